This is an optimization exercise on Yosys and OpenROAD, whose aim is small area, a short achievable clock period and few clock cycles per item, not a production implementation.
At most, simulation tests tie the RTL to the original design; equivalence was not proved.
Order is by start time. A run may have started before the one above it ended, and the first run may already hold edits.
Not every run is shown, and edits may drop behaviour that the tests do not exercise.
The RTL of runs 5 to 9, 11 to 13, 21, 22, 25, 28, 29 and 34 to 40 was laid out without a check of its function.

==> design.v <==
module spi_i2c_ctrl #(
    parameter [23:0] CORE_CLOCK_HZ = 24'd16000000
) (
    input             clk,
    input             rst,
    input             cmd_valid,
    input      [31:0] cmd,
    output            cmd_ready,
    output reg        rsp_valid,
    output reg  [7:0] result_code,
    output reg  [7:0] result_value,
    output reg [15:0] ci,
    output            faulted,
    output reg  [1:0] fault_cause,
    output reg [31:0] fault_cmd,
    output            wait_spi,
    output            wait_twi,
    output            wait_settle,
    output reg        cs_drive,
    output reg        cs_level,
    output reg        evt_pindir,
    output reg  [7:0] spcr,
    output      [7:0] spsr,
    output reg  [7:0] spdr_tx,
    output reg  [7:0] spdr_rx,
    output      [7:0] twcr,
    output      [7:0] twsr,
    output reg  [7:0] twbr,
    output reg  [7:0] twar,
    output reg  [7:0] twdr,
    output reg        spi_pending,
    output reg  [1:0] twi_pending,
    input             spi_step,
    input       [7:0] spi_step_byte,
    input             twi_step,
    input       [4:0] twi_step_status,
    input       [7:0] twi_step_byte,
    input             twi_settle,
    input       [4:0] twi_settle_status
);
    localparam [7:0] OP_SPI_VALIDATE  = 8'h01;
    localparam [7:0] OP_SPI_LOOKUP    = 8'h02;
    localparam [7:0] OP_SPI_CONFIGURE = 8'h03;
    localparam [7:0] OP_SPI_SELECT    = 8'h04;
    localparam [7:0] OP_SPI_DESELECT  = 8'h05;
    localparam [7:0] OP_SPI_TRANSFER  = 8'h06;
    localparam [7:0] OP_SPI_SEND      = 8'h07;
    localparam [7:0] OP_I2C_INIT      = 8'h10;
    localparam [7:0] OP_I2C_OWNADDR   = 8'h11;
    localparam [7:0] OP_I2C_START     = 8'h12;
    localparam [7:0] OP_I2C_ADDRESS   = 8'h13;
    localparam [7:0] OP_I2C_SEND      = 8'h14;
    localparam [7:0] OP_I2C_READACK   = 8'h15;
    localparam [7:0] OP_I2C_READNACK  = 8'h16;
    localparam [7:0] OP_I2C_STOP      = 8'h17;
    localparam [7:0] OP_I2C_STATUS    = 8'h18;
    localparam [31:0] MASK_N   = 32'hFFFFFFFF;
    localparam [31:0] MASK_A   = 32'hFFFF00FF;
    localparam [31:0] MASK_A7  = 32'hFFFF80FF;
    localparam [31:0] MASK_AB  = 32'hFF0000FF;
    localparam [31:0] MASK_L   = 32'hFFFCFCFF;
    localparam [31:0] MASK_V   = 32'hFDFF00FF;
    localparam [31:0] MASK_CFG = 32'hE00000FF;
    localparam [31:0] MASK_H   = 32'h000000FF;
    localparam [7:0] E_OK         = 8'h00;
    localparam [7:0] E_INV_MODE   = 8'h01;
    localparam [7:0] E_SPEED      = 8'h02;
    localparam [7:0] E_NULL_CFG   = 8'h03;
    localparam [7:0] E_BAD_ADDR   = 8'h04;
    localparam [7:0] E_BAD_DIR    = 8'h05;
    localparam [7:0] E_BAD_RATE   = 8'h06;
    localparam [7:0] E_BAD_CS     = 8'h07;
    localparam [1:0] F_NONE    = 2'd0;
    localparam [1:0] F_ILLEGAL = 2'd1;
    localparam [1:0] F_SEQ     = 2'd2;
    localparam [2:0] BUS_IDLE  = 3'd0;
    localparam [2:0] BUS_START = 3'd1;
    localparam [2:0] BUS_ADDRW = 3'd2;
    localparam [2:0] BUS_ADDRR = 3'd3;
    localparam [2:0] BUS_DATA  = 3'd4;
    localparam [2:0] BUS_STOPP = 3'd5;
    localparam [1:0] TP_NONE  = 2'd0;
    localparam [1:0] TP_START = 2'd1;
    localparam [1:0] TP_BYTE  = 2'd2;
    localparam [3:0] S_IDLE    = 4'd0;
    localparam [3:0] S_DECODE  = 4'd1;
    localparam [3:0] S_DIV     = 4'd2;
    localparam [3:0] S_INITCHK = 4'd3;
    localparam [3:0] S_SETTLE  = 4'd4;
    localparam [3:0] S_BODY    = 4'd5;
    localparam [3:0] S_WSPI    = 4'd6;
    localparam [3:0] S_WTWI    = 4'd7;
    localparam [3:0] S_FAULT   = 4'd8;
    reg  [3:0]  state;
    reg  [31:0] cmd_r;
    reg  [2:0]  bus;
    reg         spif;
    reg         wcol;
    reg         spi2x;
    assign spsr = {spif, wcol, 5'b00000, spi2x};
    reg         twint, twea, twsta, twsto, twwc, twen, twie;
    assign twcr = {twint, twea, twsta, twsto, twwc, twen, 1'b0, twie};
    reg  [4:0]  tws;
    reg  [1:0]  twps;
    assign twsr = {tws, 1'b0, twps};
    assign cmd_ready   = (state == S_IDLE);
    assign faulted     = (state == S_FAULT);
    assign wait_spi    = (state == S_WSPI);
    assign wait_twi    = (state == S_WTWI);
    assign wait_settle = (state == S_SETTLE);
    wire [7:0]  op      = cmd_r[7:0];
    wire [7:0]  fa      = cmd_r[15:8];
    wire [7:0]  fb      = cmd_r[23:16];
    wire        f_mstr  = cmd_r[24];
    wire        f_x2    = cmd_r[25];
    wire        f_lsb   = cmd_r[26];
    wire        f_ie    = cmd_r[27];
    wire        f_pres  = cmd_r[28];
    wire [23:0] hz      = cmd_r[31:8];
    reg  [31:0] op_mask;
    reg         op_known;
    always @(*) begin
        op_known = 1'b1;
        case (op)
            OP_SPI_VALIDATE:  op_mask = MASK_V;
            OP_SPI_LOOKUP:    op_mask = MASK_L;
            OP_SPI_CONFIGURE: op_mask = MASK_CFG;
            OP_SPI_SELECT:    op_mask = MASK_A;
            OP_SPI_DESELECT:  op_mask = MASK_A;
            OP_SPI_TRANSFER:  op_mask = MASK_A;
            OP_SPI_SEND:      op_mask = MASK_A;
            OP_I2C_INIT:      op_mask = MASK_H;
            OP_I2C_OWNADDR:   op_mask = MASK_A7;
            OP_I2C_START:     op_mask = MASK_N;
            OP_I2C_ADDRESS:   op_mask = MASK_AB;
            OP_I2C_SEND:      op_mask = MASK_A;
            OP_I2C_READACK:   op_mask = MASK_N;
            OP_I2C_READNACK:  op_mask = MASK_N;
            OP_I2C_STOP:      op_mask = MASK_N;
            OP_I2C_STATUS:    op_mask = MASK_N;
            default: begin
                op_mask  = MASK_N;
                op_known = 1'b0;
            end
        endcase
    end
    wire legal = op_known && ((cmd_r & op_mask) == {24'd0, op});
    function spi_legal(input ds, input [7:0] d);
        begin
            if (ds)
                spi_legal = (d == 8'd2) || (d == 8'd8) || (d == 8'd32) || (d == 8'd64);
            else
                spi_legal = (d == 8'd4) || (d == 8'd16) || (d == 8'd64) || (d == 8'd128);
        end
    endfunction
    function [1:0] spi_class(input [7:0] d);
        begin
            case (d)
                8'd2, 8'd4:    spi_class = 2'd0;
                8'd8, 8'd16:   spi_class = 2'd1;
                8'd32:         spi_class = 2'd2;
                default:       spi_class = 2'd3;
            endcase
        end
    endfunction
    wire       div_ok      = spi_legal(f_x2, fa);
    wire [7:0] lookup_val  = {4'b0000, fb[1:0], fa[1:0]};
    wire [7:0] cfg_pattern = {f_ie, 1'b1, f_lsb, f_mstr, fb[1:0], spi_class(fa)};
    reg  [24:0] div_rem;
    reg  [23:0] div_quo;
    reg  [4:0]  div_cnt;
    wire [24:0] div_shift = {div_rem[23:0], CORE_CLOCK_HZ[div_cnt]};
    wire [24:0] div_diff  = div_shift - {1'b0, hz};
    wire        div_ge    = ~div_diff[24];
    wire [23:0] q_minus   = div_quo - 24'd16;
    wire [22:0] br_full   = q_minus[23:1];
    wire        br_ok     = (div_quo >= 24'd16) && (br_full <= 23'd255);
    wire [7:0]  br_val    = br_full[7:0];
    reg seq_ok;
    always @(*) begin
        case (op)
            OP_I2C_INIT:     seq_ok = (bus == BUS_IDLE);
            OP_I2C_START:    seq_ok = (bus == BUS_IDLE) || (bus == BUS_DATA);
            OP_I2C_ADDRESS:  seq_ok = (bus == BUS_START);
            OP_I2C_SEND:     seq_ok = (bus == BUS_ADDRW) || (bus == BUS_DATA);
            OP_I2C_READACK,
            OP_I2C_READNACK: seq_ok = (bus == BUS_ADDRR) || (bus == BUS_DATA);
            OP_I2C_STOP:     seq_ok = (bus == BUS_START) || (bus == BUS_ADDRW) ||
                                      (bus == BUS_ADDRR) || (bus == BUS_DATA);
            default:         seq_ok = 1'b1;
        endcase
    end
    wire addr_bad = (fa == 8'd0) || (fa > 8'd127);
    wire dir_bad  = (fb > 8'd1);
    wire [7:0] sla = {fa[6:0], fb[0]};
    task finish(input [7:0] code, input [7:0] value);
        begin
            result_code  <= code;
            result_value <= value;
            ci           <= ci + 16'd1;
            rsp_valid    <= 1'b1;
            state        <= S_IDLE;
        end
    endtask
    task fault(input [1:0] cause);
        begin
            fault_cause <= cause;
            fault_cmd   <= cmd_r;
            state       <= S_FAULT;
        end
    endtask
    task write_twcr(input [7:0] v);
        begin
            twea <= v[6];
            twsta <= v[5];
            twsto <= v[4];
            twen <= v[2];
            twie <= v[0];
            if (v[7]) begin
                twint <= 1'b0;
                if (v[2] && v[4])
                    twi_pending <= TP_NONE;
                else if (v[2] && v[5])
                    twi_pending <= TP_START;
                else if (v[2])
                    twi_pending <= TP_BYTE;
            end
        end
    endtask
    task write_twdr(input [7:0] v);
        begin
            if (twint) begin
                twdr <= v;
                twwc <= 1'b0;
            end else begin
                twwc <= 1'b1;
            end
        end
    endtask
    always @(posedge clk) begin
        if (rst) begin
            state        <= S_IDLE;
            cmd_r        <= 32'd0;
            bus          <= BUS_IDLE;
            rsp_valid    <= 1'b0;
            result_code  <= 8'd0;
            result_value <= 8'd0;
            ci           <= 16'd0;
            fault_cause  <= F_NONE;
            fault_cmd    <= 32'd0;
            cs_drive     <= 1'b0;
            cs_level     <= 1'b0;
            evt_pindir   <= 1'b0;
            spcr         <= 8'h00;
            spif         <= 1'b0;
            wcol         <= 1'b0;
            spi2x        <= 1'b0;
            spdr_tx      <= 8'h00;
            spdr_rx      <= 8'h00;
            spi_pending  <= 1'b0;
            twint        <= 1'b0;
            twea         <= 1'b0;
            twsta        <= 1'b0;
            twsto        <= 1'b0;
            twwc         <= 1'b0;
            twen         <= 1'b0;
            twie         <= 1'b0;
            tws          <= 5'b11111;
            twps         <= 2'b00;
            twbr         <= 8'h00;
            twar         <= 8'hFE;
            twdr         <= 8'hFF;
            twi_pending  <= TP_NONE;
            div_rem      <= 25'd0;
            div_quo      <= 24'd0;
            div_cnt      <= 5'd0;
        end else begin
            rsp_valid  <= 1'b0;
            evt_pindir <= 1'b0;
            if (spi_step) begin
                spdr_rx     <= spi_step_byte;
                spif        <= 1'b1;
                spi_pending <= 1'b0;
            end
            if (twi_step) begin
                tws <= twi_step_status;
                if (twi_pending == TP_BYTE)
                    twdr <= twi_step_byte;
                twint       <= 1'b1;
                twi_pending <= TP_NONE;
            end
            if (twi_settle) begin
                twsto <= 1'b0;
                tws   <= twi_settle_status;
            end
            case (state)
                S_IDLE: begin
                    if (cmd_valid) begin
                        cmd_r <= cmd;
                        state <= S_DECODE;
                    end
                end
                S_DECODE: begin
                    if (!legal) begin
                        fault(F_ILLEGAL);
                    end else begin
                        case (op)
                            OP_SPI_VALIDATE: begin
                                if (div_ok) finish(E_OK, 8'h00);
                                else        finish(E_SPEED, 8'h00);
                            end
                            OP_SPI_LOOKUP: begin
                                finish(E_OK, lookup_val);
                            end
                            OP_SPI_CONFIGURE: begin
                                if (!f_pres)
                                    finish(E_NULL_CFG, 8'h00);
                                else if (!div_ok)
                                    finish(E_SPEED, 8'h00);
                                else if (fb > 8'd3)
                                    finish(E_INV_MODE, 8'h00);
                                else begin
                                    spcr       <= cfg_pattern;
                                    spi2x      <= f_x2;
                                    evt_pindir <= f_mstr;
                                    finish(E_OK, cfg_pattern);
                                end
                            end
                            OP_SPI_SELECT, OP_SPI_DESELECT: begin
                                if (fa != 8'd0) begin
                                    finish(E_BAD_CS, 8'h00);
                                end else begin
                                    cs_drive <= 1'b1;
                                    cs_level <= (op == OP_SPI_DESELECT);
                                    finish(E_OK, 8'h00);
                                end
                            end
                            OP_SPI_TRANSFER, OP_SPI_SEND: begin
                                spdr_tx <= fa;
                                if (spi_pending)
                                    wcol <= 1'b1;
                                else if (spcr[6])
                                    spi_pending <= 1'b1;
                                state <= S_WSPI;
                            end
                            OP_I2C_INIT: begin
                                if (hz == 24'd0) begin
                                    finish(E_BAD_RATE, 8'h00);
                                end else begin
                                    div_rem <= 25'd0;
                                    div_quo <= 24'd0;
                                    div_cnt <= 5'd23;
                                    state   <= S_DIV;
                                end
                            end
                            OP_I2C_OWNADDR: begin
                                twar <= {fa[6:0], 1'b0};
                                finish(E_OK, 8'h00);
                            end
                            OP_I2C_ADDRESS: begin
                                if (addr_bad)
                                    finish(E_BAD_ADDR, 8'h00);
                                else if (dir_bad)
                                    finish(E_BAD_DIR, 8'h00);
                                else if (bus == BUS_STOPP)
                                    state <= S_SETTLE;
                                else
                                    state <= S_BODY;
                            end
                            OP_I2C_STATUS: begin
                                finish(E_OK, {tws, 3'b000});
                            end
                            default: begin
                                if (bus == BUS_STOPP)
                                    state <= S_SETTLE;
                                else
                                    state <= S_BODY;
                            end
                        endcase
                    end
                end
                S_DIV: begin
                    if (div_ge) begin
                        div_rem <= div_diff;
                        div_quo <= {div_quo[22:0], 1'b1};
                    end else begin
                        div_rem <= div_shift;
                        div_quo <= {div_quo[22:0], 1'b0};
                    end
                    if (div_cnt == 5'd0)
                        state <= S_INITCHK;
                    else
                        div_cnt <= div_cnt - 5'd1;
                end
                S_INITCHK: begin
                    if (!br_ok)
                        finish(E_BAD_RATE, 8'h00);
                    else if (bus == BUS_STOPP)
                        state <= S_SETTLE;
                    else
                        state <= S_BODY;
                end
                S_SETTLE: begin
                    if (!twsto) begin
                        bus   <= BUS_IDLE;
                        state <= S_BODY;
                    end
                end
                S_BODY: begin
                    if (!seq_ok) begin
                        fault(F_SEQ);
                    end else begin
                        case (op)
                            OP_I2C_INIT: begin
                                twps <= 2'b00;
                                twbr <= br_val;
                                write_twcr(8'h04);
                                finish(E_OK, br_val);
                            end
                            OP_I2C_START: begin
                                write_twcr(8'hA4);
                                state <= S_WTWI;
                            end
                            OP_I2C_ADDRESS: begin
                                write_twdr(sla);
                                write_twcr(8'h84);
                                state <= S_WTWI;
                            end
                            OP_I2C_SEND: begin
                                write_twdr(fa);
                                write_twcr(8'h84);
                                state <= S_WTWI;
                            end
                            OP_I2C_READACK: begin
                                write_twcr(8'hC4);
                                state <= S_WTWI;
                            end
                            OP_I2C_READNACK: begin
                                write_twcr(8'h84);
                                state <= S_WTWI;
                            end
                            default: begin
                                write_twcr(8'h94);
                                bus <= BUS_STOPP;
                                finish(E_OK, 8'h00);
                            end
                        endcase
                    end
                end
                S_WSPI: begin
                    if (spif) begin
                        spif <= 1'b0;
                        wcol <= 1'b0;
                        if (op == OP_SPI_TRANSFER)
                            finish(E_OK, spdr_rx);
                        else
                            finish(E_OK, 8'h00);
                    end
                end
                S_WTWI: begin
                    if (twint) begin
                        case (op)
                            OP_I2C_START: begin
                                bus <= BUS_START;
                                finish(E_OK, {tws, 3'b000});
                            end
                            OP_I2C_ADDRESS: begin
                                bus <= fb[0] ? BUS_ADDRR : BUS_ADDRW;
                                finish(E_OK, {tws, 3'b000});
                            end
                            OP_I2C_SEND: begin
                                bus <= BUS_DATA;
                                finish(E_OK, {tws, 3'b000});
                            end
                            default: begin
                                bus <= BUS_DATA;
                                finish(E_OK, twdr);
                            end
                        endcase
                    end
                end
                default: begin
                end
            endcase
        end
    end
endmodule
==> run.sh <==
#!/bin/bash
# synth_recipe.tcl (not shown) runs the flow's synth.tcl, then flattens the netlist and writes it again
# the make line also repeats each setting of config.mk as NAME=value (left out here)
make -C /OpenROAD-flow-scripts/flow DESIGN_CONFIG=/design/flow/config.mk WORK_HOME=/design/flow/orfs CLKGATE_MAP_FILE= SYNTH_SCRIPT=/design/flow/synth_recipe.tcl finish
==> config.mk <==
export PLATFORM = sky130hd
export DESIGN_NAME = spi_i2c_ctrl
export DESIGN_NICKNAME = spi_i2c_ctrl
export VERILOG_FILES = /design/flow/design.v
export SDC_FILE = /design/flow/constraint.sdc
export NUM_CORES = 4
export LEC_CHECK = 0
export CAP_MARGIN = 20
export CORE_MARGIN = 2
export CORE_UTILIZATION = 40
export SLEW_MARGIN = 20
==> constraint.sdc <==
create_clock -name core_clock -period 8.0 [get_ports {clk}]
set_input_delay 1.6000 -clock core_clock [delete_from_list [all_inputs] [get_ports {clk}]]
set_output_delay 1.6000 -clock core_clock [all_outputs]
set_load 0.01 [all_outputs]
==> results of run 1 <==
[Yosys cell counts (8+ instances only)]
cell type	instances
nand4_1	12
nand2b_1	20
xnor2_1	16
buf_4	25
inv_1	48
or2_2	9
nor2b_1	8
and3_1	10
nand2_1	187
and2_1	10
ha_1	32
nand3_1	48
a211oi_1	13
mux2i_1	73
a21oi_1	162
a211o_1	9
nor2_1	202
a21o_1	14
xor2_1	23
mux2_2	9
nor3_1	26
or3_1	15
dfxtp_1	230
o21ai_0	77
clkbuf_1	82
nor4_1	14
[cell usage in the layout (no fill, tap or decap), drive strengths merged, types with 32 or more instances in the layout]
master	count
a21oi	162
clkbuf	41
clkdlybuf4s50	196
dfxtp	230
ha	32
inv	48
mux2i	73
nand2	187
nand3	48
nor2	202
o21ai	77
[path summary, 6_finish.rpt]
check             end  cells past startpoint
min          cs_drive                      2
min reg2reg  cs_drive                      2
max reg2reg     ci[8]                     10
max             ci[8]                     10
[routing by layer]
layer,routed length [µm],track usage
met1,16100,0.307
met2,16900,0.389
met3,1950,0.0302
met4,718,0.0535
met5,0,0
[cell families (layout without fill, tap and decap cells)]
logic type	count (synthesis)	in the layout	share of synthesized area
AND/OR/NAND/NOR	589	589	0.229
AO/OA/AOI/OAI	344	344	0.178
flip-flops	230	230	0.394
buffers and inverters	162	304	0.0602
multiplexers	83	83	0.0722
XOR/XNOR	39	39	0.0292
adder cells (fa/ha/maj)	34	34	0.0369
other	1	16	0.000321
[sequential cells by signal (all words and copies together) (netlist names), 5 cells and up, named ones only]
register      cells
ci               16
cmd_r            32
div_cnt           5
div_quo          24
div_rem          24
fault_cmd        32
result_value      8
spcr              8
spdr_rx           8
spdr_tx           8
twar              7
twbr              8
twdr              8
tws               5
[worst max-delay path, cell delays in order, from the launching register on]
cell and delay, ps:
dfxtp_1 340, nor3_2 590, nand3_1 250, o41ai_1 570, a2111oi_4 230, a22oi_2 280
nor4b_2 830, buf_4 340, nand4_1 270, or3_1 430, a21oi_1 130
[final cells by class]
cell class                      count  share of cell area
Clock buffer                       41              0.0542
Tap cell                          384              0.0326
Sequential cell                   230               0.312
Clock inverter                      7             0.00917
Timing Repair Buffer              208               0.141
Multi-Input combinational cell   1105               0.439
Inverter                           48              0.0122
[per-stage QoR]
step / setup slack [ps] / area [µm²] / hold slack (ps)
after floorplan: 4260 / 11700 / 432
after global placement: 3950 / 13800 / 433
after detailed placement: 3800 / 13800 / 444
after CTS: 3780 / 14700 / 452
after global routing: 3370 / 14700 / 454
final: 3660 / 14700 / 449
==> results.py, run 1 <==
metrics = {
    "yosys": {
        "synth-edff-count": 0,
        "seq_area_frac_synth": 0.394,
        "synth_top_area_share": 0.394,
        "yosys-top-cells-area": "dfxtp_1 (39%), a21oi_1 (6.9%), nor2_1 (6.5%), mux2i_1 (6.3%), nand2_1 (6.0%)",
        "synth_seq_cells": 230,
        "yosysTopAreaCell": "dfxtp_1",
        "ys_async_sr_fraction": 0,
        "ys_warn_count": 1,
        "yosysUniqueCellTypes": 70,
        "dominantRegCellSynth": "dfxtp_1",
        "avgSynthCellArea_um2": 7.88,
        "syn_inst": 1482,
        "synth_area_mm2": 0.0117,
    },
    "final_layout": {
        "seqCellArea_mm2": 0.00460,
        "nets": 1716,
        "synthToLayoutAreaGrowth_pct": 26.2,
        "multiInputGateArea_mm2": 0.00646,
        "n_antenna_cell": 0,
        "fillCellCount": 2791,
        "stdcell_count": 2023,
        "drive_above_1_share": 0.0500,
        "final_util": 0.513,
    },
    "floorplan": {
        "num_io_pins": 214,
        "die_h_um": 175,
        "dieArea_mm2": 0.0306,
        "fp.dieW_um": 175,
        "start_util": 0.407,
        "row_count": 62,
        "core-area_mm2": 0.0287,
    },
    "worst_setup_path": {
        "cp.required_ps": 8450,
        "endpoint_kind": "flop",
        "crit_type": "flop to flop",
        "cp_max_fo": 14,
        "r2r_start": "cmd_r[5]",
        "ff2ff_setup_slack_ps": 3660,
        "start_kind": "flop",
        "cp.arrival_ps": 4790,
        "cp-startpoint": "cmd_r[5]",
    },
    "detailed_routing": {
        "drcViolationCount": 0,
        "ant_nets": 0,
        "route.vias.total": 10900,
        "routed_wl_mm": 35.6,
        "drt_first_pass_iters": 7,
        "drt_first_iter_violations": 789,
        "vias_per_cell": 5.39,
        "wire_per_inst_um": 17.6,
    },
    "sta": {
        "fmax_mhz": 230,
        "worst_pin_slew_ps": 1170,
        "rsz0062_at_grt": "no",
        "finalCriticalPeriod_ps": 4340,
        "fin_setup_tns_ps": 0,
        "relSlewSlack": 0.210,
        "final-hold-violation-count": 0,
        "fin_skew_ps": 8.60,
        "fin_crit_sh": 0.543,
        "slew_viol_final": 0,
        "setup_violations": 0,
    },
    "global_route": {
        "grt_pass1_wl_mm": 56.4,
        "grt_antenna_before_repair": 0,
        "grt_max_degree": 105,
        "first_global_vias": 10300,
        "grt_usage": 0.228,
        "gr-total-overflow": 0,
    },
    "status": {
        "status": "no timing/DRC/antenna violations",
    },
    "clock_tree": {
        "clkSinkCount": 230,
        "tritoncts": "built",
        "clk_latency_ps": 530,
        "htree_levels": 1,
        "numCtsBuffers": 26,
        "cts_root_buffer": "clkbuf_16",
        "ctsResizeCount": 0,
        "clk_path_buf_depth": 3,
        "clk_pin_slew_ps": 60,
        "cts_setup_buffers": 0,
        "hold_buffers": 0,
    },
    "run": {
        "cap_violations": 0,
    },
    "worst_hold_path": {
        "hp-start": "cs_drive",
        "hp-class": "flop to flop",
    },
    "placed_design": {
        "io_buffers": 197,
        "gp_congestion": 0.911,
        "dp_cells": 1974,
        "post-dp-hpwl_mm": 25.8,
    },
}
Testbench counts, summed over its fixed seeds: cycles 16,856, commands 3,200.
Power of run 1 is not shown: the default activity estimate is doubtful for this run.
==> run 2, diff against run 1 <==
==> design.v (replaced) <==
module spi_i2c_ctrl #(
    parameter [23:0] CORE_CLOCK_HZ = 24'd16000000    
) (
    input             clk,
    input             rst,
    input             cmd_valid,
    input      [31:0] cmd,
    output            cmd_ready,
    output reg        rsp_valid,
    output      [7:0] result_code,
    output reg  [7:0] result_value,
    output reg [15:0] ci,
    output            faulted,
    output      [1:0] fault_cause,
    output     [31:0] fault_cmd,
    output            wait_spi,
    output            wait_twi,
    output            wait_settle,
    output reg        cs_drive,
    output reg        cs_level,
    output reg        evt_pindir,
    output reg  [7:0] spcr,
    output      [7:0] spsr,
    output reg  [7:0] spdr_tx,
    output reg  [7:0] spdr_rx,
    output      [7:0] twcr,
    output      [7:0] twsr,
    output reg  [7:0] twbr,
    output      [7:0] twar,
    output reg  [7:0] twdr,
    output reg        spi_pending,
    output reg  [1:0] twi_pending,
    input             spi_step,
    input       [7:0] spi_step_byte,
    input             twi_step,
    input       [4:0] twi_step_status,
    input       [7:0] twi_step_byte,
    input             twi_settle,
    input       [4:0] twi_settle_status
);
    localparam [7:0] OP_SPI_VALIDATE  = 8'h01;
    localparam [7:0] OP_SPI_LOOKUP    = 8'h02;
    localparam [7:0] OP_SPI_CONFIGURE = 8'h03;
    localparam [7:0] OP_SPI_SELECT    = 8'h04;
    localparam [7:0] OP_SPI_DESELECT  = 8'h05;
    localparam [7:0] OP_SPI_TRANSFER  = 8'h06;
    localparam [7:0] OP_SPI_SEND      = 8'h07;
    localparam [7:0] OP_I2C_INIT      = 8'h10;
    localparam [7:0] OP_I2C_OWNADDR   = 8'h11;
    localparam [7:0] OP_I2C_START     = 8'h12;
    localparam [7:0] OP_I2C_ADDRESS   = 8'h13;
    localparam [7:0] OP_I2C_SEND      = 8'h14;
    localparam [7:0] OP_I2C_READACK   = 8'h15;
    localparam [7:0] OP_I2C_READNACK  = 8'h16;
    localparam [7:0] OP_I2C_STOP      = 8'h17;
    localparam [7:0] OP_I2C_STATUS    = 8'h18;
    localparam [2:0] E_OK         = 3'd0;
    localparam [2:0] E_INV_MODE   = 3'd1;
    localparam [2:0] E_SPEED      = 3'd2;
    localparam [2:0] E_NULL_CFG   = 3'd3;
    localparam [2:0] E_BAD_ADDR   = 3'd4;
    localparam [2:0] E_BAD_DIR    = 3'd5;
    localparam [2:0] E_BAD_RATE   = 3'd6;
    localparam [2:0] E_BAD_CS     = 3'd7;
    localparam [2:0] BUS_IDLE  = 3'd0;
    localparam [2:0] BUS_START = 3'd1;
    localparam [2:0] BUS_ADDRW = 3'd2;
    localparam [2:0] BUS_ADDRR = 3'd3;
    localparam [2:0] BUS_DATA  = 3'd4;
    localparam [2:0] BUS_STOPP = 3'd5;
    localparam [1:0] TP_NONE  = 2'd0;
    localparam [1:0] TP_START = 2'd1;
    localparam [1:0] TP_BYTE  = 2'd2;
    localparam [23:0] HZ_MIN = 24'd30304;
    localparam [23:0] HZ_MAX = 24'd1000000;
    localparam [19:0] REM0   = 20'd15625;
    reg         idle;        
    reg         w_spi;       
    reg         w_twi;       
    reg         w_set;       
    reg         div;         
    reg  [1:0]  fcause;      
    reg  [31:0] cmd_r;       
    reg  [2:0]  bus;
    reg  [2:0]  rcode;
    reg         spif, wcol, spi2x;
    reg         twint, twea, twsta, twsto, twwc, twen;
    reg  [4:0]  tws;
    reg  [1:0]  twps;
    reg  [6:0]  twar_r;
    reg  [19:0] rem;         
    reg  [8:0]  quo;         
    wire flt = fcause[1] | fcause[0];
    assign cmd_ready   = idle;
    assign faulted     = flt;
    assign fault_cause = fcause;
    assign fault_cmd   = cmd_r & {32{flt}};
    assign wait_spi    = w_spi;
    assign wait_twi    = w_twi;
    assign wait_settle = w_set;
    assign result_code = {5'b00000, rcode};
    assign spsr        = {spif, wcol, 5'b00000, spi2x};
    assign twcr        = {twint, twea, twsta, twsto, twwc, twen, 1'b0, 1'b0};
    assign twsr        = {tws, 1'b0, twps};
    assign twar        = {twar_r, 1'b0};
    wire [31:0] cw   = idle ? cmd : cmd_r;
    wire [7:0]  op   = cw[7:0];
    wire [7:0]  fa   = cw[15:8];
    wire [7:0]  fb   = cw[23:16];
    wire [23:0] hz   = cw[31:8];
    reg  [31:0] op_mask;
    reg         op_known;
    always @(*) begin
        op_known = 1'b1;
        case (op)
            OP_SPI_VALIDATE:  op_mask = 32'hFDFF00FF;
            OP_SPI_LOOKUP:    op_mask = 32'hFFFCFCFF;
            OP_SPI_CONFIGURE: op_mask = 32'hE00000FF;
            OP_SPI_SELECT,
            OP_SPI_DESELECT,
            OP_SPI_TRANSFER,
            OP_SPI_SEND,
            OP_I2C_SEND:      op_mask = 32'hFFFF00FF;
            OP_I2C_INIT:      op_mask = 32'h000000FF;
            OP_I2C_OWNADDR:   op_mask = 32'hFFFF80FF;
            OP_I2C_ADDRESS:   op_mask = 32'hFF0000FF;
            OP_I2C_START,
            OP_I2C_READACK,
            OP_I2C_READNACK,
            OP_I2C_STOP,
            OP_I2C_STATUS:    op_mask = 32'hFFFFFFFF;
            default: begin
                op_mask  = 32'hFFFFFFFF;
                op_known = 1'b0;
            end
        endcase
    end
    wire legal = op_known && ((cw[31:8] & op_mask[31:8]) == 24'd0);
    wire div_ok = cw[25] ? (fa == 8'd2 || fa == 8'd8 || fa == 8'd32 || fa == 8'd64)
                         : (fa == 8'd4 || fa == 8'd16 || fa == 8'd64 || fa == 8'd128);
    wire [1:0] div_class = (fa == 8'd2 || fa == 8'd4)  ? 2'd0 :
                           (fa == 8'd8 || fa == 8'd16) ? 2'd1 :
                           (fa == 8'd32)               ? 2'd2 : 2'd3;
    wire [7:0] cfg_pattern = {cw[27], 1'b1, cw[26], cw[24], fb[1:0], div_class};
    wire hz_ok    = (hz >= HZ_MIN) && (hz <= HZ_MAX);
    wire addr_bad = (fa == 8'd0) || fa[7];
    wire dir_bad  = (fb[7:1] != 7'd0);
    wire       stopp   = (bus == BUS_STOPP);
    wire [2:0] bus_eff = stopp ? BUS_IDLE : bus;
    reg seq_ok;
    always @(*) begin
        case (op)
            OP_I2C_START:    seq_ok = (bus_eff == BUS_IDLE) || (bus_eff == BUS_DATA);
            OP_I2C_ADDRESS:  seq_ok = (bus_eff == BUS_START);
            OP_I2C_SEND:     seq_ok = (bus_eff == BUS_ADDRW) || (bus_eff == BUS_DATA);
            OP_I2C_READACK,
            OP_I2C_READNACK: seq_ok = (bus_eff == BUS_ADDRR) || (bus_eff == BUS_DATA);
            default:         seq_ok = (bus_eff == BUS_START) || (bus_eff == BUS_ADDRW) ||
                                      (bus_eff == BUS_ADDRR) || (bus_eff == BUS_DATA);
        endcase
    end
    wire [20:0] dv_t    = {rem, 1'b0};
    wire [21:0] dv_diff = {1'b0, dv_t} - {2'b00, cmd_r[27:8]};
    wire        dv_ge   = ~dv_diff[21];
    wire [19:0] dv_rem  = dv_ge ? dv_diff[19:0] : dv_t[19:0];
    wire        dv_last = quo[8];
    wire [8:0]  dv_q    = {quo[7:0], dv_ge};
    wire [7:0]  br_val  = dv_q[7:0] - 8'd8;
    reg        fin;           
    reg  [2:0] fin_code;
    reg  [7:0] fin_val;
    reg        f_ill, f_seq;   
    reg        go_spi, go_twi, go_set, go_div, div_start;
    reg        body;          
    reg        wr_cfg, wr_cs, wr_twar, wr_spdr, spi_rd, init_done, bus_idle;
    always @(*) begin
        fin = 1'b0; fin_code = E_OK; fin_val = 8'h00;
        f_ill = 1'b0; f_seq = 1'b0;
        go_spi = 1'b0; go_twi = 1'b0; go_set = 1'b0; go_div = 1'b0; div_start = 1'b0;
        body = 1'b0;
        wr_cfg = 1'b0; wr_cs = 1'b0; wr_twar = 1'b0; wr_spdr = 1'b0; spi_rd = 1'b0;
        init_done = 1'b0; bus_idle = 1'b0;
        if (idle) begin
            if (cmd_valid) begin
                if (!legal) begin
                    f_ill = 1'b1;
                end else begin
                    case (op)
                        OP_SPI_VALIDATE: begin
                            fin = 1'b1;
                            if (!div_ok) fin_code = E_SPEED;
                        end
                        OP_SPI_LOOKUP: begin
                            fin = 1'b1;
                            fin_val = {4'b0000, fb[1:0], fa[1:0]};
                        end
                        OP_SPI_CONFIGURE: begin
                            fin = 1'b1;
                            if (!cw[28])
                                fin_code = E_NULL_CFG;
                            else if (!div_ok)
                                fin_code = E_SPEED;
                            else if (fb > 8'd3)
                                fin_code = E_INV_MODE;
                            else begin
                                wr_cfg  = 1'b1;
                                fin_val = cfg_pattern;
                            end
                        end
                        OP_SPI_SELECT, OP_SPI_DESELECT: begin
                            fin = 1'b1;
                            if (fa != 8'd0) fin_code = E_BAD_CS;
                            else            wr_cs = 1'b1;
                        end
                        OP_SPI_TRANSFER, OP_SPI_SEND: begin
                            wr_spdr = 1'b1;
                            if (spif) begin
                                spi_rd = 1'b1;
                                fin = 1'b1;
                                if (!op[0]) fin_val = spdr_rx;
                            end else begin
                                go_spi = 1'b1;
                            end
                        end
                        OP_I2C_INIT: begin
                            if (!hz_ok) begin
                                fin = 1'b1;
                                fin_code = E_BAD_RATE;
                            end else if (!stopp && bus != BUS_IDLE) begin
                                f_seq = 1'b1;
                            end else begin
                                go_div = 1'b1;
                                div_start = 1'b1;
                                if (stopp && twsto) go_set = 1'b1;
                                else                bus_idle = 1'b1;
                            end
                        end
                        OP_I2C_OWNADDR: begin
                            fin = 1'b1;
                            wr_twar = 1'b1;
                        end
                        OP_I2C_STATUS: begin
                            fin = 1'b1;
                            fin_val = {tws, 3'b000};
                        end
                        OP_I2C_ADDRESS: begin
                            if (addr_bad) begin
                                fin = 1'b1;
                                fin_code = E_BAD_ADDR;
                            end else if (dir_bad) begin
                                fin = 1'b1;
                                fin_code = E_BAD_DIR;
                            end else if (stopp && twsto) begin
                                go_set = 1'b1;
                            end else begin
                                body = 1'b1;
                            end
                        end
                        default: begin
                            if (stopp && twsto) go_set = 1'b1;
                            else                body = 1'b1;
                        end
                    endcase
                end
            end
        end else if (div) begin
            if (w_set && twi_settle)
                bus_idle = 1'b1;
            if (dv_last) begin
                if (!w_set || twi_settle) begin
                    fin = 1'b1;
                    fin_val = br_val;
                    init_done = 1'b1;
                end else begin
                    go_div = 1'b1;
                    go_set = 1'b1;
                    div_start = 1'b1;
                end
            end else begin
                go_div = 1'b1;
                go_set = w_set && !twi_settle;
            end
        end else if (w_set) begin
            if (twi_settle) body = 1'b1;
            else            go_set = 1'b1;
        end else if (w_spi) begin
            if (spi_step) begin
                spi_rd = 1'b1;
                fin = 1'b1;
                if (!op[0]) fin_val = spi_step_byte;
            end else begin
                go_spi = 1'b1;
            end
        end else if (w_twi) begin
            if (twi_step) begin
                fin = 1'b1;
                if (op[2:0] == 3'd5 || op[2:0] == 3'd6) fin_val = twi_step_byte;
                else                                    fin_val = {twi_step_status, 3'b000};
            end else begin
                go_twi = 1'b1;
            end
        end
        if (body) begin
            if (!seq_ok) begin
                f_seq = 1'b1;
                bus_idle = stopp;
            end else if (op == OP_I2C_STOP) begin
                fin = 1'b1;
            end else begin
                go_twi = 1'b1;
            end
        end
    end
    always @(posedge clk) begin
        if (idle)
            cmd_r <= cmd;
        rem <= div_start ? REM0 : dv_rem;
        quo <= div_start ? 9'd1 : dv_q;
    end
    always @(posedge clk) begin
        if (rst) begin
            idle         <= 1'b1;
            w_spi        <= 1'b0;
            w_twi        <= 1'b0;
            w_set        <= 1'b0;
            div          <= 1'b0;
            fcause       <= 2'd0;
            bus          <= BUS_IDLE;
            rsp_valid    <= 1'b0;
            rcode        <= 3'd0;
            result_value <= 8'd0;
            ci           <= 16'd0;
            cs_drive     <= 1'b0;
            cs_level     <= 1'b0;
            evt_pindir   <= 1'b0;
            spcr         <= 8'h00;
            spif         <= 1'b0;
            wcol         <= 1'b0;
            spi2x        <= 1'b0;
            spdr_tx      <= 8'h00;
            spdr_rx      <= 8'h00;
            spi_pending  <= 1'b0;
            twint        <= 1'b0;
            twea         <= 1'b0;
            twsta        <= 1'b0;
            twsto        <= 1'b0;
            twwc         <= 1'b0;
            twen         <= 1'b0;
            tws          <= 5'b11111;
            twps         <= 2'b00;
            twbr         <= 8'h00;
            twar_r       <= 7'h7F;
            twdr         <= 8'hFF;
            twi_pending  <= TP_NONE;
        end else begin
            idle  <= (idle & ~cmd_valid) | fin;
            w_spi <= go_spi;
            w_twi <= go_twi;
            w_set <= go_set;
            div   <= go_div;
            if (f_ill) fcause[0] <= 1'b1;
            if (f_seq) fcause[1] <= 1'b1;
            rsp_valid  <= fin;
            evt_pindir <= wr_cfg & cw[24];
            if (fin) begin
                rcode        <= fin_code;
                result_value <= fin_val;
                ci           <= ci + 16'd1;
            end
            if (spi_step) begin
                spdr_rx     <= spi_step_byte;
                spif        <= 1'b1;
                spi_pending <= 1'b0;
            end
            if (twi_step) begin
                tws <= twi_step_status;
                if (twi_pending == TP_BYTE)
                    twdr <= twi_step_byte;
                twint       <= 1'b1;
                twi_pending <= TP_NONE;
            end
            if (twi_settle) begin
                twsto <= 1'b0;
                tws   <= twi_settle_status;
            end
            if (wr_cfg) begin
                spcr  <= cfg_pattern;
                spi2x <= cw[25];
            end
            if (wr_cs) begin
                cs_drive <= 1'b1;
                cs_level <= op[0];
            end
            if (wr_spdr) begin
                spdr_tx <= fa;
                if (spi_pending)
                    wcol <= 1'b1;
                else if (spcr[6])
                    spi_pending <= 1'b1;
            end
            if (spi_rd) begin
                spif <= 1'b0;
                wcol <= 1'b0;
            end
            if (wr_twar)
                twar_r <= fa[6:0];
            if (bus_idle)
                bus <= BUS_IDLE;
            if (init_done) begin
                twps  <= 2'b00;
                twbr  <= br_val;
                twea  <= 1'b0;
                twsta <= 1'b0;
                twsto <= 1'b0;
                twen  <= 1'b1;
            end
            if (body && seq_ok) begin
                twint <= 1'b0;
                twen  <= 1'b1;
                twea  <= (op == OP_I2C_READACK);
                twsta <= (op == OP_I2C_START);
                twsto <= (op == OP_I2C_STOP);
                case (op)
                    OP_I2C_START:   twi_pending <= TP_START;
                    OP_I2C_STOP:    twi_pending <= TP_NONE;
                    default:        twi_pending <= TP_BYTE;
                endcase
                if (op == OP_I2C_ADDRESS || op == OP_I2C_SEND) begin
                    if (twint) begin
                        twdr <= (op == OP_I2C_ADDRESS) ? {fa[6:0], fb[0]} : fa;
                        twwc <= 1'b0;
                    end else begin
                        twwc <= 1'b1;
                    end
                end
                case (op)
                    OP_I2C_START:   bus <= BUS_START;
                    OP_I2C_ADDRESS: bus <= fb[0] ? BUS_ADDRR : BUS_ADDRW;
                    OP_I2C_STOP:    bus <= BUS_STOPP;
                    default:        bus <= BUS_DATA;
                endcase
            end
        end
    end
endmodule
==> results.py, run 2 <==
metrics = {
    "status": {
        "status": "no timing/DRC/antenna violations",
    },
    "final_layout": {
        "stdcell_count": 1603,
        "synthToLayoutAreaGrowth_pct": 28.0,
        "regMostFlops": "cmd_r",
        "fillCellCount": 2263,
        "drive_above_1_share": 0.0880,
        "layout_commonest_cell": "clkdlybuf4s50_1",
        "largest_reg_flops": 32,
        "final_cell_mix": "clkdlybuf4s50_1 (196), dfxtp_1 (165), nor2_1 (142)",
        "nets": 1362,
        "largestRegisters": "cmd_r: 32 flops, rem: 20 flops, ci: 16 flops",
        "n_antenna_cell": 0,
    },
    "clock_tree": {
        "clk_pin_slew_ps": 80,
        "cts_root_buffer": "clkbuf_16",
        "cts_setup_buffers": 0,
        "htree_levels": 4,
        "tritoncts": "built",
        "numCtsBuffers": 17,
        "clk_path_buf_depth": 2,
        "clkSinkCount": 166,
        "ctsResizeCount": 0,
        "clk_latency_ps": 450,
        "hold_buffers": 0,
    },
    "yosys": {
        "seq_area_frac_synth": 0.354,
        "ys_async_sr_fraction": 0,
        "yosys-top-cells-area": "dfxtp_1 (35%), mux2i_1 (6.3%), nor2_1 (5.7%), a21oi_1 (3.7%), mux2_2 (3.4%)",
        "synth_compound_area_frac": 0.186,
        "syn_inst": 1110,
        "synth_area_mm2": 0.00938,
        "synth_seq_cells": 166,
        "yosysUniqueCellTypes": 93,
        "avgSynthCellArea_um2": 8.45,
        "dominantRegCellSynth": "dfxtp_1",
        "ys_warn_count": 1,
        "synth-edff-count": 0,
        "synth-simple-area-share": 0.229,
        "synthMuxAreaShare": 0.108,
        "netlist_top_cells_count": "dfxtp_1 (166), nor2_1 (143), nand2_1 (81), a21oi_1 (70), mux2i_1 (59)",
        "yosysMostFrequentCell": "dfxtp_1",
        "synthAdderAreaFrac": 0.0366,
        "synth_comb_area_leader": "simple AND/OR/NAND/NOR gates",
        "yosys.area_share.xor_xnor": 0.0168,
        "yosysTopAreaCell": "dfxtp_1",
        "synth_top_area_share": 0.354,
    },
    "sta": {
        "final-hold-violation-count": 0,
        "slew_viol_final": 0,
        "rsz0062_at_grt": "no",
        "fin_setup_tns_ps": 0,
        "fmax_mhz": 178,
        "relSlewSlack": 0.267,
        "setup_violations": 0,
        "fin_skew_ps": 17.8,
        "finalCriticalPeriod_ps": 5610,
        "worst_pin_slew_ps": 1100,
        "fin_crit_sh": 0.701,
    },
    "worst_setup_path": {
        "cp.required_ps": 8330,
        "slowest_stage": "nor4_4",
        "cpPeakStageDelay_ps": 620,
        "crit_chain": "clkdlybuf4s50_1, mux2i_1, ha_1, nand2_2, nor3_1, a31oi_1, nor4_4, a31oi_2, or3_1, buf_4, a211oi_2, mux2_1",
        "crit_type": "primary input to flop",
        "cp.arrival_ps": 5940,
        "cp_max_fo": 27,
        "start_kind": "primary input",
        "endpoint_kind": "flop",
    },
    "floorplan": {
        "core-area_mm2": 0.0233,
        "row_count": 56,
        "fp.dieW_um": 157,
        "start_util": 0.403,
        "die_h_um": 157,
        "dieArea_mm2": 0.0247,
        "num_io_pins": 214,
    },
    "detailed_routing": {
        "route.vias.total": 8685,
        "ant_nets": 0,
        "drt_first_iter_violations": 609,
        "drcViolationCount": 0,
        "wire_per_inst_um": 18.6,
        "drt_first_pass_iters": 5,
        "vias_per_cell": 5.42,
        "routed_wl_mm": 29.8,
    },
    "placed_design": {
        "io_buffers": 197,
        "post-dp-hpwl_mm": 22.5,
        "gp_congestion": 0.906,
        "dp_cells": 1572,
    },
    "global_route": {
        "grt_antenna_before_repair": 0,
        "first_global_vias": 8213,
        "grt_pass1_wl_mm": 45.7,
        "grt_max_degree": 64,
        "gr-total-overflow": 0,
        "grt_usage": 0.239,
    },
    "worst_hold_path": {
        "hp-class": "flop to flop",
    },
    "run": {
        "cap_violations": 0,
    },
}
run 2: path summary, 6_finish.rpt:
path	slack, ps	depth (start not counted)	to	startpoint
max	2390	12	ci[9]	cmd[0]
min	450	1	quo[8]	quo[7]
max reg2reg	2890	11	ci[9]	idle
min reg2reg	450	1	quo[8]	quo[7]
run 2: kinds of logic after synthesis:
| family | count (synthesis) |
|---|---|
| other | 1 |
| AO/OA/AOI/OAI | 252 |
| multiplexers | 94 |
| buffers and inverters | 127 |
| AND/OR/NAND/NOR | 425 |
| flip-flops | 166 |
| adder cells (fa/ha/maj) | 27 |
| XOR/XNOR | 18 |
run 2: critical path, delay by kind of cell:
kind / cells / cell delay, ps
adder cells (fa/ha/maj): 1 / 400
AND/OR/NAND/NOR: 4 / 1590
AO/OA/AOI/OAI: 3 / 740
multiplexers: 2 / 910
buffers and inverters: 2 / 690
run 2: final cells by class:
class                           instances  area [µm²]  share of cell area
Clock inverter                         14         164              0.0137
Sequential cell                       166        3320               0.277
Inverter                               49         184              0.0153
Timing Repair Buffer                  206        2030               0.170
Multi-Input combinational cell        832        5470               0.456
Clock buffer                           17         425              0.0355
Tap cell                              319         399              0.0333
run 2: metrics by stage:
step / utilization / cell area (µm²) / setup WS (ps) / hold WS (ps)
6_report: 0.516 / 12000 / 2390 / 447
5_1_grt: 0.516 / 12000 / 2090 / 489
4_1_cts: 0.516 / 12000 / 2420 / 448
3_5_place_dp: 0.490 / 11400 / 1970 / 424
3_3_place_gp: 0.490 / 11400 / 2050 / 419
2_1_floorplan: - / 9430 / 3340 / 406
run 2: layer usage:
metal  global-route usage  wire length (µm)
met5                    0                 0
met4               0.0623               512
met3               0.0564              1930
met2                0.392             13700
met1                0.318             13700
Testbench counts for the RTL of run 2, summed over its fixed seeds: cycles 8,192, commands 3,200.
Power of run 2 is not shown: the default activity estimate is doubtful for this run.
==> run 3, diff against run 2 <==
--- a/design.v
+++ b/design.v
@@ -105,8 +105,7 @@
     assign twar        = {twar_r, 1'b0};
-    wire [31:0] cw   = idle ? cmd : cmd_r;
-    wire [7:0]  op   = cw[7:0];
-    wire [7:0]  fa   = cw[15:8];
-    wire [7:0]  fb   = cw[23:16];
-    wire [23:0] hz   = cw[31:8];
-    reg  [31:0] op_mask;
+    wire [7:0]  op   = cmd[7:0];
+    wire [7:0]  fa   = cmd[15:8];
+    wire [7:0]  fb   = cmd[23:16];
+    wire [23:0] hz   = cmd[31:8];
+    reg  [23:0] op_mask;
     reg         op_known;
@@ -115,5 +114,5 @@
         case (op)
-            OP_SPI_VALIDATE:  op_mask = 32'hFDFF00FF;
-            OP_SPI_LOOKUP:    op_mask = 32'hFFFCFCFF;
-            OP_SPI_CONFIGURE: op_mask = 32'hE00000FF;
+            OP_SPI_VALIDATE:  op_mask = 24'hFDFF00;
+            OP_SPI_LOOKUP:    op_mask = 24'hFFFCFC;
+            OP_SPI_CONFIGURE: op_mask = 24'hE00000;
             OP_SPI_SELECT,
@@ -122,6 +121,6 @@
             OP_SPI_SEND,
-            OP_I2C_SEND:      op_mask = 32'hFFFF00FF;
-            OP_I2C_INIT:      op_mask = 32'h000000FF;
-            OP_I2C_OWNADDR:   op_mask = 32'hFFFF80FF;
-            OP_I2C_ADDRESS:   op_mask = 32'hFF0000FF;
+            OP_I2C_SEND:      op_mask = 24'hFFFF00;
+            OP_I2C_INIT:      op_mask = 24'h000000;
+            OP_I2C_OWNADDR:   op_mask = 24'hFFFF80;
+            OP_I2C_ADDRESS:   op_mask = 24'hFF0000;
             OP_I2C_START,
@@ -130,5 +129,5 @@
             OP_I2C_STOP,
-            OP_I2C_STATUS:    op_mask = 32'hFFFFFFFF;
+            OP_I2C_STATUS:    op_mask = 24'hFFFFFF;
             default: begin
-                op_mask  = 32'hFFFFFFFF;
+                op_mask  = 24'hFFFFFF;
                 op_known = 1'b0;
@@ -137,5 +136,5 @@
     end
-    wire legal = op_known && ((cw[31:8] & op_mask[31:8]) == 24'd0);
-    wire div_ok = cw[25] ? (fa == 8'd2 || fa == 8'd8 || fa == 8'd32 || fa == 8'd64)
-                         : (fa == 8'd4 || fa == 8'd16 || fa == 8'd64 || fa == 8'd128);
+    wire legal = op_known && ((cmd[31:8] & op_mask) == 24'd0);
+    wire div_ok = cmd[25] ? (fa == 8'd2 || fa == 8'd8 || fa == 8'd32 || fa == 8'd64)
+                          : (fa == 8'd4 || fa == 8'd16 || fa == 8'd64 || fa == 8'd128);
     wire [1:0] div_class = (fa == 8'd2 || fa == 8'd4)  ? 2'd0 :
@@ -143,3 +142,3 @@
                            (fa == 8'd32)               ? 2'd2 : 2'd3;
-    wire [7:0] cfg_pattern = {cw[27], 1'b1, cw[26], cw[24], fb[1:0], div_class};
+    wire [7:0] cfg_pattern = {cmd[27], 1'b1, cmd[26], cmd[24], fb[1:0], div_class};
     wire hz_ok    = (hz >= HZ_MIN) && (hz <= HZ_MAX);
@@ -148,2 +147,3 @@
     wire       stopp   = (bus == BUS_STOPP);
+    wire       hold_set = stopp & twsto;         
     wire [2:0] bus_eff = stopp ? BUS_IDLE : bus;
@@ -161,2 +161,4 @@
     end
+    wire r_start = (cmd_r[2:0] == 3'd2);
+    wire r_read  = (cmd_r[2:0] == 3'd5) || (cmd_r[2:0] == 3'd6);
     wire [20:0] dv_t    = {rem, 1'b0};
@@ -174,2 +176,3 @@
     reg        body;          
+    reg  [2:0] body_op;       
     reg        wr_cfg, wr_cs, wr_twar, wr_spdr, spi_rd, init_done, bus_idle;
@@ -179,3 +182,3 @@
         go_spi = 1'b0; go_twi = 1'b0; go_set = 1'b0; go_div = 1'b0; div_start = 1'b0;
-        body = 1'b0;
+        body = 1'b0; body_op = op[2:0];
         wr_cfg = 1'b0; wr_cs = 1'b0; wr_twar = 1'b0; wr_spdr = 1'b0; spi_rd = 1'b0;
@@ -198,3 +201,3 @@
                             fin = 1'b1;
-                            if (!cw[28])
+                            if (!cmd[28])
                                 fin_code = E_NULL_CFG;
@@ -233,4 +236,4 @@
                                 div_start = 1'b1;
-                                if (stopp && twsto) go_set = 1'b1;
-                                else                bus_idle = 1'b1;
+                                go_set = hold_set;
+                                bus_idle = ~hold_set;
                             end
@@ -245,19 +248,20 @@
                         end
-                        OP_I2C_ADDRESS: begin
-                            if (addr_bad) begin
+                        default: begin
+                            if (op == OP_I2C_ADDRESS && addr_bad) begin
                                 fin = 1'b1;
                                 fin_code = E_BAD_ADDR;
-                            end else if (dir_bad) begin
+                            end else if (op == OP_I2C_ADDRESS && dir_bad) begin
                                 fin = 1'b1;
                                 fin_code = E_BAD_DIR;
-                            end else if (stopp && twsto) begin
+                            end else if (hold_set) begin
                                 go_set = 1'b1;
+                            end else if (!seq_ok) begin
+                                f_seq = 1'b1;
+                                bus_idle = stopp;
                             end else begin
                                 body = 1'b1;
+                                if (op == OP_I2C_STOP) fin = 1'b1;
+                                else                   go_twi = 1'b1;
                             end
                         end
-                        default: begin
-                            if (stopp && twsto) go_set = 1'b1;
-                            else                body = 1'b1;
-                        end
                     endcase
@@ -283,4 +287,14 @@
         end else if (w_set) begin
-            if (twi_settle) body = 1'b1;
-            else            go_set = 1'b1;
+            if (twi_settle) begin
+                bus_idle = 1'b1;
+                if (r_start) begin
+                    body = 1'b1;
+                    body_op = 3'd2;
+                    go_twi = 1'b1;
+                end else begin
+                    f_seq = 1'b1;
+                end
+            end else begin
+                go_set = 1'b1;
+            end
         end else if (w_spi) begin
@@ -289,3 +303,3 @@
                 fin = 1'b1;
-                if (!op[0]) fin_val = spi_step_byte;
+                if (!cmd_r[0]) fin_val = spi_step_byte;
             end else begin
@@ -296,14 +310,4 @@
                 fin = 1'b1;
-                if (op[2:0] == 3'd5 || op[2:0] == 3'd6) fin_val = twi_step_byte;
-                else                                    fin_val = {twi_step_status, 3'b000};
-            end else begin
-                go_twi = 1'b1;
-            end
-        end
-        if (body) begin
-            if (!seq_ok) begin
-                f_seq = 1'b1;
-                bus_idle = stopp;
-            end else if (op == OP_I2C_STOP) begin
-                fin = 1'b1;
+                if (r_read) fin_val = twi_step_byte;
+                else        fin_val = {twi_step_status, 3'b000};
             end else begin
@@ -363,3 +367,3 @@
             rsp_valid  <= fin;
-            evt_pindir <= wr_cfg & cw[24];
+            evt_pindir <= wr_cfg & cmd[24];
             if (fin) begin
@@ -387,3 +391,3 @@
                 spcr  <= cfg_pattern;
-                spi2x <= cw[25];
+                spi2x <= cmd[25];
             end
@@ -416,16 +420,16 @@
             end
-            if (body && seq_ok) begin
+            if (body) begin
                 twint <= 1'b0;
                 twen  <= 1'b1;
-                twea  <= (op == OP_I2C_READACK);
-                twsta <= (op == OP_I2C_START);
-                twsto <= (op == OP_I2C_STOP);
-                case (op)
-                    OP_I2C_START:   twi_pending <= TP_START;
-                    OP_I2C_STOP:    twi_pending <= TP_NONE;
-                    default:        twi_pending <= TP_BYTE;
+                twea  <= (body_op == 3'd5);
+                twsta <= (body_op == 3'd2);
+                twsto <= (body_op == 3'd7);
+                case (body_op)
+                    3'd2:    twi_pending <= TP_START;
+                    3'd7:    twi_pending <= TP_NONE;
+                    default: twi_pending <= TP_BYTE;
                 endcase
-                if (op == OP_I2C_ADDRESS || op == OP_I2C_SEND) begin
+                if (body_op == 3'd3 || body_op == 3'd4) begin
                     if (twint) begin
-                        twdr <= (op == OP_I2C_ADDRESS) ? {fa[6:0], fb[0]} : fa;
+                        twdr <= (body_op == 3'd3) ? {fa[6:0], fb[0]} : fa;
                         twwc <= 1'b0;
@@ -435,7 +439,7 @@
                 end
-                case (op)
-                    OP_I2C_START:   bus <= BUS_START;
-                    OP_I2C_ADDRESS: bus <= fb[0] ? BUS_ADDRR : BUS_ADDRW;
-                    OP_I2C_STOP:    bus <= BUS_STOPP;
-                    default:        bus <= BUS_DATA;
+                case (body_op)
+                    3'd2:    bus <= BUS_START;
+                    3'd3:    bus <= fb[0] ? BUS_ADDRR : BUS_ADDRW;
+                    3'd7:    bus <= BUS_STOPP;
+                    default: bus <= BUS_DATA;
                 endcase
==> flow/run.sh (new file) <==
#!/bin/bash
set -euo pipefail
export BUFFER_PORTS_ARGS="-buffer_cell sky130_fd_sc_hd__buf_1"
bash standard.sh > standard.log 2>&1
==> standard.sh (new file) <==
#!/bin/bash
# synth_recipe.tcl (not shown) runs the flow's synth.tcl, then flattens the netlist and writes it again
# the make line also repeats each setting of config.mk as NAME=value (left out here)
make -C /OpenROAD-flow-scripts/flow DESIGN_CONFIG=/design/flow/config.mk WORK_HOME=/design/flow/orfs CLKGATE_MAP_FILE= SYNTH_SCRIPT=/design/flow/synth_recipe.tcl "${@:-finish}"
--- a/config.mk
+++ b/config.mk
@@ -10,2 +10,3 @@
 export CORE_UTILIZATION = 40
+export CTS_BUF_LIST = sky130_fd_sc_hd__clkbuf_8
 export SLEW_MARGIN = 20
removed: run.sh
==> results.py, run 3 <==
metrics = {
    "status": {
        "status": "no timing/DRC/antenna violations",
    },
    "final_layout": {
        "regMostFlops": "cmd_r",
        "nets": 1300,
        "final_cell_mix": "buf_1 (196), dfxtp_1 (133), nor2_1 (124)",
        "fillCellCount": 2215,
        "synthToLayoutAreaGrowth_pct": 13.0,
        "n_antenna_cell": 0,
        "drive_above_1_share": 0.0557,
        "largestRegisters": "cmd_r: 32 flops, rem: 20 flops, ci: 16 flops",
        "largest_reg_flops": 32,
        "layout_commonest_cell": "buf_1",
    },
    "sta": {
        "fin_crit_sh": 0.654,
        "slew_viol_final": 0,
        "finalCriticalPeriod_ps": 5230,
        "relSlewSlack": 0.254,
        "final-hold-violation-count": 0,
        "fin_skew_ps": 14.0,
        "rsz0062_at_grt": "no",
        "fmax_mhz": 191,
        "fin_setup_tns_ps": 0,
        "layout_setup_ws_ps": 2770,
        "worst_pin_slew_ps": 1120,
        "setup_violations": 0,
    },
    "floorplan": {
        "die_h_um": 154,
        "start_util": 0.409,
        "num_io_pins": 214,
        "dieArea_mm2": 0.0237,
        "fp.dieW_um": 154,
        "core-area_mm2": 0.0220,
        "row_count": 54,
    },
    "clock_tree": {
        "htree_levels": 4,
        "ctsResizeCount": 0,
        "hold_buffers": 0,
        "numCtsBuffers": 17,
        "clk_pin_slew_ps": 90,
        "tritoncts": "built",
        "clk_path_buf_depth": 2,
        "clkSinkCount": 166,
        "clk_latency_ps": 460,
        "cts_root_buffer": "clkbuf_8",
        "cts_setup_buffers": 0,
    },
    "worst_setup_path": {
        "reg2regPathDepth": 12,
        "start_kind": "primary input",
        "cp.required_ps": 8360,
        "crit_type": "primary input to flop",
        "endpoint_kind": "flop",
        "slowest_stage": "or3_1",
        "cp.depth": 12,
        "critPathBufInv": 2,
        "cp_max_fo": 19,
        "cp.arrival_ps": 5600,
        "crit_chain": "buf_1, inv_1, ha_1, nor2b_1, o311ai_1, a221oi_1, o311ai_1, or3_1, nor3_4, and3_1, mux2i_1, or2_1",
        "crit_top_cell": "o311ai_1",
        "cpPeakStageDelay_ps": 630,
        "cp_top_family": "simple AND/OR/NAND/NOR gates",
    },
    "detailed_routing": {
        "drt_first_iter_violations": 525,
        "wl_met1_mm": 12.9,
        "vias_per_cell": 5.40,
        "dr.max_layer_used": "met4",
        "ant_nets": 0,
        "drcViolationCount": 0,
        "wl_met2_mm": 12.3,
        "route.vias.total": 8106,
        "wl_met3_mm": 1.63,
        "wire_per_inst_um": 18.2,
        "routed_wl_mm": 27.3,
        "drt_first_pass_iters": 5,
    },
    "yosys": {
        "syn_inst": 1054,
        "yosys-top-cells-area": "dfxtp_1 (30%), edfxtp_1 (11%), mux2i_1 (6.1%), nor2_1 (5.2%), a21oi_1 (4.1%)",
        "avgSynthCellArea_um2": 8.53,
        "ys_async_sr_fraction": 0,
        "yosysMostFrequentCell": "dfxtp_1",
        "synth_seq_cells": 166,
        "seq_area_frac_synth": 0.405,
        "dominantRegCellSynth": "dfxtp_1",
        "ys_warn_count": 1,
        "synth-edff-count": 32,
        "synth_top_area_share": 0.299,
        "yosysTopAreaCell": "dfxtp_1",
        "synth_area_mm2": 0.00899,
        "yosysUniqueCellTypes": 75,
        "netlist_top_cells_count": "dfxtp_1 (134), nor2_1 (125), nand2_1 (96), a21oi_1 (73), mux2i_1 (55)",
    },
    "run": {
        "cap_violations": 0,
    },
    "global_route": {
        "gr-total-overflow": 0,
        "grt_pass1_wl_mm": 42.4,
        "grt_usage": 0.230,
        "first_global_vias": 7519,
        "grt_max_degree": 83,
        "grt_antenna_before_repair": 0,
    },
    "placed_design": {
        "post-dp-hpwl_mm": 20.4,
        "preCtsSetupSlack_ps": 2350,
        "io_buffers": 197,
        "gp_congestion": 0.928,
    },
    "worst_hold_path": {
        "hp-class": "flop to flop",
        "holdPathStages": 2,
    },
}
run 3: cell type report:
| class | count | area (µm²) | area share |
|---|---|---|---|
| timing repair buffer | 205 | 803 | 0.0791 |
| clock inverter | 12 | 131 | 0.0129 |
| tap | 280 | 350 | 0.0345 |
| sequential | 166 | 3640 | 0.359 |
| inverter | 52 | 195 | 0.0192 |
| clock buffer | 18 | 248 | 0.0244 |
| multi-input combinational | 768 | 4780 | 0.471 |
run 3: cells by family after synthesis:
group / Yosys count / synth area share
simple gates: 415 / 0.231
mux: 60 / 0.0675
compound gates: 218 / 0.157
buf+inv: 135 / 0.0698
fa+ha+maj: 26 / 0.0370
flops: 166 / 0.405
other cells: 1 / 0.000417
xor+xnor: 33 / 0.0322
run 3: metal layers:
metal,global-route usage,up-vias
li1,-,3962
met1,0.318,3833
met2,0.367,278
met3,0.0474,33
met4,0.0668,0
met5,0,-
run 3: stage by stage:
step            util  instance area [µm²]  hold slack [ps]  cells
2_1_floorplan      -                 9040              429   1069
4_1_cts        0.462                10200              457   1501
3_5_place_dp   0.445                 9770              446   1471
5_1_grt        0.462                10200              476   1501
3_3_place_gp   0.445                 9770              440   1471
6_report       0.462                10200              456   1501
run 3: worst paths after layout:
kind | from | endpoint | slack, ps
max reg2reg | cmd_r[9] | rem[6] | 4400
min reg2reg | result_value[1] | result_value[1] | 460
min | result_value[1] | result_value[1] | 460
max | cmd[0] | twdr[2] | 2770
run 3: tightest hold or removal path, stage by stage (launching register included):
cell and delay, ps:
dfxtp_1 320, nand2_1 50, a21oi_1 50
Testbench counts for the RTL of run 3, summed over its fixed seeds: cycles 8,192, commands 3,200.
Power of run 3 is not shown: the default activity estimate is doubtful for this run.
==> run 4, diff against run 3 <==
--- a/config.mk
+++ b/config.mk
@@ -7,2 +7,3 @@
 export LEC_CHECK = 0
+export ABC_CLOCK_PERIOD_IN_PS = 3500
 export CAP_MARGIN = 20
==> results.py, run 4 <==
metrics = {
    "final_layout": {
        "fillCellCount": 2215,
        "final_cell_mix": "buf_1 (196), dfxtp_1 (133), nor2_1 (124)",
        "regMostFlops": "cmd_r",
        "largestRegisters": "cmd_r: 32 flops, rem: 20 flops, ci: 16 flops",
        "n_antenna_cell": 0,
        "nets": 1300,
        "largest_reg_flops": 32,
        "seqCellArea_mm2": 0.00364,
        "synthToLayoutAreaGrowth_pct": 13.0,
        "layout_commonest_cell": "buf_1",
        "multiInputGateArea_mm2": 0.00478,
        "drive_above_1_share": 0.0557,
    },
    "worst_setup_path": {
        "start_kind": "primary input",
        "r2r_start": "cmd_r[9]",
        "ff2ff_setup_slack_ps": 4400,
        "reg2regPathDepth": 12,
        "slowest_stage": "or3_1",
        "cpPeakStageDelay_ps": 630,
        "critPathBufInv": 2,
        "cp.arrival_ps": 5600,
        "cp.required_ps": 8360,
        "crit_type": "primary input to flop",
        "cp_top_family": "simple AND/OR/NAND/NOR gates",
        "cp_max_fo": 19,
        "rr_endpoint": "rem[6]",
        "crit_top_cell": "o311ai_1",
        "crit_chain": "buf_1, inv_1, ha_1, nor2b_1, o311ai_1, a221oi_1, o311ai_1, or3_1, nor3_4, and3_1, mux2i_1, or2_1",
        "endpoint_kind": "flop",
    },
    "yosys": {
        "ys_warn_count": 1,
        "yosysTopAreaCell": "dfxtp_1",
        "seq_area_frac_synth": 0.405,
        "netlist_top_cells_count": "dfxtp_1 (134), nor2_1 (125), nand2_1 (96), a21oi_1 (73), mux2i_1 (55)",
        "dominantRegCellSynth": "dfxtp_1",
        "synth_seq_cells": 166,
        "synth-edff-count": 32,
        "synth_area_mm2": 0.00899,
        "synth_top_area_share": 0.299,
        "yosys-top-cells-area": "dfxtp_1 (30%), edfxtp_1 (11%), mux2i_1 (6.1%), nor2_1 (5.2%), a21oi_1 (4.1%)",
        "syn_inst": 1054,
        "yosysMostFrequentCell": "dfxtp_1",
        "yosysUniqueCellTypes": 75,
        "avgSynthCellArea_um2": 8.53,
        "ys_async_sr_fraction": 0,
    },
    "clock_tree": {
        "cts_root_buffer": "clkbuf_8",
        "hold_buffers": 0,
        "numCtsBuffers": 17,
        "clk_path_buf_depth": 2,
        "htree_levels": 4,
        "cts_setup_buffers": 0,
        "clk_latency_ps": 460,
        "clk_pin_slew_ps": 90,
        "clkSinkCount": 166,
        "ctsResizeCount": 0,
        "tritoncts": "built",
    },
    "status": {
        "status": "no timing/DRC/antenna violations",
    },
    "worst_hold_path": {
        "hp-class": "flop to flop",
        "hp-start": "result_value[1]",
        "holdPathStages": 2,
        "whs_endpoint": "result_value[1]",
    },
    "detailed_routing": {
        "wire_per_inst_um": 18.2,
        "drt_first_pass_iters": 5,
        "route.vias.total": 8106,
        "routed_wl_mm": 27.3,
        "drcViolationCount": 0,
        "drt_first_iter_violations": 525,
        "ant_nets": 0,
        "vias_per_cell": 5.40,
    },
    "placed_design": {
        "post-dp-hpwl_mm": 20.4,
        "gp_congestion": 0.928,
        "io_buffers": 197,
    },
    "sta": {
        "worst_pin_slew_ps": 1120,
        "slew_viol_final": 0,
        "rsz0062_at_grt": "no",
        "worst_hold_slack_ps": 456,
        "setup_violations": 0,
        "fin_crit_sh": 0.654,
        "fin_setup_tns_ps": 0,
        "fmax_mhz": 191,
        "relSlewSlack": 0.254,
        "final-hold-violation-count": 0,
        "finalCriticalPeriod_ps": 5230,
        "fin_skew_ps": 14.0,
    },
    "global_route": {
        "first_global_vias": 7519,
        "grt_usage": 0.230,
        "grt_pass1_wl_mm": 42.4,
        "grt_max_degree": 83,
        "gr-total-overflow": 0,
        "grt_antenna_before_repair": 0,
    },
    "floorplan": {
        "dieArea_mm2": 0.0237,
        "core-area_mm2": 0.0220,
        "num_io_pins": 214,
        "row_count": 54,
        "die_h_um": 154,
        "fp.dieW_um": 154,
        "start_util": 0.409,
    },
    "run": {
        "cap_violations": 0,
    },
}
-- run 4: cell counts in the layout (fill, tap and decap cells not counted) --
No cell type changed its count.
-- run 4: logic make-up (layout without fill, tap and decap cells) --
group | Yosys count | after routing | share of synthesized area
other cells | 1 | 16 | 0.000417
flops | 166 | 166 | 0.405
simple gates | 415 | 415 | 0.231
buf+inv | 135 | 287 | 0.0698
compound gates | 218 | 218 | 0.157
xor+xnor | 33 | 33 | 0.0322
mux | 60 | 60 | 0.0675
fa+ha+maj | 26 | 26 | 0.0370
-- run 4: how the worst max path moves through the flow --
stage | start | to | slack (ps) | cells after the start
final | cmd[0] | twdr[2] | 2770 | 12
after global routing | cmd[0] | twdr[7] | 2460 | 12
after CTS | cmd[0] | twdr[4] | 2860 | 12
after detailed placement | cmd[0] | twdr[6] | 2350 | 12
after global placement | cmd[0] | twdr[3] | 2430 | 12
after floorplan | cmd[0] | twdr[0] | 3550 | 15
-- run 4: layout make-up --
type                       instances  area share
clock inverter                    12      0.0129
sequential                       166       0.359
inverter                          52      0.0192
timing repair buffer             205      0.0791
tap                              280      0.0345
multi-input combinational        768       0.471
clock buffer                      18      0.0244
-- run 4: per-stage QoR --
stage                     instances   util  setup slack, ps  cell area, µm²
after floorplan                1069      -             3550            9040
after global placement         1471  0.445             2430            9770
after detailed placement       1471  0.445             2350            9770
after CTS                      1501  0.462             2860           10200
after global routing           1501  0.462             2460           10200
final                          1501  0.462             2770           10200
-- run 4: worst reg2reg max path: stages (launching register included) --
cell	delay, ps
edfxtp_1	420
inv_1	90
ha_1	220
nor2b_1	140
o31ai_1	360
a211oi_1	210
o31ai_1	540
a211oi_1	190
o31a_1	350
o41a_1	370
buf_4	250
mux2i_1	260
nor2_1	60
-- run 4: per-layer routing --
metal	global-route usage	routed length [µm]	vias up
met3	0.0474	1630	33
met5	0	0	-
met1	0.318	12900	3833
met4	0.0668	573	0
li1	-	-	3962
met2	0.367	12300	278
Power of run 4 is not shown: the default activity estimate is doubtful for this run.
==> run 5, diff against run 4 <==
--- a/design.v
+++ b/design.v
@@ -88,3 +88,2 @@
     reg  [4:0]  tws;
-    reg  [1:0]  twps;
     reg  [6:0]  twar_r;
@@ -103,3 +102,3 @@
     assign twcr        = {twint, twea, twsta, twsto, twwc, twen, 1'b0, 1'b0};
-    assign twsr        = {tws, 1'b0, twps};
+    assign twsr        = {tws, 3'b000};         
     assign twar        = {twar_r, 1'b0};
@@ -353,3 +352,2 @@
             tws          <= 5'b11111;
-            twps         <= 2'b00;
             twbr         <= 8'h00;
@@ -413,3 +411,2 @@
             if (init_done) begin
-                twps  <= 2'b00;
                 twbr  <= br_val;
--- a/config.mk
+++ b/config.mk
@@ -7,3 +7,2 @@
 export LEC_CHECK = 0
-export ABC_CLOCK_PERIOD_IN_PS = 3500
 export CAP_MARGIN = 20
@@ -12,2 +11,3 @@
 export CTS_BUF_LIST = sky130_fd_sc_hd__clkbuf_8
+export SETUP_SLACK_MARGIN = 4.5
 export SLEW_MARGIN = 20
==> results.py, run 5 <==
metrics = {
    "yosys": {
        "yosysUniqueCellTypes": 79,
        "ys_async_sr_fraction": 0,
        "avgSynthCellArea_um2": 8.57,
        "synth_seq_cells": 166,
        "seq_area_frac_synth": 0.393,
        "dominantRegCellSynth": "dfxtp_1",
        "synth_top_area_share": 0.289,
        "yosysTopAreaCell": "dfxtp_1",
        "syn_inst": 1081,
        "synth-edff-count": 32,
        "yosys-top-cells-area": "dfxtp_1 (29%), edfxtp_1 (10%), mux2i_1 (6.0%), nor2_1 (4.6%), a21oi_1 (4.3%)",
        "yosysMostFrequentCell": "dfxtp_1",
        "synth_area_mm2": 0.00927,
        "netlist_top_cells_count": "dfxtp_1 (134), nor2_1 (113), nand2_1 (88), a21oi_1 (80), mux2i_1 (56)",
        "ys_warn_count": 1,
    },
    "clock_tree": {
        "cts_root_buffer": "clkbuf_8",
        "clk_latency_ps": 470,
        "numCtsBuffers": 17,
        "htree_levels": 4,
        "clk_path_buf_depth": 2,
        "clk_pin_slew_ps": 100,
        "tritoncts": "built",
        "clkSinkCount": 166,
    },
    "worst_setup_path": {
        "ff2ff_setup_slack_ps": 4570,
        "endpoint_kind": "flop",
        "crit_type": "primary input to flop",
        "cp-startpoint": "cmd[20]",
        "cp-endpoint": "twdr[1]",
        "cp.required_ps": 8370,
        "cp.arrival_ps": 4350,
        "start_kind": "primary input",
        "r2r_start": "cmd_r[9]",
        "rr_endpoint": "rem[4]",
        "cp_max_fo": 8,
        "reg2regPathDepth": 11,
    },
    "placed_design": {
        "preCtsSetupSlack_ps": 2610,
        "gp_congestion": 0.943,
        "post-dp-hpwl_mm": 22.2,
        "io_buffers": 197,
        "dp_cells": 1499,
    },
    "global_route": {
        "gr-total-overflow": 0,
        "grt_max_degree": 71,
        "first_global_vias": 8571,
        "grt_antenna_before_repair": 2,
        "grt_usage": 0.259,
        "grt_pass1_wl_mm": 48.6,
    },
    "sta": {
        "fin_skew_ps": 18.6,
        "setup_violations": 0,
        "relSlewSlack": 0.250,
        "worst_hold_slack_ps": 454,
        "slew_viol_final": 0,
        "finalCriticalPeriod_ps": 3970,
        "fin_crit_sh": 0.497,
        "fmax_mhz": 252,
        "worst_pin_slew_ps": 1120,
        "fin_setup_tns_ps": 0,
        "rsz0062_at_grt": "yes",
        "layout_setup_ws_ps": 4030,
        "final-hold-violation-count": 0,
    },
    "worst_hold_path": {
        "hp-class": "flop to flop",
        "holdPathStages": 1,
    },
    "final_layout": {
        "drive_above_1_share": 0.214,
        "largest_reg_flops": 32,
        "stdcell_count": 1601,
        "largestRegisters": "cmd_r: 32 flops, rem: 20 flops, ci: 16 flops",
        "regMostFlops": "cmd_r",
        "seqCellArea_mm2": 0.00364,
        "layout_commonest_cell": "buf_1",
        "final_cell_mix": "buf_1 (177), dfxtp_1 (133), nor2_1 (104)",
        "nets": 1392,
        "multiInputGateArea_mm2": 0.00591,
        "synthToLayoutAreaGrowth_pct": 29.7,
        "fillCellCount": 2142,
    },
    "detailed_routing": {
        "routed_wl_mm": 33.0,
        "dr.max_layer_used": "met5",
        "wl_met1_mm": 13.8,
        "route.vias.total": 9202,
        "wl_met3_mm": 2.62,
        "drt_first_pass_iters": 7,
        "drcViolationCount": 0,
        "drt_first_iter_violations": 708,
        "wire_per_inst_um": 20.6,
        "vias_per_cell": 5.75,
        "wl_met2_mm": 15.2,
        "ant_nets": 0,
    },
    "floorplan": {
        "row_count": 55,
        "core-area_mm2": 0.0227,
        "die_h_um": 156,
        "start_util": 0.408,
        "fp.dieW_um": 156,
        "num_io_pins": 214,
        "dieArea_mm2": 0.0244,
    },
    "status": {
        "status": "no timing/DRC/antenna violations",
    },
    "run": {
        "cap_violations": 0,
    },
}
[run 5: cell count changes after synthesis, moves of 7 or more]
cell / before / now
or4_1: 1 / 8
clkbuf_1: 43 / 52
a21oi_1: 73 / 80
nand2_1: 96 / 88
nand2b_1: 23 / 31
inv_1: 52 / 39
a21o_1: 5 / 12
xnor2_1: 24 / 10
o211ai_1: 2 / 9
mux2_2: 5 / 13
o21ai_0: 39 / 32
nor2_1: 125 / 113
[run 5: metal layers]
| metal | up-vias | track usage |
|---|---|---|
| met5 | - | 0 |
| met4 | 2 | 0.112 |
| met3 | 81 | 0.0546 |
| met2 | 434 | 0.422 |
| met1 | 4376 | 0.333 |
| li1 | 4309 | - |
[run 5: area by class of cell]
cell class	instances	share of cell area
clock inverter	12	0.00770
antenna	1	0.000208
sequential	166	0.303
timing repair buffer	270	0.131
inverter	39	0.0126
tap	285	0.0297
clock buffer	20	0.0229
multi-input combinational	808	0.492
[run 5: timing repair]
action                                  4_1_cts  5_1_grt
endpoints found under the setup margin      112      112
pin swaps                                    48       40
hold buffers                                  0        0
gates resized for setup                     146       69
setup buffers                                43       16
cloned                                        7        3
[run 5: logic make-up (layout without fill, tap and decap cells)]
family                   Yosys count  in the layout  synth area share
multiplexers                      69             69            0.0763
AND/OR/NAND/NOR                  416            417             0.229
XOR/XNOR                          17             17            0.0161
buffers and inverters            129            341            0.0630
AO/OA/AOI/OAI                    257            263             0.186
flip-flops                       166            166             0.393
adder cells (fa/ha/maj)           26             26            0.0359
other                              1             17          0.000405
[run 5: worst min-delay path by stage]
stage / slack, ps / endpoint / start
global route: 480 / twsta / twsta
floorplan: 410 / quo[8] / quo[7]
global placement: 430 / quo[8] / quo[7]
finish: 450 / quo[8] / quo[7]
detailed placement: 420 / quo[8] / quo[7]
CTS: 450 / quo[8] / quo[7]
[run 5: critical path, stage by stage]
cell and delay (ps):
buf_8 100, or4_4 570, or3_4 370, o41ai_4 330
o211ai_1 220, nor4_4 370, buf_6 170, nand3_4 170
mux2i_1 190, or2_4 230
[run 5: stage by stage]
| stage | area [µm²] | utilization |
|---|---|---|
| 3_5_place_dp | 10200 | 0.449 |
| 3_3_place_gp | 10200 | 0.449 |
| 2_1_floorplan | 9470 | - |
| 5_1_grt | 12000 | 0.529 |
| 6_report | 12000 | 0.529 |
| 4_1_cts | 11600 | 0.509 |
Power of run 5 is not shown: the default activity estimate is doubtful for this run.
==> run 6, diff against run 5 <==
--- a/config.mk
+++ b/config.mk
@@ -11,3 +11,3 @@
 export CTS_BUF_LIST = sky130_fd_sc_hd__clkbuf_8
-export SETUP_SLACK_MARGIN = 4.5
+export SETUP_SLACK_MARGIN = 5
 export SLEW_MARGIN = 20
==> results.py, run 6 <==
metrics = {
    "yosys": {
        "syn_inst": 1081,
        "ys_async_sr_fraction": 0,
        "synth_top_area_share": 0.289,
        "avgSynthCellArea_um2": 8.57,
        "seq_area_frac_synth": 0.393,
        "dominantRegCellSynth": "dfxtp_1",
        "synth_area_mm2": 0.00927,
        "ys_warn_count": 1,
        "yosys-top-cells-area": "dfxtp_1 (29%), edfxtp_1 (10%), mux2i_1 (6.0%), nor2_1 (4.6%), a21oi_1 (4.3%)",
        "yosysTopAreaCell": "dfxtp_1",
        "yosysMostFrequentCell": "dfxtp_1",
        "synth-edff-count": 32,
        "yosysUniqueCellTypes": 79,
        "netlist_top_cells_count": "dfxtp_1 (134), nor2_1 (113), nand2_1 (88), a21oi_1 (80), mux2i_1 (56)",
        "synth_seq_cells": 166,
    },
    "floorplan": {
        "start_util": 0.408,
        "core-area_mm2": 0.0227,
        "row_count": 55,
        "dieArea_mm2": 0.0244,
        "num_io_pins": 214,
        "die_h_um": 156,
        "fp.dieW_um": 156,
    },
    "detailed_routing": {
        "drt_first_pass_iters": 6,
        "drt_first_iter_violations": 727,
        "route.vias.total": 9219,
        "ant_nets": 0,
        "wire_per_inst_um": 20.7,
        "routed_wl_mm": 33.4,
        "vias_per_cell": 5.73,
        "drcViolationCount": 0,
    },
    "final_layout": {
        "layout_commonest_cell": "buf_1",
        "largestRegisters": "cmd_r: 32 flops, rem: 20 flops, ci: 16 flops",
        "drive_above_1_share": 0.250,
        "nets": 1399,
        "regMostFlops": "cmd_r",
        "synthToLayoutAreaGrowth_pct": 35.9,
        "final_cell_mix": "buf_1 (143), dfxtp_1 (131), nor2_1 (87)",
        "largest_reg_flops": 32,
    },
    "placed_design": {
        "io_buffers": 197,
        "post-dp-hpwl_mm": 22.0,
        "gp_congestion": 0.916,
    },
    "sta": {
        "slew_viol_final": 0,
        "worst_pin_slew_ps": 1040,
        "finalCriticalPeriod_ps": 4040,
        "fin_skew_ps": 17.4,
        "fmax_mhz": 247,
        "fin_crit_sh": 0.505,
        "final-hold-violation-count": 0,
        "setup_violations": 0,
        "relSlewSlack": 0.304,
        "fin_setup_tns_ps": 0,
        "rsz0062_at_grt": "yes",
    },
    "global_route": {
        "gr-total-overflow": 0,
        "first_global_vias": 8491,
        "grt_max_degree": 78,
        "grt_usage": 0.267,
        "grt_pass1_wl_mm": 49.8,
        "grt_antenna_before_repair": 2,
    },
    "clock_tree": {
        "cts_root_buffer": "clkbuf_8",
        "clk_latency_ps": 480,
        "clk_pin_slew_ps": 100,
        "clkSinkCount": 166,
        "clk_path_buf_depth": 2,
        "numCtsBuffers": 17,
        "htree_levels": 4,
        "tritoncts": "built",
    },
    "worst_setup_path": {
        "r2r_start": "cmd_r[0]",
        "rr_endpoint": "twdr[5]",
        "start_kind": "primary input",
        "crit_type": "primary input to flop",
        "cp.required_ps": 8370,
        "reg2regPathDepth": 6,
        "ff2ff_setup_slack_ps": 4870,
        "cp.arrival_ps": 4410,
        "cp_max_fo": 8,
        "endpoint_kind": "flop",
    },
    "status": {
        "status": "no timing/DRC/antenna violations",
    },
    "run": {
        "cap_violations": 0,
    },
    "worst_hold_path": {
        "hp-class": "flop to flop",
        "whs_endpoint": "quo[8]",
        "hp-start": "quo[7]",
        "holdPathStages": 1,
    },
}
-- run 6: cell types whose count changed in the layout (fill, tap and decap cells not counted), moves of 9 or more --
cell,previous run,this run
nor2_4,4,22
a21oi_1,52,61
buf_1,177,143
a21oi_2,27,18
nor2_1,104,87
buf_6,28,53
-- run 6: worst max-delay path, stage by stage --
cell and delay, ps:
buf_8 100, or4_4 550, o32ai_2 210, a31oi_1 120, or4b_4 570, or2_0 230, buf_6 140, a21o_4 240
buf_4 150, nor3b_4 180, mux2_4 320
-- run 6: cell type report --
cell class,instances,area (µm²)
clock buffer,17,234
clock inverter,15,141
multi-input combinational,807,6050
timing repair buffer,278,2000
sequential,166,3650
antenna,1,2.50
inverter,39,156
tap,285,357
fill,2036,10100
-- run 6: how the worst max path moves through the flow --
stage	startpoint	endpoint	slack, ps	cells past startpoint
3_5_place_dp	cmd[0]	ci[10]	2620	12
4_1_cts	cmd[7]	ci[15]	3950	11
3_3_place_gp	cmd[0]	ci[10]	2710	12
6_report	cmd[7]	ci[3]	3960	11
2_1_floorplan	cmd[3]	ci[10]	3570	11
5_1_grt	cmd[7]	ci[9]	3930	11
-- run 6: logic make-up after synthesis --
family,count (synthesis),synth area share
DFF,166,0.393
buffers and inverters,129,0.0630
AOI/OAI and AO/OA,257,0.186
xor gates and xnor gates,17,0.0161
other,1,0.000405
muxes,69,0.0763
adders and majority gates,26,0.0359
and+or+nand+nor,416,0.229
-- run 6: layer usage --
layer | global-route usage | vias up | routed length (µm)
li1 | - | 4332 | -
met1 | 0.357 | 4451 | 14600
met2 | 0.432 | 376 | 15800
met3 | 0.0479 | 58 | 2100
met4 | 0.100 | 2 | 886
met5 | 0 | - | 13
-- run 6: through the flow --
| stage | utilization | area [µm²] | hold WS (ps) | instances | worst slack, ps |
|---|---|---|---|---|---|
| 5_1_grt | 0.555 | 12600 | 479 | 1608 | 3930 |
| 2_1_floorplan | - | 9470 | 406 | 1096 | 3570 |
| 3_3_place_gp | 0.449 | 10200 | 439 | 1499 | 2710 |
| 6_report | 0.555 | 12600 | 462 | 1608 | 3960 |
| 3_5_place_dp | 0.449 | 10200 | 439 | 1499 | 2620 |
| 4_1_cts | 0.523 | 11900 | 462 | 1596 | 3950 |
-- run 6: what timing repair did --
action,4_1_cts,5_1_grt
endpoints found under the setup margin,153,151
pin swaps,56,41
setup buffers,54,9
gates resized for setup,172,175
hold buffers,0,0
gates cloned,11,2
Power of run 6 is not shown: the default activity estimate is doubtful for this run.
==> run 7, diff against run 6 <==
--- a/design.v
+++ b/design.v
@@ -142,3 +142,16 @@
     wire [7:0] cfg_pattern = {cmd[27], 1'b1, cmd[26], cmd[24], fb[1:0], div_class};
-    wire hz_ok    = (hz >= HZ_MIN) && (hz <= HZ_MAX);
+    function ge_const(input [23:0] x, input [23:0] k);
+        integer i;
+        reg gt, eq;
+        begin
+            gt = 1'b0;
+            eq = 1'b1;
+            for (i = 23; i >= 0; i = i - 1) begin
+                gt = gt | (eq & x[i] & ~k[i]);
+                eq = eq & (x[i] == k[i]);
+            end
+            ge_const = gt | eq;
+        end
+    endfunction
+    wire hz_ok    = ge_const(hz, HZ_MIN) && !ge_const(hz, HZ_MAX + 24'd1);
     wire addr_bad = (fa == 8'd0) || fa[7];
@@ -204,3 +217,3 @@
                                 fin_code = E_SPEED;
-                            else if (fb > 8'd3)
+                            else if (fb[7:2] != 6'd0)
                                 fin_code = E_INV_MODE;
@@ -234,3 +247,2 @@
                                 go_div = 1'b1;
-                                div_start = 1'b1;
                                 go_set = hold_set;
@@ -319,4 +331,4 @@
             cmd_r <= cmd;
-        rem <= div_start ? REM0 : dv_rem;
-        quo <= div_start ? 9'd1 : dv_q;
+        rem <= (idle | div_start) ? REM0 : dv_rem;
+        quo <= (idle | div_start) ? 9'd1 : dv_q;
     end
--- a/config.mk
+++ b/config.mk
@@ -11,3 +11,3 @@
 export CTS_BUF_LIST = sky130_fd_sc_hd__clkbuf_8
-export SETUP_SLACK_MARGIN = 5
+export SETUP_SLACK_MARGIN = 3.5
 export SLEW_MARGIN = 20
==> results.py, run 7 <==
metrics = {
    "status": {
        "status": "no timing/DRC/antenna violations",
    },
    "sta": {
        "finalCriticalPeriod_ps": 4380,
        "slew_viol_final": 0,
        "relSlewSlack": 0.316,
        "fin_crit_sh": 0.547,
        "worst_pin_slew_ps": 1020,
        "fin_setup_tns_ps": 0,
        "rsz0062_at_grt": "no",
        "fin_skew_ps": 18.9,
        "final-hold-violation-count": 0,
        "setup_violations": 0,
        "fmax_mhz": 228,
    },
    "clock_tree": {
        "clk_path_buf_depth": 2,
        "clk_latency_ps": 470,
        "tritoncts": "built",
        "clkSinkCount": 166,
        "hold_buffers": 0,
        "cts_root_buffer": "clkbuf_8",
        "numCtsBuffers": 17,
        "htree_levels": 4,
        "clk_pin_slew_ps": 100,
    },
    "worst_hold_path": {
        "hp-class": "flop to flop",
        "whs_endpoint": "quo[8]",
        "hp-start": "quo[7]",
        "holdPathStages": 1,
    },
    "detailed_routing": {
        "vias_per_cell": 5.59,
        "drcViolationCount": 0,
        "routed_wl_mm": 29.1,
        "route.vias.total": 8455,
        "wire_per_inst_um": 19.2,
        "drt_first_pass_iters": 5,
        "drt_first_iter_violations": 539,
        "ant_nets": 0,
    },
    "global_route": {
        "grt_max_degree": 60,
        "first_global_vias": 7791,
        "grt_usage": 0.241,
        "grt_pass1_wl_mm": 45.3,
        "grt_antenna_before_repair": 0,
        "gr-total-overflow": 0,
    },
    "yosys": {
        "synth_area_mm2": 0.00919,
        "syn_inst": 1055,
        "yosys-top-cells-area": "dfxtp_1 (29%), edfxtp_1 (10%), mux2i_1 (5.9%), nor2_1 (4.9%), nand2_1 (4.0%)",
        "netlist_top_cells_count": "dfxtp_1 (134), nor2_1 (121), nand2_1 (98), a21oi_1 (58), mux2i_1 (54)",
        "ys_async_sr_fraction": 0,
        "yosysMostFrequentCell": "dfxtp_1",
        "yosysUniqueCellTypes": 79,
        "synth_seq_cells": 166,
        "yosysTopAreaCell": "dfxtp_1",
        "ys_warn_count": 1,
        "synth-edff-count": 32,
        "dominantRegCellSynth": "dfxtp_1",
        "avgSynthCellArea_um2": 8.71,
        "synth_top_area_share": 0.292,
        "seq_area_frac_synth": 0.396,
    },
    "final_layout": {
        "fillCellCount": 2310,
        "layout_commonest_cell": "buf_1",
        "nets": 1306,
        "multiInputGateArea_mm2": 0.00507,
        "n_antenna_cell": 0,
        "largestRegisters": "cmd_r: 32 flops, rem: 20 flops, ci: 16 flops",
        "largest_reg_flops": 32,
        "final_cell_mix": "buf_1 (194), dfxtp_1 (133), nor2_1 (118)",
        "seqCellArea_mm2": 0.00364,
        "synthToLayoutAreaGrowth_pct": 13.9,
        "regMostFlops": "cmd_r",
        "drive_above_1_share": 0.0831,
    },
    "worst_setup_path": {
        "start_kind": "primary input",
        "crit_type": "primary input to flop",
        "cp.arrival_ps": 4740,
        "cp_max_fo": 18,
        "reg2regPathDepth": 9,
        "rr_endpoint": "rem[10]",
        "cp.required_ps": 8360,
        "endpoint_kind": "flop",
        "ff2ff_setup_slack_ps": 4560,
        "r2r_start": "cmd_r[9]",
    },
    "floorplan": {
        "start_util": 0.407,
        "row_count": 55,
        "dieArea_mm2": 0.0242,
        "fp.dieW_um": 156,
        "die_h_um": 156,
        "num_io_pins": 214,
        "core-area_mm2": 0.0226,
    },
    "placed_design": {
        "io_buffers": 197,
        "gp_congestion": 0.931,
        "post-dp-hpwl_mm": 21.3,
    },
    "run": {
        "cap_violations": 0,
    },
}
[run 7: cell types whose count changed after synthesis, sizes merged, moves of 8 or more]
cell,before,now
mux2,13,24
a211o,11,3
a211oi,6,14
or2,17,6
o21a,16,8
nor2,113,121
nand2b,31,22
nor3,29,17
nand2,88,98
a21oi,80,58
[run 7: metal layers]
metal / up-vias / GRT usage / share of wire
li1: 4072 / - / -
met1: 4013 / 0.334 / 0.46
met5: - / 0 / 0
met2: 326 / 0.383 / 0.45
met3: 44 / 0.0444 / 0.068
met4: 0 / 0.0738 / 0.024
[run 7: stage by stage]
step	util	cell area, µm²	hold slack, ps	cells	worst slack [ps]
2_1_floorplan	-	9250	406	1070	3690
3_3_place_gp	0.444	10000	430	1481	2720
3_5_place_dp	0.444	10000	422	1481	2600
4_1_cts	0.461	10400	448	1513	3480
5_1_grt	0.464	10500	476	1513	3520
6_report	0.464	10500	442	1513	3620
[run 7: final cells by class]
| class | instances | share of cell area |
|---|---|---|
| Clock inverter | 14 | 0.0142 |
| Clock buffer | 17 | 0.0223 |
| Inverter | 46 | 0.0165 |
| Sequential cell | 166 | 0.348 |
| Multi-Input combinational cell | 775 | 0.484 |
| Tap cell | 285 | 0.0341 |
| Timing Repair Buffer | 210 | 0.0803 |
[run 7: worst max path at each step]
stage                       start              end  slack (ps)  cells after the start
after floorplan            cmd[0]           ci[10]        3690                     13
after global placement     cmd[0]           ci[13]        2720                     10
after detailed placement   cmd[0]           ci[14]        2600                     10
after CTS                 cmd[11]  result_value[0]        3480                      9
after global routing      cmd[21]           ci[10]        3520                      9
final                     cmd[11]           ci[10]        3620                      9
[run 7: what timing repair did]
item	in CTS	in global routing
setup buffers	0	0
endpoints found under the hold margin	0	0
pin swaps	1	1
gates cloned	1	0
endpoints found under the setup margin	58	63
resized for setup	3	10
[run 7: logic make-up after synthesis]
logic type | count (synthesis) | synth area share
other | 1 | 0.000408
XOR/XNOR | 18 | 0.0172
AND/OR/NAND/NOR | 424 | 0.236
buffers and inverters | 130 | 0.0673
flip-flops | 166 | 0.396
multiplexers | 78 | 0.0882
AO/OA/AOI/OAI | 212 | 0.158
adder cells (fa/ha/maj) | 26 | 0.0362
[run 7: worst max-delay path, cell delays in order]
cell and delay [ps]:
buf_1 310, or4_4 680, o41ai_4 310, a211oi_2 150, nor4_4 360, o2111ai_2 290, a31oi_4 550, nor4_1 150
mux2_1 330
Power of run 7 is not shown: the default activity estimate is doubtful for this run.
==> run 8, diff against run 7 <==
--- a/config.mk
+++ b/config.mk
@@ -11,3 +11,3 @@
 export CTS_BUF_LIST = sky130_fd_sc_hd__clkbuf_8
-export SETUP_SLACK_MARGIN = 3.5
+export SETUP_SLACK_MARGIN = 3.0
 export SLEW_MARGIN = 20
==> results.py, run 8 <==
metrics = {
    "detailed_routing": {
        "drcViolationCount": 0,
        "drt_first_pass_iters": 5,
        "wire_per_inst_um": 19.2,
        "routed_wl_mm": 29.1,
        "drt_first_iter_violations": 602,
        "vias_per_cell": 5.56,
        "ant_nets": 0,
        "route.vias.total": 8419,
    },
    "worst_setup_path": {
        "rr_endpoint": "result_value[0]",
        "cp.required_ps": 8370,
        "critPathBufInv": 1,
        "cp_max_fo": 18,
        "ff2ff_setup_slack_ps": 4560,
        "start_kind": "primary input",
        "cp_top_family": "simple AND/OR/NAND/NOR gates",
        "crit_chain": "buf_1, ha_1, nor3b_1, and2_1, a21oi_1, o31ai_1, and4_1, a31oi_4, nor4_1, mux2_2",
        "slowest_stage": "and4_1",
        "crit_type": "primary input to flop",
        "cp.depth": 10,
        "cpPeakStageDelay_ps": 610,
        "r2r_start": "cmd_r[9]",
        "endpoint_kind": "flop",
        "reg2regPathDepth": 10,
        "cp.arrival_ps": 5110,
    },
    "sta": {
        "worst_pin_slew_ps": 1020,
        "fmax_mhz": 211,
        "rsz0062_at_grt": "no",
        "worst_hold_slack_ps": 441,
        "relSlewSlack": 0.322,
        "finalCriticalPeriod_ps": 4750,
        "fin_skew_ps": 16.1,
        "final-hold-violation-count": 0,
        "fin_crit_sh": 0.593,
        "setup_violations": 0,
        "fin_setup_tns_ps": 0,
        "slew_viol_final": 0,
    },
    "final_layout": {
        "nets": 1306,
        "drive_above_1_share": 0.0765,
        "synthToLayoutAreaGrowth_pct": 13.3,
        "layout_commonest_cell": "buf_1",
        "n_antenna_cell": 0,
        "final_cell_mix": "buf_1 (195), dfxtp_1 (133), nor2_1 (119)",
        "largest_reg_flops": 32,
        "regMostFlops": "cmd_r",
        "largestRegisters": "cmd_r: 32 flops, rem: 20 flops, ci: 16 flops",
    },
    "yosys": {
        "yosysMostFrequentCell": "dfxtp_1",
        "seq_area_frac_synth": 0.396,
        "yosysUniqueCellTypes": 79,
        "avgSynthCellArea_um2": 8.71,
        "synth-edff-count": 32,
        "dominantRegCellSynth": "dfxtp_1",
        "synth_area_mm2": 0.00919,
        "syn_inst": 1055,
        "synth_seq_cells": 166,
        "ys_warn_count": 1,
        "yosysTopAreaCell": "dfxtp_1",
        "netlist_top_cells_count": "dfxtp_1 (134), nor2_1 (121), nand2_1 (98), a21oi_1 (58), mux2i_1 (54)",
        "yosys-top-cells-area": "dfxtp_1 (29%), edfxtp_1 (10%), mux2i_1 (5.9%), nor2_1 (4.9%), nand2_1 (4.0%)",
        "synth_top_area_share": 0.292,
        "ys_async_sr_fraction": 0,
    },
    "clock_tree": {
        "clk_pin_slew_ps": 100,
        "cts_root_buffer": "clkbuf_8",
        "clkSinkCount": 166,
        "clk_path_buf_depth": 2,
        "hold_buffers": 0,
        "tritoncts": "built",
        "ctsResizeCount": 0,
        "numCtsBuffers": 17,
        "htree_levels": 4,
        "clk_latency_ps": 470,
        "cts_setup_buffers": 0,
    },
    "global_route": {
        "grt_pass1_wl_mm": 44.9,
        "gr-total-overflow": 0,
        "met1_usage": 0.329,
        "grt-busiest-layer": "met2",
        "met3_usage": 0.0442,
        "first_global_vias": 7779,
        "grt_usage": 0.239,
        "grt_max_degree": 60,
        "grt_util_met2": 0.380,
        "grt_antenna_before_repair": 0,
    },
    "floorplan": {
        "die_h_um": 156,
        "row_count": 55,
        "core-area_mm2": 0.0226,
        "start_util": 0.407,
        "dieArea_mm2": 0.0242,
        "num_io_pins": 214,
        "fp.dieW_um": 156,
    },
    "placed_design": {
        "post-dp-hpwl_mm": 21.3,
        "gp_congestion": 0.931,
        "io_buffers": 197,
    },
    "worst_hold_path": {
        "holdPathStages": 1,
        "whs_endpoint": "quo[8]",
        "hp-start": "quo[7]",
        "hp-class": "flop to flop",
    },
    "status": {
        "status": "no timing/DRC/antenna violations",
    },
    "run": {
        "cap_violations": 0,
    },
}
[run 8: cell counts after synthesis]
No cell type changed its count.
[run 8: routing by layer]
| metal | wire, µm | vias up |
|---|---|---|
| met5 | 0 | - |
| met4 | 711 | 0 |
| met3 | 1880 | 48 |
| met2 | 13200 | 309 |
| met1 | 13300 | 3995 |
| li1 | - | 4067 |
[run 8: per-stage QoR]
step	cell area (µm²)	cells	utilization	worst slack (ps)
floorplan	9250	1070	-	3690
global placement	10000	1481	0.444	2720
detailed placement	10000	1481	0.444	2600
CTS	10400	1512	0.461	3080
global route	10400	1513	0.461	3070
finish	10400	1513	0.461	3250
[run 8: cell type report]
cell class                      count  area, µm²
Clock buffer                       17        234
Clock inverter                     14        149
Sequential cell                   166       3640
Fill cell                        2316      12200
Timing Repair Buffer              210        840
Multi-Input combinational cell    775       5020
Inverter                           46        173
Tap cell                          285        357
[run 8: kinds of logic (layout without fill, tap and decap cells)]
family | count (synthesis) | after routing | synth area share
muxes | 78 | 78 | 0.0882
AOI/OAI and AO/OA | 212 | 213 | 0.158
adders and majority gates | 26 | 26 | 0.0362
DFF | 166 | 166 | 0.396
xor gates and xnor gates | 18 | 18 | 0.0172
buffers and inverters | 130 | 287 | 0.0673
other | 1 | 16 | 0.000408
and+or+nand+nor | 424 | 424 | 0.236
[run 8: worst register-to-register path, delay by kind of cell (launching register included)]
family                     cells  cell delay (ps)
AOI/OAI and AO/OA              6             2140
and+or+nand+nor                2              430
DFF                            1              420
adders and majority gates      1              230
buffers and inverters          1              100
[run 8: worst max path at each step]
stage                 from     end
floorplan           cmd[0]  ci[10]
global placement    cmd[0]  ci[13]
detailed placement  cmd[0]  ci[14]
CTS                 cmd[0]  ci[14]
global route        cmd[1]  ci[13]
finish              cmd[1]  ci[14]
Power of run 8 is not shown: the default activity estimate is doubtful for this run.
==> run 9, diff against run 8 <==
--- a/design.v
+++ b/design.v
@@ -142,16 +142,3 @@
     wire [7:0] cfg_pattern = {cmd[27], 1'b1, cmd[26], cmd[24], fb[1:0], div_class};
-    function ge_const(input [23:0] x, input [23:0] k);
-        integer i;
-        reg gt, eq;
-        begin
-            gt = 1'b0;
-            eq = 1'b1;
-            for (i = 23; i >= 0; i = i - 1) begin
-                gt = gt | (eq & x[i] & ~k[i]);
-                eq = eq & (x[i] == k[i]);
-            end
-            ge_const = gt | eq;
-        end
-    endfunction
-    wire hz_ok    = ge_const(hz, HZ_MIN) && !ge_const(hz, HZ_MAX + 24'd1);
+    wire hz_ok    = (hz >= HZ_MIN) && (hz <= HZ_MAX);
     wire addr_bad = (fa == 8'd0) || fa[7];
@@ -217,3 +204,3 @@
                                 fin_code = E_SPEED;
-                            else if (fb[7:2] != 6'd0)
+                            else if (fb > 8'd3)
                                 fin_code = E_INV_MODE;
--- a/config.mk
+++ b/config.mk
@@ -7,2 +7,3 @@
 export LEC_CHECK = 0
+export ABC_AREA = 1
 export CAP_MARGIN = 20
@@ -11,3 +12,3 @@
 export CTS_BUF_LIST = sky130_fd_sc_hd__clkbuf_8
-export SETUP_SLACK_MARGIN = 3.0
+export SETUP_SLACK_MARGIN = 3.5
 export SLEW_MARGIN = 20
==> results.py, run 9 <==
metrics = {
    "worst_hold_path": {
        "hp-class": "flop to flop",
        "holdPathStages": 2,
    },
    "yosys": {
        "yosysUniqueCellTypes": 54,
        "yosys-top-cells-area": "dfxtp_1 (29%), nand2_1 (11%), edfxtp_1 (10%), nor2_1 (6.8%), inv_1 (6.0%)",
        "synth_seq_cells": 166,
        "netlist_top_cells_count": "nand2_1 (285), nor2_1 (169), inv_1 (150), dfxtp_1 (134), a21oi_1 (104)",
        "syn_inst": 1309,
        "seq_area_frac_synth": 0.389,
        "yosysTopAreaCell": "dfxtp_1",
        "yosysMostFrequentCell": "nand2_1",
        "dominantRegCellSynth": "dfxtp_1",
        "synth_area_mm2": 0.00937,
        "ys_async_sr_fraction": 0,
        "synth-edff-count": 32,
        "synth_top_area_share": 0.286,
        "avgSynthCellArea_um2": 7.16,
        "ys_warn_count": 1,
    },
    "final_layout": {
        "nets": 1570,
        "stdcell_count": 1812,
        "synthToLayoutAreaGrowth_pct": 13.6,
        "fillCellCount": 2483,
        "n_antenna_cell": 0,
        "largest_reg_flops": 32,
        "final_cell_mix": "nand2_1 (285), buf_1 (195), nor2_1 (168)",
        "largestRegisters": "cmd_r: 32 flops, rem: 20 flops, ci: 16 flops",
        "seqCellArea_mm2": 0.00364,
        "drive_above_1_share": 0.0563,
        "multiInputGateArea_mm2": 0.00482,
        "layout_commonest_cell": "nand2_1",
        "final_util": 0.458,
        "regMostFlops": "cmd_r",
    },
    "worst_setup_path": {
        "cp.required_ps": 8370,
        "crit_type": "primary input to flop",
        "cp_max_fo": 32,
        "start_kind": "primary input",
        "ff2ff_setup_slack_ps": 5090,
        "endpoint_kind": "flop",
        "reg2regPathDepth": 7,
        "cp-startpoint": "cmd[1]",
        "cp-endpoint": "result_value[5]",
        "r2r_start": "idle",
        "cp.arrival_ps": 4500,
        "rr_endpoint": "result_value[5]",
    },
    "floorplan": {
        "num_io_pins": 214,
        "fp.dieW_um": 157,
        "core-area_mm2": 0.0233,
        "die_h_um": 157,
        "dieArea_mm2": 0.0247,
        "start_util": 0.403,
        "row_count": 56,
    },
    "sta": {
        "setup_violations": 0,
        "slew_viol_final": 0,
        "finalCriticalPeriod_ps": 4120,
        "final-hold-violation-count": 0,
        "fin_setup_tns_ps": 0,
        "relSlewSlack": 0.316,
        "fmax_mhz": 243,
        "fin_skew_ps": 17.1,
        "fin_crit_sh": 0.515,
        "rsz0062_at_grt": "no",
        "worst_pin_slew_ps": 1030,
    },
    "detailed_routing": {
        "drt_first_pass_iters": 5,
        "route.vias.total": 9127,
        "ant_nets": 0,
        "vias_per_cell": 5.04,
        "routed_wl_mm": 29.2,
        "drt_first_iter_violations": 574,
        "drcViolationCount": 0,
        "wire_per_inst_um": 16.1,
    },
    "placed_design": {
        "post-dp-hpwl_mm": 22.6,
        "gp_congestion": 0.944,
        "io_buffers": 197,
        "dp_cells": 1780,
    },
    "clock_tree": {
        "clk_latency_ps": 480,
        "numCtsBuffers": 17,
        "clk_pin_slew_ps": 100,
        "htree_levels": 4,
        "clkSinkCount": 166,
        "clk_path_buf_depth": 2,
        "cts_setup_buffers": 0,
        "hold_buffers": 0,
        "tritoncts": "built",
        "ctsResizeCount": 1,
        "cts_root_buffer": "clkbuf_8",
    },
    "global_route": {
        "first_global_vias": 8376,
        "grt_antenna_before_repair": 0,
        "gr-total-overflow": 0,
        "grt_usage": 0.236,
        "grt_pass1_wl_mm": 45.0,
        "grt_max_degree": 58,
    },
    "run": {
        "cap_violations": 0,
    },
    "status": {
        "status": "no timing/DRC/antenna violations",
    },
}
-- run 9: layout make-up --
cell class	instances	share of cell area
inverter	155	0.0546
clock buffer	17	0.0220
tap	319	0.0375
clock inverter	15	0.0168
multi-input combinational	936	0.452
sequential	166	0.342
timing repair buffer	204	0.0746
-- run 9: how the worst min path moves through the flow --
stage | from | end | slack [ps]
CTS | quo[7] | quo[8] | 420
global route | quo[1] | quo[2] | 450
detailed placement | quo[7] | quo[8] | 410
global placement | quo[7] | quo[8] | 410
finish | quo[7] | quo[8] | 410
floorplan | quo[7] | quo[8] | 390
-- run 9: metrics by stage --
step	setup slack, ps	hold slack [ps]	cell area (µm²)
2_1_floorplan	4510	394	9430
3_3_place_gp	3060	405	10200
3_5_place_dp	2950	407	10200
4_1_cts	3690	417	10600
5_1_grt	3580	446	10600
6_report	3880	414	10600
-- run 9: kinds of logic (layout without fill, tap and decap cells) --
group           count (synthesis)  in the layout  synth area share
simple gates                  614            614             0.290
compound gates                249            249             0.150
buf+inv                       222            391             0.105
flops                         166            166             0.389
xor+xnor                       28             28            0.0262
fa+ha+maj                      26             26            0.0355
mux                             3              3           0.00360
other cells                     1             16          0.000400
-- run 9: worst max-delay path: stages --
cell	delay, ps
buf_1	290
inv_1	180
ha_1	290
nand2_1	100
nand2_1	50
nand2_1	50
nand2_1	50
nor2_1	100
nand2_1	60
nor2_2	200
nand3_4	110
nor2_4	330
nand3_2	420
nand2_8	320
inv_2	150
nor2_1	130
nor2_1	50
-- run 9: routing by layer --
| layer | vias up | wire [µm] | GRT usage |
|---|---|---|---|
| li1 | 4633 | - | - |
| met1 | 4177 | 13200 | 0.310 |
| met2 | 266 | 13400 | 0.388 |
| met3 | 51 | 1680 | 0.0402 |
| met4 | 0 | 897 | 0.0874 |
| met5 | - | 0 | 0 |
Power of run 9 is not shown: the default activity estimate is doubtful for this run.
==> run 10, diff against run 9 <==
--- a/design.v
+++ b/design.v
@@ -88,2 +88,3 @@
     reg  [4:0]  tws;
+    reg  [1:0]  twps;
     reg  [6:0]  twar_r;
@@ -102,3 +103,3 @@
     assign twcr        = {twint, twea, twsta, twsto, twwc, twen, 1'b0, 1'b0};
-    assign twsr        = {tws, 3'b000};         
+    assign twsr        = {tws, 1'b0, twps};
     assign twar        = {twar_r, 1'b0};
@@ -234,2 +235,3 @@
                                 go_div = 1'b1;
+                                div_start = 1'b1;
                                 go_set = hold_set;
@@ -318,4 +320,4 @@
             cmd_r <= cmd;
-        rem <= (idle | div_start) ? REM0 : dv_rem;
-        quo <= (idle | div_start) ? 9'd1 : dv_q;
+        rem <= div_start ? REM0 : dv_rem;
+        quo <= div_start ? 9'd1 : dv_q;
     end
@@ -351,2 +353,3 @@
             tws          <= 5'b11111;
+            twps         <= 2'b00;
             twbr         <= 8'h00;
@@ -410,2 +413,3 @@
             if (init_done) begin
+                twps  <= 2'b00;
                 twbr  <= br_val;
--- a/config.mk
+++ b/config.mk
@@ -7,3 +7,2 @@
 export LEC_CHECK = 0
-export ABC_AREA = 1
 export CAP_MARGIN = 20
==> results.py, run 10 <==
metrics = {
    "worst_hold_path": {
        "whs_endpoint": "result_value[1]",
        "holdPathStages": 2,
        "hp-start": "result_value[1]",
        "hp-class": "flop to flop",
    },
    "global_route": {
        "grt_antenna_before_repair": 0,
        "first_global_vias": 7508,
        "grt_usage": 0.231,
        "grt_max_degree": 83,
        "grt_pass1_wl_mm": 42.5,
        "gr-total-overflow": 0,
    },
    "sta": {
        "final-hold-violation-count": 0,
        "rsz0062_at_grt": "no",
        "finalCriticalPeriod_ps": 4220,
        "layout_setup_ws_ps": 3780,
        "relSlewSlack": 0.392,
        "worst_pin_slew_ps": 906,
        "slew_viol_final": 0,
        "fmax_mhz": 237,
        "fin_setup_tns_ps": 0,
        "fin_skew_ps": 15.6,
        "fin_crit_sh": 0.528,
        "setup_violations": 0,
    },
    "yosys": {
        "yosysMostFrequentCell": "dfxtp_1",
        "dominantRegCellSynth": "dfxtp_1",
        "netlist_top_cells_count": "dfxtp_1 (134), nor2_1 (125), nand2_1 (96), a21oi_1 (73), mux2i_1 (55)",
        "ys_warn_count": 1,
        "synth_seq_cells": 166,
        "avgSynthCellArea_um2": 8.53,
        "ys_async_sr_fraction": 0,
        "yosysTopAreaCell": "dfxtp_1",
        "synth_area_mm2": 0.00899,
        "yosysUniqueCellTypes": 75,
        "yosys-top-cells-area": "dfxtp_1 (30%), edfxtp_1 (11%), mux2i_1 (6.1%), nor2_1 (5.2%), a21oi_1 (4.1%)",
        "synth_top_area_share": 0.299,
        "seq_area_frac_synth": 0.405,
        "synth-edff-count": 32,
        "syn_inst": 1054,
    },
    "clock_tree": {
        "tritoncts": "built",
        "clk_path_buf_depth": 2,
        "clk_pin_slew_ps": 90,
        "hold_buffers": 0,
        "htree_levels": 4,
        "clk_latency_ps": 470,
        "cts_root_buffer": "clkbuf_8",
        "numCtsBuffers": 17,
        "clkSinkCount": 166,
    },
    "final_layout": {
        "largest_reg_flops": 32,
        "n_antenna_cell": 0,
        "stdcell_count": 1502,
        "final_cell_mix": "buf_1 (193), dfxtp_1 (133), nor2_1 (122)",
        "largestRegisters": "cmd_r: 32 flops, rem: 20 flops, ci: 16 flops",
        "regMostFlops": "cmd_r",
        "drive_above_1_share": 0.0638,
        "fillCellCount": 2223,
        "nets": 1301,
        "layout_commonest_cell": "buf_1",
        "synthToLayoutAreaGrowth_pct": 13.4,
    },
    "run": {
        "cap_violations": 0,
    },
    "placed_design": {
        "post-dp-hpwl_mm": 20.4,
        "preCtsSetupSlack_ps": 2350,
        "dp_cells": 1471,
        "io_buffers": 197,
        "gp_congestion": 0.928,
    },
    "detailed_routing": {
        "drt_first_pass_iters": 5,
        "ant_nets": 0,
        "drt_first_iter_violations": 555,
        "wire_per_inst_um": 18.2,
        "routed_wl_mm": 27.3,
        "route.vias.total": 8056,
        "drcViolationCount": 0,
        "vias_per_cell": 5.36,
    },
    "floorplan": {
        "dieArea_mm2": 0.0237,
        "num_io_pins": 214,
        "core-area_mm2": 0.0220,
        "start_util": 0.409,
        "die_h_um": 154,
        "fp.dieW_um": 154,
        "row_count": 54,
    },
    "worst_setup_path": {
        "crit_top_cell": "o311ai_1",
        "endpoint_kind": "flop",
        "crit_chain": "buf_2, inv_1, ha_1, nor2b_1, o311ai_1, a221oi_1, o311ai_1, nor2_1, and4_1, nand3_1, and2_1, o311a_1",
        "cp.required_ps": 8350,
        "cpPeakStageDelay_ps": 400,
        "rr_endpoint": "rem[6]",
        "crit_type": "primary input to flop",
        "reg2regPathDepth": 12,
        "start_kind": "primary input",
        "ff2ff_setup_slack_ps": 4420,
        "slowest_stage": "and2_1",
        "critPathBufInv": 2,
        "r2r_start": "cmd_r[9]",
        "cp_max_fo": 13,
        "cp_top_family": "simple AND/OR/NAND/NOR gates",
        "cp.arrival_ps": 4570,
    },
    "status": {
        "status": "no timing/DRC/antenna violations",
    },
}
-- run 10: changes by cell type in the layout (fill, tap and decap cells not counted), sizes merged, moves of 30 or more --
cell / previous run / this run
nor2b: 0 / 30
o21ai: 84 / 39
inv: 165 / 55
a21oi: 105 / 73
nor2: 181 / 125
nand2: 293 / 96
mux2i: 0 / 55
nand3: 84 / 20
-- run 10: worst register-to-register path, stage by stage (launching register included) --
cell	delay [ps]
edfxtp_1	420
inv_1	90
ha_1	220
nor2b_1	140
o31ai_1	360
a211oi_1	210
o31ai_1	540
a211oi_1	190
o31a_1	350
o41a_1	370
buf_4	250
mux2i_1	260
nor2_1	60
-- run 10: per-stage QoR --
stage	area, µm²	hold WS, ps	utilization
6_report	10200	456	0.464
5_1_grt	10200	476	0.464
4_1_cts	10200	457	0.463
3_5_place_dp	9770	446	0.445
3_3_place_gp	9770	440	0.445
2_1_floorplan	9040	429	-
-- run 10: cells by family after synthesis --
logic type               count (synthesis)  share of synthesized area
AND/OR/NAND/NOR                        415                      0.231
AO/OA/AOI/OAI                          218                      0.157
flip-flops                             166                      0.405
buffers and inverters                  135                     0.0698
multiplexers                            60                     0.0675
XOR/XNOR                                33                     0.0322
adder cells (fa/ha/maj)                 26                     0.0370
other                                    1                   0.000417
-- run 10: final cells by class --
type | instances | area, µm² | area share
clock buffers | 18 | 248 | 0.0243
clock inverters | 12 | 131 | 0.0129
inverters | 52 | 195 | 0.0192
multi-input cells | 768 | 4810 | 0.472
flip-flops and latches | 166 | 3640 | 0.358
well taps | 280 | 350 | 0.0344
repair buffers | 206 | 815 | 0.0799
-- run 10: layer usage --
metal,up-vias,track usage,share of wire
met5,-,0,0
met4,0,0.0619,0.019
met3,35,0.0471,0.060
met2,243,0.370,0.45
met1,3809,0.318,0.47
li1,3969,-,-
-- run 10: timing repair --
item                                    in CTS  in global routing
gates cloned                                 0                  0
setup buffers                                1                  0
endpoints found under the setup margin      55                 83
resized for setup                            5                  5
pin swaps                                    1                  0
-- run 10: worst max-delay path by stage --
stage	start	endpoint	slack, ps	depth (start not counted)
5_1_grt	cmd[1]	rem[19]	3510	12
6_report	cmd[0]	rem[19]	3780	12
4_1_cts	cmd[1]	spi2x	3520	11
3_5_place_dp	cmd[0]	twdr[6]	2350	12
3_3_place_gp	cmd[0]	twdr[3]	2430	12
2_1_floorplan	cmd[0]	twdr[0]	3550	15
Testbench counts for the RTL of run 10, summed over its fixed seeds: cycles 8,192, commands 3,200.
Power of run 10 is not shown: the default activity estimate is doubtful for this run.
==> run 11, diff against run 10 <==
--- a/design.v
+++ b/design.v
@@ -88,3 +88,2 @@
     reg  [4:0]  tws;
-    reg  [1:0]  twps;
     reg  [6:0]  twar_r;
@@ -103,3 +102,3 @@
     assign twcr        = {twint, twea, twsta, twsto, twwc, twen, 1'b0, 1'b0};
-    assign twsr        = {tws, 1'b0, twps};
+    assign twsr        = {tws, 3'b000};         
     assign twar        = {twar_r, 1'b0};
@@ -235,3 +234,2 @@
                                 go_div = 1'b1;
-                                div_start = 1'b1;
                                 go_set = hold_set;
@@ -320,4 +318,4 @@
             cmd_r <= cmd;
-        rem <= div_start ? REM0 : dv_rem;
-        quo <= div_start ? 9'd1 : dv_q;
+        rem <= (idle | div_start) ? REM0 : dv_rem;
+        quo <= (idle | div_start) ? 9'd1 : dv_q;
     end
@@ -353,3 +351,2 @@
             tws          <= 5'b11111;
-            twps         <= 2'b00;
             twbr         <= 8'h00;
@@ -413,3 +410,2 @@
             if (init_done) begin
-                twps  <= 2'b00;
                 twbr  <= br_val;
--- a/config.mk
+++ b/config.mk
@@ -7,5 +7,6 @@
 export LEC_CHECK = 0
+export ABC_AREA = 1
 export CAP_MARGIN = 20
 export CORE_MARGIN = 2
-export CORE_UTILIZATION = 40
+export CORE_UTILIZATION = 65
 export CTS_BUF_LIST = sky130_fd_sc_hd__clkbuf_8
==> results.py, run 11 <==
metrics = {
    "status": {
        "status": "no timing/DRC/antenna violations",
    },
    "worst_setup_path": {
        "critPathBufInv": 3,
        "cp.required_ps": 8360,
        "cp_top_family": "simple AND/OR/NAND/NOR gates",
        "crit_chain": "buf_1, inv_1, ha_1, nand2_1, nand2_1, nand2_1, nand2_1, nor2_1, nand2_1, nor2_2, nand3_4, nor2_4, nand3_4, nand2_8, inv_2, nor2_1, nor2_1",
        "endpoint_kind": "flop",
        "start_kind": "primary input",
        "cp_max_fo": 32,
        "cp.arrival_ps": 4480,
        "crit_top_cell": "nand2_1",
        "crit_type": "primary input to flop",
        "cpPeakStageDelay_ps": 420,
        "slowest_stage": "buf_1",
    },
    "detailed_routing": {
        "drt_first_iter_violations": 1043,
        "routed_wl_mm": 27.1,
        "route.vias.total": 9482,
        "vias_per_cell": 5.67,
        "wire_per_inst_um": 16.2,
        "drt_first_pass_iters": 5,
        "drcViolationCount": 0,
        "ant_nets": 0,
    },
    "yosys": {
        "syn_inst": 1309,
        "yosysUniqueCellTypes": 54,
        "yosys-top-cells-area": "dfxtp_1 (29%), nand2_1 (11%), edfxtp_1 (10%), nor2_1 (6.8%), inv_1 (6.0%)",
        "netlist_top_cells_count": "nand2_1 (285), nor2_1 (169), inv_1 (150), dfxtp_1 (134), a21oi_1 (104)",
        "seq_area_frac_synth": 0.389,
        "yosysMostFrequentCell": "nand2_1",
        "yosysTopAreaCell": "dfxtp_1",
        "avgSynthCellArea_um2": 7.16,
        "synth_top_area_share": 0.286,
        "ys_warn_count": 1,
        "dominantRegCellSynth": "dfxtp_1",
        "synth_seq_cells": 166,
        "ys_async_sr_fraction": 0,
        "synth-edff-count": 32,
        "synth_area_mm2": 0.00937,
    },
    "clock_tree": {
        "clk_latency_ps": 470,
        "clkSinkCount": 166,
        "cts_root_buffer": "clkbuf_8",
        "tritoncts": "built",
        "clk_pin_slew_ps": 90,
        "clk_path_buf_depth": 2,
        "htree_levels": 4,
        "numCtsBuffers": 17,
    },
    "sta": {
        "relSlewSlack": 0.456,
        "finalCriticalPeriod_ps": 4110,
        "setup_violations": 0,
        "fmax_mhz": 243,
        "rsz0062_at_grt": "no",
        "fin_crit_sh": 0.514,
        "worst_pin_slew_ps": 816,
        "fin_setup_tns_ps": 0,
        "fin_skew_ps": 10.3,
        "worst_hold_slack_ps": 416,
        "final-hold-violation-count": 0,
        "slew_viol_final": 0,
    },
    "global_route": {
        "grt_pass1_wl_mm": 42.0,
        "grt_usage": 0.354,
        "grt_antenna_before_repair": 0,
        "first_global_vias": 8405,
        "grt_max_degree": 58,
        "gr-total-overflow": 0,
    },
    "placed_design": {
        "place_area_mm2": 0.0100,
        "dp_cells": 1641,
        "gp_congestion": 0.999,
        "io_buffers": 197,
        "post-dp-hpwl_mm": 20.3,
    },
    "final_layout": {
        "seqCellArea_mm2": 0.00364,
        "n_antenna_cell": 0,
        "largestRegisters": "cmd_r: 32 flops, rem: 20 flops, ci: 16 flops",
        "largest_reg_flops": 32,
        "fillCellCount": 1189,
        "final_cell_mix": "nand2_1 (285), buf_1 (196), nor2_1 (168)",
        "synthToLayoutAreaGrowth_pct": 11.5,
        "layout_commonest_cell": "nand2_1",
        "multiInputGateArea_mm2": 0.00482,
        "final_area_mm2": 0.0105,
        "stdcell_count": 1673,
        "regMostFlops": "cmd_r",
        "nets": 1570,
        "drive_above_1_share": 0.0563,
    },
    "floorplan": {
        "core-area_mm2": 0.0140,
        "start_util": 0.670,
        "die_h_um": 124,
        "row_count": 43,
        "dieArea_mm2": 0.0154,
        "fp.dieW_um": 124,
        "num_io_pins": 214,
    },
    "run": {
        "cap_violations": 0,
    },
    "worst_hold_path": {
        "hp-class": "flop to flop",
    },
}
run 11: cell count changes after synthesis, sizes merged, moves of 23 or more:
cell	delta
nor2	+56
nand2b	-23
mux2i	-55
nand2	+197
inv	+103
a21oi	+32
nand4	+23
nor2b	-30
nand3	+64
o21ai	+45
run 11: final timing paths:
kind,depth (start not counted),startpoint,end,slack (ps)
hold reg to reg,2,quo[7],quo[8],420
setup / recovery,17,cmd[0],result_value[0],3890
setup reg to reg,11,idle,result_value[4],5030
hold / removal,2,quo[7],quo[8],420
run 11: timing repair:
| item | 4_1_cts | 5_1_grt |
|---|---|---|
| hold buffers | 0 | 0 |
| setup endpoints to repair | 0 | 28 |
| setup buffers | 0 | 0 |
| resized for setup | 0 | 3 |
run 11: layout make-up:
cell class,instances,share of cell area
clock inverters,15,0.0144
repair buffers,204,0.0759
flip-flops and latches,166,0.349
clock buffers,17,0.0224
well taps,180,0.0215
inverters,155,0.0557
multi-input cells,936,0.461
run 11: tightest hold or removal path: cells and delay by family, from the launching register on:
kind,cells,cell delay (ps)
flops,1,310
buf+inv,1,40
simple gates,1,30
run 11: per-stage QoR:
stage,util,worst slack (ps)
floorplan,-,4510
global placement,0.718,3160
detailed placement,0.718,3030
CTS,0.746,3520
global route,0.747,3680
finish,0.747,3890
run 11: cell families after synthesis:
logic type               count (synthesis)  share of synthesized area
buffers and inverters                  222                      0.105
adder cells (fa/ha/maj)                 26                     0.0355
multiplexers                             3                    0.00360
other                                    1                   0.000400
XOR/XNOR                                28                     0.0262
flip-flops                             166                      0.389
AO/OA/AOI/OAI                          249                      0.150
AND/OR/NAND/NOR                        614                      0.290
run 11: routing by layer:
layer	GRT usage	vias up	part of all wire
met1	0.472	4306	0.42
met2	0.561	490	0.46
li1	-	4625	-
met3	0.0792	61	0.089
met4	0.136	0	0.032
met5	0	-	0
Power of run 11 is not shown: the default activity estimate is doubtful for this run.
==> run 12, diff against run 11 <==
==> flow/run.sh (replaced) <==
#!/bin/bash
set -euo pipefail
export BUFFER_PORTS_ARGS="-buffer_cell sky130_fd_sc_hd__buf_1"
export ADDER_MAP_FILE=
bash standard.sh > standard.log 2>&1
--- a/config.mk
+++ b/config.mk
@@ -7,6 +7,5 @@
 export LEC_CHECK = 0
-export ABC_AREA = 1
 export CAP_MARGIN = 20
 export CORE_MARGIN = 2
-export CORE_UTILIZATION = 65
+export CORE_UTILIZATION = 40
 export CTS_BUF_LIST = sky130_fd_sc_hd__clkbuf_8
==> results.py, run 12 <==
metrics = {
    "global_route": {
        "grt_usage": 0.236,
        "grt_max_degree": 105,
        "grt_pass1_wl_mm": 43.3,
        "gr-total-overflow": 0,
        "first_global_vias": 7517,
        "grt_antenna_before_repair": 0,
    },
    "final_layout": {
        "synthToLayoutAreaGrowth_pct": 15.5,
        "final_area_mm2": 0.0102,
        "drive_above_1_share": 0.0833,
        "layout_commonest_cell": "buf_1",
        "largestRegisters": "cmd_r: 32 flops, rem: 20 flops, ci: 16 flops",
        "final_util": 0.470,
        "nets": 1251,
        "final_cell_mix": "buf_1 (192), nor2_1 (152), dfxtp_1 (133)",
        "largest_reg_flops": 32,
        "multiInputGateArea_mm2": 0.00478,
        "seqCellArea_mm2": 0.00364,
        "fillCellCount": 2192,
        "regMostFlops": "cmd_r",
    },
    "sta": {
        "setup_violations": 0,
        "fin_skew_ps": 18.1,
        "fmax_mhz": 232,
        "finalCriticalPeriod_ps": 4320,
        "fin_setup_tns_ps": 0,
        "final-hold-violation-count": 0,
        "slew_viol_final": 0,
        "rsz0062_at_grt": "no",
        "fin_crit_sh": 0.540,
        "relSlewSlack": 0.243,
        "worst_pin_slew_ps": 1130,
    },
    "clock_tree": {
        "clk_path_buf_depth": 2,
        "hold_buffers": 0,
        "clkSinkCount": 166,
        "clk_pin_slew_ps": 90,
        "cts_root_buffer": "clkbuf_8",
        "numCtsBuffers": 17,
        "clk_latency_ps": 480,
        "htree_levels": 4,
        "tritoncts": "built",
    },
    "yosys": {
        "netlist_top_cells_count": "nor2_1 (154), dfxtp_1 (134), a21oi_1 (73), nand2_1 (55), clkbuf_1 (50)",
        "synth_area_mm2": 0.00886,
        "ys_async_sr_fraction": 0,
        "avgSynthCellArea_um2": 8.66,
        "seq_area_frac_synth": 0.411,
        "ys_warn_count": 1,
        "dominantRegCellSynth": "dfxtp_1",
        "yosysTopAreaCell": "dfxtp_1",
        "synth_top_area_share": 0.303,
        "yosysUniqueCellTypes": 87,
        "synth-edff-count": 32,
        "yosysMostFrequentCell": "nor2_1",
        "yosys-top-cells-area": "dfxtp_1 (30%), edfxtp_1 (11%), nor2_1 (6.5%), a21oi_1 (4.1%), mux2i_1 (4.1%)",
        "synth_seq_cells": 166,
        "syn_inst": 1023,
    },
    "floorplan": {
        "num_io_pins": 214,
        "core-area_mm2": 0.0218,
        "start_util": 0.407,
        "dieArea_mm2": 0.0234,
        "row_count": 54,
        "fp.dieW_um": 153,
        "die_h_um": 153,
    },
    "detailed_routing": {
        "wire_per_inst_um": 18.9,
        "route.vias.total": 8082,
        "drt_first_pass_iters": 5,
        "ant_nets": 0,
        "vias_per_cell": 5.46,
        "drcViolationCount": 0,
        "drt_first_iter_violations": 490,
        "routed_wl_mm": 27.9,
    },
    "worst_setup_path": {
        "ff2ff_setup_slack_ps": 4620,
        "cp_max_fo": 17,
        "start_kind": "primary input",
        "endpoint_kind": "flop",
        "slowest_stage": "or4_1",
        "cp.required_ps": 8370,
        "crit_chain": "buf_1, or4_1, or3_1, a221oi_2, o2111a_2, buf_4, nor4b_4, o21a_1, nand2_2, a211oi_1, a21oi_1, or2_1",
        "crit_type": "primary input to flop",
        "cpPeakStageDelay_ps": 620,
        "cp.arrival_ps": 4690,
    },
    "placed_design": {
        "io_buffers": 197,
        "place_area_mm2": 0.00968,
        "post-dp-hpwl_mm": 20.5,
        "gp_congestion": 0.904,
    },
    "worst_hold_path": {
        "hp-class": "flop to flop",
    },
    "status": {
        "status": "no timing/DRC/antenna violations",
    },
    "run": {
        "cap_violations": 0,
    },
}
-- run 12: area by class of cell --
class	instances	area share
Antenna cell	1	0.000244
Clock buffer	19	0.0256
Clock inverter	13	0.0176
Inverter	33	0.0121
Multi-Input combinational cell	755	0.467
Sequential cell	166	0.356
Tap cell	280	0.0342
Timing Repair Buffer	214	0.0872
-- run 12: through the flow --
stage / instances / hold WS, ps / setup WS [ps]
2_1_floorplan: 1038 / 406 / 3720
3_3_place_gp: 1441 / 422 / 2380
3_5_place_dp: 1441 / 422 / 2230
4_1_cts: 1477 / 435 / 3540
5_1_grt: 1480 / 451 / 3510
6_report: 1481 / 438 / 3680
-- run 12: path summary, 6_finish.rpt --
kind | start | to | cells past startpoint
worst min register to register | quo[7] | quo[8] | 1
worst max register to register | cmd_r[8] | rem[14] | 11
worst min-delay path | quo[7] | quo[8] | 1
worst max-delay path | cmd[19] | twdr[6] | 12
-- run 12: cell families after synthesis --
kind of cell | count (synthesis) | share of synthesized area
AND/OR/NAND/NOR | 418 | 0.244
AO/OA/AOI/OAI | 213 | 0.168
flip-flops | 166 | 0.411
buffers and inverters | 117 | 0.0611
XOR/XNOR | 57 | 0.0563
multiplexers | 41 | 0.0470
adder cells (fa/ha/maj) | 10 | 0.0116
other | 1 | 0.000423
-- run 12: worst max-delay path: cells and delay by family --
kind                   cells  cell delay (ps)
AOI/OAI and AO/OA          5             1080
buffers and inverters      2              240
and+or+nand+nor            5             1750
-- run 12: metal layers --
| metal | global-route usage | share of wire |
|---|---|---|
| met1 | 0.321 | 0.45 |
| met4 | 0.0829 | 0.024 |
| met5 | 0 | 0 |
| met2 | 0.376 | 0.47 |
| met3 | 0.0456 | 0.057 |
-- run 12: repair_timing --
| action | CTS | global route |
|---|---|---|
| pin swaps | 1 | 1 |
| resized for setup | 5 | 10 |
| setup endpoints to repair | 39 | 27 |
| setup buffers | 4 | 3 |
Power of run 12 is not shown: the default activity estimate is doubtful for this run.
==> run 13, diff against run 12 <==
--- a/config.mk
+++ b/config.mk
@@ -7,2 +7,3 @@
 export LEC_CHECK = 0
+export ABC_AREA = 1
 export CAP_MARGIN = 20
==> results.py, run 13 <==
metrics = {
    "clock_tree": {
        "clk_latency_ps": 510,
        "cts_root_buffer": "clkbuf_8",
        "hold_buffers": 0,
        "clk_pin_slew_ps": 120,
        "tritoncts": "built",
        "clkSinkCount": 166,
        "clk_path_buf_depth": 2,
        "ctsResizeCount": 0,
        "numCtsBuffers": 17,
        "htree_levels": 4,
        "cts_setup_buffers": 0,
    },
    "final_layout": {
        "final_cell_mix": "nand2_1 (353), nor2_1 (230), buf_1 (196)",
        "nets": 1686,
        "synthToLayoutAreaGrowth_pct": 13.0,
        "layout_commonest_cell": "nand2_1",
        "drive_above_1_share": 0.0599,
        "largest_reg_flops": 32,
        "largestRegisters": "cmd_r: 32 flops, rem: 20 flops, ci: 16 flops",
        "regMostFlops": "cmd_r",
    },
    "yosys": {
        "syn_inst": 1451,
        "synth_top_area_share": 0.278,
        "ys_warn_count": 1,
        "synth_area_mm2": 0.00967,
        "yosysUniqueCellTypes": 55,
        "yosysTopAreaCell": "dfxtp_1",
        "ys_async_sr_fraction": 0,
        "yosysMostFrequentCell": "nand2_1",
        "synth_seq_cells": 166,
        "synth-edff-count": 32,
        "dominantRegCellSynth": "dfxtp_1",
        "netlist_top_cells_count": "nand2_1 (353), nor2_1 (231), inv_1 (180), dfxtp_1 (134), a21oi_1 (112)",
        "avgSynthCellArea_um2": 6.66,
        "seq_area_frac_synth": 0.377,
        "yosys-top-cells-area": "dfxtp_1 (28%), nand2_1 (14%), edfxtp_1 (9.9%), nor2_1 (9.0%), inv_1 (7.0%)",
    },
    "worst_setup_path": {
        "crit_type": "primary input to flop",
        "cp.required_ps": 8350,
        "ff2ff_setup_slack_ps": 4860,
        "rr_endpoint": "result_value[6]",
        "cp.arrival_ps": 4250,
        "cp-startpoint": "cmd[0]",
        "reg2regPathDepth": 11,
        "start_kind": "primary input",
        "cp_max_fo": 33,
        "r2r_start": "idle",
        "endpoint_kind": "flop",
    },
    "detailed_routing": {
        "vias_per_cell": 5.12,
        "ant_nets": 0,
        "drcViolationCount": 0,
        "routed_wl_mm": 31.8,
        "route.vias.total": 10000,
        "drt_first_iter_violations": 703,
        "wire_per_inst_um": 16.2,
        "drt_first_pass_iters": 5,
    },
    "worst_hold_path": {
        "hp-class": "flop to flop",
        "whs_endpoint": "quo[8]",
        "hp-start": "quo[7]",
        "holdPathStages": 2,
    },
    "run": {
        "cap_violations": 0,
    },
    "sta": {
        "fmax_mhz": 257,
        "fin_skew_ps": 22.0,
        "relSlewSlack": 0.282,
        "final-hold-violation-count": 0,
        "slew_viol_final": 0,
        "finalCriticalPeriod_ps": 3900,
        "fin_setup_tns_ps": 0,
        "worst_pin_slew_ps": 1070,
        "fin_crit_sh": 0.487,
        "rsz0062_at_grt": "no",
        "setup_violations": 0,
    },
    "global_route": {
        "gr-total-overflow": 0,
        "first_global_vias": 9066,
        "grt_antenna_before_repair": 0,
        "grt_max_degree": 68,
        "grt_pass1_wl_mm": 49.1,
        "grt_usage": 0.244,
    },
    "floorplan": {
        "fp.dieW_um": 159,
        "num_io_pins": 214,
        "core-area_mm2": 0.0236,
        "die_h_um": 159,
        "dieArea_mm2": 0.0254,
        "row_count": 56,
        "start_util": 0.409,
    },
    "placed_design": {
        "io_buffers": 197,
        "post-dp-hpwl_mm": 24.5,
        "gp_congestion": 0.905,
    },
    "status": {
        "status": "no timing/DRC/antenna violations",
    },
}
run 13: cell types whose count changed in the layout (fill, tap and decap cells not counted), sizes merged, moves of 24 or more:
| cell | delta |
|---|---|
| xnor2 | -24 |
| o21ai | +48 |
| a21oi | +40 |
| nand2b | -33 |
| nor2b | -46 |
| mux2i | -36 |
| inv | +159 |
| nand3 | +63 |
| nand2 | +307 |
| nor2 | +89 |
run 13: cell families (layout without fill, tap and decap cells):
family | after synthesis | in the layout | share of synthesized area
simple gates | 758 | 758 | 0.337
buf+inv | 252 | 421 | 0.115
compound gates | 246 | 246 | 0.145
flops | 166 | 166 | 0.377
xor+xnor | 23 | 23 | 0.0208
mux | 5 | 5 | 0.00582
other cells | 1 | 18 | 0.000388
run 13: cell type report:
class	instances	area [µm²]
multi-input combinational	1048	4990
antenna	2	5.00
clock inverter	15	174
inverter	188	707
tap	319	399
clock buffer	17	234
sequential	166	3640
timing repair buffer	201	771
fill	2579	12700
run 13: per-stage QoR:
| step | util | instances | hold WS [ps] | setup WS (ps) | cell area [µm²] |
|---|---|---|---|---|---|
| after global routing | 0.463 | 1954 | 453 | 3870 | 10900 |
| final | 0.463 | 1956 | 424 | 4100 | 10900 |
| after floorplan | - | 1466 | 394 | 4640 | 9720 |
| after detailed placement | 0.445 | 1922 | 410 | 3650 | 10500 |
| after global placement | 0.445 | 1922 | 407 | 3760 | 10500 |
| after CTS | 0.462 | 1954 | 429 | 4150 | 10900 |
run 13: worst max path at each step:
stage | endpoint | slack (ps) | depth (start not counted)
3_5_place_dp | result_value[6] | 3650 | 14
5_1_grt | result_value[6] | 3870 | 14
3_3_place_gp | result_value[7] | 3760 | 14
6_report | result_value[6] | 4100 | 14
4_1_cts | result_value[6] | 4150 | 14
2_1_floorplan | twar_r[3] | 4640 | 14
run 13: per-layer routing:
metal,track usage,share of wire,wire [µm],vias to the layer above
li1,-,-,-,4987
met1,0.320,0.44,13900,4580
met2,0.410,0.47,14900,387
met3,0.0393,0.071,2250,52
met4,0.0835,0.022,702,0
met5,0,0,0,-
run 13: worst max-delay path, cell delays in order:
cell and delay [ps]:
buf_1 520, inv_1 230, nand2_1 190, nand3_2 110, o21ai_2 150, nand2_1 60
nand2_1 110, nand4_4 170, nor2_8 210, nand3_4 210, nand2_4 330, inv_1 170
nand2_1 100, a21oi_1 60
Power of run 13 is not shown: the default activity estimate is doubtful for this run.
==> run 14, diff against run 13 <==
--- a/design.v
+++ b/design.v
@@ -88,2 +88,3 @@
     reg  [4:0]  tws;
+    reg  [1:0]  twps;
     reg  [6:0]  twar_r;
@@ -102,3 +103,3 @@
     assign twcr        = {twint, twea, twsta, twsto, twwc, twen, 1'b0, 1'b0};
-    assign twsr        = {tws, 3'b000};         
+    assign twsr        = {tws, 1'b0, twps};
     assign twar        = {twar_r, 1'b0};
@@ -234,2 +235,3 @@
                                 go_div = 1'b1;
+                                div_start = 1'b1;
                                 go_set = hold_set;
@@ -318,4 +320,4 @@
             cmd_r <= cmd;
-        rem <= (idle | div_start) ? REM0 : dv_rem;
-        quo <= (idle | div_start) ? 9'd1 : dv_q;
+        rem <= div_start ? REM0 : dv_rem;
+        quo <= div_start ? 9'd1 : dv_q;
     end
@@ -351,2 +353,3 @@
             tws          <= 5'b11111;
+            twps         <= 2'b00;
             twbr         <= 8'h00;
@@ -410,2 +413,3 @@
             if (init_done) begin
+                twps  <= 2'b00;
                 twbr  <= br_val;
==> flow/run.sh (replaced) <==
#!/bin/bash
set -euo pipefail
export BUFFER_PORTS_ARGS="-buffer_cell sky130_fd_sc_hd__buf_1"
bash standard.sh > standard.log 2>&1
--- a/config.mk
+++ b/config.mk
@@ -7,3 +7,2 @@
 export LEC_CHECK = 0
-export ABC_AREA = 1
 export CAP_MARGIN = 20
@@ -11,3 +10,3 @@
 export CORE_UTILIZATION = 40
-export CTS_BUF_LIST = sky130_fd_sc_hd__clkbuf_8
+export CTS_BUF_LIST = sky130_fd_sc_hd__clkbuf_4 sky130_fd_sc_hd__clkbuf_8
 export SETUP_SLACK_MARGIN = 3.5
==> results.py, run 14 <==
metrics = {
    "status": {
        "status": "no timing/DRC/antenna violations",
    },
    "detailed_routing": {
        "ant_nets": 0,
        "routed_wl_mm": 27.3,
        "drt_first_iter_violations": 555,
        "drcViolationCount": 0,
        "route.vias.total": 8077,
        "wire_per_inst_um": 18.2,
        "drt_first_pass_iters": 5,
        "vias_per_cell": 5.38,
    },
    "sta": {
        "fin_setup_tns_ps": 0,
        "fin_crit_sh": 0.528,
        "relSlewSlack": 0.392,
        "rsz0062_at_grt": "no",
        "final-hold-violation-count": 0,
        "fmax_mhz": 237,
        "finalCriticalPeriod_ps": 4220,
        "fin_skew_ps": 15.6,
        "worst_pin_slew_ps": 906,
        "setup_violations": 0,
        "slew_viol_final": 0,
    },
    "global_route": {
        "grt_pass1_wl_mm": 42.5,
        "met3_usage": 0.0471,
        "grt_antenna_before_repair": 0,
        "grt_max_degree": 83,
        "grt-busiest-layer": "met2",
        "met1_usage": 0.318,
        "gr-total-overflow": 0,
        "first_global_vias": 7508,
        "grt_usage": 0.231,
        "grt_util_met2": 0.370,
    },
    "yosys": {
        "ys_async_sr_fraction": 0,
        "ys_warn_count": 1,
        "synth_seq_cells": 166,
        "synth_comb_area_leader": "simple AND/OR/NAND/NOR gates",
        "synthMuxAreaShare": 0.0675,
        "synth_compound_area_frac": 0.157,
        "yosysMostFrequentCell": "dfxtp_1",
        "dominantRegCellSynth": "dfxtp_1",
        "netlist_top_cells_count": "dfxtp_1 (134), nor2_1 (125), nand2_1 (96), a21oi_1 (73), mux2i_1 (55)",
        "seq_area_frac_synth": 0.405,
        "yosys.area_share.xor_xnor": 0.0322,
        "yosysUniqueCellTypes": 75,
        "avgSynthCellArea_um2": 8.53,
        "synth-simple-area-share": 0.231,
        "synth_top_area_share": 0.299,
        "synth-edff-count": 32,
        "synth_area_mm2": 0.00899,
        "yosysTopAreaCell": "dfxtp_1",
        "yosys-top-cells-area": "dfxtp_1 (30%), edfxtp_1 (11%), mux2i_1 (6.1%), nor2_1 (5.2%), a21oi_1 (4.1%)",
        "synthAdderAreaFrac": 0.0370,
        "syn_inst": 1054,
    },
    "worst_setup_path": {
        "endpoint_kind": "flop",
        "cp_max_fo": 13,
        "crit_type": "primary input to flop",
        "cp.required_ps": 8350,
        "start_kind": "primary input",
        "cp.arrival_ps": 4570,
    },
    "floorplan": {
        "dieArea_mm2": 0.0237,
        "core-area_mm2": 0.0220,
        "fp.dieW_um": 154,
        "row_count": 54,
        "die_h_um": 154,
        "num_io_pins": 214,
        "start_util": 0.409,
    },
    "final_layout": {
        "synthToLayoutAreaGrowth_pct": 13.4,
        "largest_reg_flops": 32,
        "n_antenna_cell": 0,
        "nets": 1301,
        "regMostFlops": "cmd_r",
        "largestRegisters": "cmd_r: 32 flops, rem: 20 flops, ci: 16 flops",
        "final_cell_mix": "buf_1 (193), dfxtp_1 (133), nor2_1 (122)",
        "drive_above_1_share": 0.0646,
        "layout_commonest_cell": "buf_1",
    },
    "clock_tree": {
        "cts_root_buffer": "clkbuf_8",
        "numCtsBuffers": 17,
        "tritoncts": "built",
        "clkSinkCount": 166,
        "clk_path_buf_depth": 2,
        "clk_pin_slew_ps": 90,
        "htree_levels": 4,
        "clk_latency_ps": 470,
    },
    "worst_hold_path": {
        "hp-class": "flop to flop",
    },
    "run": {
        "cap_violations": 0,
    },
    "placed_design": {
        "io_buffers": 197,
        "post-dp-hpwl_mm": 20.4,
        "gp_congestion": 0.928,
    },
}
==> run 14: cell count changes in the layout (fill, tap and decap cells not counted), sizes merged, moves of 14 or more <==
cell	before	now
nand2	363	96
inv	195	54
nor2	243	125
nand3	82	20
mux2i	0	55
o21ai	81	39
a21oi	113	73
nor2b	0	30
ha	0	25
nand4	28	3
nand2b	0	23
o211ai	17	2
xnor2	10	24
==> run 14: cell families (layout without fill, tap and decap cells) <==
kind of cell | count (synthesis) | after routing
other | 1 | 16
adders and majority gates | 26 | 26
xor gates and xnor gates | 33 | 33
muxes | 60 | 60
buffers and inverters | 135 | 288
DFF | 166 | 166
and+or+nand+nor | 415 | 415
AOI/OAI and AO/OA | 218 | 218
==> run 14: final timing paths <==
check                                startpoint  slack [ps]              end  cells past startpoint
worst min-delay path            result_value[1]         460  result_value[1]                      2
worst max register to register         cmd_r[9]        4420           rem[6]                     12
worst max-delay path                     cmd[0]        3780          rem[19]                     12
worst min register to register  result_value[1]         460  result_value[1]                      2
==> run 14: layout make-up <==
cell class,count,area (µm²)
Inverter,52,195
Fill cell,2221,11800
Timing Repair Buffer,206,815
Clock buffer,19,255
Tap cell,280,350
Sequential cell,166,3640
Clock inverter,11,128
Multi-Input combinational cell,768,4810
==> run 14: repair_timing <==
| item | in CTS | in global routing |
|---|---|---|
| pin swaps | 1 | 0 |
| setup buffers | 1 | 0 |
| hold endpoints to repair | 0 | 0 |
| gates resized for setup | 5 | 5 |
| hold buffers | 0 | 0 |
| setup endpoints to repair | 55 | 83 |
==> run 14: per-layer routing <==
layer  vias to the layer above  wire (µm)  part of all wire
met4                         0        534             0.020
li1                       3971          -                 -
met1                      3821      12900              0.47
met3                        35       1610             0.059
met2                       250      12300              0.45
met5                         -          0                 0
==> run 14: metrics by stage <==
step / util / hold slack, ps / cell area (µm²) / worst slack (ps) / cells
finish: 0.464 / 456 / 10200 / 3780 / 1502
CTS: 0.464 / 457 / 10200 / 3520 / 1502
detailed placement: 0.445 / 446 / 9770 / 2350 / 1471
floorplan: - / 429 / 9040 / 3550 / 1069
global route: 0.464 / 476 / 10200 / 3510 / 1502
global placement: 0.445 / 440 / 9770 / 2430 / 1471
==> run 14: critical path, cell delays in order <==
cell and delay, ps:
buf_2 250, inv_1 150, ha_1 340, nor2b_1 120
o311ai_1 110, a221oi_1 310, o311ai_1 180, nor2_1 200
and4_1 380, nand3_1 330, and2_1 400, o311a_1 180
Testbench counts for the RTL of run 14, summed over its fixed seeds: cycles 8,192, commands 3,200.
Power of run 14 is not shown: the default activity estimate is doubtful for this run.
==> run 15, diff against run 14 <==
--- a/config.mk
+++ b/config.mk
@@ -10,4 +10,4 @@
 export CORE_UTILIZATION = 40
-export CTS_BUF_LIST = sky130_fd_sc_hd__clkbuf_4 sky130_fd_sc_hd__clkbuf_8
-export SETUP_SLACK_MARGIN = 3.5
+export CTS_BUF_LIST = sky130_fd_sc_hd__clkbuf_8
+export SETUP_SLACK_MARGIN = 3.8
 export SLEW_MARGIN = 20
==> results.py, run 15 <==
metrics = {
    "floorplan": {
        "start_util": 0.409,
        "die_h_um": 154,
        "fp.dieW_um": 154,
        "num_io_pins": 214,
        "dieArea_mm2": 0.0237,
        "row_count": 54,
        "core-area_mm2": 0.0220,
    },
    "sta": {
        "relSlewSlack": 0.381,
        "setup_violations": 0,
        "finalCriticalPeriod_ps": 4020,
        "fmax_mhz": 249,
        "fin_setup_tns_ps": 0,
        "slew_viol_final": 0,
        "final-hold-violation-count": 0,
        "rsz0062_at_grt": "yes",
        "fin_crit_sh": 0.503,
        "fin_skew_ps": 15.0,
        "layout_setup_ws_ps": 3980,
        "worst_pin_slew_ps": 925,
    },
    "detailed_routing": {
        "routed_wl_mm": 28.1,
        "wire_per_inst_um": 18.6,
        "drt_first_pass_iters": 5,
        "ant_nets": 0,
        "drcViolationCount": 0,
        "route.vias.total": 8166,
        "drt_first_iter_violations": 475,
        "vias_per_cell": 5.41,
    },
    "yosys": {
        "ys_warn_count": 1,
        "yosys-top-cells-area": "dfxtp_1 (30%), edfxtp_1 (11%), mux2i_1 (6.1%), nor2_1 (5.2%), a21oi_1 (4.1%)",
        "netlist_top_cells_count": "dfxtp_1 (134), nor2_1 (125), nand2_1 (96), a21oi_1 (73), mux2i_1 (55)",
        "avgSynthCellArea_um2": 8.53,
        "ys_async_sr_fraction": 0,
        "seq_area_frac_synth": 0.405,
        "yosysUniqueCellTypes": 75,
        "syn_inst": 1054,
        "yosysTopAreaCell": "dfxtp_1",
        "synth_seq_cells": 166,
        "yosysMostFrequentCell": "dfxtp_1",
        "dominantRegCellSynth": "dfxtp_1",
        "synth_top_area_share": 0.299,
        "synth-edff-count": 32,
        "synth_area_mm2": 0.00899,
    },
    "final_layout": {
        "n_antenna_cell": 0,
        "largestRegisters": "cmd_r: 32 flops, rem: 20 flops, ci: 16 flops",
        "drive_above_1_share": 0.0757,
        "synthToLayoutAreaGrowth_pct": 14.4,
        "largest_reg_flops": 32,
        "layout_commonest_cell": "buf_1",
        "nets": 1306,
        "regMostFlops": "cmd_r",
        "final_cell_mix": "buf_1 (189), dfxtp_1 (133), nor2_1 (123)",
    },
    "worst_setup_path": {
        "crit_chain": "buf_1, or4_4, nor3_2, a21oi_1, o22a_1, or3_4, nor2_1, a221oi_1, a21oi_1",
        "cpPeakStageDelay_ps": 600,
        "critPathBufInv": 1,
        "cp.required_ps": 8400,
        "slowest_stage": "or4_4",
        "cp.arrival_ps": 4430,
        "crit_top_cell": "a21oi_1",
        "start_kind": "primary input",
        "crit_type": "primary input to flop",
        "cp_max_fo": 10,
        "endpoint_kind": "flop",
        "cp_top_family": "simple AND/OR/NAND/NOR gates",
    },
    "status": {
        "status": "no timing/DRC/antenna violations",
    },
    "clock_tree": {
        "clk_latency_ps": 470,
        "cts_root_buffer": "clkbuf_8",
        "hold_buffers": 0,
        "clk_pin_slew_ps": 100,
        "clk_path_buf_depth": 2,
        "numCtsBuffers": 17,
        "htree_levels": 4,
        "clkSinkCount": 166,
        "tritoncts": "built",
    },
    "placed_design": {
        "preCtsSetupSlack_ps": 2560,
        "post-dp-hpwl_mm": 20.6,
        "io_buffers": 197,
        "gp_congestion": 0.917,
    },
    "global_route": {
        "gr-total-overflow": 0,
        "grt_antenna_before_repair": 0,
        "grt_pass1_wl_mm": 43.2,
        "first_global_vias": 7659,
        "grt_usage": 0.235,
        "grt_max_degree": 70,
    },
    "run": {
        "cap_violations": 0,
    },
    "worst_hold_path": {
        "hp-class": "flop to flop",
    },
}
## run 15: cell counts after synthesis
Identical to the previous run, type by type.
## run 15: cells by family (layout without fill, tap and decap cells)
logic type,count (synthesis),count (layout),share of synthesized area
adders and majority gates,26,26,0.0370
other,1,16,0.000417
xor gates and xnor gates,33,33,0.0322
buffers and inverters,135,295,0.0698
muxes,60,60,0.0675
and+or+nand+nor,415,415,0.231
AOI/OAI and AO/OA,218,218,0.157
DFF,166,166,0.405
## run 15: layer usage
metal / share of wire / up-vias / global-route usage
met2: 0.44 / 336 / 0.368
met4: 0.023 / 0 / 0.0832
met1: 0.46 / 3812 / 0.323
met5: 0 / - / 0
li1: - / 3974 / -
met3: 0.077 / 44 / 0.0479
## run 15: repair_timing
item / 4_1_cts / 5_1_grt
hold endpoints to repair: 0 / 0
pin swaps: 1 / 0
setup buffers: 1 / 0
endpoints found under the setup margin: 80 / 74
resized for setup: 7 / 15
## run 15: path summary, 6_finish.rpt
path                            slack (ps)         endpoint  depth (start not counted)       startpoint
worst min register to register         450  result_value[2]                          2  result_value[2]
worst max-delay path                  3980  result_value[6]                          9          cmd[23]
worst min-delay path                   450  result_value[2]                          2  result_value[2]
worst max register to register        4300          rem[10]                         12         cmd_r[9]
## run 15: stage by stage
stage | instances | hold slack (ps) | util | instance area (µm²)
after CTS | 1509 | 455 | 0.466 | 10200
after global placement | 1476 | 439 | 0.448 | 9830
after detailed placement | 1476 | 445 | 0.448 | 9830
after floorplan | 1069 | 429 | - | 9080
final | 1509 | 453 | 0.468 | 10300
after global routing | 1509 | 472 | 0.468 | 10300
## run 15: worst min-delay path, delay by kind of cell, from the launching register on
| kind | cells | cell delay, ps |
|---|---|---|
| flip-flops | 1 | 310 |
| AND/OR/NAND/NOR | 1 | 50 |
| AO/OA/AOI/OAI | 1 | 50 |
## run 15: final cells by class
class	count	area (µm²)
fillers	2222	11700
multi-input cells	768	4850
flip-flops and latches	166	3640
repair buffers	211	857
well taps	280	350
clock buffers	18	248
inverters	52	198
clock inverters	14	125
Power of run 15 is not shown: the default activity estimate is doubtful for this run.
==> run 16, diff against run 15 <==
--- a/design.v
+++ b/design.v
@@ -11,3 +11,3 @@
     output reg  [7:0] result_value,
-    output reg [15:0] ci,
+    output     [15:0] ci,
     output            faulted,
@@ -88,3 +88,2 @@
     reg  [4:0]  tws;
-    reg  [1:0]  twps;
     reg  [6:0]  twar_r;
@@ -93,2 +92,4 @@
     wire flt = fcause[1] | fcause[0];
+    reg  [15:0] ci_r;
+    assign ci = ci_r + {15'd0, rsp_valid};
     assign cmd_ready   = idle;
@@ -103,3 +104,3 @@
     assign twcr        = {twint, twea, twsta, twsto, twwc, twen, 1'b0, 1'b0};
-    assign twsr        = {tws, 1'b0, twps};
+    assign twsr        = {tws, 3'b000};         
     assign twar        = {twar_r, 1'b0};
@@ -235,3 +236,2 @@
                                 go_div = 1'b1;
-                                div_start = 1'b1;
                                 go_set = hold_set;
@@ -320,4 +320,4 @@
             cmd_r <= cmd;
-        rem <= div_start ? REM0 : dv_rem;
-        quo <= div_start ? 9'd1 : dv_q;
+        rem <= (idle | div_start) ? REM0 : dv_rem;
+        quo <= (idle | div_start) ? 9'd1 : dv_q;
     end
@@ -335,3 +335,3 @@
             result_value <= 8'd0;
-            ci           <= 16'd0;
+            ci_r         <= 16'd0;
             cs_drive     <= 1'b0;
@@ -353,3 +353,2 @@
             tws          <= 5'b11111;
-            twps         <= 2'b00;
             twbr         <= 8'h00;
@@ -367,2 +366,3 @@
             rsp_valid  <= fin;
+            ci_r       <= ci;
             evt_pindir <= wr_cfg & cmd[24];
@@ -371,3 +371,2 @@
                 result_value <= fin_val;
-                ci           <= ci + 16'd1;
             end
@@ -413,3 +412,2 @@
             if (init_done) begin
-                twps  <= 2'b00;
                 twbr  <= br_val;
--- a/config.mk
+++ b/config.mk
@@ -11,3 +11,3 @@
 export CTS_BUF_LIST = sky130_fd_sc_hd__clkbuf_8
-export SETUP_SLACK_MARGIN = 3.8
+export SETUP_SLACK_MARGIN = 4.0
 export SLEW_MARGIN = 20
==> results.py, run 16 <==
metrics = {
    "detailed_routing": {
        "ant_nets": 0,
        "drt_first_pass_iters": 6,
        "wire_per_inst_um": 18.5,
        "drcViolationCount": 0,
        "routed_wl_mm": 27.5,
        "drt_first_iter_violations": 633,
        "vias_per_cell": 5.36,
        "route.vias.total": 7983,
    },
    "final_layout": {
        "largestRegisters": "cmd_r: 32 flops, rem: 20 flops, ci_r: 16 flops",
        "layout_commonest_cell": "buf_1",
        "regMostFlops": "cmd_r",
        "drive_above_1_share": 0.0820,
        "final_area_mm2": 0.0103,
        "synthToLayoutAreaGrowth_pct": 15.5,
        "nets": 1286,
        "final_cell_mix": "buf_1 (188), dfxtp_1 (133), nand2_1 (108)",
        "fillCellCount": 2181,
        "final_util": 0.470,
        "largest_reg_flops": 32,
    },
    "yosys": {
        "synth_area_mm2": 0.00887,
        "avgSynthCellArea_um2": 8.73,
        "synth-edff-count": 32,
        "ys_warn_count": 1,
        "seq_area_frac_synth": 0.411,
        "yosysUniqueCellTypes": 77,
        "yosys-top-cells-area": "dfxtp_1 (30%), edfxtp_1 (11%), mux2i_1 (6.5%), nand2_1 (4.6%), nor2_1 (4.2%)",
        "yosysMostFrequentCell": "dfxtp_1",
        "syn_inst": 1017,
        "yosysTopAreaCell": "dfxtp_1",
        "ys_async_sr_fraction": 0,
        "netlist_top_cells_count": "dfxtp_1 (134), nand2_1 (108), nor2_1 (100), a21oi_1 (72), mux2i_1 (58)",
        "synth_seq_cells": 166,
        "dominantRegCellSynth": "dfxtp_1",
        "synth_top_area_share": 0.302,
    },
    "clock_tree": {
        "htree_levels": 4,
        "tritoncts": "built",
        "hold_buffers": 0,
        "clk_path_buf_depth": 2,
        "numCtsBuffers": 17,
        "cts_root_buffer": "clkbuf_8",
        "clk_latency_ps": 470,
        "clk_pin_slew_ps": 90,
        "clkSinkCount": 166,
    },
    "global_route": {
        "first_global_vias": 7583,
        "gr-total-overflow": 0,
        "grt_antenna_before_repair": 0,
        "grt_pass1_wl_mm": 42.5,
        "grt_usage": 0.231,
        "grt_max_degree": 64,
    },
    "sta": {
        "slew_viol_final": 0,
        "fmax_mhz": 258,
        "rsz0062_at_grt": "no",
        "worst_pin_slew_ps": 1010,
        "fin_crit_sh": 0.484,
        "fin_setup_tns_ps": 0,
        "finalCriticalPeriod_ps": 3870,
        "relSlewSlack": 0.328,
        "setup_violations": 0,
        "fin_skew_ps": 14.2,
        "worst_hold_slack_ps": 454,
        "final-hold-violation-count": 0,
    },
    "floorplan": {
        "start_util": 0.407,
        "dieArea_mm2": 0.0234,
        "die_h_um": 153,
        "num_io_pins": 214,
        "row_count": 54,
        "core-area_mm2": 0.0218,
        "fp.dieW_um": 153,
    },
    "worst_setup_path": {
        "start_kind": "primary input",
        "crit_type": "primary input to flop",
        "cp_max_fo": 11,
        "cp.required_ps": 8350,
        "endpoint_kind": "flop",
        "cp.arrival_ps": 4230,
    },
    "status": {
        "status": "no timing/DRC/antenna violations",
    },
    "run": {
        "cap_violations": 0,
    },
    "worst_hold_path": {
        "hp-class": "flop to flop",
    },
    "placed_design": {
        "io_buffers": 197,
        "place_area_mm2": 0.00973,
        "gp_congestion": 0.908,
        "post-dp-hpwl_mm": 20.3,
    },
}
## run 16: changes by cell type after synthesis, sizes merged, moves of 7 or more
| cell | before | now |
|---|---|---|
| xor2 | 9 | 20 |
| nand2 | 96 | 109 |
| o211ai | 2 | 9 |
| nor4 | 13 | 5 |
| or2 | 18 | 10 |
| nand2b | 23 | 14 |
| and2 | 9 | 29 |
| inv | 52 | 41 |
| nor3 | 31 | 19 |
| nand4 | 3 | 10 |
| clkbuf | 43 | 36 |
| nand3 | 20 | 28 |
| nor2 | 125 | 101 |
## run 16: timing repair
action                                  in CTS  in global routing
pin swaps                                    1                  8
resized for setup                            9                 15
endpoints found under the setup margin      63                 52
setup buffers                                3                  7
## run 16: through the flow
stage | setup WS [ps] | instances
finish | 4130 | 1489
floorplan | 4030 | 1032
detailed placement | 2870 | 1446
CTS | 4030 | 1481
global route | 4000 | 1488
global placement | 2910 | 1446
## run 16: cell families (layout without fill, tap and decap cells)
family          Yosys count  in the layout  synth area share
other cells               1             17          0.000423
xor+xnor                 40             40            0.0395
fa+ha+maj                27             27            0.0389
compound gates          217            217             0.156
flops                   166            166             0.411
mux                      66             66            0.0756
simple gates            387            387             0.218
buf+inv                 113            289            0.0605
## run 16: worst max-delay path, cell delays in order
cell and delay (ps):
clkbuf_4 190, inv_1 100, ha_1 320, a211o_1 290
o32ai_1 140, nand4_1 180, nor4b_4 350, nand2_2 180
nor3_4 350, nand3_4 190, mux2_4 330
## run 16: layer usage
metal / wire (µm) / track usage / vias up
li1: - / - / 3904
met2: 12800 / 0.375 / 312
met5: 0 / 0 / -
met1: 12000 / 0.306 / 3718
met3: 1940 / 0.0473 / 49
met4: 753 / 0.0829 / 0
## run 16: worst paths after layout
path	end	startpoint	cells past startpoint	slack [ps]
hold reg to reg	quo[8]	quo[7]	1	450
setup reg to reg	rem[7]	cmd_r[9]	11	4750
setup / recovery	twdr[0]	cmd[1]	11	4130
hold / removal	quo[8]	quo[7]	1	450
## run 16: area by class of cell
cell class	instances	area, µm²	area share
flip-flops and latches	166	3640	0.356
well taps	280	350	0.0342
inverters	41	154	0.0150
repair buffers	216	918	0.0896
multi-input cells	753	4820	0.470
clock buffers	17	234	0.0228
diodes	1	2.50	0.000244
clock inverters	15	131	0.0128
Testbench counts for the RTL of run 16, summed over its fixed seeds: cycles 8,192, commands 3,200.
Power of run 16 is not shown: the default activity estimate is doubtful for this run.
==> run 17, diff against run 16 <==
--- a/config.mk
+++ b/config.mk
@@ -11,3 +11,3 @@
 export CTS_BUF_LIST = sky130_fd_sc_hd__clkbuf_8
-export SETUP_SLACK_MARGIN = 4.0
+export SETUP_SLACK_MARGIN = 3.8
 export SLEW_MARGIN = 20
==> results.py, run 17 <==
metrics = {
    "yosys": {
        "synth_seq_cells": 166,
        "synth-edff-count": 32,
        "avgSynthCellArea_um2": 8.73,
        "dominantRegCellSynth": "dfxtp_1",
        "yosysUniqueCellTypes": 77,
        "netlist_top_cells_count": "dfxtp_1 (134), nand2_1 (108), nor2_1 (100), a21oi_1 (72), mux2i_1 (58)",
        "ys_async_sr_fraction": 0,
        "syn_inst": 1017,
        "synth_area_mm2": 0.00887,
        "yosys-top-cells-area": "dfxtp_1 (30%), edfxtp_1 (11%), mux2i_1 (6.5%), nand2_1 (4.6%), nor2_1 (4.2%)",
        "seq_area_frac_synth": 0.411,
        "yosysTopAreaCell": "dfxtp_1",
        "yosysMostFrequentCell": "dfxtp_1",
        "ys_warn_count": 1,
        "synth_top_area_share": 0.302,
    },
    "detailed_routing": {
        "drt_first_iter_violations": 599,
        "dr.max_layer_used": "met4",
        "ant_nets": 0,
        "drt_first_pass_iters": 7,
        "vias_per_cell": 5.46,
        "route.vias.total": 8085,
        "wl_met2_mm": 13.1,
        "wl_met3_mm": 1.83,
        "wl_met1_mm": 12.2,
        "wire_per_inst_um": 18.7,
        "drcViolationCount": 0,
        "routed_wl_mm": 27.7,
    },
    "sta": {
        "slew_viol_final": 0,
        "final-hold-violation-count": 0,
        "fin_setup_tns_ps": 0,
        "fmax_mhz": 246,
        "relSlewSlack": 0.347,
        "finalCriticalPeriod_ps": 4060,
        "fin_skew_ps": 16.2,
        "rsz0062_at_grt": "yes",
        "setup_violations": 0,
        "fin_crit_sh": 0.507,
        "worst_pin_slew_ps": 980,
    },
    "worst_hold_path": {
        "hp-class": "flop to flop",
    },
    "worst_setup_path": {
        "crit_chain": "buf_2, inv_1, ha_1, a211o_1, o22ai_1, nand4_1, nor4b_4, and2_4, o32ai_4, a222oi_1, o22ai_1",
        "start_kind": "primary input",
        "slowest_stage": "a222oi_1",
        "cp.required_ps": 8330,
        "endpoint_kind": "flop",
        "cpPeakStageDelay_ps": 380,
        "cp_max_fo": 14,
        "crit_top_cell": "o22ai_1",
        "cp.arrival_ps": 4380,
        "crit_type": "primary input to flop",
    },
    "floorplan": {
        "row_count": 54,
        "start_util": 0.407,
        "core-area_mm2": 0.0218,
        "fp.dieW_um": 153,
        "num_io_pins": 214,
        "dieArea_mm2": 0.0234,
        "die_h_um": 153,
    },
    "clock_tree": {
        "clkSinkCount": 166,
        "clk_path_buf_depth": 2,
        "cts_root_buffer": "clkbuf_8",
        "hold_buffers": 0,
        "htree_levels": 4,
        "numCtsBuffers": 17,
        "clk_latency_ps": 480,
        "clk_pin_slew_ps": 90,
        "tritoncts": "built",
    },
    "global_route": {
        "grt_pass1_wl_mm": 42.2,
        "gr-total-overflow": 0,
        "grt_usage": 0.230,
        "grt_max_degree": 63,
        "grt_antenna_before_repair": 0,
        "first_global_vias": 7510,
    },
    "final_layout": {
        "drive_above_1_share": 0.0683,
        "regMostFlops": "cmd_r",
        "final_util": 0.467,
        "synthToLayoutAreaGrowth_pct": 14.8,
        "layout_commonest_cell": "buf_1",
        "fillCellCount": 2225,
        "largest_reg_flops": 32,
        "n_antenna_cell": 0,
        "nets": 1278,
        "final_cell_mix": "buf_1 (193), dfxtp_1 (133), nand2_1 (108)",
        "largestRegisters": "cmd_r: 32 flops, rem: 20 flops, ci_r: 16 flops",
    },
    "placed_design": {
        "io_buffers": 197,
        "gp_congestion": 0.913,
        "post-dp-hpwl_mm": 20.4,
    },
    "status": {
        "status": "no timing/DRC/antenna violations",
    },
    "run": {
        "cap_violations": 0,
    },
}
==> run 17: path summary, 6_finish.rpt <==
path	startpoint	depth (start not counted)	slack, ps	end
max	cmd[0]	11	3940	result_value[7]
min	quo[7]	1	450	quo[8]
max reg2reg	cmd_r[9]	11	4710	rem[6]
min reg2reg	quo[7]	1	450	quo[8]
==> run 17: repair_timing <==
| item | in CTS | in global routing |
|---|---|---|
| setup buffers | 2 | 0 |
| pin swaps | 1 | 1 |
| endpoints found under the setup margin | 50 | 37 |
| gates resized for setup | 4 | 6 |
==> run 17: per-stage QoR <==
stage                     area (µm²)  hold WS, ps  cells  worst slack (ps)
final                          10200          449   1480              3940
after global routing           10200          473   1480              3750
after CTS                      10200          453   1480              3810
after detailed placement        9730          428   1446              2850
after global placement          9730          414   1446              2950
after floorplan                 8930          406   1032              3850
==> run 17: final cells by class <==
class | count | area (µm²) | area share
multi-input cells | 753 | 4790 | 0.470
inverters | 41 | 154 | 0.0151
well taps | 280 | 350 | 0.0344
flip-flops and latches | 166 | 3640 | 0.358
repair buffers | 208 | 827 | 0.0812
clock inverters | 13 | 158 | 0.0155
clock buffers | 19 | 262 | 0.0257
==> run 17: per-layer routing <==
metal	track usage	vias to the layer above
met5	0	-
met4	0.0719	0
met3	0.0408	37
met2	0.382	289
met1	0.305	3872
li1	-	3887
==> run 17: cells by family (layout without fill, tap and decap cells) <==
group	after synthesis	after routing	synth area share
xor+xnor	40	40	0.0395
fa+ha+maj	27	27	0.0389
compound gates	217	217	0.156
buf+inv	113	281	0.0605
simple gates	387	387	0.218
other cells	1	16	0.000423
flops	166	166	0.411
mux	66	66	0.0756
==> run 17: worst max-delay path, delay by kind of cell <==
family          cells  cell delay [ps]
buf+inv             2              420
compound gates      5             1180
simple gates        3              810
fa+ha+maj           1              350
Power of run 17 is not shown: the default activity estimate is doubtful for this run.
==> run 18, diff against run 17 <==
--- a/config.mk
+++ b/config.mk
@@ -11,3 +11,3 @@
 export CTS_BUF_LIST = sky130_fd_sc_hd__clkbuf_8
-export SETUP_SLACK_MARGIN = 3.8
+export SETUP_SLACK_MARGIN = 4.4
 export SLEW_MARGIN = 20
==> results.py, run 18 <==
metrics = {
    "final_layout": {
        "n_antenna_cell": 0,
        "fillCellCount": 2144,
        "layout_commonest_cell": "buf_1",
        "final_cell_mix": "buf_1 (176), dfxtp_1 (126), nand2_1 (105)",
        "regMostFlops": "cmd_r",
        "drive_above_1_share": 0.155,
        "largestRegisters": "cmd_r: 32 flops, rem: 20 flops, ci_r: 16 flops",
        "nets": 1318,
        "largest_reg_flops": 32,
        "synthToLayoutAreaGrowth_pct": 22.7,
    },
    "placed_design": {
        "io_buffers": 197,
        "post-dp-hpwl_mm": 20.2,
        "gp_congestion": 0.890,
    },
    "floorplan": {
        "fp.dieW_um": 153,
        "dieArea_mm2": 0.0234,
        "num_io_pins": 214,
        "die_h_um": 153,
        "row_count": 54,
        "start_util": 0.407,
        "core-area_mm2": 0.0218,
    },
    "detailed_routing": {
        "drt_first_pass_iters": 5,
        "route.vias.total": 8272,
        "drcViolationCount": 0,
        "drt_first_iter_violations": 600,
        "ant_nets": 0,
        "routed_wl_mm": 28.5,
        "wire_per_inst_um": 18.7,
        "vias_per_cell": 5.45,
    },
    "clock_tree": {
        "htree_levels": 4,
        "tritoncts": "built",
        "cts_root_buffer": "clkbuf_8",
        "clk_pin_slew_ps": 90,
        "hold_buffers": 0,
        "clkSinkCount": 166,
        "clk_path_buf_depth": 2,
        "clk_latency_ps": 460,
        "numCtsBuffers": 17,
    },
    "sta": {
        "relSlewSlack": 0.400,
        "fmax_mhz": 269,
        "worst_pin_slew_ps": 900,
        "slew_viol_final": 0,
        "fin_skew_ps": 12.6,
        "setup_violations": 0,
        "finalCriticalPeriod_ps": 3710,
        "final-hold-violation-count": 0,
        "fin_crit_sh": 0.464,
        "fin_setup_tns_ps": 0,
        "rsz0062_at_grt": "yes",
    },
    "worst_setup_path": {
        "cp.required_ps": 8350,
        "r2r_start": "cmd_r[14]",
        "rr_endpoint": "rem[5]",
        "endpoint_kind": "flop",
        "crit_type": "primary input to flop",
        "start_kind": "primary input",
        "cp.arrival_ps": 4060,
        "ff2ff_setup_slack_ps": 4910,
        "reg2regPathDepth": 10,
        "cp_max_fo": 8,
    },
    "yosys": {
        "synthMuxAreaShare": 0.0756,
        "ys_async_sr_fraction": 0,
        "yosysTopAreaCell": "dfxtp_1",
        "synth-simple-area-share": 0.218,
        "netlist_top_cells_count": "dfxtp_1 (134), nand2_1 (108), nor2_1 (100), a21oi_1 (72), mux2i_1 (58)",
        "avgSynthCellArea_um2": 8.73,
        "dominantRegCellSynth": "dfxtp_1",
        "yosys-top-cells-area": "dfxtp_1 (30%), edfxtp_1 (11%), mux2i_1 (6.5%), nand2_1 (4.6%), nor2_1 (4.2%)",
        "seq_area_frac_synth": 0.411,
        "yosysMostFrequentCell": "dfxtp_1",
        "syn_inst": 1017,
        "synth-edff-count": 32,
        "ys_warn_count": 1,
        "synth_comb_area_leader": "simple AND/OR/NAND/NOR gates",
        "synth_area_mm2": 0.00887,
        "synth_top_area_share": 0.302,
        "synth_seq_cells": 166,
        "synth_compound_area_frac": 0.156,
        "synthAdderAreaFrac": 0.0389,
        "yosys.area_share.xor_xnor": 0.0395,
        "yosysUniqueCellTypes": 77,
    },
    "global_route": {
        "grt_max_degree": 63,
        "grt_antenna_before_repair": 0,
        "grt_pass1_wl_mm": 42.9,
        "first_global_vias": 7590,
        "grt_usage": 0.233,
        "gr-total-overflow": 0,
    },
    "status": {
        "status": "no timing/DRC/antenna violations",
    },
    "run": {
        "cap_violations": 0,
    },
    "worst_hold_path": {
        "hp-start": "quo[7]",
        "hp-class": "flop to flop",
        "whs_endpoint": "quo[8]",
        "holdPathStages": 1,
    },
}
==> run 18: cell counts after synthesis <==
Identical to the previous run, type by type.
==> run 18: final cells by class <==
cell class	count	area (µm²)	area share
clock buffer	17	234	0.0215
multi-input combinational	753	5090	0.467
timing repair buffer	248	1210	0.111
tap	280	350	0.0322
clock inverter	14	190	0.0175
inverter	41	161	0.0148
sequential	166	3660	0.336
==> run 18: cell families (layout without fill, tap and decap cells) <==
| logic type | count (synthesis) | after routing |
|---|---|---|
| and+or+nand+nor | 387 | 387 |
| AOI/OAI and AO/OA | 217 | 217 |
| DFF | 166 | 166 |
| buffers and inverters | 113 | 320 |
| muxes | 66 | 66 |
| xor gates and xnor gates | 40 | 40 |
| adders and majority gates | 27 | 27 |
| other | 1 | 16 |
==> run 18: per-stage QoR <==
| stage | util | setup slack (ps) | hold slack [ps] | std cells | area (µm²) |
|---|---|---|---|---|---|
| 2_1_floorplan | - | 4140 | 406 | 1032 | 9040 |
| 3_3_place_gp | 0.451 | 2840 | 411 | 1450 | 9830 |
| 3_5_place_dp | 0.451 | 2720 | 421 | 1450 | 9830 |
| 4_1_cts | 0.485 | 4380 | 456 | 1500 | 10600 |
| 5_1_grt | 0.499 | 4260 | 486 | 1519 | 10900 |
| 6_report | 0.499 | 4290 | 454 | 1519 | 10900 |
==> run 18: worst max path at each step <==
stage / depth (start not counted) / from / to / slack (ps)
floorplan: 11 / cmd[0] / twdr[0] / 4140
global placement: 10 / cmd[0] / twdr[0] / 2840
detailed placement: 10 / cmd[0] / twdr[0] / 2720
CTS: 10 / cmd[18] / twdr[2] / 4380
global route: 10 / cmd[18] / twdr[2] / 4260
finish: 10 / cmd[18] / twdr[2] / 4290
==> run 18: worst max-delay path: stages <==
cell and delay [ps]:
buf_8 100, or4_4 560, o32ai_2 220, nand4_1 160, nor4b_4 350, nand2_2 180
nor3_4 270, buf_6 150, nand3_4 120, mux2_4 340
==> run 18: timing repair <==
action	in CTS	in global routing
gates cloned	0	2
gates resized for setup	59	49
setup buffers	19	17
endpoints found under the setup margin	74	61
pin swaps	17	19
==> run 18: metal layers <==
layer / vias up / track usage / share of wire
met5: - / 0 / 0
met4: 0 / 0.0705 / 0.025
met3: 39 / 0.0516 / 0.066
met2: 325 / 0.378 / 0.47
met1: 3951 / 0.311 / 0.44
li1: 3957 / - / -
Power of run 18 is not shown: the default activity estimate is doubtful for this run.
==> run 19, diff against run 18 <==
--- a/config.mk
+++ b/config.mk
@@ -11,3 +11,3 @@
 export CTS_BUF_LIST = sky130_fd_sc_hd__clkbuf_8
-export SETUP_SLACK_MARGIN = 4.4
+export SETUP_SLACK_MARGIN = 4.2
 export SLEW_MARGIN = 20
==> results.py, run 19 <==
metrics = {
    "yosys": {
        "synth_top_area_share": 0.302,
        "yosysTopAreaCell": "dfxtp_1",
        "syn_inst": 1017,
        "yosysUniqueCellTypes": 77,
        "synth_seq_cells": 166,
        "yosysMostFrequentCell": "dfxtp_1",
        "dominantRegCellSynth": "dfxtp_1",
        "avgSynthCellArea_um2": 8.73,
        "synth_area_mm2": 0.00887,
        "ys_warn_count": 1,
        "yosys-top-cells-area": "dfxtp_1 (30%), edfxtp_1 (11%), mux2i_1 (6.5%), nand2_1 (4.6%), nor2_1 (4.2%)",
        "seq_area_frac_synth": 0.411,
        "ys_async_sr_fraction": 0,
        "netlist_top_cells_count": "dfxtp_1 (134), nand2_1 (108), nor2_1 (100), a21oi_1 (72), mux2i_1 (58)",
        "synth-edff-count": 32,
    },
    "final_layout": {
        "largest_reg_flops": 32,
        "final_area_mm2": 0.0104,
        "nets": 1287,
        "synthToLayoutAreaGrowth_pct": 17.3,
        "n_antenna_cell": 0,
        "largestRegisters": "cmd_r: 32 flops, rem: 20 flops, ci_r: 16 flops",
        "drive_above_1_share": 0.100,
        "regMostFlops": "cmd_r",
        "layout_commonest_cell": "buf_1",
        "final_cell_mix": "buf_1 (183), dfxtp_1 (132), nand2_1 (108)",
    },
    "worst_hold_path": {
        "hp-class": "flop to flop",
    },
    "detailed_routing": {
        "drt_first_pass_iters": 5,
        "vias_per_cell": 5.41,
        "drt_first_iter_violations": 527,
        "ant_nets": 0,
        "drcViolationCount": 0,
        "routed_wl_mm": 27.8,
        "wire_per_inst_um": 18.7,
        "route.vias.total": 8059,
    },
    "placed_design": {
        "io_buffers": 197,
        "post-dp-hpwl_mm": 20.2,
        "place_area_mm2": 0.00977,
        "gp_congestion": 0.920,
    },
    "run": {
        "cap_violations": 0,
    },
    "status": {
        "status": "no timing/DRC/antenna violations",
    },
    "clock_tree": {
        "tritoncts": "built",
        "numCtsBuffers": 17,
        "clk_latency_ps": 460,
        "cts_root_buffer": "clkbuf_8",
        "clkSinkCount": 166,
        "clk_pin_slew_ps": 80,
        "hold_buffers": 0,
        "htree_levels": 4,
        "clk_path_buf_depth": 2,
    },
    "sta": {
        "finalCriticalPeriod_ps": 3770,
        "fin_skew_ps": 12.4,
        "rsz0062_at_grt": "yes",
        "final-hold-violation-count": 0,
        "slew_viol_final": 0,
        "setup_violations": 0,
        "worst_pin_slew_ps": 899,
        "relSlewSlack": 0.396,
        "fin_crit_sh": 0.471,
        "fmax_mhz": 265,
        "fin_setup_tns_ps": 0,
    },
    "floorplan": {
        "num_io_pins": 214,
        "start_util": 0.407,
        "dieArea_mm2": 0.0234,
        "row_count": 54,
        "die_h_um": 153,
        "core-area_mm2": 0.0218,
        "fp.dieW_um": 153,
    },
    "global_route": {
        "grt_antenna_before_repair": 0,
        "first_global_vias": 7561,
        "grt_pass1_wl_mm": 42.8,
        "grt_max_degree": 63,
        "grt_usage": 0.232,
        "gr-total-overflow": 0,
    },
    "worst_setup_path": {
        "slowest_stage": "or4_4",
        "crit_type": "primary input to flop",
        "cp.arrival_ps": 4120,
        "crit_chain": "buf_1, or4_4, o32ai_4, nand4_1, nor4b_4, nand2_2, nor3_4, nand3_4, mux2_4",
        "cpPeakStageDelay_ps": 590,
        "cp.required_ps": 8350,
        "start_kind": "primary input",
        "endpoint_kind": "flop",
        "cp_max_fo": 8,
    },
}
[run 19: path summary, 6_finish.rpt]
| path | slack, ps | startpoint | cells after the start | end |
|---|---|---|---|---|
| max | 4230 | cmd[20] | 9 | twdr[0] |
| min reg2reg | 450 | spcr[5] | 2 | spcr[5] |
| max reg2reg | 4710 | cmd_r[14] | 10 | result_value[0] |
| min | 450 | spcr[5] | 2 | spcr[5] |
[run 19: per-layer routing]
metal	vias to the layer above	wire, µm	track usage	part of all wire
met4	0	547	0.0701	0.020
met1	3827	12600	0.315	0.45
met2	293	12900	0.378	0.46
li1	3901	-	-	-
met5	-	0	0	0
met3	38	1840	0.0411	0.066
[run 19: worst max-delay path, delay by kind of cell]
family	cells	cell delay, ps
AOI/OAI and AO/OA	1	210
muxes	1	330
and+or+nand+nor	6	1830
buffers and inverters	1	130
[run 19: kinds of logic (layout without fill, tap and decap cells)]
| logic type | count (synthesis) | count (layout) | share of synthesized area |
|---|---|---|---|
| other cells | 1 | 16 | 0.000423 |
| fa+ha+maj | 27 | 27 | 0.0389 |
| flops | 166 | 166 | 0.411 |
| compound gates | 217 | 217 | 0.156 |
| mux | 66 | 66 | 0.0756 |
| xor+xnor | 40 | 40 | 0.0395 |
| simple gates | 387 | 387 | 0.218 |
| buf+inv | 113 | 290 | 0.0605 |
[run 19: area by class of cell]
cell class	instances	area (µm²)
inverters	41	161
well taps	280	350
clock buffers	20	275
repair buffers	217	923
fillers	2228	11400
clock inverters	12	128
multi-input cells	753	4920
flip-flops and latches	166	3650
[run 19: metrics by stage]
| stage | cells | util | hold WS (ps) | worst slack [ps] |
|---|---|---|---|---|
| 2_1_floorplan | 1032 | - | 406 | 4140 |
| 3_3_place_gp | 1447 | 0.448 | 413 | 2890 |
| 3_5_place_dp | 1447 | 0.448 | 420 | 2810 |
| 4_1_cts | 1486 | 0.471 | 452 | 4200 |
| 5_1_grt | 1489 | 0.477 | 478 | 4160 |
| 6_report | 1489 | 0.477 | 455 | 4230 |
[run 19: timing repair]
item,in CTS,in global routing
setup buffers,7,3
pin swaps,6,6
setup endpoints to repair,71,55
gates resized for setup,23,30
Power of run 19 is not shown: the default activity estimate is doubtful for this run.
==> run 20, diff against run 19 <==
==> flow/run.sh (replaced) <==
#!/bin/bash
set -euo pipefail
export BUFFER_PORTS_ARGS="-buffer_cell sky130_fd_sc_hd__buf_1"
export ADDER_MAP_FILE=
bash standard.sh > standard.log 2>&1
==> results.py, run 20 <==
metrics = {
    "clock_tree": {
        "cts_root_buffer": "clkbuf_8",
        "clk_latency_ps": 490,
        "clk_path_buf_depth": 2,
        "htree_levels": 4,
        "tritoncts": "built",
        "clkSinkCount": 166,
        "numCtsBuffers": 17,
        "clk_pin_slew_ps": 100,
        "hold_buffers": 0,
    },
    "yosys": {
        "ys_warn_count": 1,
        "yosysMostFrequentCell": "dfxtp_1",
        "ys_async_sr_fraction": 0,
        "avgSynthCellArea_um2": 8.74,
        "synth_seq_cells": 166,
        "syn_inst": 1021,
        "netlist_top_cells_count": "dfxtp_1 (134), nor2_1 (104), nand2_1 (75), nor2b_1 (66), a21oi_1 (60)",
        "synth_area_mm2": 0.00892,
        "yosysTopAreaCell": "dfxtp_1",
        "seq_area_frac_synth": 0.408,
        "yosysUniqueCellTypes": 80,
        "synth-edff-count": 32,
        "synth_top_area_share": 0.301,
        "yosys-top-cells-area": "dfxtp_1 (30%), edfxtp_1 (11%), mux2i_1 (5.9%), nor2b_1 (4.6%), nor2_1 (4.4%)",
        "dominantRegCellSynth": "dfxtp_1",
    },
    "final_layout": {
        "drive_above_1_share": 0.172,
        "fillCellCount": 2128,
        "seqCellArea_mm2": 0.00365,
        "final_cell_mix": "buf_1 (179), dfxtp_1 (129), nor2_1 (92)",
        "synthToLayoutAreaGrowth_pct": 24.4,
        "multiInputGateArea_mm2": 0.00517,
        "final_util": 0.507,
        "regMostFlops": "cmd_r",
        "n_antenna_cell": 0,
        "nets": 1297,
        "largest_reg_flops": 32,
        "largestRegisters": "cmd_r: 32 flops, rem: 20 flops, ci_r: 16 flops",
        "layout_commonest_cell": "buf_1",
    },
    "floorplan": {
        "fp.dieW_um": 153,
        "num_io_pins": 214,
        "die_h_um": 153,
        "start_util": 0.408,
        "row_count": 54,
        "core-area_mm2": 0.0219,
        "dieArea_mm2": 0.0235,
    },
    "sta": {
        "relSlewSlack": 0.287,
        "slew_viol_final": 0,
        "fin_skew_ps": 19.9,
        "fmax_mhz": 254,
        "final-hold-violation-count": 0,
        "fin_setup_tns_ps": 0,
        "setup_violations": 0,
        "finalCriticalPeriod_ps": 3930,
        "fin_crit_sh": 0.491,
        "worst_pin_slew_ps": 1060,
        "rsz0062_at_grt": "yes",
        "layout_setup_ws_ps": 4070,
    },
    "detailed_routing": {
        "vias_per_cell": 5.35,
        "wire_per_inst_um": 18.2,
        "route.vias.total": 8162,
        "drt_first_iter_violations": 467,
        "ant_nets": 0,
        "drcViolationCount": 0,
        "drt_first_pass_iters": 5,
        "routed_wl_mm": 27.7,
    },
    "global_route": {
        "grt_pass1_wl_mm": 41.4,
        "first_global_vias": 7438,
        "gr-total-overflow": 0,
        "grt_max_degree": 68,
        "grt_usage": 0.224,
        "grt_antenna_before_repair": 0,
    },
    "worst_setup_path": {
        "start_kind": "primary input",
        "cp_max_fo": 7,
        "endpoint_kind": "flop",
        "cp.arrival_ps": 4260,
        "cp.required_ps": 8330,
        "crit_type": "primary input to flop",
    },
    "status": {
        "status": "no timing/DRC/antenna violations",
    },
    "run": {
        "cap_violations": 0,
    },
    "placed_design": {
        "io_buffers": 197,
        "post-dp-hpwl_mm": 19.4,
        "preCtsSetupSlack_ps": 2570,
        "gp_congestion": 0.889,
    },
    "worst_hold_path": {
        "hp-class": "flop to flop",
    },
}
-- run 20: what timing repair did --
item                                    in CTS  in global routing
gates cloned                                 1                  3
gates resized for setup                     54                 67
setup buffers                               27                 18
endpoints found under the setup margin      71                 57
pin swaps                                   20                 28
hold endpoints to repair                     0                  0
-- run 20: stage by stage --
stage               hold slack, ps  instance area (µm²)  std cells
finish                         450                11100       1526
global route                   478                11100       1526
CTS                            457                10600       1505
detailed placement             429                 9820       1445
global placement               430                 9820       1445
floorplan                      406                 9110       1036
-- run 20: critical path, stage by stage --
cell	delay, ps
buf_6	90
or4_4	550
or3_4	420
nor2_4	80
o211a_1	180
o221ai_2	110
a211o_4	420
buf_6	140
o31a_4	350
buf_6	140
a2bb2oi_2	100
a21oi_1	70
-- run 20: final cells by class --
cell class,instances,area share
multi-input combinational,757,0.466
sequential,166,0.329
timing repair buffer,257,0.127
tap,280,0.0316
clock buffer,17,0.0211
clock inverter,15,0.0139
inverter,34,0.0116
-- run 20: worst paths after layout --
path,endpoint,slack [ps],from,depth (start not counted)
worst max-delay path,result_value[3],4070,cmd[21],12
worst min-delay path,quo[8],450,quo[7],1
worst min register to register,quo[8],450,quo[7],1
worst max register to register,rem[16],4460,cmd_r[19],10
-- run 20: cells by family (layout without fill, tap and decap cells) --
group,Yosys count,in the layout,synth area share
muxes,60,60,0.0683
DFF,166,166,0.408
and+or+nand+nor,415,416,0.244
other,1,16,0.000420
buffers and inverters,115,323,0.0683
adders and majority gates,8,8,0.00898
xor gates and xnor gates,44,44,0.0432
AOI/OAI and AO/OA,212,213,0.159
-- run 20: routing by layer --
layer  vias up  share of wire  GRT usage
met3        38          0.061     0.0448
met2       252           0.47      0.364
li1       4020              -          -
met4         0          0.021     0.0638
met1      3852           0.45      0.302
met5         -              0          0
Power of run 20 is not shown: the default activity estimate is doubtful for this run.
==> run 21, diff against run 20 <==
--- a/design.v
+++ b/design.v
@@ -110,30 +110,44 @@
     wire [23:0] hz   = cmd[31:8];
-    reg  [23:0] op_mask;
-    reg         op_known;
-    always @(*) begin
-        op_known = 1'b1;
-        case (op)
-            OP_SPI_VALIDATE:  op_mask = 24'hFDFF00;
-            OP_SPI_LOOKUP:    op_mask = 24'hFFFCFC;
-            OP_SPI_CONFIGURE: op_mask = 24'hE00000;
-            OP_SPI_SELECT,
-            OP_SPI_DESELECT,
-            OP_SPI_TRANSFER,
-            OP_SPI_SEND,
-            OP_I2C_SEND:      op_mask = 24'hFFFF00;
-            OP_I2C_INIT:      op_mask = 24'h000000;
-            OP_I2C_OWNADDR:   op_mask = 24'hFFFF80;
-            OP_I2C_ADDRESS:   op_mask = 24'hFF0000;
-            OP_I2C_START,
-            OP_I2C_READACK,
-            OP_I2C_READNACK,
-            OP_I2C_STOP,
-            OP_I2C_STATUS:    op_mask = 24'hFFFFFF;
-            default: begin
-                op_mask  = 24'hFFFFFF;
-                op_known = 1'b0;
-            end
-        endcase
-    end
-    wire legal = op_known && ((cmd[31:8] & op_mask) == 24'd0);
+    wire m01 = (op == OP_SPI_VALIDATE);
+    wire m02 = (op == OP_SPI_LOOKUP);
+    wire m03 = (op == OP_SPI_CONFIGURE);
+    wire m04 = (op == OP_SPI_SELECT);
+    wire m05 = (op == OP_SPI_DESELECT);
+    wire m06 = (op == OP_SPI_TRANSFER);
+    wire m07 = (op == OP_SPI_SEND);
+    wire m10 = (op == OP_I2C_INIT);
+    wire m11 = (op == OP_I2C_OWNADDR);
+    wire m12 = (op == OP_I2C_START);
+    wire m13 = (op == OP_I2C_ADDRESS);
+    wire m14 = (op == OP_I2C_SEND);
+    wire m15 = (op == OP_I2C_READACK);
+    wire m16 = (op == OP_I2C_READNACK);
+    wire m17 = (op == OP_I2C_STOP);
+    wire m18 = (op == OP_I2C_STATUS);
+    wire z_31_29 = (cmd[31:29] == 3'd0);
+    wire z_31_24 = z_31_29 && (cmd[28:24] == 5'd0);
+    wire z_31_16 = z_31_24 && (fb == 8'd0);
+    wire z_31_8  = z_31_16 && (fa == 8'd0);
+    wire z_val   = z_31_29 && (cmd[28:26] == 3'd0) && !cmd[24] && (fb == 8'd0);    
+    wire z_look  = z_31_24 && (fb[7:2] == 6'd0) && (fa[7:2] == 6'd0);             
+    wire z_own   = z_31_16 && !fa[7];                                            
+    wire acc = idle & cmd_valid;
+    wire v01 = acc & m01 & z_val;
+    wire v02 = acc & m02 & z_look;
+    wire v03 = acc & m03 & z_31_29;
+    wire v04 = acc & m04 & z_31_16;
+    wire v05 = acc & m05 & z_31_16;
+    wire v06 = acc & m06 & z_31_16;
+    wire v07 = acc & m07 & z_31_16;
+    wire v10 = acc & m10;
+    wire v11 = acc & m11 & z_own;
+    wire v12 = acc & m12 & z_31_8;
+    wire v13 = acc & m13 & z_31_24;
+    wire v14 = acc & m14 & z_31_16;
+    wire v15 = acc & m15 & z_31_8;
+    wire v16 = acc & m16 & z_31_8;
+    wire v17 = acc & m17 & z_31_8;
+    wire v18 = acc & m18 & z_31_8;
+    wire legal_acc = v01 | v02 | v03 | v04 | v05 | v06 | v07 | v10 | v11 |
+                     v12 | v13 | v14 | v15 | v16 | v17 | v18;
     wire div_ok = cmd[25] ? (fa == 8'd2 || fa == 8'd8 || fa == 8'd32 || fa == 8'd64)
@@ -144,2 +158,3 @@
     wire [7:0] cfg_pattern = {cmd[27], 1'b1, cmd[26], cmd[24], fb[1:0], div_class};
+    wire       cfg_ok      = cmd[28] && div_ok && (fb[7:2] == 6'd0);
     wire hz_ok    = (hz >= HZ_MIN) && (hz <= HZ_MAX);
@@ -147,17 +162,27 @@
     wire dir_bad  = (fb[7:1] != 7'd0);
-    wire       stopp   = (bus == BUS_STOPP);
+    wire cs_bad   = (fa != 8'd0);
+    wire       stopp    = (bus == BUS_STOPP);
     wire       hold_set = stopp & twsto;         
-    wire [2:0] bus_eff = stopp ? BUS_IDLE : bus;
-    reg seq_ok;
-    always @(*) begin
-        case (op)
-            OP_I2C_START:    seq_ok = (bus_eff == BUS_IDLE) || (bus_eff == BUS_DATA);
-            OP_I2C_ADDRESS:  seq_ok = (bus_eff == BUS_START);
-            OP_I2C_SEND:     seq_ok = (bus_eff == BUS_ADDRW) || (bus_eff == BUS_DATA);
-            OP_I2C_READACK,
-            OP_I2C_READNACK: seq_ok = (bus_eff == BUS_ADDRR) || (bus_eff == BUS_DATA);
-            default:         seq_ok = (bus_eff == BUS_START) || (bus_eff == BUS_ADDRW) ||
-                                      (bus_eff == BUS_ADDRR) || (bus_eff == BUS_DATA);
-        endcase
-    end
+    wire [2:0] bus_eff  = stopp ? BUS_IDLE : bus;
+    wire       be_idle  = (bus_eff == BUS_IDLE);
+    wire       be_start = (bus_eff == BUS_START);
+    wire       be_aw    = (bus_eff == BUS_ADDRW);
+    wire       be_ar    = (bus_eff == BUS_ADDRR);
+    wire       be_data  = (bus_eff == BUS_DATA);
+    wire       ok_start = be_idle | be_data;
+    wire       ok_addr  = be_start;
+    wire       ok_send  = be_aw | be_data;
+    wire       ok_read  = be_ar | be_data;
+    wire       ok_stop  = be_start | be_aw | be_ar | be_data;
+    wire       ok_init  = (bus == BUS_IDLE) | stopp;
+    wire v13_ok   = v13 & ~addr_bad & ~dir_bad;
+    wire pro      = v12 | v13_ok | v14 | v15 | v16 | v17;
+    wire pro_now  = pro & ~hold_set;
+    wire b12      = v12    & ~hold_set & ok_start;
+    wire b13      = v13_ok & ~hold_set & ok_addr;
+    wire b14      = v14    & ~hold_set & ok_send;
+    wire b15      = v15    & ~hold_set & ok_read;
+    wire b16      = v16    & ~hold_set & ok_read;
+    wire b17      = v17    & ~hold_set & ok_stop;
+    wire init_go  = v10 & hz_ok & ok_init;
     wire r_start = (cmd_r[2:0] == 3'd2);
@@ -171,146 +196,68 @@
     wire [7:0]  br_val  = dv_q[7:0] - 8'd8;
-    reg        fin;           
+    wire set_only = w_set & ~div;                  
+    wire set_go   = set_only & twi_settle;         
+    wire div_fin  = div & dv_last & (~w_set | twi_settle);
+    wire div_rst  = div & dv_last & w_set & ~twi_settle;    
+    wire spi_fin  = w_spi & spi_step;
+    wire twi_fin  = w_twi & twi_step;
+    wire spi_now = (v06 | v07) & spif;             
+    wire fin = v01 | v02 | v03 | v04 | v05 | v11 | v18 | spi_now |
+               (v10 & ~hz_ok) | (v13 & (addr_bad | dir_bad)) | b17 |
+               spi_fin | twi_fin | div_fin;
+    wire f_ill = acc & ~legal_acc;
+    wire f_seq = (v10 & hz_ok & ~ok_init) |
+                 (pro_now & ~(b12 | b13 | b14 | b15 | b16 | b17)) |
+                 (set_go & ~r_start);
+    wire go_spi    = ((v06 | v07) & ~spif) | (w_spi & ~spi_step);
+    wire go_twi    = b12 | b13 | b14 | b15 | b16 | (set_go & r_start) | (w_twi & ~twi_step);
+    wire go_set    = (hold_set & (init_go | pro)) | (w_set & ~twi_settle);
+    wire go_div    = init_go | (div & ~div_fin);
+    wire div_start = div_rst;
+    wire wr_cfg    = v03 & cfg_ok;
+    wire wr_cs     = (v04 | v05) & ~cs_bad;
+    wire wr_twar   = v11;
+    wire wr_spdr   = v06 | v07;
+    wire spi_rd    = spi_now | spi_fin;
+    wire init_done = div_fin;
+    wire bus_idle  = (init_go & ~hold_set) | (div & w_set & twi_settle) | set_go |
+                     (pro_now & stopp);
+    wire       body    = b12 | b13 | b14 | b15 | b16 | b17 | (set_go & r_start);
+    wire [2:0] body_op = set_only ? 3'd2 : op[2:0];
     reg  [2:0] fin_code;
     reg  [7:0] fin_val;
-    reg        f_ill, f_seq;   
-    reg        go_spi, go_twi, go_set, go_div, div_start;
-    reg        body;          
-    reg  [2:0] body_op;       
-    reg        wr_cfg, wr_cs, wr_twar, wr_spdr, spi_rd, init_done, bus_idle;
     always @(*) begin
-        fin = 1'b0; fin_code = E_OK; fin_val = 8'h00;
-        f_ill = 1'b0; f_seq = 1'b0;
-        go_spi = 1'b0; go_twi = 1'b0; go_set = 1'b0; go_div = 1'b0; div_start = 1'b0;
-        body = 1'b0; body_op = op[2:0];
-        wr_cfg = 1'b0; wr_cs = 1'b0; wr_twar = 1'b0; wr_spdr = 1'b0; spi_rd = 1'b0;
-        init_done = 1'b0; bus_idle = 1'b0;
+        fin_code = E_OK;
+        fin_val  = 8'h00;
         if (idle) begin
-            if (cmd_valid) begin
-                if (!legal) begin
-                    f_ill = 1'b1;
-                end else begin
-                    case (op)
-                        OP_SPI_VALIDATE: begin
-                            fin = 1'b1;
-                            if (!div_ok) fin_code = E_SPEED;
-                        end
-                        OP_SPI_LOOKUP: begin
-                            fin = 1'b1;
-                            fin_val = {4'b0000, fb[1:0], fa[1:0]};
-                        end
-                        OP_SPI_CONFIGURE: begin
-                            fin = 1'b1;
-                            if (!cmd[28])
-                                fin_code = E_NULL_CFG;
-                            else if (!div_ok)
-                                fin_code = E_SPEED;
-                            else if (fb > 8'd3)
-                                fin_code = E_INV_MODE;
-                            else begin
-                                wr_cfg  = 1'b1;
-                                fin_val = cfg_pattern;
-                            end
-                        end
-                        OP_SPI_SELECT, OP_SPI_DESELECT: begin
-                            fin = 1'b1;
-                            if (fa != 8'd0) fin_code = E_BAD_CS;
-                            else            wr_cs = 1'b1;
-                        end
-                        OP_SPI_TRANSFER, OP_SPI_SEND: begin
-                            wr_spdr = 1'b1;
-                            if (spif) begin
-                                spi_rd = 1'b1;
-                                fin = 1'b1;
-                                if (!op[0]) fin_val = spdr_rx;
-                            end else begin
-                                go_spi = 1'b1;
-                            end
-                        end
-                        OP_I2C_INIT: begin
-                            if (!hz_ok) begin
-                                fin = 1'b1;
-                                fin_code = E_BAD_RATE;
-                            end else if (!stopp && bus != BUS_IDLE) begin
-                                f_seq = 1'b1;
-                            end else begin
-                                go_div = 1'b1;
-                                go_set = hold_set;
-                                bus_idle = ~hold_set;
-                            end
-                        end
-                        OP_I2C_OWNADDR: begin
-                            fin = 1'b1;
-                            wr_twar = 1'b1;
-                        end
-                        OP_I2C_STATUS: begin
-                            fin = 1'b1;
-                            fin_val = {tws, 3'b000};
-                        end
-                        default: begin
-                            if (op == OP_I2C_ADDRESS && addr_bad) begin
-                                fin = 1'b1;
-                                fin_code = E_BAD_ADDR;
-                            end else if (op == OP_I2C_ADDRESS && dir_bad) begin
-                                fin = 1'b1;
-                                fin_code = E_BAD_DIR;
-                            end else if (hold_set) begin
-                                go_set = 1'b1;
-                            end else if (!seq_ok) begin
-                                f_seq = 1'b1;
-                                bus_idle = stopp;
-                            end else begin
-                                body = 1'b1;
-                                if (op == OP_I2C_STOP) fin = 1'b1;
-                                else                   go_twi = 1'b1;
-                            end
-                        end
-                    endcase
-                end
-            end
-        end else if (div) begin
-            if (w_set && twi_settle)
-                bus_idle = 1'b1;
-            if (dv_last) begin
-                if (!w_set || twi_settle) begin
-                    fin = 1'b1;
-                    fin_val = br_val;
-                    init_done = 1'b1;
-                end else begin
-                    go_div = 1'b1;
-                    go_set = 1'b1;
-                    div_start = 1'b1;
-                end
-            end else begin
-                go_div = 1'b1;
-                go_set = w_set && !twi_settle;
+            if (m01) begin
+                if (!div_ok) fin_code = E_SPEED;
             end
-        end else if (w_set) begin
-            if (twi_settle) begin
-                bus_idle = 1'b1;
-                if (r_start) begin
-                    body = 1'b1;
-                    body_op = 3'd2;
-                    go_twi = 1'b1;
-                end else begin
-                    f_seq = 1'b1;
-                end
-            end else begin
-                go_set = 1'b1;
+            if (m02)
+                fin_val = {4'b0000, fb[1:0], fa[1:0]};
+            if (m03) begin
+                if (!cmd[28])         fin_code = E_NULL_CFG;
+                else if (!div_ok)     fin_code = E_SPEED;
+                else if (fb[7:2] != 6'd0) fin_code = E_INV_MODE;
+                else                  fin_val  = cfg_pattern;
+            end
+            if (m04 | m05) begin
+                if (cs_bad) fin_code = E_BAD_CS;
+            end
+            if (m06)
+                fin_val = spdr_rx;
+            if (m10)
+                fin_code = E_BAD_RATE;
+            if (m13) begin
+                if (addr_bad) fin_code = E_BAD_ADDR;
+                else          fin_code = E_BAD_DIR;
             end
+            if (m18)
+                fin_val = {tws, 3'b000};
         end else if (w_spi) begin
-            if (spi_step) begin
-                spi_rd = 1'b1;
-                fin = 1'b1;
-                if (!cmd_r[0]) fin_val = spi_step_byte;
-            end else begin
-                go_spi = 1'b1;
-            end
+            if (!cmd_r[0]) fin_val = spi_step_byte;
         end else if (w_twi) begin
-            if (twi_step) begin
-                fin = 1'b1;
-                if (r_read) fin_val = twi_step_byte;
-                else        fin_val = {twi_step_status, 3'b000};
-            end else begin
-                go_twi = 1'b1;
-            end
+            if (r_read) fin_val = twi_step_byte;
+            else        fin_val = {twi_step_status, 3'b000};
+        end else if (div) begin
+            fin_val = br_val;
         end
==> flow/run.sh (replaced) <==
#!/bin/bash
set -euo pipefail
export BUFFER_PORTS_ARGS="-buffer_cell sky130_fd_sc_hd__buf_1"
bash standard.sh > standard.log 2>&1
==> results.py, run 21 <==
metrics = {
    "global_route": {
        "grt_pass1_wl_mm": 42.8,
        "gr-total-overflow": 0,
        "grt_antenna_before_repair": 1,
        "first_global_vias": 7450,
        "grt_max_degree": 89,
        "grt_usage": 0.233,
    },
    "sta": {
        "worst_pin_slew_ps": 947,
        "layout_setup_ws_ps": 4140,
        "slew_viol_final": 0,
        "relSlewSlack": 0.367,
        "final-hold-violation-count": 0,
        "fin_crit_sh": 0.483,
        "fmax_mhz": 259,
        "fin_skew_ps": 13.5,
        "rsz0062_at_grt": "yes",
        "setup_violations": 0,
        "fin_setup_tns_ps": 0,
        "finalCriticalPeriod_ps": 3860,
    },
    "clock_tree": {
        "htree_levels": 4,
        "clk_latency_ps": 480,
        "clk_path_buf_depth": 2,
        "numCtsBuffers": 17,
        "clk_pin_slew_ps": 90,
        "tritoncts": "built",
        "clkSinkCount": 166,
        "hold_buffers": 0,
        "cts_root_buffer": "clkbuf_8",
    },
    "final_layout": {
        "largestRegisters": "cmd_r: 32 flops, rem: 20 flops, ci_r: 16 flops",
        "drive_above_1_share": 0.106,
        "final_area_mm2": 0.0106,
        "largest_reg_flops": 32,
        "n_antenna_cell": 0,
        "layout_commonest_cell": "buf_1",
        "fillCellCount": 2166,
        "final_cell_mix": "buf_1 (179), dfxtp_1 (130), nor2_1 (110)",
        "nets": 1281,
        "synthToLayoutAreaGrowth_pct": 19.0,
        "regMostFlops": "cmd_r",
    },
    "status": {
        "status": "no timing/DRC/antenna violations",
    },
    "floorplan": {
        "dieArea_mm2": 0.0235,
        "num_io_pins": 214,
        "fp.dieW_um": 153,
        "start_util": 0.408,
        "core-area_mm2": 0.0218,
        "row_count": 54,
        "die_h_um": 153,
    },
    "yosys": {
        "synth_area_mm2": 0.00891,
        "netlist_top_cells_count": "dfxtp_1 (134), nor2_1 (112), nand2_1 (85), a21oi_1 (58), mux2i_1 (57)",
        "yosysTopAreaCell": "dfxtp_1",
        "synth-edff-count": 32,
        "ys_warn_count": 1,
        "syn_inst": 1016,
        "synth_comb_area_leader": "simple AND/OR/NAND/NOR gates",
        "synth_top_area_share": 0.301,
        "synthAdderAreaFrac": 0.0331,
        "avgSynthCellArea_um2": 8.77,
        "synthMuxAreaShare": 0.0779,
        "synth-simple-area-share": 0.234,
        "dominantRegCellSynth": "dfxtp_1",
        "synth_seq_cells": 166,
        "yosys-top-cells-area": "dfxtp_1 (30%), edfxtp_1 (11%), mux2i_1 (6.4%), nor2_1 (4.7%), nand2_1 (3.6%)",
        "ys_async_sr_fraction": 0,
        "yosys.area_share.xor_xnor": 0.0374,
        "yosysUniqueCellTypes": 74,
        "seq_area_frac_synth": 0.409,
        "yosysMostFrequentCell": "dfxtp_1",
        "synth_compound_area_frac": 0.146,
    },
    "worst_setup_path": {
        "start_kind": "primary input",
        "cp_max_fo": 5,
        "ff2ff_setup_slack_ps": 4600,
        "endpoint_kind": "flop",
        "cp.required_ps": 8410,
        "reg2regPathDepth": 10,
        "rr_endpoint": "result_value[0]",
        "crit_type": "primary input to flop",
        "r2r_start": "cmd_r[9]",
        "cp.arrival_ps": 4270,
    },
    "detailed_routing": {
        "wire_per_inst_um": 18.8,
        "drcViolationCount": 0,
        "routed_wl_mm": 28.0,
        "drt_first_pass_iters": 9,
        "route.vias.total": 8072,
        "drt_first_iter_violations": 513,
        "ant_nets": 0,
        "vias_per_cell": 5.43,
    },
    "worst_hold_path": {
        "hp-class": "flop to flop",
        "whs_endpoint": "quo[8]",
        "hp-start": "quo[7]",
        "holdPathStages": 1,
    },
    "placed_design": {
        "gp_congestion": 0.896,
        "post-dp-hpwl_mm": 20.2,
        "io_buffers": 197,
        "preCtsSetupSlack_ps": 3360,
        "place_area_mm2": 0.00978,
    },
    "run": {
        "cap_violations": 0,
    },
}
## run 21: critical path, cell delays in order
cell and delay [ps]:
buf_8 100, or4_4 560, nor3_4 270, nand4_1 220, or4_4 650, o211ai_4 150, nor4b_4 90, buf_4 160
a2111o_1 360, a21oi_2 110
## run 21: area by class of cell
cell class,count,area [µm²],share of cell area
Timing Repair Buffer,219,966,0.0911
Inverter,41,154,0.0145
Clock buffer,17,234,0.0221
Tap cell,280,350,0.0331
Sequential cell,166,3650,0.344
Multi-Input combinational cell,749,5030,0.475
Clock inverter,15,213,0.0201
## run 21: worst max-delay path by stage
stage | from | end
after global placement | cmd[19] | rcode[1]
final | cmd[18] | result_value[4]
after CTS | cmd[25] | rcode[1]
after global routing | cmd[25] | twdr[2]
after detailed placement | cmd[19] | rcode[1]
after floorplan | cmd[19] | rcode[1]
## run 21: what timing repair did
item	in CTS	in global routing
setup buffers	4	8
resized for setup	16	45
pin swaps	2	14
gates cloned	2	1
endpoints found under the setup margin	32	39
## run 21: metal layers
metal  vias to the layer above  share of wire  track usage
met4                         2          0.022       0.0811
met2                       319           0.45        0.359
met1                      3789           0.45        0.324
li1                       3919              -            -
met5                         -        0.00046            0
met3                        43          0.073       0.0473
## run 21: cell families (layout without fill, tap and decap cells)
logic type                 count (synthesis)  after routing
buffers and inverters                    118            292
muxes                                     68             68
DFF                                      166            166
and+or+nand+nor                          406            408
adders and majority gates                 23             23
other                                      1             16
xor gates and xnor gates                  38             38
AOI/OAI and AO/OA                        196            196
## run 21: per-stage QoR
| step | hold slack (ps) | utilization | cells |
|---|---|---|---|
| 2_1_floorplan | 406 | - | 1031 |
| 3_3_place_gp | 410 | 0.448 | 1440 |
| 3_5_place_dp | 415 | 0.448 | 1440 |
| 4_1_cts | 444 | 0.475 | 1478 |
| 5_1_grt | 471 | 0.486 | 1487 |
| 6_report | 443 | 0.486 | 1487 |
Power of run 21 is not shown: the default activity estimate is doubtful for this run.
==> run 22, diff against run 21 <==
--- a/config.mk
+++ b/config.mk
@@ -11,3 +11,3 @@
 export CTS_BUF_LIST = sky130_fd_sc_hd__clkbuf_8
-export SETUP_SLACK_MARGIN = 4.2
+export SETUP_SLACK_MARGIN = 4.4
 export SLEW_MARGIN = 20
==> results.py, run 22 <==
metrics = {
    "status": {
        "status": "no timing/DRC/antenna violations",
    },
    "worst_setup_path": {
        "slowest_stage": "or4_4",
        "start_kind": "primary input",
        "crit_type": "primary input to flop",
        "cp.arrival_ps": 4130,
        "cpPeakStageDelay_ps": 570,
        "crit_chain": "buf_12, or4_4, or4_1, nor3_1, nand4_1, nand3_4, o2111ai_4, buf_6, mux2i_1, or2_1",
        "cp_max_fo": 5,
        "endpoint_kind": "flop",
        "cp.required_ps": 8380,
    },
    "sta": {
        "relSlewSlack": 0.368,
        "fin_skew_ps": 18.5,
        "slew_viol_final": 0,
        "fin_setup_tns_ps": 0,
        "setup_violations": 0,
        "finalCriticalPeriod_ps": 3750,
        "fmax_mhz": 267,
        "rsz0062_at_grt": "yes",
        "final-hold-violation-count": 0,
        "fin_crit_sh": 0.469,
        "worst_pin_slew_ps": 948,
        "worst_hold_slack_ps": 435,
    },
    "global_route": {
        "grt_antenna_before_repair": 0,
        "gr-total-overflow": 0,
        "grt_pass1_wl_mm": 43.5,
        "grt_max_degree": 91,
        "first_global_vias": 7603,
        "grt_usage": 0.236,
    },
    "detailed_routing": {
        "drt_first_pass_iters": 6,
        "routed_wl_mm": 28.3,
        "ant_nets": 0,
        "drt_first_iter_violations": 606,
        "vias_per_cell": 5.45,
        "wire_per_inst_um": 18.9,
        "drcViolationCount": 0,
        "route.vias.total": 8181,
    },
    "floorplan": {
        "num_io_pins": 214,
        "fp.dieW_um": 153,
        "dieArea_mm2": 0.0235,
        "core-area_mm2": 0.0218,
        "start_util": 0.408,
        "die_h_um": 153,
        "row_count": 54,
    },
    "clock_tree": {
        "clk_path_buf_depth": 2,
        "clk_latency_ps": 490,
        "clkSinkCount": 166,
        "clk_pin_slew_ps": 100,
        "cts_root_buffer": "clkbuf_8",
        "htree_levels": 4,
        "numCtsBuffers": 17,
        "tritoncts": "built",
    },
    "yosys": {
        "synth_seq_cells": 166,
        "ys_async_sr_fraction": 0,
        "seq_area_frac_synth": 0.409,
        "yosys-top-cells-area": "dfxtp_1 (30%), edfxtp_1 (11%), mux2i_1 (6.4%), nor2_1 (4.7%), nand2_1 (3.6%)",
        "ys_warn_count": 1,
        "dominantRegCellSynth": "dfxtp_1",
        "synth_top_area_share": 0.301,
        "yosysUniqueCellTypes": 74,
        "syn_inst": 1016,
        "netlist_top_cells_count": "dfxtp_1 (134), nor2_1 (112), nand2_1 (85), a21oi_1 (58), mux2i_1 (57)",
        "yosysTopAreaCell": "dfxtp_1",
        "synth-edff-count": 32,
        "yosysMostFrequentCell": "dfxtp_1",
        "avgSynthCellArea_um2": 8.77,
        "synth_area_mm2": 0.00891,
    },
    "placed_design": {
        "io_buffers": 197,
        "gp_congestion": 0.886,
        "place_area_mm2": 0.00983,
        "post-dp-hpwl_mm": 20.2,
    },
    "final_layout": {
        "n_antenna_cell": 0,
        "nets": 1294,
        "regMostFlops": "cmd_r",
        "synthToLayoutAreaGrowth_pct": 20.7,
        "layout_commonest_cell": "buf_1",
        "drive_above_1_share": 0.132,
        "final_area_mm2": 0.0108,
        "final_util": 0.493,
        "final_cell_mix": "buf_1 (174), dfxtp_1 (125), nor2_1 (107)",
        "largest_reg_flops": 32,
        "largestRegisters": "cmd_r: 32 flops, rem: 20 flops, ci_r: 16 flops",
    },
    "run": {
        "cap_violations": 0,
    },
    "worst_hold_path": {
        "hp-class": "flop to flop",
    },
}
[run 22: critical path, delay by kind of cell]
| family | cells | cell delay [ps] |
|---|---|---|
| buffers and inverters | 2 | 290 |
| AOI/OAI and AO/OA | 1 | 150 |
| and+or+nand+nor | 6 | 1960 |
| muxes | 1 | 120 |
[run 22: layout make-up]
cell class,count,area [µm²]
well taps,280,350
inverters,41,154
flip-flops and latches,166,3660
clock inverters,15,156
multi-input cells,748,5100
clock buffers,17,234
fillers,2148,11100
repair buffers,233,1100
[run 22: cell families after synthesis]
group / count (synthesis) / synth area share
simple gates: 406 / 0.234
compound gates: 196 / 0.146
flops: 166 / 0.409
buf+inv: 118 / 0.0617
mux: 68 / 0.0779
xor+xnor: 38 / 0.0374
fa+ha+maj: 23 / 0.0331
other cells: 1 / 0.000421
[run 22: timing repair]
action                                  CTS  global route
endpoints found under the setup margin   34            39
gates cloned                              2             0
hold buffers                              0             0
setup buffers                            13            13
pin swaps                                12            24
resized for setup                        59            33
[run 22: per-stage QoR]
stage / instances / worst slack [ps]
2_1_floorplan: 1031 / 4150
3_3_place_gp: 1440 / 3400
3_5_place_dp: 1440 / 3300
4_1_cts: 1487 / 4270
5_1_grt: 1500 / 4250
6_report: 1500 / 4250
[run 22: path summary, 6_finish.rpt]
kind / start / to / slack, ps / depth (start not counted)
setup / recovery: cmd[27] / twdr[0] / 4250 / 10
hold / removal: quo[7] / quo[8] / 430 / 1
setup reg to reg: cmd_r[14] / result_value[0] / 4580 / 10
hold reg to reg: quo[7] / quo[8] / 430 / 1
[run 22: routing by layer]
metal  vias up  track usage  routed length (µm)
li1       3940            -                   -
met1      3887        0.336               13000
met2       326        0.360               12800
met3        28       0.0496                2180
met4         0       0.0701                 429
met5         -            0                   0
Power of run 22 is not shown: the default activity estimate is doubtful for this run.
==> run 23, diff against run 22 <==
==> design.v: back to that of run 16 <==
--- a/config.mk
+++ b/config.mk
@@ -10,4 +10,6 @@
 export CORE_UTILIZATION = 40
-export CTS_BUF_LIST = sky130_fd_sc_hd__clkbuf_8
-export SETUP_SLACK_MARGIN = 4.4
+export CTS_BUF_LIST = sky130_fd_sc_hd__clkbuf_16
+export CTS_CLUSTER_DIAMETER = 150
+export CTS_CLUSTER_SIZE = 40
+export SETUP_SLACK_MARGIN = 4.2
 export SLEW_MARGIN = 20
==> results.py, run 23 <==
metrics = {
    "status": {
        "status": "no timing/DRC/antenna violations",
    },
    "run": {
        "cap_violations": 0,
    },
    "final_layout": {
        "synthToLayoutAreaGrowth_pct": 19.3,
        "layout_commonest_cell": "buf_1",
        "final_util": 0.485,
        "final_cell_mix": "buf_1 (181), dfxtp_1 (133), nand2_1 (108)",
        "n_antenna_cell": 0,
        "fillCellCount": 2208,
        "drive_above_1_share": 0.101,
        "regMostFlops": "cmd_r",
        "largest_reg_flops": 32,
        "nets": 1289,
        "largestRegisters": "cmd_r: 32 flops, rem: 20 flops, ci_r: 16 flops",
    },
    "worst_setup_path": {
        "cp.arrival_ps": 4060,
        "cp_max_fo": 13,
        "endpoint_kind": "flop",
        "start_kind": "primary input",
        "crit_type": "primary input to flop",
        "cp.required_ps": 8280,
    },
    "clock_tree": {
        "numCtsBuffers": 17,
        "htree_levels": 4,
        "tritoncts": "built",
        "clkSinkCount": 166,
        "clk_latency_ps": 430,
        "cts_root_buffer": "clkbuf_16",
        "clk_path_buf_depth": 2,
        "clk_pin_slew_ps": 60,
    },
    "detailed_routing": {
        "drt_first_iter_violations": 613,
        "drt_first_pass_iters": 5,
        "route.vias.total": 8107,
        "routed_wl_mm": 28.1,
        "ant_nets": 0,
        "vias_per_cell": 5.44,
        "drcViolationCount": 0,
        "wire_per_inst_um": 18.8,
    },
    "sta": {
        "fin_crit_sh": 0.472,
        "worst_hold_slack_ps": 446,
        "finalCriticalPeriod_ps": 3780,
        "fmax_mhz": 265,
        "setup_violations": 0,
        "layout_setup_ws_ps": 4220,
        "relSlewSlack": 0.398,
        "worst_pin_slew_ps": 896,
        "final-hold-violation-count": 0,
        "fin_setup_tns_ps": 0,
        "fin_skew_ps": 7.62,
        "rsz0062_at_grt": "yes",
        "slew_viol_final": 0,
    },
    "yosys": {
        "ys_warn_count": 1,
        "seq_area_frac_synth": 0.411,
        "synth_area_mm2": 0.00887,
        "dominantRegCellSynth": "dfxtp_1",
        "yosys-top-cells-area": "dfxtp_1 (30%), edfxtp_1 (11%), mux2i_1 (6.5%), nand2_1 (4.6%), nor2_1 (4.2%)",
        "synth_seq_cells": 166,
        "ys_async_sr_fraction": 0,
        "synth_top_area_share": 0.302,
        "yosysUniqueCellTypes": 77,
        "yosysTopAreaCell": "dfxtp_1",
        "synth-edff-count": 32,
        "netlist_top_cells_count": "dfxtp_1 (134), nand2_1 (108), nor2_1 (100), a21oi_1 (72), mux2i_1 (58)",
        "avgSynthCellArea_um2": 8.73,
        "yosysMostFrequentCell": "dfxtp_1",
        "syn_inst": 1017,
    },
    "global_route": {
        "first_global_vias": 7550,
        "grt_usage": 0.233,
        "grt_antenna_before_repair": 0,
        "grt_max_degree": 63,
        "grt_pass1_wl_mm": 42.9,
        "gr-total-overflow": 0,
    },
    "placed_design": {
        "gp_congestion": 0.920,
        "preCtsSetupSlack_ps": 2810,
        "post-dp-hpwl_mm": 20.2,
        "io_buffers": 197,
    },
    "floorplan": {
        "die_h_um": 153,
        "row_count": 54,
        "core-area_mm2": 0.0218,
        "start_util": 0.407,
        "num_io_pins": 214,
        "fp.dieW_um": 153,
        "dieArea_mm2": 0.0234,
    },
    "worst_hold_path": {
        "hp-class": "flop to flop",
    },
}
[run 23: stage by stage]
step / cells / area (µm²)
2_1_floorplan: 1032 / 8990
3_3_place_gp: 1447 / 9770
3_5_place_dp: 1447 / 9770
4_1_cts: 1485 / 10400
5_1_grt: 1491 / 10600
6_report: 1491 / 10600
[run 23: cells by family after synthesis]
family	after synthesis	share of synthesized area
mux	66	0.0756
fa+ha+maj	27	0.0389
buf+inv	113	0.0605
xor+xnor	40	0.0395
compound gates	217	0.156
other cells	1	0.000423
simple gates	387	0.218
flops	166	0.411
[run 23: final timing paths]
path	slack, ps	to	depth (start not counted)	startpoint
max	4220	result_value[7]	13	cmd[1]
min	450	quo[8]	1	quo[7]
min reg2reg	450	quo[8]	1	quo[7]
max reg2reg	4700	result_value[0]	10	cmd_r[14]
[run 23: metal layers]
metal  vias up  global-route usage  part of all wire
li1       3907                   -                 -
met1      3844               0.317              0.45
met2       314               0.379              0.46
met3        42              0.0371             0.069
met4         0              0.0741             0.023
met5         -                   0                 0
[run 23: timing repair]
action | in CTS | in global routing
resized for setup | 30 | 35
pin swaps | 6 | 10
setup buffers | 6 | 5
cloned | 0 | 1
setup endpoints to repair | 70 | 54
hold buffers | 0 | 0
hold endpoints to repair | 0 | 0
[run 23: final cells by class]
class                           count  area (µm²)  area share
Multi-Input combinational cell    753        4920       0.464
Clock buffer                       19         475      0.0449
Sequential cell                   166        3640       0.344
Timing Repair Buffer              219         963      0.0910
Inverter                           41         161      0.0152
Clock inverter                     13        78.8     0.00744
Tap cell                          280         350      0.0331
[run 23: critical path: stages]
cell	delay [ps]
buf_4	170
inv_2	80
ha_4	240
a211o_1	300
o22ai_1	140
nand4_1	170
nor4b_4	300
buf_6	170
and2_4	150
o32ai_2	70
buf_6	160
a222oi_1	360
o22ai_1	130
Testbench counts for the RTL of run 23, summed over its fixed seeds: cycles 8,192, commands 3,200.
Power of run 23 is not shown: the default activity estimate is doubtful for this run.
==> run 24, diff against run 23 <==
--- a/config.mk
+++ b/config.mk
@@ -10,5 +10,5 @@
 export CORE_UTILIZATION = 40
-export CTS_BUF_LIST = sky130_fd_sc_hd__clkbuf_16
-export CTS_CLUSTER_DIAMETER = 150
-export CTS_CLUSTER_SIZE = 40
+export CTS_BUF_LIST = sky130_fd_sc_hd__clkbuf_8
+export CTS_CLUSTER_DIAMETER = 80
+export CTS_CLUSTER_SIZE = 25
 export SETUP_SLACK_MARGIN = 4.2
==> results.py, run 24 <==
metrics = {
    "clock_tree": {
        "clk_latency_ps": 460,
        "clk_path_buf_depth": 2,
        "clkSinkCount": 166,
        "cts_root_buffer": "clkbuf_8",
        "tritoncts": "built",
        "htree_levels": 4,
        "numCtsBuffers": 17,
        "clk_pin_slew_ps": 80,
    },
    "final_layout": {
        "n_antenna_cell": 0,
        "regMostFlops": "cmd_r",
        "layout_commonest_cell": "buf_1",
        "fillCellCount": 2228,
        "largestRegisters": "cmd_r: 32 flops, rem: 20 flops, ci_r: 16 flops",
        "drive_above_1_share": 0.100,
        "multiInputGateArea_mm2": 0.00492,
        "final_cell_mix": "buf_1 (183), dfxtp_1 (132), nand2_1 (108)",
        "stdcell_count": 1489,
        "synthToLayoutAreaGrowth_pct": 17.3,
        "seqCellArea_mm2": 0.00365,
        "largest_reg_flops": 32,
        "nets": 1287,
        "final_area_mm2": 0.0104,
    },
    "yosys": {
        "seq_area_frac_synth": 0.411,
        "syn_inst": 1017,
        "netlist_top_cells_count": "dfxtp_1 (134), nand2_1 (108), nor2_1 (100), a21oi_1 (72), mux2i_1 (58)",
        "ys_async_sr_fraction": 0,
        "yosysMostFrequentCell": "dfxtp_1",
        "synth_seq_cells": 166,
        "yosysTopAreaCell": "dfxtp_1",
        "yosysUniqueCellTypes": 77,
        "yosys-top-cells-area": "dfxtp_1 (30%), edfxtp_1 (11%), mux2i_1 (6.5%), nand2_1 (4.6%), nor2_1 (4.2%)",
        "synth_top_area_share": 0.302,
        "avgSynthCellArea_um2": 8.73,
        "synth-edff-count": 32,
        "ys_warn_count": 1,
        "synth_area_mm2": 0.00887,
        "dominantRegCellSynth": "dfxtp_1",
    },
    "sta": {
        "relSlewSlack": 0.396,
        "worst_pin_slew_ps": 899,
        "finalCriticalPeriod_ps": 3770,
        "worst_hold_slack_ps": 455,
        "setup_violations": 0,
        "rsz0062_at_grt": "yes",
        "fmax_mhz": 265,
        "fin_setup_tns_ps": 0,
        "fin_crit_sh": 0.471,
        "slew_viol_final": 0,
        "final-hold-violation-count": 0,
        "fin_skew_ps": 12.4,
    },
    "floorplan": {
        "die_h_um": 153,
        "row_count": 54,
        "start_util": 0.407,
        "core-area_mm2": 0.0218,
        "fp.dieW_um": 153,
        "dieArea_mm2": 0.0234,
        "num_io_pins": 214,
    },
    "worst_setup_path": {
        "endpoint_kind": "flop",
        "crit_type": "primary input to flop",
        "cp.required_ps": 8350,
        "cp_max_fo": 8,
        "cp.arrival_ps": 4120,
        "start_kind": "primary input",
    },
    "detailed_routing": {
        "route.vias.total": 8059,
        "vias_per_cell": 5.41,
        "ant_nets": 0,
        "wire_per_inst_um": 18.7,
        "drt_first_pass_iters": 5,
        "drcViolationCount": 0,
        "drt_first_iter_violations": 527,
        "routed_wl_mm": 27.8,
    },
    "global_route": {
        "gr-total-overflow": 0,
        "grt_pass1_wl_mm": 42.8,
        "grt_antenna_before_repair": 0,
        "grt_usage": 0.232,
        "first_global_vias": 7561,
        "grt_max_degree": 63,
    },
    "worst_hold_path": {
        "hp-class": "flop to flop",
    },
    "placed_design": {
        "gp_congestion": 0.920,
        "place_area_mm2": 0.00977,
        "io_buffers": 197,
        "post-dp-hpwl_mm": 20.2,
        "dp_cells": 1447,
    },
    "run": {
        "cap_violations": 0,
    },
    "status": {
        "status": "no timing/DRC/antenna violations",
    },
}
-- run 24: critical path: stages --
cell     delay [ps]
buf_1           130
or4_4           590
o32ai_4         210
nand4_1         180
nor4b_4         370
nand2_2         200
nor3_4          300
nand3_4         190
mux2_4          330
-- run 24: kinds of logic (layout without fill, tap and decap cells) --
group	after synthesis	count (layout)	share of synthesized area
compound gates	217	217	0.156
xor+xnor	40	40	0.0395
fa+ha+maj	27	27	0.0389
buf+inv	113	290	0.0605
flops	166	166	0.411
mux	66	66	0.0756
other cells	1	16	0.000423
simple gates	387	387	0.218
-- run 24: final cells by class --
cell class / count / share of cell area
Timing Repair Buffer: 217 / 0.0887
Inverter: 41 / 0.0155
Multi-Input combinational cell: 753 / 0.473
Sequential cell: 166 / 0.350
Clock buffer: 20 / 0.0264
Tap cell: 280 / 0.0337
Clock inverter: 12 / 0.0123
-- run 24: routing by layer --
layer | up-vias | global-route usage | share of wire
met5 | - | 0 | 0
met4 | 0 | 0.0701 | 0.020
met3 | 38 | 0.0411 | 0.066
met2 | 293 | 0.378 | 0.46
met1 | 3827 | 0.315 | 0.45
li1 | 3901 | - | -
-- run 24: path summary, 6_finish.rpt --
| path | slack (ps) | endpoint | cells past startpoint | from |
|---|---|---|---|---|
| max | 4230 | twdr[0] | 9 | cmd[20] |
| min | 450 | spcr[5] | 2 | spcr[5] |
| max reg2reg | 4710 | result_value[0] | 10 | cmd_r[14] |
| min reg2reg | 450 | spcr[5] | 2 | spcr[5] |
-- run 24: through the flow --
step,worst slack (ps),utilization
finish,4230,0.477
global route,4160,0.477
CTS,4200,0.471
detailed placement,2810,0.448
global placement,2890,0.448
floorplan,4140,-
-- run 24: timing repair --
item                                    CTS  global route
setup buffers                             7             3
hold buffers                              0             0
endpoints found under the setup margin   71            55
pin swaps                                 6             6
gates resized for setup                  23            30
Power of run 24 is not shown: the default activity estimate is doubtful for this run.
==> run 25, diff against run 24 <==
==> design.v: back to that of run 21 <==
--- a/config.mk
+++ b/config.mk
@@ -11,5 +11,3 @@
 export CTS_BUF_LIST = sky130_fd_sc_hd__clkbuf_8
-export CTS_CLUSTER_DIAMETER = 80
-export CTS_CLUSTER_SIZE = 25
-export SETUP_SLACK_MARGIN = 4.2
+export SETUP_SLACK_MARGIN = 4.0
 export SLEW_MARGIN = 20
==> results.py, run 25 <==
metrics = {
    "sta": {
        "final-hold-violation-count": 0,
        "fin_setup_tns_ps": 0,
        "fin_skew_ps": 17.9,
        "worst_pin_slew_ps": 1020,
        "rsz0062_at_grt": "yes",
        "setup_violations": 0,
        "relSlewSlack": 0.315,
        "fmax_mhz": 247,
        "fin_crit_sh": 0.507,
        "slew_viol_final": 0,
        "finalCriticalPeriod_ps": 4060,
    },
    "floorplan": {
        "dieArea_mm2": 0.0235,
        "fp.dieW_um": 153,
        "num_io_pins": 214,
        "die_h_um": 153,
        "start_util": 0.408,
        "row_count": 54,
        "core-area_mm2": 0.0218,
    },
    "status": {
        "status": "no timing/DRC/antenna violations",
    },
    "worst_setup_path": {
        "crit_chain": "buf_1, or4_4, nor3_2, nand4_1, or4_4, o211ai_2, nor4b_4, buf_12, or4b_4, a21oi_2",
        "slowest_stage": "or4_4",
        "cp_max_fo": 12,
        "critPathBufInv": 2,
        "cp.arrival_ps": 4470,
        "crit_type": "primary input to flop",
        "cpPeakStageDelay_ps": 600,
        "endpoint_kind": "flop",
        "cp_top_family": "simple AND/OR/NAND/NOR gates",
        "crit_top_cell": "or4_4",
        "start_kind": "primary input",
        "cp.required_ps": 8410,
    },
    "detailed_routing": {
        "routed_wl_mm": 27.9,
        "wire_per_inst_um": 18.9,
        "ant_nets": 0,
        "drt_first_pass_iters": 7,
        "drcViolationCount": 0,
        "route.vias.total": 8090,
        "drt_first_iter_violations": 545,
        "vias_per_cell": 5.49,
    },
    "yosys": {
        "seq_area_frac_synth": 0.409,
        "dominantRegCellSynth": "dfxtp_1",
        "synth_seq_cells": 166,
        "syn_inst": 1016,
        "yosysTopAreaCell": "dfxtp_1",
        "yosys-top-cells-area": "dfxtp_1 (30%), edfxtp_1 (11%), mux2i_1 (6.4%), nor2_1 (4.7%), nand2_1 (3.6%)",
        "avgSynthCellArea_um2": 8.77,
        "ys_async_sr_fraction": 0,
        "yosysMostFrequentCell": "dfxtp_1",
        "ys_warn_count": 1,
        "synth_top_area_share": 0.301,
        "netlist_top_cells_count": "dfxtp_1 (134), nor2_1 (112), nand2_1 (85), a21oi_1 (58), mux2i_1 (57)",
        "synth_area_mm2": 0.00891,
        "yosysUniqueCellTypes": 74,
        "synth-edff-count": 32,
    },
    "placed_design": {
        "gp_congestion": 0.904,
        "post-dp-hpwl_mm": 20.5,
        "io_buffers": 197,
    },
    "clock_tree": {
        "clk_path_buf_depth": 2,
        "htree_levels": 4,
        "clk_pin_slew_ps": 100,
        "hold_buffers": 0,
        "numCtsBuffers": 17,
        "clkSinkCount": 166,
        "cts_root_buffer": "clkbuf_8",
        "clk_latency_ps": 480,
        "tritoncts": "built",
    },
    "final_layout": {
        "drive_above_1_share": 0.0796,
        "nets": 1267,
        "synthToLayoutAreaGrowth_pct": 15.4,
        "largestRegisters": "cmd_r: 32 flops, rem: 20 flops, ci_r: 16 flops",
        "n_antenna_cell": 0,
        "layout_commonest_cell": "buf_1",
        "final_cell_mix": "buf_1 (186), dfxtp_1 (132), nor2_1 (111)",
        "largest_reg_flops": 32,
        "regMostFlops": "cmd_r",
    },
    "worst_hold_path": {
        "hp-class": "flop to flop",
    },
    "global_route": {
        "grt_max_degree": 86,
        "grt_usage": 0.233,
        "first_global_vias": 7525,
        "grt_pass1_wl_mm": 43.0,
        "gr-total-overflow": 0,
        "grt_antenna_before_repair": 0,
    },
    "run": {
        "cap_violations": 0,
    },
}
run 25: changes by cell type in the layout (fill, tap and decap cells not counted), sizes merged, moves of 6 or more:
cell	delta
a211o	+11
and2	-18
a21oi	-12
inv	+8
nor4	+6
nor2	+11
o21ai	-13
nor2b	+23
or4	+6
buf	-10
nand2	-24
run 25: worst paths after layout:
path	startpoint	end	slack (ps)	depth (start not counted)
max	cmd[19]	rcode[1]	3940	10
min reg2reg	quo[7]	quo[8]	440	1
min	quo[7]	quo[8]	440	1
max reg2reg	cmd_r[9]	result_value[0]	4560	10
run 25: repair_timing:
action / 4_1_cts / 5_1_grt
pin swaps: 1 / 1
cloned: 1 / 0
gates resized for setup: 6 / 16
hold endpoints to repair: 0 / 0
setup buffers: 0 / 2
setup endpoints to repair: 25 / 39
run 25: worst reg2reg max path, delay by kind of cell (launching register included):
family                   cells  cell delay [ps]
adder cells (fa/ha/maj)      1              220
buffers and inverters        1              100
AND/OR/NAND/NOR              2              240
flip-flops                   1              430
AO/OA/AOI/OAI                6             2330
run 25: layout make-up:
| class | count | area (µm²) |
|---|---|---|
| clock buffer | 17 | 234 |
| clock inverter | 15 | 174 |
| fill | 2200 | 11500 |
| inverter | 41 | 154 |
| multi-input combinational | 748 | 4870 |
| sequential | 166 | 3650 |
| tap | 280 | 350 |
| timing repair buffer | 206 | 848 |
run 25: per-layer routing:
layer / vias up / wire [µm] / GRT usage / share of wire
met4: 0 / 449 / 0.0644 / 0.016
met2: 339 / 12600 / 0.365 / 0.45
li1: 3887 / - / - / -
met5: - / 0 / 0 / 0
met3: 28 / 1900 / 0.0408 / 0.068
met1: 3836 / 12900 / 0.331 / 0.46
run 25: kinds of logic after synthesis:
family	Yosys count	synth area share
xor+xnor	38	0.0374
flops	166	0.409
other cells	1	0.000421
simple gates	406	0.234
compound gates	196	0.146
mux	68	0.0779
buf+inv	118	0.0617
fa+ha+maj	23	0.0331
run 25: stage by stage:
stage / hold WS [ps] / utilization / cells / instance area [µm²] / setup WS (ps)
floorplan: 406 / - / 1031 / 8960 / 4100
global placement: 420 / 0.447 / 1438 / 9750 / 3230
detailed placement: 428 / 0.447 / 1438 / 9760 / 3230
CTS: 441 / 0.468 / 1471 / 10200 / 3900
global route: 458 / 0.471 / 1473 / 10300 / 3870
finish: 437 / 0.471 / 1473 / 10300 / 3940
Power of run 25 is not shown: the default activity estimate is doubtful for this run.
==> run 26, diff against run 25 <==
==> design.v: back to that of run 16 <==
--- a/config.mk
+++ b/config.mk
@@ -7,2 +7,3 @@
 export LEC_CHECK = 0
+export ABC_AREA = 1
 export CAP_MARGIN = 20
@@ -11,3 +12,3 @@
 export CTS_BUF_LIST = sky130_fd_sc_hd__clkbuf_8
-export SETUP_SLACK_MARGIN = 4.0
+export SETUP_SLACK_MARGIN = 4.2
 export SLEW_MARGIN = 20
==> results.py, run 26 <==
metrics = {
    "sta": {
        "slew_viol_final": 0,
        "worst_pin_slew_ps": 964,
        "relSlewSlack": 0.355,
        "fin_crit_sh": 0.495,
        "fin_skew_ps": 16.0,
        "final-hold-violation-count": 0,
        "layout_setup_ws_ps": 4040,
        "fmax_mhz": 253,
        "setup_violations": 0,
        "rsz0062_at_grt": "yes",
        "fin_setup_tns_ps": 0,
        "finalCriticalPeriod_ps": 3960,
    },
    "placed_design": {
        "io_buffers": 197,
        "gp_congestion": 0.926,
        "preCtsSetupSlack_ps": 3790,
        "post-dp-hpwl_mm": 23.1,
    },
    "final_layout": {
        "drive_above_1_share": 0.0882,
        "layout_commonest_cell": "nand2_1",
        "regMostFlops": "cmd_r",
        "fillCellCount": 2362,
        "largest_reg_flops": 32,
        "largestRegisters": "cmd_r: 32 flops, rem: 20 flops, ci_r: 16 flops",
        "final_util": 0.480,
        "n_antenna_cell": 0,
        "nets": 1608,
        "final_cell_mix": "nand2_1 (281), buf_1 (190), nor2_1 (176)",
        "synthToLayoutAreaGrowth_pct": 17.2,
    },
    "floorplan": {
        "num_io_pins": 214,
        "row_count": 55,
        "die_h_um": 157,
        "start_util": 0.409,
        "dieArea_mm2": 0.0245,
        "fp.dieW_um": 157,
        "core-area_mm2": 0.0228,
    },
    "yosys": {
        "synth-edff-count": 32,
        "ys_async_sr_fraction": 0,
        "ys_warn_count": 1,
        "syn_inst": 1325,
        "dominantRegCellSynth": "dfxtp_1",
        "synth_seq_cells": 166,
        "seq_area_frac_synth": 0.391,
        "yosysMostFrequentCell": "nand2_1",
        "yosys-top-cells-area": "dfxtp_1 (29%), nand2_1 (12%), edfxtp_1 (10%), nor2_1 (7.3%), inv_1 (6.8%)",
        "synth_top_area_share": 0.288,
        "avgSynthCellArea_um2": 7.04,
        "yosysUniqueCellTypes": 54,
        "netlist_top_cells_count": "nand2_1 (286), nor2_1 (181), inv_1 (170), dfxtp_1 (134), a21oi_1 (100)",
        "yosysTopAreaCell": "dfxtp_1",
        "synth_area_mm2": 0.00932,
    },
    "global_route": {
        "grt-busiest-layer": "met2",
        "grt_antenna_before_repair": 0,
        "met3_usage": 0.0510,
        "gr-total-overflow": 0,
        "grt_usage": 0.245,
        "grt_max_degree": 59,
        "met1_usage": 0.319,
        "grt_pass1_wl_mm": 46.3,
        "first_global_vias": 8873,
        "grt_util_met2": 0.406,
    },
    "clock_tree": {
        "clk_latency_ps": 480,
        "clkSinkCount": 166,
        "numCtsBuffers": 17,
        "clk_pin_slew_ps": 110,
        "htree_levels": 4,
        "hold_buffers": 0,
        "cts_root_buffer": "clkbuf_8",
        "tritoncts": "built",
        "clk_path_buf_depth": 2,
    },
    "detailed_routing": {
        "ant_nets": 0,
        "drt_first_pass_iters": 5,
        "wire_per_inst_um": 16.2,
        "vias_per_cell": 5.02,
        "drcViolationCount": 0,
        "drt_first_iter_violations": 737,
        "route.vias.total": 9254,
        "routed_wl_mm": 29.8,
    },
    "worst_setup_path": {
        "cp.arrival_ps": 2360,
        "slowest_stage": "dfxtp_4",
        "endpoint_kind": "output port",
        "cp_max_fo": 3,
        "start_kind": "flop",
        "critPathBufInv": 3,
        "crit_type": "flop to output port",
        "cp_top_family": "simple AND/OR/NAND/NOR gates",
        "cp.required_ps": 6400,
        "crit_chain": "ha_4, ha_4, nand2_4, nor2_4, inv_2, nor2_4, nand2_2, nor3_4, nand3_2, buf_4, or2_4, nand2_1, buf_2",
        "ff2ff_setup_slack_ps": 5180,
        "cpPeakStageDelay_ps": 400,
    },
    "worst_hold_path": {
        "hp-class": "flop to flop",
    },
    "run": {
        "cap_violations": 0,
    },
    "status": {
        "status": "no timing/DRC/antenna violations",
    },
}
==> run 26: cell types whose count changed after synthesis, sizes merged, moves of 24 or more <==
| cell | delta |
|---|---|
| nand2 | +206 |
| nand3 | +65 |
| clkbuf | -24 |
| inv | +138 |
| a21oi | +40 |
| nor2 | +79 |
| mux2i | -57 |
| nor2b | -48 |
| o21ai | +54 |
==> run 26: kinds of logic (layout without fill, tap and decap cells) <==
group           Yosys count  in the layout  share of synthesized area
compound gates          239            239                      0.149
xor+xnor                 21             21                     0.0197
fa+ha+maj                27             27                     0.0370
buf+inv                 240            430                      0.111
flops                   166            166                      0.391
mux                       3              3                    0.00362
other cells               1             16                   0.000402
simple gates            628            628                      0.289
==> run 26: stage by stage <==
stage / instance area [µm²] / hold slack [ps] / instances
floorplan: 9380 / 394 / 1340
global placement: 10200 / 413 / 1797
detailed placement: 10200 / 405 / 1797
CTS: 10800 / 417 / 1835
global route: 10900 / 443 / 1843
finish: 10900 / 416 / 1843
==> run 26: metal layers <==
metal	part of all wire	routed length, µm	vias to the layer above
li1	-	-	4669
met1	0.45	13300	4228
met2	0.47	14000	314
met3	0.062	1840	43
met4	0.022	663	0
met5	0	0	-
==> run 26: cell type report <==
cell class,instances,area (µm²),share of cell area
inverters,182,693,0.0634
well taps,313,392,0.0358
clock inverters,15,185,0.0169
flip-flops and latches,166,3650,0.334
multi-input cells,934,4880,0.447
repair buffers,216,895,0.0818
clock buffers,17,234,0.0214
==> run 26: timing repair <==
| item | CTS | global route |
|---|---|---|
| setup buffers | 6 | 8 |
| endpoints found under the setup margin | 7 | 67 |
| gates resized for setup | 20 | 31 |
| gates cloned | 0 | 0 |
| pin swaps | 6 | 11 |
==> run 26: path summary, 6_finish.rpt <==
path | startpoint | depth (start not counted) | end
worst min register to register | quo[7] | 2 | quo[8]
worst max register to register | idle | 8 | idle
worst min-delay path | quo[7] | 2 | quo[8]
worst max-delay path | rsp_valid | 13 | ci[10]
==> run 26: tightest hold or removal path, delay by kind of cell (launching register included) <==
kind	cells	cell delay, ps
AND/OR/NAND/NOR	1	30
buffers and inverters	1	40
flip-flops	1	310
Testbench counts for the RTL of run 26, summed over its fixed seeds: cycles 8,192, commands 3,200.
Power of run 26 is not shown: the default activity estimate is doubtful for this run.
==> run 27, diff against run 26 <==
--- a/design.v
+++ b/design.v
@@ -31,3 +31,3 @@
     output reg        spi_pending,
-    output reg  [1:0] twi_pending,
+    output      [1:0] twi_pending,
     input             spi_step,
@@ -86,3 +86,3 @@
     reg         spif, wcol, spi2x;
-    reg         twint, twea, twsta, twsto, twwc, twen;
+    reg         twint, twea, twsto, twwc, twen;
     reg  [4:0]  tws;
@@ -104,2 +104,4 @@
     assign twcr        = {twint, twea, twsta, twsto, twwc, twen, 1'b0, 1'b0};
+    assign twi_pending = w_twi ? ((cmd_r[2:0] == 3'd2) ? TP_START : TP_BYTE) : TP_NONE;
+    wire   twsta       = (bus == BUS_START);
     assign twsr        = {tws, 3'b000};         
@@ -348,3 +350,2 @@
             twea         <= 1'b0;
-            twsta        <= 1'b0;
             twsto        <= 1'b0;
@@ -356,3 +357,2 @@
             twdr         <= 8'hFF;
-            twi_pending  <= TP_NONE;
         end else begin
@@ -382,3 +382,2 @@
                 twint       <= 1'b1;
-                twi_pending <= TP_NONE;
             end
@@ -414,3 +413,2 @@
                 twea  <= 1'b0;
-                twsta <= 1'b0;
                 twsto <= 1'b0;
@@ -422,9 +420,3 @@
                 twea  <= (body_op == 3'd5);
-                twsta <= (body_op == 3'd2);
                 twsto <= (body_op == 3'd7);
-                case (body_op)
-                    3'd2:    twi_pending <= TP_START;
-                    3'd7:    twi_pending <= TP_NONE;
-                    default: twi_pending <= TP_BYTE;
-                endcase
                 if (body_op == 3'd3 || body_op == 3'd4) begin
--- a/config.mk
+++ b/config.mk
@@ -7,3 +7,2 @@
 export LEC_CHECK = 0
-export ABC_AREA = 1
 export CAP_MARGIN = 20
@@ -12,3 +11,3 @@
 export CTS_BUF_LIST = sky130_fd_sc_hd__clkbuf_8
-export SETUP_SLACK_MARGIN = 4.2
+export SETUP_SLACK_MARGIN = 4.0
 export SLEW_MARGIN = 20
==> results.py, run 27 <==
metrics = {
    "yosys": {
        "synth_seq_cells": 163,
        "syn_inst": 1012,
        "yosysTopAreaCell": "dfxtp_1",
        "dominantRegCellSynth": "dfxtp_1",
        "yosys-top-cells-area": "dfxtp_1 (29%), edfxtp_1 (11%), mux2i_1 (5.4%), nor2_1 (4.2%), a21oi_1 (4.1%)",
        "ys_warn_count": 1,
        "synth-edff-count": 32,
        "synth_top_area_share": 0.293,
        "synth_area_mm2": 0.00896,
        "ys_async_sr_fraction": 0,
        "netlist_top_cells_count": "dfxtp_1 (131), nor2_1 (101), nand2_1 (89), a21oi_1 (73), mux2i_1 (48)",
        "yosysMostFrequentCell": "dfxtp_1",
        "yosysUniqueCellTypes": 89,
        "seq_area_frac_synth": 0.400,
        "avgSynthCellArea_um2": 8.86,
    },
    "detailed_routing": {
        "routed_wl_mm": 27.9,
        "drt_first_iter_violations": 581,
        "ant_nets": 0,
        "drcViolationCount": 0,
        "wire_per_inst_um": 18.9,
        "route.vias.total": 8015,
        "vias_per_cell": 5.44,
        "drt_first_pass_iters": 5,
    },
    "final_layout": {
        "multiInputGateArea_mm2": 0.00489,
        "synthToLayoutAreaGrowth_pct": 14.4,
        "nets": 1271,
        "fillCellCount": 2205,
        "layout_commonest_cell": "buf_1",
        "drive_above_1_share": 0.0813,
        "seqCellArea_mm2": 0.00358,
        "largest_reg_flops": 32,
        "final_cell_mix": "buf_1 (188), dfxtp_1 (130), nor2_1 (99)",
        "largestRegisters": "cmd_r: 32 flops, rem: 20 flops, ci_r: 16 flops",
        "regMostFlops": "cmd_r",
        "n_antenna_cell": 0,
    },
    "clock_tree": {
        "tritoncts": "built",
        "clk_pin_slew_ps": 90,
        "htree_levels": 4,
        "numCtsBuffers": 17,
        "hold_buffers": 0,
        "clk_latency_ps": 470,
        "clk_path_buf_depth": 2,
        "cts_root_buffer": "clkbuf_8",
        "clkSinkCount": 163,
    },
    "floorplan": {
        "dieArea_mm2": 0.0236,
        "row_count": 54,
        "num_io_pins": 214,
        "core-area_mm2": 0.0219,
        "die_h_um": 154,
        "fp.dieW_um": 154,
        "start_util": 0.410,
    },
    "worst_setup_path": {
        "cp_max_fo": 13,
        "cp.arrival_ps": 4270,
        "slowest_stage": "or4_1",
        "crit_type": "primary input to flop",
        "critPathBufInv": 1,
        "crit_chain": "buf_2, or4_1, o41ai_2, a211o_1, nand4bb_4, a221o_1, a31oi_2, and2b_4, o21ai_0",
        "start_kind": "primary input",
        "cpPeakStageDelay_ps": 670,
        "endpoint_kind": "flop",
        "cp_top_family": "compound AO/OA/AOI/OAI gates",
        "cp.required_ps": 8340,
    },
    "sta": {
        "rsz0062_at_grt": "no",
        "fin_setup_tns_ps": 0,
        "fin_crit_sh": 0.492,
        "worst_pin_slew_ps": 1050,
        "relSlewSlack": 0.302,
        "finalCriticalPeriod_ps": 3930,
        "fin_skew_ps": 20.7,
        "slew_viol_final": 0,
        "fmax_mhz": 254,
        "final-hold-violation-count": 0,
        "setup_violations": 0,
    },
    "global_route": {
        "first_global_vias": 7567,
        "grt_antenna_before_repair": 0,
        "grt_usage": 0.232,
        "grt_max_degree": 82,
        "grt_pass1_wl_mm": 43.2,
        "gr-total-overflow": 0,
    },
    "placed_design": {
        "gp_congestion": 0.945,
        "post-dp-hpwl_mm": 21.1,
        "io_buffers": 197,
    },
    "worst_hold_path": {
        "hp-class": "flop to flop",
    },
    "status": {
        "status": "no timing/DRC/antenna violations",
    },
    "run": {
        "cap_violations": 0,
    },
}
run 27: cell types whose count changed in the layout (fill, tap and decap cells not counted), sizes merged, moves of 43 or more:
cell   delta
nand3    -69
nand2   -202
mux2i    +48
o21ai    -43
inv     -134
nor2     -87
run 27: metal layers:
metal  global-route usage  up-vias  share of wire
met5                    0        -              0
met2                0.376      319           0.47
met1                0.310     3774           0.43
met4               0.0756        0          0.023
met3               0.0499       37          0.077
li1                     -     3885              -
run 27: cell families (layout without fill, tap and decap cells):
| family | Yosys count | in the layout | synth area share |
|---|---|---|---|
| other | 1 | 16 | 0.000418 |
| multiplexers | 49 | 49 | 0.0548 |
| adder cells (fa/ha/maj) | 27 | 27 | 0.0385 |
| XOR/XNOR | 37 | 37 | 0.0361 |
| AND/OR/NAND/NOR | 389 | 390 | 0.228 |
| buffers and inverters | 118 | 283 | 0.0736 |
| AO/OA/AOI/OAI | 228 | 228 | 0.169 |
| flip-flops | 163 | 163 | 0.400 |
run 27: stage by stage:
step           hold slack (ps)  cells  area [µm²]  setup slack, ps   util
3_3_place_gp               415   1438        9720             2840  0.444
4_1_cts                    447   1472       10200             4030  0.466
5_1_grt                    462   1473       10300             4000  0.469
3_5_place_dp               420   1438        9720             2790  0.444
2_1_floorplan              406   1027        9100             3800      -
6_report                   442   1473       10300             4070  0.469
run 27: worst paths after layout:
kind | startpoint | endpoint | slack [ps] | cells past startpoint
worst max-delay path | cmd[10] | idle | 4070 | 9
worst min-delay path | quo[7] | quo[8] | 440 | 1
worst max register to register | cmd_r[14] | rem[3] | 4900 | 8
worst min register to register | quo[7] | quo[8] | 440 | 1
run 27: what timing repair did:
action                                  CTS  global route
cloned                                    0             1
resized for setup                        13            12
endpoints found under the setup margin   58            43
pin swaps                                 1             3
setup buffers                             2             0
endpoints found under the hold margin     0             0
run 27: layout make-up:
class | instances | area share
Clock buffer | 17 | 0.0228
Clock inverter | 15 | 0.0176
Inverter | 43 | 0.0165
Tap cell | 280 | 0.0342
Multi-Input combinational cell | 747 | 0.477
Timing Repair Buffer | 208 | 0.0829
Sequential cell | 163 | 0.349
Testbench counts for the RTL of run 27, summed over its fixed seeds: cycles 8,192, commands 3,200.
Power of run 27 is not shown: the default activity estimate is doubtful for this run.
==> run 28, diff against run 27 <==
--- a/design.v
+++ b/design.v
@@ -20,3 +20,3 @@
     output reg        cs_level,
-    output reg        evt_pindir,
+    output            evt_pindir,
     output reg  [7:0] spcr,
@@ -106,2 +106,3 @@
     wire   twsta       = (bus == BUS_START);
+    assign evt_pindir  = rsp_valid & (cmd_r[7:0] == OP_SPI_CONFIGURE) & cmd_r[24] & (rcode == E_OK);
     assign twsr        = {tws, 3'b000};         
@@ -340,3 +341,2 @@
             cs_level     <= 1'b0;
-            evt_pindir   <= 1'b0;
             spcr         <= 8'h00;
@@ -367,3 +367,2 @@
             ci_r       <= ci;
-            evt_pindir <= wr_cfg & cmd[24];
             if (fin) begin
--- a/config.mk
+++ b/config.mk
@@ -11,3 +11,3 @@
 export CTS_BUF_LIST = sky130_fd_sc_hd__clkbuf_8
-export SETUP_SLACK_MARGIN = 4.0
+export SETUP_SLACK_MARGIN = 4.2
 export SLEW_MARGIN = 20
==> results.py, run 28 <==
metrics = {
    "yosys": {
        "yosysUniqueCellTypes": 75,
        "seq_area_frac_synth": 0.403,
        "yosys-top-cells-area": "dfxtp_1 (29%), edfxtp_1 (11%), mux2i_1 (7.8%), nor2_1 (5.0%), nor2b_1 (3.8%)",
        "yosys.area_share.xor_xnor": 0.0347,
        "synth-edff-count": 32,
        "yosysTopAreaCell": "dfxtp_1",
        "synthMuxAreaShare": 0.0871,
        "synth-simple-area-share": 0.225,
        "synth_seq_cells": 162,
        "syn_inst": 994,
        "yosysMostFrequentCell": "dfxtp_1",
        "synth_compound_area_frac": 0.149,
        "dominantRegCellSynth": "dfxtp_1",
        "avgSynthCellArea_um2": 8.89,
        "netlist_top_cells_count": "dfxtp_1 (130), nor2_1 (118), mux2i_1 (69), a21oi_1 (64), nand2_1 (59)",
        "synth_comb_area_leader": "simple AND/OR/NAND/NOR gates",
        "ys_warn_count": 1,
        "ys_async_sr_fraction": 0,
        "synth_area_mm2": 0.00884,
        "synth_top_area_share": 0.294,
        "synthAdderAreaFrac": 0.0391,
    },
    "floorplan": {
        "die_h_um": 153,
        "dieArea_mm2": 0.0233,
        "row_count": 54,
        "start_util": 0.406,
        "num_io_pins": 214,
        "core-area_mm2": 0.0218,
        "fp.dieW_um": 153,
    },
    "worst_setup_path": {
        "start_kind": "primary input",
        "cp.required_ps": 8390,
        "cp_max_fo": 6,
        "crit_type": "primary input to flop",
        "cp.arrival_ps": 4190,
        "endpoint_kind": "flop",
    },
    "worst_hold_path": {
        "hp-class": "flop to flop",
    },
    "run": {
        "cap_violations": 0,
    },
    "global_route": {
        "grt_pass1_wl_mm": 43.5,
        "grt_max_degree": 101,
        "grt_usage": 0.239,
        "first_global_vias": 7625,
        "gr-total-overflow": 0,
        "grt_antenna_before_repair": 0,
    },
    "detailed_routing": {
        "wire_per_inst_um": 19.5,
        "drt_first_pass_iters": 5,
        "drcViolationCount": 0,
        "routed_wl_mm": 28.6,
        "drt_first_iter_violations": 622,
        "ant_nets": 0,
        "route.vias.total": 8060,
        "vias_per_cell": 5.49,
    },
    "final_layout": {
        "synthToLayoutAreaGrowth_pct": 18.7,
        "layout_commonest_cell": "buf_1",
        "seqCellArea_mm2": 0.00357,
        "drive_above_1_share": 0.116,
        "n_antenna_cell": 0,
        "largest_reg_flops": 32,
        "fillCellCount": 2165,
        "regMostFlops": "cmd_r",
        "largestRegisters": "cmd_r: 32 flops, rem: 20 flops, ci_r: 16 flops",
        "nets": 1267,
        "multiInputGateArea_mm2": 0.00503,
        "final_cell_mix": "buf_1 (182), dfxtp_1 (127), nor2_1 (113)",
    },
    "clock_tree": {
        "clkSinkCount": 162,
        "clk_pin_slew_ps": 100,
        "clk_latency_ps": 470,
        "clk_path_buf_depth": 2,
        "numCtsBuffers": 17,
        "tritoncts": "built",
        "htree_levels": 4,
        "cts_root_buffer": "clkbuf_8",
        "hold_buffers": 0,
    },
    "sta": {
        "fin_skew_ps": 16.6,
        "rsz0062_at_grt": "yes",
        "fin_setup_tns_ps": 0,
        "finalCriticalPeriod_ps": 3790,
        "final-hold-violation-count": 0,
        "setup_violations": 0,
        "relSlewSlack": 0.265,
        "fin_crit_sh": 0.474,
        "slew_viol_final": 0,
        "fmax_mhz": 264,
        "worst_pin_slew_ps": 1090,
    },
    "placed_design": {
        "post-dp-hpwl_mm": 20.8,
        "gp_congestion": 0.948,
        "io_buffers": 197,
    },
    "status": {
        "status": "no timing/DRC/antenna violations",
    },
}
[run 28: changes by cell type after synthesis, moves of 8 or more]
| cell | before | now |
|---|---|---|
| clkbuf_1 | 31 | 39 |
| a21oi_1 | 73 | 64 |
| o2bb2ai_1 | 10 | 0 |
| nand2_1 | 89 | 59 |
| nor2_1 | 101 | 118 |
| mux2i_1 | 48 | 69 |
| clkbuf_8 | 10 | 0 |
| nor2b_1 | 42 | 53 |
| o211ai_1 | 17 | 3 |
| nor4_1 | 4 | 13 |
[run 28: worst paths after layout]
check / start / endpoint / slack [ps] / depth (start not counted)
worst min-delay path: cs_drive / cs_drive / 460 / 2
worst max-delay path: cmd[20] / result_value[3] / 4210 / 12
worst min register to register: cs_drive / cs_drive / 460 / 2
worst max register to register: cmd_r[9] / rem[3] / 4520 / 10
[run 28: worst max-delay path: stages]
cell and delay (ps):
buf_6 100, or4_4 560, or3_4 450, buf_4 160, nor4_4 200, o21bai_4 140
a31oi_4 190, a21boi_4 80, a211oi_4 320, buf_4 200, nand2_1 50, a21oi_1 130
[run 28: logic make-up (layout without fill, tap and decap cells)]
kind of cell / after synthesis / after routing
mux: 76 / 76
xor+xnor: 35 / 35
simple gates: 378 / 380
compound gates: 201 / 201
buf+inv: 114 / 292
fa+ha+maj: 27 / 27
other cells: 1 / 16
flops: 162 / 162
[run 28: final cells by class]
type,instances,area share
multi-input cells,735,0.479
clock inverters,15,0.0160
well taps,280,0.0334
repair buffers,221,0.0946
inverters,39,0.0140
flip-flops and latches,162,0.340
clock buffers,17,0.0223
[run 28: metal layers]
| layer | vias to the layer above | wire length [µm] | GRT usage |
|---|---|---|---|
| met5 | - | 0 | 0 |
| met4 | 0 | 843 | 0.0904 |
| met3 | 43 | 2770 | 0.0759 |
| met2 | 374 | 12300 | 0.359 |
| met1 | 3787 | 12700 | 0.322 |
| li1 | 3856 | - | - |
[run 28: through the flow]
step | setup slack [ps] | utilization | hold slack (ps) | cells | instance area (µm²)
final | 4210 | 0.482 | 464 | 1469 | 10500
after global routing | 4150 | 0.482 | 490 | 1469 | 10500
after CTS | 4190 | 0.472 | 465 | 1462 | 10300
after detailed placement | 2910 | 0.445 | 446 | 1417 | 9680
after global placement | 3050 | 0.445 | 434 | 1417 | 9680
after floorplan | 4130 | - | 406 | 1009 | 8950
[run 28: repair_timing]
item / 4_1_cts / 5_1_grt
pin swaps: 5 / 10
setup buffers: 11 / 7
gates resized for setup: 26 / 49
endpoints found under the setup margin: 66 / 77
cloned: 2 / 0
Power of run 28 is not shown: the default activity estimate is doubtful for this run.
==> run 29, diff against run 28 <==
--- a/config.mk
+++ b/config.mk
@@ -11,3 +11,3 @@
 export CTS_BUF_LIST = sky130_fd_sc_hd__clkbuf_8
-export SETUP_SLACK_MARGIN = 4.2
+export SETUP_SLACK_MARGIN = 4.4
 export SLEW_MARGIN = 20
==> results.py, run 29 <==
metrics = {
    "status": {
        "status": "no timing/DRC/antenna violations",
    },
    "yosys": {
        "synth_top_area_share": 0.294,
        "yosysTopAreaCell": "dfxtp_1",
        "synth_seq_cells": 162,
        "yosys-top-cells-area": "dfxtp_1 (29%), edfxtp_1 (11%), mux2i_1 (7.8%), nor2_1 (5.0%), nor2b_1 (3.8%)",
        "syn_inst": 994,
        "ys_async_sr_fraction": 0,
        "seq_area_frac_synth": 0.403,
        "ys_warn_count": 1,
        "yosysUniqueCellTypes": 75,
        "netlist_top_cells_count": "dfxtp_1 (130), nor2_1 (118), mux2i_1 (69), a21oi_1 (64), nand2_1 (59)",
        "avgSynthCellArea_um2": 8.89,
        "dominantRegCellSynth": "dfxtp_1",
        "yosysMostFrequentCell": "dfxtp_1",
        "synth-edff-count": 32,
        "synth_area_mm2": 0.00884,
    },
    "sta": {
        "finalCriticalPeriod_ps": 3750,
        "setup_violations": 0,
        "rsz0062_at_grt": "yes",
        "slew_viol_final": 0,
        "fin_setup_tns_ps": 0,
        "worst_pin_slew_ps": 1090,
        "fmax_mhz": 267,
        "final-hold-violation-count": 0,
        "fin_skew_ps": 15.1,
        "fin_crit_sh": 0.468,
        "relSlewSlack": 0.266,
    },
    "detailed_routing": {
        "wl_met2_mm": 12.8,
        "wire_per_inst_um": 19.8,
        "drcViolationCount": 0,
        "wl_met1_mm": 13.2,
        "wl_met3_mm": 2.78,
        "ant_nets": 0,
        "drt_first_iter_violations": 646,
        "dr.max_layer_used": "met4",
        "vias_per_cell": 5.54,
        "drt_first_pass_iters": 5,
        "routed_wl_mm": 29.6,
        "route.vias.total": 8281,
    },
    "worst_setup_path": {
        "crit_chain": "buf_8, or4_4, or3_4, a22oi_2, o2111a_1, and4_4, a21boi_4, a211oi_4, buf_12, a221oi_2, nor2_1",
        "endpoint_kind": "flop",
        "crit_type": "primary input to flop",
        "start_kind": "primary input",
        "cp.required_ps": 8320,
        "slowest_stage": "or4_4",
        "cp_max_fo": 4,
        "cp.arrival_ps": 4070,
        "cpPeakStageDelay_ps": 530,
        "ff2ff_setup_slack_ps": 4620,
    },
    "clock_tree": {
        "clk_latency_ps": 470,
        "cts_root_buffer": "clkbuf_8",
        "tritoncts": "built",
        "clkSinkCount": 162,
        "htree_levels": 4,
        "hold_buffers": 0,
        "clk_path_buf_depth": 2,
        "clk_pin_slew_ps": 100,
        "numCtsBuffers": 17,
    },
    "global_route": {
        "grt_max_degree": 93,
        "first_global_vias": 7810,
        "grt_antenna_before_repair": 0,
        "grt_usage": 0.244,
        "grt_pass1_wl_mm": 44.9,
        "gr-total-overflow": 0,
    },
    "floorplan": {
        "fp.dieW_um": 153,
        "start_util": 0.406,
        "dieArea_mm2": 0.0233,
        "core-area_mm2": 0.0218,
        "num_io_pins": 214,
        "row_count": 54,
        "die_h_um": 153,
    },
    "final_layout": {
        "synthToLayoutAreaGrowth_pct": 24.7,
        "n_antenna_cell": 0,
        "largestRegisters": "cmd_r: 32 flops, rem: 20 flops, ci_r: 16 flops",
        "fillCellCount": 2121,
        "nets": 1294,
        "largest_reg_flops": 32,
        "final_cell_mix": "buf_1 (175), dfxtp_1 (125), nor2_1 (111)",
        "regMostFlops": "cmd_r",
        "layout_commonest_cell": "buf_1",
        "drive_above_1_share": 0.164,
    },
    "placed_design": {
        "post-dp-hpwl_mm": 21.0,
        "io_buffers": 197,
        "gp_congestion": 0.964,
    },
    "worst_hold_path": {
        "hp-class": "flop to flop",
    },
    "run": {
        "cap_violations": 0,
    },
}
-- run 29: cell count changes in the layout (fill, tap and decap cells not counted), moves of 4 or more --
cell / delta
buf_1: -7
buf_2: +11
buf_12: +4
buf_4: +20
-- run 29: final timing paths --
check	start	end	depth (start not counted)
setup / recovery	cmd[21]	result_value[2]	11
hold / removal	quo[7]	quo[8]	1
setup reg to reg	cmd_r[9]	rem[3]	11
hold reg to reg	quo[7]	quo[8]	1
-- run 29: critical path: cells and delay by family --
kind / cells / cell delay (ps)
AND/OR/NAND/NOR: 4 / 1270
AO/OA/AOI/OAI: 5 / 940
buffers and inverters: 2 / 260
-- run 29: area by class of cell --
| type | instances | area (µm²) | share of cell area |
|---|---|---|---|
| well taps | 280 | 350 | 0.0318 |
| clock buffers | 17 | 234 | 0.0212 |
| inverters | 39 | 149 | 0.0135 |
| clock inverters | 15 | 218 | 0.0198 |
| multi-input cells | 736 | 5230 | 0.474 |
| repair buffers | 247 | 1270 | 0.115 |
| flip-flops and latches | 162 | 3570 | 0.324 |
-- run 29: repair_timing --
action	4_1_cts	5_1_grt
endpoints found under the setup margin	91	83
cloned	4	0
setup buffers	25	19
gates resized for setup	75	57
pin swaps	20	26
-- run 29: routing by layer --
metal	global-route usage	vias to the layer above
met5	0	-
met4	0.0802	0
met3	0.0654	58
met2	0.367	414
met1	0.339	3914
li1	-	3895
-- run 29: stage by stage --
step	std cells	hold WS [ps]	worst slack, ps	cell area (µm²)	util
after floorplan	1009	406	4130	8950	-
after global placement	1416	414	3080	9670	0.445
after CTS	1477	447	4260	10700	0.490
after detailed placement	1416	428	3030	9680	0.445
after global routing	1496	470	4220	11000	0.507
final	1496	438	4250	11000	0.507
-- run 29: kinds of logic after synthesis --
group,count (synthesis),synth area share
buffers and inverters,114,0.0620
multiplexers,76,0.0871
XOR/XNOR,35,0.0347
flip-flops,162,0.403
AO/OA/AOI/OAI,201,0.149
AND/OR/NAND/NOR,378,0.225
other,1,0.000424
adder cells (fa/ha/maj),27,0.0391
Power of run 29 is not shown: the default activity estimate is doubtful for this run.
==> run 30, diff against run 29 <==
--- a/design.v
+++ b/design.v
@@ -20,3 +20,3 @@
     output reg        cs_level,
-    output            evt_pindir,
+    output reg        evt_pindir,
     output reg  [7:0] spcr,
@@ -106,3 +106,2 @@
     wire   twsta       = (bus == BUS_START);
-    assign evt_pindir  = rsp_valid & (cmd_r[7:0] == OP_SPI_CONFIGURE) & cmd_r[24] & (rcode == E_OK);
     assign twsr        = {tws, 3'b000};         
@@ -341,2 +340,3 @@
             cs_level     <= 1'b0;
+            evt_pindir   <= 1'b0;
             spcr         <= 8'h00;
@@ -367,2 +367,3 @@
             ci_r       <= ci;
+            evt_pindir <= wr_cfg & cmd[24];
             if (fin) begin
--- a/config.mk
+++ b/config.mk
@@ -11,3 +11,3 @@
 export CTS_BUF_LIST = sky130_fd_sc_hd__clkbuf_8
-export SETUP_SLACK_MARGIN = 4.4
+export SETUP_SLACK_MARGIN = 4.2
 export SLEW_MARGIN = 20
==> results.py, run 30 <==
metrics = {
    "global_route": {
        "grt-busiest-layer": "met2",
        "grt_max_degree": 81,
        "gr-total-overflow": 0,
        "grt_pass1_wl_mm": 42.0,
        "grt_util_met2": 0.358,
        "met1_usage": 0.303,
        "grt_usage": 0.226,
        "first_global_vias": 7495,
        "grt_antenna_before_repair": 0,
        "met3_usage": 0.0569,
    },
    "worst_setup_path": {
        "start_kind": "primary input",
        "cp_max_fo": 14,
        "cp.arrival_ps": 4090,
        "cp-startpoint": "cmd[0]",
        "crit_type": "primary input to flop",
        "rr_endpoint": "rem[3]",
        "r2r_start": "cmd_r[14]",
        "cp.required_ps": 8360,
        "endpoint_kind": "flop",
        "reg2regPathDepth": 8,
        "ff2ff_setup_slack_ps": 4920,
    },
    "yosys": {
        "yosysMostFrequentCell": "dfxtp_1",
        "yosysUniqueCellTypes": 89,
        "synthAdderAreaFrac": 0.0385,
        "avgSynthCellArea_um2": 8.86,
        "ys_async_sr_fraction": 0,
        "netlist_top_cells_count": "dfxtp_1 (131), nor2_1 (101), nand2_1 (89), a21oi_1 (73), mux2i_1 (48)",
        "synth-simple-area-share": 0.228,
        "yosysTopAreaCell": "dfxtp_1",
        "dominantRegCellSynth": "dfxtp_1",
        "synthMuxAreaShare": 0.0548,
        "synth_seq_cells": 163,
        "synth_top_area_share": 0.293,
        "ys_warn_count": 1,
        "yosys.area_share.xor_xnor": 0.0361,
        "synth-edff-count": 32,
        "seq_area_frac_synth": 0.400,
        "synth_comb_area_leader": "simple AND/OR/NAND/NOR gates",
        "yosys-top-cells-area": "dfxtp_1 (29%), edfxtp_1 (11%), mux2i_1 (5.4%), nor2_1 (4.2%), a21oi_1 (4.1%)",
        "synth_area_mm2": 0.00896,
        "synth_compound_area_frac": 0.169,
        "syn_inst": 1012,
    },
    "floorplan": {
        "dieArea_mm2": 0.0236,
        "die_h_um": 154,
        "fp.dieW_um": 154,
        "row_count": 54,
        "start_util": 0.410,
        "num_io_pins": 214,
        "core-area_mm2": 0.0219,
    },
    "clock_tree": {
        "tritoncts": "built",
        "hold_buffers": 0,
        "clk_path_buf_depth": 2,
        "numCtsBuffers": 17,
        "htree_levels": 4,
        "clk_pin_slew_ps": 90,
        "clkSinkCount": 163,
        "clk_latency_ps": 470,
        "cts_root_buffer": "clkbuf_8",
    },
    "placed_design": {
        "post-dp-hpwl_mm": 20.5,
        "io_buffers": 197,
        "preCtsSetupSlack_ps": 2710,
        "gp_congestion": 0.920,
    },
    "worst_hold_path": {
        "holdPathStages": 1,
        "hp-class": "flop to flop",
        "hp-start": "quo[7]",
        "whs_endpoint": "quo[8]",
    },
    "detailed_routing": {
        "route.vias.total": 8059,
        "drt_first_pass_iters": 5,
        "drt_first_iter_violations": 608,
        "drcViolationCount": 0,
        "ant_nets": 0,
        "wire_per_inst_um": 18.5,
        "vias_per_cell": 5.44,
        "routed_wl_mm": 27.5,
    },
    "sta": {
        "fmax_mhz": 268,
        "fin_setup_tns_ps": 0,
        "fin_skew_ps": 12.1,
        "fin_crit_sh": 0.467,
        "slew_viol_final": 0,
        "final-hold-violation-count": 0,
        "finalCriticalPeriod_ps": 3730,
        "setup_violations": 0,
        "worst_pin_slew_ps": 995,
        "layout_setup_ws_ps": 4270,
        "rsz0062_at_grt": "yes",
        "relSlewSlack": 0.330,
    },
    "final_layout": {
        "largest_reg_flops": 32,
        "synthToLayoutAreaGrowth_pct": 15.5,
        "largestRegisters": "cmd_r: 32 flops, rem: 20 flops, ci_r: 16 flops",
        "final_cell_mix": "buf_1 (182), dfxtp_1 (130), nor2_1 (98)",
        "drive_above_1_share": 0.0998,
        "layout_commonest_cell": "buf_1",
        "regMostFlops": "cmd_r",
        "n_antenna_cell": 0,
        "nets": 1280,
    },
    "run": {
        "cap_violations": 0,
    },
    "status": {
        "status": "no timing/DRC/antenna violations",
    },
}
run 30: cell types whose count changed after synthesis, sizes merged, moves of 8 or more:
cell     before  now
mux2i        69   48
o2bb2ai       0   10
a21oi        64   74
nor2        119  104
o211ai        4   17
nand2        59   89
o21ai        35   43
nor2b        53   42
run 30: metrics by stage:
step	hold WS, ps	util	cells	instance area [µm²]
final	438	0.473	1482	10400
after global routing	468	0.473	1482	10400
after CTS	443	0.465	1468	10200
after detailed placement	416	0.444	1434	9720
after global placement	410	0.444	1434	9720
after floorplan	406	-	1027	9130
run 30: cell families after synthesis:
kind of cell               after synthesis
and+or+nand+nor                        389
AOI/OAI and AO/OA                      228
DFF                                    163
buffers and inverters                  118
muxes                                   49
xor gates and xnor gates                37
adders and majority gates               27
other                                    1
run 30: area by class of cell:
type,count,area [µm²]
Timing Repair Buffer,217,953
Tap cell,280,350
Fill cell,2257,11500
Clock inverter,13,97.6
Inverter,43,171
Clock buffer,19,262
Multi-Input combinational cell,747,4940
Sequential cell,163,3580
run 30: metal layers:
metal | wire, µm | vias to the layer above
li1 | - | 3895
met3 | 2330 | 47
met5 | 0 | -
met2 | 12200 | 330
met4 | 712 | 0
met1 | 12200 | 3787
run 30: repair_timing:
action / CTS / global route
setup buffers: 2 / 13
setup endpoints to repair: 64 / 53
resized for setup: 24 / 25
cloned: 0 / 1
pin swaps: 4 / 10
run 30: worst max-delay path by stage:
stage	endpoint	slack (ps)	depth (start not counted)
2_1_floorplan	twdr[0]	3800	12
3_3_place_gp	twdr[3]	2870	9
3_5_place_dp	twdr[6]	2710	9
4_1_cts	twdr[3]	4200	12
5_1_grt	spi2x	4180	13
6_report	twar_r[2]	4270	12
run 30: critical path, cell delays in order:
cell,delay [ps]
buf_4,210
inv_8,40
ha_4,220
a211o_2,310
o32ai_2,280
o21ai_2,110
a211oi_4,280
buf_4,160
and3b_2,270
and3_4,320
nor2b_1,70
a211o_1,220
Testbench counts for the RTL of run 30, summed over its fixed seeds: cycles 8,192, commands 3,200.
Power of run 30 is not shown: the default activity estimate is doubtful for this run.
==> run 31, diff against run 30 <==
--- a/config.mk
+++ b/config.mk
@@ -11,3 +11,3 @@
 export CTS_BUF_LIST = sky130_fd_sc_hd__clkbuf_8
-export SETUP_SLACK_MARGIN = 4.2
+export SETUP_SLACK_MARGIN = 4.4
 export SLEW_MARGIN = 20
==> results.py, run 31 <==
metrics = {
    "status": {
        "status": "no timing/DRC/antenna violations",
    },
    "yosys": {
        "ys_warn_count": 1,
        "dominantRegCellSynth": "dfxtp_1",
        "synth_seq_cells": 163,
        "yosysMostFrequentCell": "dfxtp_1",
        "avgSynthCellArea_um2": 8.86,
        "netlist_top_cells_count": "dfxtp_1 (131), nor2_1 (101), nand2_1 (89), a21oi_1 (73), mux2i_1 (48)",
        "yosysTopAreaCell": "dfxtp_1",
        "yosysUniqueCellTypes": 89,
        "synth_area_mm2": 0.00896,
        "syn_inst": 1012,
        "yosys-top-cells-area": "dfxtp_1 (29%), edfxtp_1 (11%), mux2i_1 (5.4%), nor2_1 (4.2%), a21oi_1 (4.1%)",
        "seq_area_frac_synth": 0.400,
        "synth-edff-count": 32,
        "ys_async_sr_fraction": 0,
        "synth_top_area_share": 0.293,
    },
    "sta": {
        "slew_viol_final": 0,
        "finalCriticalPeriod_ps": 3680,
        "worst_pin_slew_ps": 1040,
        "setup_violations": 0,
        "rsz0062_at_grt": "yes",
        "final-hold-violation-count": 0,
        "fin_skew_ps": 14.0,
        "fin_setup_tns_ps": 0,
        "relSlewSlack": 0.305,
        "fin_crit_sh": 0.460,
        "fmax_mhz": 272,
    },
    "worst_setup_path": {
        "cp_top_family": "simple AND/OR/NAND/NOR gates",
        "reg2regPathDepth": 9,
        "start_kind": "primary input",
        "cpPeakStageDelay_ps": 410,
        "rr_endpoint": "rem[16]",
        "r2r_start": "cmd_r[14]",
        "cp.depth": 10,
        "cp.arrival_ps": 4040,
        "cp_max_fo": 16,
        "endpoint_kind": "flop",
        "critPathBufInv": 2,
        "crit_top_cell": "nor4_4",
        "slowest_stage": "nor4_4",
        "cp.required_ps": 8360,
        "crit_type": "primary input to flop",
        "ff2ff_setup_slack_ps": 4890,
        "crit_chain": "buf_2, nor4_4, and3_4, o21ai_2, a211oi_4, nand4_4, nor4_4, buf_12, mux2i_1, or2_1",
    },
    "floorplan": {
        "fp.dieW_um": 154,
        "row_count": 54,
        "dieArea_mm2": 0.0236,
        "core-area_mm2": 0.0219,
        "die_h_um": 154,
        "start_util": 0.410,
        "num_io_pins": 214,
    },
    "final_layout": {
        "largestRegisters": "cmd_r: 32 flops, rem: 20 flops, ci_r: 16 flops",
        "largest_reg_flops": 32,
        "regMostFlops": "cmd_r",
        "final_cell_mix": "buf_1 (171), dfxtp_1 (127), nor2_1 (96)",
        "final_util": 0.493,
        "multiInputGateArea_mm2": 0.00510,
        "fillCellCount": 2187,
        "drive_above_1_share": 0.137,
        "nets": 1297,
        "synthToLayoutAreaGrowth_pct": 20.5,
        "layout_commonest_cell": "buf_1",
        "seqCellArea_mm2": 0.00359,
    },
    "worst_hold_path": {
        "holdPathStages": 1,
        "whs_endpoint": "quo[8]",
        "hp-class": "flop to flop",
        "hp-start": "quo[7]",
    },
    "detailed_routing": {
        "drcViolationCount": 0,
        "drt_first_iter_violations": 520,
        "vias_per_cell": 5.40,
        "wire_per_inst_um": 18.8,
        "routed_wl_mm": 28.2,
        "drt_first_pass_iters": 5,
        "route.vias.total": 8095,
        "ant_nets": 0,
    },
    "clock_tree": {
        "clk_path_buf_depth": 2,
        "clk_pin_slew_ps": 90,
        "clkSinkCount": 163,
        "cts_root_buffer": "clkbuf_8",
        "clk_latency_ps": 470,
        "hold_buffers": 0,
        "numCtsBuffers": 17,
        "htree_levels": 4,
        "tritoncts": "built",
    },
    "global_route": {
        "grt_pass1_wl_mm": 42.9,
        "grt_antenna_before_repair": 1,
        "grt_max_degree": 80,
        "grt_usage": 0.231,
        "first_global_vias": 7678,
        "gr-total-overflow": 0,
    },
    "run": {
        "cap_violations": 0,
    },
    "placed_design": {
        "gp_congestion": 0.919,
        "io_buffers": 197,
        "post-dp-hpwl_mm": 20.7,
    },
}
[run 31: cell counts after synthesis]
Identical to the previous run, type by type.
[run 31: timing repair]
item,in CTS,in global routing
setup buffers,15,13
setup endpoints to repair,71,62
pin swaps,14,24
gates resized for setup,61,51
cloned,1,2
[run 31: layout make-up]
cell class,count,area share
Multi-Input combinational cell,747,0.472
Timing Repair Buffer,234,0.108
Antenna cell,1,0.000232
Inverter,43,0.0167
Clock inverter,14,0.0158
Tap cell,280,0.0324
Clock buffer,18,0.0229
Sequential cell,163,0.332
[run 31: layer usage]
layer  wire length, µm  share of wire  up-vias  track usage
met4               635          0.023        0       0.0708
li1                  -              -     3930            -
met5                 0              0        -            0
met2             12900           0.46      315        0.370
met1             12500           0.44     3811        0.310
met3              2170          0.077       39       0.0536
[run 31: worst max path at each step]
stage / startpoint / endpoint / slack, ps
final: cmd[4] / twdr[1] / 4320
after global placement: cmd[0] / twdr[6] / 2860
after detailed placement: cmd[0] / twdr[4] / 2680
after CTS: cmd[21] / twdr[1] / 4340
after global routing: cmd[4] / cs_level / 4270
after floorplan: cmd[0] / twdr[0] / 3800
[run 31: cells by family after synthesis]
logic type                 Yosys count  share of synthesized area
muxes                               49                     0.0548
other                                1                   0.000418
DFF                                163                      0.400
xor gates and xnor gates            37                     0.0361
adders and majority gates           27                     0.0385
AOI/OAI and AO/OA                  228                      0.169
buffers and inverters              118                     0.0736
and+or+nand+nor                    389                      0.228
[run 31: per-stage QoR]
step | hold slack (ps) | instance area (µm²) | cells | setup slack [ps]
after floorplan | 406 | 9140 | 1027 | 3800
after global placement | 411 | 9740 | 1436 | 2860
after detailed placement | 421 | 9740 | 1436 | 2680
after CTS | 443 | 10500 | 1484 | 4340
after global routing | 470 | 10800 | 1499 | 4270
final | 443 | 10800 | 1500 | 4320
Power of run 31 is not shown: the default activity estimate is doubtful for this run.
==> run 32, diff against run 31 <==
--- a/config.mk
+++ b/config.mk
@@ -11,3 +11,3 @@
 export CTS_BUF_LIST = sky130_fd_sc_hd__clkbuf_8
-export SETUP_SLACK_MARGIN = 4.4
+export SETUP_SLACK_MARGIN = 4.3
 export SLEW_MARGIN = 20
==> results.py, run 32 <==
metrics = {
    "yosys": {
        "avgSynthCellArea_um2": 8.86,
        "ys_async_sr_fraction": 0,
        "yosys-top-cells-area": "dfxtp_1 (29%), edfxtp_1 (11%), mux2i_1 (5.4%), nor2_1 (4.2%), a21oi_1 (4.1%)",
        "yosysMostFrequentCell": "dfxtp_1",
        "synth_area_mm2": 0.00896,
        "dominantRegCellSynth": "dfxtp_1",
        "yosysTopAreaCell": "dfxtp_1",
        "netlist_top_cells_count": "dfxtp_1 (131), nor2_1 (101), nand2_1 (89), a21oi_1 (73), mux2i_1 (48)",
        "ys_warn_count": 1,
        "seq_area_frac_synth": 0.400,
        "synth_top_area_share": 0.293,
        "synth_seq_cells": 163,
        "yosysUniqueCellTypes": 89,
        "syn_inst": 1012,
        "synth-edff-count": 32,
    },
    "final_layout": {
        "largestRegisters": "cmd_r: 32 flops, rem: 20 flops, ci_r: 16 flops",
        "n_antenna_cell": 0,
        "seqCellArea_mm2": 0.00358,
        "nets": 1281,
        "final_cell_mix": "buf_1 (179), dfxtp_1 (130), nor2_1 (98)",
        "largest_reg_flops": 32,
        "multiInputGateArea_mm2": 0.00497,
        "drive_above_1_share": 0.110,
        "fillCellCount": 2193,
        "regMostFlops": "cmd_r",
        "synthToLayoutAreaGrowth_pct": 16.6,
        "layout_commonest_cell": "buf_1",
    },
    "global_route": {
        "grt_antenna_before_repair": 1,
        "gr-total-overflow": 0,
        "grt_max_degree": 92,
        "first_global_vias": 7595,
        "grt_usage": 0.231,
        "grt_pass1_wl_mm": 42.9,
    },
    "floorplan": {
        "num_io_pins": 214,
        "fp.dieW_um": 154,
        "row_count": 54,
        "start_util": 0.410,
        "die_h_um": 154,
        "dieArea_mm2": 0.0236,
        "core-area_mm2": 0.0219,
    },
    "worst_setup_path": {
        "reg2regPathDepth": 8,
        "ff2ff_setup_slack_ps": 4850,
        "cp.required_ps": 8400,
        "endpoint_kind": "flop",
        "cp_max_fo": 13,
        "start_kind": "primary input",
        "cp.arrival_ps": 4040,
        "crit_type": "primary input to flop",
    },
    "clock_tree": {
        "clkSinkCount": 163,
        "clk_latency_ps": 460,
        "htree_levels": 4,
        "hold_buffers": 0,
        "numCtsBuffers": 17,
        "clk_path_buf_depth": 2,
        "clk_pin_slew_ps": 90,
        "cts_root_buffer": "clkbuf_8",
        "tritoncts": "built",
    },
    "detailed_routing": {
        "drcViolationCount": 0,
        "drt_first_iter_violations": 550,
        "vias_per_cell": 5.48,
        "route.vias.total": 8121,
        "drt_first_pass_iters": 5,
        "ant_nets": 0,
        "wire_per_inst_um": 18.9,
        "routed_wl_mm": 28.0,
    },
    "sta": {
        "worst_hold_slack_ps": 441,
        "final-hold-violation-count": 0,
        "setup_violations": 0,
        "slew_viol_final": 0,
        "fmax_mhz": 275,
        "worst_pin_slew_ps": 935,
        "rsz0062_at_grt": "no",
        "finalCriticalPeriod_ps": 3640,
        "relSlewSlack": 0.375,
        "fin_crit_sh": 0.455,
        "fin_skew_ps": 12.7,
        "fin_setup_tns_ps": 0,
    },
    "worst_hold_path": {
        "hp-class": "flop to flop",
        "holdPathStages": 1,
    },
    "placed_design": {
        "post-dp-hpwl_mm": 20.7,
        "gp_congestion": 0.918,
        "io_buffers": 197,
    },
    "status": {
        "status": "no timing/DRC/antenna violations",
    },
    "run": {
        "cap_violations": 0,
    },
}
==> run 32: cell counts after synthesis <==
No cell type changed its count.
==> run 32: cell families (layout without fill, tap and decap cells) <==
kind of cell	after synthesis	after routing	share of synthesized area
muxes	49	49	0.0548
buffers and inverters	118	293	0.0736
xor gates and xnor gates	37	37	0.0361
DFF	163	163	0.400
AOI/OAI and AO/OA	228	228	0.169
adders and majority gates	27	27	0.0385
other	1	16	0.000418
and+or+nand+nor	389	390	0.228
==> run 32: stage by stage <==
stage                     area (µm²)  setup WS, ps   util  std cells
after global placement          9730          2930  0.444       1436
after floorplan                 9130          3800      -       1027
after CTS                      10300          4250  0.471       1481
after detailed placement        9730          2850  0.444       1436
after global routing           10500          4280  0.478       1483
final                          10500          4360  0.478       1483
==> run 32: final cells by class <==
| cell class | instances | share of cell area |
|---|---|---|
| Timing Repair Buffer | 218 | 0.0944 |
| Clock inverter | 13 | 0.0115 |
| Clock buffer | 19 | 0.0250 |
| Multi-Input combinational cell | 747 | 0.476 |
| Inverter | 43 | 0.0170 |
| Sequential cell | 163 | 0.343 |
| Tap cell | 280 | 0.0335 |
==> run 32: path summary, 6_finish.rpt <==
kind         startpoint      to
max             cmd[11]  bus[2]
min              quo[7]  quo[8]
max reg2reg   cmd_r[14]  rem[3]
min reg2reg      quo[7]  quo[8]
==> run 32: timing repair <==
item	in CTS	in global routing
pin swaps	8	16
gates resized for setup	32	36
gates cloned	1	0
setup endpoints to repair	67	58
setup buffers	12	2
==> run 32: routing by layer <==
metal / vias to the layer above / track usage / part of all wire
met5: - / 0 / 0.00046
met4: 2 / 0.0708 / 0.025
met3: 41 / 0.0536 / 0.075
met2: 337 / 0.373 / 0.46
met1: 3843 / 0.308 / 0.44
li1: 3898 / - / -
==> run 32: worst max-delay path, stage by stage <==
cell and delay [ps]:
buf_4 180, or4_4 590, or3_1 460, a31oi_2 300, or2_2 200, a21o_1 120, a21oi_1 50, o31ai_1 340
a22o_1 200
Power of run 32 is not shown: the default activity estimate is doubtful for this run.
==> run 33, diff against run 32 <==
--- a/config.mk
+++ b/config.mk
@@ -9,4 +9,5 @@
 export CORE_MARGIN = 2
-export CORE_UTILIZATION = 40
+export CORE_UTILIZATION = 55
 export CTS_BUF_LIST = sky130_fd_sc_hd__clkbuf_8
+export PLACE_DENSITY = 0.7
 export SETUP_SLACK_MARGIN = 4.3
==> results.py, run 33 <==
metrics = {
    "status": {
        "status": "no timing/DRC/antenna violations",
    },
    "sta": {
        "fmax_mhz": 270,
        "final-hold-violation-count": 0,
        "rsz0062_at_grt": "yes",
        "finalCriticalPeriod_ps": 3700,
        "slew_viol_final": 0,
        "fin_setup_tns_ps": 0,
        "worst_pin_slew_ps": 1030,
        "layout_setup_ws_ps": 4300,
        "fin_skew_ps": 11.9,
        "relSlewSlack": 0.315,
        "fin_crit_sh": 0.462,
        "setup_violations": 0,
    },
    "worst_setup_path": {
        "ff2ff_setup_slack_ps": 4870,
        "start_kind": "primary input",
        "crit_type": "primary input to flop",
        "endpoint_kind": "flop",
        "slowest_stage": "nor4_4",
        "cp_top_family": "simple AND/OR/NAND/NOR gates",
        "cp-startpoint": "cmd[5]",
        "r2r_start": "cmd_r[14]",
        "critPathBufInv": 2,
        "cp.depth": 10,
        "reg2regPathDepth": 8,
        "crit_chain": "buf_1, nor4_4, and3_4, o21ai_2, a211oi_4, buf_4, and3b_2, a31oi_4, and2b_2, a32o_1",
        "cpPeakStageDelay_ps": 480,
        "cp_max_fo": 7,
        "cp.arrival_ps": 4060,
        "cp.required_ps": 8360,
    },
    "placed_design": {
        "preCtsSetupSlack_ps": 2840,
        "gp_congestion": 0.954,
        "place_area_mm2": 0.00965,
        "io_buffers": 197,
        "post-dp-hpwl_mm": 18.7,
    },
    "yosys": {
        "netlist_top_cells_count": "dfxtp_1 (131), nor2_1 (101), nand2_1 (89), a21oi_1 (73), mux2i_1 (48)",
        "synth_area_mm2": 0.00896,
        "synth_seq_cells": 163,
        "ys_async_sr_fraction": 0,
        "avgSynthCellArea_um2": 8.86,
        "yosys-top-cells-area": "dfxtp_1 (29%), edfxtp_1 (11%), mux2i_1 (5.4%), nor2_1 (4.2%), a21oi_1 (4.1%)",
        "synth-edff-count": 32,
        "yosysUniqueCellTypes": 89,
        "dominantRegCellSynth": "dfxtp_1",
        "ys_warn_count": 1,
        "synth_top_area_share": 0.293,
        "yosysTopAreaCell": "dfxtp_1",
        "syn_inst": 1012,
        "seq_area_frac_synth": 0.400,
        "yosysMostFrequentCell": "dfxtp_1",
    },
    "final_layout": {
        "final_area_mm2": 0.0104,
        "n_antenna_cell": 0,
        "regMostFlops": "cmd_r",
        "synthToLayoutAreaGrowth_pct": 16.3,
        "largest_reg_flops": 32,
        "largestRegisters": "cmd_r: 32 flops, rem: 20 flops, ci_r: 16 flops",
        "final_cell_mix": "buf_1 (181), dfxtp_1 (130), nor2_1 (98)",
        "layout_commonest_cell": "buf_1",
        "nets": 1283,
        "multiInputGateArea_mm2": 0.00502,
        "drive_above_1_share": 0.105,
        "seqCellArea_mm2": 0.00358,
        "final_util": 0.656,
        "fillCellCount": 1420,
    },
    "floorplan": {
        "core-area_mm2": 0.0159,
        "start_util": 0.564,
        "dieArea_mm2": 0.0173,
        "num_io_pins": 214,
        "die_h_um": 132,
        "row_count": 46,
        "fp.dieW_um": 132,
    },
    "detailed_routing": {
        "route.vias.total": 8166,
        "vias_per_cell": 5.75,
        "wire_per_inst_um": 18.3,
        "drt_first_pass_iters": 5,
        "ant_nets": 0,
        "routed_wl_mm": 26.0,
        "drcViolationCount": 0,
        "drt_first_iter_violations": 533,
    },
    "global_route": {
        "grt_antenna_before_repair": 0,
        "grt_usage": 0.289,
        "gr-total-overflow": 0,
        "grt_pass1_wl_mm": 40.1,
        "first_global_vias": 7688,
        "grt_max_degree": 81,
    },
    "clock_tree": {
        "numCtsBuffers": 17,
        "hold_buffers": 0,
        "clk_path_buf_depth": 2,
        "cts_root_buffer": "clkbuf_8",
        "htree_levels": 4,
        "tritoncts": "built",
        "clkSinkCount": 163,
        "clk_pin_slew_ps": 80,
        "clk_latency_ps": 460,
    },
    "run": {
        "cap_violations": 0,
    },
    "worst_hold_path": {
        "holdPathStages": 1,
        "hp-start": "quo[7]",
        "hp-class": "flop to flop",
    },
}
## run 33: layout make-up
type	instances	share of cell area
Clock buffer	20	0.0264
Tap cell	216	0.0259
Inverter	43	0.0164
Clock inverter	12	0.0109
Timing Repair Buffer	219	0.0944
Sequential cell	163	0.344
Multi-Input combinational cell	748	0.482
## run 33: kinds of logic (layout without fill, tap and decap cells)
family / Yosys count / after routing / synth area share
simple gates: 389 / 391 / 0.228
compound gates: 228 / 228 / 0.169
flops: 163 / 163 / 0.400
buf+inv: 118 / 294 / 0.0736
mux: 49 / 49 / 0.0548
xor+xnor: 37 / 37 / 0.0361
fa+ha+maj: 27 / 27 / 0.0385
other cells: 1 / 16 / 0.000418
## run 33: per-layer routing
metal	up-vias	GRT usage	routed length, µm
met5	-	0	0
met4	0	0.104	731
met2	338	0.478	12300
met1	3884	0.371	11100
met3	55	0.0656	1860
li1	3889	-	-
## run 33: path summary, 6_finish.rpt
kind	end
setup / recovery	rcode[2]
hold / removal	quo[8]
setup reg to reg	rem[3]
hold reg to reg	quo[8]
## run 33: worst register-to-register path, delay by kind of cell (launching register included)
kind,cells,cell delay (ps)
buf+inv,1,60
compound gates,5,1420
flops,1,330
fa+ha+maj,1,370
simple gates,1,760
## run 33: stage by stage
step                hold slack, ps  cells
floorplan                      406   1027
global route                   460   1421
detailed placement             422   1371
finish                         438   1421
global placement               411   1371
CTS                            441   1414
## run 33: timing repair
item	CTS	global route
cloned	1	1
pin swaps	7	10
endpoints found under the setup margin	64	62
gates resized for setup	31	39
setup buffers	10	6
Power of run 33 is not shown: the default activity estimate is doubtful for this run.
==> run 34, diff against run 33 <==
--- a/design.v
+++ b/design.v
@@ -97,3 +97,3 @@
     assign fault_cause = fcause;
-    assign fault_cmd   = cmd_r & {32{flt}};
+    assign fault_cmd   = cmd_r;
     assign wait_spi    = w_spi;
@@ -320,4 +320,2 @@
     always @(posedge clk) begin
-        if (idle)
-            cmd_r <= cmd;
         rem <= (idle | div_start) ? REM0 : dv_rem;
@@ -328,2 +326,3 @@
             idle         <= 1'b1;
+            cmd_r        <= 32'd0;
             w_spi        <= 1'b0;
@@ -358,2 +357,6 @@
         end else begin
+            if (idle)
+                cmd_r <= cmd & {32{cmd_valid & ~fin}};
+            else if (fin)
+                cmd_r <= 32'd0;
             idle  <= (idle & ~cmd_valid) | fin;
--- a/config.mk
+++ b/config.mk
@@ -9,5 +9,4 @@
 export CORE_MARGIN = 2
-export CORE_UTILIZATION = 55
+export CORE_UTILIZATION = 40
 export CTS_BUF_LIST = sky130_fd_sc_hd__clkbuf_8
-export PLACE_DENSITY = 0.7
 export SETUP_SLACK_MARGIN = 4.3
==> results.py, run 34 <==
metrics = {
    "status": {
        "status": "no timing/DRC/antenna violations",
    },
    "yosys": {
        "synth_area_mm2": 0.00875,
        "synth-simple-area-share": 0.204,
        "yosysUniqueCellTypes": 75,
        "avgSynthCellArea_um2": 8.63,
        "synth_comb_area_leader": "simple AND/OR/NAND/NOR gates",
        "ys_async_sr_fraction": 0,
        "yosys.area_share.xor_xnor": 0.0340,
        "synthAdderAreaFrac": 0.0395,
        "synth-edff-count": 0,
        "yosysMostFrequentCell": "dfxtp_1",
        "synth_seq_cells": 163,
        "synth_top_area_share": 0.373,
        "dominantRegCellSynth": "dfxtp_1",
        "yosys-top-cells-area": "dfxtp_1 (37%), mux2i_1 (7.1%), nor2_1 (3.9%), ha_1 (3.7%), a22o_1 (3.4%)",
        "synth_compound_area_frac": 0.201,
        "syn_inst": 1014,
        "netlist_top_cells_count": "dfxtp_1 (163), nor2_1 (91), nand2_1 (65), mux2i_1 (62), a21oi_1 (55)",
        "synthMuxAreaShare": 0.0774,
        "yosysTopAreaCell": "dfxtp_1",
        "ys_warn_count": 1,
        "seq_area_frac_synth": 0.373,
    },
    "placed_design": {
        "post-dp-hpwl_mm": 20.1,
        "gp_congestion": 0.945,
        "place_area_mm2": 0.00961,
        "io_buffers": 197,
    },
    "global_route": {
        "grt_antenna_before_repair": 0,
        "grt_max_degree": 91,
        "grt_usage": 0.237,
        "first_global_vias": 7499,
        "grt_pass1_wl_mm": 43.4,
        "gr-total-overflow": 0,
    },
    "final_layout": {
        "drive_above_1_share": 0.143,
        "synthToLayoutAreaGrowth_pct": 24.7,
        "final_area_mm2": 0.0109,
        "regMostFlops": "cmd_r",
        "largestRegisters": "cmd_r: 32 flops, rem: 20 flops, ci_r: 16 flops",
        "n_antenna_cell": 0,
        "fillCellCount": 2123,
        "nets": 1301,
        "layout_commonest_cell": "buf_1",
        "final_cell_mix": "buf_1 (176), dfxtp_1 (160), nor2_1 (87)",
        "largest_reg_flops": 32,
    },
    "detailed_routing": {
        "drt_first_pass_iters": 7,
        "wire_per_inst_um": 19.2,
        "drt_first_iter_violations": 674,
        "vias_per_cell": 5.57,
        "ant_nets": 0,
        "route.vias.total": 8370,
        "routed_wl_mm": 28.8,
        "drcViolationCount": 0,
    },
    "sta": {
        "rsz0062_at_grt": "yes",
        "setup_violations": 0,
        "fmax_mhz": 263,
        "fin_crit_sh": 0.475,
        "slew_viol_final": 0,
        "worst_pin_slew_ps": 1010,
        "fin_setup_tns_ps": 0,
        "final-hold-violation-count": 0,
        "fin_skew_ps": 14.0,
        "relSlewSlack": 0.329,
        "finalCriticalPeriod_ps": 3800,
    },
    "floorplan": {
        "start_util": 0.405,
        "num_io_pins": 214,
        "die_h_um": 152,
        "core-area_mm2": 0.0216,
        "dieArea_mm2": 0.0231,
        "row_count": 54,
        "fp.dieW_um": 152,
    },
    "clock_tree": {
        "numCtsBuffers": 17,
        "tritoncts": "built",
        "htree_levels": 4,
        "cts_root_buffer": "clkbuf_8",
        "clkSinkCount": 163,
        "hold_buffers": 0,
        "clk_path_buf_depth": 2,
        "clk_latency_ps": 470,
        "clk_pin_slew_ps": 90,
    },
    "worst_hold_path": {
        "hp-class": "flop to flop",
    },
    "worst_setup_path": {
        "crit_type": "primary input to flop",
        "cp_max_fo": 8,
        "cp.required_ps": 8370,
        "start_kind": "primary input",
        "endpoint_kind": "flop",
        "cp.arrival_ps": 4160,
    },
    "run": {
        "cap_violations": 0,
    },
}
==> run 34: final timing paths <==
kind             from               to  slack (ps)  depth (start not counted)
max           cmd[18]          twdr[5]        4200                          9
max reg2reg  cmd_r[9]  result_value[0]        4520                         10
min reg2reg  cs_drive         cs_drive         450                          2
min          cs_drive         cs_drive         450                          2
==> run 34: area by class of cell <==
| type | instances | area [µm²] | area share |
|---|---|---|---|
| Timing Repair Buffer | 248 | 1330 | 0.122 |
| Inverter | 49 | 194 | 0.0178 |
| Clock buffer | 20 | 275 | 0.0252 |
| Multi-Input combinational cell | 731 | 5310 | 0.487 |
| Clock inverter | 11 | 175 | 0.0161 |
| Sequential cell | 163 | 3270 | 0.299 |
| Tap cell | 280 | 350 | 0.0321 |
==> run 34: stage by stage <==
step                      utilization  hold slack, ps  setup slack (ps)  instances
after floorplan                     -             406              3880       1029
after global placement          0.444             436              2850       1430
after detailed placement        0.444             430              2980       1430
after CTS                       0.483             453              4120       1480
after global routing            0.505             476              4180       1502
final                           0.505             450              4200       1502
==> run 34: logic make-up (layout without fill, tap and decap cells) <==
group | count (synthesis) | count (layout)
AND/OR/NAND/NOR | 343 | 344
AO/OA/AOI/OAI | 243 | 243
flip-flops | 163 | 163
buffers and inverters | 136 | 328
multiplexers | 67 | 67
XOR/XNOR | 34 | 34
adder cells (fa/ha/maj) | 27 | 27
other | 1 | 16
==> run 34: per-layer routing <==
metal  up-vias  GRT usage  routed length, µm
met4         0     0.0690                663
met3        41     0.0522               1940
met1      3977      0.329              13200
li1       3995          -                  -
met2       357      0.371              13000
met5         -          0                  0
==> run 34: critical path: stages <==
cell	delay, ps
buf_8	100
or4_4	530
or3_4	380
a2111oi_4	290
o21bai_4	130
or4b_4	580
nor2_8	220
mux2i_1	100
or2_1	230
==> run 34: what timing repair did <==
item,4_1_cts,5_1_grt
gates cloned,3,1
setup buffers,16,21
pin swaps,12,26
resized for setup,50,70
endpoints found under the setup margin,98,96
Power of run 34 is not shown: the default activity estimate is doubtful for this run.
==> run 35, diff against run 34 <==
--- a/config.mk
+++ b/config.mk
@@ -11,3 +11,3 @@
 export CTS_BUF_LIST = sky130_fd_sc_hd__clkbuf_8
-export SETUP_SLACK_MARGIN = 4.3
+export SETUP_SLACK_MARGIN = 4.2
 export SLEW_MARGIN = 20
==> results.py, run 35 <==
metrics = {
    "status": {
        "status": "no timing/DRC/antenna violations",
    },
    "detailed_routing": {
        "wire_per_inst_um": 19.0,
        "route.vias.total": 8375,
        "drcViolationCount": 0,
        "vias_per_cell": 5.64,
        "drt_first_iter_violations": 665,
        "routed_wl_mm": 28.2,
        "drt_first_pass_iters": 6,
        "ant_nets": 0,
    },
    "floorplan": {
        "die_h_um": 152,
        "dieArea_mm2": 0.0231,
        "start_util": 0.405,
        "fp.dieW_um": 152,
        "core-area_mm2": 0.0216,
        "row_count": 54,
        "num_io_pins": 214,
    },
    "worst_setup_path": {
        "cp.required_ps": 8350,
        "cp_top_family": "simple AND/OR/NAND/NOR gates",
        "crit_type": "primary input to flop",
        "critPathBufInv": 2,
        "start_kind": "primary input",
        "crit_chain": "buf_8, or4_4, or3_4, buf_6, a21oi_4, o211ai_1, or4b_4, nor2_8, mux2i_1, or2_1",
        "cp_max_fo": 8,
        "endpoint_kind": "flop",
        "cpPeakStageDelay_ps": 640,
        "slowest_stage": "or4b_4",
        "cp.arrival_ps": 4290,
    },
    "worst_hold_path": {
        "hp-class": "flop to flop",
    },
    "final_layout": {
        "synthToLayoutAreaGrowth_pct": 19.1,
        "regMostFlops": "cmd_r",
        "largestRegisters": "cmd_r: 32 flops, rem: 20 flops, ci_r: 16 flops",
        "nets": 1284,
        "final_cell_mix": "buf_1 (185), dfxtp_1 (161), nor2_1 (89)",
        "largest_reg_flops": 32,
        "drive_above_1_share": 0.111,
        "layout_commonest_cell": "buf_1",
    },
    "yosys": {
        "avgSynthCellArea_um2": 8.63,
        "yosysMostFrequentCell": "dfxtp_1",
        "synth_area_mm2": 0.00875,
        "dominantRegCellSynth": "dfxtp_1",
        "yosysTopAreaCell": "dfxtp_1",
        "ys_async_sr_fraction": 0,
        "yosysUniqueCellTypes": 75,
        "seq_area_frac_synth": 0.373,
        "synth-edff-count": 0,
        "syn_inst": 1014,
        "synth_top_area_share": 0.373,
        "ys_warn_count": 1,
        "synth_seq_cells": 163,
        "netlist_top_cells_count": "dfxtp_1 (163), nor2_1 (91), nand2_1 (65), mux2i_1 (62), a21oi_1 (55)",
        "yosys-top-cells-area": "dfxtp_1 (37%), mux2i_1 (7.1%), nor2_1 (3.9%), ha_1 (3.7%), a22o_1 (3.4%)",
    },
    "sta": {
        "fin_skew_ps": 16.3,
        "fin_setup_tns_ps": 0,
        "rsz0062_at_grt": "yes",
        "fmax_mhz": 254,
        "final-hold-violation-count": 0,
        "fin_crit_sh": 0.492,
        "finalCriticalPeriod_ps": 3940,
        "worst_pin_slew_ps": 956,
        "relSlewSlack": 0.362,
        "slew_viol_final": 0,
        "setup_violations": 0,
    },
    "clock_tree": {
        "tritoncts": "built",
        "htree_levels": 4,
        "cts_root_buffer": "clkbuf_8",
        "clk_path_buf_depth": 2,
        "numCtsBuffers": 17,
        "clk_pin_slew_ps": 90,
        "clkSinkCount": 163,
        "clk_latency_ps": 460,
        "hold_buffers": 0,
    },
    "global_route": {
        "grt_pass1_wl_mm": 43.3,
        "gr-total-overflow": 0,
        "grt_antenna_before_repair": 2,
        "grt_max_degree": 70,
        "first_global_vias": 7736,
        "grt_usage": 0.236,
    },
    "placed_design": {
        "io_buffers": 197,
        "post-dp-hpwl_mm": 20.3,
        "gp_congestion": 0.876,
    },
    "run": {
        "cap_violations": 0,
    },
}
==> run 35: cell counts after synthesis <==
Identical to the previous run, type by type.
==> run 35: cells by family after synthesis <==
group                    count (synthesis)  share of synthesized area
other                                    1                   0.000429
AND/OR/NAND/NOR                        343                      0.204
multiplexers                            67                     0.0774
adder cells (fa/ha/maj)                 27                     0.0395
XOR/XNOR                                34                     0.0340
AO/OA/AOI/OAI                          243                      0.201
flip-flops                             163                      0.373
buffers and inverters                  136                     0.0705
==> run 35: through the flow <==
stage / setup slack (ps) / cell area (µm²) / hold WS [ps] / instances / util
6_report: 4060 / 10400 / 457 / 1486 / 0.482
3_5_place_dp: 2940 / 9630 / 436 / 1433 / 0.445
2_1_floorplan: 3880 / 8870 / 406 / 1029 / -
3_3_place_gp: 2910 / 9620 / 436 / 1432 / 0.445
5_1_grt: 4050 / 10400 / 459 / 1485 / 0.482
4_1_cts: 4060 / 10200 / 458 / 1476 / 0.472
==> run 35: final timing paths <==
check,from,endpoint,slack [ps],cells after the start
max,cmd[19],twdr[3],4060,10
min,quo[7],quo[8],460,1
max reg2reg,cmd_r[9],result_value[0],4540,10
min reg2reg,quo[7],quo[8],460,1
==> run 35: routing by layer <==
metal  track usage  vias up  part of all wire
met3        0.0511       64             0.069
li1              -     3980                 -
met1         0.331     3961              0.46
met5             0        -           0.00039
met4        0.0859        2             0.033
met2         0.357      368              0.44
==> run 35: repair_timing <==
action / in CTS / in global routing
gates resized for setup: 28 / 34
cloned: 0 / 2
setup endpoints to repair: 96 / 91
setup buffers: 12 / 7
pin swaps: 10 / 17
==> run 35: final cells by class <==
| type | instances | area [µm²] |
|---|---|---|
| clock buffers | 19 | 262 |
| repair buffers | 230 | 1040 |
| well taps | 280 | 350 |
| flip-flops and latches | 163 | 3270 |
| inverters | 49 | 186 |
| multi-input cells | 732 | 5180 |
| diodes | 1 | 2.50 |
| clock inverters | 12 | 130 |
| fillers | 2146 | 11200 |
Power of run 35 is not shown: the default activity estimate is doubtful for this run.
==> run 36, diff against run 35 <==
--- a/design.v
+++ b/design.v
@@ -97,3 +97,3 @@
     assign fault_cause = fcause;
-    assign fault_cmd   = cmd_r;
+    assign fault_cmd   = cmd_r & {32{flt}};
     assign wait_spi    = w_spi;
@@ -176,2 +176,5 @@
     reg  [7:0] fin_val;
+    wire [7:0] spdr_rx_n = spi_step ? spi_step_byte : spdr_rx;
+    wire [4:0] tws_n     = twi_settle ? twi_settle_status :
+                           twi_step   ? twi_step_status   : tws;
     reg        f_ill, f_seq;   
@@ -208,3 +211,3 @@
                                 fin_code = E_SPEED;
-                            else if (fb > 8'd3)
+                            else if (fb[7:2] != 6'd0)
                                 fin_code = E_INV_MODE;
@@ -225,3 +228,3 @@
                                 fin = 1'b1;
-                                if (!op[0]) fin_val = spdr_rx;
+                                if (!op[0]) fin_val = spdr_rx_n;
                             end else begin
@@ -248,3 +251,3 @@
                             fin = 1'b1;
-                            fin_val = {tws, 3'b000};
+                            fin_val = {tws_n, 3'b000};
                         end
@@ -305,3 +308,3 @@
                 fin = 1'b1;
-                if (!cmd_r[0]) fin_val = spi_step_byte;
+                if (!cmd_r[0]) fin_val = spdr_rx_n;
             end else begin
@@ -313,3 +316,3 @@
                 if (r_read) fin_val = twi_step_byte;
-                else        fin_val = {twi_step_status, 3'b000};
+                else        fin_val = {tws_n, 3'b000};
             end else begin
@@ -320,2 +323,4 @@
     always @(posedge clk) begin
+        if (idle)
+            cmd_r <= cmd;
         rem <= (idle | div_start) ? REM0 : dv_rem;
@@ -326,3 +331,2 @@
             idle         <= 1'b1;
-            cmd_r        <= 32'd0;
             w_spi        <= 1'b0;
@@ -357,6 +361,2 @@
         end else begin
-            if (idle)
-                cmd_r <= cmd & {32{cmd_valid & ~fin}};
-            else if (fin)
-                cmd_r <= 32'd0;
             idle  <= (idle & ~cmd_valid) | fin;
@@ -375,4 +375,5 @@
             end
+            spdr_rx <= spdr_rx_n;
+            tws     <= tws_n;
             if (spi_step) begin
-                spdr_rx     <= spi_step_byte;
                 spif        <= 1'b1;
@@ -381,3 +382,2 @@
             if (twi_step) begin
-                tws <= twi_step_status;
                 if (twi_pending == TP_BYTE)
@@ -388,3 +388,2 @@
                 twsto <= 1'b0;
-                tws   <= twi_settle_status;
             end
--- a/config.mk
+++ b/config.mk
@@ -11,3 +11,3 @@
 export CTS_BUF_LIST = sky130_fd_sc_hd__clkbuf_8
-export SETUP_SLACK_MARGIN = 4.2
+export SETUP_SLACK_MARGIN = 4.3
 export SLEW_MARGIN = 20
==> results.py, run 36 <==
metrics = {
    "sta": {
        "final-hold-violation-count": 0,
        "setup_violations": 0,
        "fmax_mhz": 273,
        "rsz0062_at_grt": "yes",
        "worst_pin_slew_ps": 895,
        "relSlewSlack": 0.401,
        "fin_crit_sh": 0.458,
        "fin_setup_tns_ps": 0,
        "fin_skew_ps": 18.6,
        "slew_viol_final": 0,
        "layout_setup_ws_ps": 4340,
        "finalCriticalPeriod_ps": 3660,
    },
    "final_layout": {
        "stdcell_count": 1486,
        "nets": 1284,
        "fillCellCount": 2163,
        "synthToLayoutAreaGrowth_pct": 20.4,
        "seqCellArea_mm2": 0.00359,
        "largestRegisters": "cmd_r: 32 flops, rem: 20 flops, ci_r: 16 flops",
        "regMostFlops": "cmd_r",
        "layout_commonest_cell": "buf_1",
        "drive_above_1_share": 0.129,
        "n_antenna_cell": 0,
        "largest_reg_flops": 32,
        "multiInputGateArea_mm2": 0.00500,
        "final_cell_mix": "buf_1 (183), dfxtp_1 (126), nor2_1 (119)",
    },
    "run": {
        "cap_violations": 0,
    },
    "global_route": {
        "grt_usage": 0.235,
        "gr-total-overflow": 0,
        "grt_antenna_before_repair": 0,
        "first_global_vias": 7717,
        "grt_pass1_wl_mm": 43.3,
        "grt_max_degree": 61,
    },
    "clock_tree": {
        "clk_path_buf_depth": 2,
        "clkSinkCount": 163,
        "tritoncts": "built",
        "htree_levels": 4,
        "clk_pin_slew_ps": 90,
        "numCtsBuffers": 17,
        "clk_latency_ps": 470,
        "cts_root_buffer": "clkbuf_8",
    },
    "worst_setup_path": {
        "cp.arrival_ps": 3990,
        "crit_chain": "buf_1, or4_4, nor3_4, a21oi_1, o22a_2, nor4b_4, buf_4, a31oi_4, buf_12, a221oi_1, nor2_1",
        "cp.required_ps": 8330,
        "cpPeakStageDelay_ps": 590,
        "start_kind": "primary input",
        "endpoint_kind": "flop",
        "critPathBufInv": 3,
        "cp_top_family": "simple AND/OR/NAND/NOR gates",
        "slowest_stage": "or4_4",
        "cp_max_fo": 11,
        "crit_type": "primary input to flop",
    },
    "floorplan": {
        "start_util": 0.405,
        "num_io_pins": 214,
        "dieArea_mm2": 0.0232,
        "die_h_um": 152,
        "fp.dieW_um": 152,
        "core-area_mm2": 0.0217,
        "row_count": 54,
    },
    "detailed_routing": {
        "wire_per_inst_um": 18.9,
        "vias_per_cell": 5.38,
        "ant_nets": 0,
        "routed_wl_mm": 28.1,
        "route.vias.total": 7999,
        "drt_first_iter_violations": 558,
        "drt_first_pass_iters": 5,
        "drcViolationCount": 0,
    },
    "yosys": {
        "seq_area_frac_synth": 0.408,
        "yosysUniqueCellTypes": 75,
        "yosysMostFrequentCell": "dfxtp_1",
        "synth_top_area_share": 0.298,
        "ys_async_sr_fraction": 0,
        "synth-edff-count": 32,
        "netlist_top_cells_count": "dfxtp_1 (131), nor2_1 (125), nand2_1 (78), mux2i_1 (64), a21oi_1 (58)",
        "synth_area_mm2": 0.00879,
        "avgSynthCellArea_um2": 8.77,
        "ys_warn_count": 1,
        "syn_inst": 1002,
        "yosysTopAreaCell": "dfxtp_1",
        "dominantRegCellSynth": "dfxtp_1",
        "synth_seq_cells": 163,
        "yosys-top-cells-area": "dfxtp_1 (30%), edfxtp_1 (11%), mux2i_1 (7.3%), nor2_1 (5.3%), ha_1 (3.7%)",
    },
    "placed_design": {
        "gp_congestion": 0.917,
        "post-dp-hpwl_mm": 20.4,
        "preCtsSetupSlack_ps": 2950,
        "dp_cells": 1430,
        "io_buffers": 197,
    },
    "worst_hold_path": {
        "hp-class": "flop to flop",
    },
    "status": {
        "status": "no timing/DRC/antenna violations",
    },
}
==> run 36: cell types whose count changed after synthesis, moves of 16 or more <==
cell,delta
nor2_1,+34
nor3_1,-16
clkbuf_1,-16
a22o_1,-32
dfxtp_1,-32
edfxtp_1,+32
==> run 36: logic make-up (layout without fill, tap and decap cells) <==
logic type / after synthesis / count (layout) / synth area share
simple gates: 379 / 380 / 0.219
compound gates: 204 / 204 / 0.149
flops: 163 / 163 / 0.408
buf+inv: 119 / 307 / 0.0646
mux: 73 / 73 / 0.0844
xor+xnor: 36 / 36 / 0.0359
fa+ha+maj: 27 / 27 / 0.0393
other cells: 1 / 16 / 0.000427
==> run 36: routing by layer <==
| layer | track usage | share of wire | vias up |
|---|---|---|---|
| li1 | - | - | 3877 |
| met1 | 0.309 | 0.44 | 3826 |
| met2 | 0.381 | 0.47 | 254 |
| met3 | 0.0503 | 0.063 | 42 |
| met4 | 0.0841 | 0.029 | 0 |
| met5 | 0 | 0 | - |
==> run 36: path summary, 6_finish.rpt <==
path	startpoint	endpoint	slack (ps)	cells past startpoint
hold / removal	twbr[2]	twbr[2]	460	2
setup / recovery	cmd[21]	result_value[2]	4340	11
hold reg to reg	twbr[2]	twbr[2]	460	2
setup reg to reg	cmd_r[16]	result_value[0]	4770	11
==> run 36: metrics by stage <==
step | area (µm²) | utilization | hold slack [ps]
2_1_floorplan | 8970 | - | 406
5_1_grt | 10600 | 0.488 | 463
6_report | 10600 | 0.488 | 457
3_5_place_dp | 9700 | 0.447 | 423
4_1_cts | 10300 | 0.477 | 461
3_3_place_gp | 9700 | 0.447 | 411
==> run 36: final cells by class <==
class / instances / share of cell area
clock buffers: 20 / 0.0260
clock inverters: 12 / 0.0142
inverters: 47 / 0.0177
multi-input cells: 736 / 0.473
flip-flops and latches: 163 / 0.339
well taps: 280 / 0.0331
repair buffers: 228 / 0.0971
==> run 36: repair_timing <==
action / CTS / global route
pin swaps: 7 / 12
hold buffers: 0 / 0
setup endpoints to repair: 66 / 53
gates cloned: 0 / 1
setup buffers: 10 / 13
gates resized for setup: 41 / 35
==> run 36: worst reg2reg max path, cell delays in order (launching register included) <==
cell,delay (ps)
edfxtp_1,360
inv_1,100
ha_1,290
a21oi_1,130
o21ai_0,150
or2_2,320
o2111ai_1,310
nand4_1,290
nand2_1,360
buf_4,350
nor2_1,140
o31a_1,330
Power of run 36 is not shown: the default activity estimate is doubtful for this run.
==> run 37, diff against run 36 <==
--- a/config.mk
+++ b/config.mk
@@ -11,3 +11,3 @@
 export CTS_BUF_LIST = sky130_fd_sc_hd__clkbuf_8
-export SETUP_SLACK_MARGIN = 4.3
+export SETUP_SLACK_MARGIN = 4.2
 export SLEW_MARGIN = 20
==> results.py, run 37 <==
metrics = {
    "worst_hold_path": {
        "hp-class": "flop to flop",
        "holdPathStages": 1,
        "hp-start": "quo[7]",
        "whs_endpoint": "quo[8]",
    },
    "yosys": {
        "syn_inst": 1002,
        "yosys-top-cells-area": "dfxtp_1 (30%), edfxtp_1 (11%), mux2i_1 (7.3%), nor2_1 (5.3%), ha_1 (3.7%)",
        "dominantRegCellSynth": "dfxtp_1",
        "synth_area_mm2": 0.00879,
        "avgSynthCellArea_um2": 8.77,
        "yosysUniqueCellTypes": 75,
        "synth_seq_cells": 163,
        "yosysTopAreaCell": "dfxtp_1",
        "synth_top_area_share": 0.298,
        "seq_area_frac_synth": 0.408,
        "netlist_top_cells_count": "dfxtp_1 (131), nor2_1 (125), nand2_1 (78), mux2i_1 (64), a21oi_1 (58)",
        "yosysMostFrequentCell": "dfxtp_1",
        "synth-edff-count": 32,
        "ys_async_sr_fraction": 0,
        "ys_warn_count": 1,
    },
    "final_layout": {
        "fillCellCount": 2170,
        "layout_commonest_cell": "buf_1",
        "largest_reg_flops": 32,
        "final_cell_mix": "buf_1 (188), dfxtp_1 (128), nor2_1 (121)",
        "nets": 1270,
        "regMostFlops": "cmd_r",
        "drive_above_1_share": 0.0998,
        "synthToLayoutAreaGrowth_pct": 16.8,
        "largestRegisters": "cmd_r: 32 flops, rem: 20 flops, ci_r: 16 flops",
        "seqCellArea_mm2": 0.00359,
        "n_antenna_cell": 0,
        "multiInputGateArea_mm2": 0.00487,
    },
    "global_route": {
        "grt_max_degree": 61,
        "gr-total-overflow": 0,
        "grt_antenna_before_repair": 0,
        "first_global_vias": 7597,
        "grt_usage": 0.232,
        "grt_pass1_wl_mm": 42.7,
    },
    "sta": {
        "fin_crit_sh": 0.464,
        "fin_setup_tns_ps": 0,
        "finalCriticalPeriod_ps": 3710,
        "fin_skew_ps": 14.7,
        "slew_viol_final": 0,
        "relSlewSlack": 0.368,
        "worst_hold_slack_ps": 447,
        "worst_pin_slew_ps": 945,
        "fmax_mhz": 269,
        "layout_setup_ws_ps": 4290,
        "setup_violations": 0,
        "final-hold-violation-count": 0,
        "rsz0062_at_grt": "yes",
    },
    "floorplan": {
        "start_util": 0.405,
        "fp.dieW_um": 152,
        "row_count": 54,
        "dieArea_mm2": 0.0232,
        "num_io_pins": 214,
        "die_h_um": 152,
        "core-area_mm2": 0.0217,
    },
    "placed_design": {
        "preCtsSetupSlack_ps": 2990,
        "io_buffers": 197,
        "post-dp-hpwl_mm": 19.9,
        "gp_congestion": 0.976,
    },
    "detailed_routing": {
        "route.vias.total": 7958,
        "drcViolationCount": 0,
        "vias_per_cell": 5.41,
        "routed_wl_mm": 27.2,
        "drt_first_pass_iters": 5,
        "wire_per_inst_um": 18.5,
        "drt_first_iter_violations": 463,
        "ant_nets": 0,
    },
    "worst_setup_path": {
        "rr_endpoint": "rem[2]",
        "start_kind": "primary input",
        "r2r_start": "cmd_r[16]",
        "cp_max_fo": 9,
        "reg2regPathDepth": 11,
        "cp.arrival_ps": 4130,
        "ff2ff_setup_slack_ps": 4830,
        "crit_type": "primary input to flop",
        "cp.required_ps": 8410,
        "endpoint_kind": "flop",
    },
    "status": {
        "status": "no timing/DRC/antenna violations",
    },
    "clock_tree": {
        "htree_levels": 4,
        "cts_root_buffer": "clkbuf_8",
        "numCtsBuffers": 17,
        "clk_pin_slew_ps": 90,
        "clk_path_buf_depth": 2,
        "tritoncts": "built",
        "clk_latency_ps": 470,
        "clkSinkCount": 163,
    },
    "run": {
        "cap_violations": 0,
    },
}
[run 37: logic make-up after synthesis]
logic type | share of synthesized area
buffers and inverters | 0.0646
and+or+nand+nor | 0.219
xor gates and xnor gates | 0.0359
adders and majority gates | 0.0393
DFF | 0.408
muxes | 0.0844
AOI/OAI and AO/OA | 0.149
other | 0.000427
[run 37: final cells by class]
cell class	instances	area share
Clock inverter	15	0.0123
Multi-Input combinational cell	735	0.475
Tap cell	280	0.0341
Inverter	47	0.0179
Clock buffer	17	0.0228
Sequential cell	163	0.350
Timing Repair Buffer	215	0.0880
[run 37: stage by stage]
step	cell area, µm²	cells	util
5_1_grt	10300	1472	0.473
2_1_floorplan	8930	1017	-
4_1_cts	10100	1465	0.466
6_report	10300	1472	0.473
3_5_place_dp	9650	1429	0.445
3_3_place_gp	9650	1429	0.445
[run 37: routing by layer]
metal / part of all wire / track usage / wire, µm
met5: 0 / 0 / 0
met4: 0.026 / 0.0881 / 705
met3: 0.061 / 0.0452 / 1650
met2: 0.46 / 0.372 / 12500
met1: 0.45 / 0.311 / 12300
[run 37: critical path, cell delays in order]
cell     delay [ps]
buf_1           140
or4_4           600
nor3_4          210
a21oi_1          70
o22a_2          270
nor4b_4         270
buf_4           190
buf_12          120
nand4_4         220
mux2_1          380
nand2_1          60
[run 37: timing repair]
| item | CTS | global route |
|---|---|---|
| setup buffers | 4 | 7 |
| endpoints found under the setup margin | 63 | 57 |
| gates resized for setup | 20 | 30 |
| hold buffers | 0 | 0 |
| pin swaps | 1 | 5 |
[run 37: worst max path at each step]
stage | to | cells after the start | start
after detailed placement | wcol | 11 | cmd[1]
final | twdr[7] | 11 | cmd[21]
after floorplan | spdr_tx[2] | 13 | cmd[0]
after CTS | ci[13] | 8 | ci_r[3]
after global placement | spdr_tx[2] | 11 | cmd[1]
after global routing | ci[15] | 8 | ci_r[3]
Power of run 37 is not shown: the default activity estimate is doubtful for this run.
==> run 38, diff against run 37 <==
--- a/config.mk
+++ b/config.mk
@@ -11,3 +11,3 @@
 export CTS_BUF_LIST = sky130_fd_sc_hd__clkbuf_8
-export SETUP_SLACK_MARGIN = 4.2
+export SETUP_SLACK_MARGIN = 4.25
 export SLEW_MARGIN = 20
==> results.py, run 38 <==
metrics = {
    "detailed_routing": {
        "route.vias.total": 7900,
        "drt_first_pass_iters": 6,
        "vias_per_cell": 5.37,
        "drcViolationCount": 0,
        "drt_first_iter_violations": 425,
        "routed_wl_mm": 27.3,
        "wire_per_inst_um": 18.5,
        "ant_nets": 0,
    },
    "sta": {
        "finalCriticalPeriod_ps": 3730,
        "worst_pin_slew_ps": 947,
        "slew_viol_final": 0,
        "relSlewSlack": 0.366,
        "setup_violations": 0,
        "fin_crit_sh": 0.467,
        "fmax_mhz": 268,
        "fin_setup_tns_ps": 0,
        "fin_skew_ps": 14.2,
        "rsz0062_at_grt": "yes",
        "final-hold-violation-count": 0,
    },
    "global_route": {
        "gr-total-overflow": 0,
        "grt_antenna_before_repair": 0,
        "grt_pass1_wl_mm": 42.6,
        "grt_max_degree": 61,
        "first_global_vias": 7598,
        "grt_usage": 0.233,
    },
    "final_layout": {
        "final_cell_mix": "buf_1 (186), dfxtp_1 (127), nor2_1 (120)",
        "n_antenna_cell": 0,
        "fillCellCount": 2241,
        "synthToLayoutAreaGrowth_pct": 16.8,
        "drive_above_1_share": 0.103,
        "layout_commonest_cell": "buf_1",
        "regMostFlops": "cmd_r",
        "largestRegisters": "cmd_r: 32 flops, rem: 20 flops, ci_r: 16 flops",
        "nets": 1270,
        "largest_reg_flops": 32,
    },
    "placed_design": {
        "io_buffers": 197,
        "post-dp-hpwl_mm": 20.1,
        "gp_congestion": 0.930,
    },
    "worst_hold_path": {
        "hp-class": "flop to flop",
    },
    "yosys": {
        "yosysUniqueCellTypes": 75,
        "ys_warn_count": 1,
        "yosysTopAreaCell": "dfxtp_1",
        "yosys-top-cells-area": "dfxtp_1 (30%), edfxtp_1 (11%), mux2i_1 (7.3%), nor2_1 (5.3%), ha_1 (3.7%)",
        "synth-edff-count": 32,
        "netlist_top_cells_count": "dfxtp_1 (131), nor2_1 (125), nand2_1 (78), mux2i_1 (64), a21oi_1 (58)",
        "syn_inst": 1002,
        "synth_seq_cells": 163,
        "synth_area_mm2": 0.00879,
        "avgSynthCellArea_um2": 8.77,
        "ys_async_sr_fraction": 0,
        "synth_top_area_share": 0.298,
        "yosysMostFrequentCell": "dfxtp_1",
        "dominantRegCellSynth": "dfxtp_1",
        "seq_area_frac_synth": 0.408,
    },
    "clock_tree": {
        "htree_levels": 4,
        "clk_path_buf_depth": 2,
        "cts_root_buffer": "clkbuf_8",
        "hold_buffers": 0,
        "numCtsBuffers": 17,
        "tritoncts": "built",
        "clkSinkCount": 163,
        "clk_pin_slew_ps": 90,
        "clk_latency_ps": 470,
    },
    "run": {
        "cap_violations": 0,
    },
    "floorplan": {
        "row_count": 54,
        "num_io_pins": 214,
        "start_util": 0.405,
        "core-area_mm2": 0.0217,
        "dieArea_mm2": 0.0232,
        "fp.dieW_um": 152,
        "die_h_um": 152,
    },
    "worst_setup_path": {
        "start_kind": "primary input",
        "cp_max_fo": 6,
        "slowest_stage": "or4_4",
        "endpoint_kind": "flop",
        "cp.arrival_ps": 4130,
        "cp.required_ps": 8400,
        "crit_chain": "buf_1, or4_4, nor3_4, a21oi_1, o22a_2, nor4b_4, buf_6, buf_4, nand3_1, or3_1, a21boi_1",
        "cpPeakStageDelay_ps": 590,
        "crit_type": "primary input to flop",
    },
    "status": {
        "status": "no timing/DRC/antenna violations",
    },
}
run 38: path summary, 6_finish.rpt:
check,depth (start not counted),slack [ps],endpoint,from
setup reg to reg,10,4830,result_value[0],cmd_r[16]
setup / recovery,11,4270,twea,cmd[21]
hold / removal,1,440,quo[8],quo[7]
hold reg to reg,1,440,quo[8],quo[7]
run 38: layout make-up:
type                    instances  area, µm²  area share
flip-flops and latches        163       3590       0.350
repair buffers                215        897      0.0874
inverters                      47        184      0.0179
clock inverters                12       78.8     0.00768
clock buffers                  20        275      0.0268
multi-input cells             735       4890       0.476
well taps                     280        350      0.0341
run 38: cell families after synthesis:
group | count (synthesis) | synth area share
AO/OA/AOI/OAI | 204 | 0.149
XOR/XNOR | 36 | 0.0359
adder cells (fa/ha/maj) | 27 | 0.0393
buffers and inverters | 119 | 0.0646
flip-flops | 163 | 0.408
multiplexers | 73 | 0.0844
other | 1 | 0.000427
AND/OR/NAND/NOR | 379 | 0.219
run 38: repair_timing:
item,in CTS,in global routing
endpoints found under the setup margin,64,50
pin swaps,3,7
setup buffers,8,3
hold endpoints to repair,0,0
gates resized for setup,31,27
run 38: worst max-delay path, delay by kind of cell:
family | cells | cell delay (ps)
AND/OR/NAND/NOR | 5 | 1580
AO/OA/AOI/OAI | 3 | 500
buffers and inverters | 3 | 430
run 38: layer usage:
layer  part of all wire  track usage
met1               0.45        0.308
met3              0.060       0.0469
met5                  0            0
met2               0.47        0.381
met4              0.021       0.0761
run 38: per-stage QoR:
step / instances / util / setup slack [ps] / hold slack, ps / cell area (µm²)
after floorplan: 1017 / - / 4170 / 406 / 8930
after global placement: 1429 / 0.445 / 2950 / 416 / 9650
after detailed placement: 1429 / 0.445 / 2870 / 428 / 9650
after CTS: 1469 / 0.468 / 4250 / 448 / 10100
after global routing: 1472 / 0.473 / 4200 / 482 / 10300
final: 1472 / 0.473 / 4270 / 442 / 10300
Power of run 38 is not shown: the default activity estimate is doubtful for this run.
==> run 39, diff against run 38 <==
--- a/config.mk
+++ b/config.mk
@@ -11,3 +11,3 @@
 export CTS_BUF_LIST = sky130_fd_sc_hd__clkbuf_8
-export SETUP_SLACK_MARGIN = 4.25
+export SETUP_SLACK_MARGIN = 4.35
 export SLEW_MARGIN = 20
==> results.py, run 39 <==
metrics = {
    "status": {
        "status": "no timing/DRC/antenna violations",
    },
    "detailed_routing": {
        "wire_per_inst_um": 18.6,
        "routed_wl_mm": 27.8,
        "drt_first_pass_iters": 5,
        "route.vias.total": 7983,
        "drt_first_iter_violations": 589,
        "vias_per_cell": 5.36,
        "drcViolationCount": 0,
        "ant_nets": 0,
    },
    "clock_tree": {
        "clk_pin_slew_ps": 80,
        "numCtsBuffers": 17,
        "clkSinkCount": 163,
        "clk_latency_ps": 460,
        "clk_path_buf_depth": 2,
        "cts_root_buffer": "clkbuf_8",
        "tritoncts": "built",
        "htree_levels": 4,
    },
    "final_layout": {
        "final_util": 0.492,
        "multiInputGateArea_mm2": 0.00504,
        "layout_commonest_cell": "buf_1",
        "largestRegisters": "cmd_r: 32 flops, rem: 20 flops, ci_r: 16 flops",
        "regMostFlops": "cmd_r",
        "final_cell_mix": "buf_1 (179), dfxtp_1 (126), nor2_1 (119)",
        "drive_above_1_share": 0.140,
        "fillCellCount": 2130,
        "seqCellArea_mm2": 0.00359,
        "final_area_mm2": 0.0107,
        "nets": 1288,
        "largest_reg_flops": 32,
        "synthToLayoutAreaGrowth_pct": 21.4,
        "n_antenna_cell": 0,
    },
    "yosys": {
        "synth-edff-count": 32,
        "yosys-top-cells-area": "dfxtp_1 (30%), edfxtp_1 (11%), mux2i_1 (7.3%), nor2_1 (5.3%), ha_1 (3.7%)",
        "yosysMostFrequentCell": "dfxtp_1",
        "yosysUniqueCellTypes": 75,
        "synth_area_mm2": 0.00879,
        "ys_warn_count": 1,
        "avgSynthCellArea_um2": 8.77,
        "seq_area_frac_synth": 0.408,
        "syn_inst": 1002,
        "synth_top_area_share": 0.298,
        "netlist_top_cells_count": "dfxtp_1 (131), nor2_1 (125), nand2_1 (78), mux2i_1 (64), a21oi_1 (58)",
        "synth_seq_cells": 163,
        "dominantRegCellSynth": "dfxtp_1",
        "ys_async_sr_fraction": 0,
        "yosysTopAreaCell": "dfxtp_1",
    },
    "floorplan": {
        "start_util": 0.405,
        "die_h_um": 152,
        "num_io_pins": 214,
        "dieArea_mm2": 0.0232,
        "fp.dieW_um": 152,
        "row_count": 54,
        "core-area_mm2": 0.0217,
    },
    "sta": {
        "setup_violations": 0,
        "worst_pin_slew_ps": 950,
        "slew_viol_final": 0,
        "fin_setup_tns_ps": 0,
        "fin_crit_sh": 0.460,
        "fin_skew_ps": 14.9,
        "rsz0062_at_grt": "yes",
        "relSlewSlack": 0.362,
        "final-hold-violation-count": 0,
        "fmax_mhz": 272,
        "finalCriticalPeriod_ps": 3680,
    },
    "placed_design": {
        "io_buffers": 197,
        "post-dp-hpwl_mm": 20.1,
        "place_area_mm2": 0.00970,
        "gp_congestion": 0.926,
    },
    "global_route": {
        "grt_pass1_wl_mm": 43.0,
        "first_global_vias": 7635,
        "gr-total-overflow": 0,
        "grt_antenna_before_repair": 0,
        "grt_max_degree": 61,
        "grt_usage": 0.233,
    },
    "worst_hold_path": {
        "hp-class": "flop to flop",
    },
    "worst_setup_path": {
        "slowest_stage": "o31ai_2",
        "cpPeakStageDelay_ps": 360,
        "cp_top_family": "simple AND/OR/NAND/NOR gates",
        "critPathBufInv": 3,
        "cp.required_ps": 8400,
        "crit_type": "primary input to flop",
        "endpoint_kind": "flop",
        "ff2ff_setup_slack_ps": 4780,
        "crit_chain": "buf_1, nor3_2, and3_2, a21oi_1, o31ai_2, nor4b_4, buf_6, buf_12, nand4_4, mux2_4, nand2_1",
        "cp_max_fo": 8,
        "start_kind": "primary input",
        "cp.arrival_ps": 4080,
    },
    "run": {
        "cap_violations": 0,
    },
}
[run 39: cell counts after synthesis]
Identical to the previous run, type by type.
[run 39: kinds of logic after synthesis]
| family | after synthesis | synth area share |
|---|---|---|
| and+or+nand+nor | 379 | 0.219 |
| AOI/OAI and AO/OA | 204 | 0.149 |
| DFF | 163 | 0.408 |
| buffers and inverters | 119 | 0.0646 |
| muxes | 73 | 0.0844 |
| xor gates and xnor gates | 36 | 0.0359 |
| adders and majority gates | 27 | 0.0393 |
| other | 1 | 0.000427 |
[run 39: through the flow]
| step | worst slack, ps | hold slack (ps) | cells |
|---|---|---|---|
| after floorplan | 4170 | 406 | 1017 |
| after global placement | 3080 | 414 | 1430 |
| after detailed placement | 3080 | 415 | 1430 |
| after CTS | 4290 | 433 | 1475 |
| after global routing | 4230 | 440 | 1490 |
| final | 4320 | 430 | 1490 |
[run 39: worst register-to-register path, cell delays in order, from the launching register on]
cell	delay (ps)
edfxtp_1	370
inv_1	110
ha_1	300
a21oi_1	130
o21ai_0	150
or2_2	320
o2111ai_1	280
nand4_1	260
nand2_1	360
buf_4	360
nor2_1	130
o31a_1	340
[run 39: repair_timing]
item / CTS / global route
pin swaps: 6 / 16
cloned: 0 / 1
endpoints found under the setup margin: 66 / 61
hold endpoints to repair: 0 / 0
hold buffers: 0 / 0
setup buffers: 13 / 14
gates resized for setup: 42 / 52
[run 39: cell type report]
cell class | count | area share
Clock buffer | 20 | 0.0258
Clock inverter | 12 | 0.0142
Inverter | 47 | 0.0172
Multi-Input combinational cell | 736 | 0.472
Sequential cell | 163 | 0.337
Tap cell | 280 | 0.0328
Timing Repair Buffer | 232 | 0.101
[run 39: final timing paths]
kind	start	end	cells after the start
min	quo[7]	quo[8]	1
max reg2reg	cmd_r[16]	result_value[0]	11
max	cmd[5]	twdr[4]	11
min reg2reg	quo[7]	quo[8]	1
[run 39: routing by layer]
| metal | GRT usage | up-vias | part of all wire |
|---|---|---|---|
| met1 | 0.317 | 3763 | 0.45 |
| met4 | 0.0814 | 0 | 0.022 |
| met5 | 0 | - | 0 |
| li1 | - | 3896 | - |
| met3 | 0.0367 | 38 | 0.060 |
| met2 | 0.378 | 286 | 0.46 |
Power of run 39 is not shown: the default activity estimate is doubtful for this run.
==> run 40, diff against run 39 <==
==> flow/run.sh (replaced) <==
#!/bin/bash
set -euo pipefail
export BUFFER_PORTS_ARGS="-buffer_cell sky130_fd_sc_hd__buf_1"
export RECOVER_POWER=100
bash standard.sh > standard.log 2>&1
--- a/config.mk
+++ b/config.mk
@@ -11,3 +11,3 @@
 export CTS_BUF_LIST = sky130_fd_sc_hd__clkbuf_8
-export SETUP_SLACK_MARGIN = 4.35
+export SETUP_SLACK_MARGIN = 4.25
 export SLEW_MARGIN = 20
==> results.py, run 40 <==
metrics = {
    "status": {
        "status": "complete, but fails checks",
        "so_faults": "max-capacitance violations, max-slew violations",
    },
    "detailed_routing": {
        "drt_first_pass_iters": 6,
        "wire_per_inst_um": 18.6,
        "route.vias.total": 7924,
        "drt_first_iter_violations": 470,
        "routed_wl_mm": 27.3,
        "vias_per_cell": 5.38,
        "ant_nets": 0,
        "drcViolationCount": 0,
    },
    "final_layout": {
        "final_cell_mix": "buf_1 (168), dfxtp_1 (129), nor2_1 (122)",
        "layout_commonest_cell": "buf_1",
        "largest_reg_flops": 32,
        "stdcell_count": 1472,
        "regMostFlops": "cmd_r",
        "fillCellCount": 2274,
        "nets": 1270,
        "drive_above_1_share": 0.0663,
        "synthToLayoutAreaGrowth_pct": 14.8,
        "largestRegisters": "cmd_r: 32 flops, rem: 20 flops, ci_r: 16 flops",
        "final_util": 0.465,
        "n_antenna_cell": 0,
    },
    "placed_design": {
        "dp_cells": 1429,
        "io_buffers": 197,
        "gp_congestion": 0.930,
        "post-dp-hpwl_mm": 20.1,
    },
    "worst_setup_path": {
        "rr_endpoint": "spdr_tx[6]",
        "crit_top_cell": "clkbuf_1",
        "cp_max_fo": 60,
        "cp.arrival_ps": 5650,
        "ff2ff_setup_slack_ps": 3530,
        "critPathBufInv": 4,
        "endpoint_kind": "flop",
        "reg2regPathDepth": 7,
        "crit_type": "primary input to flop",
        "cp.required_ps": 8350,
        "r2r_start": "idle",
        "slowest_stage": "clkbuf_1",
        "cpPeakStageDelay_ps": 1990,
        "crit_chain": "clkbuf_2, clkbuf_1, clkinv_1, clkbuf_1, nand2_1, a211oi_1, a31o_2",
        "start_kind": "primary input",
        "cp_top_family": "buffers and inverters",
    },
    "yosys": {
        "syn_inst": 1002,
        "synth_top_area_share": 0.298,
        "yosys.area_share.xor_xnor": 0.0359,
        "seq_area_frac_synth": 0.408,
        "synth-edff-count": 32,
        "synth_comb_area_leader": "simple AND/OR/NAND/NOR gates",
        "yosysUniqueCellTypes": 75,
        "avgSynthCellArea_um2": 8.77,
        "synth_area_mm2": 0.00879,
        "yosysMostFrequentCell": "dfxtp_1",
        "ys_warn_count": 1,
        "netlist_top_cells_count": "dfxtp_1 (131), nor2_1 (125), nand2_1 (78), mux2i_1 (64), a21oi_1 (58)",
        "synthMuxAreaShare": 0.0844,
        "synthAdderAreaFrac": 0.0393,
        "dominantRegCellSynth": "dfxtp_1",
        "yosysTopAreaCell": "dfxtp_1",
        "synth_seq_cells": 163,
        "yosys-top-cells-area": "dfxtp_1 (30%), edfxtp_1 (11%), mux2i_1 (7.3%), nor2_1 (5.3%), ha_1 (3.7%)",
        "synth-simple-area-share": 0.219,
        "ys_async_sr_fraction": 0,
        "synth_compound_area_frac": 0.149,
    },
    "clock_tree": {
        "clk_path_buf_depth": 2,
        "numCtsBuffers": 17,
        "clk_pin_slew_ps": 90,
        "clk_latency_ps": 470,
        "htree_levels": 4,
        "cts_root_buffer": "clkbuf_8",
        "tritoncts": "built",
        "clkSinkCount": 163,
        "hold_buffers": 0,
    },
    "worst_hold_path": {
        "holdPathStages": 1,
        "hp-class": "flop to flop",
        "whs_endpoint": "quo[8]",
        "hp-start": "quo[7]",
    },
    "global_route": {
        "grt_pass1_wl_mm": 42.6,
        "grt_usage": 0.233,
        "grt_antenna_before_repair": 0,
        "first_global_vias": 7598,
        "grt_max_degree": 61,
        "gr-total-overflow": 0,
    },
    "floorplan": {
        "core-area_mm2": 0.0217,
        "start_util": 0.405,
        "row_count": 54,
        "dieArea_mm2": 0.0232,
        "fp.dieW_um": 152,
        "num_io_pins": 214,
        "die_h_um": 152,
    },
    "sta": {
        "slew_viol_final": 162,
        "fmax_mhz": 189,
        "worst_pin_slew_ps": 2840,
        "setup_violations": 0,
        "final-hold-violation-count": 0,
        "worst_hold_slack_ps": 446,
        "relSlewSlack": -0.891,
        "fin_setup_tns_ps": 0,
        "fin_skew_ps": 14.6,
        "finalCriticalPeriod_ps": 5300,
        "rsz0062_at_grt": "yes",
        "fin_crit_sh": 0.663,
    },
    "run": {
        "cap_violations": 4,
    },
}
run 40: area by class of cell:
class                      count  area (µm²)  share of cell area
clock buffer                  20         275              0.0273
clock inverter                12        78.8             0.00781
inverter                      47         184              0.0182
multi-input combinational    735        4770               0.473
sequential                   163        3590               0.355
tap                          280         350              0.0347
timing repair buffer         215         838              0.0831
run 40: cells by family (layout without fill, tap and decap cells):
logic type | after synthesis | count (layout)
AND/OR/NAND/NOR | 379 | 379
XOR/XNOR | 36 | 36
adder cells (fa/ha/maj) | 27 | 27
AO/OA/AOI/OAI | 204 | 204
multiplexers | 73 | 73
other | 1 | 16
flip-flops | 163 | 163
buffers and inverters | 119 | 294
run 40: worst register-to-register path: cells and delay by family, from the launching register on:
kind	cells	cell delay, ps
AND/OR/NAND/NOR	4	1550
buffers and inverters	2	1880
multiplexers	1	280
flip-flops	1	530
run 40: metrics by stage:
step	setup WS (ps)	instance area, µm²
final	2700	10100
after global routing	2220	10100
after global placement	2950	9650
after floorplan	4170	8930
after detailed placement	2870	9650
after CTS	4250	10100
run 40: per-layer routing:
| layer | track usage | vias to the layer above | share of wire | routed length, µm |
|---|---|---|---|---|
| met1 | 0.308 | 3788 | 0.46 | 12400 |
| met4 | 0.0761 | 0 | 0.017 | 454 |
| met2 | 0.381 | 244 | 0.47 | 12800 |
| li1 | - | 3857 | - | - |
| met5 | 0 | - | 0 | 0 |
| met3 | 0.0469 | 35 | 0.059 | 1610 |
run 40: how the worst max path moves through the flow:
stage               startpoint         end  slack [ps]  depth (start not counted)
global placement        cmd[1]  spdr_tx[2]        2950                         11
detailed placement      cmd[1]  spdr_tx[5]        2870                         11
floorplan               cmd[0]  spdr_tx[2]        4170                         13
CTS                    ci_r[3]      ci[15]        4250                          8
global route               rst    rcode[2]        2220                          7
finish                     rst    rcode[2]        2700                          7
run 40: timing repair:
item / 4_1_cts / 5_1_grt
resized for setup: 31 / 27
pin swaps: 3 / 7
setup buffers: 8 / 3
endpoints found under the setup margin: 64 / 50
Power of run 40 is not shown: the default activity estimate is doubtful for this run.

## what the ideal ports hide
How much do the figures lean on ideal ports? The routed layouts below were timed once more, with nothing changed but the port constraints.
Step 1 assumes that a clkbuf_16 drives the clock port and a buf_2 every other input.
Step 2 times the ports against the registers' clock, not the clock port: input delays grow and output delays shrink by t, the midpoint of the rising clock arrivals with the driver on.
a / b / c = ideal / step 1 / step 2; a / b = the first two.
run	t (ns)	setup WS [ns]	worst setup path after step 2	latest minus earliest clock arrival (ns)	worst data-port slew with drivers (ns)
run 1	0.573	3.658 / 3.658 / 3.658	register to register	0.008 / 0.008	0.05
run 2	0.485	2.390 / 2.412 / 1.927	input to register	0.018 / 0.018	0.05
run 3	0.499	2.765 / 2.783 / 2.284	input to register	0.017 / 0.017	0.05
run 4	0.499	2.765 / 2.783 / 2.284	input to register	0.017 / 0.017	0.05
run 5	0.512	4.026 / 4.035 / 3.524	input to register	0.018 / 0.019	0.07
run 6	0.518	3.959 / 3.958 / 3.441	input to register	0.022 / 0.021	0.07
run 7	0.504	3.622 / 3.645 / 3.141	input to register	0.019 / 0.019	0.07
run 8	0.505	3.254 / 3.271 / 2.766	input to register	0.016 / 0.016	0.06
run 9	0.512	3.877 / 3.896 / 3.384	input to register	0.020 / 0.020	0.06
run 10	0.502	3.778 / 3.799 / 3.297	input to register	0.019 / 0.020	0.05
run 11	0.510	3.887 / 3.903 / 3.393	input to register	0.012 / 0.011	0.06
run 12	0.512	3.682 / 3.704 / 3.192	input to register	0.018 / 0.018	0.07
run 13	0.538	4.102 / 4.118 / 3.580	input to register	0.022 / 0.023	0.07
run 14	0.502	3.776 / 3.797 / 3.296	input to register	0.019 / 0.019	0.05
run 15	0.504	3.977 / 3.997 / 3.493	input to register	0.019 / 0.018	0.05
run 16	0.504	4.127 / 4.130 / 3.627	input to register	0.017 / 0.017	0.07
run 17	0.507	3.943 / 3.952 / 3.445	input to register	0.018 / 0.018	0.06
run 18	0.496	4.289 / 4.281 / 3.785	input to register	0.015 / 0.014	0.06
run 19	0.498	4.231 / 4.248 / 3.750	input to register	0.015 / 0.015	0.06
run 20	0.520	4.069 / 4.050 / 3.562	input to register	0.023 / 0.023	0.05
run 21	0.514	4.140 / 4.118 / 3.604	input to register	0.017 / 0.017	0.09
run 22	0.520	4.252 / 4.240 / 3.720	input to register	0.021 / 0.022	0.07
run 23	0.473	4.223 / 4.236 / 3.764	input to register	0.009 / 0.009	0.06
run 24	0.498	4.231 / 4.248 / 3.750	input to register	0.015 / 0.015	0.06
run 25	0.517	3.944 / 3.962 / 3.445	input to register	0.020 / 0.020	0.06
run 26	0.520	4.042 / 3.996 / 3.921	input to register	0.017 / 0.017	0.05
run 27	0.508	4.067 / 4.091 / 3.583	input to register	0.023 / 0.023	0.07
run 28	0.510	4.206 / 4.217 / 3.708	input to register	0.017 / 0.017	0.06
run 29	0.504	4.252 / 4.248 / 3.743	input to register	0.017 / 0.017	0.08
run 30	0.510	4.266 / 4.286 / 3.777	input to register	0.013 / 0.013	0.05
run 31	0.506	4.322 / 4.274 / 3.767	input to register	0.015 / 0.015	0.11
run 32	0.502	4.362 / 4.359 / 3.882	input to register	0.014 / 0.015	0.06
run 33	0.495	4.301 / 4.323 / 3.828	input to register	0.014 / 0.015	0.06
run 34	0.508	4.204 / 4.205 / 3.697	input to register	0.014 / 0.014	0.06
run 35	0.497	4.061 / 4.063 / 3.566	input to register	0.017 / 0.016	0.07
run 36	0.501	4.339 / 4.317 / 3.855	input to register	0.019 / 0.020	0.06
run 37	0.508	4.287 / 4.251 / 3.801	input to register	0.015 / 0.016	0.07
run 38	0.504	4.266 / 4.287 / 3.782	input to register	0.019 / 0.019	0.08
run 39	0.499	4.323 / 4.323 / 3.846	input to register	0.015 / 0.015	0.05
run 40	0.498	2.695 / 2.710 / 2.211	input to register	0.017 / 0.017	0.08
The setup slack of run 31, which loses most, moves by -0.048 ns with the drivers and by -0.555 ns with both steps.
